From an optimization exercise on the open Yosys and OpenROAD flow, aimed at small area, a short achievable clock period and few clock cycles per item; shortcuts taken in it are not production practice. At most, simulation tests tie the RTL to the original design; equivalence was not proved. The runs stand in the order in which they began. Some may have run side by side, so a run need not build on the results above it, and the first need not be the original design. Some runs may be left out. An edit can pass the tests and still lose a function that they never use. Only the layout flow was run in runs 1 to 3, 9, 10 and 17; the RTL was not checked for function there.

==> design/flow/config.mk <==
export PLATFORM = sky130hd
export DESIGN_NAME = mul_unit
export DESIGN_NICKNAME = mul_unit
export VERILOG_FILES = /design/flow/design.v
export SDC_FILE = /design/flow/constraint.sdc
export NUM_CORES = 4
export LEC_CHECK = 0
export CAP_MARGIN = 20
export CORE_MARGIN = 2
export CORE_UTILIZATION = 40
export SLEW_MARGIN = 20
==> design/flow/constraint.sdc <==
create_clock -name core_clock -period 19.0 [get_ports {clk}]
set_input_delay 3.8000 -clock core_clock [delete_from_list [all_inputs] [get_ports {clk}]]
set_output_delay 3.8000 -clock core_clock [all_outputs]
set_load 0.01 [all_outputs]
==> design/flow/design.v <==
module mul_unit (
    input  wire        clk,
    input  wire        rst,         
    input  wire        in_valid,
    output wire        in_ready,
    input  wire [31:0] a,
    input  wire [31:0] b,
    input  wire [31:0] c,
    input  wire [5:0]  shift,
    input  wire        signed_op,
    input  wire        trunc,
    output reg         out_valid,
    output reg  [63:0] r,
    output reg         ovf32
);
    assign in_ready = 1'b1;
    wire signed [32:0] a_x = {signed_op & a[31], a};
    wire signed [32:0] b_x = {signed_op & b[31], b};
    wire signed [32:0] c_x = {signed_op & c[31], c};
    wire signed [65:0] prod = a_x * b_x;
    wire signed [65:0] q_floor = prod >>> shift;
    wire [65:0] rem_mask = (66'd1 << shift) - 66'd1;
    wire        rem_nz   = |(prod & rem_mask);
    wire        round_up = trunc & prod[65] & rem_nz;
    wire signed [65:0] q   = q_floor + {65'd0, round_up};
    wire signed [65:0] sum = q + {{33{c_x[32]}}, c_x};
    wire ovf_s = ~((&sum[65:31]) | ~(|sum[65:31]));
    wire ovf_u = |sum[65:32];
    always @(posedge clk) begin
        if (rst) begin
            out_valid <= 1'b0;
        end else begin
            out_valid <= in_valid & in_ready;
        end
        if (in_valid & in_ready) begin
            r     <= sum[63:0];
            ovf32 <= signed_op ? ovf_s : ovf_u;
        end
    end
endmodule
==> design/flow/run.sh <==
#!/bin/bash
# synth_recipe.tcl (not shown) runs the flow's synth.tcl, then flattens the netlist and writes it again
# the make line also repeats each setting of config.mk as NAME=value (left out here)
make -C /OpenROAD-flow-scripts/flow DESIGN_CONFIG=/design/flow/config.mk WORK_HOME=/design/flow/orfs CLKGATE_MAP_FILE= SYNTH_SCRIPT=/design/flow/synth_recipe.tcl finish
==> results of run 1 <==
[layer usage]
metal / global-route usage / vias up / wire (um)
li1: - / 19510 / -
met1: 0.3538 / 22670 / 72210
met2: 0.4251 / 1845 / 79580
met3: 0.02459 / 394 / 11210
met4: 0.09907 / 2 / 8013
met5: 0 / - / 16
[through the flow]
stage                     std cells    util
after floorplan                6190       -
after global placement         7871  0.4272
after detailed placement       7872  0.4274
after CTS                      7888  0.4300
after global routing           7888  0.4300
final                          7889  0.4300
[worst max-delay path: cells and delay by family]
family	cells	cell delay (ns)
AND/OR/NAND/NOR	11	3.89
XOR/XNOR	2	0.81
AO/OA/AOI/OAI	13	3.20
adder cells (fa/ha/maj)	11	5.18
buffers and inverters	5	1.17
[state kept, by name, indices dropped and copies added, names as in the netlist]
register	count
out_valid	1
ovf32	1
r	64
[synth_stat cells, types with 27 or more instances]
master,n,area share
and3_1,41,0.0049
a31oi_1,27,0.0032
xnor2_1,79,0.013
nand3_1,78,0.0074
a211oi_1,47,0.0067
nor4_1,32,0.0038
nand2_1,973,0.069
a21oi_1,265,0.025
inv_1,1152,0.082
o21ai_0,160,0.015
nor2_1,231,0.016
edfxtp_1,65,0.037
nand4_1,74,0.0088
o211ai_1,42,0.0060
nor3_1,48,0.0046
mux2i_1,66,0.013
o21a_1,29,0.0041
clkbuf_1,308,0.022
buf_2,35,0.0033
ha_1,281,0.067
fa_1,1148,0.44
a21o_1,50,0.0071
xor2_1,39,0.0065
and2_1,369,0.044
o21ai_1,30,0.0028
[layout by cell type (no fill, tap or decap), types with 20 or more instances in the layout]
cell type        count
nand3_1             78
xor2_1              39
and2_1             369
o21a_1              29
o211ai_1            42
o21ai_1             30
a21oi_1            265
a211oi_1            47
buf_4              129
and3_1              41
edfxtp_1            65
a31oi_1             27
mux4_2              26
o21bai_1            20
ha_1               281
xnor2_1             79
nor3_1              48
nand2_1            973
nor2_1             231
or3_1               20
clkdlybuf4s50_1    155
mux2_2              24
fa_1              1147
o21ai_0            160
nor4_1              32
inv_1             1150
o22ai_1             22
o221ai_1            20
nand2b_1            21
mux2i_1             66
nand4_1             74
a21o_1              50
[path summary, 6_finish.rpt]
path / start / endpoint / slack (ns) / depth (start not counted)
max: signed_op / ovf32$_DFFE_PP_ / 1.00 / 42
min: rst / out_valid$_SDFF_PP0_ / 3.99 / 2
[layout make-up]
cell class	instances	area share
multi-input cells	4593	0.7964
inverters	1157	0.07702
clock inverters	7	0.002219
flip-flops and latches	66	0.03497
clock buffers	9	0.003994
diodes	1	0.00004438
repair buffers	301	0.04638
well taps	1755	0.03894
[cell families (layout without fill, tap and decap cells)]
group | after synthesis | count (layout)
other | 1 | 2
flip-flops | 66 | 66
XOR/XNOR | 119 | 119
AO/OA/AOI/OAI | 957 | 957
AND/OR/NAND/NOR | 1970 | 1970
buffers and inverters | 1531 | 1474
multiplexers | 117 | 117
adder cells (fa/ha/maj) | 1429 | 1429
==> impl_metrics.toml, run 1 <==
[logic_synthesis]
synthXorXnorAreaFrac = 0.02004
ys_ff_latch = 66
muxShareOfSynthArea = 0.02899
synth-simple-area-share = 0.1766
synth-async-reset-ratio = 0
synth_compound_area_frac = 0.1235
synth_cell_types = 114
syn_inst = 6190
synth_area_um2 = 52710
yosysWarnings = 1
synth_seq_area_share = 0.03741
synth_fa_ha_area_frac = 0.5027
synth_comb_area_leader = "adder cells"
postSynthAreaPerCell_um2 = 8.515
ys_dominant_reg_cell = "edfxtp_1"
synth-edff-count = 65

[status]
status = "complete, no violations"

[drt]
first_pass_iters = 5
dr_total_vias = 44420
via_per_inst = 5.631
drc = 0
wl_per_cell_um = 21.68
wl_um = 171000
ant_nets = 0
drtIter0Drc = 3795

[clock_tree]
ctsResizeCount = 0
cts_buffers = 9
htree_levels = 3
clock-sinks = 66
root_buffer = "clkbuf_16"
clk_pin_slew_ns = 0.06
cts_tree = "built"
post_cts_buffers = 0
cts_hold_buf = 0
clockBufferDepth = 2

[sta]
period_needed_ns = 18.00
rsz0062_at_grt = "false"
min_period_over_period = 0.9472
relSlewSlack = 0.2413
fin_hold_ws_ns = 3.994
setup_viol = 0
fmax_mhz = 55.56
worst_slew_pin_slew_ns = 1.126
fin_ws_ns = 1.003
drv_slew = 0
setup-tns-final_ns = 0
hold_viol = 0

[finish]
areaGrowthSynthToFinish_pct = 6.977
fillers = 13220
regArea_um2 = 1972
drive_above_1_share = 0.04810
num-nets-final = 7664
multi_input_area_um2 = 44910
design_area_um2 = 56380

[placed_design]
dp_hpwl_um = 143100
io_buffers = 172
pre_cts_slack_ns = 0.8643
dpl_cell_area_um2 = 56040
gp_congestion = 1.005

[floorplanning]
start_util = 0.4019
design.core.area_um2 = 131100
io_pins = 174
die_w_um = 367.0
die_y_um = 367.0
die-area_um2 = 134700
fp-row-count = 133

[worst_setup_path]
cp.arrival_ns = 18.08
worst_setup_path_end_kind = "flip-flop"
path_common_cell = "fa_1"
path_max_fanout = 20
slowest_delay_ns = 0.62
crit_type = "in -> reg"
critPathRequiredTime_ns = 19.08
start_kind = "input pin"
worst_path_max_delay_cell = "clkdlybuf4s50_1"

[global_route]
grt_pass1_vias = 46860
grt_pass1_wl_um = 276000
overflow = 0
antenna_found_initial = 3
grtUsageTotal = 0.2589
grt_max_degree = 71

[worst_hold_path]
min_path_type = "in -> reg"

[job]
maxCapViolations = 0
Power of run 1 is not shown: default switching activity piles up to over one toggle a cycle in this logic, so the estimate is an artifact.
==> run 2, diff against run 1 <==
==> design/flow/design.v (replaced) <==
module mul_unit (
    input  wire        clk,
    input  wire        rst,         
    input  wire        in_valid,
    output wire        in_ready,
    input  wire [31:0] a,
    input  wire [31:0] b,
    input  wire [31:0] c,
    input  wire [5:0]  shift,
    input  wire        signed_op,
    input  wire        trunc,
    output reg         out_valid,
    output reg  [63:0] r,
    output reg         ovf32
);
    assign in_ready = 1'b1;
    wire [32:0] bx = {b, 1'b0};             
    wire [15:0] e_neg, e_one, e_two;
    genvar gi;
    generate
        for (gi = 0; gi < 16; gi = gi + 1) begin : g_enc
            wire x2 = bx[2*gi+2], x1 = bx[2*gi+1], x0 = bx[2*gi];
            assign e_neg[gi] = x2 & ~(x1 & x0);
            assign e_one[gi] = x1 ^ x0;
            assign e_two[gi] = (x2 & ~x1 & ~x0) | (~x2 & x1 & x0);
        end
    endgenerate
    reg        v0, v1, v2;
    reg [32:0] ax;
    reg [15:0] neg, one, two;
    reg        hi0;
    reg [31:0] c0;
    reg [5:0]  sh0;
    reg        sg0, tr0;
    always @(posedge clk) begin
        ax  <= {signed_op & a[31], a};
        neg <= e_neg;
        one <= e_one;
        two <= e_two;
        hi0 <= ~signed_op & b[31];
        c0  <= c;
        sh0 <= shift;
        sg0 <= signed_op;
        tr0 <= trunc;
    end
    wire [33:0] pp [0:15];
    generate
        for (gi = 0; gi < 16; gi = gi + 1) begin : g_pp
            wire [33:0] t = {ax[32], ax} ^ {34{neg[gi]}};
            assign pp[gi] = ({34{one[gi]}} & t) | ({34{two[gi]}} & {t[32:0], neg[gi]});
        end
    endgenerate
    wire [31:0] pp16 = {32{hi0}} & ax[31:0];
    wire hs1 = neg[1] ^ pp[0][2];
    wire hk2 = neg[1] & pp[0][2];
    wire hs3 = pp[0][3] ^ pp[1][1];
    wire hk4 = pp[0][3] & pp[1][1];
    wire fs5 = neg[2] ^ pp[0][4] ^ pp[1][2];
    wire fk6 = (neg[2] & pp[0][4]) | (neg[2] & pp[1][2]) | (pp[0][4] & pp[1][2]);
    wire hs7 = pp[2][0] ^ hk4;
    wire hk8 = pp[2][0] & hk4;
    wire fs9 = pp[0][5] ^ pp[1][3] ^ pp[2][1];
    wire fk10 = (pp[0][5] & pp[1][3]) | (pp[0][5] & pp[2][1]) | (pp[1][3] & pp[2][1]);
    wire hs11 = fk6 ^ hk8;
    wire hk12 = fk6 & hk8;
    wire fs13 = neg[3] ^ pp[0][6] ^ pp[1][4];
    wire fk14 = (neg[3] & pp[0][6]) | (neg[3] & pp[1][4]) | (pp[0][6] & pp[1][4]);
    wire fs15 = pp[2][2] ^ pp[3][0] ^ fk10;
    wire fk16 = (pp[2][2] & pp[3][0]) | (pp[2][2] & fk10) | (pp[3][0] & fk10);
    wire hs17 = fs13 ^ hk12;
    wire hk18 = fs13 & hk12;
    wire fs19 = pp[0][7] ^ pp[1][5] ^ pp[2][3];
    wire fk20 = (pp[0][7] & pp[1][5]) | (pp[0][7] & pp[2][3]) | (pp[1][5] & pp[2][3]);
    wire fs21 = pp[3][1] ^ fk14 ^ fs19;
    wire fk22 = (pp[3][1] & fk14) | (pp[3][1] & fs19) | (fk14 & fs19);
    wire hs23 = fk16 ^ hk18;
    wire hk24 = fk16 & hk18;
    wire fs25 = neg[4] ^ pp[0][8] ^ pp[1][6];
    wire fk26 = (neg[4] & pp[0][8]) | (neg[4] & pp[1][6]) | (pp[0][8] & pp[1][6]);
    wire fs27 = pp[2][4] ^ pp[3][2] ^ pp[4][0];
    wire fk28 = (pp[2][4] & pp[3][2]) | (pp[2][4] & pp[4][0]) | (pp[3][2] & pp[4][0]);
    wire fs29 = fk20 ^ fs25 ^ fs27;
    wire fk30 = (fk20 & fs25) | (fk20 & fs27) | (fs25 & fs27);
    wire hs31 = fk22 ^ hk24;
    wire hk32 = fk22 & hk24;
    wire fs33 = pp[0][9] ^ pp[1][7] ^ pp[2][5];
    wire fk34 = (pp[0][9] & pp[1][7]) | (pp[0][9] & pp[2][5]) | (pp[1][7] & pp[2][5]);
    wire fs35 = pp[3][3] ^ pp[4][1] ^ fk26;
    wire fk36 = (pp[3][3] & pp[4][1]) | (pp[3][3] & fk26) | (pp[4][1] & fk26);
    wire fs37 = fk28 ^ fs33 ^ fk30;
    wire fk38 = (fk28 & fs33) | (fk28 & fk30) | (fs33 & fk30);
    wire hs39 = fs35 ^ hk32;
    wire hk40 = fs35 & hk32;
    wire fs41 = neg[5] ^ pp[0][10] ^ pp[1][8];
    wire fk42 = (neg[5] & pp[0][10]) | (neg[5] & pp[1][8]) | (pp[0][10] & pp[1][8]);
    wire fs43 = pp[2][6] ^ pp[3][4] ^ pp[4][2];
    wire fk44 = (pp[2][6] & pp[3][4]) | (pp[2][6] & pp[4][2]) | (pp[3][4] & pp[4][2]);
    wire fs45 = pp[5][0] ^ fk34 ^ fs41;
    wire fk46 = (pp[5][0] & fk34) | (pp[5][0] & fs41) | (fk34 & fs41);
    wire fs47 = fs43 ^ fk36 ^ fs45;
    wire fk48 = (fs43 & fk36) | (fs43 & fs45) | (fk36 & fs45);
    wire hs49 = fk38 ^ hk40;
    wire hk50 = fk38 & hk40;
    wire fs51 = pp[0][11] ^ pp[1][9] ^ pp[2][7];
    wire fk52 = (pp[0][11] & pp[1][9]) | (pp[0][11] & pp[2][7]) | (pp[1][9] & pp[2][7]);
    wire fs53 = pp[3][5] ^ pp[4][3] ^ pp[5][1];
    wire fk54 = (pp[3][5] & pp[4][3]) | (pp[3][5] & pp[5][1]) | (pp[4][3] & pp[5][1]);
    wire fs55 = fk42 ^ fk44 ^ fs51;
    wire fk56 = (fk42 & fk44) | (fk42 & fs51) | (fk44 & fs51);
    wire fs57 = fs53 ^ fk46 ^ fs55;
    wire fk58 = (fs53 & fk46) | (fs53 & fs55) | (fk46 & fs55);
    wire hs59 = fk48 ^ fs57;
    wire hk60 = fk48 & fs57;
    wire fs61 = neg[6] ^ pp[0][12] ^ pp[1][10];
    wire fk62 = (neg[6] & pp[0][12]) | (neg[6] & pp[1][10]) | (pp[0][12] & pp[1][10]);
    wire fs63 = pp[2][8] ^ pp[3][6] ^ pp[4][4];
    wire fk64 = (pp[2][8] & pp[3][6]) | (pp[2][8] & pp[4][4]) | (pp[3][6] & pp[4][4]);
    wire fs65 = pp[5][2] ^ pp[6][0] ^ fk52;
    wire fk66 = (pp[5][2] & pp[6][0]) | (pp[5][2] & fk52) | (pp[6][0] & fk52);
    wire fs67 = fk54 ^ fs61 ^ fs63;
    wire fk68 = (fk54 & fs61) | (fk54 & fs63) | (fs61 & fs63);
    wire fs69 = fk56 ^ fs65 ^ fs67;
    wire fk70 = (fk56 & fs65) | (fk56 & fs67) | (fs65 & fs67);
    wire hs71 = fk58 ^ fs69;
    wire hk72 = fk58 & fs69;
    wire fs73 = pp[0][13] ^ pp[1][11] ^ pp[2][9];
    wire fk74 = (pp[0][13] & pp[1][11]) | (pp[0][13] & pp[2][9]) | (pp[1][11] & pp[2][9]);
    wire fs75 = pp[3][7] ^ pp[4][5] ^ pp[5][3];
    wire fk76 = (pp[3][7] & pp[4][5]) | (pp[3][7] & pp[5][3]) | (pp[4][5] & pp[5][3]);
    wire fs77 = pp[6][1] ^ fk62 ^ fk64;
    wire fk78 = (pp[6][1] & fk62) | (pp[6][1] & fk64) | (fk62 & fk64);
    wire fs79 = fs73 ^ fs75 ^ fk66;
    wire fk80 = (fs73 & fs75) | (fs73 & fk66) | (fs75 & fk66);
    wire fs81 = fk68 ^ fs77 ^ fs79;
    wire fk82 = (fk68 & fs77) | (fk68 & fs79) | (fs77 & fs79);
    wire hs83 = fk70 ^ hk72;
    wire hk84 = fk70 & hk72;
    wire fs85 = neg[7] ^ pp[0][14] ^ pp[1][12];
    wire fk86 = (neg[7] & pp[0][14]) | (neg[7] & pp[1][12]) | (pp[0][14] & pp[1][12]);
    wire fs87 = pp[2][10] ^ pp[3][8] ^ pp[4][6];
    wire fk88 = (pp[2][10] & pp[3][8]) | (pp[2][10] & pp[4][6]) | (pp[3][8] & pp[4][6]);
    wire fs89 = pp[5][4] ^ pp[6][2] ^ pp[7][0];
    wire fk90 = (pp[5][4] & pp[6][2]) | (pp[5][4] & pp[7][0]) | (pp[6][2] & pp[7][0]);
    wire fs91 = fk74 ^ fk76 ^ fs85;
    wire fk92 = (fk74 & fk76) | (fk74 & fs85) | (fk76 & fs85);
    wire fs93 = fs87 ^ fs89 ^ fk78;
    wire fk94 = (fs87 & fs89) | (fs87 & fk78) | (fs89 & fk78);
    wire fs95 = fs91 ^ fk80 ^ fs93;
    wire fk96 = (fs91 & fk80) | (fs91 & fs93) | (fk80 & fs93);
    wire hs97 = fk82 ^ fs95;
    wire hk98 = fk82 & fs95;
    wire fs99 = pp[0][15] ^ pp[1][13] ^ pp[2][11];
    wire fk100 = (pp[0][15] & pp[1][13]) | (pp[0][15] & pp[2][11]) | (pp[1][13] & pp[2][11]);
    wire fs101 = pp[3][9] ^ pp[4][7] ^ pp[5][5];
    wire fk102 = (pp[3][9] & pp[4][7]) | (pp[3][9] & pp[5][5]) | (pp[4][7] & pp[5][5]);
    wire fs103 = pp[6][3] ^ pp[7][1] ^ fk86;
    wire fk104 = (pp[6][3] & pp[7][1]) | (pp[6][3] & fk86) | (pp[7][1] & fk86);
    wire fs105 = fk88 ^ fk90 ^ fs99;
    wire fk106 = (fk88 & fk90) | (fk88 & fs99) | (fk90 & fs99);
    wire fs107 = fs101 ^ fk92 ^ fs103;
    wire fk108 = (fs101 & fk92) | (fs101 & fs103) | (fk92 & fs103);
    wire fs109 = fs105 ^ fk94 ^ fs107;
    wire fk110 = (fs105 & fk94) | (fs105 & fs107) | (fk94 & fs107);
    wire hs111 = fk96 ^ fs109;
    wire hk112 = fk96 & fs109;
    wire fs113 = neg[8] ^ pp[0][16] ^ pp[1][14];
    wire fk114 = (neg[8] & pp[0][16]) | (neg[8] & pp[1][14]) | (pp[0][16] & pp[1][14]);
    wire fs115 = pp[2][12] ^ pp[3][10] ^ pp[4][8];
    wire fk116 = (pp[2][12] & pp[3][10]) | (pp[2][12] & pp[4][8]) | (pp[3][10] & pp[4][8]);
    wire fs117 = pp[5][6] ^ pp[6][4] ^ pp[7][2];
    wire fk118 = (pp[5][6] & pp[6][4]) | (pp[5][6] & pp[7][2]) | (pp[6][4] & pp[7][2]);
    wire fs119 = pp[8][0] ^ fk100 ^ fk102;
    wire fk120 = (pp[8][0] & fk100) | (pp[8][0] & fk102) | (fk100 & fk102);
    wire fs121 = fs113 ^ fs115 ^ fs117;
    wire fk122 = (fs113 & fs115) | (fs113 & fs117) | (fs115 & fs117);
    wire fs123 = fk104 ^ fk106 ^ fs119;
    wire fk124 = (fk104 & fk106) | (fk104 & fs119) | (fk106 & fs119);
    wire fs125 = fs121 ^ fk108 ^ fs123;
    wire fk126 = (fs121 & fk108) | (fs121 & fs123) | (fk108 & fs123);
    wire hs127 = fk110 ^ fs125;
    wire hk128 = fk110 & fs125;
    wire fs129 = pp[0][17] ^ pp[1][15] ^ pp[2][13];
    wire fk130 = (pp[0][17] & pp[1][15]) | (pp[0][17] & pp[2][13]) | (pp[1][15] & pp[2][13]);
    wire fs131 = pp[3][11] ^ pp[4][9] ^ pp[5][7];
    wire fk132 = (pp[3][11] & pp[4][9]) | (pp[3][11] & pp[5][7]) | (pp[4][9] & pp[5][7]);
    wire fs133 = pp[6][5] ^ pp[7][3] ^ pp[8][1];
    wire fk134 = (pp[6][5] & pp[7][3]) | (pp[6][5] & pp[8][1]) | (pp[7][3] & pp[8][1]);
    wire fs135 = fk114 ^ fk116 ^ fk118;
    wire fk136 = (fk114 & fk116) | (fk114 & fk118) | (fk116 & fk118);
    wire fs137 = fs129 ^ fs131 ^ fs133;
    wire fk138 = (fs129 & fs131) | (fs129 & fs133) | (fs131 & fs133);
    wire fs139 = fk120 ^ fk122 ^ fs135;
    wire fk140 = (fk120 & fk122) | (fk120 & fs135) | (fk122 & fs135);
    wire fs141 = fs137 ^ fk124 ^ fs139;
    wire fk142 = (fs137 & fk124) | (fs137 & fs139) | (fk124 & fs139);
    wire hs143 = fk126 ^ fs141;
    wire hk144 = fk126 & fs141;
    wire fs145 = neg[9] ^ pp[0][18] ^ pp[1][16];
    wire fk146 = (neg[9] & pp[0][18]) | (neg[9] & pp[1][16]) | (pp[0][18] & pp[1][16]);
    wire fs147 = pp[2][14] ^ pp[3][12] ^ pp[4][10];
    wire fk148 = (pp[2][14] & pp[3][12]) | (pp[2][14] & pp[4][10]) | (pp[3][12] & pp[4][10]);
    wire fs149 = pp[5][8] ^ pp[6][6] ^ pp[7][4];
    wire fk150 = (pp[5][8] & pp[6][6]) | (pp[5][8] & pp[7][4]) | (pp[6][6] & pp[7][4]);
    wire fs151 = pp[8][2] ^ pp[9][0] ^ fk130;
    wire fk152 = (pp[8][2] & pp[9][0]) | (pp[8][2] & fk130) | (pp[9][0] & fk130);
    wire fs153 = fk132 ^ fk134 ^ fs145;
    wire fk154 = (fk132 & fk134) | (fk132 & fs145) | (fk134 & fs145);
    wire fs155 = fs147 ^ fs149 ^ fk136;
    wire fk156 = (fs147 & fs149) | (fs147 & fk136) | (fs149 & fk136);
    wire fs157 = fk138 ^ fs151 ^ fs153;
    wire fk158 = (fk138 & fs151) | (fk138 & fs153) | (fs151 & fs153);
    wire fs159 = fk140 ^ fs155 ^ fs157;
    wire fk160 = (fk140 & fs155) | (fk140 & fs157) | (fs155 & fs157);
    wire hs161 = fk142 ^ fs159;
    wire hk162 = fk142 & fs159;
    wire fs163 = pp[0][19] ^ pp[1][17] ^ pp[2][15];
    wire fk164 = (pp[0][19] & pp[1][17]) | (pp[0][19] & pp[2][15]) | (pp[1][17] & pp[2][15]);
    wire fs165 = pp[3][13] ^ pp[4][11] ^ pp[5][9];
    wire fk166 = (pp[3][13] & pp[4][11]) | (pp[3][13] & pp[5][9]) | (pp[4][11] & pp[5][9]);
    wire fs167 = pp[6][7] ^ pp[7][5] ^ pp[8][3];
    wire fk168 = (pp[6][7] & pp[7][5]) | (pp[6][7] & pp[8][3]) | (pp[7][5] & pp[8][3]);
    wire fs169 = pp[9][1] ^ fk146 ^ fk148;
    wire fk170 = (pp[9][1] & fk146) | (pp[9][1] & fk148) | (fk146 & fk148);
    wire fs171 = fk150 ^ fs163 ^ fs165;
    wire fk172 = (fk150 & fs163) | (fk150 & fs165) | (fs163 & fs165);
    wire fs173 = fs167 ^ fk152 ^ fk154;
    wire fk174 = (fs167 & fk152) | (fs167 & fk154) | (fk152 & fk154);
    wire fs175 = fs169 ^ fs171 ^ fk156;
    wire fk176 = (fs169 & fs171) | (fs169 & fk156) | (fs171 & fk156);
    wire fs177 = fk158 ^ fs173 ^ fs175;
    wire fk178 = (fk158 & fs173) | (fk158 & fs175) | (fs173 & fs175);
    wire hs179 = fk160 ^ hk162;
    wire hk180 = fk160 & hk162;
    wire fs181 = neg[10] ^ pp[0][20] ^ pp[1][18];
    wire fk182 = (neg[10] & pp[0][20]) | (neg[10] & pp[1][18]) | (pp[0][20] & pp[1][18]);
    wire fs183 = pp[2][16] ^ pp[3][14] ^ pp[4][12];
    wire fk184 = (pp[2][16] & pp[3][14]) | (pp[2][16] & pp[4][12]) | (pp[3][14] & pp[4][12]);
    wire fs185 = pp[5][10] ^ pp[6][8] ^ pp[7][6];
    wire fk186 = (pp[5][10] & pp[6][8]) | (pp[5][10] & pp[7][6]) | (pp[6][8] & pp[7][6]);
    wire fs187 = pp[8][4] ^ pp[9][2] ^ pp[10][0];
    wire fk188 = (pp[8][4] & pp[9][2]) | (pp[8][4] & pp[10][0]) | (pp[9][2] & pp[10][0]);
    wire fs189 = fk164 ^ fk166 ^ fk168;
    wire fk190 = (fk164 & fk166) | (fk164 & fk168) | (fk166 & fk168);
    wire fs191 = fs181 ^ fs183 ^ fs185;
    wire fk192 = (fs181 & fs183) | (fs181 & fs185) | (fs183 & fs185);
    wire fs193 = fs187 ^ fk170 ^ fk172;
    wire fk194 = (fs187 & fk170) | (fs187 & fk172) | (fk170 & fk172);
    wire fs195 = fs189 ^ fs191 ^ fk174;
    wire fk196 = (fs189 & fs191) | (fs189 & fk174) | (fs191 & fk174);
    wire fs197 = fs193 ^ fk176 ^ fs195;
    wire fk198 = (fs193 & fk176) | (fs193 & fs195) | (fk176 & fs195);
    wire hs199 = fk178 ^ fs197;
    wire hk200 = fk178 & fs197;
    wire fs201 = pp[0][21] ^ pp[1][19] ^ pp[2][17];
    wire fk202 = (pp[0][21] & pp[1][19]) | (pp[0][21] & pp[2][17]) | (pp[1][19] & pp[2][17]);
    wire fs203 = pp[3][15] ^ pp[4][13] ^ pp[5][11];
    wire fk204 = (pp[3][15] & pp[4][13]) | (pp[3][15] & pp[5][11]) | (pp[4][13] & pp[5][11]);
    wire fs205 = pp[6][9] ^ pp[7][7] ^ pp[8][5];
    wire fk206 = (pp[6][9] & pp[7][7]) | (pp[6][9] & pp[8][5]) | (pp[7][7] & pp[8][5]);
    wire fs207 = pp[9][3] ^ pp[10][1] ^ fk182;
    wire fk208 = (pp[9][3] & pp[10][1]) | (pp[9][3] & fk182) | (pp[10][1] & fk182);
    wire fs209 = fk184 ^ fk186 ^ fk188;
    wire fk210 = (fk184 & fk186) | (fk184 & fk188) | (fk186 & fk188);
    wire fs211 = fs201 ^ fs203 ^ fs205;
    wire fk212 = (fs201 & fs203) | (fs201 & fs205) | (fs203 & fs205);
    wire fs213 = fk190 ^ fk192 ^ fs207;
    wire fk214 = (fk190 & fk192) | (fk190 & fs207) | (fk192 & fs207);
    wire fs215 = fs209 ^ fs211 ^ fk194;
    wire fk216 = (fs209 & fs211) | (fs209 & fk194) | (fs211 & fk194);
    wire fs217 = fs213 ^ fk196 ^ fs215;
    wire fk218 = (fs213 & fk196) | (fs213 & fs215) | (fk196 & fs215);
    wire hs219 = fk198 ^ fs217;
    wire hk220 = fk198 & fs217;
    wire fs221 = neg[11] ^ pp[0][22] ^ pp[1][20];
    wire fk222 = (neg[11] & pp[0][22]) | (neg[11] & pp[1][20]) | (pp[0][22] & pp[1][20]);
    wire fs223 = pp[2][18] ^ pp[3][16] ^ pp[4][14];
    wire fk224 = (pp[2][18] & pp[3][16]) | (pp[2][18] & pp[4][14]) | (pp[3][16] & pp[4][14]);
    wire fs225 = pp[5][12] ^ pp[6][10] ^ pp[7][8];
    wire fk226 = (pp[5][12] & pp[6][10]) | (pp[5][12] & pp[7][8]) | (pp[6][10] & pp[7][8]);
    wire fs227 = pp[8][6] ^ pp[9][4] ^ pp[10][2];
    wire fk228 = (pp[8][6] & pp[9][4]) | (pp[8][6] & pp[10][2]) | (pp[9][4] & pp[10][2]);
    wire fs229 = pp[11][0] ^ fk202 ^ fk204;
    wire fk230 = (pp[11][0] & fk202) | (pp[11][0] & fk204) | (fk202 & fk204);
    wire fs231 = fk206 ^ fs221 ^ fs223;
    wire fk232 = (fk206 & fs221) | (fk206 & fs223) | (fs221 & fs223);
    wire fs233 = fs225 ^ fs227 ^ fk208;
    wire fk234 = (fs225 & fs227) | (fs225 & fk208) | (fs227 & fk208);
    wire fs235 = fk210 ^ fk212 ^ fs229;
    wire fk236 = (fk210 & fk212) | (fk210 & fs229) | (fk212 & fs229);
    wire fs237 = fs231 ^ fk214 ^ fs233;
    wire fk238 = (fs231 & fk214) | (fs231 & fs233) | (fk214 & fs233);
    wire fs239 = fs235 ^ fk216 ^ fs237;
    wire fk240 = (fs235 & fk216) | (fs235 & fs237) | (fk216 & fs237);
    wire hs241 = fk218 ^ fs239;
    wire hk242 = fk218 & fs239;
    wire fs243 = pp[0][23] ^ pp[1][21] ^ pp[2][19];
    wire fk244 = (pp[0][23] & pp[1][21]) | (pp[0][23] & pp[2][19]) | (pp[1][21] & pp[2][19]);
    wire fs245 = pp[3][17] ^ pp[4][15] ^ pp[5][13];
    wire fk246 = (pp[3][17] & pp[4][15]) | (pp[3][17] & pp[5][13]) | (pp[4][15] & pp[5][13]);
    wire fs247 = pp[6][11] ^ pp[7][9] ^ pp[8][7];
    wire fk248 = (pp[6][11] & pp[7][9]) | (pp[6][11] & pp[8][7]) | (pp[7][9] & pp[8][7]);
    wire fs249 = pp[9][5] ^ pp[10][3] ^ pp[11][1];
    wire fk250 = (pp[9][5] & pp[10][3]) | (pp[9][5] & pp[11][1]) | (pp[10][3] & pp[11][1]);
    wire fs251 = fk222 ^ fk224 ^ fk226;
    wire fk252 = (fk222 & fk224) | (fk222 & fk226) | (fk224 & fk226);
    wire fs253 = fk228 ^ fs243 ^ fs245;
    wire fk254 = (fk228 & fs243) | (fk228 & fs245) | (fs243 & fs245);
    wire fs255 = fs247 ^ fs249 ^ fk230;
    wire fk256 = (fs247 & fs249) | (fs247 & fk230) | (fs249 & fk230);
    wire fs257 = fk232 ^ fs251 ^ fs253;
    wire fk258 = (fk232 & fs251) | (fk232 & fs253) | (fs251 & fs253);
    wire fs259 = fk234 ^ fk236 ^ fs255;
    wire fk260 = (fk234 & fk236) | (fk234 & fs255) | (fk236 & fs255);
    wire fs261 = fs257 ^ fk238 ^ fs259;
    wire fk262 = (fs257 & fk238) | (fs257 & fs259) | (fk238 & fs259);
    wire hs263 = fk240 ^ fs261;
    wire hk264 = fk240 & fs261;
    wire fs265 = neg[12] ^ pp[0][24] ^ pp[1][22];
    wire fk266 = (neg[12] & pp[0][24]) | (neg[12] & pp[1][22]) | (pp[0][24] & pp[1][22]);
    wire fs267 = pp[2][20] ^ pp[3][18] ^ pp[4][16];
    wire fk268 = (pp[2][20] & pp[3][18]) | (pp[2][20] & pp[4][16]) | (pp[3][18] & pp[4][16]);
    wire fs269 = pp[5][14] ^ pp[6][12] ^ pp[7][10];
    wire fk270 = (pp[5][14] & pp[6][12]) | (pp[5][14] & pp[7][10]) | (pp[6][12] & pp[7][10]);
    wire fs271 = pp[8][8] ^ pp[9][6] ^ pp[10][4];
    wire fk272 = (pp[8][8] & pp[9][6]) | (pp[8][8] & pp[10][4]) | (pp[9][6] & pp[10][4]);
    wire fs273 = pp[11][2] ^ pp[12][0] ^ fk244;
    wire fk274 = (pp[11][2] & pp[12][0]) | (pp[11][2] & fk244) | (pp[12][0] & fk244);
    wire fs275 = fk246 ^ fk248 ^ fk250;
    wire fk276 = (fk246 & fk248) | (fk246 & fk250) | (fk248 & fk250);
    wire fs277 = fs265 ^ fs267 ^ fs269;
    wire fk278 = (fs265 & fs267) | (fs265 & fs269) | (fs267 & fs269);
    wire fs279 = fs271 ^ fk252 ^ fk254;
    wire fk280 = (fs271 & fk252) | (fs271 & fk254) | (fk252 & fk254);
    wire fs281 = fs273 ^ fs275 ^ fs277;
    wire fk282 = (fs273 & fs275) | (fs273 & fs277) | (fs275 & fs277);
    wire fs283 = fk256 ^ fk258 ^ fs279;
    wire fk284 = (fk256 & fk258) | (fk256 & fs279) | (fk258 & fs279);
    wire fs285 = fs281 ^ fk260 ^ fs283;
    wire fk286 = (fs281 & fk260) | (fs281 & fs283) | (fk260 & fs283);
    wire hs287 = fk262 ^ fs285;
    wire hk288 = fk262 & fs285;
    wire fs289 = pp[0][25] ^ pp[1][23] ^ pp[2][21];
    wire fk290 = (pp[0][25] & pp[1][23]) | (pp[0][25] & pp[2][21]) | (pp[1][23] & pp[2][21]);
    wire fs291 = pp[3][19] ^ pp[4][17] ^ pp[5][15];
    wire fk292 = (pp[3][19] & pp[4][17]) | (pp[3][19] & pp[5][15]) | (pp[4][17] & pp[5][15]);
    wire fs293 = pp[6][13] ^ pp[7][11] ^ pp[8][9];
    wire fk294 = (pp[6][13] & pp[7][11]) | (pp[6][13] & pp[8][9]) | (pp[7][11] & pp[8][9]);
    wire fs295 = pp[9][7] ^ pp[10][5] ^ pp[11][3];
    wire fk296 = (pp[9][7] & pp[10][5]) | (pp[9][7] & pp[11][3]) | (pp[10][5] & pp[11][3]);
    wire fs297 = pp[12][1] ^ fk266 ^ fk268;
    wire fk298 = (pp[12][1] & fk266) | (pp[12][1] & fk268) | (fk266 & fk268);
    wire fs299 = fk270 ^ fk272 ^ fs289;
    wire fk300 = (fk270 & fk272) | (fk270 & fs289) | (fk272 & fs289);
    wire fs301 = fs291 ^ fs293 ^ fs295;
    wire fk302 = (fs291 & fs293) | (fs291 & fs295) | (fs293 & fs295);
    wire fs303 = fk274 ^ fk276 ^ fk278;
    wire fk304 = (fk274 & fk276) | (fk274 & fk278) | (fk276 & fk278);
    wire fs305 = fs297 ^ fs299 ^ fs301;
    wire fk306 = (fs297 & fs299) | (fs297 & fs301) | (fs299 & fs301);
    wire fs307 = fk280 ^ fk282 ^ fs303;
    wire fk308 = (fk280 & fk282) | (fk280 & fs303) | (fk282 & fs303);
    wire fs309 = fs305 ^ fk284 ^ fs307;
    wire fk310 = (fs305 & fk284) | (fs305 & fs307) | (fk284 & fs307);
    wire hs311 = fk286 ^ fs309;
    wire hk312 = fk286 & fs309;
    wire fs313 = neg[13] ^ pp[0][26] ^ pp[1][24];
    wire fk314 = (neg[13] & pp[0][26]) | (neg[13] & pp[1][24]) | (pp[0][26] & pp[1][24]);
    wire fs315 = pp[2][22] ^ pp[3][20] ^ pp[4][18];
    wire fk316 = (pp[2][22] & pp[3][20]) | (pp[2][22] & pp[4][18]) | (pp[3][20] & pp[4][18]);
    wire fs317 = pp[5][16] ^ pp[6][14] ^ pp[7][12];
    wire fk318 = (pp[5][16] & pp[6][14]) | (pp[5][16] & pp[7][12]) | (pp[6][14] & pp[7][12]);
    wire fs319 = pp[8][10] ^ pp[9][8] ^ pp[10][6];
    wire fk320 = (pp[8][10] & pp[9][8]) | (pp[8][10] & pp[10][6]) | (pp[9][8] & pp[10][6]);
    wire fs321 = pp[11][4] ^ pp[12][2] ^ pp[13][0];
    wire fk322 = (pp[11][4] & pp[12][2]) | (pp[11][4] & pp[13][0]) | (pp[12][2] & pp[13][0]);
    wire fs323 = fk290 ^ fk292 ^ fk294;
    wire fk324 = (fk290 & fk292) | (fk290 & fk294) | (fk292 & fk294);
    wire fs325 = fk296 ^ fs313 ^ fs315;
    wire fk326 = (fk296 & fs313) | (fk296 & fs315) | (fs313 & fs315);
    wire fs327 = fs317 ^ fs319 ^ fs321;
    wire fk328 = (fs317 & fs319) | (fs317 & fs321) | (fs319 & fs321);
    wire fs329 = fk298 ^ fk300 ^ fk302;
    wire fk330 = (fk298 & fk300) | (fk298 & fk302) | (fk300 & fk302);
    wire fs331 = fs323 ^ fs325 ^ fs327;
    wire fk332 = (fs323 & fs325) | (fs323 & fs327) | (fs325 & fs327);
    wire fs333 = fk304 ^ fk306 ^ fs329;
    wire fk334 = (fk304 & fk306) | (fk304 & fs329) | (fk306 & fs329);
    wire fs335 = fs331 ^ fk308 ^ fs333;
    wire fk336 = (fs331 & fk308) | (fs331 & fs333) | (fk308 & fs333);
    wire hs337 = fk310 ^ fs335;
    wire hk338 = fk310 & fs335;
    wire fs339 = pp[0][27] ^ pp[1][25] ^ pp[2][23];
    wire fk340 = (pp[0][27] & pp[1][25]) | (pp[0][27] & pp[2][23]) | (pp[1][25] & pp[2][23]);
    wire fs341 = pp[3][21] ^ pp[4][19] ^ pp[5][17];
    wire fk342 = (pp[3][21] & pp[4][19]) | (pp[3][21] & pp[5][17]) | (pp[4][19] & pp[5][17]);
    wire fs343 = pp[6][15] ^ pp[7][13] ^ pp[8][11];
    wire fk344 = (pp[6][15] & pp[7][13]) | (pp[6][15] & pp[8][11]) | (pp[7][13] & pp[8][11]);
    wire fs345 = pp[9][9] ^ pp[10][7] ^ pp[11][5];
    wire fk346 = (pp[9][9] & pp[10][7]) | (pp[9][9] & pp[11][5]) | (pp[10][7] & pp[11][5]);
    wire fs347 = pp[12][3] ^ pp[13][1] ^ fk314;
    wire fk348 = (pp[12][3] & pp[13][1]) | (pp[12][3] & fk314) | (pp[13][1] & fk314);
    wire fs349 = fk316 ^ fk318 ^ fk320;
    wire fk350 = (fk316 & fk318) | (fk316 & fk320) | (fk318 & fk320);
    wire fs351 = fk322 ^ fs339 ^ fs341;
    wire fk352 = (fk322 & fs339) | (fk322 & fs341) | (fs339 & fs341);
    wire fs353 = fs343 ^ fs345 ^ fk324;
    wire fk354 = (fs343 & fs345) | (fs343 & fk324) | (fs345 & fk324);
    wire fs355 = fk326 ^ fk328 ^ fs347;
    wire fk356 = (fk326 & fk328) | (fk326 & fs347) | (fk328 & fs347);
    wire fs357 = fs349 ^ fs351 ^ fk330;
    wire fk358 = (fs349 & fs351) | (fs349 & fk330) | (fs351 & fk330);
    wire fs359 = fs353 ^ fk332 ^ fs355;
    wire fk360 = (fs353 & fk332) | (fs353 & fs355) | (fk332 & fs355);
    wire fs361 = fk334 ^ fs357 ^ fs359;
    wire fk362 = (fk334 & fs357) | (fk334 & fs359) | (fs357 & fs359);
    wire hs363 = fk336 ^ fs361;
    wire hk364 = fk336 & fs361;
    wire fs365 = neg[14] ^ pp[0][28] ^ pp[1][26];
    wire fk366 = (neg[14] & pp[0][28]) | (neg[14] & pp[1][26]) | (pp[0][28] & pp[1][26]);
    wire fs367 = pp[2][24] ^ pp[3][22] ^ pp[4][20];
    wire fk368 = (pp[2][24] & pp[3][22]) | (pp[2][24] & pp[4][20]) | (pp[3][22] & pp[4][20]);
    wire fs369 = pp[5][18] ^ pp[6][16] ^ pp[7][14];
    wire fk370 = (pp[5][18] & pp[6][16]) | (pp[5][18] & pp[7][14]) | (pp[6][16] & pp[7][14]);
    wire fs371 = pp[8][12] ^ pp[9][10] ^ pp[10][8];
    wire fk372 = (pp[8][12] & pp[9][10]) | (pp[8][12] & pp[10][8]) | (pp[9][10] & pp[10][8]);
    wire fs373 = pp[11][6] ^ pp[12][4] ^ pp[13][2];
    wire fk374 = (pp[11][6] & pp[12][4]) | (pp[11][6] & pp[13][2]) | (pp[12][4] & pp[13][2]);
    wire fs375 = pp[14][0] ^ fk340 ^ fk342;
    wire fk376 = (pp[14][0] & fk340) | (pp[14][0] & fk342) | (fk340 & fk342);
    wire fs377 = fk344 ^ fk346 ^ fs365;
    wire fk378 = (fk344 & fk346) | (fk344 & fs365) | (fk346 & fs365);
    wire fs379 = fs367 ^ fs369 ^ fs371;
    wire fk380 = (fs367 & fs369) | (fs367 & fs371) | (fs369 & fs371);
    wire fs381 = fs373 ^ fk348 ^ fk350;
    wire fk382 = (fs373 & fk348) | (fs373 & fk350) | (fk348 & fk350);
    wire fs383 = fk352 ^ fs375 ^ fs377;
    wire fk384 = (fk352 & fs375) | (fk352 & fs377) | (fs375 & fs377);
    wire fs385 = fs379 ^ fk354 ^ fk356;
    wire fk386 = (fs379 & fk354) | (fs379 & fk356) | (fk354 & fk356);
    wire fs387 = fs381 ^ fs383 ^ fk358;
    wire fk388 = (fs381 & fs383) | (fs381 & fk358) | (fs383 & fk358);
    wire fs389 = fk360 ^ fs385 ^ fs387;
    wire fk390 = (fk360 & fs385) | (fk360 & fs387) | (fs385 & fs387);
    wire hs391 = fk362 ^ hk364;
    wire hk392 = fk362 & hk364;
    wire fs393 = pp[0][29] ^ pp[1][27] ^ pp[2][25];
    wire fk394 = (pp[0][29] & pp[1][27]) | (pp[0][29] & pp[2][25]) | (pp[1][27] & pp[2][25]);
    wire fs395 = pp[3][23] ^ pp[4][21] ^ pp[5][19];
    wire fk396 = (pp[3][23] & pp[4][21]) | (pp[3][23] & pp[5][19]) | (pp[4][21] & pp[5][19]);
    wire fs397 = pp[6][17] ^ pp[7][15] ^ pp[8][13];
    wire fk398 = (pp[6][17] & pp[7][15]) | (pp[6][17] & pp[8][13]) | (pp[7][15] & pp[8][13]);
    wire fs399 = pp[9][11] ^ pp[10][9] ^ pp[11][7];
    wire fk400 = (pp[9][11] & pp[10][9]) | (pp[9][11] & pp[11][7]) | (pp[10][9] & pp[11][7]);
    wire fs401 = pp[12][5] ^ pp[13][3] ^ pp[14][1];
    wire fk402 = (pp[12][5] & pp[13][3]) | (pp[12][5] & pp[14][1]) | (pp[13][3] & pp[14][1]);
    wire fs403 = fk366 ^ fk368 ^ fk370;
    wire fk404 = (fk366 & fk368) | (fk366 & fk370) | (fk368 & fk370);
    wire fs405 = fk372 ^ fk374 ^ fs393;
    wire fk406 = (fk372 & fk374) | (fk372 & fs393) | (fk374 & fs393);
    wire fs407 = fs395 ^ fs397 ^ fs399;
    wire fk408 = (fs395 & fs397) | (fs395 & fs399) | (fs397 & fs399);
    wire fs409 = fs401 ^ fk376 ^ fk378;
    wire fk410 = (fs401 & fk376) | (fs401 & fk378) | (fk376 & fk378);
    wire fs411 = fk380 ^ fs403 ^ fs405;
    wire fk412 = (fk380 & fs403) | (fk380 & fs405) | (fs403 & fs405);
    wire fs413 = fs407 ^ fk382 ^ fk384;
    wire fk414 = (fs407 & fk382) | (fs407 & fk384) | (fk382 & fk384);
    wire fs415 = fs409 ^ fs411 ^ fk386;
    wire fk416 = (fs409 & fs411) | (fs409 & fk386) | (fs411 & fk386);
    wire fs417 = fs413 ^ fk388 ^ fs415;
    wire fk418 = (fs413 & fk388) | (fs413 & fs415) | (fk388 & fs415);
    wire hs419 = fk390 ^ fs417;
    wire hk420 = fk390 & fs417;
    wire fs421 = neg[15] ^ pp[0][30] ^ pp[1][28];
    wire fk422 = (neg[15] & pp[0][30]) | (neg[15] & pp[1][28]) | (pp[0][30] & pp[1][28]);
    wire fs423 = pp[2][26] ^ pp[3][24] ^ pp[4][22];
    wire fk424 = (pp[2][26] & pp[3][24]) | (pp[2][26] & pp[4][22]) | (pp[3][24] & pp[4][22]);
    wire fs425 = pp[5][20] ^ pp[6][18] ^ pp[7][16];
    wire fk426 = (pp[5][20] & pp[6][18]) | (pp[5][20] & pp[7][16]) | (pp[6][18] & pp[7][16]);
    wire fs427 = pp[8][14] ^ pp[9][12] ^ pp[10][10];
    wire fk428 = (pp[8][14] & pp[9][12]) | (pp[8][14] & pp[10][10]) | (pp[9][12] & pp[10][10]);
    wire fs429 = pp[11][8] ^ pp[12][6] ^ pp[13][4];
    wire fk430 = (pp[11][8] & pp[12][6]) | (pp[11][8] & pp[13][4]) | (pp[12][6] & pp[13][4]);
    wire fs431 = pp[14][2] ^ pp[15][0] ^ fk394;
    wire fk432 = (pp[14][2] & pp[15][0]) | (pp[14][2] & fk394) | (pp[15][0] & fk394);
    wire fs433 = fk396 ^ fk398 ^ fk400;
    wire fk434 = (fk396 & fk398) | (fk396 & fk400) | (fk398 & fk400);
    wire fs435 = fk402 ^ fs421 ^ fs423;
    wire fk436 = (fk402 & fs421) | (fk402 & fs423) | (fs421 & fs423);
    wire fs437 = fs425 ^ fs427 ^ fs429;
    wire fk438 = (fs425 & fs427) | (fs425 & fs429) | (fs427 & fs429);
    wire fs439 = fk404 ^ fk406 ^ fk408;
    wire fk440 = (fk404 & fk406) | (fk404 & fk408) | (fk406 & fk408);
    wire fs441 = fs431 ^ fs433 ^ fs435;
    wire fk442 = (fs431 & fs433) | (fs431 & fs435) | (fs433 & fs435);
    wire fs443 = fs437 ^ fk410 ^ fk412;
    wire fk444 = (fs437 & fk410) | (fs437 & fk412) | (fk410 & fk412);
    wire fs445 = fs439 ^ fs441 ^ fk414;
    wire fk446 = (fs439 & fs441) | (fs439 & fk414) | (fs441 & fk414);
    wire fs447 = fs443 ^ fk416 ^ fs445;
    wire fk448 = (fs443 & fk416) | (fs443 & fs445) | (fk416 & fs445);
    wire hs449 = fk418 ^ fs447;
    wire hk450 = fk418 & fs447;
    wire fs451 = pp[0][31] ^ pp[1][29] ^ pp[2][27];
    wire fk452 = (pp[0][31] & pp[1][29]) | (pp[0][31] & pp[2][27]) | (pp[1][29] & pp[2][27]);
    wire fs453 = pp[3][25] ^ pp[4][23] ^ pp[5][21];
    wire fk454 = (pp[3][25] & pp[4][23]) | (pp[3][25] & pp[5][21]) | (pp[4][23] & pp[5][21]);
    wire fs455 = pp[6][19] ^ pp[7][17] ^ pp[8][15];
    wire fk456 = (pp[6][19] & pp[7][17]) | (pp[6][19] & pp[8][15]) | (pp[7][17] & pp[8][15]);
    wire fs457 = pp[9][13] ^ pp[10][11] ^ pp[11][9];
    wire fk458 = (pp[9][13] & pp[10][11]) | (pp[9][13] & pp[11][9]) | (pp[10][11] & pp[11][9]);
    wire fs459 = pp[12][7] ^ pp[13][5] ^ pp[14][3];
    wire fk460 = (pp[12][7] & pp[13][5]) | (pp[12][7] & pp[14][3]) | (pp[13][5] & pp[14][3]);
    wire fs461 = pp[15][1] ^ fk422 ^ fk424;
    wire fk462 = (pp[15][1] & fk422) | (pp[15][1] & fk424) | (fk422 & fk424);
    wire fs463 = fk426 ^ fk428 ^ fk430;
    wire fk464 = (fk426 & fk428) | (fk426 & fk430) | (fk428 & fk430);
    wire fs465 = fs451 ^ fs453 ^ fs455;
    wire fk466 = (fs451 & fs453) | (fs451 & fs455) | (fs453 & fs455);
    wire fs467 = fs457 ^ fs459 ^ fk432;
    wire fk468 = (fs457 & fs459) | (fs457 & fk432) | (fs459 & fk432);
    wire fs469 = fk434 ^ fk436 ^ fk438;
    wire fk470 = (fk434 & fk436) | (fk434 & fk438) | (fk436 & fk438);
    wire fs471 = fs461 ^ fs463 ^ fs465;
    wire fk472 = (fs461 & fs463) | (fs461 & fs465) | (fs463 & fs465);
    wire fs473 = fk440 ^ fs467 ^ fk442;
    wire fk474 = (fk440 & fs467) | (fk440 & fk442) | (fs467 & fk442);
    wire fs475 = fs469 ^ fs471 ^ fk444;
    wire fk476 = (fs469 & fs471) | (fs469 & fk444) | (fs471 & fk444);
    wire fs477 = fs473 ^ fk446 ^ fs475;
    wire fk478 = (fs473 & fk446) | (fs473 & fs475) | (fk446 & fs475);
    wire hs479 = fk448 ^ fs477;
    wire hk480 = fk448 & fs477;
    wire fs481 = pp[0][32] ^ pp[1][30] ^ pp[2][28];
    wire fk482 = (pp[0][32] & pp[1][30]) | (pp[0][32] & pp[2][28]) | (pp[1][30] & pp[2][28]);
    wire fs483 = pp[3][26] ^ pp[4][24] ^ pp[5][22];
    wire fk484 = (pp[3][26] & pp[4][24]) | (pp[3][26] & pp[5][22]) | (pp[4][24] & pp[5][22]);
    wire fs485 = pp[6][20] ^ pp[7][18] ^ pp[8][16];
    wire fk486 = (pp[6][20] & pp[7][18]) | (pp[6][20] & pp[8][16]) | (pp[7][18] & pp[8][16]);
    wire fs487 = pp[9][14] ^ pp[10][12] ^ pp[11][10];
    wire fk488 = (pp[9][14] & pp[10][12]) | (pp[9][14] & pp[11][10]) | (pp[10][12] & pp[11][10]);
    wire fs489 = pp[12][8] ^ pp[13][6] ^ pp[14][4];
    wire fk490 = (pp[12][8] & pp[13][6]) | (pp[12][8] & pp[14][4]) | (pp[13][6] & pp[14][4]);
    wire fs491 = pp[15][2] ^ pp16[0] ^ fk452;
    wire fk492 = (pp[15][2] & pp16[0]) | (pp[15][2] & fk452) | (pp16[0] & fk452);
    wire fs493 = fk454 ^ fk456 ^ fk458;
    wire fk494 = (fk454 & fk456) | (fk454 & fk458) | (fk456 & fk458);
    wire fs495 = fk460 ^ fs481 ^ fs483;
    wire fk496 = (fk460 & fs481) | (fk460 & fs483) | (fs481 & fs483);
    wire fs497 = fs485 ^ fs487 ^ fs489;
    wire fk498 = (fs485 & fs487) | (fs485 & fs489) | (fs487 & fs489);
    wire fs499 = fk462 ^ fk464 ^ fk466;
    wire fk500 = (fk462 & fk464) | (fk462 & fk466) | (fk464 & fk466);
    wire fs501 = fs491 ^ fs493 ^ fs495;
    wire fk502 = (fs491 & fs493) | (fs491 & fs495) | (fs493 & fs495);
    wire fs503 = fs497 ^ fk468 ^ fk470;
    wire fk504 = (fs497 & fk468) | (fs497 & fk470) | (fk468 & fk470);
    wire fs505 = fk472 ^ fs499 ^ fs501;
    wire fk506 = (fk472 & fs499) | (fk472 & fs501) | (fs499 & fs501);
    wire fs507 = fk474 ^ fs503 ^ fs505;
    wire fk508 = (fk474 & fs503) | (fk474 & fs505) | (fs503 & fs505);
    wire fs509 = fk476 ^ fs507 ^ fk478;
    wire fk510 = (fk476 & fs507) | (fk476 & fk478) | (fs507 & fk478);
    wire fs511 = 1'b1 ^ ~pp[0][33] ^ pp[1][31];
    wire fk512 = (1'b1 & ~pp[0][33]) | (1'b1 & pp[1][31]) | (~pp[0][33] & pp[1][31]);
    wire fs513 = pp[2][29] ^ pp[3][27] ^ pp[4][25];
    wire fk514 = (pp[2][29] & pp[3][27]) | (pp[2][29] & pp[4][25]) | (pp[3][27] & pp[4][25]);
    wire fs515 = pp[5][23] ^ pp[6][21] ^ pp[7][19];
    wire fk516 = (pp[5][23] & pp[6][21]) | (pp[5][23] & pp[7][19]) | (pp[6][21] & pp[7][19]);
    wire fs517 = pp[8][17] ^ pp[9][15] ^ pp[10][13];
    wire fk518 = (pp[8][17] & pp[9][15]) | (pp[8][17] & pp[10][13]) | (pp[9][15] & pp[10][13]);
    wire fs519 = pp[11][11] ^ pp[12][9] ^ pp[13][7];
    wire fk520 = (pp[11][11] & pp[12][9]) | (pp[11][11] & pp[13][7]) | (pp[12][9] & pp[13][7]);
    wire fs521 = pp[14][5] ^ pp[15][3] ^ pp16[1];
    wire fk522 = (pp[14][5] & pp[15][3]) | (pp[14][5] & pp16[1]) | (pp[15][3] & pp16[1]);
    wire fs523 = fk482 ^ fk484 ^ fk486;
    wire fk524 = (fk482 & fk484) | (fk482 & fk486) | (fk484 & fk486);
    wire fs525 = fk488 ^ fk490 ^ fs511;
    wire fk526 = (fk488 & fk490) | (fk488 & fs511) | (fk490 & fs511);
    wire fs527 = fs513 ^ fs515 ^ fs517;
    wire fk528 = (fs513 & fs515) | (fs513 & fs517) | (fs515 & fs517);
    wire fs529 = fs519 ^ fs521 ^ fk492;
    wire fk530 = (fs519 & fs521) | (fs519 & fk492) | (fs521 & fk492);
    wire fs531 = fk494 ^ fk496 ^ fk498;
    wire fk532 = (fk494 & fk496) | (fk494 & fk498) | (fk496 & fk498);
    wire fs533 = fs523 ^ fs525 ^ fs527;
    wire fk534 = (fs523 & fs525) | (fs523 & fs527) | (fs525 & fs527);
    wire fs535 = fk500 ^ fs529 ^ fk502;
    wire fk536 = (fk500 & fs529) | (fk500 & fk502) | (fs529 & fk502);
    wire fs537 = fs531 ^ fs533 ^ fk504;
    wire fk538 = (fs531 & fs533) | (fs531 & fk504) | (fs533 & fk504);
    wire fs539 = fk506 ^ fs535 ^ fs537;
    wire fk540 = (fk506 & fs535) | (fk506 & fs537) | (fs535 & fs537);
    wire hs541 = fk508 ^ fs539;
    wire hk542 = fk508 & fs539;
    wire fs543 = 1'b1 ^ pp[1][32] ^ pp[2][30];
    wire fk544 = (1'b1 & pp[1][32]) | (1'b1 & pp[2][30]) | (pp[1][32] & pp[2][30]);
    wire fs545 = pp[3][28] ^ pp[4][26] ^ pp[5][24];
    wire fk546 = (pp[3][28] & pp[4][26]) | (pp[3][28] & pp[5][24]) | (pp[4][26] & pp[5][24]);
    wire fs547 = pp[6][22] ^ pp[7][20] ^ pp[8][18];
    wire fk548 = (pp[6][22] & pp[7][20]) | (pp[6][22] & pp[8][18]) | (pp[7][20] & pp[8][18]);
    wire fs549 = pp[9][16] ^ pp[10][14] ^ pp[11][12];
    wire fk550 = (pp[9][16] & pp[10][14]) | (pp[9][16] & pp[11][12]) | (pp[10][14] & pp[11][12]);
    wire fs551 = pp[12][10] ^ pp[13][8] ^ pp[14][6];
    wire fk552 = (pp[12][10] & pp[13][8]) | (pp[12][10] & pp[14][6]) | (pp[13][8] & pp[14][6]);
    wire fs553 = pp[15][4] ^ pp16[2] ^ fk512;
    wire fk554 = (pp[15][4] & pp16[2]) | (pp[15][4] & fk512) | (pp16[2] & fk512);
    wire fs555 = fk514 ^ fk516 ^ fk518;
    wire fk556 = (fk514 & fk516) | (fk514 & fk518) | (fk516 & fk518);
    wire fs557 = fk520 ^ fk522 ^ fs543;
    wire fk558 = (fk520 & fk522) | (fk520 & fs543) | (fk522 & fs543);
    wire fs559 = fs545 ^ fs547 ^ fs549;
    wire fk560 = (fs545 & fs547) | (fs545 & fs549) | (fs547 & fs549);
    wire fs561 = fs551 ^ fk524 ^ fk526;
    wire fk562 = (fs551 & fk524) | (fs551 & fk526) | (fk524 & fk526);
    wire fs563 = fk528 ^ fs553 ^ fs555;
    wire fk564 = (fk528 & fs553) | (fk528 & fs555) | (fs553 & fs555);
    wire fs565 = fs557 ^ fs559 ^ fk530;
    wire fk566 = (fs557 & fs559) | (fs557 & fk530) | (fs559 & fk530);
    wire fs567 = fk532 ^ fk534 ^ fs561;
    wire fk568 = (fk532 & fk534) | (fk532 & fs561) | (fk534 & fs561);
    wire fs569 = fs563 ^ fs565 ^ fk536;
    wire fk570 = (fs563 & fs565) | (fs563 & fk536) | (fs565 & fk536);
    wire fs571 = fs567 ^ fk538 ^ fs569;
    wire fk572 = (fs567 & fk538) | (fs567 & fs569) | (fk538 & fs569);
    wire hs573 = fk540 ^ fs571;
    wire hk574 = fk540 & fs571;
    wire fs575 = ~pp[1][33] ^ pp[2][31] ^ pp[3][29];
    wire fk576 = (~pp[1][33] & pp[2][31]) | (~pp[1][33] & pp[3][29]) | (pp[2][31] & pp[3][29]);
    wire fs577 = pp[4][27] ^ pp[5][25] ^ pp[6][23];
    wire fk578 = (pp[4][27] & pp[5][25]) | (pp[4][27] & pp[6][23]) | (pp[5][25] & pp[6][23]);
    wire fs579 = pp[7][21] ^ pp[8][19] ^ pp[9][17];
    wire fk580 = (pp[7][21] & pp[8][19]) | (pp[7][21] & pp[9][17]) | (pp[8][19] & pp[9][17]);
    wire fs581 = pp[10][15] ^ pp[11][13] ^ pp[12][11];
    wire fk582 = (pp[10][15] & pp[11][13]) | (pp[10][15] & pp[12][11]) | (pp[11][13] & pp[12][11]);
    wire fs583 = pp[13][9] ^ pp[14][7] ^ pp[15][5];
    wire fk584 = (pp[13][9] & pp[14][7]) | (pp[13][9] & pp[15][5]) | (pp[14][7] & pp[15][5]);
    wire fs585 = pp16[3] ^ fk544 ^ fk546;
    wire fk586 = (pp16[3] & fk544) | (pp16[3] & fk546) | (fk544 & fk546);
    wire fs587 = fk548 ^ fk550 ^ fk552;
    wire fk588 = (fk548 & fk550) | (fk548 & fk552) | (fk550 & fk552);
    wire fs589 = fs575 ^ fs577 ^ fs579;
    wire fk590 = (fs575 & fs577) | (fs575 & fs579) | (fs577 & fs579);
    wire fs591 = fs581 ^ fs583 ^ fk554;
    wire fk592 = (fs581 & fs583) | (fs581 & fk554) | (fs583 & fk554);
    wire fs593 = fk556 ^ fk558 ^ fk560;
    wire fk594 = (fk556 & fk558) | (fk556 & fk560) | (fk558 & fk560);
    wire fs595 = fs585 ^ fs587 ^ fs589;
    wire fk596 = (fs585 & fs587) | (fs585 & fs589) | (fs587 & fs589);
    wire fs597 = fk562 ^ fk564 ^ fs591;
    wire fk598 = (fk562 & fk564) | (fk562 & fs591) | (fk564 & fs591);
    wire fs599 = fs593 ^ fs595 ^ fk566;
    wire fk600 = (fs593 & fs595) | (fs593 & fk566) | (fs595 & fk566);
    wire fs601 = fk568 ^ fs597 ^ fs599;
    wire fk602 = (fk568 & fs597) | (fk568 & fs599) | (fs597 & fs599);
    wire fs603 = fk570 ^ fs601 ^ fk572;
    wire fk604 = (fk570 & fs601) | (fk570 & fk572) | (fs601 & fk572);
    wire fs605 = 1'b1 ^ pp[2][32] ^ pp[3][30];
    wire fk606 = (1'b1 & pp[2][32]) | (1'b1 & pp[3][30]) | (pp[2][32] & pp[3][30]);
    wire fs607 = pp[4][28] ^ pp[5][26] ^ pp[6][24];
    wire fk608 = (pp[4][28] & pp[5][26]) | (pp[4][28] & pp[6][24]) | (pp[5][26] & pp[6][24]);
    wire fs609 = pp[7][22] ^ pp[8][20] ^ pp[9][18];
    wire fk610 = (pp[7][22] & pp[8][20]) | (pp[7][22] & pp[9][18]) | (pp[8][20] & pp[9][18]);
    wire fs611 = pp[10][16] ^ pp[11][14] ^ pp[12][12];
    wire fk612 = (pp[10][16] & pp[11][14]) | (pp[10][16] & pp[12][12]) | (pp[11][14] & pp[12][12]);
    wire fs613 = pp[13][10] ^ pp[14][8] ^ pp[15][6];
    wire fk614 = (pp[13][10] & pp[14][8]) | (pp[13][10] & pp[15][6]) | (pp[14][8] & pp[15][6]);
    wire fs615 = pp16[4] ^ fk576 ^ fk578;
    wire fk616 = (pp16[4] & fk576) | (pp16[4] & fk578) | (fk576 & fk578);
    wire fs617 = fk580 ^ fk582 ^ fk584;
    wire fk618 = (fk580 & fk582) | (fk580 & fk584) | (fk582 & fk584);
    wire fs619 = fs605 ^ fs607 ^ fs609;
    wire fk620 = (fs605 & fs607) | (fs605 & fs609) | (fs607 & fs609);
    wire fs621 = fs611 ^ fs613 ^ fk586;
    wire fk622 = (fs611 & fs613) | (fs611 & fk586) | (fs613 & fk586);
    wire fs623 = fk588 ^ fk590 ^ fs615;
    wire fk624 = (fk588 & fk590) | (fk588 & fs615) | (fk590 & fs615);
    wire fs625 = fs617 ^ fs619 ^ fk592;
    wire fk626 = (fs617 & fs619) | (fs617 & fk592) | (fs619 & fk592);
    wire fs627 = fk594 ^ fs621 ^ fk596;
    wire fk628 = (fk594 & fs621) | (fk594 & fk596) | (fs621 & fk596);
    wire fs629 = fs623 ^ fk598 ^ fs625;
    wire fk630 = (fs623 & fk598) | (fs623 & fs625) | (fk598 & fs625);
    wire fs631 = fs627 ^ fk600 ^ fs629;
    wire fk632 = (fs627 & fk600) | (fs627 & fs629) | (fk600 & fs629);
    wire hs633 = fk602 ^ fs631;
    wire hk634 = fk602 & fs631;
    wire fs635 = ~pp[2][33] ^ pp[3][31] ^ pp[4][29];
    wire fk636 = (~pp[2][33] & pp[3][31]) | (~pp[2][33] & pp[4][29]) | (pp[3][31] & pp[4][29]);
    wire fs637 = pp[5][27] ^ pp[6][25] ^ pp[7][23];
    wire fk638 = (pp[5][27] & pp[6][25]) | (pp[5][27] & pp[7][23]) | (pp[6][25] & pp[7][23]);
    wire fs639 = pp[8][21] ^ pp[9][19] ^ pp[10][17];
    wire fk640 = (pp[8][21] & pp[9][19]) | (pp[8][21] & pp[10][17]) | (pp[9][19] & pp[10][17]);
    wire fs641 = pp[11][15] ^ pp[12][13] ^ pp[13][11];
    wire fk642 = (pp[11][15] & pp[12][13]) | (pp[11][15] & pp[13][11]) | (pp[12][13] & pp[13][11]);
    wire fs643 = pp[14][9] ^ pp[15][7] ^ pp16[5];
    wire fk644 = (pp[14][9] & pp[15][7]) | (pp[14][9] & pp16[5]) | (pp[15][7] & pp16[5]);
    wire fs645 = fk606 ^ fk608 ^ fk610;
    wire fk646 = (fk606 & fk608) | (fk606 & fk610) | (fk608 & fk610);
    wire fs647 = fk612 ^ fk614 ^ fs635;
    wire fk648 = (fk612 & fk614) | (fk612 & fs635) | (fk614 & fs635);
    wire fs649 = fs637 ^ fs639 ^ fs641;
    wire fk650 = (fs637 & fs639) | (fs637 & fs641) | (fs639 & fs641);
    wire fs651 = fs643 ^ fk616 ^ fk618;
    wire fk652 = (fs643 & fk616) | (fs643 & fk618) | (fk616 & fk618);
    wire fs653 = fk620 ^ fs645 ^ fs647;
    wire fk654 = (fk620 & fs645) | (fk620 & fs647) | (fs645 & fs647);
    wire fs655 = fs649 ^ fk622 ^ fk624;
    wire fk656 = (fs649 & fk622) | (fs649 & fk624) | (fk622 & fk624);
    wire fs657 = fs651 ^ fs653 ^ fk626;
    wire fk658 = (fs651 & fs653) | (fs651 & fk626) | (fs653 & fk626);
    wire fs659 = fk628 ^ fs655 ^ fk630;
    wire fk660 = (fk628 & fs655) | (fk628 & fk630) | (fs655 & fk630);
    wire fs661 = fs657 ^ fk632 ^ fs659;
    wire fk662 = (fs657 & fk632) | (fs657 & fs659) | (fk632 & fs659);
    wire fs663 = 1'b1 ^ pp[3][32] ^ pp[4][30];
    wire fk664 = (1'b1 & pp[3][32]) | (1'b1 & pp[4][30]) | (pp[3][32] & pp[4][30]);
    wire fs665 = pp[5][28] ^ pp[6][26] ^ pp[7][24];
    wire fk666 = (pp[5][28] & pp[6][26]) | (pp[5][28] & pp[7][24]) | (pp[6][26] & pp[7][24]);
    wire fs667 = pp[8][22] ^ pp[9][20] ^ pp[10][18];
    wire fk668 = (pp[8][22] & pp[9][20]) | (pp[8][22] & pp[10][18]) | (pp[9][20] & pp[10][18]);
    wire fs669 = pp[11][16] ^ pp[12][14] ^ pp[13][12];
    wire fk670 = (pp[11][16] & pp[12][14]) | (pp[11][16] & pp[13][12]) | (pp[12][14] & pp[13][12]);
    wire fs671 = pp[14][10] ^ pp[15][8] ^ pp16[6];
    wire fk672 = (pp[14][10] & pp[15][8]) | (pp[14][10] & pp16[6]) | (pp[15][8] & pp16[6]);
    wire fs673 = fk636 ^ fk638 ^ fk640;
    wire fk674 = (fk636 & fk638) | (fk636 & fk640) | (fk638 & fk640);
    wire fs675 = fk642 ^ fk644 ^ fs663;
    wire fk676 = (fk642 & fk644) | (fk642 & fs663) | (fk644 & fs663);
    wire fs677 = fs665 ^ fs667 ^ fs669;
    wire fk678 = (fs665 & fs667) | (fs665 & fs669) | (fs667 & fs669);
    wire fs679 = fs671 ^ fk646 ^ fk648;
    wire fk680 = (fs671 & fk646) | (fs671 & fk648) | (fk646 & fk648);
    wire fs681 = fk650 ^ fs673 ^ fs675;
    wire fk682 = (fk650 & fs673) | (fk650 & fs675) | (fs673 & fs675);
    wire fs683 = fs677 ^ fk652 ^ fk654;
    wire fk684 = (fs677 & fk652) | (fs677 & fk654) | (fk652 & fk654);
    wire fs685 = fs679 ^ fs681 ^ fk656;
    wire fk686 = (fs679 & fs681) | (fs679 & fk656) | (fs681 & fk656);
    wire fs687 = fs683 ^ fk658 ^ fs685;
    wire fk688 = (fs683 & fk658) | (fs683 & fs685) | (fk658 & fs685);
    wire hs689 = fk660 ^ fs687;
    wire hk690 = fk660 & fs687;
    wire fs691 = ~pp[3][33] ^ pp[4][31] ^ pp[5][29];
    wire fk692 = (~pp[3][33] & pp[4][31]) | (~pp[3][33] & pp[5][29]) | (pp[4][31] & pp[5][29]);
    wire fs693 = pp[6][27] ^ pp[7][25] ^ pp[8][23];
    wire fk694 = (pp[6][27] & pp[7][25]) | (pp[6][27] & pp[8][23]) | (pp[7][25] & pp[8][23]);
    wire fs695 = pp[9][21] ^ pp[10][19] ^ pp[11][17];
    wire fk696 = (pp[9][21] & pp[10][19]) | (pp[9][21] & pp[11][17]) | (pp[10][19] & pp[11][17]);
    wire fs697 = pp[12][15] ^ pp[13][13] ^ pp[14][11];
    wire fk698 = (pp[12][15] & pp[13][13]) | (pp[12][15] & pp[14][11]) | (pp[13][13] & pp[14][11]);
    wire fs699 = pp[15][9] ^ pp16[7] ^ fk664;
    wire fk700 = (pp[15][9] & pp16[7]) | (pp[15][9] & fk664) | (pp16[7] & fk664);
    wire fs701 = fk666 ^ fk668 ^ fk670;
    wire fk702 = (fk666 & fk668) | (fk666 & fk670) | (fk668 & fk670);
    wire fs703 = fk672 ^ fs691 ^ fs693;
    wire fk704 = (fk672 & fs691) | (fk672 & fs693) | (fs691 & fs693);
    wire fs705 = fs695 ^ fs697 ^ fk674;
    wire fk706 = (fs695 & fs697) | (fs695 & fk674) | (fs697 & fk674);
    wire fs707 = fk676 ^ fk678 ^ fs699;
    wire fk708 = (fk676 & fk678) | (fk676 & fs699) | (fk678 & fs699);
    wire fs709 = fs701 ^ fs703 ^ fk680;
    wire fk710 = (fs701 & fs703) | (fs701 & fk680) | (fs703 & fk680);
    wire fs711 = fs705 ^ fk682 ^ fs707;
    wire fk712 = (fs705 & fk682) | (fs705 & fs707) | (fk682 & fs707);
    wire fs713 = fk684 ^ fs709 ^ fs711;
    wire fk714 = (fk684 & fs709) | (fk684 & fs711) | (fs709 & fs711);
    wire fs715 = fk686 ^ fs713 ^ fk688;
    wire fk716 = (fk686 & fs713) | (fk686 & fk688) | (fs713 & fk688);
    wire fs717 = 1'b1 ^ pp[4][32] ^ pp[5][30];
    wire fk718 = (1'b1 & pp[4][32]) | (1'b1 & pp[5][30]) | (pp[4][32] & pp[5][30]);
    wire fs719 = pp[6][28] ^ pp[7][26] ^ pp[8][24];
    wire fk720 = (pp[6][28] & pp[7][26]) | (pp[6][28] & pp[8][24]) | (pp[7][26] & pp[8][24]);
    wire fs721 = pp[9][22] ^ pp[10][20] ^ pp[11][18];
    wire fk722 = (pp[9][22] & pp[10][20]) | (pp[9][22] & pp[11][18]) | (pp[10][20] & pp[11][18]);
    wire fs723 = pp[12][16] ^ pp[13][14] ^ pp[14][12];
    wire fk724 = (pp[12][16] & pp[13][14]) | (pp[12][16] & pp[14][12]) | (pp[13][14] & pp[14][12]);
    wire fs725 = pp[15][10] ^ pp16[8] ^ fk692;
    wire fk726 = (pp[15][10] & pp16[8]) | (pp[15][10] & fk692) | (pp16[8] & fk692);
    wire fs727 = fk694 ^ fk696 ^ fk698;
    wire fk728 = (fk694 & fk696) | (fk694 & fk698) | (fk696 & fk698);
    wire fs729 = fs717 ^ fs719 ^ fs721;
    wire fk730 = (fs717 & fs719) | (fs717 & fs721) | (fs719 & fs721);
    wire fs731 = fs723 ^ fk700 ^ fk702;
    wire fk732 = (fs723 & fk700) | (fs723 & fk702) | (fk700 & fk702);
    wire fs733 = fk704 ^ fs725 ^ fs727;
    wire fk734 = (fk704 & fs725) | (fk704 & fs727) | (fs725 & fs727);
    wire fs735 = fs729 ^ fk706 ^ fk708;
    wire fk736 = (fs729 & fk706) | (fs729 & fk708) | (fk706 & fk708);
    wire fs737 = fs731 ^ fs733 ^ fk710;
    wire fk738 = (fs731 & fs733) | (fs731 & fk710) | (fs733 & fk710);
    wire fs739 = fk712 ^ fs735 ^ fs737;
    wire fk740 = (fk712 & fs735) | (fk712 & fs737) | (fs735 & fs737);
    wire hs741 = fk714 ^ fs739;
    wire hk742 = fk714 & fs739;
    wire fs743 = ~pp[4][33] ^ pp[5][31] ^ pp[6][29];
    wire fk744 = (~pp[4][33] & pp[5][31]) | (~pp[4][33] & pp[6][29]) | (pp[5][31] & pp[6][29]);
    wire fs745 = pp[7][27] ^ pp[8][25] ^ pp[9][23];
    wire fk746 = (pp[7][27] & pp[8][25]) | (pp[7][27] & pp[9][23]) | (pp[8][25] & pp[9][23]);
    wire fs747 = pp[10][21] ^ pp[11][19] ^ pp[12][17];
    wire fk748 = (pp[10][21] & pp[11][19]) | (pp[10][21] & pp[12][17]) | (pp[11][19] & pp[12][17]);
    wire fs749 = pp[13][15] ^ pp[14][13] ^ pp[15][11];
    wire fk750 = (pp[13][15] & pp[14][13]) | (pp[13][15] & pp[15][11]) | (pp[14][13] & pp[15][11]);
    wire fs751 = pp16[9] ^ fk718 ^ fk720;
    wire fk752 = (pp16[9] & fk718) | (pp16[9] & fk720) | (fk718 & fk720);
    wire fs753 = fk722 ^ fk724 ^ fs743;
    wire fk754 = (fk722 & fk724) | (fk722 & fs743) | (fk724 & fs743);
    wire fs755 = fs745 ^ fs747 ^ fs749;
    wire fk756 = (fs745 & fs747) | (fs745 & fs749) | (fs747 & fs749);
    wire fs757 = fk726 ^ fk728 ^ fk730;
    wire fk758 = (fk726 & fk728) | (fk726 & fk730) | (fk728 & fk730);
    wire fs759 = fs751 ^ fs753 ^ fs755;
    wire fk760 = (fs751 & fs753) | (fs751 & fs755) | (fs753 & fs755);
    wire fs761 = fk732 ^ fk734 ^ fs757;
    wire fk762 = (fk732 & fk734) | (fk732 & fs757) | (fk734 & fs757);
    wire fs763 = fs759 ^ fk736 ^ fs761;
    wire fk764 = (fs759 & fk736) | (fs759 & fs761) | (fk736 & fs761);
    wire fs765 = fk738 ^ fs763 ^ fk740;
    wire fk766 = (fk738 & fs763) | (fk738 & fk740) | (fs763 & fk740);
    wire fs767 = 1'b1 ^ pp[5][32] ^ pp[6][30];
    wire fk768 = (1'b1 & pp[5][32]) | (1'b1 & pp[6][30]) | (pp[5][32] & pp[6][30]);
    wire fs769 = pp[7][28] ^ pp[8][26] ^ pp[9][24];
    wire fk770 = (pp[7][28] & pp[8][26]) | (pp[7][28] & pp[9][24]) | (pp[8][26] & pp[9][24]);
    wire fs771 = pp[10][22] ^ pp[11][20] ^ pp[12][18];
    wire fk772 = (pp[10][22] & pp[11][20]) | (pp[10][22] & pp[12][18]) | (pp[11][20] & pp[12][18]);
    wire fs773 = pp[13][16] ^ pp[14][14] ^ pp[15][12];
    wire fk774 = (pp[13][16] & pp[14][14]) | (pp[13][16] & pp[15][12]) | (pp[14][14] & pp[15][12]);
    wire fs775 = pp16[10] ^ fk744 ^ fk746;
    wire fk776 = (pp16[10] & fk744) | (pp16[10] & fk746) | (fk744 & fk746);
    wire fs777 = fk748 ^ fk750 ^ fs767;
    wire fk778 = (fk748 & fk750) | (fk748 & fs767) | (fk750 & fs767);
    wire fs779 = fs769 ^ fs771 ^ fs773;
    wire fk780 = (fs769 & fs771) | (fs769 & fs773) | (fs771 & fs773);
    wire fs781 = fk752 ^ fk754 ^ fk756;
    wire fk782 = (fk752 & fk754) | (fk752 & fk756) | (fk754 & fk756);
    wire fs783 = fs775 ^ fs777 ^ fs779;
    wire fk784 = (fs775 & fs777) | (fs775 & fs779) | (fs777 & fs779);
    wire fs785 = fk758 ^ fk760 ^ fs781;
    wire fk786 = (fk758 & fk760) | (fk758 & fs781) | (fk760 & fs781);
    wire fs787 = fs783 ^ fk762 ^ fs785;
    wire fk788 = (fs783 & fk762) | (fs783 & fs785) | (fk762 & fs785);
    wire hs789 = fk764 ^ fs787;
    wire hk790 = fk764 & fs787;
    wire fs791 = ~pp[5][33] ^ pp[6][31] ^ pp[7][29];
    wire fk792 = (~pp[5][33] & pp[6][31]) | (~pp[5][33] & pp[7][29]) | (pp[6][31] & pp[7][29]);
    wire fs793 = pp[8][27] ^ pp[9][25] ^ pp[10][23];
    wire fk794 = (pp[8][27] & pp[9][25]) | (pp[8][27] & pp[10][23]) | (pp[9][25] & pp[10][23]);
    wire fs795 = pp[11][21] ^ pp[12][19] ^ pp[13][17];
    wire fk796 = (pp[11][21] & pp[12][19]) | (pp[11][21] & pp[13][17]) | (pp[12][19] & pp[13][17]);
    wire fs797 = pp[14][15] ^ pp[15][13] ^ pp16[11];
    wire fk798 = (pp[14][15] & pp[15][13]) | (pp[14][15] & pp16[11]) | (pp[15][13] & pp16[11]);
    wire fs799 = fk768 ^ fk770 ^ fk772;
    wire fk800 = (fk768 & fk770) | (fk768 & fk772) | (fk770 & fk772);
    wire fs801 = fk774 ^ fs791 ^ fs793;
    wire fk802 = (fk774 & fs791) | (fk774 & fs793) | (fs791 & fs793);
    wire fs803 = fs795 ^ fs797 ^ fk776;
    wire fk804 = (fs795 & fs797) | (fs795 & fk776) | (fs797 & fk776);
    wire fs805 = fk778 ^ fk780 ^ fs799;
    wire fk806 = (fk778 & fk780) | (fk778 & fs799) | (fk780 & fs799);
    wire fs807 = fs801 ^ fk782 ^ fs803;
    wire fk808 = (fs801 & fk782) | (fs801 & fs803) | (fk782 & fs803);
    wire fs809 = fk784 ^ fs805 ^ fk786;
    wire fk810 = (fk784 & fs805) | (fk784 & fk786) | (fs805 & fk786);
    wire fs811 = fs807 ^ fk788 ^ fs809;
    wire fk812 = (fs807 & fk788) | (fs807 & fs809) | (fk788 & fs809);
    wire fs813 = 1'b1 ^ pp[6][32] ^ pp[7][30];
    wire fk814 = (1'b1 & pp[6][32]) | (1'b1 & pp[7][30]) | (pp[6][32] & pp[7][30]);
    wire fs815 = pp[8][28] ^ pp[9][26] ^ pp[10][24];
    wire fk816 = (pp[8][28] & pp[9][26]) | (pp[8][28] & pp[10][24]) | (pp[9][26] & pp[10][24]);
    wire fs817 = pp[11][22] ^ pp[12][20] ^ pp[13][18];
    wire fk818 = (pp[11][22] & pp[12][20]) | (pp[11][22] & pp[13][18]) | (pp[12][20] & pp[13][18]);
    wire fs819 = pp[14][16] ^ pp[15][14] ^ pp16[12];
    wire fk820 = (pp[14][16] & pp[15][14]) | (pp[14][16] & pp16[12]) | (pp[15][14] & pp16[12]);
    wire fs821 = fk792 ^ fk794 ^ fk796;
    wire fk822 = (fk792 & fk794) | (fk792 & fk796) | (fk794 & fk796);
    wire fs823 = fk798 ^ fs813 ^ fs815;
    wire fk824 = (fk798 & fs813) | (fk798 & fs815) | (fs813 & fs815);
    wire fs825 = fs817 ^ fs819 ^ fk800;
    wire fk826 = (fs817 & fs819) | (fs817 & fk800) | (fs819 & fk800);
    wire fs827 = fk802 ^ fs821 ^ fs823;
    wire fk828 = (fk802 & fs821) | (fk802 & fs823) | (fs821 & fs823);
    wire fs829 = fk804 ^ fk806 ^ fs825;
    wire fk830 = (fk804 & fk806) | (fk804 & fs825) | (fk806 & fs825);
    wire fs831 = fs827 ^ fk808 ^ fs829;
    wire fk832 = (fs827 & fk808) | (fs827 & fs829) | (fk808 & fs829);
    wire hs833 = fk810 ^ fs831;
    wire hk834 = fk810 & fs831;
    wire fs835 = ~pp[6][33] ^ pp[7][31] ^ pp[8][29];
    wire fk836 = (~pp[6][33] & pp[7][31]) | (~pp[6][33] & pp[8][29]) | (pp[7][31] & pp[8][29]);
    wire fs837 = pp[9][27] ^ pp[10][25] ^ pp[11][23];
    wire fk838 = (pp[9][27] & pp[10][25]) | (pp[9][27] & pp[11][23]) | (pp[10][25] & pp[11][23]);
    wire fs839 = pp[12][21] ^ pp[13][19] ^ pp[14][17];
    wire fk840 = (pp[12][21] & pp[13][19]) | (pp[12][21] & pp[14][17]) | (pp[13][19] & pp[14][17]);
    wire fs841 = pp[15][15] ^ pp16[13] ^ fk814;
    wire fk842 = (pp[15][15] & pp16[13]) | (pp[15][15] & fk814) | (pp16[13] & fk814);
    wire fs843 = fk816 ^ fk818 ^ fk820;
    wire fk844 = (fk816 & fk818) | (fk816 & fk820) | (fk818 & fk820);
    wire fs845 = fs835 ^ fs837 ^ fs839;
    wire fk846 = (fs835 & fs837) | (fs835 & fs839) | (fs837 & fs839);
    wire fs847 = fk822 ^ fk824 ^ fs841;
    wire fk848 = (fk822 & fk824) | (fk822 & fs841) | (fk824 & fs841);
    wire fs849 = fs843 ^ fs845 ^ fk826;
    wire fk850 = (fs843 & fs845) | (fs843 & fk826) | (fs845 & fk826);
    wire fs851 = fk828 ^ fs847 ^ fk830;
    wire fk852 = (fk828 & fs847) | (fk828 & fk830) | (fs847 & fk830);
    wire fs853 = fs849 ^ fk832 ^ fs851;
    wire fk854 = (fs849 & fk832) | (fs849 & fs851) | (fk832 & fs851);
    wire fs855 = 1'b1 ^ pp[7][32] ^ pp[8][30];
    wire fk856 = (1'b1 & pp[7][32]) | (1'b1 & pp[8][30]) | (pp[7][32] & pp[8][30]);
    wire fs857 = pp[9][28] ^ pp[10][26] ^ pp[11][24];
    wire fk858 = (pp[9][28] & pp[10][26]) | (pp[9][28] & pp[11][24]) | (pp[10][26] & pp[11][24]);
    wire fs859 = pp[12][22] ^ pp[13][20] ^ pp[14][18];
    wire fk860 = (pp[12][22] & pp[13][20]) | (pp[12][22] & pp[14][18]) | (pp[13][20] & pp[14][18]);
    wire fs861 = pp[15][16] ^ pp16[14] ^ fk836;
    wire fk862 = (pp[15][16] & pp16[14]) | (pp[15][16] & fk836) | (pp16[14] & fk836);
    wire fs863 = fk838 ^ fk840 ^ fs855;
    wire fk864 = (fk838 & fk840) | (fk838 & fs855) | (fk840 & fs855);
    wire fs865 = fs857 ^ fs859 ^ fk842;
    wire fk866 = (fs857 & fs859) | (fs857 & fk842) | (fs859 & fk842);
    wire fs867 = fk844 ^ fk846 ^ fs861;
    wire fk868 = (fk844 & fk846) | (fk844 & fs861) | (fk846 & fs861);
    wire fs869 = fs863 ^ fk848 ^ fs865;
    wire fk870 = (fs863 & fk848) | (fs863 & fs865) | (fk848 & fs865);
    wire fs871 = fs867 ^ fk850 ^ fs869;
    wire fk872 = (fs867 & fk850) | (fs867 & fs869) | (fk850 & fs869);
    wire hs873 = fk852 ^ fs871;
    wire hk874 = fk852 & fs871;
    wire fs875 = ~pp[7][33] ^ pp[8][31] ^ pp[9][29];
    wire fk876 = (~pp[7][33] & pp[8][31]) | (~pp[7][33] & pp[9][29]) | (pp[8][31] & pp[9][29]);
    wire fs877 = pp[10][27] ^ pp[11][25] ^ pp[12][23];
    wire fk878 = (pp[10][27] & pp[11][25]) | (pp[10][27] & pp[12][23]) | (pp[11][25] & pp[12][23]);
    wire fs879 = pp[13][21] ^ pp[14][19] ^ pp[15][17];
    wire fk880 = (pp[13][21] & pp[14][19]) | (pp[13][21] & pp[15][17]) | (pp[14][19] & pp[15][17]);
    wire fs881 = pp16[15] ^ fk856 ^ fk858;
    wire fk882 = (pp16[15] & fk856) | (pp16[15] & fk858) | (fk856 & fk858);
    wire fs883 = fk860 ^ fs875 ^ fs877;
    wire fk884 = (fk860 & fs875) | (fk860 & fs877) | (fs875 & fs877);
    wire fs885 = fs879 ^ fk862 ^ fk864;
    wire fk886 = (fs879 & fk862) | (fs879 & fk864) | (fk862 & fk864);
    wire fs887 = fs881 ^ fs883 ^ fk866;
    wire fk888 = (fs881 & fs883) | (fs881 & fk866) | (fs883 & fk866);
    wire fs889 = fk868 ^ fs885 ^ fk870;
    wire fk890 = (fk868 & fs885) | (fk868 & fk870) | (fs885 & fk870);
    wire fs891 = fs887 ^ fk872 ^ fs889;
    wire fk892 = (fs887 & fk872) | (fs887 & fs889) | (fk872 & fs889);
    wire fs893 = 1'b1 ^ pp[8][32] ^ pp[9][30];
    wire fk894 = (1'b1 & pp[8][32]) | (1'b1 & pp[9][30]) | (pp[8][32] & pp[9][30]);
    wire fs895 = pp[10][28] ^ pp[11][26] ^ pp[12][24];
    wire fk896 = (pp[10][28] & pp[11][26]) | (pp[10][28] & pp[12][24]) | (pp[11][26] & pp[12][24]);
    wire fs897 = pp[13][22] ^ pp[14][20] ^ pp[15][18];
    wire fk898 = (pp[13][22] & pp[14][20]) | (pp[13][22] & pp[15][18]) | (pp[14][20] & pp[15][18]);
    wire fs899 = pp16[16] ^ fk876 ^ fk878;
    wire fk900 = (pp16[16] & fk876) | (pp16[16] & fk878) | (fk876 & fk878);
    wire fs901 = fk880 ^ fs893 ^ fs895;
    wire fk902 = (fk880 & fs893) | (fk880 & fs895) | (fs893 & fs895);
    wire fs903 = fs897 ^ fk882 ^ fk884;
    wire fk904 = (fs897 & fk882) | (fs897 & fk884) | (fk882 & fk884);
    wire fs905 = fs899 ^ fs901 ^ fk886;
    wire fk906 = (fs899 & fs901) | (fs899 & fk886) | (fs901 & fk886);
    wire fs907 = fs903 ^ fk888 ^ fs905;
    wire fk908 = (fs903 & fk888) | (fs903 & fs905) | (fk888 & fs905);
    wire hs909 = fk890 ^ fs907;
    wire hk910 = fk890 & fs907;
    wire fs911 = ~pp[8][33] ^ pp[9][31] ^ pp[10][29];
    wire fk912 = (~pp[8][33] & pp[9][31]) | (~pp[8][33] & pp[10][29]) | (pp[9][31] & pp[10][29]);
    wire fs913 = pp[11][27] ^ pp[12][25] ^ pp[13][23];
    wire fk914 = (pp[11][27] & pp[12][25]) | (pp[11][27] & pp[13][23]) | (pp[12][25] & pp[13][23]);
    wire fs915 = pp[14][21] ^ pp[15][19] ^ pp16[17];
    wire fk916 = (pp[14][21] & pp[15][19]) | (pp[14][21] & pp16[17]) | (pp[15][19] & pp16[17]);
    wire fs917 = fk894 ^ fk896 ^ fk898;
    wire fk918 = (fk894 & fk896) | (fk894 & fk898) | (fk896 & fk898);
    wire fs919 = fs911 ^ fs913 ^ fs915;
    wire fk920 = (fs911 & fs913) | (fs911 & fs915) | (fs913 & fs915);
    wire fs921 = fk900 ^ fk902 ^ fs917;
    wire fk922 = (fk900 & fk902) | (fk900 & fs917) | (fk902 & fs917);
    wire fs923 = fs919 ^ fk904 ^ fs921;
    wire fk924 = (fs919 & fk904) | (fs919 & fs921) | (fk904 & fs921);
    wire fs925 = fk906 ^ fs923 ^ fk908;
    wire fk926 = (fk906 & fs923) | (fk906 & fk908) | (fs923 & fk908);
    wire fs927 = 1'b1 ^ pp[9][32] ^ pp[10][30];
    wire fk928 = (1'b1 & pp[9][32]) | (1'b1 & pp[10][30]) | (pp[9][32] & pp[10][30]);
    wire fs929 = pp[11][28] ^ pp[12][26] ^ pp[13][24];
    wire fk930 = (pp[11][28] & pp[12][26]) | (pp[11][28] & pp[13][24]) | (pp[12][26] & pp[13][24]);
    wire fs931 = pp[14][22] ^ pp[15][20] ^ pp16[18];
    wire fk932 = (pp[14][22] & pp[15][20]) | (pp[14][22] & pp16[18]) | (pp[15][20] & pp16[18]);
    wire fs933 = fk912 ^ fk914 ^ fk916;
    wire fk934 = (fk912 & fk914) | (fk912 & fk916) | (fk914 & fk916);
    wire fs935 = fs927 ^ fs929 ^ fs931;
    wire fk936 = (fs927 & fs929) | (fs927 & fs931) | (fs929 & fs931);
    wire fs937 = fk918 ^ fk920 ^ fs933;
    wire fk938 = (fk918 & fk920) | (fk918 & fs933) | (fk920 & fs933);
    wire fs939 = fs935 ^ fk922 ^ fs937;
    wire fk940 = (fs935 & fk922) | (fs935 & fs937) | (fk922 & fs937);
    wire hs941 = fk924 ^ fs939;
    wire hk942 = fk924 & fs939;
    wire fs943 = ~pp[9][33] ^ pp[10][31] ^ pp[11][29];
    wire fk944 = (~pp[9][33] & pp[10][31]) | (~pp[9][33] & pp[11][29]) | (pp[10][31] & pp[11][29]);
    wire fs945 = pp[12][27] ^ pp[13][25] ^ pp[14][23];
    wire fk946 = (pp[12][27] & pp[13][25]) | (pp[12][27] & pp[14][23]) | (pp[13][25] & pp[14][23]);
    wire fs947 = pp[15][21] ^ pp16[19] ^ fk928;
    wire fk948 = (pp[15][21] & pp16[19]) | (pp[15][21] & fk928) | (pp16[19] & fk928);
    wire fs949 = fk930 ^ fk932 ^ fs943;
    wire fk950 = (fk930 & fk932) | (fk930 & fs943) | (fk932 & fs943);
    wire fs951 = fs945 ^ fk934 ^ fk936;
    wire fk952 = (fs945 & fk934) | (fs945 & fk936) | (fk934 & fk936);
    wire fs953 = fs947 ^ fs949 ^ fk938;
    wire fk954 = (fs947 & fs949) | (fs947 & fk938) | (fs949 & fk938);
    wire fs955 = fs951 ^ fk940 ^ fs953;
    wire fk956 = (fs951 & fk940) | (fs951 & fs953) | (fk940 & fs953);
    wire fs957 = 1'b1 ^ pp[10][32] ^ pp[11][30];
    wire fk958 = (1'b1 & pp[10][32]) | (1'b1 & pp[11][30]) | (pp[10][32] & pp[11][30]);
    wire fs959 = pp[12][28] ^ pp[13][26] ^ pp[14][24];
    wire fk960 = (pp[12][28] & pp[13][26]) | (pp[12][28] & pp[14][24]) | (pp[13][26] & pp[14][24]);
    wire fs961 = pp[15][22] ^ pp16[20] ^ fk944;
    wire fk962 = (pp[15][22] & pp16[20]) | (pp[15][22] & fk944) | (pp16[20] & fk944);
    wire fs963 = fk946 ^ fs957 ^ fs959;
    wire fk964 = (fk946 & fs957) | (fk946 & fs959) | (fs957 & fs959);
    wire fs965 = fk948 ^ fk950 ^ fs961;
    wire fk966 = (fk948 & fk950) | (fk948 & fs961) | (fk950 & fs961);
    wire fs967 = fs963 ^ fk952 ^ fs965;
    wire fk968 = (fs963 & fk952) | (fs963 & fs965) | (fk952 & fs965);
    wire hs969 = fk954 ^ fs967;
    wire hk970 = fk954 & fs967;
    wire fs971 = ~pp[10][33] ^ pp[11][31] ^ pp[12][29];
    wire fk972 = (~pp[10][33] & pp[11][31]) | (~pp[10][33] & pp[12][29]) | (pp[11][31] & pp[12][29]);
    wire fs973 = pp[13][27] ^ pp[14][25] ^ pp[15][23];
    wire fk974 = (pp[13][27] & pp[14][25]) | (pp[13][27] & pp[15][23]) | (pp[14][25] & pp[15][23]);
    wire fs975 = pp16[21] ^ fk958 ^ fk960;
    wire fk976 = (pp16[21] & fk958) | (pp16[21] & fk960) | (fk958 & fk960);
    wire fs977 = fs971 ^ fs973 ^ fk962;
    wire fk978 = (fs971 & fs973) | (fs971 & fk962) | (fs973 & fk962);
    wire fs979 = fk964 ^ fs975 ^ fk966;
    wire fk980 = (fk964 & fs975) | (fk964 & fk966) | (fs975 & fk966);
    wire fs981 = fs977 ^ fk968 ^ fs979;
    wire fk982 = (fs977 & fk968) | (fs977 & fs979) | (fk968 & fs979);
    wire fs983 = 1'b1 ^ pp[11][32] ^ pp[12][30];
    wire fk984 = (1'b1 & pp[11][32]) | (1'b1 & pp[12][30]) | (pp[11][32] & pp[12][30]);
    wire fs985 = pp[13][28] ^ pp[14][26] ^ pp[15][24];
    wire fk986 = (pp[13][28] & pp[14][26]) | (pp[13][28] & pp[15][24]) | (pp[14][26] & pp[15][24]);
    wire fs987 = pp16[22] ^ fk972 ^ fk974;
    wire fk988 = (pp16[22] & fk972) | (pp16[22] & fk974) | (fk972 & fk974);
    wire fs989 = fs983 ^ fs985 ^ fk976;
    wire fk990 = (fs983 & fs985) | (fs983 & fk976) | (fs985 & fk976);
    wire fs991 = fs987 ^ fk978 ^ fs989;
    wire fk992 = (fs987 & fk978) | (fs987 & fs989) | (fk978 & fs989);
    wire hs993 = fk980 ^ fs991;
    wire hk994 = fk980 & fs991;
    wire fs995 = ~pp[11][33] ^ pp[12][31] ^ pp[13][29];
    wire fk996 = (~pp[11][33] & pp[12][31]) | (~pp[11][33] & pp[13][29]) | (pp[12][31] & pp[13][29]);
    wire fs997 = pp[14][27] ^ pp[15][25] ^ pp16[23];
    wire fk998 = (pp[14][27] & pp[15][25]) | (pp[14][27] & pp16[23]) | (pp[15][25] & pp16[23]);
    wire fs999 = fk984 ^ fk986 ^ fs995;
    wire fk1000 = (fk984 & fk986) | (fk984 & fs995) | (fk986 & fs995);
    wire fs1001 = fs997 ^ fk988 ^ fs999;
    wire fk1002 = (fs997 & fk988) | (fs997 & fs999) | (fk988 & fs999);
    wire fs1003 = fk990 ^ fs1001 ^ fk992;
    wire fk1004 = (fk990 & fs1001) | (fk990 & fk992) | (fs1001 & fk992);
    wire fs1005 = 1'b1 ^ pp[12][32] ^ pp[13][30];
    wire fk1006 = (1'b1 & pp[12][32]) | (1'b1 & pp[13][30]) | (pp[12][32] & pp[13][30]);
    wire fs1007 = pp[14][28] ^ pp[15][26] ^ pp16[24];
    wire fk1008 = (pp[14][28] & pp[15][26]) | (pp[14][28] & pp16[24]) | (pp[15][26] & pp16[24]);
    wire fs1009 = fk996 ^ fk998 ^ fs1005;
    wire fk1010 = (fk996 & fk998) | (fk996 & fs1005) | (fk998 & fs1005);
    wire fs1011 = fs1007 ^ fk1000 ^ fs1009;
    wire fk1012 = (fs1007 & fk1000) | (fs1007 & fs1009) | (fk1000 & fs1009);
    wire hs1013 = fk1002 ^ fs1011;
    wire hk1014 = fk1002 & fs1011;
    wire fs1015 = ~pp[12][33] ^ pp[13][31] ^ pp[14][29];
    wire fk1016 = (~pp[12][33] & pp[13][31]) | (~pp[12][33] & pp[14][29]) | (pp[13][31] & pp[14][29]);
    wire fs1017 = pp[15][27] ^ pp16[25] ^ fk1006;
    wire fk1018 = (pp[15][27] & pp16[25]) | (pp[15][27] & fk1006) | (pp16[25] & fk1006);
    wire fs1019 = fk1008 ^ fs1015 ^ fk1010;
    wire fk1020 = (fk1008 & fs1015) | (fk1008 & fk1010) | (fs1015 & fk1010);
    wire fs1021 = fs1017 ^ fk1012 ^ fs1019;
    wire fk1022 = (fs1017 & fk1012) | (fs1017 & fs1019) | (fk1012 & fs1019);
    wire fs1023 = 1'b1 ^ pp[13][32] ^ pp[14][30];
    wire fk1024 = (1'b1 & pp[13][32]) | (1'b1 & pp[14][30]) | (pp[13][32] & pp[14][30]);
    wire fs1025 = pp[15][28] ^ pp16[26] ^ fk1016;
    wire fk1026 = (pp[15][28] & pp16[26]) | (pp[15][28] & fk1016) | (pp16[26] & fk1016);
    wire fs1027 = fs1023 ^ fk1018 ^ fs1025;
    wire fk1028 = (fs1023 & fk1018) | (fs1023 & fs1025) | (fk1018 & fs1025);
    wire hs1029 = fk1020 ^ fs1027;
    wire hk1030 = fk1020 & fs1027;
    wire fs1031 = ~pp[13][33] ^ pp[14][31] ^ pp[15][29];
    wire fk1032 = (~pp[13][33] & pp[14][31]) | (~pp[13][33] & pp[15][29]) | (pp[14][31] & pp[15][29]);
    wire fs1033 = pp16[27] ^ fk1024 ^ fs1031;
    wire fk1034 = (pp16[27] & fk1024) | (pp16[27] & fs1031) | (fk1024 & fs1031);
    wire fs1035 = fk1026 ^ fs1033 ^ fk1028;
    wire fk1036 = (fk1026 & fs1033) | (fk1026 & fk1028) | (fs1033 & fk1028);
    wire fs1037 = 1'b1 ^ pp[14][32] ^ pp[15][30];
    wire fk1038 = (1'b1 & pp[14][32]) | (1'b1 & pp[15][30]) | (pp[14][32] & pp[15][30]);
    wire fs1039 = pp16[28] ^ fk1032 ^ fs1037;
    wire fk1040 = (pp16[28] & fk1032) | (pp16[28] & fs1037) | (fk1032 & fs1037);
    wire hs1041 = fk1034 ^ fs1039;
    wire hk1042 = fk1034 & fs1039;
    wire fs1043 = ~pp[14][33] ^ pp[15][31] ^ pp16[29];
    wire fk1044 = (~pp[14][33] & pp[15][31]) | (~pp[14][33] & pp16[29]) | (pp[15][31] & pp16[29]);
    wire fs1045 = fk1038 ^ fs1043 ^ fk1040;
    wire fk1046 = (fk1038 & fs1043) | (fk1038 & fk1040) | (fs1043 & fk1040);
    wire fs1047 = 1'b1 ^ pp[15][32] ^ pp16[30];
    wire fk1048 = (1'b1 & pp[15][32]) | (1'b1 & pp16[30]) | (pp[15][32] & pp16[30]);
    wire hs1049 = fk1044 ^ fs1047;
    wire hk1050 = fk1044 & fs1047;
    wire fs1051 = ~pp[15][33] ^ pp16[31] ^ fk1048;
    wire fk1052 = (~pp[15][33] & pp16[31]) | (~pp[15][33] & fk1048) | (pp16[31] & fk1048);
    wire [63:0] ts = {hk1050, fk1046, hk1042, fk1036, hk1030, fk1022, hk1014, fk1004, hk994, fk982, hk970, fk956, hk942, fk926, hk910, fk892, hk874, fk854, hk834, fk812, hk790, fk766, hk742, fk716, hk690, fk662, hk634, fk604, hk574, hk542, fk510, hk480, hk450, hk420, hk392, fs389, hk338, hk312, hk288, hk264, hk242, hk220, hk200, hk180, fs177, hk144, hk128, hk112, hk98, hk84, fs81, hk60, hk50, fs47, fs37, fs29, fs21, fs15, fs9, fs5, hk2, pp[1][0], pp[0][1], pp[0][0]};
    wire [63:0] tc = {fs1051, hs1049, fs1045, hs1041, fs1035, hs1029, fs1021, hs1013, fs1003, hs993, fs981, hs969, fs955, hs941, fs925, hs909, fs891, hs873, fs853, hs833, fs811, hs789, fs765, hs741, fs715, hs689, fs661, hs633, fs603, hs573, hs541, fs509, hs479, hs449, hs419, hs391, hs363, hs337, hs311, hs287, hs263, hs241, hs219, hs199, hs179, hs161, hs143, hs127, hs111, hs97, hs83, hs71, hs59, hs49, hs39, hs31, hs23, hs17, hs11, hs7, hs3, hs1, 1'b0, neg[0]};
    reg [63:0] s1, k1;
    reg [31:0] c1;
    reg [5:0]  sh1;
    reg        sg1, tr1;
    always @(posedge clk) begin
        s1  <= ts;
        k1  <= tc;
        c1  <= c0;
        sh1 <= sh0;
        sg1 <= sg0;
        tr1 <= tr0;
    end
    wire [63:0] p    = s1 + k1;
    wire        fill = sg1 & p[63];
    wire [63:0] lowmask = ~(64'hFFFF_FFFF_FFFF_FFFF << sh1);
    wire        rnd_up  = tr1 & fill & (|(p & lowmask));
    wire [63:0] q32 = sh1[5] ? {{32{fill}}, p[63:32]}   : p;
    wire [63:0] q16 = sh1[4] ? {{16{fill}}, q32[63:16]} : q32;
    wire [63:0] q8  = sh1[3] ? {{8{fill}},  q16[63:8]}  : q16;
    wire [63:0] q4  = sh1[2] ? {{4{fill}},  q8[63:4]}   : q8;
    reg [63:0] q2;
    reg [31:0] c2;
    reg [1:0]  sh2;
    reg        sg2, rn2, f2;
    always @(posedge clk) begin
        q2  <= q4;
        f2  <= fill;
        c2  <= c1;
        sh2 <= sh1[1:0];
        sg2 <= sg1;
        rn2 <= rnd_up;
    end
    wire [63:0] q1 = sh2[1] ? {{2{f2}}, q2[63:2]} : q2;
    wire [63:0] q  = sh2[0] ? {f2, q1[63:1]}      : q1;
    wire        cs  = sg2 & c2[31];
    wire [65:0] s65 = {f2, q, 1'b1} + {{33{cs}}, c2, rn2};
    wire [64:0] sum = s65[65:1];
    wire ovf_s = ~((&sum[64:31]) | ~(|sum[64:31]));
    wire ovf_u = |sum[64:32];
    always @(posedge clk) begin
        if (rst) begin
            v0        <= 1'b0;
            v1        <= 1'b0;
            v2        <= 1'b0;
            out_valid <= 1'b0;
        end else begin
            v0        <= in_valid;
            v1        <= v0;
            v2        <= v1;
            out_valid <= v2;
        end
        r     <= sum[63:0];
        ovf32 <= sg2 ? ovf_s : ovf_u;
    end
endmodule
==> run 2 against run 1 <==
Compared with the run above: hold slack got worse by 3.7 ns; cell count decreased by 10%; count of clock-buffer cells in the layout increased by 57; setup slack improved by 12 ns; synthesized area decreased by 6.3%; critical path depth decreased by 28; sequential cell count increased by 393; die area decreased by 6.2%; global-route usage increased by 1.4 points; still clean.
==> impl_metrics.toml, run 2 <==
[finish]
num-nets-final = 6176
fillers = 12040
drive_above_1_share = 0.09849
reg.largest.list = "q2: 64 flops, r: 64 flops, s1: 64 flops"
areaGrowthSynthToFinish_pct = 8.569
layout_commonest_cell = "inv_1"
most-common-layout-cells = "474 x inv_1, 464 x fa_1, 422 x nand2_1"

[drt]
ant_nets = 0
dr_total_vias = 45090
via_per_inst = 6.380
wl_per_cell_um = 24.88
drtIter0Drc = 5120
wl_um = 175800
drc = 0
first_pass_iters = 6

[global_route]
grtUsageTotal = 0.2725
antenna_found_initial = 4
grt_pass1_wl_um = 269900
overflow = 0
grt_max_degree = 70
grt_pass1_vias = 43800

[logic_synthesis]
postSynthAreaPerCell_um2 = 8.720
synth-async-reset-ratio = 0
synth_top_area_share = 0.1881
yosysTopAreaCell = "fa_1"
synth_common_cells = "540 x clkbuf_1, 477 x inv_1, 464 x fa_1"
synth_most_common_cell = "clkbuf_1"
ys_dominant_reg_cell = "dfxtp_1"
syn_inst = 5663
synth_cell_types = 89
yosysWarnings = 1
synth_area_um2 = 49380
yosys-top-cells-area = "fa_1 19%, dfxtp_1 19%, ha_1 5.2%, xor2_1 4.6%, clkbuf_1 4.1%"
synth_seq_area_share = 0.1861
synth-edff-count = 0
ys_ff_latch = 459

[worst_setup_path]
path_max_fanout = 52
r2r_start = "sh2[0]$_DFF_P_"
regToRegEndpoint = "ovf32$_DFF_P_"
r2r.worst_path.cells = 14
critPathRequiredTime_ns = 19.56
cp.arrival_ns = 6.60
start_kind = "flip-flop"
crit_type = "reg -> reg"
rrSetupSlack_ns = 12.95
worst_setup_path_end_kind = "flip-flop"

[status]
status = "complete, no violations"

[sta]
rsz0062_at_grt = "false"
setup-tns-final_ns = 0
period_needed_ns = 6.047
setup_viol = 0
min_period_over_period = 0.3183
drv_slew = 0
hold_viol = 0
relSlewSlack = 0.2603
worst_slew_pin_slew_ns = 1.102
fmax_mhz = 165.4
finalClockSkew_ns = 0.02795

[clock_tree]
post_cts_buffers = 0
clockBufferDepth = 3
clk_pin_slew_ns = 0.06
clock-sinks = 459
root_buffer = "clkbuf_16"
cts_buffers = 53
htree_levels = 2
ctsResizeCount = 0
clk_latency_ns = 0.69
cts_tree = "built"
cts_hold_buf = 0

[floorplanning]
die-area_um2 = 126300
die_w_um = 355.4
fp-row-count = 128
die_y_um = 355.4
start_util = 0.4041
design.core.area_um2 = 122200
io_pins = 174

[placed_design]
dp_hpwl_um = 128400
gp_congestion = 0.9751
io_buffers = 172

[worst_hold_path]
min_path_type = "reg -> reg"
worst_hold_path.endpoint = "c2[2]$_DFF_P_"
whs_path_depth = 0
hp-start = "c1[2]$_DFF_P_"

[job]
maxCapViolations = 0
## run 2: area by class of cell
type	instances	area, um^2	share of cell area
multi-input combinational	4106	36040	0.6722
antenna	1	2.502	0.00004668
timing repair buffer	297	2660	0.04962
tap	1625	2033	0.03792
inverter	484	1817	0.03389
sequential	459	9260	0.1727
clock inverter	30	357.8	0.006675
clock buffer	66	1445	0.02696
## run 2: worst max-delay path by stage
| stage | from | end | cells past startpoint |
|---|---|---|---|
| finish | sh2[0]$_DFF_P_ | ovf32$_DFF_P_ | 14 |
| floorplan | neg[1]$_DFF_P_ | k1[30]$_DFF_P_ | 13 |
| global route | sh2[0]$_DFF_P_ | ovf32$_DFF_P_ | 14 |
| CTS | sh2[0]$_DFF_P_ | ovf32$_DFF_P_ | 14 |
| global placement | sh2[0]$_DFF_P_ | ovf32$_DFF_P_ | 14 |
| detailed placement | sh2[0]$_DFF_P_ | ovf32$_DFF_P_ | 14 |
## run 2: per-layer routing
metal | global-route usage | share of wire
met3 | 0.04990 | 0.091
met4 | 0.1101 | 0.043
met5 | 0 | 0.00013
met2 | 0.4341 | 0.45
met1 | 0.3645 | 0.42
## run 2: through the flow
stage	worst slack [ns]	area (um^2)	cells	util	hold WS [ns]
6_report	12.95	53610	7068	0.4387	0.3221
5_1_grt	12.54	53610	7067	0.4387	0.3312
4_1_cts	12.91	53610	7067	0.4387	0.3263
3_5_place_dp	12.95	51800	6971	0.4239	0.3121
3_3_place_gp	12.97	51800	6971	0.4239	0.3113
2_1_floorplan	14.14	49380	5663	-	0.3096
## run 2: worst max-delay path, stage by stage, from the launching register on
cell and delay (ns):
dfxtp_4 0.47, buf_4 0.72, mux4_2 0.61, ha_1 0.43, nand4_1 0.24, a2111oi_0 0.82, a211oi_1 0.30, a211oi_1 0.52
o21ai_0 0.30, and4_1 0.29, nor4_1 0.46, nand4_1 0.14, nor4_1 0.26, and4_1 0.24, nor2_1 0.04
## run 2: logic make-up after synthesis
group           count (synthesis)  share of synthesized area
compound gates               1755                     0.2715
other cells                     1                 0.00007594
xor+xnor                      317                    0.05623
buf+inv                      1098                    0.08417
mux                           140                    0.04789
flops                         459                     0.1861
fa+ha+maj                     668                     0.2398
simple gates                 1225                     0.1143
Power of run 2 is not shown: the default activity estimate is doubtful for this run.
==> run 3, diff against run 2 <==
==> design/flow/flow/run.sh (new file) <==
#!/bin/bash
# Standard synthesis, then the standard layout with the timing repair
# aiming for a setup margin below the clock period (the clock and the
# constraints stay the design's).
set -euo pipefail
MARGIN=$(cat flow/margin.txt)
bash standard.sh synth > synth.log 2>&1
bash standard.sh SETUP_SLACK_MARGIN=$MARGIN finish > layout.log 2>&1
==> design/flow/flow/margin.txt (new file) <==
13.5
==> design/flow/standard.sh (new file) <==
#!/bin/bash
# synth_recipe.tcl (not shown) runs the flow's synth.tcl, then flattens the netlist and writes it again
# the make line also repeats each setting of config.mk as NAME=value (left out here)
make -C /OpenROAD-flow-scripts/flow DESIGN_CONFIG=/design/flow/config.mk WORK_HOME=/design/flow/orfs CLKGATE_MAP_FILE= SYNTH_SCRIPT=/design/flow/synth_recipe.tcl "${@:-finish}"
removed: design/flow/run.sh
==> run 3 against run 2 <==
Compared with the run above: critical path type is now reg -> out; maximum frequency up 13%; critical path depth down 13; cell count about the same; critical endpoint is now r[28]; via count about the same; hold slack better by 0.0026 ns; count of clock-buffer cells in the layout unchanged.
==> impl_metrics.toml, run 3 <==
[clock_tree]
cts_tree = "built"
clk_pin_slew_ns = 0.06
clk_latency_ns = 0.69
clockBufferDepth = 3
cts_buffers = 53
post_cts_buffers = 0
htree_levels = 2
clock-sinks = 459
root_buffer = "clkbuf_16"

[sta]
drv_slew = 0
rsz0062_at_grt = "false"
min_period_over_period = 0.2810
hold_viol = 0
relSlewSlack = 0.2115
finalClockSkew_ns = 0.02757
setup-tns-final_ns = 0
worst_slew_pin_slew_ns = 1.174
fmax_mhz = 187.3
period_needed_ns = 5.340
setup_viol = 0

[drt]
drtIter0Drc = 4970
wl_um = 176000
dr_total_vias = 45070
ant_nets = 0
wl_per_cell_um = 24.88
first_pass_iters = 9
via_per_inst = 6.374
drc = 0

[placed_design]
dp_hpwl_um = 128400
placed_cells = 6971
io_buffers = 172
gp_congestion = 0.9751

[finish]
num-nets-final = 6177
layout_commonest_cell = "inv_1"
fillers = 12040
final_cells = 7071
reg.largest.list = "q2: 64 flops, r: 64 flops, s1: 64 flops"
areaGrowthSynthToFinish_pct = 8.671
drive_above_1_share = 0.09958
most-common-layout-cells = "474 x inv_1, 464 x fa_1, 422 x nand2_1"

[worst_setup_path]
crit_type = "reg -> out"
cp.arrival_ns = 1.54
slowest_delay_ns = 0.55
critPathBufInv = 1
critPathRequiredTime_ns = 15.20
path_delay_family = "buffers and inverters"
start_kind = "flip-flop"
worst_setup_path_end_kind = "output port"
worst_path_max_delay_cell = "clkdlybuf4s50_1"
path_max_fanout = 1
worstPathCellList = "clkdlybuf4s50_1"

[logic_synthesis]
synth_top_area_share = 0.1881
postSynthAreaPerCell_um2 = 8.720
synth_most_common_cell = "clkbuf_1"
yosys-top-cells-area = "fa_1 19%, dfxtp_1 19%, ha_1 5.2%, xor2_1 4.6%, clkbuf_1 4.1%"
syn_inst = 5663
yosysTopAreaCell = "fa_1"
synth_area_um2 = 49380
synth-edff-count = 0
synth_cell_types = 89
synth-async-reset-ratio = 0
yosysWarnings = 1
synth_seq_area_share = 0.1861
ys_dominant_reg_cell = "dfxtp_1"
ys_ff_latch = 459
synth_common_cells = "540 x clkbuf_1, 477 x inv_1, 464 x fa_1"

[global_route]
overflow = 0
grt_pass1_vias = 43800
grt_max_degree = 70
antenna_found_initial = 4
grtUsageTotal = 0.2725
grt_pass1_wl_um = 269900

[job]
maxCapViolations = 0

[floorplanning]
die-area_um2 = 126300
start_util = 0.4041
io_pins = 174
die_y_um = 355.4
fp-row-count = 128
die_w_um = 355.4
design.core.area_um2 = 122200

[worst_hold_path]
min_path_type = "reg -> reg"

[status]
status = "complete, no violations"
-- run 3: cell count changes in the layout (fill, tap and decap cells not counted), moves of 2 or more --
cell,delta
a211oi_1,-2
a211oi_2,+2
buf_4,-2
clkinv_1,-2
clkinvlp_4,+2
diode_2,+2
-- run 3: final cells by class --
class | instances | area, um^2 | share of cell area
tap | 1625 | 2033 | 0.03789
clock inverter | 30 | 357.8 | 0.006669
antenna | 3 | 7.507 | 0.0001399
multi-input combinational | 4106 | 36050 | 0.6718
sequential | 459 | 9260 | 0.1726
clock buffer | 66 | 1445 | 0.02693
timing repair inverter | 1 | 5.005 | 0.00009327
inverter | 484 | 1824 | 0.03400
timing repair buffer | 297 | 2676 | 0.04987
-- run 3: worst paths after layout --
kind / cells after the start / from / slack, ns / end
max: 1 / r[28]$_DFF_P_ / 13.66 / r[28]
max reg2reg: 11 / two[8]$_DFF_P_ / 13.67 / k1[39]$_DFF_P_
min reg2reg: 0 / c1[2]$_DFF_P_ / 0.32 / c2[2]$_DFF_P_
min: 0 / c1[2]$_DFF_P_ / 0.32 / c2[2]$_DFF_P_
-- run 3: routing by layer --
layer	routed length, um	global-route usage	share of wire	up-vias
met4	7957	0.1101	0.045	2
met2	78770	0.4340	0.45	2459
met1	72910	0.3645	0.41	22100
li1	-	-	-	20060
met5	11	0	0.000063	-
met3	16300	0.04990	0.093	449
-- run 3: cells by family after synthesis --
group	share of synthesized area
other cells	0.00007594
fa+ha+maj	0.2398
flops	0.1861
simple gates	0.1143
compound gates	0.2715
mux	0.04789
buf+inv	0.08417
xor+xnor	0.05623
-- run 3: repair_timing --
item / 4_1_cts / 5_1_grt
hold buffers: 0 / 0
gates resized for setup: 4 / 6
cloned: 0 / 1
endpoints found under the setup margin: 1 / 38
-- run 3: per-stage QoR --
step / setup slack, ns / util / instance area [um^2] / hold WS, ns
3_3_place_gp: 12.97 / 0.4239 / 51800 / 0.3113
4_1_cts: 13.59 / 0.4388 / 53620 / 0.3263
6_report: 13.66 / 0.4391 / 53660 / 0.3247
3_5_place_dp: 12.95 / 0.4239 / 51800 / 0.3121
2_1_floorplan: 14.14 / - / 49380 / 0.3096
5_1_grt: 13.48 / 0.4391 / 53650 / 0.3312
Power of run 3 is not shown: the default activity estimate is doubtful for this run.
--- run 4: outline of the changes from run 3 ---
design/flow/design.v: 1162 -> 1941 lines; modules unchanged: 0
  mul_unit: edited, 1162 -> 1181 lines, shown in part
  mul_unit_pp: new, 10 lines
  mul_unit_ppn: new, 9 lines
  mul_unit_fa: new, 10 lines
  mul_unit_fa1: new, 9 lines
  mul_unit_ha: new, 9 lines
  mul_unit_add64: new, 11 lines
  mul_unit_add32c: new, 12 lines
  mul_unit_pfx32: new, 230 lines
  mul_unit_bk32: new, 151 lines
  mul_unit_bk64: new, 309 lines
==> module mul_unit, changes in run 4, first 41 of 2187 lines <==
@@ -16,7 +16,7 @@
     assign in_ready = 1'b1;
     wire [32:0] bx = {b, 1'b0};             
     wire [15:0] e_neg, e_one, e_two;
-    genvar gi;
+    genvar gi, gj;
     generate
         for (gi = 0; gi < 16; gi = gi + 1) begin : g_enc
             wire x2 = bx[2*gi+2], x1 = bx[2*gi+1], x0 = bx[2*gi];
@@ -44,1067 +44,1069 @@
         tr0 <= trunc;
     end
     wire [33:0] pp [0:15];
+    wire [15:0] pps;                        
+    wire [34:0] axx = {ax[32], ax, 1'b0};
     generate
         for (gi = 0; gi < 16; gi = gi + 1) begin : g_pp
-            wire [33:0] t = {ax[32], ax} ^ {34{neg[gi]}};
-            assign pp[gi] = ({34{one[gi]}} & t) | ({34{two[gi]}} & {t[32:0], neg[gi]});
+            for (gj = 0; gj < 34; gj = gj + 1) begin : g_bit
+                mul_unit_pp u_pp (.x1(axx[gj+1]), .x2(axx[gj]), .one(one[gi]),
+                                  .two(two[gi]), .neg(neg[gi]), .p(pp[gi][gj]));
+            end
+            mul_unit_ppn u_ppn (.x(ax[32]), .one(one[gi]), .two(two[gi]),
+                                .neg(neg[gi]), .pn(pps[gi]));
         end
     endgenerate
     wire [31:0] pp16 = {32{hi0}} & ax[31:0];
-    wire hs1 = neg[1] ^ pp[0][2];
-    wire hk2 = neg[1] & pp[0][2];
-    wire hs3 = pp[0][3] ^ pp[1][1];
-    wire hk4 = pp[0][3] & pp[1][1];
-    wire fs5 = neg[2] ^ pp[0][4] ^ pp[1][2];
-    wire fk6 = (neg[2] & pp[0][4]) | (neg[2] & pp[1][2]) | (pp[0][4] & pp[1][2]);
-    wire hs7 = pp[2][0] ^ hk4;
-    wire hk8 = pp[2][0] & hk4;
-    wire fs9 = pp[0][5] ^ pp[1][3] ^ pp[2][1];
-    wire fk10 = (pp[0][5] & pp[1][3]) | (pp[0][5] & pp[2][1]) | (pp[1][3] & pp[2][1]);
-    wire hs11 = fk6 ^ hk8;
-    wire hk12 = fk6 & hk8;
-    wire fs13 = neg[3] ^ pp[0][6] ^ pp[1][4];
==> module mul_unit_pp as of run 4 <==
module mul_unit_pp (
    input  wire x1,      
    input  wire x2,      
    input  wire one,
    input  wire two,
    input  wire neg,
    output wire p
);
    assign p = ((one & x1) | (two & x2)) ^ neg;
endmodule
==> module mul_unit_ppn as of run 4 <==
module mul_unit_ppn (
    input  wire x,       
    input  wire one,
    input  wire two,
    input  wire neg,
    output wire pn
);
    assign pn = ~(((one | two) & x) ^ neg);
endmodule
==> module mul_unit_fa as of run 4 <==
module mul_unit_fa (
    input  wire a,
    input  wire b,
    input  wire c,
    output wire s,
    output wire co
);
    assign s  = a ^ b ^ c;
    assign co = (a & b) | (a & c) | (b & c);
endmodule
==> module mul_unit_fa1 as of run 4 <==
module mul_unit_fa1 (
    input  wire a,
    input  wire b,
    output wire s,
    output wire co
);
    assign s  = ~(a ^ b);
    assign co = a | b;
endmodule
==> module mul_unit_ha as of run 4 <==
module mul_unit_ha (
    input  wire a,
    input  wire b,
    output wire s,
    output wire co
);
    assign s  = a ^ b;
    assign co = a & b;
endmodule
==> module mul_unit_add64 as of run 4 <==
module mul_unit_add64 (
    input  wire [63:0] x,
    input  wire [63:0] y,
    output wire [63:0] s
);
    wire [63:0] g0 = x & y;
    wire [63:0] p0 = x ^ y;
    wire [63:0] cg;             
    mul_unit_bk64 u_bk (.g(g0), .p(p0), .cg(cg));
    assign s = p0 ^ {cg[62:0], 1'b0};
endmodule
==> module mul_unit_add32c as of run 4 <==
module mul_unit_add32c (
    input  wire [31:0] x,
    input  wire [31:0] y,
    input  wire        ci,
    output wire [32:0] s
);
    wire [31:0] g0 = x & y;
    wire [31:0] p0 = x ^ y;
    wire [31:0] cg;             
    mul_unit_bk32 u_bk (.g({g0[31:1], g0[0] | (p0[0] & ci)}), .p(p0), .cg(cg));
    assign s = {cg[31], p0 ^ {cg[30:0], ci}};
endmodule
==> module mul_unit_pfx32 as of run 4 <==
module mul_unit_pfx32 (
    input  wire [31:0] x,
    output wire [31:0] all1,
    output wire [31:0] all0
);
    wire a0_1 = x[1] & x[0];
    wire z0_1 = ~x[1] & ~x[0];
    wire a0_3 = x[3] & x[2];
    wire z0_3 = ~x[3] & ~x[2];
    wire a0_5 = x[5] & x[4];
    wire z0_5 = ~x[5] & ~x[4];
    wire a0_7 = x[7] & x[6];
    wire z0_7 = ~x[7] & ~x[6];
    wire a0_9 = x[9] & x[8];
    wire z0_9 = ~x[9] & ~x[8];
    wire a0_11 = x[11] & x[10];
    wire z0_11 = ~x[11] & ~x[10];
    wire a0_13 = x[13] & x[12];
    wire z0_13 = ~x[13] & ~x[12];
    wire a0_15 = x[15] & x[14];
    wire z0_15 = ~x[15] & ~x[14];
    wire a0_17 = x[17] & x[16];
    wire z0_17 = ~x[17] & ~x[16];
    wire a0_19 = x[19] & x[18];
    wire z0_19 = ~x[19] & ~x[18];
    wire a0_21 = x[21] & x[20];
    wire z0_21 = ~x[21] & ~x[20];
    wire a0_23 = x[23] & x[22];
    wire z0_23 = ~x[23] & ~x[22];
    wire a0_25 = x[25] & x[24];
    wire z0_25 = ~x[25] & ~x[24];
    wire a0_27 = x[27] & x[26];
    wire z0_27 = ~x[27] & ~x[26];
    wire a0_29 = x[29] & x[28];
    wire z0_29 = ~x[29] & ~x[28];
    wire a0_31 = x[31] & x[30];
    wire z0_31 = ~x[31] & ~x[30];
    wire a1_2 = x[2] & a0_1;
    wire z1_2 = ~x[2] & z0_1;
    wire a1_3 = a0_3 & a0_1;
    wire z1_3 = z0_3 & z0_1;
    wire a1_6 = x[6] & a0_5;
    wire z1_6 = ~x[6] & z0_5;
    wire a1_7 = a0_7 & a0_5;
    wire z1_7 = z0_7 & z0_5;
    wire a1_10 = x[10] & a0_9;
    wire z1_10 = ~x[10] & z0_9;
    wire a1_11 = a0_11 & a0_9;
    wire z1_11 = z0_11 & z0_9;
    wire a1_14 = x[14] & a0_13;
    wire z1_14 = ~x[14] & z0_13;
    wire a1_15 = a0_15 & a0_13;
    wire z1_15 = z0_15 & z0_13;
    wire a1_18 = x[18] & a0_17;
    wire z1_18 = ~x[18] & z0_17;
    wire a1_19 = a0_19 & a0_17;
    wire z1_19 = z0_19 & z0_17;
    wire a1_22 = x[22] & a0_21;
    wire z1_22 = ~x[22] & z0_21;
    wire a1_23 = a0_23 & a0_21;
    wire z1_23 = z0_23 & z0_21;
    wire a1_26 = x[26] & a0_25;
    wire z1_26 = ~x[26] & z0_25;
    wire a1_27 = a0_27 & a0_25;
    wire z1_27 = z0_27 & z0_25;
    wire a1_30 = x[30] & a0_29;
    wire z1_30 = ~x[30] & z0_29;
    wire a1_31 = a0_31 & a0_29;
    wire z1_31 = z0_31 & z0_29;
    wire a2_4 = x[4] & a1_3;
    wire z2_4 = ~x[4] & z1_3;
    wire a2_5 = a0_5 & a1_3;
    wire z2_5 = z0_5 & z1_3;
    wire a2_6 = a1_6 & a1_3;
    wire z2_6 = z1_6 & z1_3;
    wire a2_7 = a1_7 & a1_3;
    wire z2_7 = z1_7 & z1_3;
    wire a2_12 = x[12] & a1_11;
    wire z2_12 = ~x[12] & z1_11;
    wire a2_13 = a0_13 & a1_11;
    wire z2_13 = z0_13 & z1_11;
    wire a2_14 = a1_14 & a1_11;
    wire z2_14 = z1_14 & z1_11;
    wire a2_15 = a1_15 & a1_11;
    wire z2_15 = z1_15 & z1_11;
    wire a2_20 = x[20] & a1_19;
    wire z2_20 = ~x[20] & z1_19;
    wire a2_21 = a0_21 & a1_19;
    wire z2_21 = z0_21 & z1_19;
    wire a2_22 = a1_22 & a1_19;
    wire z2_22 = z1_22 & z1_19;
    wire a2_23 = a1_23 & a1_19;
    wire z2_23 = z1_23 & z1_19;
    wire a2_28 = x[28] & a1_27;
    wire z2_28 = ~x[28] & z1_27;
    wire a2_29 = a0_29 & a1_27;
    wire z2_29 = z0_29 & z1_27;
    wire a2_30 = a1_30 & a1_27;
    wire z2_30 = z1_30 & z1_27;
    wire a2_31 = a1_31 & a1_27;
    wire z2_31 = z1_31 & z1_27;
    wire a3_8 = x[8] & a2_7;
    wire z3_8 = ~x[8] & z2_7;
    wire a3_9 = a0_9 & a2_7;
    wire z3_9 = z0_9 & z2_7;
    wire a3_10 = a1_10 & a2_7;
    wire z3_10 = z1_10 & z2_7;
    wire a3_11 = a1_11 & a2_7;
    wire z3_11 = z1_11 & z2_7;
    wire a3_12 = a2_12 & a2_7;
    wire z3_12 = z2_12 & z2_7;
    wire a3_13 = a2_13 & a2_7;
    wire z3_13 = z2_13 & z2_7;
    wire a3_14 = a2_14 & a2_7;
    wire z3_14 = z2_14 & z2_7;
    wire a3_15 = a2_15 & a2_7;
    wire z3_15 = z2_15 & z2_7;
    wire a3_24 = x[24] & a2_23;
    wire z3_24 = ~x[24] & z2_23;
    wire a3_25 = a0_25 & a2_23;
    wire z3_25 = z0_25 & z2_23;
    wire a3_26 = a1_26 & a2_23;
    wire z3_26 = z1_26 & z2_23;
    wire a3_27 = a1_27 & a2_23;
    wire z3_27 = z1_27 & z2_23;
    wire a3_28 = a2_28 & a2_23;
    wire z3_28 = z2_28 & z2_23;
    wire a3_29 = a2_29 & a2_23;
    wire z3_29 = z2_29 & z2_23;
    wire a3_30 = a2_30 & a2_23;
    wire z3_30 = z2_30 & z2_23;
    wire a3_31 = a2_31 & a2_23;
    wire z3_31 = z2_31 & z2_23;
    wire a4_16 = x[16] & a3_15;
    wire z4_16 = ~x[16] & z3_15;
    wire a4_17 = a0_17 & a3_15;
    wire z4_17 = z0_17 & z3_15;
    wire a4_18 = a1_18 & a3_15;
    wire z4_18 = z1_18 & z3_15;
    wire a4_19 = a1_19 & a3_15;
    wire z4_19 = z1_19 & z3_15;
    wire a4_20 = a2_20 & a3_15;
    wire z4_20 = z2_20 & z3_15;
    wire a4_21 = a2_21 & a3_15;
    wire z4_21 = z2_21 & z3_15;
    wire a4_22 = a2_22 & a3_15;
    wire z4_22 = z2_22 & z3_15;
    wire a4_23 = a2_23 & a3_15;
    wire z4_23 = z2_23 & z3_15;
    wire a4_24 = a3_24 & a3_15;
    wire z4_24 = z3_24 & z3_15;
    wire a4_25 = a3_25 & a3_15;
    wire z4_25 = z3_25 & z3_15;
    wire a4_26 = a3_26 & a3_15;
    wire z4_26 = z3_26 & z3_15;
    wire a4_27 = a3_27 & a3_15;
    wire z4_27 = z3_27 & z3_15;
    wire a4_28 = a3_28 & a3_15;
    wire z4_28 = z3_28 & z3_15;
    wire a4_29 = a3_29 & a3_15;
    wire z4_29 = z3_29 & z3_15;
    wire a4_30 = a3_30 & a3_15;
    wire z4_30 = z3_30 & z3_15;
    wire a4_31 = a3_31 & a3_15;
    wire z4_31 = z3_31 & z3_15;
    assign all1[0] = 1'b1;
    assign all0[0] = 1'b1;
    assign all1[1] = x[0];
    assign all0[1] = ~x[0];
    assign all1[2] = a0_1;
    assign all0[2] = z0_1;
    assign all1[3] = a1_2;
    assign all0[3] = z1_2;
    assign all1[4] = a1_3;
    assign all0[4] = z1_3;
    assign all1[5] = a2_4;
    assign all0[5] = z2_4;
    assign all1[6] = a2_5;
    assign all0[6] = z2_5;
    assign all1[7] = a2_6;
    assign all0[7] = z2_6;
    assign all1[8] = a2_7;
    assign all0[8] = z2_7;
    assign all1[9] = a3_8;
    assign all0[9] = z3_8;
    assign all1[10] = a3_9;
    assign all0[10] = z3_9;
    assign all1[11] = a3_10;
    assign all0[11] = z3_10;
    assign all1[12] = a3_11;
    assign all0[12] = z3_11;
    assign all1[13] = a3_12;
    assign all0[13] = z3_12;
    assign all1[14] = a3_13;
    assign all0[14] = z3_13;
    assign all1[15] = a3_14;
    assign all0[15] = z3_14;
    assign all1[16] = a3_15;
    assign all0[16] = z3_15;
    assign all1[17] = a4_16;
    assign all0[17] = z4_16;
    assign all1[18] = a4_17;
    assign all0[18] = z4_17;
    assign all1[19] = a4_18;
    assign all0[19] = z4_18;
    assign all1[20] = a4_19;
    assign all0[20] = z4_19;
    assign all1[21] = a4_20;
    assign all0[21] = z4_20;
    assign all1[22] = a4_21;
    assign all0[22] = z4_21;
    assign all1[23] = a4_22;
    assign all0[23] = z4_22;
    assign all1[24] = a4_23;
    assign all0[24] = z4_23;
    assign all1[25] = a4_24;
    assign all0[25] = z4_24;
    assign all1[26] = a4_25;
    assign all0[26] = z4_25;
    assign all1[27] = a4_26;
    assign all0[27] = z4_26;
    assign all1[28] = a4_27;
    assign all0[28] = z4_27;
    assign all1[29] = a4_28;
    assign all0[29] = z4_28;
    assign all1[30] = a4_29;
    assign all0[30] = z4_29;
    assign all1[31] = a4_30;
    assign all0[31] = z4_30;
endmodule
==> module mul_unit_bk32 as of run 4 <==
module mul_unit_bk32 (
    input  wire [31:0] g,
    input  wire [31:0] p,
    output wire [31:0] cg
);
    wire bk_g1 = g[1] | (p[1] & g[0]);
    wire bk_g2 = g[3] | (p[3] & g[2]);
    wire bk_p2 = p[3] & p[2];
    wire bk_g3 = g[5] | (p[5] & g[4]);
    wire bk_p3 = p[5] & p[4];
    wire bk_g4 = g[7] | (p[7] & g[6]);
    wire bk_p4 = p[7] & p[6];
    wire bk_g5 = g[9] | (p[9] & g[8]);
    wire bk_p5 = p[9] & p[8];
    wire bk_g6 = g[11] | (p[11] & g[10]);
    wire bk_p6 = p[11] & p[10];
    wire bk_g7 = g[13] | (p[13] & g[12]);
    wire bk_p7 = p[13] & p[12];
    wire bk_g8 = g[15] | (p[15] & g[14]);
    wire bk_p8 = p[15] & p[14];
    wire bk_g9 = g[17] | (p[17] & g[16]);
    wire bk_p9 = p[17] & p[16];
    wire bk_g10 = g[19] | (p[19] & g[18]);
    wire bk_p10 = p[19] & p[18];
    wire bk_g11 = g[21] | (p[21] & g[20]);
    wire bk_p11 = p[21] & p[20];
    wire bk_g12 = g[23] | (p[23] & g[22]);
    wire bk_p12 = p[23] & p[22];
    wire bk_g13 = g[25] | (p[25] & g[24]);
    wire bk_p13 = p[25] & p[24];
    wire bk_g14 = g[27] | (p[27] & g[26]);
    wire bk_p14 = p[27] & p[26];
    wire bk_g15 = g[29] | (p[29] & g[28]);
    wire bk_p15 = p[29] & p[28];
    wire bk_g16 = g[31] | (p[31] & g[30]);
    wire bk_p16 = p[31] & p[30];
    wire bk_g17 = bk_g2 | (bk_p2 & bk_g1);
    wire bk_p17 = bk_p2 & p[1];
    wire bk_g18 = bk_g4 | (bk_p4 & bk_g3);
    wire bk_p18 = bk_p4 & bk_p3;
    wire bk_g19 = bk_g6 | (bk_p6 & bk_g5);
    wire bk_p19 = bk_p6 & bk_p5;
    wire bk_g20 = bk_g8 | (bk_p8 & bk_g7);
    wire bk_p20 = bk_p8 & bk_p7;
    wire bk_g21 = bk_g10 | (bk_p10 & bk_g9);
    wire bk_p21 = bk_p10 & bk_p9;
    wire bk_g22 = bk_g12 | (bk_p12 & bk_g11);
    wire bk_p22 = bk_p12 & bk_p11;
    wire bk_g23 = bk_g14 | (bk_p14 & bk_g13);
    wire bk_p23 = bk_p14 & bk_p13;
    wire bk_g24 = bk_g16 | (bk_p16 & bk_g15);
    wire bk_p24 = bk_p16 & bk_p15;
    wire bk_g25 = bk_g18 | (bk_p18 & bk_g17);
    wire bk_p25 = bk_p18 & bk_p17;
    wire bk_g26 = bk_g20 | (bk_p20 & bk_g19);
    wire bk_p26 = bk_p20 & bk_p19;
    wire bk_g27 = bk_g22 | (bk_p22 & bk_g21);
    wire bk_p27 = bk_p22 & bk_p21;
    wire bk_g28 = bk_g24 | (bk_p24 & bk_g23);
    wire bk_p28 = bk_p24 & bk_p23;
    wire bk_g29 = bk_g26 | (bk_p26 & bk_g25);
    wire bk_p29 = bk_p26 & bk_p25;
    wire bk_g30 = bk_g28 | (bk_p28 & bk_g27);
    wire bk_p30 = bk_p28 & bk_p27;
    wire bk_g31 = bk_g30 | (bk_p30 & bk_g29);
    wire bk_p31 = bk_p30 & bk_p29;
    wire bk_g32 = bk_g27 | (bk_p27 & bk_g29);
    wire bk_p32 = bk_p27 & bk_p29;
    wire bk_g33 = bk_g19 | (bk_p19 & bk_g25);
    wire bk_p33 = bk_p19 & bk_p25;
    wire bk_g34 = bk_g21 | (bk_p21 & bk_g29);
    wire bk_p34 = bk_p21 & bk_p29;
    wire bk_g35 = bk_g23 | (bk_p23 & bk_g32);
    wire bk_p35 = bk_p23 & bk_p32;
    wire bk_g36 = bk_g3 | (bk_p3 & bk_g17);
    wire bk_p36 = bk_p3 & bk_p17;
    wire bk_g37 = bk_g5 | (bk_p5 & bk_g25);
    wire bk_p37 = bk_p5 & bk_p25;
    wire bk_g38 = bk_g7 | (bk_p7 & bk_g33);
    wire bk_p38 = bk_p7 & bk_p33;
    wire bk_g39 = bk_g9 | (bk_p9 & bk_g29);
    wire bk_p39 = bk_p9 & bk_p29;
    wire bk_g40 = bk_g11 | (bk_p11 & bk_g34);
    wire bk_p40 = bk_p11 & bk_p34;
    wire bk_g41 = bk_g13 | (bk_p13 & bk_g32);
    wire bk_p41 = bk_p13 & bk_p32;
    wire bk_g42 = bk_g15 | (bk_p15 & bk_g35);
    wire bk_p42 = bk_p15 & bk_p35;
    wire bk_g43 = g[2] | (p[2] & bk_g1);
    wire bk_p43 = p[2] & p[1];
    wire bk_g44 = g[4] | (p[4] & bk_g17);
    wire bk_p44 = p[4] & bk_p17;
    wire bk_g45 = g[6] | (p[6] & bk_g36);
    wire bk_p45 = p[6] & bk_p36;
    wire bk_g46 = g[8] | (p[8] & bk_g25);
    wire bk_p46 = p[8] & bk_p25;
    wire bk_g47 = g[10] | (p[10] & bk_g37);
    wire bk_p47 = p[10] & bk_p37;
    wire bk_g48 = g[12] | (p[12] & bk_g33);
    wire bk_p48 = p[12] & bk_p33;
    wire bk_g49 = g[14] | (p[14] & bk_g38);
    wire bk_p49 = p[14] & bk_p38;
    wire bk_g50 = g[16] | (p[16] & bk_g29);
    wire bk_p50 = p[16] & bk_p29;
    wire bk_g51 = g[18] | (p[18] & bk_g39);
    wire bk_p51 = p[18] & bk_p39;
    wire bk_g52 = g[20] | (p[20] & bk_g34);
    wire bk_p52 = p[20] & bk_p34;
    wire bk_g53 = g[22] | (p[22] & bk_g40);
    wire bk_p53 = p[22] & bk_p40;
    wire bk_g54 = g[24] | (p[24] & bk_g32);
    wire bk_p54 = p[24] & bk_p32;
    wire bk_g55 = g[26] | (p[26] & bk_g41);
    wire bk_p55 = p[26] & bk_p41;
    wire bk_g56 = g[28] | (p[28] & bk_g35);
    wire bk_p56 = p[28] & bk_p35;
    wire bk_g57 = g[30] | (p[30] & bk_g42);
    wire bk_p57 = p[30] & bk_p42;
    assign cg[0] = g[0];
    assign cg[1] = bk_g1;
    assign cg[2] = bk_g43;
    assign cg[3] = bk_g17;
    assign cg[4] = bk_g44;
    assign cg[5] = bk_g36;
    assign cg[6] = bk_g45;
    assign cg[7] = bk_g25;
    assign cg[8] = bk_g46;
    assign cg[9] = bk_g37;
    assign cg[10] = bk_g47;
    assign cg[11] = bk_g33;
    assign cg[12] = bk_g48;
    assign cg[13] = bk_g38;
    assign cg[14] = bk_g49;
    assign cg[15] = bk_g29;
    assign cg[16] = bk_g50;
    assign cg[17] = bk_g39;
    assign cg[18] = bk_g51;
    assign cg[19] = bk_g34;
    assign cg[20] = bk_g52;
    assign cg[21] = bk_g40;
    assign cg[22] = bk_g53;
    assign cg[23] = bk_g32;
    assign cg[24] = bk_g54;
    assign cg[25] = bk_g41;
    assign cg[26] = bk_g55;
    assign cg[27] = bk_g35;
    assign cg[28] = bk_g56;
    assign cg[29] = bk_g42;
    assign cg[30] = bk_g57;
    assign cg[31] = bk_g31;
endmodule
==> module mul_unit_bk64 as of run 4 <==
module mul_unit_bk64 (
    input  wire [63:0] g,
    input  wire [63:0] p,
    output wire [63:0] cg
);
    wire bk_g1 = g[1] | (p[1] & g[0]);
    wire bk_g2 = g[3] | (p[3] & g[2]);
    wire bk_p2 = p[3] & p[2];
    wire bk_g3 = g[5] | (p[5] & g[4]);
    wire bk_p3 = p[5] & p[4];
    wire bk_g4 = g[7] | (p[7] & g[6]);
    wire bk_p4 = p[7] & p[6];
    wire bk_g5 = g[9] | (p[9] & g[8]);
    wire bk_p5 = p[9] & p[8];
    wire bk_g6 = g[11] | (p[11] & g[10]);
    wire bk_p6 = p[11] & p[10];
    wire bk_g7 = g[13] | (p[13] & g[12]);
    wire bk_p7 = p[13] & p[12];
    wire bk_g8 = g[15] | (p[15] & g[14]);
    wire bk_p8 = p[15] & p[14];
    wire bk_g9 = g[17] | (p[17] & g[16]);
    wire bk_p9 = p[17] & p[16];
    wire bk_g10 = g[19] | (p[19] & g[18]);
    wire bk_p10 = p[19] & p[18];
    wire bk_g11 = g[21] | (p[21] & g[20]);
    wire bk_p11 = p[21] & p[20];
    wire bk_g12 = g[23] | (p[23] & g[22]);
    wire bk_p12 = p[23] & p[22];
    wire bk_g13 = g[25] | (p[25] & g[24]);
    wire bk_p13 = p[25] & p[24];
    wire bk_g14 = g[27] | (p[27] & g[26]);
    wire bk_p14 = p[27] & p[26];
    wire bk_g15 = g[29] | (p[29] & g[28]);
    wire bk_p15 = p[29] & p[28];
    wire bk_g16 = g[31] | (p[31] & g[30]);
    wire bk_p16 = p[31] & p[30];
    wire bk_g17 = g[33] | (p[33] & g[32]);
    wire bk_p17 = p[33] & p[32];
    wire bk_g18 = g[35] | (p[35] & g[34]);
    wire bk_p18 = p[35] & p[34];
    wire bk_g19 = g[37] | (p[37] & g[36]);
    wire bk_p19 = p[37] & p[36];
    wire bk_g20 = g[39] | (p[39] & g[38]);
    wire bk_p20 = p[39] & p[38];
    wire bk_g21 = g[41] | (p[41] & g[40]);
    wire bk_p21 = p[41] & p[40];
    wire bk_g22 = g[43] | (p[43] & g[42]);
    wire bk_p22 = p[43] & p[42];
    wire bk_g23 = g[45] | (p[45] & g[44]);
    wire bk_p23 = p[45] & p[44];
    wire bk_g24 = g[47] | (p[47] & g[46]);
    wire bk_p24 = p[47] & p[46];
    wire bk_g25 = g[49] | (p[49] & g[48]);
    wire bk_p25 = p[49] & p[48];
    wire bk_g26 = g[51] | (p[51] & g[50]);
    wire bk_p26 = p[51] & p[50];
    wire bk_g27 = g[53] | (p[53] & g[52]);
    wire bk_p27 = p[53] & p[52];
    wire bk_g28 = g[55] | (p[55] & g[54]);
    wire bk_p28 = p[55] & p[54];
    wire bk_g29 = g[57] | (p[57] & g[56]);
    wire bk_p29 = p[57] & p[56];
    wire bk_g30 = g[59] | (p[59] & g[58]);
    wire bk_p30 = p[59] & p[58];
    wire bk_g31 = g[61] | (p[61] & g[60]);
    wire bk_p31 = p[61] & p[60];
    wire bk_g32 = g[63] | (p[63] & g[62]);
    wire bk_p32 = p[63] & p[62];
    wire bk_g33 = bk_g2 | (bk_p2 & bk_g1);
    wire bk_p33 = bk_p2 & p[1];
    wire bk_g34 = bk_g4 | (bk_p4 & bk_g3);
    wire bk_p34 = bk_p4 & bk_p3;
    wire bk_g35 = bk_g6 | (bk_p6 & bk_g5);
    wire bk_p35 = bk_p6 & bk_p5;
    wire bk_g36 = bk_g8 | (bk_p8 & bk_g7);
    wire bk_p36 = bk_p8 & bk_p7;
    wire bk_g37 = bk_g10 | (bk_p10 & bk_g9);
    wire bk_p37 = bk_p10 & bk_p9;
    wire bk_g38 = bk_g12 | (bk_p12 & bk_g11);
    wire bk_p38 = bk_p12 & bk_p11;
    wire bk_g39 = bk_g14 | (bk_p14 & bk_g13);
    wire bk_p39 = bk_p14 & bk_p13;
    wire bk_g40 = bk_g16 | (bk_p16 & bk_g15);
    wire bk_p40 = bk_p16 & bk_p15;
    wire bk_g41 = bk_g18 | (bk_p18 & bk_g17);
    wire bk_p41 = bk_p18 & bk_p17;
    wire bk_g42 = bk_g20 | (bk_p20 & bk_g19);
    wire bk_p42 = bk_p20 & bk_p19;
    wire bk_g43 = bk_g22 | (bk_p22 & bk_g21);
    wire bk_p43 = bk_p22 & bk_p21;
    wire bk_g44 = bk_g24 | (bk_p24 & bk_g23);
    wire bk_p44 = bk_p24 & bk_p23;
    wire bk_g45 = bk_g26 | (bk_p26 & bk_g25);
    wire bk_p45 = bk_p26 & bk_p25;
    wire bk_g46 = bk_g28 | (bk_p28 & bk_g27);
    wire bk_p46 = bk_p28 & bk_p27;
    wire bk_g47 = bk_g30 | (bk_p30 & bk_g29);
    wire bk_p47 = bk_p30 & bk_p29;
    wire bk_g48 = bk_g32 | (bk_p32 & bk_g31);
    wire bk_p48 = bk_p32 & bk_p31;
    wire bk_g49 = bk_g34 | (bk_p34 & bk_g33);
    wire bk_p49 = bk_p34 & bk_p33;
    wire bk_g50 = bk_g36 | (bk_p36 & bk_g35);
    wire bk_p50 = bk_p36 & bk_p35;
    wire bk_g51 = bk_g38 | (bk_p38 & bk_g37);
    wire bk_p51 = bk_p38 & bk_p37;
    wire bk_g52 = bk_g40 | (bk_p40 & bk_g39);
    wire bk_p52 = bk_p40 & bk_p39;
    wire bk_g53 = bk_g42 | (bk_p42 & bk_g41);
    wire bk_p53 = bk_p42 & bk_p41;
    wire bk_g54 = bk_g44 | (bk_p44 & bk_g43);
    wire bk_p54 = bk_p44 & bk_p43;
    wire bk_g55 = bk_g46 | (bk_p46 & bk_g45);
    wire bk_p55 = bk_p46 & bk_p45;
    wire bk_g56 = bk_g48 | (bk_p48 & bk_g47);
    wire bk_p56 = bk_p48 & bk_p47;
    wire bk_g57 = bk_g50 | (bk_p50 & bk_g49);
    wire bk_p57 = bk_p50 & bk_p49;
    wire bk_g58 = bk_g52 | (bk_p52 & bk_g51);
    wire bk_p58 = bk_p52 & bk_p51;
    wire bk_g59 = bk_g54 | (bk_p54 & bk_g53);
    wire bk_p59 = bk_p54 & bk_p53;
    wire bk_g60 = bk_g56 | (bk_p56 & bk_g55);
    wire bk_p60 = bk_p56 & bk_p55;
    wire bk_g61 = bk_g58 | (bk_p58 & bk_g57);
    wire bk_p61 = bk_p58 & bk_p57;
    wire bk_g62 = bk_g60 | (bk_p60 & bk_g59);
    wire bk_p62 = bk_p60 & bk_p59;
    wire bk_g63 = bk_g62 | (bk_p62 & bk_g61);
    wire bk_p63 = bk_p62 & bk_p61;
    wire bk_g64 = bk_g59 | (bk_p59 & bk_g61);
    wire bk_p64 = bk_p59 & bk_p61;
    wire bk_g65 = bk_g51 | (bk_p51 & bk_g57);
    wire bk_p65 = bk_p51 & bk_p57;
    wire bk_g66 = bk_g53 | (bk_p53 & bk_g61);
    wire bk_p66 = bk_p53 & bk_p61;
    wire bk_g67 = bk_g55 | (bk_p55 & bk_g64);
    wire bk_p67 = bk_p55 & bk_p64;
    wire bk_g68 = bk_g35 | (bk_p35 & bk_g49);
    wire bk_p68 = bk_p35 & bk_p49;
    wire bk_g69 = bk_g37 | (bk_p37 & bk_g57);
    wire bk_p69 = bk_p37 & bk_p57;
    wire bk_g70 = bk_g39 | (bk_p39 & bk_g65);
    wire bk_p70 = bk_p39 & bk_p65;
    wire bk_g71 = bk_g41 | (bk_p41 & bk_g61);
    wire bk_p71 = bk_p41 & bk_p61;
    wire bk_g72 = bk_g43 | (bk_p43 & bk_g66);
    wire bk_p72 = bk_p43 & bk_p66;
    wire bk_g73 = bk_g45 | (bk_p45 & bk_g64);
    wire bk_p73 = bk_p45 & bk_p64;
    wire bk_g74 = bk_g47 | (bk_p47 & bk_g67);
    wire bk_p74 = bk_p47 & bk_p67;
    wire bk_g75 = bk_g3 | (bk_p3 & bk_g33);
    wire bk_p75 = bk_p3 & bk_p33;
    wire bk_g76 = bk_g5 | (bk_p5 & bk_g49);
    wire bk_p76 = bk_p5 & bk_p49;
    wire bk_g77 = bk_g7 | (bk_p7 & bk_g68);
    wire bk_p77 = bk_p7 & bk_p68;
    wire bk_g78 = bk_g9 | (bk_p9 & bk_g57);
    wire bk_p78 = bk_p9 & bk_p57;
    wire bk_g79 = bk_g11 | (bk_p11 & bk_g69);
    wire bk_p79 = bk_p11 & bk_p69;
    wire bk_g80 = bk_g13 | (bk_p13 & bk_g65);
    wire bk_p80 = bk_p13 & bk_p65;
    wire bk_g81 = bk_g15 | (bk_p15 & bk_g70);
    wire bk_p81 = bk_p15 & bk_p70;
    wire bk_g82 = bk_g17 | (bk_p17 & bk_g61);
    wire bk_p82 = bk_p17 & bk_p61;
    wire bk_g83 = bk_g19 | (bk_p19 & bk_g71);
    wire bk_p83 = bk_p19 & bk_p71;
    wire bk_g84 = bk_g21 | (bk_p21 & bk_g66);
    wire bk_p84 = bk_p21 & bk_p66;
    wire bk_g85 = bk_g23 | (bk_p23 & bk_g72);
    wire bk_p85 = bk_p23 & bk_p72;
    wire bk_g86 = bk_g25 | (bk_p25 & bk_g64);
    wire bk_p86 = bk_p25 & bk_p64;
    wire bk_g87 = bk_g27 | (bk_p27 & bk_g73);
    wire bk_p87 = bk_p27 & bk_p73;
    wire bk_g88 = bk_g29 | (bk_p29 & bk_g67);
    wire bk_p88 = bk_p29 & bk_p67;
    wire bk_g89 = bk_g31 | (bk_p31 & bk_g74);
    wire bk_p89 = bk_p31 & bk_p74;
    wire bk_g90 = g[2] | (p[2] & bk_g1);
    wire bk_p90 = p[2] & p[1];
    wire bk_g91 = g[4] | (p[4] & bk_g33);
    wire bk_p91 = p[4] & bk_p33;
    wire bk_g92 = g[6] | (p[6] & bk_g75);
    wire bk_p92 = p[6] & bk_p75;
    wire bk_g93 = g[8] | (p[8] & bk_g49);
    wire bk_p93 = p[8] & bk_p49;
    wire bk_g94 = g[10] | (p[10] & bk_g76);
    wire bk_p94 = p[10] & bk_p76;
    wire bk_g95 = g[12] | (p[12] & bk_g68);
    wire bk_p95 = p[12] & bk_p68;
    wire bk_g96 = g[14] | (p[14] & bk_g77);
    wire bk_p96 = p[14] & bk_p77;
    wire bk_g97 = g[16] | (p[16] & bk_g57);
    wire bk_p97 = p[16] & bk_p57;
    wire bk_g98 = g[18] | (p[18] & bk_g78);
    wire bk_p98 = p[18] & bk_p78;
    wire bk_g99 = g[20] | (p[20] & bk_g69);
    wire bk_p99 = p[20] & bk_p69;
    wire bk_g100 = g[22] | (p[22] & bk_g79);
    wire bk_p100 = p[22] & bk_p79;
    wire bk_g101 = g[24] | (p[24] & bk_g65);
    wire bk_p101 = p[24] & bk_p65;
    wire bk_g102 = g[26] | (p[26] & bk_g80);
    wire bk_p102 = p[26] & bk_p80;
    wire bk_g103 = g[28] | (p[28] & bk_g70);
    wire bk_p103 = p[28] & bk_p70;
    wire bk_g104 = g[30] | (p[30] & bk_g81);
    wire bk_p104 = p[30] & bk_p81;
    wire bk_g105 = g[32] | (p[32] & bk_g61);
    wire bk_p105 = p[32] & bk_p61;
    wire bk_g106 = g[34] | (p[34] & bk_g82);
    wire bk_p106 = p[34] & bk_p82;
    wire bk_g107 = g[36] | (p[36] & bk_g71);
    wire bk_p107 = p[36] & bk_p71;
    wire bk_g108 = g[38] | (p[38] & bk_g83);
    wire bk_p108 = p[38] & bk_p83;
    wire bk_g109 = g[40] | (p[40] & bk_g66);
    wire bk_p109 = p[40] & bk_p66;
    wire bk_g110 = g[42] | (p[42] & bk_g84);
    wire bk_p110 = p[42] & bk_p84;
    wire bk_g111 = g[44] | (p[44] & bk_g72);
    wire bk_p111 = p[44] & bk_p72;
    wire bk_g112 = g[46] | (p[46] & bk_g85);
    wire bk_p112 = p[46] & bk_p85;
    wire bk_g113 = g[48] | (p[48] & bk_g64);
    wire bk_p113 = p[48] & bk_p64;
    wire bk_g114 = g[50] | (p[50] & bk_g86);
    wire bk_p114 = p[50] & bk_p86;
    wire bk_g115 = g[52] | (p[52] & bk_g73);
    wire bk_p115 = p[52] & bk_p73;
    wire bk_g116 = g[54] | (p[54] & bk_g87);
    wire bk_p116 = p[54] & bk_p87;
    wire bk_g117 = g[56] | (p[56] & bk_g67);
    wire bk_p117 = p[56] & bk_p67;
    wire bk_g118 = g[58] | (p[58] & bk_g88);
    wire bk_p118 = p[58] & bk_p88;
    wire bk_g119 = g[60] | (p[60] & bk_g74);
    wire bk_p119 = p[60] & bk_p74;
    wire bk_g120 = g[62] | (p[62] & bk_g89);
    wire bk_p120 = p[62] & bk_p89;
    assign cg[0] = g[0];
    assign cg[1] = bk_g1;
    assign cg[2] = bk_g90;
    assign cg[3] = bk_g33;
    assign cg[4] = bk_g91;
    assign cg[5] = bk_g75;
    assign cg[6] = bk_g92;
    assign cg[7] = bk_g49;
    assign cg[8] = bk_g93;
    assign cg[9] = bk_g76;
    assign cg[10] = bk_g94;
    assign cg[11] = bk_g68;
    assign cg[12] = bk_g95;
    assign cg[13] = bk_g77;
    assign cg[14] = bk_g96;
    assign cg[15] = bk_g57;
    assign cg[16] = bk_g97;
    assign cg[17] = bk_g78;
    assign cg[18] = bk_g98;
    assign cg[19] = bk_g69;
    assign cg[20] = bk_g99;
    assign cg[21] = bk_g79;
    assign cg[22] = bk_g100;
    assign cg[23] = bk_g65;
    assign cg[24] = bk_g101;
    assign cg[25] = bk_g80;
    assign cg[26] = bk_g102;
    assign cg[27] = bk_g70;
    assign cg[28] = bk_g103;
    assign cg[29] = bk_g81;
    assign cg[30] = bk_g104;
    assign cg[31] = bk_g61;
    assign cg[32] = bk_g105;
    assign cg[33] = bk_g82;
    assign cg[34] = bk_g106;
    assign cg[35] = bk_g71;
    assign cg[36] = bk_g107;
    assign cg[37] = bk_g83;
    assign cg[38] = bk_g108;
    assign cg[39] = bk_g66;
    assign cg[40] = bk_g109;
    assign cg[41] = bk_g84;
    assign cg[42] = bk_g110;
    assign cg[43] = bk_g72;
    assign cg[44] = bk_g111;
    assign cg[45] = bk_g85;
    assign cg[46] = bk_g112;
    assign cg[47] = bk_g64;
    assign cg[48] = bk_g113;
    assign cg[49] = bk_g86;
    assign cg[50] = bk_g114;
    assign cg[51] = bk_g73;
    assign cg[52] = bk_g115;
    assign cg[53] = bk_g87;
    assign cg[54] = bk_g116;
    assign cg[55] = bk_g67;
    assign cg[56] = bk_g117;
    assign cg[57] = bk_g88;
    assign cg[58] = bk_g118;
    assign cg[59] = bk_g74;
    assign cg[60] = bk_g119;
    assign cg[61] = bk_g89;
    assign cg[62] = bk_g120;
    assign cg[63] = bk_g63;
endmodule
==> design/flow/flow/run.sh (replaced) <==
#!/bin/bash
set -euo pipefail
MARGIN=$(cat flow/margin.txt)
bash standard.sh synth > synth.log 2>&1
RESULTS=orfs/results/${FLOW_PLATFORM}/mul_unit/base openroad -no_init -exit flow/downsize.tcl > downsize.log 2>&1
touch orfs/results/${FLOW_PLATFORM}/mul_unit/base/1_synth.sdc
bash standard.sh SETUP_SLACK_MARGIN=$MARGIN finish > layout.log 2>&1
==> design/flow/flow/downsize.tcl (new file) <==
# Resize every combinational cell of the synthesized netlist to the smallest
# drive strength of its kind (registers and their cell types stay as
# synthesis made them); the layout's timing repair then sizes up only the
# cells its paths need.
set results $::env(RESULTS)
read_db $results/1_synth.odb
set db [ord::get_db]
set n 0
set before 0.0
set after 0.0
foreach inst [[ord::get_db_block] getInsts] {
  set m [$inst getMaster]
  set name [$m getName]
  if {![regexp {^(sky130_fd_sc_hd__[a-z0-9]+)_(\d+)$} $name -> base drive]} { continue }
  if {[regexp {df|dl|sdf|edf|conb|tap|fill|decap|clkbuf|clkinv|clkdly|dlygate|dlymetal|probe|lpflow} $base]} { continue }
  set best ""
  set bestw 1e9
  foreach d {1 0 2} {
    set cand [$db findMaster ${base}_$d]
    if {$cand eq "NULL" || $cand eq ""} { continue }
    if {[$cand getWidth] < $bestw} { set best $cand; set bestw [$cand getWidth] }
  }
  if {$best eq "" || [$best getName] eq $name} { continue }
  if {[$best getWidth] >= [$m getWidth]} { continue }
  if {[$inst swapMaster $best]} { incr n }
}
puts "downsized $n instances"
write_db $results/1_synth.odb
==> design/flow/flow/margin.txt (replaced) <==
13.7
--- a/design/flow/config.mk
+++ b/design/flow/config.mk
@@ -7,5 +7,6 @@
 export LEC_CHECK = 0
 export CAP_MARGIN = 20
 export CORE_MARGIN = 2
-export CORE_UTILIZATION = 40
+export CORE_UTILIZATION = 55
 export SLEW_MARGIN = 20
+export SYNTH_HIERARCHICAL = 1
==> run 4 against run 3 <==
Compared with the run above: still clean; critical endpoint is now r[48]; global-route usage increased by 7.7 points; sequential share of layout area increased by 3.8 points; first-iteration DRC count decreased by 26%; clock skew decreased by 0.0039 ns; largest cell class unchanged.
==> impl_metrics.toml, run 4 <==
[worst_setup_path]
worst_setup_path_end_kind = "output port"
rrSetupSlack_ns = 14.06
r2r.worst_path.cells = 14
critPathBufInv = 1
cp.arrival_ns = 1.46
critPathRequiredTime_ns = 15.20
slowest_delay_ns = 0.54
worst_path_max_delay_cell = "clkdlybuf4s50_1"
worstPathCellList = "clkdlybuf4s50_1"
start_kind = "flip-flop"
crit_type = "reg -> out"
path_delay_family = "buffers and inverters"
r2r_start = "sh2[0]$_DFF_P_"
regToRegEndpoint = "ovf32$_DFF_P_"
path_max_fanout = 1

[floorplanning]
fp-row-count = 98
die_w_um = 271.9
design.core.area_um2 = 71240
io_pins = 174
die-area_um2 = 73920
die_y_um = 271.9
start_util = 0.5540

[sta]
relSlewSlack = 0.2413
min_period_over_period = 0.2768
setup_viol = 0
hold_viol = 0
rsz0062_at_grt = "false"
setup-tns-final_ns = 0
fmax_mhz = 190.2
drv_slew = 0
worst_slew_pin_slew_ns = 1.138
finalClockSkew_ns = 0.02364
period_needed_ns = 5.259

[drt]
drc = 0
wl_um = 130600
ant_nets = 0
wl_per_cell_um = 27.52
via_per_inst = 6.627
drtIter0Drc = 3678
first_pass_iters = 7
dr_total_vias = 31440

[finish]
most-common-layout-cells = "566 x a22oi_1, 560 x xnor2_1, 467 x fa_1"
layout_commonest_cell = "a22oi_1"
final_cells = 4744
drive_above_1_share = 0.09410
areaGrowthSynthToFinish_pct = 11.55
num-nets-final = 4498
antenna_cells = 0
reg.largest.list = "q2: 64 flops, r: 64 flops, s1: 64 flops"

[placed_design]
io_buffers = 172
gp_congestion = 0.9649
dp_hpwl_um = 82720
placed_cells = 4653

[clock_tree]
clk_pin_slew_ns = 0.06
cts_tree = "built"
cts_hold_buf = 0
clk_latency_ns = 0.62
cts_buffers = 49
root_buffer = "clkbuf_16"
clock-sinks = 459
htree_levels = 2
clockBufferDepth = 3

[worst_hold_path]
whs_path_depth = 0
min_path_type = "reg -> reg"
worst_hold_path.endpoint = "c2[15]$_DFF_P_"
hp-start = "c1[15]$_DFF_P_"

[logic_synthesis]
synth_area_um2 = 39470
postSynthAreaPerCell_um2 = 10.76
syn_inst = 3668
yosysWarnings = 7

[global_route]
grtUsageTotal = 0.3498
grt_max_degree = 86
antenna_found_initial = 0
grt_pass1_vias = 34060
grt_pass1_wl_um = 199000
overflow = 0

[status]
status = "complete, no violations"

[job]
maxCapViolations = 0
==> run 4: metrics by stage <==
stage / util / area (um^2) / hold slack (ns) / setup slack, ns
after floorplan: - / 39540 / 0.3096 / 13.72
after global routing: 0.6180 / 44030 / 0.3309 / 13.70
after detailed placement: 0.5931 / 42250 / 0.3121 / 13.34
after CTS: 0.6174 / 43980 / 0.3261 / 13.70
after global placement: 0.5931 / 42250 / 0.3139 / 13.47
final: 0.6180 / 44030 / 0.3241 / 13.74
==> run 4: worst max-delay path by stage <==
stage,start,end,slack (ns),depth (start not counted)
floorplan,sh2[0]$_DFF_P_,r[36]$_DFF_P_,13.72,19
global placement,sh2[1]$_DFF_P_,ovf32$_DFF_P_,13.47,16
detailed placement,sh2[1]$_DFF_P_,ovf32$_DFF_P_,13.34,16
CTS,r[7]$_DFF_P_,r[7],13.70,1
global route,r[52]$_DFF_P_,r[52],13.70,1
finish,r[48]$_DFF_P_,r[48],13.74,1
==> run 4: layout make-up <==
| type | instances | area, um^2 |
|---|---|---|
| inverters | 84 | 315.3 |
| fillers | 5855 | 27210 |
| flip-flops and latches | 459 | 9285 |
| well taps | 950 | 1189 |
| clock buffers | 62 | 1345 |
| repair buffers | 250 | 2336 |
| multi-input cells | 2910 | 29170 |
| clock inverters | 29 | 382.9 |
==> run 4: timing repair <==
item / CTS / global route
gates cloned: 0 / 0
resized for setup: 7 / 14
setup buffers: 0 / 0
setup endpoints to repair: 38 / 44
==> run 4: per-layer routing <==
layer,share of wire,track usage,wire length (um),vias to the layer above
met1,0.36,0.4099,46700,15380
met3,0.11,0.09548,14750,648
li1,-,-,-,13280
met5,0,0,0,-
met2,0.47,0.5849,61320,2135
met4,0.060,0.1890,7788,0
Testbench counts for the RTL of run 4, summed over its fixed seeds: cycles 16,032, ops 16,000.
Power of run 4 is not shown: the default activity estimate is doubtful for this run.
==> run 5, diff against run 4 <==
==> design/flow/flow/margin.txt (replaced) <==
14.0
--- a/design/flow/config.mk
+++ b/design/flow/config.mk
@@ -7,6 +7,6 @@
 export LEC_CHECK = 0
 export CAP_MARGIN = 20
 export CORE_MARGIN = 2
-export CORE_UTILIZATION = 55
+export CORE_UTILIZATION = 40
 export SLEW_MARGIN = 20
 export SYNTH_HIERARCHICAL = 1
==> run 5 against run 4 <==
Compared with the run above: clock skew grew 0.011 ns; global-route usage shrank 9.4 points; synthesized cell count is the same; via count shrank 1.8%; synthesized area is the same; critical path type unchanged; sequential cell count is the same; critical path depth is the same.
==> impl_metrics.toml, run 5 <==
[status]
status = "complete, no violations"

[floorplanning]
die-area_um2 = 101200
fp-row-count = 115
io_pins = 174
start_util = 0.4022
die_y_um = 318.1
die_w_um = 318.1
design.core.area_um2 = 98130

[drt]
ant_nets = 0
dr_total_vias = 30880
via_per_inst = 6.051
drtIter0Drc = 3419
wl_um = 131200
first_pass_iters = 7
wl_per_cell_um = 25.71
drc = 0

[sta]
hold_viol = 0
setup_viol = 0
relSlewSlack = 0.2340
drv_slew = 0
period_needed_ns = 4.929
fin_ws_ns = 14.07
fmax_mhz = 202.9
rsz0062_at_grt = "false"
min_period_over_period = 0.2594
setup-tns-final_ns = 0
worst_slew_pin_slew_ns = 1.149
finalClockSkew_ns = 0.03439

[placed_design]
gp_congestion = 0.8854
io_buffers = 172
pre_cts_slack_ns = 13.89
dpl_cell_area_um2 = 42690
dp_hpwl_um = 81270

[worst_setup_path]
worstPathCellList = "buf_6"
slowest_delay_ns = 0.37
start_kind = "flip-flop"
worst_setup_path_end_kind = "output port"
path_delay_family = "flip-flops"
cp.arrival_ns = 1.13
path_max_fanout = 1
worst_path_max_delay_cell = "dfxtp_2"
crit_type = "reg -> out"
critPathRequiredTime_ns = 15.20
critPathBufInv = 1

[logic_synthesis]
yosysWarnings = 7
postSynthAreaPerCell_um2 = 10.76
syn_inst = 3668
synth_area_um2 = 39470

[clock_tree]
htree_levels = 2
root_buffer = "clkbuf_16"
clockBufferDepth = 3
clock-sinks = 459
clk_latency_ns = 0.66
cts_hold_buf = 0
cts_tree = "built"
clk_pin_slew_ns = 0.06
cts_buffers = 53

[finish]
reg.largest.list = "q2: 64 flops, r: 64 flops, s1: 64 flops"
multi_input_area_um2 = 29160
num-nets-final = 4517
fillers = 9238
drive_above_1_share = 0.1077
regArea_um2 = 9236
layout_commonest_cell = "a22oi_1"
design_area_um2 = 44290
areaGrowthSynthToFinish_pct = 12.20
utilization = 0.4513
antenna_cells = 0
most-common-layout-cells = "566 x a22oi_1, 560 x xnor2_1, 467 x fa_1"

[global_route]
overflow = 0
grt_pass1_wl_um = 199000
grt_max_degree = 86
antenna_found_initial = 0
grtUsageTotal = 0.2558
grt_pass1_vias = 32050

[worst_hold_path]
min_path_type = "reg -> reg"

[job]
maxCapViolations = 0
==> run 5: cell count changes in the layout (fill, tap and decap cells not counted), sizes merged <==
| cell | change |
|---|---|
| buf | +80 |
| bufinv | -1 |
| clkbuf | +2 |
| clkdlybuf4s50 | -50 |
| clkinv | +4 |
| clkinvlp | +4 |
| dlygate4sd2 | -5 |
| dlymetal6s2s | -11 |
| inv | -1 |
==> run 5: final cells by class <==
class,count,share of cell area
inverter,84,0.007204
timing repair inverter,1,0.0001130
multi-input combinational,2910,0.6585
clock buffer,64,0.03291
sequential,459,0.2086
timing repair buffer,264,0.04780
clock inverter,34,0.008589
tap,1287,0.03636
==> run 5: timing repair <==
action                     in CTS  in global routing
gates cloned                    0                  1
gates resized for setup       270                  5
setup endpoints to repair      67                 40
setup buffers                   1                  3
==> run 5: worst paths after layout <==
| path | from | to | slack, ns | cells after the start |
|---|---|---|---|---|
| worst min register to register | c1[19]$_DFF_P_ | c2[19]$_DFF_P_ | 0.32 | 0 |
| worst min-delay path | c1[19]$_DFF_P_ | c2[19]$_DFF_P_ | 0.32 | 0 |
| worst max-delay path | ovf32$_DFF_P_ | ovf32 | 14.07 | 1 |
| worst max register to register | ax[9]$_DFF_P_ | k1[37]$_DFF_P_ | 14.07 | 9 |
==> run 5: per-layer routing <==
layer  vias to the layer above  track usage  routed length (um)
met2                      1886       0.4129               60550
met4                         0       0.1205                6192
met5                         -            0                   0
li1                      13340            -                   -
met1                     15160       0.3247               51310
met3                       494      0.05908               13170
==> run 5: per-stage QoR <==
stage	instances	hold slack (ns)
after floorplan	3685	0.3096
after global placement	5000	0.3106
after detailed placement	5000	0.3120
after CTS	5099	0.3265
after global routing	5103	0.3288
final	5103	0.3219
Power of run 5 is not shown: the default activity estimate is doubtful for this run.
==> run 6, diff against run 5 <==
==> design/flow/flow/margin.txt (replaced) <==
14.3
==> run 6 against run 5 <==
Compared with the run above: register-to-register slack improved by 0.30 ns; sequential cell count unchanged; largest cell class unchanged; setup slack better by 0.0069 ns; highest routed layer is now met5; still clean; core utilization rose by 0.63 points; via count rose by 0.48%; synthesized cell count unchanged.
==> impl_metrics.toml, run 6 <==
[status]
status = "complete, no violations"

[worst_hold_path]
min_path_type = "reg -> reg"

[floorplanning]
die_y_um = 318.1
start_util = 0.4022
io_pins = 174
die-area_um2 = 101200
fp-row-count = 115
die_w_um = 318.1
design.core.area_um2 = 98130

[finish]
antenna_cells = 0
drive_above_1_share = 0.1245
areaGrowthSynthToFinish_pct = 13.76
most-common-layout-cells = "566 x a22oi_1, 560 x xnor2_1, 467 x fa_1"
reg.largest.list = "q2: 64 flops, r: 64 flops, s1: 64 flops"
fillers = 9188
layout_commonest_cell = "a22oi_1"
num-nets-final = 4526

[drt]
wl_um = 132500
dr_total_vias = 31030
wl_per_cell_um = 25.92
via_per_inst = 6.070
drc = 0
first_pass_iters = 7
ant_nets = 0
drtIter0Drc = 3426

[worst_setup_path]
path_delay_family = "flip-flops"
critPathBufInv = 1
start_kind = "flip-flop"
slowest_delay_ns = 0.36
cp.arrival_ns = 1.12
worst_setup_path_end_kind = "output port"
path_max_fanout = 1
worst_path_max_delay_cell = "dfxtp_4"
critPathRequiredTime_ns = 15.20
crit_type = "reg -> out"
worstPathCellList = "buf_6"

[sta]
period_needed_ns = 4.922
min_period_over_period = 0.2591
fmax_mhz = 203.2
setup-tns-final_ns = 0
rsz0062_at_grt = "true"
drv_slew = 0
relSlewSlack = 0.3212
hold_viol = 0
worst_slew_pin_slew_ns = 1.010
finalClockSkew_ns = 0.04988
setup_viol = 0

[job]
maxCapViolations = 0

[placed_design]
io_buffers = 172
dp_hpwl_um = 82870
gp_congestion = 0.8963

[logic_synthesis]
synth_area_um2 = 39470
syn_inst = 3668
yosysWarnings = 7
postSynthAreaPerCell_um2 = 10.76

[clock_tree]
htree_levels = 2
clk_pin_slew_ns = 0.06
root_buffer = "clkbuf_16"
clock-sinks = 459
cts_tree = "built"
cts_buffers = 53
clockBufferDepth = 3
cts_hold_buf = 0
clk_latency_ns = 0.67

[global_route]
antenna_found_initial = 1
grtUsageTotal = 0.2578
grt_pass1_wl_um = 200700
overflow = 0
grt_max_degree = 86
grt_pass1_vias = 32370
-- run 6: layout make-up --
type	instances	area, um^2	area share
Sequential cell	459	9315	0.2075
Multi-Input combinational cell	2910	29230	0.6511
Timing Repair Buffer	272	2580	0.05746
Clock inverter	31	362.8	0.008081
Timing Repair inverter	2	12.51	0.0002787
Tap cell	1287	1610	0.03586
Clock buffer	66	1466	0.03266
Inverter	84	319.1	0.007106
-- run 6: routing by layer --
metal	share of wire	global-route usage
met1	0.39	0.3267
met2	0.46	0.4199
met3	0.10	0.05889
met4	0.048	0.1160
met5	0.00011	0
-- run 6: worst reg2reg max path: cells and delay by family, from the launching register on --
family / cells / cell delay (ns)
compound gates: 1 / 0.25
xor+xnor: 1 / 0.20
fa+ha+maj: 7 / 3.19
flops: 1 / 0.31
buf+inv: 1 / 0.51
-- run 6: stage by stage --
stage	utilization	setup slack [ns]	std cells	instance area, um^2	hold slack [ns]
CTS	0.4543	14.02	5102	44580	0.3256
finish	0.4576	14.08	5111	44900	0.3207
floorplan	-	14.30	3685	39560	0.3096
detailed placement	0.4354	13.78	5003	42720	0.3121
global placement	0.4353	13.45	5003	42720	0.3110
global route	0.4576	14.04	5111	44900	0.3293
-- run 6: worst paths after layout --
check / from / end / slack, ns / cells after the start
setup / recovery: ovf32$_DFF_P_ / ovf32 / 14.08 / 1
setup reg to reg: one[7]$_DFF_P_ / k1[37]$_DFF_P_ / 14.37 / 10
hold reg to reg: c0[1]$_DFF_P_ / c1[1]$_DFF_P_ / 0.32 / 0
hold / removal: c0[1]$_DFF_P_ / c1[1]$_DFF_P_ / 0.32 / 0
-- run 6: what timing repair did --
| action | CTS | global route |
|---|---|---|
| setup buffers | 1 | 7 |
| endpoints found under the setup margin | 112 | 148 |
| resized for setup | 371 | 55 |
| pin swaps | 0 | 3 |
| gates cloned | 1 | 2 |
Power of run 6 is not shown: the default activity estimate is doubtful for this run.
==> run 7, diff against run 6 <==
--- a/design/flow/design.v
+++ b/design/flow/design.v
@@ -88,7 +88,7 @@
     wire fs29, fk30;
     mul_unit_fa u_fs29 (.a(fk20), .b(fs25), .c(fs27), .s(fs29), .co(fk30));
     wire hs31, hk32;
-    mul_unit_ha u_hs31 (.a(fk22), .b(hk24), .s(hs31), .co(hk32));
+    mul_unit_ha u_hs31 (.a(fk22), .b(fs29), .s(hs31), .co(hk32));
     wire fs33, fk34;
     mul_unit_fa u_fs33 (.a(pp[0][9]), .b(pp[1][7]), .c(pp[2][5]), .s(fs33), .co(fk34));
     wire fs35, fk36;
@@ -538,17 +538,17 @@
     wire hs479, hk480;
     mul_unit_ha u_hs479 (.a(fk448), .b(fs477), .s(hs479), .co(hk480));
     wire fs481, fk482;
-    mul_unit_fa u_fs481 (.a(pp[0][32]), .b(pp[1][30]), .c(pp[2][28]), .s(fs481), .co(fk482));
+    mul_unit_fa u_fs481 (.a(pp16[0]), .b(pp[0][32]), .c(pp[1][30]), .s(fs481), .co(fk482));
     wire fs483, fk484;
-    mul_unit_fa u_fs483 (.a(pp[3][26]), .b(pp[4][24]), .c(pp[5][22]), .s(fs483), .co(fk484));
+    mul_unit_fa u_fs483 (.a(pp[2][28]), .b(pp[3][26]), .c(pp[4][24]), .s(fs483), .co(fk484));
     wire fs485, fk486;
-    mul_unit_fa u_fs485 (.a(pp[6][20]), .b(pp[7][18]), .c(pp[8][16]), .s(fs485), .co(fk486));
+    mul_unit_fa u_fs485 (.a(pp[5][22]), .b(pp[6][20]), .c(pp[7][18]), .s(fs485), .co(fk486));
     wire fs487, fk488;
-    mul_unit_fa u_fs487 (.a(pp[9][14]), .b(pp[10][12]), .c(pp[11][10]), .s(fs487), .co(fk488));
+    mul_unit_fa u_fs487 (.a(pp[8][16]), .b(pp[9][14]), .c(pp[10][12]), .s(fs487), .co(fk488));
     wire fs489, fk490;
-    mul_unit_fa u_fs489 (.a(pp[12][8]), .b(pp[13][6]), .c(pp[14][4]), .s(fs489), .co(fk490));
+    mul_unit_fa u_fs489 (.a(pp[11][10]), .b(pp[12][8]), .c(pp[13][6]), .s(fs489), .co(fk490));
     wire fs491, fk492;
-    mul_unit_fa u_fs491 (.a(pp[15][2]), .b(pp16[0]), .c(fk452), .s(fs491), .co(fk492));
+    mul_unit_fa u_fs491 (.a(pp[14][4]), .b(pp[15][2]), .c(fk452), .s(fs491), .co(fk492));
     wire fs493, fk494;
     mul_unit_fa u_fs493 (.a(fk454), .b(fk456), .c(fk458), .s(fs493), .co(fk494));
     wire fs495, fk496;
@@ -568,17 +568,17 @@
     wire fs509, fk510;
     mul_unit_fa u_fs509 (.a(fk476), .b(fs507), .c(fk478), .s(fs509), .co(fk510));
     wire fs511, fk512;
-    mul_unit_fa u_fs511 (.a(pp[1][31]), .b(pp[2][29]), .c(pp[3][27]), .s(fs511), .co(fk512));
+    mul_unit_fa u_fs511 (.a(pp16[1]), .b(pp[1][31]), .c(pp[2][29]), .s(fs511), .co(fk512));
     wire fs513, fk514;
-    mul_unit_fa u_fs513 (.a(pp[4][25]), .b(pp[5][23]), .c(pp[6][21]), .s(fs513), .co(fk514));
+    mul_unit_fa u_fs513 (.a(pp[3][27]), .b(pp[4][25]), .c(pp[5][23]), .s(fs513), .co(fk514));
     wire fs515, fk516;
-    mul_unit_fa u_fs515 (.a(pp[7][19]), .b(pp[8][17]), .c(pp[9][15]), .s(fs515), .co(fk516));
+    mul_unit_fa u_fs515 (.a(pp[6][21]), .b(pp[7][19]), .c(pp[8][17]), .s(fs515), .co(fk516));
     wire fs517, fk518;
-    mul_unit_fa u_fs517 (.a(pp[10][13]), .b(pp[11][11]), .c(pp[12][9]), .s(fs517), .co(fk518));
+    mul_unit_fa u_fs517 (.a(pp[9][15]), .b(pp[10][13]), .c(pp[11][11]), .s(fs517), .co(fk518));
     wire fs519, fk520;
-    mul_unit_fa u_fs519 (.a(pp[13][7]), .b(pp[14][5]), .c(pp[15][3]), .s(fs519), .co(fk520));
+    mul_unit_fa u_fs519 (.a(pp[12][9]), .b(pp[13][7]), .c(pp[14][5]), .s(fs519), .co(fk520));
     wire fs521, fk522;
-    mul_unit_fa u_fs521 (.a(pp16[1]), .b(pp[0][33]), .c(fk482), .s(fs521), .co(fk522));
+    mul_unit_fa u_fs521 (.a(pp[15][3]), .b(pp[0][33]), .c(fk482), .s(fs521), .co(fk522));
     wire fs523, fk524;
     mul_unit_fa u_fs523 (.a(fk484), .b(fk486), .c(fk488), .s(fs523), .co(fk524));
     wire fs525, fk526;
@@ -598,17 +598,17 @@
     wire fs539, fk540;
     mul_unit_fa u_fs539 (.a(fs535), .b(fk508), .c(fs537), .s(fs539), .co(fk540));
     wire fs541, fk542;
-    mul_unit_fa u_fs541 (.a(pp[1][32]), .b(pp[2][30]), .c(pp[3][28]), .s(fs541), .co(fk542));
+    mul_unit_fa u_fs541 (.a(pp16[2]), .b(pp[1][32]), .c(pp[2][30]), .s(fs541), .co(fk542));
     wire fs543, fk544;
-    mul_unit_fa u_fs543 (.a(pp[4][26]), .b(pp[5][24]), .c(pp[6][22]), .s(fs543), .co(fk544));
+    mul_unit_fa u_fs543 (.a(pp[3][28]), .b(pp[4][26]), .c(pp[5][24]), .s(fs543), .co(fk544));
     wire fs545, fk546;
-    mul_unit_fa u_fs545 (.a(pp[7][20]), .b(pp[8][18]), .c(pp[9][16]), .s(fs545), .co(fk546));
+    mul_unit_fa u_fs545 (.a(pp[6][22]), .b(pp[7][20]), .c(pp[8][18]), .s(fs545), .co(fk546));
     wire fs547, fk548;
-    mul_unit_fa u_fs547 (.a(pp[10][14]), .b(pp[11][12]), .c(pp[12][10]), .s(fs547), .co(fk548));
+    mul_unit_fa u_fs547 (.a(pp[9][16]), .b(pp[10][14]), .c(pp[11][12]), .s(fs547), .co(fk548));
     wire fs549, fk550;
-    mul_unit_fa u_fs549 (.a(pp[13][8]), .b(pp[14][6]), .c(pp[15][4]), .s(fs549), .co(fk550));
+    mul_unit_fa u_fs549 (.a(pp[12][10]), .b(pp[13][8]), .c(pp[14][6]), .s(fs549), .co(fk550));
     wire fs551, fk552;
-    mul_unit_fa u_fs551 (.a(pp16[2]), .b(pp[0][33]), .c(fk512), .s(fs551), .co(fk552));
+    mul_unit_fa u_fs551 (.a(pp[15][4]), .b(pp[0][33]), .c(fk512), .s(fs551), .co(fk552));
     wire fs553, fk554;
     mul_unit_fa u_fs553 (.a(fk514), .b(fk516), .c(fk518), .s(fs553), .co(fk554));
     wire fs555, fk556;
@@ -628,15 +628,15 @@
     wire fs569, fk570;
     mul_unit_fa u_fs569 (.a(fs565), .b(fk538), .c(fs567), .s(fs569), .co(fk570));
     wire fs571, fk572;
-    mul_unit_fa u_fs571 (.a(pp[2][31]), .b(pp[3][29]), .c(pp[4][27]), .s(fs571), .co(fk572));
+    mul_unit_fa u_fs571 (.a(pp16[3]), .b(pp[2][31]), .c(pp[3][29]), .s(fs571), .co(fk572));
     wire fs573, fk574;
-    mul_unit_fa u_fs573 (.a(pp[5][25]), .b(pp[6][23]), .c(pp[7][21]), .s(fs573), .co(fk574));
+    mul_unit_fa u_fs573 (.a(pp[4][27]), .b(pp[5][25]), .c(pp[6][23]), .s(fs573), .co(fk574));
     wire fs575, fk576;
-    mul_unit_fa u_fs575 (.a(pp[8][19]), .b(pp[9][17]), .c(pp[10][15]), .s(fs575), .co(fk576));
+    mul_unit_fa u_fs575 (.a(pp[7][21]), .b(pp[8][19]), .c(pp[9][17]), .s(fs575), .co(fk576));
     wire fs577, fk578;
-    mul_unit_fa u_fs577 (.a(pp[11][13]), .b(pp[12][11]), .c(pp[13][9]), .s(fs577), .co(fk578));
+    mul_unit_fa u_fs577 (.a(pp[10][15]), .b(pp[11][13]), .c(pp[12][11]), .s(fs577), .co(fk578));
     wire fs579, fk580;
-    mul_unit_fa u_fs579 (.a(pp[14][7]), .b(pp[15][5]), .c(pp16[3]), .s(fs579), .co(fk580));
+    mul_unit_fa u_fs579 (.a(pp[13][9]), .b(pp[14][7]), .c(pp[15][5]), .s(fs579), .co(fk580));
     wire fs581, fk582;
     mul_unit_fa u_fs581 (.a(pps[0]), .b(pps[1]), .c(fk542), .s(fs581), .co(fk582));
     wire fs583, fk584;
@@ -658,17 +658,17 @@
     wire fs599, fk600;
     mul_unit_fa u_fs599 (.a(fs595), .b(fk568), .c(fs597), .s(fs599), .co(fk600));
     wire gs601, gk602;
-    mul_unit_fa1 u_gs601 (.a(pp[2][32]), .b(pp[3][30]), .s(gs601), .co(gk602));
+    mul_unit_fa1 u_gs601 (.a(pp16[4]), .b(pp[2][32]), .s(gs601), .co(gk602));
     wire fs603, fk604;
-    mul_unit_fa u_fs603 (.a(pp[4][28]), .b(pp[5][26]), .c(pp[6][24]), .s(fs603), .co(fk604));
+    mul_unit_fa u_fs603 (.a(pp[3][30]), .b(pp[4][28]), .c(pp[5][26]), .s(fs603), .co(fk604));
     wire fs605, fk606;
-    mul_unit_fa u_fs605 (.a(pp[7][22]), .b(pp[8][20]), .c(pp[9][18]), .s(fs605), .co(fk606));
+    mul_unit_fa u_fs605 (.a(pp[6][24]), .b(pp[7][22]), .c(pp[8][20]), .s(fs605), .co(fk606));
     wire fs607, fk608;
-    mul_unit_fa u_fs607 (.a(pp[10][16]), .b(pp[11][14]), .c(pp[12][12]), .s(fs607), .co(fk608));
+    mul_unit_fa u_fs607 (.a(pp[9][18]), .b(pp[10][16]), .c(pp[11][14]), .s(fs607), .co(fk608));
     wire fs609, fk610;
-    mul_unit_fa u_fs609 (.a(pp[13][10]), .b(pp[14][8]), .c(pp[15][6]), .s(fs609), .co(fk610));
+    mul_unit_fa u_fs609 (.a(pp[12][12]), .b(pp[13][10]), .c(pp[14][8]), .s(fs609), .co(fk610));
     wire fs611, fk612;
-    mul_unit_fa u_fs611 (.a(pp16[4]), .b(gs601), .c(fk572), .s(fs611), .co(fk612));
+    mul_unit_fa u_fs611 (.a(pp[15][6]), .b(gs601), .c(fk572), .s(fs611), .co(fk612));
     wire fs613, fk614;
     mul_unit_fa u_fs613 (.a(fk574), .b(fk576), .c(fk578), .s(fs613), .co(fk614));
     wire fs615, fk616;
@@ -688,15 +688,15 @@
     wire hs629, hk630;
     mul_unit_ha u_hs629 (.a(fs625), .b(fk600), .s(hs629), .co(hk630));
     wire fs631, fk632;
-    mul_unit_fa u_fs631 (.a(pp[3][31]), .b(pp[4][29]), .c(pp[5][27]), .s(fs631), .co(fk632));
+    mul_unit_fa u_fs631 (.a(pp16[5]), .b(pp[3][31]), .c(pp[4][29]), .s(fs631), .co(fk632));
     wire fs633, fk634;
-    mul_unit_fa u_fs633 (.a(pp[6][25]), .b(pp[7][23]), .c(pp[8][21]), .s(fs633), .co(fk634));
+    mul_unit_fa u_fs633 (.a(pp[5][27]), .b(pp[6][25]), .c(pp[7][23]), .s(fs633), .co(fk634));
     wire fs635, fk636;
-    mul_unit_fa u_fs635 (.a(pp[9][19]), .b(pp[10][17]), .c(pp[11][15]), .s(fs635), .co(fk636));
+    mul_unit_fa u_fs635 (.a(pp[8][21]), .b(pp[9][19]), .c(pp[10][17]), .s(fs635), .co(fk636));
     wire fs637, fk638;
-    mul_unit_fa u_fs637 (.a(pp[12][13]), .b(pp[13][11]), .c(pp[14][9]), .s(fs637), .co(fk638));
+    mul_unit_fa u_fs637 (.a(pp[11][15]), .b(pp[12][13]), .c(pp[13][11]), .s(fs637), .co(fk638));
     wire fs639, fk640;
-    mul_unit_fa u_fs639 (.a(pp[15][7]), .b(pp16[5]), .c(pps[2]), .s(fs639), .co(fk640));
+    mul_unit_fa u_fs639 (.a(pp[14][9]), .b(pp[15][7]), .c(pps[2]), .s(fs639), .co(fk640));
     wire fs641, fk642;
     mul_unit_fa u_fs641 (.a(gk602), .b(fk604), .c(fk606), .s(fs641), .co(fk642));
     wire fs643, fk644;
@@ -716,15 +716,15 @@
     wire fs657, fk658;
     mul_unit_fa u_fs657 (.a(fk626), .b(fs655), .c(fk628), .s(fs657), .co(fk658));
     wire gs659, gk660;
-    mul_unit_fa1 u_gs659 (.a(pp[3][32]), .b(pp[4][30]), .s(gs659), .co(gk660));
+    mul_unit_fa1 u_gs659 (.a(pp16[6]), .b(pp[3][32]), .s(gs659), .co(gk660));
     wire fs661, fk662;
-    mul_unit_fa u_fs661 (.a(pp[5][28]), .b(pp[6][26]), .c(pp[7][24]), .s(fs661), .co(fk662));
+    mul_unit_fa u_fs661 (.a(pp[4][30]), .b(pp[5][28]), .c(pp[6][26]), .s(fs661), .co(fk662));
     wire fs663, fk664;
-    mul_unit_fa u_fs663 (.a(pp[8][22]), .b(pp[9][20]), .c(pp[10][18]), .s(fs663), .co(fk664));
+    mul_unit_fa u_fs663 (.a(pp[7][24]), .b(pp[8][22]), .c(pp[9][20]), .s(fs663), .co(fk664));
     wire fs665, fk666;
-    mul_unit_fa u_fs665 (.a(pp[11][16]), .b(pp[12][14]), .c(pp[13][12]), .s(fs665), .co(fk666));
+    mul_unit_fa u_fs665 (.a(pp[10][18]), .b(pp[11][16]), .c(pp[12][14]), .s(fs665), .co(fk666));
     wire fs667, fk668;
-    mul_unit_fa u_fs667 (.a(pp[14][10]), .b(pp[15][8]), .c(pp16[6]), .s(fs667), .co(fk668));
+    mul_unit_fa u_fs667 (.a(pp[13][12]), .b(pp[14][10]), .c(pp[15][8]), .s(fs667), .co(fk668));
     wire fs669, fk670;
     mul_unit_fa u_fs669 (.a(gs659), .b(fk632), .c(fk634), .s(fs669), .co(fk670));
     wire fs671, fk672;
@@ -744,15 +744,15 @@
     wire hs685, hk686;
     mul_unit_ha u_hs685 (.a(fk656), .b(fs683), .s(hs685), .co(hk686));
     wire fs687, fk688;
-    mul_unit_fa u_fs687 (.a(pp[4][31]), .b(pp[5][29]), .c(pp[6][27]), .s(fs687), .co(fk688));
+    mul_unit_fa u_fs687 (.a(pp16[7]), .b(pp[4][31]), .c(pp[5][29]), .s(fs687), .co(fk688));
     wire fs689, fk690;
-    mul_unit_fa u_fs689 (.a(pp[7][25]), .b(pp[8][23]), .c(pp[9][21]), .s(fs689), .co(fk690));
+    mul_unit_fa u_fs689 (.a(pp[6][27]), .b(pp[7][25]), .c(pp[8][23]), .s(fs689), .co(fk690));
     wire fs691, fk692;
-    mul_unit_fa u_fs691 (.a(pp[10][19]), .b(pp[11][17]), .c(pp[12][15]), .s(fs691), .co(fk692));
+    mul_unit_fa u_fs691 (.a(pp[9][21]), .b(pp[10][19]), .c(pp[11][17]), .s(fs691), .co(fk692));
     wire fs693, fk694;
-    mul_unit_fa u_fs693 (.a(pp[13][13]), .b(pp[14][11]), .c(pp[15][9]), .s(fs693), .co(fk694));
+    mul_unit_fa u_fs693 (.a(pp[12][15]), .b(pp[13][13]), .c(pp[14][11]), .s(fs693), .co(fk694));
     wire fs695, fk696;
-    mul_unit_fa u_fs695 (.a(pp16[7]), .b(pps[3]), .c(gk660), .s(fs695), .co(fk696));
+    mul_unit_fa u_fs695 (.a(pp[15][9]), .b(pps[3]), .c(gk660), .s(fs695), .co(fk696));
     wire fs697, fk698;
     mul_unit_fa u_fs697 (.a(fk662), .b(fk664), .c(fk666), .s(fs697), .co(fk698));
     wire fs699, fk700;
@@ -770,15 +770,15 @@
     wire fs711, fk712;
     mul_unit_fa u_fs711 (.a(fk682), .b(fs709), .c(fk684), .s(fs711), .co(fk712));
     wire gs713, gk714;
-    mul_unit_fa1 u_gs713 (.a(pp[4][32]), .b(pp[5][30]), .s(gs713), .co(gk714));
+    mul_unit_fa1 u_gs713 (.a(pp16[8]), .b(pp[4][32]), .s(gs713), .co(gk714));
     wire fs715, fk716;
-    mul_unit_fa u_fs715 (.a(pp[6][28]), .b(pp[7][26]), .c(pp[8][24]), .s(fs715), .co(fk716));
+    mul_unit_fa u_fs715 (.a(pp[5][30]), .b(pp[6][28]), .c(pp[7][26]), .s(fs715), .co(fk716));
     wire fs717, fk718;
-    mul_unit_fa u_fs717 (.a(pp[9][22]), .b(pp[10][20]), .c(pp[11][18]), .s(fs717), .co(fk718));
+    mul_unit_fa u_fs717 (.a(pp[8][24]), .b(pp[9][22]), .c(pp[10][20]), .s(fs717), .co(fk718));
     wire fs719, fk720;
-    mul_unit_fa u_fs719 (.a(pp[12][16]), .b(pp[13][14]), .c(pp[14][12]), .s(fs719), .co(fk720));
+    mul_unit_fa u_fs719 (.a(pp[11][18]), .b(pp[12][16]), .c(pp[13][14]), .s(fs719), .co(fk720));
     wire fs721, fk722;
-    mul_unit_fa u_fs721 (.a(pp[15][10]), .b(pp16[8]), .c(gs713), .s(fs721), .co(fk722));
+    mul_unit_fa u_fs721 (.a(pp[14][12]), .b(pp[15][10]), .c(gs713), .s(fs721), .co(fk722));
     wire fs723, fk724;
     mul_unit_fa u_fs723 (.a(fk688), .b(fk690), .c(fk692), .s(fs723), .co(fk724));
     wire fs725, fk726;
@@ -796,13 +796,13 @@
     wire hs737, hk738;
     mul_unit_ha u_hs737 (.a(fk710), .b(fs735), .s(hs737), .co(hk738));
     wire fs739, fk740;
-    mul_unit_fa u_fs739 (.a(pp[5][31]), .b(pp[6][29]), .c(pp[7][27]), .s(fs739), .co(fk740));
+    mul_unit_fa u_fs739 (.a(pp16[9]), .b(pp[5][31]), .c(pp[6][29]), .s(fs739), .co(fk740));
     wire fs741, fk742;
-    mul_unit_fa u_fs741 (.a(pp[8][25]), .b(pp[9][23]), .c(pp[10][21]), .s(fs741), .co(fk742));
+    mul_unit_fa u_fs741 (.a(pp[7][27]), .b(pp[8][25]), .c(pp[9][23]), .s(fs741), .co(fk742));
     wire fs743, fk744;
-    mul_unit_fa u_fs743 (.a(pp[11][19]), .b(pp[12][17]), .c(pp[13][15]), .s(fs743), .co(fk744));
+    mul_unit_fa u_fs743 (.a(pp[10][21]), .b(pp[11][19]), .c(pp[12][17]), .s(fs743), .co(fk744));
     wire fs745, fk746;
-    mul_unit_fa u_fs745 (.a(pp[14][13]), .b(pp[15][11]), .c(pp16[9]), .s(fs745), .co(fk746));
+    mul_unit_fa u_fs745 (.a(pp[13][15]), .b(pp[14][13]), .c(pp[15][11]), .s(fs745), .co(fk746));
     wire fs747, fk748;
     mul_unit_fa u_fs747 (.a(pps[4]), .b(gk714), .c(fk716), .s(fs747), .co(fk748));
     wire fs749, fk750;
@@ -820,15 +820,15 @@
     wire fs761, fk762;
     mul_unit_fa u_fs761 (.a(fk734), .b(fs759), .c(fk736), .s(fs761), .co(fk762));
     wire gs763, gk764;
-    mul_unit_fa1 u_gs763 (.a(pp[5][32]), .b(pp[6][30]), .s(gs763), .co(gk764));
+    mul_unit_fa1 u_gs763 (.a(pp16[10]), .b(pp[5][32]), .s(gs763), .co(gk764));
     wire fs765, fk766;
-    mul_unit_fa u_fs765 (.a(pp[7][28]), .b(pp[8][26]), .c(pp[9][24]), .s(fs765), .co(fk766));
+    mul_unit_fa u_fs765 (.a(pp[6][30]), .b(pp[7][28]), .c(pp[8][26]), .s(fs765), .co(fk766));
     wire fs767, fk768;
-    mul_unit_fa u_fs767 (.a(pp[10][22]), .b(pp[11][20]), .c(pp[12][18]), .s(fs767), .co(fk768));
+    mul_unit_fa u_fs767 (.a(pp[9][24]), .b(pp[10][22]), .c(pp[11][20]), .s(fs767), .co(fk768));
     wire fs769, fk770;
-    mul_unit_fa u_fs769 (.a(pp[13][16]), .b(pp[14][14]), .c(pp[15][12]), .s(fs769), .co(fk770));
+    mul_unit_fa u_fs769 (.a(pp[12][18]), .b(pp[13][16]), .c(pp[14][14]), .s(fs769), .co(fk770));
     wire fs771, fk772;
-    mul_unit_fa u_fs771 (.a(pp16[10]), .b(gs763), .c(fk740), .s(fs771), .co(fk772));
+    mul_unit_fa u_fs771 (.a(pp[15][12]), .b(gs763), .c(fk740), .s(fs771), .co(fk772));
     wire fs773, fk774;
     mul_unit_fa u_fs773 (.a(fk742), .b(fk744), .c(fk746), .s(fs773), .co(fk774));
     wire fs775, fk776;
@@ -844,13 +844,13 @@
     wire hs785, hk786;
     mul_unit_ha u_hs785 (.a(fk760), .b(fs783), .s(hs785), .co(hk786));
     wire fs787, fk788;
-    mul_unit_fa u_fs787 (.a(pp[6][31]), .b(pp[7][29]), .c(pp[8][27]), .s(fs787), .co(fk788));
+    mul_unit_fa u_fs787 (.a(pp16[11]), .b(pp[6][31]), .c(pp[7][29]), .s(fs787), .co(fk788));
     wire fs789, fk790;
-    mul_unit_fa u_fs789 (.a(pp[9][25]), .b(pp[10][23]), .c(pp[11][21]), .s(fs789), .co(fk790));
+    mul_unit_fa u_fs789 (.a(pp[8][27]), .b(pp[9][25]), .c(pp[10][23]), .s(fs789), .co(fk790));
     wire fs791, fk792;
-    mul_unit_fa u_fs791 (.a(pp[12][19]), .b(pp[13][17]), .c(pp[14][15]), .s(fs791), .co(fk792));
+    mul_unit_fa u_fs791 (.a(pp[11][21]), .b(pp[12][19]), .c(pp[13][17]), .s(fs791), .co(fk792));
     wire fs793, fk794;
-    mul_unit_fa u_fs793 (.a(pp[15][13]), .b(pp16[11]), .c(pps[5]), .s(fs793), .co(fk794));
+    mul_unit_fa u_fs793 (.a(pp[14][15]), .b(pp[15][13]), .c(pps[5]), .s(fs793), .co(fk794));
     wire fs795, fk796;
     mul_unit_fa u_fs795 (.a(gk764), .b(fk766), .c(fk768), .s(fs795), .co(fk796));
     wire fs797, fk798;
@@ -866,13 +866,13 @@
     wire fs807, fk808;
     mul_unit_fa u_fs807 (.a(fs803), .b(fk784), .c(fs805), .s(fs807), .co(fk808));
     wire gs809, gk810;
-    mul_unit_fa1 u_gs809 (.a(pp[6][32]), .b(pp[7][30]), .s(gs809), .co(gk810));
+    mul_unit_fa1 u_gs809 (.a(pp16[12]), .b(pp[6][32]), .s(gs809), .co(gk810));
     wire fs811, fk812;
-    mul_unit_fa u_fs811 (.a(pp[8][28]), .b(pp[9][26]), .c(pp[10][24]), .s(fs811), .co(fk812));
+    mul_unit_fa u_fs811 (.a(pp[7][30]), .b(pp[8][28]), .c(pp[9][26]), .s(fs811), .co(fk812));
     wire fs813, fk814;
-    mul_unit_fa u_fs813 (.a(pp[11][22]), .b(pp[12][20]), .c(pp[13][18]), .s(fs813), .co(fk814));
+    mul_unit_fa u_fs813 (.a(pp[10][24]), .b(pp[11][22]), .c(pp[12][20]), .s(fs813), .co(fk814));
     wire fs815, fk816;
-    mul_unit_fa u_fs815 (.a(pp[14][16]), .b(pp[15][14]), .c(pp16[12]), .s(fs815), .co(fk816));
+    mul_unit_fa u_fs815 (.a(pp[13][18]), .b(pp[14][16]), .c(pp[15][14]), .s(fs815), .co(fk816));
     wire fs817, fk818;
     mul_unit_fa u_fs817 (.a(gs809), .b(fk788), .c(fk790), .s(fs817), .co(fk818));
     wire fs819, fk820;
@@ -888,13 +888,13 @@
     wire hs829, hk830;
     mul_unit_ha u_hs829 (.a(fk806), .b(fs827), .s(hs829), .co(hk830));
     wire fs831, fk832;
-    mul_unit_fa u_fs831 (.a(pp[7][31]), .b(pp[8][29]), .c(pp[9][27]), .s(fs831), .co(fk832));
+    mul_unit_fa u_fs831 (.a(pp16[13]), .b(pp[7][31]), .c(pp[8][29]), .s(fs831), .co(fk832));
     wire fs833, fk834;
-    mul_unit_fa u_fs833 (.a(pp[10][25]), .b(pp[11][23]), .c(pp[12][21]), .s(fs833), .co(fk834));
+    mul_unit_fa u_fs833 (.a(pp[9][27]), .b(pp[10][25]), .c(pp[11][23]), .s(fs833), .co(fk834));
     wire fs835, fk836;
-    mul_unit_fa u_fs835 (.a(pp[13][19]), .b(pp[14][17]), .c(pp[15][15]), .s(fs835), .co(fk836));
+    mul_unit_fa u_fs835 (.a(pp[12][21]), .b(pp[13][19]), .c(pp[14][17]), .s(fs835), .co(fk836));
     wire fs837, fk838;
-    mul_unit_fa u_fs837 (.a(pp16[13]), .b(pps[6]), .c(gk810), .s(fs837), .co(fk838));
+    mul_unit_fa u_fs837 (.a(pp[15][15]), .b(pps[6]), .c(gk810), .s(fs837), .co(fk838));
     wire fs839, fk840;
     mul_unit_fa u_fs839 (.a(fk812), .b(fk814), .c(fk816), .s(fs839), .co(fk840));
     wire fs841, fk842;
@@ -908,13 +908,13 @@
     wire fs849, fk850;
     mul_unit_fa u_fs849 (.a(fs845), .b(fk828), .c(fs847), .s(fs849), .co(fk850));
     wire gs851, gk852;
-    mul_unit_fa1 u_gs851 (.a(pp[7][32]), .b(pp[8][30]), .s(gs851), .co(gk852));
+    mul_unit_fa1 u_gs851 (.a(pp16[14]), .b(pp[7][32]), .s(gs851), .co(gk852));
     wire fs853, fk854;
-    mul_unit_fa u_fs853 (.a(pp[9][28]), .b(pp[10][26]), .c(pp[11][24]), .s(fs853), .co(fk854));
+    mul_unit_fa u_fs853 (.a(pp[8][30]), .b(pp[9][28]), .c(pp[10][26]), .s(fs853), .co(fk854));
     wire fs855, fk856;
-    mul_unit_fa u_fs855 (.a(pp[12][22]), .b(pp[13][20]), .c(pp[14][18]), .s(fs855), .co(fk856));
+    mul_unit_fa u_fs855 (.a(pp[11][24]), .b(pp[12][22]), .c(pp[13][20]), .s(fs855), .co(fk856));
     wire fs857, fk858;
-    mul_unit_fa u_fs857 (.a(pp[15][16]), .b(pp16[14]), .c(gs851), .s(fs857), .co(fk858));
+    mul_unit_fa u_fs857 (.a(pp[14][18]), .b(pp[15][16]), .c(gs851), .s(fs857), .co(fk858));
     wire fs859, fk860;
     mul_unit_fa u_fs859 (.a(fk832), .b(fk834), .c(fk836), .s(fs859), .co(fk860));
     wire fs861, fk862;
@@ -928,11 +928,11 @@
     wire hs869, hk870;
     mul_unit_ha u_hs869 (.a(fk848), .b(fs867), .s(hs869), .co(hk870));
     wire fs871, fk872;
-    mul_unit_fa u_fs871 (.a(pp[8][31]), .b(pp[9][29]), .c(pp[10][27]), .s(fs871), .co(fk872));
+    mul_unit_fa u_fs871 (.a(pp16[15]), .b(pp[8][31]), .c(pp[9][29]), .s(fs871), .co(fk872));
     wire fs873, fk874;
-    mul_unit_fa u_fs873 (.a(pp[11][25]), .b(pp[12][23]), .c(pp[13][21]), .s(fs873), .co(fk874));
+    mul_unit_fa u_fs873 (.a(pp[10][27]), .b(pp[11][25]), .c(pp[12][23]), .s(fs873), .co(fk874));
     wire fs875, fk876;
-    mul_unit_fa u_fs875 (.a(pp[14][19]), .b(pp[15][17]), .c(pp16[15]), .s(fs875), .co(fk876));
+    mul_unit_fa u_fs875 (.a(pp[13][21]), .b(pp[14][19]), .c(pp[15][17]), .s(fs875), .co(fk876));
     wire fs877, fk878;
     mul_unit_fa u_fs877 (.a(pps[7]), .b(gk852), .c(fk854), .s(fs877), .co(fk878));
     wire fs879, fk880;
@@ -940,19 +940,19 @@
     wire fs881, fk882;
     mul_unit_fa u_fs881 (.a(fs875), .b(fk858), .c(fk860), .s(fs881), .co(fk882));
     wire fs883, fk884;
-    mul_unit_fa u_fs883 (.a(fs877), .b(fk862), .c(fs879), .s(fs883), .co(fk884));
+    mul_unit_fa u_fs883 (.a(fs877), .b(fs879), .c(fk862), .s(fs883), .co(fk884));
     wire fs885, fk886;
     mul_unit_fa u_fs885 (.a(fk864), .b(fs881), .c(fs883), .s(fs885), .co(fk886));
     wire fs887, fk888;
     mul_unit_fa u_fs887 (.a(fk866), .b(fs885), .c(fk868), .s(fs887), .co(fk888));
     wire gs889, gk890;
-    mul_unit_fa1 u_gs889 (.a(pp[8][32]), .b(pp[9][30]), .s(gs889), .co(gk890));
+    mul_unit_fa1 u_gs889 (.a(pp16[16]), .b(pp[8][32]), .s(gs889), .co(gk890));
     wire fs891, fk892;
-    mul_unit_fa u_fs891 (.a(pp[10][28]), .b(pp[11][26]), .c(pp[12][24]), .s(fs891), .co(fk892));
+    mul_unit_fa u_fs891 (.a(pp[9][30]), .b(pp[10][28]), .c(pp[11][26]), .s(fs891), .co(fk892));
     wire fs893, fk894;
-    mul_unit_fa u_fs893 (.a(pp[13][22]), .b(pp[14][20]), .c(pp[15][18]), .s(fs893), .co(fk894));
+    mul_unit_fa u_fs893 (.a(pp[12][24]), .b(pp[13][22]), .c(pp[14][20]), .s(fs893), .co(fk894));
     wire fs895, fk896;
-    mul_unit_fa u_fs895 (.a(pp16[16]), .b(gs889), .c(fk872), .s(fs895), .co(fk896));
+    mul_unit_fa u_fs895 (.a(pp[15][18]), .b(gs889), .c(fk872), .s(fs895), .co(fk896));
     wire fs897, fk898;
     mul_unit_fa u_fs897 (.a(fk874), .b(fk876), .c(fs891), .s(fs897), .co(fk898));
     wire fs899, fk900;
@@ -960,15 +960,15 @@
     wire fs901, fk902;
     mul_unit_fa u_fs901 (.a(fs895), .b(fs897), .c(fk882), .s(fs901), .co(fk902));
     wire fs903, fk904;
-    mul_unit_fa u_fs903 (.a(fk884), .b(fs899), .c(fs901), .s(fs903), .co(fk904));
+    mul_unit_fa u_fs903 (.a(fs899), .b(fk884), .c(fs901), .s(fs903), .co(fk904));
     wire hs905, hk906;
     mul_unit_ha u_hs905 (.a(fk886), .b(fs903), .s(hs905), .co(hk906));
     wire fs907, fk908;
-    mul_unit_fa u_fs907 (.a(pp[9][31]), .b(pp[10][29]), .c(pp[11][27]), .s(fs907), .co(fk908));
+    mul_unit_fa u_fs907 (.a(pp16[17]), .b(pp[9][31]), .c(pp[10][29]), .s(fs907), .co(fk908));
     wire fs909, fk910;
-    mul_unit_fa u_fs909 (.a(pp[12][25]), .b(pp[13][23]), .c(pp[14][21]), .s(fs909), .co(fk910));
+    mul_unit_fa u_fs909 (.a(pp[11][27]), .b(pp[12][25]), .c(pp[13][23]), .s(fs909), .co(fk910));
     wire fs911, fk912;
-    mul_unit_fa u_fs911 (.a(pp[15][19]), .b(pp16[17]), .c(pps[8]), .s(fs911), .co(fk912));
+    mul_unit_fa u_fs911 (.a(pp[14][21]), .b(pp[15][19]), .c(pps[8]), .s(fs911), .co(fk912));
     wire fs913, fk914;
     mul_unit_fa u_fs913 (.a(gk890), .b(fk892), .c(fk894), .s(fs913), .co(fk914));
     wire fs915, fk916;
@@ -980,11 +980,11 @@
     wire fs921, fk922;
     mul_unit_fa u_fs921 (.a(fk902), .b(fs919), .c(fk904), .s(fs921), .co(fk922));
     wire gs923, gk924;
-    mul_unit_fa1 u_gs923 (.a(pp[9][32]), .b(pp[10][30]), .s(gs923), .co(gk924));
+    mul_unit_fa1 u_gs923 (.a(pp16[18]), .b(pp[9][32]), .s(gs923), .co(gk924));
     wire fs925, fk926;
-    mul_unit_fa u_fs925 (.a(pp[11][28]), .b(pp[12][26]), .c(pp[13][24]), .s(fs925), .co(fk926));
+    mul_unit_fa u_fs925 (.a(pp[10][30]), .b(pp[11][28]), .c(pp[12][26]), .s(fs925), .co(fk926));
     wire fs927, fk928;
-    mul_unit_fa u_fs927 (.a(pp[14][22]), .b(pp[15][20]), .c(pp16[18]), .s(fs927), .co(fk928));
+    mul_unit_fa u_fs927 (.a(pp[13][24]), .b(pp[14][22]), .c(pp[15][20]), .s(fs927), .co(fk928));
     wire fs929, fk930;
     mul_unit_fa u_fs929 (.a(gs923), .b(fk908), .c(fk910), .s(fs929), .co(fk930));
     wire fs931, fk932;
@@ -996,11 +996,11 @@
     wire hs937, hk938;
     mul_unit_ha u_hs937 (.a(fk920), .b(fs935), .s(hs937), .co(hk938));
     wire fs939, fk940;
-    mul_unit_fa u_fs939 (.a(pp[10][31]), .b(pp[11][29]), .c(pp[12][27]), .s(fs939), .co(fk940));
+    mul_unit_fa u_fs939 (.a(pp16[19]), .b(pp[10][31]), .c(pp[11][29]), .s(fs939), .co(fk940));
     wire fs941, fk942;
-    mul_unit_fa u_fs941 (.a(pp[13][25]), .b(pp[14][23]), .c(pp[15][21]), .s(fs941), .co(fk942));
+    mul_unit_fa u_fs941 (.a(pp[12][27]), .b(pp[13][25]), .c(pp[14][23]), .s(fs941), .co(fk942));
     wire fs943, fk944;
-    mul_unit_fa u_fs943 (.a(pp16[19]), .b(pps[9]), .c(gk924), .s(fs943), .co(fk944));
+    mul_unit_fa u_fs943 (.a(pp[15][21]), .b(pps[9]), .c(gk924), .s(fs943), .co(fk944));
     wire fs945, fk946;
     mul_unit_fa u_fs945 (.a(fk926), .b(fk928), .c(fs939), .s(fs945), .co(fk946));
     wire fs947, fk948;
@@ -1010,11 +1010,11 @@
     wire fs951, fk952;
     mul_unit_fa u_fs951 (.a(fs947), .b(fk936), .c(fs949), .s(fs951), .co(fk952));
     wire gs953, gk954;
-    mul_unit_fa1 u_gs953 (.a(pp[10][32]), .b(pp[11][30]), .s(gs953), .co(gk954));
+    mul_unit_fa1 u_gs953 (.a(pp16[20]), .b(pp[10][32]), .s(gs953), .co(gk954));
     wire fs955, fk956;
-    mul_unit_fa u_fs955 (.a(pp[12][28]), .b(pp[13][26]), .c(pp[14][24]), .s(fs955), .co(fk956));
+    mul_unit_fa u_fs955 (.a(pp[11][30]), .b(pp[12][28]), .c(pp[13][26]), .s(fs955), .co(fk956));
     wire fs957, fk958;
-    mul_unit_fa u_fs957 (.a(pp[15][22]), .b(pp16[20]), .c(gs953), .s(fs957), .co(fk958));
+    mul_unit_fa u_fs957 (.a(pp[14][24]), .b(pp[15][22]), .c(gs953), .s(fs957), .co(fk958));
     wire fs959, fk960;
     mul_unit_fa u_fs959 (.a(fk940), .b(fk942), .c(fs955), .s(fs959), .co(fk960));
     wire fs961, fk962;
@@ -1024,9 +1024,9 @@
     wire hs965, hk966;
     mul_unit_ha u_hs965 (.a(fk950), .b(fs963), .s(hs965), .co(hk966));
     wire fs967, fk968;
-    mul_unit_fa u_fs967 (.a(pp[11][31]), .b(pp[12][29]), .c(pp[13][27]), .s(fs967), .co(fk968));
+    mul_unit_fa u_fs967 (.a(pp16[21]), .b(pp[11][31]), .c(pp[12][29]), .s(fs967), .co(fk968));
     wire fs969, fk970;
-    mul_unit_fa u_fs969 (.a(pp[14][25]), .b(pp[15][23]), .c(pp16[21]), .s(fs969), .co(fk970));
+    mul_unit_fa u_fs969 (.a(pp[13][27]), .b(pp[14][25]), .c(pp[15][23]), .s(fs969), .co(fk970));
     wire fs971, fk972;
     mul_unit_fa u_fs971 (.a(pps[10]), .b(gk954), .c(fk956), .s(fs971), .co(fk972));
     wire fs973, fk974;
@@ -1036,11 +1036,11 @@
     wire fs977, fk978;
     mul_unit_fa u_fs977 (.a(fk962), .b(fs975), .c(fk964), .s(fs977), .co(fk978));
     wire gs979, gk980;
-    mul_unit_fa1 u_gs979 (.a(pp[11][32]), .b(pp[12][30]), .s(gs979), .co(gk980));
+    mul_unit_fa1 u_gs979 (.a(pp16[22]), .b(pp[11][32]), .s(gs979), .co(gk980));
     wire fs981, fk982;
-    mul_unit_fa u_fs981 (.a(pp[13][28]), .b(pp[14][26]), .c(pp[15][24]), .s(fs981), .co(fk982));
+    mul_unit_fa u_fs981 (.a(pp[12][30]), .b(pp[13][28]), .c(pp[14][26]), .s(fs981), .co(fk982));
     wire fs983, fk984;
-    mul_unit_fa u_fs983 (.a(pp16[22]), .b(gs979), .c(fk968), .s(fs983), .co(fk984));
+    mul_unit_fa u_fs983 (.a(pp[15][24]), .b(gs979), .c(fk968), .s(fs983), .co(fk984));
     wire fs985, fk986;
     mul_unit_fa u_fs985 (.a(fk970), .b(fs981), .c(fk972), .s(fs985), .co(fk986));
     wire fs987, fk988;
@@ -1048,9 +1048,9 @@
     wire hs989, hk990;
     mul_unit_ha u_hs989 (.a(fk976), .b(fs987), .s(hs989), .co(hk990));
     wire fs991, fk992;
-    mul_unit_fa u_fs991 (.a(pp[12][31]), .b(pp[13][29]), .c(pp[14][27]), .s(fs991), .co(fk992));
+    mul_unit_fa u_fs991 (.a(pp16[23]), .b(pp[12][31]), .c(pp[13][29]), .s(fs991), .co(fk992));
     wire fs993, fk994;
-    mul_unit_fa u_fs993 (.a(pp[15][25]), .b(pp16[23]), .c(pps[11]), .s(fs993), .co(fk994));
+    mul_unit_fa u_fs993 (.a(pp[14][27]), .b(pp[15][25]), .c(pps[11]), .s(fs993), .co(fk994));
     wire fs995, fk996;
     mul_unit_fa u_fs995 (.a(gk980), .b(fk982), .c(fs991), .s(fs995), .co(fk996));
     wire fs997, fk998;
@@ -1058,9 +1058,9 @@
     wire fs999, fk1000;
     mul_unit_fa u_fs999 (.a(fk986), .b(fs997), .c(fk988), .s(fs999), .co(fk1000));
     wire gs1001, gk1002;
-    mul_unit_fa1 u_gs1001 (.a(pp[12][32]), .b(pp[13][30]), .s(gs1001), .co(gk1002));
+    mul_unit_fa1 u_gs1001 (.a(pp16[24]), .b(pp[12][32]), .s(gs1001), .co(gk1002));
     wire fs1003, fk1004;
-    mul_unit_fa u_fs1003 (.a(pp[14][28]), .b(pp[15][26]), .c(pp16[24]), .s(fs1003), .co(fk1004));
+    mul_unit_fa u_fs1003 (.a(pp[13][30]), .b(pp[14][28]), .c(pp[15][26]), .s(fs1003), .co(fk1004));
     wire fs1005, fk1006;
     mul_unit_fa u_fs1005 (.a(gs1001), .b(fk992), .c(fk994), .s(fs1005), .co(fk1006));
     wire fs1007, fk1008;
@@ -1068,44 +1068,44 @@
     wire hs1009, hk1010;
     mul_unit_ha u_hs1009 (.a(fk998), .b(fs1007), .s(hs1009), .co(hk1010));
     wire fs1011, fk1012;
-    mul_unit_fa u_fs1011 (.a(pp[13][31]), .b(pp[14][29]), .c(pp[15][27]), .s(fs1011), .co(fk1012));
+    mul_unit_fa u_fs1011 (.a(pp16[25]), .b(pp[13][31]), .c(pp[14][29]), .s(fs1011), .co(fk1012));
     wire fs1013, fk1014;
-    mul_unit_fa u_fs1013 (.a(pp16[25]), .b(pps[12]), .c(gk1002), .s(fs1013), .co(fk1014));
+    mul_unit_fa u_fs1013 (.a(pp[15][27]), .b(pps[12]), .c(gk1002), .s(fs1013), .co(fk1014));
     wire fs1015, fk1016;
     mul_unit_fa u_fs1015 (.a(fk1004), .b(fs1011), .c(fs1013), .s(fs1015), .co(fk1016));
     wire fs1017, fk1018;
     mul_unit_fa u_fs1017 (.a(fk1006), .b(fs1015), .c(fk1008), .s(fs1017), .co(fk1018));
     wire gs1019, gk1020;
-    mul_unit_fa1 u_gs1019 (.a(pp[13][32]), .b(pp[14][30]), .s(gs1019), .co(gk1020));
+    mul_unit_fa1 u_gs1019 (.a(pp16[26]), .b(pp[13][32]), .s(gs1019), .co(gk1020));
     wire fs1021, fk1022;
-    mul_unit_fa u_fs1021 (.a(pp[15][28]), .b(pp16[26]), .c(gs1019), .s(fs1021), .co(fk1022));
+    mul_unit_fa u_fs1021 (.a(pp[14][30]), .b(pp[15][28]), .c(gs1019), .s(fs1021), .co(fk1022));
     wire fs1023, fk1024;
     mul_unit_fa u_fs1023 (.a(fk1012), .b(fk1014), .c(fs1021), .s(fs1023), .co(fk1024));
     wire hs1025, hk1026;
     mul_unit_ha u_hs1025 (.a(fk1016), .b(fs1023), .s(hs1025), .co(hk1026));
     wire fs1027, fk1028;
-    mul_unit_fa u_fs1027 (.a(pp[14][31]), .b(pp[15][29]), .c(pp16[27]), .s(fs1027), .co(fk1028));
+    mul_unit_fa u_fs1027 (.a(pp16[27]), .b(pp[14][31]), .c(pp[15][29]), .s(fs1027), .co(fk1028));
     wire fs1029, fk1030;
     mul_unit_fa u_fs1029 (.a(pps[13]), .b(gk1020), .c(fs1027), .s(fs1029), .co(fk1030));
     wire fs1031, fk1032;
     mul_unit_fa u_fs1031 (.a(fk1022), .b(fs1029), .c(fk1024), .s(fs1031), .co(fk1032));
     wire gs1033, gk1034;
-    mul_unit_fa1 u_gs1033 (.a(pp[14][32]), .b(pp[15][30]), .s(gs1033), .co(gk1034));
+    mul_unit_fa1 u_gs1033 (.a(pp16[28]), .b(pp[14][32]), .s(gs1033), .co(gk1034));
     wire fs1035, fk1036;
-    mul_unit_fa u_fs1035 (.a(pp16[28]), .b(gs1033), .c(fk1028), .s(fs1035), .co(fk1036));
+    mul_unit_fa u_fs1035 (.a(pp[15][30]), .b(gs1033), .c(fk1028), .s(fs1035), .co(fk1036));
     wire hs1037, hk1038;
     mul_unit_ha u_hs1037 (.a(fk1030), .b(fs1035), .s(hs1037), .co(hk1038));
     wire fs1039, fk1040;
-    mul_unit_fa u_fs1039 (.a(pp[15][31]), .b(pp16[29]), .c(pps[14]), .s(fs1039), .co(fk1040));
+    mul_unit_fa u_fs1039 (.a(pp16[29]), .b(pp[15][31]), .c(pps[14]), .s(fs1039), .co(fk1040));
     wire fs1041, fk1042;
     mul_unit_fa u_fs1041 (.a(gk1034), .b(fs1039), .c(fk1036), .s(fs1041), .co(fk1042));
     wire gs1043, gk1044;
-    mul_unit_fa1 u_gs1043 (.a(pp[15][32]), .b(pp16[30]), .s(gs1043), .co(gk1044));
+    mul_unit_fa1 u_gs1043 (.a(pp16[30]), .b(pp[15][32]), .s(gs1043), .co(gk1044));
     wire hs1045, hk1046;
     mul_unit_ha u_hs1045 (.a(gs1043), .b(fk1040), .s(hs1045), .co(hk1046));
     wire fs1047, fk1048;
     mul_unit_fa u_fs1047 (.a(pp16[31]), .b(pps[15]), .c(gk1044), .s(fs1047), .co(fk1048));
-    wire [63:0] ts = {hk1046, fk1042, hk1038, fk1032, hk1026, fk1018, hk1010, fk1000, hk990, fk978, hk966, fk952, hk938, fk922, hk906, fk888, hk870, fk850, hk830, fk808, hk786, fk762, hk738, fk712, hk686, fk658, hk630, fs627, fk570, fk540, fk510, hk480, hk450, hk420, hk392, fs389, hk338, hk312, hk288, hk264, hk242, hk220, hk200, hk180, fs177, hk144, hk128, hk112, hk98, hk84, fs81, hk60, hk50, fs47, fs37, fs29, fs21, fs15, fs9, fs5, hk2, pp[1][0], pp[0][1], pp[0][0]};
+    wire [63:0] ts = {hk1046, fk1042, hk1038, fk1032, hk1026, fk1018, hk1010, fk1000, hk990, fk978, hk966, fk952, hk938, fk922, hk906, fk888, hk870, fk850, hk830, fk808, hk786, fk762, hk738, fk712, hk686, fk658, hk630, fs627, fk570, fk540, fk510, hk480, hk450, hk420, hk392, fs389, hk338, hk312, hk288, hk264, hk242, hk220, hk200, hk180, fs177, hk144, hk128, hk112, hk98, hk84, fs81, hk60, hk50, fs47, fs37, hk24, fs21, fs15, fs9, fs5, hk2, pp[1][0], pp[0][1], pp[0][0]};
     wire [63:0] tc = {fs1047, hs1045, fs1041, hs1037, fs1031, hs1025, fs1017, hs1009, fs999, hs989, fs977, hs965, fs951, hs937, fs921, hs905, fs887, hs869, fs849, hs829, fs807, hs785, fs761, hs737, fs711, hs685, fs657, hs629, fs599, fs569, fs539, fs509, hs479, hs449, hs419, hs391, hs363, hs337, hs311, hs287, hs263, hs241, hs219, hs199, hs179, hs161, hs143, hs127, hs111, hs97, hs83, hs71, hs59, hs49, hs39, hs31, hs23, hs17, hs11, hs7, hs3, hs1, 1'b0, neg[0]};
     reg [63:0] s1, k1;
     reg [31:0] c1;
@@ -1122,28 +1122,31 @@
     wire [63:0] p;
     mul_unit_add64 u_cpa (.x(s1), .y(k1), .s(p));
     wire        fill = sg1 & p[63];
-    wire [63:0] lowmask = ~(64'hFFFF_FFFF_FFFF_FFFF << sh1);
-    wire        rnd_up  = tr1 & fill & (|(p & lowmask));
     wire [63:0] q32 = sh1[5] ? {{32{fill}}, p[63:32]}   : p;
     wire [63:0] q16 = sh1[4] ? {{16{fill}}, q32[63:16]} : q32;
     wire [63:0] q8  = sh1[3] ? {{8{fill}},  q16[63:8]}  : q16;
-    wire [63:0] q4  = sh1[2] ? {{4{fill}},  q8[63:4]}   : q8;
+    wire        st  = (sh1[5] & (|p[31:0])) | (sh1[4] & (|q32[15:0])) |
+                      (sh1[3] & (|q16[7:0]));
     reg [63:0] q2;
     reg [31:0] c2;
-    reg [1:0]  sh2;
-    reg        sg2, rn2, f2;
+    reg [2:0]  sh2;
+    reg        sg2, tr2, st2, f2;
     always @(posedge clk) begin
-        q2  <= q4;
+        q2  <= q8;
         f2  <= fill;
         c2  <= c1;
-        sh2 <= sh1[1:0];
+        sh2 <= sh1[2:0];
         sg2 <= sg1;
-        rn2 <= rnd_up;
+        tr2 <= tr1;
+        st2 <= st;
     end
-    wire [63:0] q1 = sh2[1] ? {{2{f2}}, q2[63:2]} : q2;
+    wire [63:0] q4 = sh2[2] ? {{4{f2}}, q2[63:4]} : q2;
+    wire [63:0] q1 = sh2[1] ? {{2{f2}}, q4[63:2]} : q4;
     wire [63:0] q  = sh2[0] ? {f2, q1[63:1]}      : q1;
+    wire st3 = st2 | (sh2[2] & (|q2[3:0])) | (sh2[1] & (|q4[1:0])) | (sh2[0] & q1[0]);
+    wire rn  = tr2 & f2 & st3;
     wire [32:0] lo;
-    mul_unit_add32c u_lo (.x(q[31:0]), .y(c2), .ci(rn2), .s(lo));
+    mul_unit_add32c u_lo (.x(q[31:0]), .y(c2), .ci(rn), .s(lo));
     wire        cy = lo[32];
     wire        cs = sg2 & c2[31];
     wire        up = cy & ~cs;
@@ -1254,230 +1257,184 @@
     output wire [31:0] all1,
     output wire [31:0] all0
 );
-    wire a0_1 = x[1] & x[0];
-    wire z0_1 = ~x[1] & ~x[0];
-    wire a0_3 = x[3] & x[2];
-    wire z0_3 = ~x[3] & ~x[2];
-    wire a0_5 = x[5] & x[4];
-    wire z0_5 = ~x[5] & ~x[4];
-    wire a0_7 = x[7] & x[6];
-    wire z0_7 = ~x[7] & ~x[6];
-    wire a0_9 = x[9] & x[8];
-    wire z0_9 = ~x[9] & ~x[8];
-    wire a0_11 = x[11] & x[10];
-    wire z0_11 = ~x[11] & ~x[10];
-    wire a0_13 = x[13] & x[12];
-    wire z0_13 = ~x[13] & ~x[12];
-    wire a0_15 = x[15] & x[14];
-    wire z0_15 = ~x[15] & ~x[14];
-    wire a0_17 = x[17] & x[16];
-    wire z0_17 = ~x[17] & ~x[16];
-    wire a0_19 = x[19] & x[18];
-    wire z0_19 = ~x[19] & ~x[18];
-    wire a0_21 = x[21] & x[20];
-    wire z0_21 = ~x[21] & ~x[20];
-    wire a0_23 = x[23] & x[22];
-    wire z0_23 = ~x[23] & ~x[22];
-    wire a0_25 = x[25] & x[24];
-    wire z0_25 = ~x[25] & ~x[24];
-    wire a0_27 = x[27] & x[26];
-    wire z0_27 = ~x[27] & ~x[26];
-    wire a0_29 = x[29] & x[28];
-    wire z0_29 = ~x[29] & ~x[28];
-    wire a0_31 = x[31] & x[30];
-    wire z0_31 = ~x[31] & ~x[30];
-    wire a1_2 = x[2] & a0_1;
-    wire z1_2 = ~x[2] & z0_1;
-    wire a1_3 = a0_3 & a0_1;
-    wire z1_3 = z0_3 & z0_1;
-    wire a1_6 = x[6] & a0_5;
-    wire z1_6 = ~x[6] & z0_5;
-    wire a1_7 = a0_7 & a0_5;
-    wire z1_7 = z0_7 & z0_5;
-    wire a1_10 = x[10] & a0_9;
-    wire z1_10 = ~x[10] & z0_9;
-    wire a1_11 = a0_11 & a0_9;
-    wire z1_11 = z0_11 & z0_9;
-    wire a1_14 = x[14] & a0_13;
-    wire z1_14 = ~x[14] & z0_13;
-    wire a1_15 = a0_15 & a0_13;
-    wire z1_15 = z0_15 & z0_13;
-    wire a1_18 = x[18] & a0_17;
-    wire z1_18 = ~x[18] & z0_17;
-    wire a1_19 = a0_19 & a0_17;
-    wire z1_19 = z0_19 & z0_17;
-    wire a1_22 = x[22] & a0_21;
-    wire z1_22 = ~x[22] & z0_21;
-    wire a1_23 = a0_23 & a0_21;
-    wire z1_23 = z0_23 & z0_21;
-    wire a1_26 = x[26] & a0_25;
-    wire z1_26 = ~x[26] & z0_25;
-    wire a1_27 = a0_27 & a0_25;
-    wire z1_27 = z0_27 & z0_25;
-    wire a1_30 = x[30] & a0_29;
-    wire z1_30 = ~x[30] & z0_29;
-    wire a1_31 = a0_31 & a0_29;
-    wire z1_31 = z0_31 & z0_29;
-    wire a2_4 = x[4] & a1_3;
-    wire z2_4 = ~x[4] & z1_3;
-    wire a2_5 = a0_5 & a1_3;
-    wire z2_5 = z0_5 & z1_3;
-    wire a2_6 = a1_6 & a1_3;
-    wire z2_6 = z1_6 & z1_3;
-    wire a2_7 = a1_7 & a1_3;
-    wire z2_7 = z1_7 & z1_3;
-    wire a2_12 = x[12] & a1_11;
-    wire z2_12 = ~x[12] & z1_11;
-    wire a2_13 = a0_13 & a1_11;
-    wire z2_13 = z0_13 & z1_11;
-    wire a2_14 = a1_14 & a1_11;
-    wire z2_14 = z1_14 & z1_11;
-    wire a2_15 = a1_15 & a1_11;
-    wire z2_15 = z1_15 & z1_11;
-    wire a2_20 = x[20] & a1_19;
-    wire z2_20 = ~x[20] & z1_19;
-    wire a2_21 = a0_21 & a1_19;
-    wire z2_21 = z0_21 & z1_19;
-    wire a2_22 = a1_22 & a1_19;
-    wire z2_22 = z1_22 & z1_19;
-    wire a2_23 = a1_23 & a1_19;
-    wire z2_23 = z1_23 & z1_19;
-    wire a2_28 = x[28] & a1_27;
-    wire z2_28 = ~x[28] & z1_27;
-    wire a2_29 = a0_29 & a1_27;
-    wire z2_29 = z0_29 & z1_27;
-    wire a2_30 = a1_30 & a1_27;
-    wire z2_30 = z1_30 & z1_27;
-    wire a2_31 = a1_31 & a1_27;
-    wire z2_31 = z1_31 & z1_27;
-    wire a3_8 = x[8] & a2_7;
-    wire z3_8 = ~x[8] & z2_7;
-    wire a3_9 = a0_9 & a2_7;
-    wire z3_9 = z0_9 & z2_7;
-    wire a3_10 = a1_10 & a2_7;
-    wire z3_10 = z1_10 & z2_7;
-    wire a3_11 = a1_11 & a2_7;
-    wire z3_11 = z1_11 & z2_7;
-    wire a3_12 = a2_12 & a2_7;
-    wire z3_12 = z2_12 & z2_7;
-    wire a3_13 = a2_13 & a2_7;
-    wire z3_13 = z2_13 & z2_7;
-    wire a3_14 = a2_14 & a2_7;
-    wire z3_14 = z2_14 & z2_7;
-    wire a3_15 = a2_15 & a2_7;
-    wire z3_15 = z2_15 & z2_7;
-    wire a3_24 = x[24] & a2_23;
-    wire z3_24 = ~x[24] & z2_23;
-    wire a3_25 = a0_25 & a2_23;
-    wire z3_25 = z0_25 & z2_23;
-    wire a3_26 = a1_26 & a2_23;
-    wire z3_26 = z1_26 & z2_23;
-    wire a3_27 = a1_27 & a2_23;
-    wire z3_27 = z1_27 & z2_23;
-    wire a3_28 = a2_28 & a2_23;
-    wire z3_28 = z2_28 & z2_23;
-    wire a3_29 = a2_29 & a2_23;
-    wire z3_29 = z2_29 & z2_23;
-    wire a3_30 = a2_30 & a2_23;
-    wire z3_30 = z2_30 & z2_23;
-    wire a3_31 = a2_31 & a2_23;
-    wire z3_31 = z2_31 & z2_23;
-    wire a4_16 = x[16] & a3_15;
-    wire z4_16 = ~x[16] & z3_15;
-    wire a4_17 = a0_17 & a3_15;
-    wire z4_17 = z0_17 & z3_15;
-    wire a4_18 = a1_18 & a3_15;
-    wire z4_18 = z1_18 & z3_15;
-    wire a4_19 = a1_19 & a3_15;
-    wire z4_19 = z1_19 & z3_15;
-    wire a4_20 = a2_20 & a3_15;
-    wire z4_20 = z2_20 & z3_15;
-    wire a4_21 = a2_21 & a3_15;
-    wire z4_21 = z2_21 & z3_15;
-    wire a4_22 = a2_22 & a3_15;
-    wire z4_22 = z2_22 & z3_15;
-    wire a4_23 = a2_23 & a3_15;
-    wire z4_23 = z2_23 & z3_15;
-    wire a4_24 = a3_24 & a3_15;
-    wire z4_24 = z3_24 & z3_15;
-    wire a4_25 = a3_25 & a3_15;
-    wire z4_25 = z3_25 & z3_15;
-    wire a4_26 = a3_26 & a3_15;
-    wire z4_26 = z3_26 & z3_15;
-    wire a4_27 = a3_27 & a3_15;
-    wire z4_27 = z3_27 & z3_15;
-    wire a4_28 = a3_28 & a3_15;
-    wire z4_28 = z3_28 & z3_15;
-    wire a4_29 = a3_29 & a3_15;
-    wire z4_29 = z3_29 & z3_15;
-    wire a4_30 = a3_30 & a3_15;
-    wire z4_30 = z3_30 & z3_15;
-    wire a4_31 = a3_31 & a3_15;
-    wire z4_31 = z3_31 & z3_15;
+    wire pa1 = x[1] & x[0];
+    wire pz1 = ~x[1] & ~x[0];
+    wire pa2 = x[3] & x[2];
+    wire pz2 = ~x[3] & ~x[2];
+    wire pa3 = x[5] & x[4];
+    wire pz3 = ~x[5] & ~x[4];
+    wire pa4 = x[7] & x[6];
+    wire pz4 = ~x[7] & ~x[6];
+    wire pa5 = x[9] & x[8];
+    wire pz5 = ~x[9] & ~x[8];
+    wire pa6 = x[11] & x[10];
+    wire pz6 = ~x[11] & ~x[10];
+    wire pa7 = x[13] & x[12];
+    wire pz7 = ~x[13] & ~x[12];
+    wire pa8 = x[15] & x[14];
+    wire pz8 = ~x[15] & ~x[14];
+    wire pa9 = x[17] & x[16];
+    wire pz9 = ~x[17] & ~x[16];
+    wire pa10 = x[19] & x[18];
+    wire pz10 = ~x[19] & ~x[18];
+    wire pa11 = x[21] & x[20];
+    wire pz11 = ~x[21] & ~x[20];
+    wire pa12 = x[23] & x[22];
+    wire pz12 = ~x[23] & ~x[22];
+    wire pa13 = x[25] & x[24];
+    wire pz13 = ~x[25] & ~x[24];
+    wire pa14 = x[27] & x[26];
+    wire pz14 = ~x[27] & ~x[26];
+    wire pa15 = x[29] & x[28];
+    wire pz15 = ~x[29] & ~x[28];
+    wire pa16 = x[31] & x[30];
+    wire pz16 = ~x[31] & ~x[30];
+    wire pa17 = pa2 & pa1;
+    wire pz17 = pz2 & pz1;
+    wire pa18 = pa4 & pa3;
+    wire pz18 = pz4 & pz3;
+    wire pa19 = pa6 & pa5;
+    wire pz19 = pz6 & pz5;
+    wire pa20 = pa8 & pa7;
+    wire pz20 = pz8 & pz7;
+    wire pa21 = pa10 & pa9;
+    wire pz21 = pz10 & pz9;
+    wire pa22 = pa12 & pa11;
+    wire pz22 = pz12 & pz11;
+    wire pa23 = pa14 & pa13;
+    wire pz23 = pz14 & pz13;
+    wire pa24 = pa16 & pa15;
+    wire pz24 = pz16 & pz15;
+    wire pa25 = pa18 & pa17;
+    wire pz25 = pz18 & pz17;
+    wire pa26 = pa20 & pa19;
+    wire pz26 = pz20 & pz19;
+    wire pa27 = pa22 & pa21;
+    wire pz27 = pz22 & pz21;
+    wire pa28 = pa24 & pa23;
+    wire pz28 = pz24 & pz23;
+    wire pa29 = pa26 & pa25;
+    wire pz29 = pz26 & pz25;
+    wire pa30 = pa28 & pa27;
+    wire pz30 = pz28 & pz27;
+    wire pa31 = pa30 & pa29;
+    wire pz31 = pz30 & pz29;
+    wire pa32 = pa27 & pa29;
+    wire pz32 = pz27 & pz29;
+    wire pa33 = pa19 & pa25;
+    wire pz33 = pz19 & pz25;
+    wire pa34 = pa21 & pa29;
+    wire pz34 = pz21 & pz29;
+    wire pa35 = pa23 & pa32;
+    wire pz35 = pz23 & pz32;
+    wire pa36 = pa3 & pa17;
+    wire pz36 = pz3 & pz17;
+    wire pa37 = pa5 & pa25;
+    wire pz37 = pz5 & pz25;
+    wire pa38 = pa7 & pa33;
+    wire pz38 = pz7 & pz33;
+    wire pa39 = pa9 & pa29;
+    wire pz39 = pz9 & pz29;
+    wire pa40 = pa11 & pa34;
+    wire pz40 = pz11 & pz34;
+    wire pa41 = pa13 & pa32;
+    wire pz41 = pz13 & pz32;
+    wire pa42 = pa15 & pa35;
+    wire pz42 = pz15 & pz35;
+    wire pa43 = x[2] & pa1;
+    wire pz43 = ~x[2] & pz1;
+    wire pa44 = x[4] & pa17;
+    wire pz44 = ~x[4] & pz17;
+    wire pa45 = x[6] & pa36;
+    wire pz45 = ~x[6] & pz36;
+    wire pa46 = x[8] & pa25;
+    wire pz46 = ~x[8] & pz25;
+    wire pa47 = x[10] & pa37;
+    wire pz47 = ~x[10] & pz37;
+    wire pa48 = x[12] & pa33;
+    wire pz48 = ~x[12] & pz33;
+    wire pa49 = x[14] & pa38;
+    wire pz49 = ~x[14] & pz38;
+    wire pa50 = x[16] & pa29;
+    wire pz50 = ~x[16] & pz29;
+    wire pa51 = x[18] & pa39;
+    wire pz51 = ~x[18] & pz39;
+    wire pa52 = x[20] & pa34;
+    wire pz52 = ~x[20] & pz34;
+    wire pa53 = x[22] & pa40;
+    wire pz53 = ~x[22] & pz40;
+    wire pa54 = x[24] & pa32;
+    wire pz54 = ~x[24] & pz32;
+    wire pa55 = x[26] & pa41;
+    wire pz55 = ~x[26] & pz41;
+    wire pa56 = x[28] & pa35;
+    wire pz56 = ~x[28] & pz35;
+    wire pa57 = x[30] & pa42;
+    wire pz57 = ~x[30] & pz42;
     assign all1[0] = 1'b1;
     assign all0[0] = 1'b1;
     assign all1[1] = x[0];
     assign all0[1] = ~x[0];
-    assign all1[2] = a0_1;
-    assign all0[2] = z0_1;
-    assign all1[3] = a1_2;
-    assign all0[3] = z1_2;
-    assign all1[4] = a1_3;
-    assign all0[4] = z1_3;
-    assign all1[5] = a2_4;
-    assign all0[5] = z2_4;
-    assign all1[6] = a2_5;
-    assign all0[6] = z2_5;
-    assign all1[7] = a2_6;
-    assign all0[7] = z2_6;
-    assign all1[8] = a2_7;
-    assign all0[8] = z2_7;
-    assign all1[9] = a3_8;
-    assign all0[9] = z3_8;
-    assign all1[10] = a3_9;
-    assign all0[10] = z3_9;
-    assign all1[11] = a3_10;
-    assign all0[11] = z3_10;
-    assign all1[12] = a3_11;
-    assign all0[12] = z3_11;
-    assign all1[13] = a3_12;
-    assign all0[13] = z3_12;
-    assign all1[14] = a3_13;
-    assign all0[14] = z3_13;
-    assign all1[15] = a3_14;
-    assign all0[15] = z3_14;
-    assign all1[16] = a3_15;
-    assign all0[16] = z3_15;
-    assign all1[17] = a4_16;
-    assign all0[17] = z4_16;
-    assign all1[18] = a4_17;
-    assign all0[18] = z4_17;
-    assign all1[19] = a4_18;
-    assign all0[19] = z4_18;
-    assign all1[20] = a4_19;
-    assign all0[20] = z4_19;
-    assign all1[21] = a4_20;
-    assign all0[21] = z4_20;
-    assign all1[22] = a4_21;
-    assign all0[22] = z4_21;
-    assign all1[23] = a4_22;
-    assign all0[23] = z4_22;
-    assign all1[24] = a4_23;
-    assign all0[24] = z4_23;
-    assign all1[25] = a4_24;
-    assign all0[25] = z4_24;
-    assign all1[26] = a4_25;
-    assign all0[26] = z4_25;
-    assign all1[27] = a4_26;
-    assign all0[27] = z4_26;
-    assign all1[28] = a4_27;
-    assign all0[28] = z4_27;
-    assign all1[29] = a4_28;
-    assign all0[29] = z4_28;
-    assign all1[30] = a4_29;
-    assign all0[30] = z4_29;
-    assign all1[31] = a4_30;
-    assign all0[31] = z4_30;
+    assign all1[2] = pa1;
+    assign all0[2] = pz1;
+    assign all1[3] = pa43;
+    assign all0[3] = pz43;
+    assign all1[4] = pa17;
+    assign all0[4] = pz17;
+    assign all1[5] = pa44;
+    assign all0[5] = pz44;
+    assign all1[6] = pa36;
+    assign all0[6] = pz36;
+    assign all1[7] = pa45;
+    assign all0[7] = pz45;
+    assign all1[8] = pa25;
+    assign all0[8] = pz25;
+    assign all1[9] = pa46;
+    assign all0[9] = pz46;
+    assign all1[10] = pa37;
+    assign all0[10] = pz37;
+    assign all1[11] = pa47;
+    assign all0[11] = pz47;
+    assign all1[12] = pa33;
+    assign all0[12] = pz33;
+    assign all1[13] = pa48;
+    assign all0[13] = pz48;
+    assign all1[14] = pa38;
+    assign all0[14] = pz38;
+    assign all1[15] = pa49;
+    assign all0[15] = pz49;
+    assign all1[16] = pa29;
+    assign all0[16] = pz29;
+    assign all1[17] = pa50;
+    assign all0[17] = pz50;
+    assign all1[18] = pa39;
+    assign all0[18] = pz39;
+    assign all1[19] = pa51;
+    assign all0[19] = pz51;
+    assign all1[20] = pa34;
+    assign all0[20] = pz34;
+    assign all1[21] = pa52;
+    assign all0[21] = pz52;
+    assign all1[22] = pa40;
+    assign all0[22] = pz40;
+    assign all1[23] = pa53;
+    assign all0[23] = pz53;
+    assign all1[24] = pa32;
+    assign all0[24] = pz32;
+    assign all1[25] = pa54;
+    assign all0[25] = pz54;
+    assign all1[26] = pa41;
+    assign all0[26] = pz41;
+    assign all1[27] = pa55;
+    assign all0[27] = pz55;
+    assign all1[28] = pa35;
+    assign all0[28] = pz35;
+    assign all1[29] = pa56;
+    assign all0[29] = pz56;
+    assign all1[30] = pa42;
+    assign all0[30] = pz42;
+    assign all1[31] = pa57;
+    assign all0[31] = pz57;
 endmodule
 module mul_unit_bk32 (
     input  wire [31:0] g,
==> design/flow/flow/run.sh (replaced) <==
#!/bin/bash
set -euo pipefail
MARGIN=$(cat flow/margin.txt)
bash standard.sh synth > synth.log 2>&1
RESULTS=orfs/results/${FLOW_PLATFORM}/mul_unit/base openroad -no_init -exit flow/downsize.tcl > downsize.log 2>&1
touch orfs/results/${FLOW_PLATFORM}/mul_unit/base/1_synth.sdc
bash standard.sh SETUP_SLACK_MARGIN=$MARGIN "BUFFER_PORTS_ARGS=-buffer_cell sky130_fd_sc_hd__buf_1" finish > layout.log 2>&1
==> design/flow/flow/margin.txt (replaced) <==
14.0
==> run 7 against run 6 <==
Compared with the run above: critical path depth unchanged; setup slack worse by 0.028 ns; core utilization decreased by 1.3 points; via count is 0.98% lower; sequential cell count grew 2; register-to-register slack lost 0.28 ns; non-clock buffer count is 11 lower; synthesized cell count increased by 0.52%; critical endpoint is now r[60]; clock skew fell by 0.024 ns; sequential share of layout area up 0.53 points; die area about the same.
==> impl_metrics.toml, run 7 <==
[clock_tree]
clock-sinks = 461
htree_levels = 2
clk_pin_slew_ns = 0.07
post_cts_buffers = 0
cts_tree = "built"
clockBufferDepth = 3
cts_buffers = 52
root_buffer = "clkbuf_16"
clk_latency_ns = 0.67
cts_hold_buf = 0

[worst_setup_path]
critPathRequiredTime_ns = 15.20
critPathBufInv = 1
rrSetupSlack_ns = 14.09
crit_cells = 1
worst_path_max_delay_cell = "dfxtp_1"
cp.arrival_ns = 1.15
worst_setup_path_end_kind = "output port"
path_delay_family = "flip-flops"
slowest_delay_ns = 0.34
r2r_start = "one[7]$_DFF_P_"
crit_type = "reg -> out"
startpoint = "r[60]$_DFF_P_"
r2r.worst_path.cells = 9
worstPathCellList = "buf_4"
cp-endpoint = "r[60]"
path_max_fanout = 1
regToRegEndpoint = "k1[37]$_DFF_P_"
start_kind = "flip-flop"

[sta]
fmax_mhz = 202.0
finalClockSkew_ns = 0.02595
setup_viol = 0
hold_viol = 0
min_period_over_period = 0.2606
period_needed_ns = 4.951
drv_slew = 0
rsz0062_at_grt = "false"
relSlewSlack = 0.2314
setup-tns-final_ns = 0
worst_slew_pin_slew_ns = 1.153

[finish]
most-common-layout-cells = "565 x a22oi_1, 558 x xnor2_1, 467 x fa_1"
antenna_cells = 0
num-nets-final = 4529
regArea_um2 = 9273
layout_commonest_cell = "a22oi_1"
multi_input_area_um2 = 29150
areaGrowthSynthToFinish_pct = 10.38
reg.largest.list = "q2: 64 flops, r: 64 flops, s1: 64 flops"
drive_above_1_share = 0.09846
fillers = 9389

[logic_synthesis]
synth_area_um2 = 39490
syn_inst = 3687
yosysWarnings = 7
postSynthAreaPerCell_um2 = 10.71

[floorplanning]
start_util = 0.4024
design.core.area_um2 = 98130
die_w_um = 318.2
die_y_um = 318.2
fp-row-count = 115
die-area_um2 = 101300
io_pins = 174

[global_route]
grt_max_degree = 72
grtUsageTotal = 0.2545
overflow = 0
antenna_found_initial = 1
grt_pass1_wl_um = 197600
grt_pass1_vias = 31800

[drt]
first_pass_iters = 6
via_per_inst = 6.005
ant_nets = 0
drtIter0Drc = 3198
dr_total_vias = 30720
wl_um = 132000
drc = 0
wl_per_cell_um = 25.81

[status]
status = "complete, no violations"

[job]
maxCapViolations = 0

[worst_hold_path]
min_path_type = "reg -> reg"

[placed_design]
dp_hpwl_um = 84360
io_buffers = 172
gp_congestion = 0.9072
-- run 7: metrics by stage --
stage          setup slack [ns]  hold slack, ns    util  area, um^2  instances
6_report                  14.05          0.3185  0.4442       43590       5116
5_1_grt                   14.01          0.3296  0.4442       43590       5116
4_1_cts                   14.01          0.3217  0.4436       43530       5115
3_5_place_dp              13.84          0.3121  0.4242       41630       5017
3_3_place_gp              13.50          0.3112  0.4242       41620       5017
2_1_floorplan             14.01          0.3096       -       39560       3704
-- run 7: what timing repair did --
| item | CTS | global route |
|---|---|---|
| hold endpoints to repair | 0 | 0 |
| pin swaps | 0 | 0 |
| gates resized for setup | 35 | 7 |
| setup endpoints to repair | 55 | 34 |
-- run 7: how the worst min path moves through the flow --
stage,start,endpoint,slack [ns],cells after the start
final,c1[2]$_DFF_P_,c2[2]$_DFF_P_,0.32,0
after global routing,c0[7]$_DFF_P_,c1[7]$_DFF_P_,0.33,0
after CTS,c1[2]$_DFF_P_,c2[2]$_DFF_P_,0.32,0
after detailed placement,c0[30]$_DFF_P_,c1[30]$_DFF_P_,0.31,0
after global placement,c1[25]$_DFF_P_,c2[25]$_DFF_P_,0.31,0
after floorplan,c0[0]$_DFF_P_,c1[0]$_DFF_P_,0.31,0
-- run 7: final cells by class --
cell class                      count  area share
Timing Repair Buffer              261     0.03178
Clock inverter                     32    0.009875
Inverter                           86    0.007578
Tap cell                         1287     0.03694
Multi-Input combinational cell   2923      0.6689
Clock buffer                       66     0.03221
Sequential cell                   461      0.2127
-- run 7: routing by layer --
layer,up-vias,global-route usage,wire length (um)
met3,484,0.05692,12990
li1,13300,-,-
met4,0,0.1122,6362
met2,1809,0.4199,61500
met5,-,0,0
met1,15130,0.3192,51180
Testbench counts for the RTL of run 7, summed over its fixed seeds: cycles 16,032, ops 16,000.
Power of run 7 is not shown: the default activity estimate is doubtful for this run.
==> run 8, diff against run 7 <==
--- a/design/flow/config.mk
+++ b/design/flow/config.mk
@@ -8,5 +8,7 @@
 export CAP_MARGIN = 20
 export CORE_MARGIN = 2
 export CORE_UTILIZATION = 40
+export CTS_CLUSTER_DIAMETER = 100
+export CTS_CLUSTER_SIZE = 30
 export SLEW_MARGIN = 20
 export SYNTH_HIERARCHICAL = 1
==> run 8 against run 7 <==
Compared with the run above: setup slack improved by 0.0039 ns; via count is 0.55% lower; first-iteration DRC count up 6.2%; clock skew up 0.030 ns; die area stayed put; count of clock-buffer cells in the layout down 34; global-route usage fell by 0.31 points; synthesized area unchanged; maximum frequency about the same; critical endpoint is now r[24]; synthesized cell count unchanged.
==> impl_metrics.toml, run 8 <==
[status]
status = "complete, no violations"

[worst_setup_path]
worst_setup_path_end_kind = "output port"
cp.arrival_ns = 1.15
path_max_fanout = 1
worstPathCellList = "buf_1"
critPathRequiredTime_ns = 15.20
path_delay_family = "flip-flops"
slowest_delay_ns = 0.34
worst_path_max_delay_cell = "dfxtp_1"
crit_type = "reg -> out"
start_kind = "flip-flop"
critPathBufInv = 1

[sta]
relSlewSlack = 0.2083
setup_viol = 0
rsz0062_at_grt = "false"
setup-tns-final_ns = 0
fin_ws_ns = 14.05
hold_viol = 0
worst_slew_pin_slew_ns = 1.188
period_needed_ns = 4.947
drv_slew = 0
finalClockSkew_ns = 0.05551
min_period_over_period = 0.2603
fmax_mhz = 202.2

[global_route]
grt_max_degree = 72
overflow = 0
antenna_found_initial = 1
grt_pass1_vias = 31470
grtUsageTotal = 0.2514
grt_pass1_wl_um = 196100

[logic_synthesis]
postSynthAreaPerCell_um2 = 10.71
yosysWarnings = 7
syn_inst = 3687
synth_area_um2 = 39490

[finish]
areaGrowthSynthToFinish_pct = 8.751
regArea_um2 = 9275
fillers = 9435
layout_commonest_cell = "a22oi_1"
drive_above_1_share = 0.09096
antenna_cells = 0
most-common-layout-cells = "565 x a22oi_1, 558 x xnor2_1, 467 x fa_1"
final_cells = 5069
num-nets-final = 4506
multi_input_area_um2 = 29150
reg.largest.list = "q2: 64 flops, r: 64 flops, s1: 64 flops"

[clock_tree]
cts_hold_buf = 0
clk_pin_slew_ns = 0.10
post_cts_buffers = 0
cts_buffers = 29
root_buffer = "clkbuf_16"
htree_levels = 1
clockBufferDepth = 3
cts_tree = "built"
clk_latency_ns = 0.69
clock-sinks = 461

[floorplanning]
die_y_um = 318.2
design.core.area_um2 = 98130
io_pins = 174
die-area_um2 = 101300
start_util = 0.4024
die_w_um = 318.2
fp-row-count = 115

[drt]
drtIter0Drc = 3397
wl_um = 131100
wl_per_cell_um = 25.86
ant_nets = 0
first_pass_iters = 6
drc = 0
via_per_inst = 6.027
dr_total_vias = 30550

[placed_design]
io_buffers = 172
gp_congestion = 0.9072
placed_cells = 5017
pre_cts_slack_ns = 13.84
dp_hpwl_um = 84360

[worst_hold_path]
min_path_type = "reg -> reg"

[job]
maxCapViolations = 0
run 8: area by class of cell:
type	instances	share of cell area
Tap cell	1287	0.03750
Clock buffer	32	0.01739
Inverter	86	0.007692
Sequential cell	461	0.2160
Clock inverter	19	0.009935
Multi-Input combinational cell	2923	0.6789
Timing Repair Buffer	261	0.03263
run 8: path summary, 6_finish.rpt:
| check | to | cells after the start | start | slack [ns] |
|---|---|---|---|---|
| worst min register to register | c2[2]$_DFF_P_ | 0 | c1[2]$_DFF_P_ | 0.33 |
| worst max register to register | k1[37]$_DFF_P_ | 10 | two[5]$_DFF_P_ | 14.07 |
| worst min-delay path | c2[2]$_DFF_P_ | 0 | c1[2]$_DFF_P_ | 0.33 |
| worst max-delay path | r[24] | 1 | r[24]$_DFF_P_ | 14.05 |
run 8: timing repair:
item                                    in CTS  in global routing
pin swaps                                    0                  0
endpoints found under the setup margin      59                 36
resized for setup                           42                 10
run 8: stage by stage:
step	hold WS (ns)	cell area, um^2	utilization
6_report	0.3297	42940	0.4376
5_1_grt	0.3348	42940	0.4376
4_1_cts	0.3355	42880	0.4370
3_5_place_dp	0.3121	41630	0.4242
3_3_place_gp	0.3112	41620	0.4242
2_1_floorplan	0.3096	39560	-
run 8: metal layers:
metal / global-route usage / up-vias / wire, um
met1: 0.3191 / 15040 / 50710
met3: 0.05221 / 467 / 12970
li1: - / 13220 / -
met5: 0 / - / 0
met4: 0.09710 / 0 / 5860
met2: 0.4196 / 1824 / 61550
Power of run 8 is not shown: the default activity estimate is doubtful for this run.
==> run 9, diff against run 8 <==
--- a/design/flow/design.v
+++ b/design/flow/design.v
@@ -1107,20 +1107,27 @@
     mul_unit_fa u_fs1047 (.a(pp16[31]), .b(pps[15]), .c(gk1044), .s(fs1047), .co(fk1048));
     wire [63:0] ts = {hk1046, fk1042, hk1038, fk1032, hk1026, fk1018, hk1010, fk1000, hk990, fk978, hk966, fk952, hk938, fk922, hk906, fk888, hk870, fk850, hk830, fk808, hk786, fk762, hk738, fk712, hk686, fk658, hk630, fs627, fk570, fk540, fk510, hk480, hk450, hk420, hk392, fs389, hk338, hk312, hk288, hk264, hk242, hk220, hk200, hk180, fs177, hk144, hk128, hk112, hk98, hk84, fs81, hk60, hk50, fs47, fs37, hk24, fs21, fs15, fs9, fs5, hk2, pp[1][0], pp[0][1], pp[0][0]};
     wire [63:0] tc = {fs1047, hs1045, fs1041, hs1037, fs1031, hs1025, fs1017, hs1009, fs999, hs989, fs977, hs965, fs951, hs937, fs921, hs905, fs887, hs869, fs849, hs829, fs807, hs785, fs761, hs737, fs711, hs685, fs657, hs629, fs599, fs569, fs539, fs509, hs479, hs449, hs419, hs391, hs363, hs337, hs311, hs287, hs263, hs241, hs219, hs199, hs179, hs161, hs143, hs127, hs111, hs97, hs83, hs71, hs59, hs49, hs39, hs31, hs23, hs17, hs11, hs7, hs3, hs1, 1'b0, neg[0]};
-    reg [63:0] s1, k1;
+    wire [12:0] plo;
+    mul_unit_add12 u_plo (.x(ts[11:0]), .y(tc[11:0]), .ci(1'b0), .s(plo));
+    reg [63:12] s1, k1;
+    reg [11:0] pl1;
+    reg        pc1;
     reg [31:0] c1;
     reg [5:0]  sh1;
     reg        sg1, tr1;
     always @(posedge clk) begin
-        s1  <= ts;
-        k1  <= tc;
+        s1  <= ts[63:12];
+        k1  <= tc[63:12];
+        pl1 <= plo[11:0];
+        pc1 <= plo[12];
         c1  <= c0;
         sh1 <= sh0;
         sg1 <= sg0;
         tr1 <= tr0;
     end
-    wire [63:0] p;
-    mul_unit_add64 u_cpa (.x(s1), .y(k1), .s(p));
+    wire [52:0] phi;
+    mul_unit_add52 u_cpa (.x(s1), .y(k1), .ci(pc1), .s(phi));
+    wire [63:0] p = {phi[51:0], pl1};
     wire        fill = sg1 & p[63];
     wire [63:0] q32 = sh1[5] ? {{32{fill}}, p[63:32]}   : p;
     wire [63:0] q16 = sh1[4] ? {{16{fill}}, q32[63:16]} : q32;
@@ -1146,7 +1153,7 @@
     wire st3 = st2 | (sh2[2] & (|q2[3:0])) | (sh2[1] & (|q4[1:0])) | (sh2[0] & q1[0]);
     wire rn  = tr2 & f2 & st3;
     wire [32:0] lo;
-    mul_unit_add32c u_lo (.x(q[31:0]), .y(c2), .ci(rn), .s(lo));
+    mul_unit_add32 u_lo (.x(q[31:0]), .y(c2), .ci(rn), .s(lo));
     wire        cy = lo[32];
     wire        cs = sg2 & c2[31];
     wire        up = cy & ~cs;
@@ -1229,18 +1236,321 @@
     assign s  = a ^ b;
     assign co = a & b;
 endmodule
-module mul_unit_add64 (
-    input  wire [63:0] x,
-    input  wire [63:0] y,
-    output wire [63:0] s
+module mul_unit_add12 (
+    input  wire [11:0] x,
+    input  wire [11:0] y,
+    input  wire        ci,
+    output wire [12:0] s
+);
+    wire [11:0] g0 = x & y;
+    wire [11:0] p0 = x ^ y;
+    wire [11:0] g = {g0[11:1], g0[0] | (p0[0] & ci)};
+    wire [11:0] p = p0;
+    wire [11:0] cg;
+    wire bk_g1 = g[1] | (p[1] & g[0]);
+    wire bk_g2 = g[3] | (p[3] & g[2]);
+    wire bk_p2 = p[3] & p[2];
+    wire bk_g3 = g[5] | (p[5] & g[4]);
+    wire bk_p3 = p[5] & p[4];
+    wire bk_g4 = g[7] | (p[7] & g[6]);
+    wire bk_p4 = p[7] & p[6];
+    wire bk_g5 = g[9] | (p[9] & g[8]);
+    wire bk_p5 = p[9] & p[8];
+    wire bk_g6 = g[11] | (p[11] & g[10]);
+    wire bk_p6 = p[11] & p[10];
+    wire bk_g7 = bk_g2 | (bk_p2 & bk_g1);
+    wire bk_p7 = bk_p2 & p[1];
+    wire bk_g8 = bk_g4 | (bk_p4 & bk_g3);
+    wire bk_p8 = bk_p4 & bk_p3;
+    wire bk_g9 = bk_g6 | (bk_p6 & bk_g5);
+    wire bk_p9 = bk_p6 & bk_p5;
+    wire bk_g10 = bk_g8 | (bk_p8 & bk_g7);
+    wire bk_p10 = bk_p8 & bk_p7;
+    wire bk_g11 = bk_g9 | (bk_p9 & bk_g10);
+    wire bk_p11 = bk_p9 & bk_p10;
+    wire bk_g12 = bk_g3 | (bk_p3 & bk_g7);
+    wire bk_p12 = bk_p3 & bk_p7;
+    wire bk_g13 = bk_g5 | (bk_p5 & bk_g10);
+    wire bk_p13 = bk_p5 & bk_p10;
+    wire bk_g14 = g[2] | (p[2] & bk_g1);
+    wire bk_p14 = p[2] & p[1];
+    wire bk_g15 = g[4] | (p[4] & bk_g7);
+    wire bk_p15 = p[4] & bk_p7;
+    wire bk_g16 = g[6] | (p[6] & bk_g12);
+    wire bk_p16 = p[6] & bk_p12;
+    wire bk_g17 = g[8] | (p[8] & bk_g10);
+    wire bk_p17 = p[8] & bk_p10;
+    wire bk_g18 = g[10] | (p[10] & bk_g13);
+    wire bk_p18 = p[10] & bk_p13;
+    assign cg[0] = g[0];
+    assign cg[1] = bk_g1;
+    assign cg[2] = bk_g14;
+    assign cg[3] = bk_g7;
+    assign cg[4] = bk_g15;
+    assign cg[5] = bk_g12;
+    assign cg[6] = bk_g16;
+    assign cg[7] = bk_g10;
+    assign cg[8] = bk_g17;
+    assign cg[9] = bk_g13;
+    assign cg[10] = bk_g18;
+    assign cg[11] = bk_g11;
+    assign s = {cg[11], p0 ^ {cg[10:0], ci}};
+endmodule
+module mul_unit_add52 (
+    input  wire [51:0] x,
+    input  wire [51:0] y,
+    input  wire        ci,
+    output wire [52:0] s
 );
-    wire [63:0] g0 = x & y;
-    wire [63:0] p0 = x ^ y;
-    wire [63:0] cg;             
-    mul_unit_bk64 u_bk (.g(g0), .p(p0), .cg(cg));
-    assign s = p0 ^ {cg[62:0], 1'b0};
+    wire [51:0] g0 = x & y;
+    wire [51:0] p0 = x ^ y;
+    wire [51:0] g = {g0[51:1], g0[0] | (p0[0] & ci)};
+    wire [51:0] p = p0;
+    wire [51:0] cg;
+    wire bk_g1 = g[1] | (p[1] & g[0]);
+    wire bk_g2 = g[3] | (p[3] & g[2]);
+    wire bk_p2 = p[3] & p[2];
+    wire bk_g3 = g[5] | (p[5] & g[4]);
+    wire bk_p3 = p[5] & p[4];
+    wire bk_g4 = g[7] | (p[7] & g[6]);
+    wire bk_p4 = p[7] & p[6];
+    wire bk_g5 = g[9] | (p[9] & g[8]);
+    wire bk_p5 = p[9] & p[8];
+    wire bk_g6 = g[11] | (p[11] & g[10]);
+    wire bk_p6 = p[11] & p[10];
+    wire bk_g7 = g[13] | (p[13] & g[12]);
+    wire bk_p7 = p[13] & p[12];
+    wire bk_g8 = g[15] | (p[15] & g[14]);
+    wire bk_p8 = p[15] & p[14];
+    wire bk_g9 = g[17] | (p[17] & g[16]);
+    wire bk_p9 = p[17] & p[16];
+    wire bk_g10 = g[19] | (p[19] & g[18]);
+    wire bk_p10 = p[19] & p[18];
+    wire bk_g11 = g[21] | (p[21] & g[20]);
+    wire bk_p11 = p[21] & p[20];
+    wire bk_g12 = g[23] | (p[23] & g[22]);
+    wire bk_p12 = p[23] & p[22];
+    wire bk_g13 = g[25] | (p[25] & g[24]);
+    wire bk_p13 = p[25] & p[24];
+    wire bk_g14 = g[27] | (p[27] & g[26]);
+    wire bk_p14 = p[27] & p[26];
+    wire bk_g15 = g[29] | (p[29] & g[28]);
+    wire bk_p15 = p[29] & p[28];
+    wire bk_g16 = g[31] | (p[31] & g[30]);
+    wire bk_p16 = p[31] & p[30];
+    wire bk_g17 = g[33] | (p[33] & g[32]);
+    wire bk_p17 = p[33] & p[32];
+    wire bk_g18 = g[35] | (p[35] & g[34]);
+    wire bk_p18 = p[35] & p[34];
+    wire bk_g19 = g[37] | (p[37] & g[36]);
+    wire bk_p19 = p[37] & p[36];
+    wire bk_g20 = g[39] | (p[39] & g[38]);
+    wire bk_p20 = p[39] & p[38];
+    wire bk_g21 = g[41] | (p[41] & g[40]);
+    wire bk_p21 = p[41] & p[40];
+    wire bk_g22 = g[43] | (p[43] & g[42]);
+    wire bk_p22 = p[43] & p[42];
+    wire bk_g23 = g[45] | (p[45] & g[44]);
+    wire bk_p23 = p[45] & p[44];
+    wire bk_g24 = g[47] | (p[47] & g[46]);
+    wire bk_p24 = p[47] & p[46];
+    wire bk_g25 = g[49] | (p[49] & g[48]);
+    wire bk_p25 = p[49] & p[48];
+    wire bk_g26 = g[51] | (p[51] & g[50]);
+    wire bk_p26 = p[51] & p[50];
+    wire bk_g27 = bk_g2 | (bk_p2 & bk_g1);
+    wire bk_p27 = bk_p2 & p[1];
+    wire bk_g28 = bk_g4 | (bk_p4 & bk_g3);
+    wire bk_p28 = bk_p4 & bk_p3;
+    wire bk_g29 = bk_g6 | (bk_p6 & bk_g5);
+    wire bk_p29 = bk_p6 & bk_p5;
+    wire bk_g30 = bk_g8 | (bk_p8 & bk_g7);
+    wire bk_p30 = bk_p8 & bk_p7;
+    wire bk_g31 = bk_g10 | (bk_p10 & bk_g9);
+    wire bk_p31 = bk_p10 & bk_p9;
+    wire bk_g32 = bk_g12 | (bk_p12 & bk_g11);
+    wire bk_p32 = bk_p12 & bk_p11;
+    wire bk_g33 = bk_g14 | (bk_p14 & bk_g13);
+    wire bk_p33 = bk_p14 & bk_p13;
+    wire bk_g34 = bk_g16 | (bk_p16 & bk_g15);
+    wire bk_p34 = bk_p16 & bk_p15;
+    wire bk_g35 = bk_g18 | (bk_p18 & bk_g17);
+    wire bk_p35 = bk_p18 & bk_p17;
+    wire bk_g36 = bk_g20 | (bk_p20 & bk_g19);
+    wire bk_p36 = bk_p20 & bk_p19;
+    wire bk_g37 = bk_g22 | (bk_p22 & bk_g21);
+    wire bk_p37 = bk_p22 & bk_p21;
+    wire bk_g38 = bk_g24 | (bk_p24 & bk_g23);
+    wire bk_p38 = bk_p24 & bk_p23;
+    wire bk_g39 = bk_g26 | (bk_p26 & bk_g25);
+    wire bk_p39 = bk_p26 & bk_p25;
+    wire bk_g40 = bk_g28 | (bk_p28 & bk_g27);
+    wire bk_p40 = bk_p28 & bk_p27;
+    wire bk_g41 = bk_g30 | (bk_p30 & bk_g29);
+    wire bk_p41 = bk_p30 & bk_p29;
+    wire bk_g42 = bk_g32 | (bk_p32 & bk_g31);
+    wire bk_p42 = bk_p32 & bk_p31;
+    wire bk_g43 = bk_g34 | (bk_p34 & bk_g33);
+    wire bk_p43 = bk_p34 & bk_p33;
+    wire bk_g44 = bk_g36 | (bk_p36 & bk_g35);
+    wire bk_p44 = bk_p36 & bk_p35;
+    wire bk_g45 = bk_g38 | (bk_p38 & bk_g37);
+    wire bk_p45 = bk_p38 & bk_p37;
+    wire bk_g46 = bk_g41 | (bk_p41 & bk_g40);
+    wire bk_p46 = bk_p41 & bk_p40;
+    wire bk_g47 = bk_g43 | (bk_p43 & bk_g42);
+    wire bk_p47 = bk_p43 & bk_p42;
+    wire bk_g48 = bk_g45 | (bk_p45 & bk_g44);
+    wire bk_p48 = bk_p45 & bk_p44;
+    wire bk_g49 = bk_g47 | (bk_p47 & bk_g46);
+    wire bk_p49 = bk_p47 & bk_p46;
+    wire bk_g50 = bk_g48 | (bk_p48 & bk_g49);
+    wire bk_p50 = bk_p48 & bk_p49;
+    wire bk_g51 = bk_g42 | (bk_p42 & bk_g46);
+    wire bk_p51 = bk_p42 & bk_p46;
+    wire bk_g52 = bk_g44 | (bk_p44 & bk_g49);
+    wire bk_p52 = bk_p44 & bk_p49;
+    wire bk_g53 = bk_g29 | (bk_p29 & bk_g40);
+    wire bk_p53 = bk_p29 & bk_p40;
+    wire bk_g54 = bk_g31 | (bk_p31 & bk_g46);
+    wire bk_p54 = bk_p31 & bk_p46;
+    wire bk_g55 = bk_g33 | (bk_p33 & bk_g51);
+    wire bk_p55 = bk_p33 & bk_p51;
+    wire bk_g56 = bk_g35 | (bk_p35 & bk_g49);
+    wire bk_p56 = bk_p35 & bk_p49;
+    wire bk_g57 = bk_g37 | (bk_p37 & bk_g52);
+    wire bk_p57 = bk_p37 & bk_p52;
+    wire bk_g58 = bk_g39 | (bk_p39 & bk_g50);
+    wire bk_p58 = bk_p39 & bk_p50;
+    wire bk_g59 = bk_g3 | (bk_p3 & bk_g27);
+    wire bk_p59 = bk_p3 & bk_p27;
+    wire bk_g60 = bk_g5 | (bk_p5 & bk_g40);
+    wire bk_p60 = bk_p5 & bk_p40;
+    wire bk_g61 = bk_g7 | (bk_p7 & bk_g53);
+    wire bk_p61 = bk_p7 & bk_p53;
+    wire bk_g62 = bk_g9 | (bk_p9 & bk_g46);
+    wire bk_p62 = bk_p9 & bk_p46;
+    wire bk_g63 = bk_g11 | (bk_p11 & bk_g54);
+    wire bk_p63 = bk_p11 & bk_p54;
+    wire bk_g64 = bk_g13 | (bk_p13 & bk_g51);
+    wire bk_p64 = bk_p13 & bk_p51;
+    wire bk_g65 = bk_g15 | (bk_p15 & bk_g55);
+    wire bk_p65 = bk_p15 & bk_p55;
+    wire bk_g66 = bk_g17 | (bk_p17 & bk_g49);
+    wire bk_p66 = bk_p17 & bk_p49;
+    wire bk_g67 = bk_g19 | (bk_p19 & bk_g56);
+    wire bk_p67 = bk_p19 & bk_p56;
+    wire bk_g68 = bk_g21 | (bk_p21 & bk_g52);
+    wire bk_p68 = bk_p21 & bk_p52;
+    wire bk_g69 = bk_g23 | (bk_p23 & bk_g57);
+    wire bk_p69 = bk_p23 & bk_p57;
+    wire bk_g70 = bk_g25 | (bk_p25 & bk_g50);
+    wire bk_p70 = bk_p25 & bk_p50;
+    wire bk_g71 = g[2] | (p[2] & bk_g1);
+    wire bk_p71 = p[2] & p[1];
+    wire bk_g72 = g[4] | (p[4] & bk_g27);
+    wire bk_p72 = p[4] & bk_p27;
+    wire bk_g73 = g[6] | (p[6] & bk_g59);
+    wire bk_p73 = p[6] & bk_p59;
+    wire bk_g74 = g[8] | (p[8] & bk_g40);
+    wire bk_p74 = p[8] & bk_p40;
+    wire bk_g75 = g[10] | (p[10] & bk_g60);
+    wire bk_p75 = p[10] & bk_p60;
+    wire bk_g76 = g[12] | (p[12] & bk_g53);
+    wire bk_p76 = p[12] & bk_p53;
+    wire bk_g77 = g[14] | (p[14] & bk_g61);
+    wire bk_p77 = p[14] & bk_p61;
+    wire bk_g78 = g[16] | (p[16] & bk_g46);
+    wire bk_p78 = p[16] & bk_p46;
+    wire bk_g79 = g[18] | (p[18] & bk_g62);
+    wire bk_p79 = p[18] & bk_p62;
+    wire bk_g80 = g[20] | (p[20] & bk_g54);
+    wire bk_p80 = p[20] & bk_p54;
+    wire bk_g81 = g[22] | (p[22] & bk_g63);
+    wire bk_p81 = p[22] & bk_p63;
+    wire bk_g82 = g[24] | (p[24] & bk_g51);
+    wire bk_p82 = p[24] & bk_p51;
+    wire bk_g83 = g[26] | (p[26] & bk_g64);
+    wire bk_p83 = p[26] & bk_p64;
+    wire bk_g84 = g[28] | (p[28] & bk_g55);
+    wire bk_p84 = p[28] & bk_p55;
+    wire bk_g85 = g[30] | (p[30] & bk_g65);
+    wire bk_p85 = p[30] & bk_p65;
+    wire bk_g86 = g[32] | (p[32] & bk_g49);
+    wire bk_p86 = p[32] & bk_p49;
+    wire bk_g87 = g[34] | (p[34] & bk_g66);
+    wire bk_p87 = p[34] & bk_p66;
+    wire bk_g88 = g[36] | (p[36] & bk_g56);
+    wire bk_p88 = p[36] & bk_p56;
+    wire bk_g89 = g[38] | (p[38] & bk_g67);
+    wire bk_p89 = p[38] & bk_p67;
+    wire bk_g90 = g[40] | (p[40] & bk_g52);
+    wire bk_p90 = p[40] & bk_p52;
+    wire bk_g91 = g[42] | (p[42] & bk_g68);
+    wire bk_p91 = p[42] & bk_p68;
+    wire bk_g92 = g[44] | (p[44] & bk_g57);
+    wire bk_p92 = p[44] & bk_p57;
+    wire bk_g93 = g[46] | (p[46] & bk_g69);
+    wire bk_p93 = p[46] & bk_p69;
+    wire bk_g94 = g[48] | (p[48] & bk_g50);
+    wire bk_p94 = p[48] & bk_p50;
+    wire bk_g95 = g[50] | (p[50] & bk_g70);
+    wire bk_p95 = p[50] & bk_p70;
+    assign cg[0] = g[0];
+    assign cg[1] = bk_g1;
+    assign cg[2] = bk_g71;
+    assign cg[3] = bk_g27;
+    assign cg[4] = bk_g72;
+    assign cg[5] = bk_g59;
+    assign cg[6] = bk_g73;
+    assign cg[7] = bk_g40;
+    assign cg[8] = bk_g74;
+    assign cg[9] = bk_g60;
+    assign cg[10] = bk_g75;
+    assign cg[11] = bk_g53;
+    assign cg[12] = bk_g76;
+    assign cg[13] = bk_g61;
+    assign cg[14] = bk_g77;
+    assign cg[15] = bk_g46;
+    assign cg[16] = bk_g78;
+    assign cg[17] = bk_g62;
+    assign cg[18] = bk_g79;
+    assign cg[19] = bk_g54;
+    assign cg[20] = bk_g80;
+    assign cg[21] = bk_g63;
+    assign cg[22] = bk_g81;
+    assign cg[23] = bk_g51;
+    assign cg[24] = bk_g82;
+    assign cg[25] = bk_g64;
+    assign cg[26] = bk_g83;
+    assign cg[27] = bk_g55;
+    assign cg[28] = bk_g84;
+    assign cg[29] = bk_g65;
+    assign cg[30] = bk_g85;
+    assign cg[31] = bk_g49;
+    assign cg[32] = bk_g86;
+    assign cg[33] = bk_g66;
+    assign cg[34] = bk_g87;
+    assign cg[35] = bk_g56;
+    assign cg[36] = bk_g88;
+    assign cg[37] = bk_g67;
+    assign cg[38] = bk_g89;
+    assign cg[39] = bk_g52;
+    assign cg[40] = bk_g90;
+    assign cg[41] = bk_g68;
+    assign cg[42] = bk_g91;
+    assign cg[43] = bk_g57;
+    assign cg[44] = bk_g92;
+    assign cg[45] = bk_g69;
+    assign cg[46] = bk_g93;
+    assign cg[47] = bk_g50;
+    assign cg[48] = bk_g94;
+    assign cg[49] = bk_g70;
+    assign cg[50] = bk_g95;
+    assign cg[51] = bk_g58;
+    assign s = {cg[51], p0 ^ {cg[50:0], ci}};
 endmodule
-module mul_unit_add32c (
+module mul_unit_add32 (
     input  wire [31:0] x,
     input  wire [31:0] y,
     input  wire        ci,
@@ -1248,8 +1558,154 @@
 );
     wire [31:0] g0 = x & y;
     wire [31:0] p0 = x ^ y;
-    wire [31:0] cg;             
-    mul_unit_bk32 u_bk (.g({g0[31:1], g0[0] | (p0[0] & ci)}), .p(p0), .cg(cg));
+    wire [31:0] g = {g0[31:1], g0[0] | (p0[0] & ci)};
+    wire [31:0] p = p0;
+    wire [31:0] cg;
+    wire bk_g1 = g[1] | (p[1] & g[0]);
+    wire bk_g2 = g[3] | (p[3] & g[2]);
+    wire bk_p2 = p[3] & p[2];
+    wire bk_g3 = g[5] | (p[5] & g[4]);
+    wire bk_p3 = p[5] & p[4];
+    wire bk_g4 = g[7] | (p[7] & g[6]);
+    wire bk_p4 = p[7] & p[6];
+    wire bk_g5 = g[9] | (p[9] & g[8]);
+    wire bk_p5 = p[9] & p[8];
+    wire bk_g6 = g[11] | (p[11] & g[10]);
+    wire bk_p6 = p[11] & p[10];
+    wire bk_g7 = g[13] | (p[13] & g[12]);
+    wire bk_p7 = p[13] & p[12];
+    wire bk_g8 = g[15] | (p[15] & g[14]);
+    wire bk_p8 = p[15] & p[14];
+    wire bk_g9 = g[17] | (p[17] & g[16]);
+    wire bk_p9 = p[17] & p[16];
+    wire bk_g10 = g[19] | (p[19] & g[18]);
+    wire bk_p10 = p[19] & p[18];
+    wire bk_g11 = g[21] | (p[21] & g[20]);
+    wire bk_p11 = p[21] & p[20];
+    wire bk_g12 = g[23] | (p[23] & g[22]);
+    wire bk_p12 = p[23] & p[22];
+    wire bk_g13 = g[25] | (p[25] & g[24]);
+    wire bk_p13 = p[25] & p[24];
+    wire bk_g14 = g[27] | (p[27] & g[26]);
+    wire bk_p14 = p[27] & p[26];
+    wire bk_g15 = g[29] | (p[29] & g[28]);
+    wire bk_p15 = p[29] & p[28];
+    wire bk_g16 = g[31] | (p[31] & g[30]);
+    wire bk_p16 = p[31] & p[30];
+    wire bk_g17 = bk_g2 | (bk_p2 & bk_g1);
+    wire bk_p17 = bk_p2 & p[1];
+    wire bk_g18 = bk_g4 | (bk_p4 & bk_g3);
+    wire bk_p18 = bk_p4 & bk_p3;
+    wire bk_g19 = bk_g6 | (bk_p6 & bk_g5);
+    wire bk_p19 = bk_p6 & bk_p5;
+    wire bk_g20 = bk_g8 | (bk_p8 & bk_g7);
+    wire bk_p20 = bk_p8 & bk_p7;
+    wire bk_g21 = bk_g10 | (bk_p10 & bk_g9);
+    wire bk_p21 = bk_p10 & bk_p9;
+    wire bk_g22 = bk_g12 | (bk_p12 & bk_g11);
+    wire bk_p22 = bk_p12 & bk_p11;
+    wire bk_g23 = bk_g14 | (bk_p14 & bk_g13);
+    wire bk_p23 = bk_p14 & bk_p13;
+    wire bk_g24 = bk_g16 | (bk_p16 & bk_g15);
+    wire bk_p24 = bk_p16 & bk_p15;
+    wire bk_g25 = bk_g18 | (bk_p18 & bk_g17);
+    wire bk_p25 = bk_p18 & bk_p17;
+    wire bk_g26 = bk_g20 | (bk_p20 & bk_g19);
+    wire bk_p26 = bk_p20 & bk_p19;
+    wire bk_g27 = bk_g22 | (bk_p22 & bk_g21);
+    wire bk_p27 = bk_p22 & bk_p21;
+    wire bk_g28 = bk_g24 | (bk_p24 & bk_g23);
+    wire bk_p28 = bk_p24 & bk_p23;
+    wire bk_g29 = bk_g26 | (bk_p26 & bk_g25);
+    wire bk_p29 = bk_p26 & bk_p25;
+    wire bk_g30 = bk_g28 | (bk_p28 & bk_g27);
+    wire bk_p30 = bk_p28 & bk_p27;
+    wire bk_g31 = bk_g30 | (bk_p30 & bk_g29);
+    wire bk_p31 = bk_p30 & bk_p29;
+    wire bk_g32 = bk_g27 | (bk_p27 & bk_g29);
+    wire bk_p32 = bk_p27 & bk_p29;
+    wire bk_g33 = bk_g19 | (bk_p19 & bk_g25);
+    wire bk_p33 = bk_p19 & bk_p25;
+    wire bk_g34 = bk_g21 | (bk_p21 & bk_g29);
+    wire bk_p34 = bk_p21 & bk_p29;
+    wire bk_g35 = bk_g23 | (bk_p23 & bk_g32);
+    wire bk_p35 = bk_p23 & bk_p32;
+    wire bk_g36 = bk_g3 | (bk_p3 & bk_g17);
+    wire bk_p36 = bk_p3 & bk_p17;
+    wire bk_g37 = bk_g5 | (bk_p5 & bk_g25);
+    wire bk_p37 = bk_p5 & bk_p25;
+    wire bk_g38 = bk_g7 | (bk_p7 & bk_g33);
+    wire bk_p38 = bk_p7 & bk_p33;
+    wire bk_g39 = bk_g9 | (bk_p9 & bk_g29);
+    wire bk_p39 = bk_p9 & bk_p29;
+    wire bk_g40 = bk_g11 | (bk_p11 & bk_g34);
+    wire bk_p40 = bk_p11 & bk_p34;
+    wire bk_g41 = bk_g13 | (bk_p13 & bk_g32);
+    wire bk_p41 = bk_p13 & bk_p32;
+    wire bk_g42 = bk_g15 | (bk_p15 & bk_g35);
+    wire bk_p42 = bk_p15 & bk_p35;
+    wire bk_g43 = g[2] | (p[2] & bk_g1);
+    wire bk_p43 = p[2] & p[1];
+    wire bk_g44 = g[4] | (p[4] & bk_g17);
+    wire bk_p44 = p[4] & bk_p17;
+    wire bk_g45 = g[6] | (p[6] & bk_g36);
+    wire bk_p45 = p[6] & bk_p36;
+    wire bk_g46 = g[8] | (p[8] & bk_g25);
+    wire bk_p46 = p[8] & bk_p25;
+    wire bk_g47 = g[10] | (p[10] & bk_g37);
+    wire bk_p47 = p[10] & bk_p37;
+    wire bk_g48 = g[12] | (p[12] & bk_g33);
+    wire bk_p48 = p[12] & bk_p33;
+    wire bk_g49 = g[14] | (p[14] & bk_g38);
+    wire bk_p49 = p[14] & bk_p38;
+    wire bk_g50 = g[16] | (p[16] & bk_g29);
+    wire bk_p50 = p[16] & bk_p29;
+    wire bk_g51 = g[18] | (p[18] & bk_g39);
+    wire bk_p51 = p[18] & bk_p39;
+    wire bk_g52 = g[20] | (p[20] & bk_g34);
+    wire bk_p52 = p[20] & bk_p34;
+    wire bk_g53 = g[22] | (p[22] & bk_g40);
+    wire bk_p53 = p[22] & bk_p40;
+    wire bk_g54 = g[24] | (p[24] & bk_g32);
+    wire bk_p54 = p[24] & bk_p32;
+    wire bk_g55 = g[26] | (p[26] & bk_g41);
+    wire bk_p55 = p[26] & bk_p41;
+    wire bk_g56 = g[28] | (p[28] & bk_g35);
+    wire bk_p56 = p[28] & bk_p35;
+    wire bk_g57 = g[30] | (p[30] & bk_g42);
+    wire bk_p57 = p[30] & bk_p42;
+    assign cg[0] = g[0];
+    assign cg[1] = bk_g1;
+    assign cg[2] = bk_g43;
+    assign cg[3] = bk_g17;
+    assign cg[4] = bk_g44;
+    assign cg[5] = bk_g36;
+    assign cg[6] = bk_g45;
+    assign cg[7] = bk_g25;
+    assign cg[8] = bk_g46;
+    assign cg[9] = bk_g37;
+    assign cg[10] = bk_g47;
+    assign cg[11] = bk_g33;
+    assign cg[12] = bk_g48;
+    assign cg[13] = bk_g38;
+    assign cg[14] = bk_g49;
+    assign cg[15] = bk_g29;
+    assign cg[16] = bk_g50;
+    assign cg[17] = bk_g39;
+    assign cg[18] = bk_g51;
+    assign cg[19] = bk_g34;
+    assign cg[20] = bk_g52;
+    assign cg[21] = bk_g40;
+    assign cg[22] = bk_g53;
+    assign cg[23] = bk_g32;
+    assign cg[24] = bk_g54;
+    assign cg[25] = bk_g41;
+    assign cg[26] = bk_g55;
+    assign cg[27] = bk_g35;
+    assign cg[28] = bk_g56;
+    assign cg[29] = bk_g42;
+    assign cg[30] = bk_g57;
+    assign cg[31] = bk_g31;
     assign s = {cg[31], p0 ^ {cg[30:0], ci}};
 endmodule
 module mul_unit_pfx32 (
@@ -1436,463 +1892,3 @@
     assign all1[31] = pa57;
     assign all0[31] = pz57;
 endmodule
-module mul_unit_bk32 (
-    input  wire [31:0] g,
-    input  wire [31:0] p,
-    output wire [31:0] cg
-);
-    wire bk_g1 = g[1] | (p[1] & g[0]);
-    wire bk_g2 = g[3] | (p[3] & g[2]);
-    wire bk_p2 = p[3] & p[2];
-    wire bk_g3 = g[5] | (p[5] & g[4]);
-    wire bk_p3 = p[5] & p[4];
-    wire bk_g4 = g[7] | (p[7] & g[6]);
-    wire bk_p4 = p[7] & p[6];
-    wire bk_g5 = g[9] | (p[9] & g[8]);
-    wire bk_p5 = p[9] & p[8];
-    wire bk_g6 = g[11] | (p[11] & g[10]);
-    wire bk_p6 = p[11] & p[10];
-    wire bk_g7 = g[13] | (p[13] & g[12]);
-    wire bk_p7 = p[13] & p[12];
-    wire bk_g8 = g[15] | (p[15] & g[14]);
-    wire bk_p8 = p[15] & p[14];
-    wire bk_g9 = g[17] | (p[17] & g[16]);
-    wire bk_p9 = p[17] & p[16];
-    wire bk_g10 = g[19] | (p[19] & g[18]);
-    wire bk_p10 = p[19] & p[18];
-    wire bk_g11 = g[21] | (p[21] & g[20]);
-    wire bk_p11 = p[21] & p[20];
-    wire bk_g12 = g[23] | (p[23] & g[22]);
-    wire bk_p12 = p[23] & p[22];
-    wire bk_g13 = g[25] | (p[25] & g[24]);
-    wire bk_p13 = p[25] & p[24];
-    wire bk_g14 = g[27] | (p[27] & g[26]);
-    wire bk_p14 = p[27] & p[26];
-    wire bk_g15 = g[29] | (p[29] & g[28]);
-    wire bk_p15 = p[29] & p[28];
-    wire bk_g16 = g[31] | (p[31] & g[30]);
-    wire bk_p16 = p[31] & p[30];
-    wire bk_g17 = bk_g2 | (bk_p2 & bk_g1);
-    wire bk_p17 = bk_p2 & p[1];
-    wire bk_g18 = bk_g4 | (bk_p4 & bk_g3);
-    wire bk_p18 = bk_p4 & bk_p3;
-    wire bk_g19 = bk_g6 | (bk_p6 & bk_g5);
-    wire bk_p19 = bk_p6 & bk_p5;
-    wire bk_g20 = bk_g8 | (bk_p8 & bk_g7);
-    wire bk_p20 = bk_p8 & bk_p7;
-    wire bk_g21 = bk_g10 | (bk_p10 & bk_g9);
-    wire bk_p21 = bk_p10 & bk_p9;
-    wire bk_g22 = bk_g12 | (bk_p12 & bk_g11);
-    wire bk_p22 = bk_p12 & bk_p11;
-    wire bk_g23 = bk_g14 | (bk_p14 & bk_g13);
-    wire bk_p23 = bk_p14 & bk_p13;
-    wire bk_g24 = bk_g16 | (bk_p16 & bk_g15);
-    wire bk_p24 = bk_p16 & bk_p15;
-    wire bk_g25 = bk_g18 | (bk_p18 & bk_g17);
-    wire bk_p25 = bk_p18 & bk_p17;
-    wire bk_g26 = bk_g20 | (bk_p20 & bk_g19);
-    wire bk_p26 = bk_p20 & bk_p19;
-    wire bk_g27 = bk_g22 | (bk_p22 & bk_g21);
-    wire bk_p27 = bk_p22 & bk_p21;
-    wire bk_g28 = bk_g24 | (bk_p24 & bk_g23);
-    wire bk_p28 = bk_p24 & bk_p23;
-    wire bk_g29 = bk_g26 | (bk_p26 & bk_g25);
-    wire bk_p29 = bk_p26 & bk_p25;
-    wire bk_g30 = bk_g28 | (bk_p28 & bk_g27);
-    wire bk_p30 = bk_p28 & bk_p27;
-    wire bk_g31 = bk_g30 | (bk_p30 & bk_g29);
-    wire bk_p31 = bk_p30 & bk_p29;
-    wire bk_g32 = bk_g27 | (bk_p27 & bk_g29);
-    wire bk_p32 = bk_p27 & bk_p29;
-    wire bk_g33 = bk_g19 | (bk_p19 & bk_g25);
-    wire bk_p33 = bk_p19 & bk_p25;
-    wire bk_g34 = bk_g21 | (bk_p21 & bk_g29);
-    wire bk_p34 = bk_p21 & bk_p29;
-    wire bk_g35 = bk_g23 | (bk_p23 & bk_g32);
-    wire bk_p35 = bk_p23 & bk_p32;
-    wire bk_g36 = bk_g3 | (bk_p3 & bk_g17);
-    wire bk_p36 = bk_p3 & bk_p17;
-    wire bk_g37 = bk_g5 | (bk_p5 & bk_g25);
-    wire bk_p37 = bk_p5 & bk_p25;
-    wire bk_g38 = bk_g7 | (bk_p7 & bk_g33);
-    wire bk_p38 = bk_p7 & bk_p33;
-    wire bk_g39 = bk_g9 | (bk_p9 & bk_g29);
-    wire bk_p39 = bk_p9 & bk_p29;
-    wire bk_g40 = bk_g11 | (bk_p11 & bk_g34);
-    wire bk_p40 = bk_p11 & bk_p34;
-    wire bk_g41 = bk_g13 | (bk_p13 & bk_g32);
-    wire bk_p41 = bk_p13 & bk_p32;
-    wire bk_g42 = bk_g15 | (bk_p15 & bk_g35);
-    wire bk_p42 = bk_p15 & bk_p35;
-    wire bk_g43 = g[2] | (p[2] & bk_g1);
-    wire bk_p43 = p[2] & p[1];
-    wire bk_g44 = g[4] | (p[4] & bk_g17);
-    wire bk_p44 = p[4] & bk_p17;
-    wire bk_g45 = g[6] | (p[6] & bk_g36);
-    wire bk_p45 = p[6] & bk_p36;
-    wire bk_g46 = g[8] | (p[8] & bk_g25);
-    wire bk_p46 = p[8] & bk_p25;
-    wire bk_g47 = g[10] | (p[10] & bk_g37);
-    wire bk_p47 = p[10] & bk_p37;
-    wire bk_g48 = g[12] | (p[12] & bk_g33);
-    wire bk_p48 = p[12] & bk_p33;
-    wire bk_g49 = g[14] | (p[14] & bk_g38);
-    wire bk_p49 = p[14] & bk_p38;
-    wire bk_g50 = g[16] | (p[16] & bk_g29);
-    wire bk_p50 = p[16] & bk_p29;
-    wire bk_g51 = g[18] | (p[18] & bk_g39);
-    wire bk_p51 = p[18] & bk_p39;
-    wire bk_g52 = g[20] | (p[20] & bk_g34);
-    wire bk_p52 = p[20] & bk_p34;
-    wire bk_g53 = g[22] | (p[22] & bk_g40);
-    wire bk_p53 = p[22] & bk_p40;
-    wire bk_g54 = g[24] | (p[24] & bk_g32);
-    wire bk_p54 = p[24] & bk_p32;
-    wire bk_g55 = g[26] | (p[26] & bk_g41);
-    wire bk_p55 = p[26] & bk_p41;
-    wire bk_g56 = g[28] | (p[28] & bk_g35);
-    wire bk_p56 = p[28] & bk_p35;
-    wire bk_g57 = g[30] | (p[30] & bk_g42);
-    wire bk_p57 = p[30] & bk_p42;
-    assign cg[0] = g[0];
-    assign cg[1] = bk_g1;
-    assign cg[2] = bk_g43;
-    assign cg[3] = bk_g17;
-    assign cg[4] = bk_g44;
-    assign cg[5] = bk_g36;
-    assign cg[6] = bk_g45;
-    assign cg[7] = bk_g25;
-    assign cg[8] = bk_g46;
-    assign cg[9] = bk_g37;
-    assign cg[10] = bk_g47;
-    assign cg[11] = bk_g33;
-    assign cg[12] = bk_g48;
-    assign cg[13] = bk_g38;
-    assign cg[14] = bk_g49;
-    assign cg[15] = bk_g29;
-    assign cg[16] = bk_g50;
-    assign cg[17] = bk_g39;
-    assign cg[18] = bk_g51;
-    assign cg[19] = bk_g34;
-    assign cg[20] = bk_g52;
-    assign cg[21] = bk_g40;
-    assign cg[22] = bk_g53;
-    assign cg[23] = bk_g32;
-    assign cg[24] = bk_g54;
-    assign cg[25] = bk_g41;
-    assign cg[26] = bk_g55;
-    assign cg[27] = bk_g35;
-    assign cg[28] = bk_g56;
-    assign cg[29] = bk_g42;
-    assign cg[30] = bk_g57;
-    assign cg[31] = bk_g31;
-endmodule
-module mul_unit_bk64 (
-    input  wire [63:0] g,
-    input  wire [63:0] p,
-    output wire [63:0] cg
-);
-    wire bk_g1 = g[1] | (p[1] & g[0]);
-    wire bk_g2 = g[3] | (p[3] & g[2]);
-    wire bk_p2 = p[3] & p[2];
-    wire bk_g3 = g[5] | (p[5] & g[4]);
-    wire bk_p3 = p[5] & p[4];
-    wire bk_g4 = g[7] | (p[7] & g[6]);
-    wire bk_p4 = p[7] & p[6];
-    wire bk_g5 = g[9] | (p[9] & g[8]);
-    wire bk_p5 = p[9] & p[8];
-    wire bk_g6 = g[11] | (p[11] & g[10]);
-    wire bk_p6 = p[11] & p[10];
-    wire bk_g7 = g[13] | (p[13] & g[12]);
-    wire bk_p7 = p[13] & p[12];
-    wire bk_g8 = g[15] | (p[15] & g[14]);
-    wire bk_p8 = p[15] & p[14];
-    wire bk_g9 = g[17] | (p[17] & g[16]);
-    wire bk_p9 = p[17] & p[16];
-    wire bk_g10 = g[19] | (p[19] & g[18]);
-    wire bk_p10 = p[19] & p[18];
-    wire bk_g11 = g[21] | (p[21] & g[20]);
-    wire bk_p11 = p[21] & p[20];
-    wire bk_g12 = g[23] | (p[23] & g[22]);
-    wire bk_p12 = p[23] & p[22];
-    wire bk_g13 = g[25] | (p[25] & g[24]);
-    wire bk_p13 = p[25] & p[24];
-    wire bk_g14 = g[27] | (p[27] & g[26]);
-    wire bk_p14 = p[27] & p[26];
-    wire bk_g15 = g[29] | (p[29] & g[28]);
-    wire bk_p15 = p[29] & p[28];
-    wire bk_g16 = g[31] | (p[31] & g[30]);
-    wire bk_p16 = p[31] & p[30];
-    wire bk_g17 = g[33] | (p[33] & g[32]);
-    wire bk_p17 = p[33] & p[32];
-    wire bk_g18 = g[35] | (p[35] & g[34]);
-    wire bk_p18 = p[35] & p[34];
-    wire bk_g19 = g[37] | (p[37] & g[36]);
-    wire bk_p19 = p[37] & p[36];
-    wire bk_g20 = g[39] | (p[39] & g[38]);
-    wire bk_p20 = p[39] & p[38];
-    wire bk_g21 = g[41] | (p[41] & g[40]);
-    wire bk_p21 = p[41] & p[40];
-    wire bk_g22 = g[43] | (p[43] & g[42]);
-    wire bk_p22 = p[43] & p[42];
-    wire bk_g23 = g[45] | (p[45] & g[44]);
-    wire bk_p23 = p[45] & p[44];
-    wire bk_g24 = g[47] | (p[47] & g[46]);
-    wire bk_p24 = p[47] & p[46];
-    wire bk_g25 = g[49] | (p[49] & g[48]);
-    wire bk_p25 = p[49] & p[48];
-    wire bk_g26 = g[51] | (p[51] & g[50]);
-    wire bk_p26 = p[51] & p[50];
-    wire bk_g27 = g[53] | (p[53] & g[52]);
-    wire bk_p27 = p[53] & p[52];
-    wire bk_g28 = g[55] | (p[55] & g[54]);
-    wire bk_p28 = p[55] & p[54];
-    wire bk_g29 = g[57] | (p[57] & g[56]);
-    wire bk_p29 = p[57] & p[56];
-    wire bk_g30 = g[59] | (p[59] & g[58]);
-    wire bk_p30 = p[59] & p[58];
-    wire bk_g31 = g[61] | (p[61] & g[60]);
-    wire bk_p31 = p[61] & p[60];
-    wire bk_g32 = g[63] | (p[63] & g[62]);
-    wire bk_p32 = p[63] & p[62];
-    wire bk_g33 = bk_g2 | (bk_p2 & bk_g1);
-    wire bk_p33 = bk_p2 & p[1];
-    wire bk_g34 = bk_g4 | (bk_p4 & bk_g3);
-    wire bk_p34 = bk_p4 & bk_p3;
-    wire bk_g35 = bk_g6 | (bk_p6 & bk_g5);
-    wire bk_p35 = bk_p6 & bk_p5;
-    wire bk_g36 = bk_g8 | (bk_p8 & bk_g7);
-    wire bk_p36 = bk_p8 & bk_p7;
-    wire bk_g37 = bk_g10 | (bk_p10 & bk_g9);
-    wire bk_p37 = bk_p10 & bk_p9;
-    wire bk_g38 = bk_g12 | (bk_p12 & bk_g11);
-    wire bk_p38 = bk_p12 & bk_p11;
-    wire bk_g39 = bk_g14 | (bk_p14 & bk_g13);
-    wire bk_p39 = bk_p14 & bk_p13;
-    wire bk_g40 = bk_g16 | (bk_p16 & bk_g15);
-    wire bk_p40 = bk_p16 & bk_p15;
-    wire bk_g41 = bk_g18 | (bk_p18 & bk_g17);
-    wire bk_p41 = bk_p18 & bk_p17;
-    wire bk_g42 = bk_g20 | (bk_p20 & bk_g19);
-    wire bk_p42 = bk_p20 & bk_p19;
-    wire bk_g43 = bk_g22 | (bk_p22 & bk_g21);
-    wire bk_p43 = bk_p22 & bk_p21;
-    wire bk_g44 = bk_g24 | (bk_p24 & bk_g23);
-    wire bk_p44 = bk_p24 & bk_p23;
-    wire bk_g45 = bk_g26 | (bk_p26 & bk_g25);
-    wire bk_p45 = bk_p26 & bk_p25;
-    wire bk_g46 = bk_g28 | (bk_p28 & bk_g27);
-    wire bk_p46 = bk_p28 & bk_p27;
-    wire bk_g47 = bk_g30 | (bk_p30 & bk_g29);
-    wire bk_p47 = bk_p30 & bk_p29;
-    wire bk_g48 = bk_g32 | (bk_p32 & bk_g31);
-    wire bk_p48 = bk_p32 & bk_p31;
-    wire bk_g49 = bk_g34 | (bk_p34 & bk_g33);
-    wire bk_p49 = bk_p34 & bk_p33;
-    wire bk_g50 = bk_g36 | (bk_p36 & bk_g35);
-    wire bk_p50 = bk_p36 & bk_p35;
-    wire bk_g51 = bk_g38 | (bk_p38 & bk_g37);
-    wire bk_p51 = bk_p38 & bk_p37;
-    wire bk_g52 = bk_g40 | (bk_p40 & bk_g39);
-    wire bk_p52 = bk_p40 & bk_p39;
-    wire bk_g53 = bk_g42 | (bk_p42 & bk_g41);
-    wire bk_p53 = bk_p42 & bk_p41;
-    wire bk_g54 = bk_g44 | (bk_p44 & bk_g43);
-    wire bk_p54 = bk_p44 & bk_p43;
-    wire bk_g55 = bk_g46 | (bk_p46 & bk_g45);
-    wire bk_p55 = bk_p46 & bk_p45;
-    wire bk_g56 = bk_g48 | (bk_p48 & bk_g47);
-    wire bk_p56 = bk_p48 & bk_p47;
-    wire bk_g57 = bk_g50 | (bk_p50 & bk_g49);
-    wire bk_p57 = bk_p50 & bk_p49;
-    wire bk_g58 = bk_g52 | (bk_p52 & bk_g51);
-    wire bk_p58 = bk_p52 & bk_p51;
-    wire bk_g59 = bk_g54 | (bk_p54 & bk_g53);
-    wire bk_p59 = bk_p54 & bk_p53;
-    wire bk_g60 = bk_g56 | (bk_p56 & bk_g55);
-    wire bk_p60 = bk_p56 & bk_p55;
-    wire bk_g61 = bk_g58 | (bk_p58 & bk_g57);
-    wire bk_p61 = bk_p58 & bk_p57;
-    wire bk_g62 = bk_g60 | (bk_p60 & bk_g59);
-    wire bk_p62 = bk_p60 & bk_p59;
-    wire bk_g63 = bk_g62 | (bk_p62 & bk_g61);
-    wire bk_p63 = bk_p62 & bk_p61;
-    wire bk_g64 = bk_g59 | (bk_p59 & bk_g61);
-    wire bk_p64 = bk_p59 & bk_p61;
-    wire bk_g65 = bk_g51 | (bk_p51 & bk_g57);
-    wire bk_p65 = bk_p51 & bk_p57;
-    wire bk_g66 = bk_g53 | (bk_p53 & bk_g61);
-    wire bk_p66 = bk_p53 & bk_p61;
-    wire bk_g67 = bk_g55 | (bk_p55 & bk_g64);
-    wire bk_p67 = bk_p55 & bk_p64;
-    wire bk_g68 = bk_g35 | (bk_p35 & bk_g49);
-    wire bk_p68 = bk_p35 & bk_p49;
-    wire bk_g69 = bk_g37 | (bk_p37 & bk_g57);
-    wire bk_p69 = bk_p37 & bk_p57;
-    wire bk_g70 = bk_g39 | (bk_p39 & bk_g65);
-    wire bk_p70 = bk_p39 & bk_p65;
-    wire bk_g71 = bk_g41 | (bk_p41 & bk_g61);
-    wire bk_p71 = bk_p41 & bk_p61;
-    wire bk_g72 = bk_g43 | (bk_p43 & bk_g66);
-    wire bk_p72 = bk_p43 & bk_p66;
-    wire bk_g73 = bk_g45 | (bk_p45 & bk_g64);
-    wire bk_p73 = bk_p45 & bk_p64;
-    wire bk_g74 = bk_g47 | (bk_p47 & bk_g67);
-    wire bk_p74 = bk_p47 & bk_p67;
-    wire bk_g75 = bk_g3 | (bk_p3 & bk_g33);
-    wire bk_p75 = bk_p3 & bk_p33;
-    wire bk_g76 = bk_g5 | (bk_p5 & bk_g49);
-    wire bk_p76 = bk_p5 & bk_p49;
-    wire bk_g77 = bk_g7 | (bk_p7 & bk_g68);
-    wire bk_p77 = bk_p7 & bk_p68;
-    wire bk_g78 = bk_g9 | (bk_p9 & bk_g57);
-    wire bk_p78 = bk_p9 & bk_p57;
-    wire bk_g79 = bk_g11 | (bk_p11 & bk_g69);
-    wire bk_p79 = bk_p11 & bk_p69;
-    wire bk_g80 = bk_g13 | (bk_p13 & bk_g65);
-    wire bk_p80 = bk_p13 & bk_p65;
-    wire bk_g81 = bk_g15 | (bk_p15 & bk_g70);
-    wire bk_p81 = bk_p15 & bk_p70;
-    wire bk_g82 = bk_g17 | (bk_p17 & bk_g61);
-    wire bk_p82 = bk_p17 & bk_p61;
-    wire bk_g83 = bk_g19 | (bk_p19 & bk_g71);
-    wire bk_p83 = bk_p19 & bk_p71;
-    wire bk_g84 = bk_g21 | (bk_p21 & bk_g66);
-    wire bk_p84 = bk_p21 & bk_p66;
-    wire bk_g85 = bk_g23 | (bk_p23 & bk_g72);
-    wire bk_p85 = bk_p23 & bk_p72;
-    wire bk_g86 = bk_g25 | (bk_p25 & bk_g64);
-    wire bk_p86 = bk_p25 & bk_p64;
-    wire bk_g87 = bk_g27 | (bk_p27 & bk_g73);
-    wire bk_p87 = bk_p27 & bk_p73;
-    wire bk_g88 = bk_g29 | (bk_p29 & bk_g67);
-    wire bk_p88 = bk_p29 & bk_p67;
-    wire bk_g89 = bk_g31 | (bk_p31 & bk_g74);
-    wire bk_p89 = bk_p31 & bk_p74;
-    wire bk_g90 = g[2] | (p[2] & bk_g1);
-    wire bk_p90 = p[2] & p[1];
-    wire bk_g91 = g[4] | (p[4] & bk_g33);
-    wire bk_p91 = p[4] & bk_p33;
-    wire bk_g92 = g[6] | (p[6] & bk_g75);
-    wire bk_p92 = p[6] & bk_p75;
-    wire bk_g93 = g[8] | (p[8] & bk_g49);
-    wire bk_p93 = p[8] & bk_p49;
-    wire bk_g94 = g[10] | (p[10] & bk_g76);
-    wire bk_p94 = p[10] & bk_p76;
-    wire bk_g95 = g[12] | (p[12] & bk_g68);
-    wire bk_p95 = p[12] & bk_p68;
-    wire bk_g96 = g[14] | (p[14] & bk_g77);
-    wire bk_p96 = p[14] & bk_p77;
-    wire bk_g97 = g[16] | (p[16] & bk_g57);
-    wire bk_p97 = p[16] & bk_p57;
-    wire bk_g98 = g[18] | (p[18] & bk_g78);
-    wire bk_p98 = p[18] & bk_p78;
-    wire bk_g99 = g[20] | (p[20] & bk_g69);
-    wire bk_p99 = p[20] & bk_p69;
-    wire bk_g100 = g[22] | (p[22] & bk_g79);
-    wire bk_p100 = p[22] & bk_p79;
-    wire bk_g101 = g[24] | (p[24] & bk_g65);
-    wire bk_p101 = p[24] & bk_p65;
-    wire bk_g102 = g[26] | (p[26] & bk_g80);
-    wire bk_p102 = p[26] & bk_p80;
-    wire bk_g103 = g[28] | (p[28] & bk_g70);
-    wire bk_p103 = p[28] & bk_p70;
-    wire bk_g104 = g[30] | (p[30] & bk_g81);
-    wire bk_p104 = p[30] & bk_p81;
-    wire bk_g105 = g[32] | (p[32] & bk_g61);
-    wire bk_p105 = p[32] & bk_p61;
-    wire bk_g106 = g[34] | (p[34] & bk_g82);
-    wire bk_p106 = p[34] & bk_p82;
-    wire bk_g107 = g[36] | (p[36] & bk_g71);
-    wire bk_p107 = p[36] & bk_p71;
-    wire bk_g108 = g[38] | (p[38] & bk_g83);
-    wire bk_p108 = p[38] & bk_p83;
-    wire bk_g109 = g[40] | (p[40] & bk_g66);
-    wire bk_p109 = p[40] & bk_p66;
-    wire bk_g110 = g[42] | (p[42] & bk_g84);
-    wire bk_p110 = p[42] & bk_p84;
-    wire bk_g111 = g[44] | (p[44] & bk_g72);
-    wire bk_p111 = p[44] & bk_p72;
-    wire bk_g112 = g[46] | (p[46] & bk_g85);
-    wire bk_p112 = p[46] & bk_p85;
-    wire bk_g113 = g[48] | (p[48] & bk_g64);
-    wire bk_p113 = p[48] & bk_p64;
-    wire bk_g114 = g[50] | (p[50] & bk_g86);
-    wire bk_p114 = p[50] & bk_p86;
-    wire bk_g115 = g[52] | (p[52] & bk_g73);
-    wire bk_p115 = p[52] & bk_p73;
-    wire bk_g116 = g[54] | (p[54] & bk_g87);
-    wire bk_p116 = p[54] & bk_p87;
-    wire bk_g117 = g[56] | (p[56] & bk_g67);
-    wire bk_p117 = p[56] & bk_p67;
-    wire bk_g118 = g[58] | (p[58] & bk_g88);
-    wire bk_p118 = p[58] & bk_p88;
-    wire bk_g119 = g[60] | (p[60] & bk_g74);
-    wire bk_p119 = p[60] & bk_p74;
-    wire bk_g120 = g[62] | (p[62] & bk_g89);
-    wire bk_p120 = p[62] & bk_p89;
-    assign cg[0] = g[0];
-    assign cg[1] = bk_g1;
-    assign cg[2] = bk_g90;
-    assign cg[3] = bk_g33;
-    assign cg[4] = bk_g91;
-    assign cg[5] = bk_g75;
-    assign cg[6] = bk_g92;
-    assign cg[7] = bk_g49;
-    assign cg[8] = bk_g93;
-    assign cg[9] = bk_g76;
-    assign cg[10] = bk_g94;
-    assign cg[11] = bk_g68;
-    assign cg[12] = bk_g95;
-    assign cg[13] = bk_g77;
-    assign cg[14] = bk_g96;
-    assign cg[15] = bk_g57;
-    assign cg[16] = bk_g97;
-    assign cg[17] = bk_g78;
-    assign cg[18] = bk_g98;
-    assign cg[19] = bk_g69;
-    assign cg[20] = bk_g99;
-    assign cg[21] = bk_g79;
-    assign cg[22] = bk_g100;
-    assign cg[23] = bk_g65;
-    assign cg[24] = bk_g101;
-    assign cg[25] = bk_g80;
-    assign cg[26] = bk_g102;
-    assign cg[27] = bk_g70;
-    assign cg[28] = bk_g103;
-    assign cg[29] = bk_g81;
-    assign cg[30] = bk_g104;
-    assign cg[31] = bk_g61;
-    assign cg[32] = bk_g105;
-    assign cg[33] = bk_g82;
-    assign cg[34] = bk_g106;
-    assign cg[35] = bk_g71;
-    assign cg[36] = bk_g107;
-    assign cg[37] = bk_g83;
-    assign cg[38] = bk_g108;
-    assign cg[39] = bk_g66;
-    assign cg[40] = bk_g109;
-    assign cg[41] = bk_g84;
-    assign cg[42] = bk_g110;
-    assign cg[43] = bk_g72;
-    assign cg[44] = bk_g111;
-    assign cg[45] = bk_g85;
-    assign cg[46] = bk_g112;
-    assign cg[47] = bk_g64;
-    assign cg[48] = bk_g113;
-    assign cg[49] = bk_g86;
-    assign cg[50] = bk_g114;
-    assign cg[51] = bk_g73;
-    assign cg[52] = bk_g115;
-    assign cg[53] = bk_g87;
-    assign cg[54] = bk_g116;
-    assign cg[55] = bk_g67;
-    assign cg[56] = bk_g117;
-    assign cg[57] = bk_g88;
-    assign cg[58] = bk_g118;
-    assign cg[59] = bk_g74;
-    assign cg[60] = bk_g119;
-    assign cg[61] = bk_g89;
-    assign cg[62] = bk_g120;
-    assign cg[63] = bk_g63;
-endmodule
==> design/flow/flow/margin.txt (replaced) <==
14.15
--- a/design/flow/config.mk
+++ b/design/flow/config.mk
@@ -8,7 +8,7 @@
 export CAP_MARGIN = 20
 export CORE_MARGIN = 2
 export CORE_UTILIZATION = 40
-export CTS_CLUSTER_DIAMETER = 100
-export CTS_CLUSTER_SIZE = 30
+export CTS_CLUSTER_DIAMETER = 70
+export CTS_CLUSTER_SIZE = 36
 export SLEW_MARGIN = 20
 export SYNTH_HIERARCHICAL = 1
==> run 9 against run 8 <==
Compared with the run above: synthesized cell count is 2.5% lower; maximum frequency is 0.38% higher; core utilization is 1.4 points higher; via count is 0.42% lower; register-to-register slack better by 0.25 ns; sequential share of layout area is 0.77 points lower; sequential cell count is 10 lower; clock skew is 0.018 ns lower; first-iteration DRC count is 13% lower; global-route usage is 0.83 points higher.
==> impl_metrics.toml, run 9 <==
[worst_setup_path]
path_delay_family = "flip-flops"
crit_type = "reg -> out"
critPathRequiredTime_ns = 15.20
worstPathCellList = "buf_6"
start_kind = "flip-flop"
path_max_fanout = 1
slowest_delay_ns = 0.37
cp.arrival_ns = 1.13
worst_setup_path_end_kind = "output port"
worst_path_max_delay_cell = "dfxtp_4"
critPathBufInv = 1

[logic_synthesis]
yosysWarnings = 7
postSynthAreaPerCell_um2 = 10.93
synth_area_um2 = 39260
syn_inst = 3593

[floorplanning]
design.core.area_um2 = 96990
io_pins = 174
die-area_um2 = 100700
start_util = 0.4048
die_y_um = 317.3
die_w_um = 317.3
fp-row-count = 114

[drt]
via_per_inst = 5.995
wl_per_cell_um = 25.76
ant_nets = 0
dr_total_vias = 30420
drtIter0Drc = 2952
first_pass_iters = 8
wl_um = 130700
drc = 0

[sta]
finalClockSkew_ns = 0.03796
fmax_mhz = 202.9
min_period_over_period = 0.2594
setup-tns-final_ns = 0
drv_slew = 0
rsz0062_at_grt = "true"
period_needed_ns = 4.928
relSlewSlack = 0.3131
hold_viol = 0
worst_slew_pin_slew_ns = 1.030
setup_viol = 0

[finish]
num-nets-final = 4557
drive_above_1_share = 0.1127
areaGrowthSynthToFinish_pct = 11.63
most-common-layout-cells = "574 x xnor2_1, 562 x a22oi_1, 517 x fa_1"
layout_commonest_cell = "xnor2_1"
reg.largest.list = "q2: 64 flops, r: 64 flops"

[clock_tree]
clk_latency_ns = 0.66
cts_buffers = 38
root_buffer = "clkbuf_16"
htree_levels = 2
clk_pin_slew_ns = 0.12
clock-sinks = 451
cts_tree = "built"
clockBufferDepth = 3

[placed_design]
gp_congestion = 0.9363
dp_hpwl_um = 83340
io_buffers = 172

[job]
maxCapViolations = 0

[global_route]
overflow = 0
grtUsageTotal = 0.2597
grt_pass1_wl_um = 197100
grt_pass1_vias = 31700
antenna_found_initial = 3
grt_max_degree = 77

[worst_hold_path]
min_path_type = "reg -> reg"

[status]
status = "complete, no violations"
## run 9: worst paths after layout
path                   from              to  slack, ns  depth (start not counted)
max           r[57]$_DFF_P_           r[57]      14.07                          1
min reg2reg   c0[5]$_DFF_P_   c1[5]$_DFF_P_       0.30                          0
min           c0[5]$_DFF_P_   c1[5]$_DFF_P_       0.30                          0
max reg2reg  two[9]$_DFF_P_  k1[37]$_DFF_P_      14.32                          9
## run 9: cell type report
type                       instances  area [um^2]
inverter                         159        601.8
multi-input combinational       2861        29190
tap                             1276         1597
fill                            9228        53170
clock buffer                      39        975.9
clock inverter                    30        679.4
sequential                       451         9129
timing repair buffer             258         1650
antenna                            1        2.502
## run 9: layer usage
layer | up-vias | wire length (um) | global-route usage
met2 | 1829 | 60600 | 0.4225
met5 | - | 66 | 0
met1 | 15010 | 49690 | 0.3192
met4 | 4 | 6438 | 0.1184
li1 | 13110 | - | -
met3 | 475 | 13920 | 0.07428
## run 9: repair_timing
| action | CTS | global route |
|---|---|---|
| hold buffers | 0 | 0 |
| resized for setup | 123 | 50 |
| setup buffers | 0 | 0 |
| setup endpoints to repair | 70 | 124 |
## run 9: through the flow
step	area, um^2	util	setup WS, ns	hold slack (ns)	std cells
2_1_floorplan	39330	-	14.16	0.3096	3611
3_3_place_gp	41720	0.4302	13.79	0.3110	5005
3_5_place_dp	41730	0.4302	14.01	0.3121	5005
4_1_cts	43650	0.4500	14.01	0.3061	5074
5_1_grt	43820	0.4518	14.03	0.2976	5074
6_report	43820	0.4518	14.07	0.3003	5075
Power of run 9 is not shown: the default activity estimate is doubtful for this run.
==> run 10, diff against run 9 <==
==> design/flow/flow/margin.txt (replaced) <==
14.0
==> run 10 against run 9 <==
Compared with the run above: still clean on timing, DRC and antenna; sequential cell count is the same; via count is 0.88% higher; setup slack worse by 0.023 ns; count of clock-buffer cells in the layout down 2; first-iteration DRC count is 17% higher; global-route usage rose by 0.073 points; hold slack worse by 0.010 ns; critical path depth stayed put; critical endpoint is now r[27].
==> impl_metrics.toml, run 10 <==
[floorplanning]
fp-row-count = 114
die-area_um2 = 100700
die_y_um = 317.3
io_pins = 174
start_util = 0.4048
design.core.area_um2 = 96990
die_w_um = 317.3

[drt]
first_pass_iters = 6
highest_layer = "met4"
wl_um = 131800
wl_per_cell_um = 26.00
ant_nets = 0
met3_length_um = 14530
via_per_inst = 6.053
dr_total_vias = 30690
wl_met1_um = 49670
drc = 0
route.met2.wl_um = 61130
drtIter0Drc = 3459

[worst_setup_path]
start_kind = "flip-flop"
critPathBufInv = 1
path_delay_family = "flip-flops"
cp.arrival_ns = 1.15
worst_path_max_delay_cell = "dfxtp_1"
worst_setup_path_end_kind = "output port"
slowest_delay_ns = 0.34
path_max_fanout = 1
worstPathCellList = "buf_1"
critPathRequiredTime_ns = 15.20
crit_type = "reg -> out"

[logic_synthesis]
syn_inst = 3593
postSynthAreaPerCell_um2 = 10.93
yosysWarnings = 7
synth_area_um2 = 39260

[global_route]
grt_pass1_vias = 31520
grtUsageTotal = 0.2605
grt_max_degree = 74
grt_pass1_wl_um = 197800
overflow = 0
antenna_found_initial = 0

[finish]
utilization = 0.4458
reg.largest.list = "q2: 64 flops, r: 64 flops"
regArea_um2 = 9071
multi_input_area_um2 = 29180
areaGrowthSynthToFinish_pct = 10.13
num-nets-final = 4555
fillers = 9222
most-common-layout-cells = "574 x xnor2_1, 562 x a22oi_1, 517 x fa_1"
drive_above_1_share = 0.08830
layout_commonest_cell = "xnor2_1"
antenna_cells = 0

[clock_tree]
clockBufferDepth = 3
cts_buffers = 35
clock-sinks = 451
htree_levels = 2
root_buffer = "clkbuf_16"
cts_tree = "built"
clk_pin_slew_ns = 0.12
clk_latency_ns = 0.65

[sta]
drv_slew = 0
fmax_mhz = 202.0
finalClockSkew_ns = 0.05605
setup_viol = 0
hold_viol = 0
worst_slew_pin_slew_ns = 1.144
rsz0062_at_grt = "true"
period_needed_ns = 4.950
setup-tns-final_ns = 0
relSlewSlack = 0.2372
min_period_over_period = 0.2605

[status]
status = "complete, no violations"

[placed_design]
io_buffers = 172
dp_hpwl_um = 84050
gp_congestion = 0.9331

[job]
maxCapViolations = 0

[worst_hold_path]
min_path_type = "reg -> reg"
run 10: repair_timing:
item / 4_1_cts / 5_1_grt
endpoints found under the setup margin: 12 / 35
resized for setup: 16 / 10
hold buffers: 0 / 0
cloned: 0 / 0
setup buffers: 0 / 0
run 10: metal layers:
metal | vias to the layer above | global-route usage
li1 | 13080 | -
met1 | 15180 | 0.3244
met2 | 1962 | 0.4274
met3 | 465 | 0.06619
met4 | 0 | 0.1132
met5 | - | 0
run 10: worst paths after layout:
| kind | start | end | slack [ns] | cells past startpoint |
|---|---|---|---|---|
| setup / recovery | r[27]$_DFF_P_ | r[27] | 14.05 | 1 |
| hold / removal | c0[30]$_DFF_P_ | c1[30]$_DFF_P_ | 0.29 | 0 |
| setup reg to reg | one[8]$_DFF_P_ | k1[32]$_DFF_P_ | 14.18 | 9 |
| hold reg to reg | c0[30]$_DFF_P_ | c1[30]$_DFF_P_ | 0.29 | 0 |
run 10: per-stage QoR:
stage,instances,hold slack [ns],setup WS (ns),area (um^2)
floorplan,3611,0.3096,14.04,39330
global placement,5006,0.3122,13.66,41730
detailed placement,5006,0.3121,13.97,41740
CTS,5070,0.3004,14.00,43210
global route,5070,0.3011,14.00,43240
finish,5070,0.2903,14.05,43240
run 10: area by class of cell:
cell class              count  area share
multi-input cells        2861      0.6750
inverters                 159     0.01380
flip-flops and latches    451      0.2098
clock buffers              37     0.02089
clock inverters            27     0.01265
repair buffers            259     0.03094
well taps                1276     0.03693
Power of run 10 is not shown: the default activity estimate is doubtful for this run.
==> run 11, diff against run 10 <==
==> design/flow/design.v: back to that of run 7 <==
==> run 11 against run 10 <==
Compared with the run above: still clean; first-iteration DRC count is 8.5% lower; clock skew is 0.024 ns lower; synthesized area is 0.59% higher; count of clock-buffer cells in the layout is 4 higher; setup slack better by 0.019 ns; critical endpoint is now r[50].
==> impl_metrics.toml, run 11 <==
[status]
status = "complete, no violations"

[sta]
fin_hold_ws_ns = 0.3053
relSlewSlack = 0.2349
period_needed_ns = 4.931
min_period_over_period = 0.2595
finalClockSkew_ns = 0.03216
rsz0062_at_grt = "false"
drv_slew = 0
worst_slew_pin_slew_ns = 1.148
fin_ws_ns = 14.07
hold_viol = 0
setup_viol = 0
setup-tns-final_ns = 0
fmax_mhz = 202.8

[clock_tree]
cts_buffers = 36
post_cts_buffers = 0
root_buffer = "clkbuf_16"
htree_levels = 2
clock-sinks = 461
clockBufferDepth = 3
cts_tree = "built"
clk_pin_slew_ns = 0.10
clk_latency_ns = 0.63

[logic_synthesis]
syn_inst = 3687
yosysWarnings = 7
synth_area_um2 = 39490
postSynthAreaPerCell_um2 = 10.71

[drt]
first_pass_iters = 6
wl_um = 131200
ant_nets = 0
drtIter0Drc = 3166
wl_per_cell_um = 25.81
via_per_inst = 6.054
dr_total_vias = 30780
drc = 0

[floorplanning]
die-area_um2 = 101300
die_w_um = 318.2
fp-row-count = 115
start_util = 0.4024
design.core.area_um2 = 98130
die_y_um = 318.2
io_pins = 174

[finish]
layout_commonest_cell = "a22oi_1"
fillers = 9427
antenna_cells = 0
reg.largest.list = "q2: 64 flops, r: 64 flops, s1: 64 flops"
drive_above_1_share = 0.08954
most-common-layout-cells = "565 x a22oi_1, 558 x xnor2_1, 467 x fa_1"
num-nets-final = 4513
areaGrowthSynthToFinish_pct = 9.144

[worst_hold_path]
min_path_type = "reg -> reg"

[global_route]
grt_max_degree = 72
grt_pass1_vias = 31470
overflow = 0
grt_pass1_wl_um = 196200
antenna_found_initial = 1
grtUsageTotal = 0.2528

[worst_setup_path]
start_kind = "flip-flop"
worst_path_max_delay_cell = "dfxtp_1"
path_delay_family = "flip-flops"
crit_type = "reg -> out"
worst_setup_path_end_kind = "output port"
worstPathCellList = "buf_1"
cp.arrival_ns = 1.13
critPathBufInv = 1
slowest_delay_ns = 0.37
critPathRequiredTime_ns = 15.20
path_max_fanout = 1

[placed_design]
io_buffers = 172
dp_hpwl_um = 84360
gp_congestion = 0.9072
pre_cts_slack_ns = 13.84

[job]
maxCapViolations = 0
-- run 11: worst register-to-register path, cell delays in order (launching register included) --
cell,delay (ns)
dfxtp_1,0.73
buf_4,0.50
a22oi_1,0.17
xnor2_1,0.19
fa_1,0.53
fa_1,0.47
fa_1,0.47
fa_1,0.46
fa_1,0.42
fa_1,0.39
fa_1,0.43
-- run 11: what timing repair did --
| action | in CTS | in global routing |
|---|---|---|
| setup endpoints to repair | 47 | 34 |
| resized for setup | 20 | 6 |
| hold buffers | 0 | 0 |
| pin swaps | 0 | 1 |
| endpoints found under the hold margin | 0 | 0 |
-- run 11: stage by stage --
stage / instance area [um^2] / instances / utilization
floorplan: 39560 / 3704 / -
CTS: 43040 / 5083 / 0.4386
global route: 43100 / 5084 / 0.4392
detailed placement: 41630 / 5017 / 0.4242
finish: 43100 / 5084 / 0.4392
global placement: 41620 / 5017 / 0.4242
-- run 11: cell type report --
class,count,area [um^2],area share
multi-input combinational,2923,29150,0.6764
timing repair buffer,261,1371,0.03182
clock inverter,25,376.6,0.008738
tap,1287,1610,0.03736
inverter,86,330.3,0.007664
clock buffer,41,992.2,0.02302
sequential,461,9265,0.2150
-- run 11: path summary, 6_finish.rpt --
check                                    start        endpoint  slack (ns)  depth (start not counted)
worst min register to register     tr1$_DFF_P_     tr2$_DFF_P_        0.31                          0
worst max register to register  two[5]$_DFF_P_  k1[37]$_DFF_P_       14.11                         10
worst min-delay path               tr1$_DFF_P_     tr2$_DFF_P_        0.31                          0
worst max-delay path             r[50]$_DFF_P_           r[50]       14.07                          1
-- run 11: layer usage --
metal	part of all wire	global-route usage	up-vias	routed length [um]
met5	0	0	-	0
met4	0.046	0.1038	0	6084
met3	0.10	0.05546	469	13230
met2	0.47	0.4183	1903	61330
met1	0.39	0.3196	15140	50560
li1	-	-	13260	-
Testbench counts for the RTL of run 11, summed over its fixed seeds: cycles 16,032, ops 16,000.
Power of run 11 is not shown: the default activity estimate is doubtful for this run.
==> run 12, diff against run 11 <==
--- a/design/flow/config.mk
+++ b/design/flow/config.mk
@@ -7,7 +7,7 @@
 export LEC_CHECK = 0
 export CAP_MARGIN = 20
 export CORE_MARGIN = 2
-export CORE_UTILIZATION = 40
+export CORE_UTILIZATION = 60
 export CTS_CLUSTER_DIAMETER = 70
 export CTS_CLUSTER_SIZE = 36
 export SLEW_MARGIN = 20
==> run 12 against run 11 <==
Compared with the run above: synthesized area is the same; core utilization rose by 21 points; register-to-register slack improved by 0.07 ns; sequential share of layout area is 0.34 points higher; synthesized cell count unchanged; setup slack got worse by 0.019 ns; critical path depth stayed put; maximum frequency is 0.39% lower; clock skew decreased by 0.0024 ns; count of clock-buffer cells in the layout shrank 11; largest cell class unchanged.
==> impl_metrics.toml, run 12 <==
[status]
status = "complete, no violations"

[drt]
drc = 0
wl_um = 127600
via_per_inst = 6.756
wl_per_cell_um = 27.46
dr_total_vias = 31400
ant_nets = 0
first_pass_iters = 8
drtIter0Drc = 3844

[worst_setup_path]
critPathBufInv = 1
cp.arrival_ns = 1.15
worst_path_max_delay_cell = "dfxtp_1"
path_max_fanout = 1
critPathRequiredTime_ns = 15.20
rrSetupSlack_ns = 14.18
worstPathCellList = "buf_1"
slowest_delay_ns = 0.34
start_kind = "flip-flop"
worst_setup_path_end_kind = "output port"
crit_type = "reg -> out"
path_delay_family = "flip-flops"

[finish]
num-nets-final = 4503
fillers = 5271
layout_commonest_cell = "a22oi_1"
design_area_um2 = 42570
most-common-layout-cells = "565 x a22oi_1, 558 x xnor2_1, 467 x fa_1"
areaGrowthSynthToFinish_pct = 7.807
antenna_cells = 0
reg.largest.list = "q2: 64 flops, r: 64 flops, s1: 64 flops"
drive_above_1_share = 0.09490

[clock_tree]
clk_pin_slew_ns = 0.11
clockBufferDepth = 3
cts_buffers = 30
root_buffer = "clkbuf_16"
clk_latency_ns = 0.67
clock-sinks = 461
cts_tree = "built"
htree_levels = 1
cts_hold_buf = 0

[global_route]
overflow = 0
grt_pass1_vias = 33460
antenna_found_initial = 3
grtUsageTotal = 0.3752
grt_pass1_wl_um = 195000
grt_max_degree = 79

[sta]
rsz0062_at_grt = "false"
relSlewSlack = 0.2757
finalClockSkew_ns = 0.02979
fmax_mhz = 202.0
setup-tns-final_ns = 0
fin_ws_ns = 14.05
drv_slew = 0
setup_viol = 0
hold_viol = 0
worst_slew_pin_slew_ns = 1.086
min_period_over_period = 0.2605
period_needed_ns = 4.950

[floorplanning]
die_y_um = 260.5
io_pins = 174
start_util = 0.6028
fp-row-count = 94
design.core.area_um2 = 65510
die_w_um = 260.5
die-area_um2 = 67880

[logic_synthesis]
synth_area_um2 = 39490
postSynthAreaPerCell_um2 = 10.71
yosysWarnings = 7
syn_inst = 3687

[placed_design]
dp_hpwl_um = 80140
dpl_cell_area_um2 = 41070
gp_congestion = 0.9665
pre_cts_slack_ns = 13.22
io_buffers = 172

[job]
maxCapViolations = 0

[worst_hold_path]
min_path_type = "reg -> reg"
## run 12: per-layer routing
layer	vias to the layer above	wire, um	track usage
met1	15250	45240	0.4537
met5	-	36	0
met3	677	15230	0.1071
li1	13240	-	-
met2	2219	59280	0.6163
met4	6	7816	0.1829
## run 12: stage by stage
step	std cells	hold slack, ns	util
2_1_floorplan	3704	0.3096	-
3_5_place_dp	4587	0.3121	0.6270
6_report	4647	0.3291	0.6499
3_3_place_gp	4587	0.3115	0.6270
4_1_cts	4643	0.3311	0.6478
5_1_grt	4647	0.3319	0.6499
## run 12: cell type report
| cell class | instances | area [um^2] | area share |
|---|---|---|---|
| Sequential cell | 461 | 9298 | 0.2184 |
| Inverter | 86 | 325.3 | 0.007641 |
| Clock buffer | 30 | 750.7 | 0.01763 |
| Clock inverter | 26 | 565.5 | 0.01328 |
| Multi-Input combinational cell | 2923 | 29150 | 0.6846 |
| Tap cell | 864 | 1081 | 0.02539 |
| Timing Repair Buffer | 257 | 1405 | 0.03301 |
## run 12: final timing paths
| kind | startpoint | to | depth (start not counted) |
|---|---|---|---|
| worst max-delay path | r[14]$_DFF_P_ | r[14] | 1 |
| worst max register to register | two[3]$_DFF_P_ | k1[39]$_DFF_P_ | 9 |
| worst min register to register | sh1[2]$_DFF_P_ | sh2[2]$_DFF_P_ | 0 |
| worst min-delay path | sh1[2]$_DFF_P_ | sh2[2]$_DFF_P_ | 0 |
## run 12: repair_timing
item | CTS | global route
setup buffers | 0 | 2
gates resized for setup | 17 | 28
cloned | 0 | 2
setup endpoints to repair | 41 | 49
pin swaps | 0 | 2
Power of run 12 is not shown: the default activity estimate is doubtful for this run.
==> run 13, diff against run 12 <==
==> design/flow/flow/run.sh (replaced) <==
#!/bin/bash
set -euo pipefail
MARGIN=$(cat flow/margin.txt)
CTS="-sink_clustering_enable -repair_clock_nets -sink_clustering_size 36 -sink_clustering_max_diameter 70 -wire_unit 10"
bash standard.sh synth > synth.log 2>&1
RESULTS=orfs/results/${FLOW_PLATFORM}/mul_unit/base openroad -no_init -exit flow/downsize.tcl > downsize.log 2>&1
touch orfs/results/${FLOW_PLATFORM}/mul_unit/base/1_synth.sdc
bash standard.sh SETUP_SLACK_MARGIN=$MARGIN "BUFFER_PORTS_ARGS=-buffer_cell sky130_fd_sc_hd__buf_1" "CTS_ARGS=$CTS" finish > layout.log 2>&1
==> design/flow/flow/margin.txt (replaced) <==
14.05
--- a/design/flow/config.mk
+++ b/design/flow/config.mk
@@ -7,7 +7,7 @@
 export LEC_CHECK = 0
 export CAP_MARGIN = 20
 export CORE_MARGIN = 2
-export CORE_UTILIZATION = 60
+export CORE_UTILIZATION = 40
 export CTS_CLUSTER_DIAMETER = 70
 export CTS_CLUSTER_SIZE = 36
 export SLEW_MARGIN = 20
==> run 13 against run 12 <==
Compared with the run above: synthesized cell count is the same; die area grew 49%; global-route usage decreased by 12 points; largest cell class unchanged; register-to-register slack got worse by 0.02 ns; non-clock buffer count increased by 5; maximum frequency grew 1.3%; highest routed layer unchanged.
==> impl_metrics.toml, run 13 <==
[status]
status = "complete, no violations"

[worst_setup_path]
path_delay_family = "flip-flops"
startpoint = "r[48]$_DFF_P_"
slowest_delay_ns = 0.35
r2r_start = "two[7]$_DFF_P_"
worst_path_max_delay_cell = "dfxtp_1"
rrSetupSlack_ns = 14.16
crit_cells = 1
regToRegEndpoint = "k1[37]$_DFF_P_"
critPathRequiredTime_ns = 15.20
cp.arrival_ns = 1.09
crit_type = "reg -> out"
critPathBufInv = 1
start_kind = "flip-flop"
path_max_fanout = 1
worstPathCellList = "buf_1"
r2r.worst_path.cells = 9
cp-endpoint = "r[48]"
worst_setup_path_end_kind = "output port"

[floorplanning]
io_pins = 174
die-area_um2 = 101300
start_util = 0.4024
fp-row-count = 115
die_w_um = 318.2
die_y_um = 318.2
design.core.area_um2 = 98130

[finish]
reg.largest.list = "q2: 64 flops, r: 64 flops, s1: 64 flops"
drive_above_1_share = 0.09112
most-common-layout-cells = "564 x a22oi_1, 558 x xnor2_1, 467 x fa_1"
areaGrowthSynthToFinish_pct = 9.455
layout_commonest_cell = "a22oi_1"
fillers = 9317
antenna_cells = 0
num-nets-final = 4515

[placed_design]
io_buffers = 172
gp_congestion = 0.9278
dp_hpwl_um = 84030

[global_route]
overflow = 0
grt_pass1_wl_um = 197700
grt_pass1_vias = 31730
grtUsageTotal = 0.2537
grt_max_degree = 72
antenna_found_initial = 2

[sta]
setup_viol = 0
setup-tns-final_ns = 0
period_needed_ns = 4.886
hold_viol = 0
fmax_mhz = 204.7
fin_hold_ws_ns = 0.3060
relSlewSlack = 0.2603
drv_slew = 0
rsz0062_at_grt = "false"
finalClockSkew_ns = 0.05079
worst_slew_pin_slew_ns = 1.110
min_period_over_period = 0.2572

[drt]
dr_total_vias = 30800
drtIter0Drc = 3422
wl_um = 132700
drc = 0
first_pass_iters = 9
ant_nets = 0
via_per_inst = 6.058
wl_per_cell_um = 26.10

[job]
maxCapViolations = 0

[logic_synthesis]
syn_inst = 3687
postSynthAreaPerCell_um2 = 10.71
yosysWarnings = 7
synth_area_um2 = 39490

[clock_tree]
root_buffer = "clkbuf_16"
cts_buffers = 37
cts_hold_buf = 0
clock-sinks = 461
cts_tree = "built"
clk_pin_slew_ns = 0.10
clockBufferDepth = 3
htree_levels = 2
clk_latency_ns = 0.58

[worst_hold_path]
min_path_type = "reg -> reg"
==> run 13: how the worst min path moves through the flow <==
stage                              start  cells past startpoint             end  slack [ns]
after global routing         sg0$_DFF_P_                      0     sg1$_DFF_P_        0.31
after detailed placement  c1[29]$_DFF_P_                      0  c2[29]$_DFF_P_        0.31
final                      c0[5]$_DFF_P_                      0   c1[5]$_DFF_P_        0.31
after global placement    c0[19]$_DFF_P_                      0  c1[19]$_DFF_P_        0.31
after CTS                    sg0$_DFF_P_                      0     sg1$_DFF_P_        0.30
after floorplan            c0[0]$_DFF_P_                      0   c1[0]$_DFF_P_        0.31
==> run 13: through the flow <==
stage / std cells / util / cell area (um^2) / setup WS [ns]
finish: 5084 / 0.4405 / 43220 / 14.11
global route: 5084 / 0.4405 / 43220 / 14.05
CTS: 5080 / 0.4391 / 43090 / 14.02
detailed placement: 5015 / 0.4241 / 41610 / 13.66
global placement: 5015 / 0.4240 / 41610 / 13.37
floorplan: 3704 / - / 39560 / 14.07
==> run 13: repair_timing <==
action,4_1_cts,5_1_grt
endpoints found under the setup margin,57,46
gates resized for setup,18,21
pin swaps,0,2
setup buffers,0,2
gates cloned,0,2
==> run 13: final cells by class <==
cell class / instances / area, um^2 / area share
clock buffers: 39 / 964.7 / 0.02232
multi-input cells: 2923 / 29160 / 0.6747
clock inverters: 26 / 454.2 / 0.01051
flip-flops and latches: 461 / 9276 / 0.2146
inverters: 86 / 325.3 / 0.007526
well taps: 1287 / 1610 / 0.03726
repair buffers: 262 / 1428 / 0.03303
==> run 13: metal layers <==
metal,global-route usage,wire [um]
met2,0.4222,61810
met5,0,21
met3,0.05056,13170
met1,0.3243,51780
met4,0.09826,5922
Power of run 13 is not shown: the default activity estimate is doubtful for this run.
==> run 14, diff against run 13 <==
==> design/flow/flow/margin.txt (replaced) <==
14.2
==> run 14 against run 13 <==
Compared with the run above: count of clock-buffer cells in the layout grew 1; die area did not move; via count about the same; critical path type unchanged; critical endpoint is now r[25].
==> impl_metrics.toml, run 14 <==
[worst_setup_path]
crit_type = "reg -> out"
path_delay_family = "flip-flops"
slowest_delay_ns = 0.35
start_kind = "flip-flop"
path_max_fanout = 1
critPathRequiredTime_ns = 15.20
cp.arrival_ns = 1.05
worst_setup_path_end_kind = "output port"
worstPathCellList = "buf_6"
rrSetupSlack_ns = 14.24
critPathBufInv = 1
worst_path_max_delay_cell = "dfxtp_2"

[drt]
drtIter0Drc = 3396
drc = 0
wl_um = 132300
via_per_inst = 6.047
ant_nets = 0
first_pass_iters = 7
dr_total_vias = 30770
wl_per_cell_um = 26.00

[floorplanning]
design.core.area_um2 = 98130
die_w_um = 318.2
die_y_um = 318.2
die-area_um2 = 101300
io_pins = 174
start_util = 0.4024
fp-row-count = 115

[finish]
areaGrowthSynthToFinish_pct = 10.72
num-nets-final = 4517
drive_above_1_share = 0.1179
most-common-layout-cells = "565 x a22oi_1, 558 x xnor2_1, 467 x fa_1"
layout_commonest_cell = "a22oi_1"
multi_input_area_um2 = 29180
fillers = 9233
regArea_um2 = 9343
reg.largest.list = "q2: 64 flops, r: 64 flops, s1: 64 flops"

[sta]
period_needed_ns = 4.853
relSlewSlack = 0.3876
min_period_over_period = 0.2554
worst_slew_pin_slew_ns = 0.9116
setup_viol = 0
finalClockSkew_ns = 0.06220
setup-tns-final_ns = 0
fmax_mhz = 206.1
rsz0062_at_grt = "true"
drv_slew = 0
hold_viol = 0

[clock_tree]
cts_tree = "built"
clockBufferDepth = 3
root_buffer = "clkbuf_16"
htree_levels = 2
clk_latency_ns = 0.59
clock-sinks = 461
cts_hold_buf = 0
cts_buffers = 36
clk_pin_slew_ns = 0.12

[global_route]
grt_max_degree = 72
grt_pass1_vias = 32090
grtUsageTotal = 0.2549
overflow = 0
antenna_found_initial = 3
grt_pass1_wl_um = 199800

[logic_synthesis]
yosysWarnings = 7
syn_inst = 3687
postSynthAreaPerCell_um2 = 10.71
synth_area_um2 = 39490

[job]
maxCapViolations = 0

[status]
status = "complete, no violations"

[placed_design]
dp_hpwl_um = 84560
io_buffers = 172
gp_congestion = 0.9053

[worst_hold_path]
min_path_type = "reg -> reg"
-- run 14: repair_timing --
item	in CTS	in global routing
setup buffers	1	2
endpoints found under the setup margin	103	115
pin swaps	1	1
gates resized for setup	153	55
cloned	0	1
-- run 14: worst paths after layout --
check                                      from             end  depth (start not counted)
worst max-delay path              r[25]$_DFF_P_           r[25]                          1
worst min-delay path                tr0$_DFF_P_     tr1$_DFF_P_                          0
worst max register to register  neg[10]$_DFF_P_  k1[32]$_DFF_P_                          9
worst min register to register      tr0$_DFF_P_     tr1$_DFF_P_                          0
-- run 14: cell type report --
cell class / instances / area share
tap: 1287 / 0.03683
clock buffer: 40 / 0.02166
multi-input combinational: 2923 / 0.6674
inverter: 86 / 0.007669
antenna: 1 / 0.00005723
sequential: 461 / 0.2137
clock inverter: 26 / 0.01065
timing repair buffer: 265 / 0.04204
-- run 14: per-layer routing --
metal	global-route usage	routed length [um]	vias up
met2	0.4210	61990	1773
met3	0.05368	12480	440
met4	0.1031	5828	0
met1	0.3250	52000	15300
met5	0	0	-
li1	-	-	13260
-- run 14: per-stage QoR --
step	setup WS, ns	utilization	hold slack, ns	instance area, um^2	std cells
after floorplan	14.21	-	0.3096	39570	3704
after global placement	13.17	0.4242	0.3109	41630	5017
after detailed placement	13.51	0.4242	0.3121	41630	5017
after CTS	14.12	0.4426	0.2990	43440	5084
after global routing	14.11	0.4455	0.2962	43720	5088
final	14.15	0.4455	0.2890	43720	5089
Power of run 14 is not shown: the default activity estimate is doubtful for this run.
==> run 15, diff against run 14 <==
==> design/flow/flow/margin.txt (replaced) <==
14.28
==> run 15 against run 14 <==
Compared with the run above: still clean; die area stayed put; via count about the same; first-iteration DRC count increased by 0.18%; critical path type unchanged.
==> impl_metrics.toml, run 15 <==
[status]
status = "complete, no violations"

[sta]
worst_slew_pin_slew_ns = 0.9408
fin_hold_ws_ns = 0.3136
min_period_over_period = 0.2545
fin_ws_ns = 14.17
drv_slew = 0
setup-tns-final_ns = 0
period_needed_ns = 4.835
relSlewSlack = 0.3680
setup_viol = 0
rsz0062_at_grt = "true"
hold_viol = 0
fmax_mhz = 206.8
finalClockSkew_ns = 0.03231

[finish]
antenna_cells = 0
drive_above_1_share = 0.1186
regArea_um2 = 9348
most-common-layout-cells = "565 x a22oi_1, 558 x xnor2_1, 467 x fa_1"
multi_input_area_um2 = 29180
layout_commonest_cell = "a22oi_1"
areaGrowthSynthToFinish_pct = 10.58
num-nets-final = 4520
fillers = 9319
reg.largest.list = "q2: 64 flops, r: 64 flops, s1: 64 flops"

[logic_synthesis]
syn_inst = 3687
postSynthAreaPerCell_um2 = 10.71
synth_area_um2 = 39490
yosysWarnings = 7

[drt]
drc = 0
dr_total_vias = 30760
first_pass_iters = 6
ant_nets = 0
drtIter0Drc = 3402
wl_um = 131300
via_per_inst = 6.043
wl_per_cell_um = 25.80

[worst_setup_path]
start_kind = "flip-flop"
worstPathCellList = "buf_6"
path_delay_family = "flip-flops"
worst_setup_path_end_kind = "output port"
critPathRequiredTime_ns = 15.20
path_max_fanout = 1
crit_type = "reg -> out"
r2r_start = "two[5]$_DFF_P_"
startpoint = "r[61]$_DFF_P_"
cp.arrival_ns = 1.03
worst_path_max_delay_cell = "dfxtp_2"
critPathBufInv = 1
slowest_delay_ns = 0.36

[worst_hold_path]
hp-start = "sh1[2]$_DFF_P_"
min_path_type = "reg -> reg"

[clock_tree]
clockBufferDepth = 3
clk_latency_ns = 0.56
htree_levels = 2
clock-sinks = 461
clk_pin_slew_ns = 0.09
cts_tree = "built"
cts_buffers = 37
cts_hold_buf = 0
root_buffer = "clkbuf_16"

[placed_design]
pre_cts_slack_ns = 13.86
gp_congestion = 0.9157
dp_hpwl_um = 84730
io_buffers = 172

[global_route]
grtUsageTotal = 0.2531
antenna_found_initial = 0
grt_max_degree = 72
grt_pass1_vias = 31860
overflow = 0
grt_pass1_wl_um = 197900

[job]
maxCapViolations = 0

[floorplanning]
die_w_um = 318.2
start_util = 0.4024
fp-row-count = 115
die_y_um = 318.2
design.core.area_um2 = 98130
io_pins = 174
die-area_um2 = 101300
## run 15: cell types whose count changed in the layout (fill, tap and decap cells not counted), sizes merged
cell	before	now
bufinv	2	1
clkinv	12	13
clkinvlp	2	1
buf	264	266
diode	1	0
inv	96	98
## run 15: path summary, 6_finish.rpt
path,end,slack (ns),depth (start not counted)
max,r[61],14.17,1
min,sh2[2]$_DFF_P_,0.31,0
max reg2reg,k1[37]$_DFF_P_,14.37,10
min reg2reg,sh2[2]$_DFF_P_,0.31,0
## run 15: final cells by class
| class | instances | share of cell area |
|---|---|---|
| multi-input cells | 2923 | 0.6682 |
| repair buffers | 267 | 0.04129 |
| clock buffers | 40 | 0.02241 |
| well taps | 1287 | 0.03688 |
| flip-flops and latches | 461 | 0.2141 |
| inverters | 86 | 0.007708 |
| clock inverters | 27 | 0.009484 |
## run 15: metal layers
layer / part of all wire / global-route usage / up-vias / routed length (um)
li1: - / - / 13270 / -
met1: 0.39 / 0.3244 / 15200 / 51350
met2: 0.47 / 0.4179 / 1822 / 61470
met3: 0.094 / 0.04922 / 471 / 12320
met4: 0.047 / 0.1056 / 0 / 6202
met5: 0 / 0 / - / 0
## run 15: stage by stage
| step | instance area [um^2] | instances | util |
|---|---|---|---|
| 6_report | 43670 | 5091 | 0.4450 |
| 5_1_grt | 43670 | 5091 | 0.4450 |
| 4_1_cts | 43400 | 5085 | 0.4422 |
| 3_5_place_dp | 41640 | 5018 | 0.4243 |
| 3_3_place_gp | 41630 | 5018 | 0.4243 |
| 2_1_floorplan | 39580 | 3704 | - |
## run 15: what timing repair did
action                     in CTS  in global routing
resized for setup             153                 52
setup buffers                   0                  5
setup endpoints to repair     116                119
pin swaps                       0                  4
hold endpoints to repair        0                  0
Power of run 15 is not shown: the default activity estimate is doubtful for this run.
==> run 16, diff against run 15 <==
==> design/flow/flow/margin.txt (replaced) <==
14.12
==> run 16 against run 15 <==
Compared with the run above: critical endpoint is now r[48]; sequential share of layout area hardly changed; count of clock-buffer cells in the layout shrank 1; global-route usage is 0.12 points lower; setup slack got worse by 0.011 ns; critical path type unchanged; still clean on timing, DRC and antenna; maximum frequency shrank 0.23%.
==> impl_metrics.toml, run 16 <==
[status]
status = "complete, no violations"

[clock_tree]
cts_buffers = 36
root_buffer = "clkbuf_16"
clockBufferDepth = 3
clk_latency_ns = 0.58
htree_levels = 2
cts_tree = "built"
clock-sinks = 461
cts_hold_buf = 0
clk_pin_slew_ns = 0.11

[finish]
num-nets-final = 4518
areaGrowthSynthToFinish_pct = 9.993
fillers = 9268
layout_commonest_cell = "a22oi_1"
most-common-layout-cells = "565 x a22oi_1, 558 x xnor2_1, 467 x fa_1"
reg.largest.list = "q2: 64 flops, r: 64 flops, s1: 64 flops"
utilization = 0.4426
drive_above_1_share = 0.1060

[worst_setup_path]
path_delay_family = "flip-flops"
r2r_start = "neg[0]$_DFF_P_"
slowest_delay_ns = 0.36
start_kind = "flip-flop"
worstPathCellList = "buf_2"
worst_path_max_delay_cell = "dfxtp_1"
crit_type = "reg -> out"
startpoint = "r[48]$_DFF_P_"
worst_setup_path_end_kind = "output port"
cp.arrival_ns = 1.05
path_max_fanout = 1
critPathBufInv = 1
r2r.worst_path.cells = 9
crit_cells = 1
cp-endpoint = "r[48]"
critPathRequiredTime_ns = 15.20
regToRegEndpoint = "k1[32]$_DFF_P_"
rrSetupSlack_ns = 14.25

[floorplanning]
start_util = 0.4024
die-area_um2 = 101300
die_w_um = 318.2
design.core.area_um2 = 98130
fp-row-count = 115
die_y_um = 318.2
io_pins = 174

[sta]
fmax_mhz = 206.4
drv_slew = 0
rsz0062_at_grt = "false"
relSlewSlack = 0.3153
period_needed_ns = 4.846
fin_hold_ws_ns = 0.3009
hold_viol = 0
worst_slew_pin_slew_ns = 1.021
min_period_over_period = 0.2551
finalClockSkew_ns = 0.04283
setup-tns-final_ns = 0
setup_viol = 0

[logic_synthesis]
synth_area_um2 = 39490
postSynthAreaPerCell_um2 = 10.71
yosysWarnings = 7
syn_inst = 3687

[drt]
wl_per_cell_um = 25.86
dr_total_vias = 30760
via_per_inst = 6.043
ant_nets = 0
first_pass_iters = 6
wl_um = 131600
drtIter0Drc = 3285
drc = 0

[placed_design]
io_buffers = 172
gp_congestion = 0.9065
dp_hpwl_um = 84300

[global_route]
overflow = 0
grtUsageTotal = 0.2519
grt_pass1_wl_um = 197100
antenna_found_initial = 2
grt_max_degree = 72
grt_pass1_vias = 31570

[job]
maxCapViolations = 0

[worst_hold_path]
min_path_type = "reg -> reg"
-- run 16: final cells by class --
class	instances	area, um^2	share of cell area
multi-input cells	2923	29160	0.6713
flip-flops and latches	461	9300	0.2141
well taps	1287	1610	0.03707
repair buffers	266	1565	0.03604
clock buffers	39	954.7	0.02198
clock inverters	27	508.0	0.01170
inverters	86	335.3	0.007720
diodes	1	2.502	0.00005761
-- run 16: worst min-delay path by stage --
stage | from | end | slack, ns | cells past startpoint
after global routing | tr1$_DFF_P_ | tr2$_DFF_P_ | 0.31 | 0
after detailed placement | c1[6]$_DFF_P_ | c2[6]$_DFF_P_ | 0.31 | 0
after floorplan | c0[0]$_DFF_P_ | c1[0]$_DFF_P_ | 0.31 | 0
final | tr1$_DFF_P_ | tr2$_DFF_P_ | 0.30 | 0
after global placement | c0[24]$_DFF_P_ | c1[24]$_DFF_P_ | 0.31 | 0
after CTS | c1[27]$_DFF_P_ | c2[27]$_DFF_P_ | 0.31 | 0
-- run 16: what timing repair did --
item	CTS	global route
endpoints found under the setup margin	73	77
gates cloned	0	1
resized for setup	55	56
setup buffers	0	3
pin swaps	0	2
-- run 16: metal layers --
| metal | vias to the layer above | wire (um) | GRT usage |
|---|---|---|---|
| li1 | 13280 | - | - |
| met1 | 15280 | 51340 | 0.3174 |
| met2 | 1729 | 61930 | 0.4222 |
| met3 | 476 | 12220 | 0.05088 |
| met4 | 0 | 6161 | 0.1021 |
| met5 | - | 0 | 0 |
-- run 16: metrics by stage --
step           setup slack [ns]  instance area [um^2]  instances
2_1_floorplan             14.17                 39570       3704
3_3_place_gp              13.13                 41640       5019
3_5_place_dp              13.46                 41640       5019
4_1_cts                   14.06                 43210       5085
5_1_grt                   14.10                 43430       5089
6_report                  14.15                 43440       5090
Power of run 16 is not shown: the default activity estimate is doubtful for this run.
==> run 17, diff against run 16 <==
==> design/flow/design.v: back to that of run 9 <==
==> run 17 against run 16 <==
Compared with the run above: still clean on timing, DRC and antenna; first-iteration DRC count fell by 9.5%; global-route usage grew 0.55 points; final area up 0.44%; synthesized area down 0.58%; via count decreased by 0.68%; register-to-register slack about the same; critical path depth unchanged; setup slack got worse by 0.021 ns; core utilization is 0.72 points higher; cell count is 0.31% lower; synthesized cell count is 2.5% lower; die area is 0.57% lower; largest cell class unchanged.
==> impl_metrics.toml, run 17 <==
[finish]
antenna_cells = 0
drive_above_1_share = 0.1074
reg.largest.list = "q2: 64 flops, r: 64 flops"
most-common-layout-cells = "574 x xnor2_1, 562 x a22oi_1, 517 x fa_1"
areaGrowthSynthToFinish_pct = 11.12
num-nets-final = 4557
fillers = 9255
utilization = 0.4498
layout_commonest_cell = "xnor2_1"

[clock_tree]
clk_pin_slew_ns = 0.12
cts_hold_buf = 0
clk_latency_ns = 0.61
cts_buffers = 38
cts_tree = "built"
htree_levels = 2
clock-sinks = 451
root_buffer = "clkbuf_16"
clockBufferDepth = 3
post_cts_buffers = 0

[floorplanning]
start_util = 0.4048
die-area_um2 = 100700
io_pins = 174
fp-row-count = 114
die_y_um = 317.3
design.core.area_um2 = 96990
die_w_um = 317.3

[job]
maxCapViolations = 0

[drt]
via_per_inst = 6.021
first_pass_iters = 6
drtIter0Drc = 2974
ant_nets = 0
drc = 0
wl_um = 130300
wl_per_cell_um = 25.69
dr_total_vias = 30550

[placed_design]
io_buffers = 172
dp_hpwl_um = 83340
pre_cts_slack_ns = 14.01
gp_congestion = 0.9363

[global_route]
grt_max_degree = 77
grt_pass1_vias = 31710
grtUsageTotal = 0.2574
grt_pass1_wl_um = 196800
antenna_found_initial = 1
overflow = 0

[worst_setup_path]
worst_path_max_delay_cell = "dfxtp_1"
critPathBufInv = 1
crit_type = "reg -> out"
critPathRequiredTime_ns = 15.20
start_kind = "flip-flop"
slowest_delay_ns = 0.33
path_delay_family = "flip-flops"
worst_setup_path_end_kind = "output port"
worstPathCellList = "buf_2"
cp.arrival_ns = 1.07
path_max_fanout = 1

[sta]
relSlewSlack = 0.3010
fin_ws_ns = 14.13
drv_slew = 0
finalClockSkew_ns = 0.05900
period_needed_ns = 4.867
rsz0062_at_grt = "true"
fmax_mhz = 205.5
setup_viol = 0
min_period_over_period = 0.2561
fin_hold_ws_ns = 0.3007
worst_slew_pin_slew_ns = 1.048
hold_viol = 0
setup-tns-final_ns = 0

[status]
status = "complete, no violations"

[logic_synthesis]
postSynthAreaPerCell_um2 = 10.93
yosysWarnings = 7
synth_area_um2 = 39260
syn_inst = 3593

[worst_hold_path]
min_path_type = "reg -> reg"
## run 17: through the flow
step / std cells / instance area (um^2)
2_1_floorplan: 3611 / 39330
3_3_place_gp: 5005 / 41720
3_5_place_dp: 5005 / 41730
4_1_cts: 5074 / 43460
5_1_grt: 5074 / 43630
6_report: 5074 / 43630
## run 17: path summary, 6_finish.rpt
path | slack [ns] | cells after the start | endpoint | startpoint
hold reg to reg | 0.30 | 0 | c1[5]$_DFF_P_ | c0[5]$_DFF_P_
setup / recovery | 14.13 | 1 | r[24] | r[24]$_DFF_P_
hold / removal | 0.30 | 0 | c1[5]$_DFF_P_ | c0[5]$_DFF_P_
setup reg to reg | 14.25 | 9 | k1[37]$_DFF_P_ | one[9]$_DFF_P_
## run 17: final cells by class
| class | count | area (um^2) | share of cell area |
|---|---|---|---|
| flip-flops and latches | 451 | 9106 | 0.2087 |
| multi-input cells | 2861 | 29190 | 0.6691 |
| clock inverters | 30 | 634.4 | 0.01454 |
| inverters | 159 | 601.8 | 0.01380 |
| well taps | 1276 | 1597 | 0.03660 |
| clock buffers | 39 | 954.7 | 0.02188 |
| repair buffers | 258 | 1544 | 0.03539 |
## run 17: routing by layer
| metal | global-route usage | routed length (um) | part of all wire | up-vias |
|---|---|---|---|---|
| met4 | 0.1073 | 6299 | 0.048 | 2 |
| met2 | 0.4220 | 60250 | 0.46 | 1945 |
| met5 | 0 | 13 | 0.00010 | - |
| li1 | - | - | - | 13120 |
| met3 | 0.06998 | 14400 | 0.11 | 494 |
| met1 | 0.3199 | 49380 | 0.38 | 14990 |
## run 17: repair_timing
action | CTS | global route
resized for setup | 75 | 59
cloned | 0 | 0
setup endpoints to repair | 51 | 108
Power of run 17 is not shown: the default activity estimate is doubtful for this run.
==> run 18, diff against run 17 <==
==> design/flow/design.v: back to that of run 7 <==
--- a/design/flow/config.mk
+++ b/design/flow/config.mk
@@ -7,7 +7,7 @@
 export LEC_CHECK = 0
 export CAP_MARGIN = 20
 export CORE_MARGIN = 2
-export CORE_UTILIZATION = 40
+export CORE_UTILIZATION = 60
 export CTS_CLUSTER_DIAMETER = 70
 export CTS_CLUSTER_SIZE = 36
 export SLEW_MARGIN = 20
==> run 18 against run 17 <==
Compared with the run above: non-clock buffer count fell by 6; clock skew fell by 0.018 ns; sequential cell count rose by 10; cell count fell by 8.5%; synthesized cell count rose by 2.6%; setup slack got worse by 0.043 ns; die area fell by 33%; critical path depth did not move; global-route usage rose by 11 points; count of clock-buffer cells in the layout fell by 9; maximum frequency fell by 0.88%; first-iteration DRC count rose by 23%.
==> impl_metrics.toml, run 18 <==
[status]
status = "complete, no violations"

[sta]
period_needed_ns = 4.910
rsz0062_at_grt = "true"
hold_viol = 0
worst_slew_pin_slew_ns = 1.040
min_period_over_period = 0.2584
drv_slew = 0
setup_viol = 0
fmax_mhz = 203.7
finalClockSkew_ns = 0.04098
setup-tns-final_ns = 0
relSlewSlack = 0.3011

[drt]
first_pass_iters = 9
wl_per_cell_um = 27.26
ant_nets = 0
drc = 0
drtIter0Drc = 3655
dr_total_vias = 31390
via_per_inst = 6.761
wl_um = 126600

[global_route]
grt_pass1_wl_um = 192700
grt_max_degree = 72
overflow = 0
grtUsageTotal = 0.3690
grt_pass1_vias = 33470
antenna_found_initial = 1

[worst_setup_path]
slowest_delay_ns = 0.33
worst_setup_path_end_kind = "output port"
path_max_fanout = 1
worstPathCellList = "buf_2"
path_delay_family = "flip-flops"
start_kind = "flip-flop"
r2r.worst_path.cells = 9
r2r_start = "ax[16]$_DFF_P_"
regToRegEndpoint = "k1[37]$_DFF_P_"
critPathRequiredTime_ns = 15.20
cp.arrival_ns = 1.11
startpoint = "r[6]$_DFF_P_"
crit_type = "reg -> out"
rrSetupSlack_ns = 14.25
critPathBufInv = 1
worst_path_max_delay_cell = "dfxtp_1"

[clock_tree]
cts_tree = "built"
clock-sinks = 461
clk_latency_ns = 0.65
cts_hold_buf = 0
htree_levels = 1
root_buffer = "clkbuf_16"
clockBufferDepth = 3
clk_pin_slew_ns = 0.12
cts_buffers = 30

[worst_hold_path]
whs_path_depth = 0
hp-start = "c0[14]$_DFF_P_"
min_path_type = "reg -> reg"
worst_hold_path.endpoint = "c1[14]$_DFF_P_"

[finish]
num-nets-final = 4498
fillers = 5139
utilization = 0.6537
areaGrowthSynthToFinish_pct = 8.438
multi_input_area_um2 = 29160
most-common-layout-cells = "565 x a22oi_1, 558 x xnor2_1, 467 x fa_1"
drive_above_1_share = 0.1128
regArea_um2 = 9363
antenna_cells = 0
layout_commonest_cell = "a22oi_1"
reg.largest.list = "q2: 64 flops, r: 64 flops, s1: 64 flops"

[placed_design]
dp_hpwl_um = 80340
gp_congestion = 0.9428
io_buffers = 172

[floorplanning]
die_y_um = 260.5
design.core.area_um2 = 65510
die_w_um = 260.5
io_pins = 174
start_util = 0.6028
die-area_um2 = 67880
fp-row-count = 94

[logic_synthesis]
yosysWarnings = 7
syn_inst = 3687
postSynthAreaPerCell_um2 = 10.71
synth_area_um2 = 39490

[job]
maxCapViolations = 0
## run 18: timing repair
action	in CTS	in global routing
endpoints found under the setup margin	99	124
setup buffers	0	3
gates resized for setup	89	69
pin swaps	0	1
gates cloned	0	1
## run 18: how the worst max path moves through the flow
| stage | end | cells after the start |
|---|---|---|
| finish | r[6] | 1 |
| global route | out_valid | 1 |
| CTS | r[7] | 1 |
| detailed placement | ovf32$_DFF_P_ | 16 |
| global placement | ovf32$_DFF_P_ | 16 |
| floorplan | k1[37]$_DFF_P_ | 8 |
## run 18: final cells by class
cell class / count / share of cell area
Timing Repair Buffer: 252 / 0.03781
Clock inverter: 26 / 0.01221
Clock buffer: 30 / 0.01753
Sequential cell: 461 / 0.2186
Multi-Input combinational cell: 2923 / 0.6810
Inverter: 86 / 0.007597
Tap cell: 864 / 0.02525
## run 18: through the flow
stage | std cells | cell area (um^2) | setup slack [ns] | hold WS, ns
finish | 4642 | 42820 | 14.09 | 0.3245
floorplan | 3704 | 39570 | 14.17 | 0.3096
global route | 4642 | 42820 | 14.04 | 0.3304
detailed placement | 4581 | 41030 | 13.28 | 0.3121
global placement | 4581 | 41030 | 13.37 | 0.3121
CTS | 4637 | 42480 | 14.06 | 0.3339
## run 18: routing by layer
metal  up-vias  track usage  part of all wire
met2      2227       0.6110              0.47
met4         2       0.1871             0.058
met1     15330       0.4447              0.35
li1      13200            -                 -
met5         -            0           0.00010
met3       627      0.09713              0.12
Testbench counts for the RTL of run 18, summed over its fixed seeds: cycles 16,032, ops 16,000.
Power of run 18 is not shown: the default activity estimate is doubtful for this run.
==> run 19, diff against run 18 <==
--- a/design/flow/config.mk
+++ b/design/flow/config.mk
@@ -7,7 +7,7 @@
 export LEC_CHECK = 0
 export CAP_MARGIN = 20
 export CORE_MARGIN = 2
-export CORE_UTILIZATION = 60
+export CORE_UTILIZATION = 50
 export CTS_CLUSTER_DIAMETER = 70
 export CTS_CLUSTER_SIZE = 36
 export SLEW_MARGIN = 20
==> run 19 against run 18 <==
Compared with the run above: cell count rose by 4.5%; global-route usage shrank 5.8 points; clock skew grew 0.015 ns; critical path depth unchanged; die area grew 20%; still clean; register-to-register slack got worse by 0.04 ns; sequential cell count did not move; largest cell class unchanged.
==> impl_metrics.toml, run 19 <==
[worst_setup_path]
worst_setup_path_end_kind = "output port"
start_kind = "flip-flop"
regToRegEndpoint = "k1[37]$_DFF_P_"
r2r.worst_path.cells = 10
path_max_fanout = 1
path_delay_family = "flip-flops"
critPathBufInv = 1
r2r_start = "two[7]$_DFF_P_"
cp.arrival_ns = 1.04
worstPathCellList = "buf_2"
rrSetupSlack_ns = 14.21
worst_path_max_delay_cell = "dfxtp_2"
crit_type = "reg -> out"
critPathRequiredTime_ns = 15.20
slowest_delay_ns = 0.34

[finish]
areaGrowthSynthToFinish_pct = 8.669
multi_input_area_um2 = 29150
drive_above_1_share = 0.09684
layout_commonest_cell = "a22oi_1"
num-nets-final = 4518
regArea_um2 = 9271
reg.largest.list = "q2: 64 flops, r: 64 flops, s1: 64 flops"
antenna_cells = 0
fillers = 7061
most-common-layout-cells = "565 x a22oi_1, 558 x xnor2_1, 467 x fa_1"

[drt]
via_per_inst = 6.280
ant_nets = 0
dr_total_vias = 30460
first_pass_iters = 7
drc = 0
wl_per_cell_um = 26.49
wl_um = 128500
drtIter0Drc = 3285

[floorplanning]
die_y_um = 285.0
fp-row-count = 103
die-area_um2 = 81240
design.core.area_um2 = 78610
io_pins = 174
die_w_um = 285.0
start_util = 0.5023

[logic_synthesis]
syn_inst = 3687
postSynthAreaPerCell_um2 = 10.71
synth_area_um2 = 39490
yosysWarnings = 7

[global_route]
grtUsageTotal = 0.3114
grt_pass1_wl_um = 193900
grt_pass1_vias = 31670
overflow = 0
grt_max_degree = 72
antenna_found_initial = 0

[worst_hold_path]
hp-start = "c0[8]$_DFF_P_"
worst_hold_path.endpoint = "c1[8]$_DFF_P_"
min_path_type = "reg -> reg"
whs_path_depth = 0

[clock_tree]
htree_levels = 2
cts_buffers = 34
cts_hold_buf = 0
root_buffer = "clkbuf_16"
clk_latency_ns = 0.57
clk_pin_slew_ns = 0.11
cts_tree = "built"
clock-sinks = 461
clockBufferDepth = 3

[sta]
drv_slew = 0
rsz0062_at_grt = "false"
period_needed_ns = 4.839
setup_viol = 0
relSlewSlack = 0.3001
hold_viol = 0
finalClockSkew_ns = 0.05574
fmax_mhz = 206.7
worst_slew_pin_slew_ns = 1.043
min_period_over_period = 0.2547
setup-tns-final_ns = 0

[job]
maxCapViolations = 0

[status]
status = "complete, no violations"

[placed_design]
io_buffers = 172
dp_hpwl_um = 81560
gp_congestion = 0.9427
## run 19: final cells by class
class | count | share of cell area
Sequential cell | 461 | 0.2161
Clock inverter | 25 | 0.01082
Tap cell | 1050 | 0.03061
Multi-Input combinational cell | 2923 | 0.6792
Inverter | 86 | 0.007697
Timing Repair Buffer | 268 | 0.03455
Clock buffer | 37 | 0.02105
## run 19: per-layer routing
metal  vias to the layer above  share of wire  GRT usage
met5                         -              0   0.004070
met4                         0          0.049     0.1327
met3                       455          0.096    0.06728
met2                      1670           0.47     0.5225
met1                     15080           0.38     0.3879
li1                      13260              -          -
## run 19: through the flow
step | util | worst slack, ns | instances | instance area, um^2 | hold slack [ns]
final | 0.5459 | 14.16 | 4850 | 42910 | 0.3238
after global routing | 0.5459 | 14.12 | 4850 | 42910 | 0.3316
after CTS | 0.5444 | 14.12 | 4848 | 42800 | 0.3276
after detailed placement | 0.5262 | 13.74 | 4786 | 41370 | 0.3120
after global placement | 0.5262 | 13.33 | 4786 | 41370 | 0.3108
after floorplan | - | 14.17 | 3704 | 39570 | 0.3096
## run 19: how the worst max path moves through the flow
stage                    from             end  slack [ns]  cells past startpoint
4_1_cts         r[51]$_DFF_P_           r[51]       14.12                      1
6_report         r[0]$_DFF_P_            r[0]       14.16                      1
5_1_grt          r[0]$_DFF_P_            r[0]       14.12                      1
3_3_place_gp   sh2[1]$_DFF_P_   r[62]$_DFF_P_       13.33                     17
3_5_place_dp   sh2[1]$_DFF_P_   r[45]$_DFF_P_       13.74                     17
2_1_floorplan  neg[5]$_DFF_P_  k1[37]$_DFF_P_       14.17                      8
## run 19: timing repair
action | CTS | global route
gates cloned | 0 | 1
pin swaps | 0 | 0
setup buffers | 0 | 1
resized for setup | 30 | 34
endpoints found under the setup margin | 62 | 104
Power of run 19 is not shown: the default activity estimate is doubtful for this run.
==> run 20, diff against run 19 <==
--- a/design/flow/config.mk
+++ b/design/flow/config.mk
@@ -5,10 +5,10 @@
 export SDC_FILE = /design/flow/constraint.sdc
 export NUM_CORES = 4
 export LEC_CHECK = 0
-export CAP_MARGIN = 20
+export CAP_MARGIN = 5
 export CORE_MARGIN = 2
 export CORE_UTILIZATION = 50
 export CTS_CLUSTER_DIAMETER = 70
 export CTS_CLUSTER_SIZE = 36
-export SLEW_MARGIN = 20
+export SLEW_MARGIN = 5
 export SYNTH_HIERARCHICAL = 1
==> run 20 against run 19 <==
Compared with the run above: sequential cell count did not move; synthesized cell count did not move; register-to-register slack better by 0.02 ns; still clean on timing, DRC and antenna; core utilization grew 0.31 points; hold slack got worse by 0.0057 ns; die area is the same; final area increased by 0.56%; routed wire length fell by 0.33%; cell count hardly changed; critical path depth stayed put; first-iteration DRC count up 1.8%; largest cell class unchanged; critical endpoint is now r[57].
==> impl_metrics.toml, run 20 <==
[sta]
period_needed_ns = 4.913
worst_slew_pin_slew_ns = 1.038
finalClockSkew_ns = 0.03811
setup_viol = 0
min_period_over_period = 0.2586
hold_viol = 0
rsz0062_at_grt = "true"
setup-tns-final_ns = 0
fin_ws_ns = 14.09
drv_slew = 0
relSlewSlack = 0.3035
fmax_mhz = 203.5

[worst_setup_path]
rrSetupSlack_ns = 14.23
r2r_start = "neg[7]$_DFF_P_"
r2r.worst_path.cells = 9
slowest_delay_ns = 0.35
cp.arrival_ns = 1.11
critPathRequiredTime_ns = 15.20
worst_path_max_delay_cell = "dfxtp_2"
start_kind = "flip-flop"
crit_type = "reg -> out"
regToRegEndpoint = "k1[37]$_DFF_P_"
worst_setup_path_end_kind = "output port"
worstPathCellList = "buf_6"
path_delay_family = "flip-flops"
path_max_fanout = 1
critPathBufInv = 1

[floorplanning]
design.core.area_um2 = 78610
start_util = 0.5023
die-area_um2 = 81240
io_pins = 174
fp-row-count = 103
die_y_um = 285.0
die_w_um = 285.0

[clock_tree]
clockBufferDepth = 3
root_buffer = "clkbuf_16"
cts_tree = "built"
clk_pin_slew_ns = 0.11
htree_levels = 1
cts_buffers = 31
clk_latency_ns = 0.65
clock-sinks = 461

[drt]
wl_um = 128100
via_per_inst = 6.288
drtIter0Drc = 3343
first_pass_iters = 8
ant_nets = 0
dr_total_vias = 30480
wl_per_cell_um = 26.42
drc = 0

[placed_design]
io_buffers = 172
gp_congestion = 0.9427
dp_hpwl_um = 81480
pre_cts_slack_ns = 13.30

[finish]
layout_commonest_cell = "a22oi_1"
num-nets-final = 4516
areaGrowthSynthToFinish_pct = 9.280
utilization = 0.5489
reg.largest.list = "q2: 64 flops, r: 64 flops, s1: 64 flops"
antenna_cells = 0
most-common-layout-cells = "565 x a22oi_1, 558 x xnor2_1, 467 x fa_1"
drive_above_1_share = 0.1101

[global_route]
grtUsageTotal = 0.3096
antenna_found_initial = 0
grt_max_degree = 72
grt_pass1_wl_um = 192800
grt_pass1_vias = 31370
overflow = 0

[logic_synthesis]
postSynthAreaPerCell_um2 = 10.71
syn_inst = 3687
synth_area_um2 = 39490
yosysWarnings = 7

[worst_hold_path]
min_path_type = "reg -> reg"
whs_path_depth = 0
hp-start = "c0[8]$_DFF_P_"
worst_hold_path.endpoint = "c1[8]$_DFF_P_"

[job]
maxCapViolations = 0

[status]
status = "complete, no violations"
run 20: metrics by stage:
step	hold slack, ns	instance area (um^2)	instances
floorplan	0.3096	39570	3704
global placement	0.3108	41370	4786
detailed placement	0.3121	41370	4786
CTS	0.3268	43000	4844
global route	0.3283	43150	4847
finish	0.3182	43150	4847
run 20: what timing repair did:
item                                    4_1_cts  5_1_grt
pin swaps                                     0        1
cloned                                        0        1
hold buffers                                  0        0
endpoints found under the setup margin      107      145
resized for setup                           116       31
hold endpoints to repair                      0        0
setup buffers                                 0        2
run 20: worst max-delay path by stage:
stage                     depth (start not counted)  slack (ns)        endpoint            from
after global routing                              1       14.04           r[17]   r[17]$_DFF_P_
after floorplan                                   8       14.17  k1[37]$_DFF_P_  neg[5]$_DFF_P_
after CTS                                         1       14.02           r[46]   r[46]$_DFF_P_
after detailed placement                         17       13.30   r[45]$_DFF_P_  sh2[1]$_DFF_P_
after global placement                           17       13.33   r[62]$_DFF_P_  sh2[1]$_DFF_P_
final                                             1       14.09           r[57]   r[57]$_DFF_P_
run 20: layout make-up:
class                      instances  area, um^2
fill                            6929       35460
multi-input combinational       2923       29140
sequential                       461        9301
timing repair buffer             269        1695
tap                             1050        1314
clock buffer                      31       775.7
clock inverter                    27       591.8
inverter                          86       331.6
run 20: metal layers:
| layer | track usage | up-vias | wire (um) |
|---|---|---|---|
| li1 | - | 13250 | - |
| met1 | 0.3869 | 15010 | 47990 |
| met2 | 0.5251 | 1763 | 61250 |
| met3 | 0.06392 | 454 | 12740 |
| met4 | 0.1223 | 2 | 6075 |
| met5 | 0.004070 | - | 10 |
Power of run 20 is not shown: the default activity estimate is doubtful for this run.

[port drivers added, routing unchanged]
Ports are ideal in the flow. The routed layouts listed here were re-timed in OpenROAD. Step 1 (the two cells are an assumption about what drives the block):
set clk [get_ports {clk}]
set_driving_cell -lib_cell sky130_fd_sc_hd__clkbuf_16 $clk
set_driving_cell -lib_cell sky130_fd_sc_hd__buf_2 [delete_from_list [all_inputs] $clk]
Step 2, shift: input delay + t, output delay - t, t = (earliest + latest rising clock arrival at the registers) / 2. This alone moves slack from input paths to output paths. Slacks: ideal / step 1 / step 2; pairs: ideal / step 1.
run | t (ns) | slack for setup (ns) | worst setup path after step 2
run 1 | 0.382 | 1.003 / 0.835 / 0.453 | input to register
run 2 | 0.745 | 12.953 / 12.953 / 12.953 | register to register
run 3 | 0.744 | 13.660 / 13.588 / 13.675 | register to register
run 4 | 0.679 | 13.741 / 13.673 / 14.059 | register to register
run 5 | 0.712 | 14.071 / 13.998 / 14.074 | register to register
run 6 | 0.717 | 14.078 / 14.005 / 14.125 | input to register
run 7 | 0.727 | 14.049 / 13.977 / 14.092 | register to register
run 8 | 0.725 | 14.053 / 13.983 / 14.073 | register to register
run 9 | 0.712 | 14.072 / 13.999 / 14.316 | register to register
run 10 | 0.702 | 14.050 / 13.974 / 14.184 | register to register
run 11 | 0.678 | 14.069 / 13.996 / 14.111 | register to register
run 12 | 0.727 | 14.050 / 13.981 / 14.175 | register to register
run 13 | 0.629 | 14.114 / 14.042 / 14.160 | register to register
run 14 | 0.629 | 14.147 / 14.078 / 14.240 | register to register
run 15 | 0.613 | 14.165 / 14.098 / 14.373 | register to register
run 16 | 0.629 | 14.154 / 14.081 / 14.253 | register to register
run 17 | 0.663 | 14.133 / 14.054 / 14.249 | register to register
run 18 | 0.705 | 14.090 / 14.018 / 14.249 | register to register
run 19 | 0.618 | 14.161 / 14.088 / 14.208 | register to register
run 20 | 0.710 | 14.087 / 14.012 / 14.229 | register to register
After both steps setup and hold are still met in every run listed. The setup slack of run 1, which loses most, moves by -0.168 ns with the drivers and by -0.550 ns with both steps.
